Source: an optimization exercise on an open RTL-to-GDS flow (aim: small area, a short achievable clock period and few clock cycles per item). Production flows keep margins and buffers that such runs may drop.
In this exercise RTL edits were held to simulation tests only and were not proved equivalent to the original.
Runs are listed by start time; runs that overlapped did not see each other's results, and the first one shown may already differ from the original design.
Some runs may be left out. An edit can pass the tests and still lose a function that they never use.
Power and IR drop assume default switching activity.

[flow/config.mk]
export PLATFORM = sky130hd
export DESIGN_NAME = inav_decoder
export DESIGN_NICKNAME = inav_decoder
export VERILOG_FILES = /design/flow/design.v
export SDC_FILE = /design/flow/constraint.sdc
export NUM_CORES = 4
export LEC_CHECK = 0
export CAP_MARGIN = 20
export CORE_MARGIN = 2
export CORE_UTILIZATION = 40
export PLACE_DENSITY = 0.6
export SLEW_MARGIN = 20
[flow/constraint.sdc]
create_clock -name core_clock -period 8.0 [get_ports {clk}]
set_input_delay 1.6000 -clock core_clock [delete_from_list [all_inputs] [get_ports {clk}]]
set_output_delay 1.6000 -clock core_clock [all_outputs]
set_load 0.01 [all_outputs]
[flow/design.v]
module inav_decoder (
    input  wire         clk,
    input  wire         rst,         
    input  wire         cmd_valid,
    output wire         cmd_ready,
    input  wire [124:0] cmd,
    output reg          rsp_valid,
    output wire [485:0] rsp
);
    localparam [2:0] ST_OK         = 3'd0;
    localparam [2:0] ST_FRAMING    = 3'd1;
    localparam [2:0] ST_CRC        = 3'd2;
    localparam [2:0] ST_UNKNOWN_WT = 3'd3;
    localparam [2:0] ST_EVEN_BUF   = 3'd4;
    localparam [2:0] ST_RESYNC     = 3'd5;
    localparam [2:0] ST_ILLEGAL    = 3'd7;
    reg          rdy;
    reg          asm_odd;       
    reg  [117:6] evb;           
    reg          v1;            
    reg  [3:0]   op1;
    reg  [2:0]   st1;           
    reg          pair1;         
    reg          ev1;           
    reg  [23:0]  syn;
    reg  [15:0]  pd;            
    assign cmd_ready = rdy;
    wire       accept    = cmd_valid & rdy;
    wire [3:0] op        = cmd[124:121];
    wire       odd       = cmd[120];
    wire       marker_ok = (cmd[119] == odd);
    wire       submit    = (op == 4'h0);
    wire       ev_load   = accept & submit & marker_ok & ~odd;
    wire [7:0]  lo = cmd[13:6] & {8{~odd}};
    wire [23:0] syn_in;
    assign syn_in[0] = lo[0] ^ cmd[30] ^ cmd[31] ^ cmd[32] ^ cmd[33] ^ cmd[34] ^ cmd[35] ^ cmd[40] ^ cmd[44] ^ cmd[46] ^ cmd[47] ^ cmd[48] ^ cmd[49] ^ cmd[50] ^ cmd[51] ^ cmd[52] ^ cmd[53] ^ cmd[57] ^ cmd[60] ^ cmd[63] ^ cmd[66] ^ cmd[69] ^ cmd[70] ^ cmd[73] ^ cmd[76] ^ cmd[81] ^ cmd[83] ^ cmd[84] ^ cmd[86] ^ cmd[87] ^ cmd[89] ^ cmd[92] ^ cmd[95] ^ cmd[97] ^ cmd[99] ^ cmd[101] ^ cmd[102] ^ cmd[105] ^ cmd[106] ^ cmd[110] ^ cmd[112] ^ cmd[114] ^ cmd[115] ^ cmd[117] ^ cmd[118];
    assign syn_in[1] = lo[1] ^ cmd[30] ^ cmd[36] ^ cmd[40] ^ cmd[41] ^ cmd[44] ^ cmd[45] ^ cmd[46] ^ cmd[54] ^ cmd[57] ^ cmd[58] ^ cmd[60] ^ cmd[61] ^ cmd[63] ^ cmd[64] ^ cmd[66] ^ cmd[67] ^ cmd[69] ^ cmd[71] ^ cmd[73] ^ cmd[74] ^ cmd[76] ^ cmd[77] ^ cmd[81] ^ cmd[82] ^ cmd[83] ^ cmd[85] ^ cmd[86] ^ cmd[88] ^ cmd[89] ^ cmd[90] ^ cmd[92] ^ cmd[93] ^ cmd[95] ^ cmd[96] ^ cmd[97] ^ cmd[98] ^ cmd[99] ^ cmd[100] ^ cmd[101] ^ cmd[103] ^ cmd[105] ^ cmd[107] ^ cmd[110] ^ cmd[111] ^ cmd[112] ^ cmd[113] ^ cmd[114] ^ cmd[116] ^ cmd[117] ^ cmd[119];
    assign syn_in[2] = lo[2] ^ cmd[31] ^ cmd[37] ^ cmd[41] ^ cmd[42] ^ cmd[45] ^ cmd[46] ^ cmd[47] ^ cmd[55] ^ cmd[58] ^ cmd[59] ^ cmd[61] ^ cmd[62] ^ cmd[64] ^ cmd[65] ^ cmd[67] ^ cmd[68] ^ cmd[70] ^ cmd[72] ^ cmd[74] ^ cmd[75] ^ cmd[77] ^ cmd[78] ^ cmd[82] ^ cmd[83] ^ cmd[84] ^ cmd[86] ^ cmd[87] ^ cmd[89] ^ cmd[90] ^ cmd[91] ^ cmd[93] ^ cmd[94] ^ cmd[96] ^ cmd[97] ^ cmd[98] ^ cmd[99] ^ cmd[100] ^ cmd[101] ^ cmd[102] ^ cmd[104] ^ cmd[106] ^ cmd[108] ^ cmd[111] ^ cmd[112] ^ cmd[113] ^ cmd[114] ^ cmd[115] ^ cmd[117] ^ cmd[118];
    assign syn_in[3] = lo[3] ^ cmd[30] ^ cmd[31] ^ cmd[33] ^ cmd[34] ^ cmd[35] ^ cmd[38] ^ cmd[40] ^ cmd[42] ^ cmd[43] ^ cmd[44] ^ cmd[49] ^ cmd[50] ^ cmd[51] ^ cmd[52] ^ cmd[53] ^ cmd[56] ^ cmd[57] ^ cmd[59] ^ cmd[62] ^ cmd[65] ^ cmd[68] ^ cmd[70] ^ cmd[71] ^ cmd[75] ^ cmd[78] ^ cmd[79] ^ cmd[81] ^ cmd[85] ^ cmd[86] ^ cmd[88] ^ cmd[89] ^ cmd[90] ^ cmd[91] ^ cmd[94] ^ cmd[98] ^ cmd[100] ^ cmd[103] ^ cmd[106] ^ cmd[107] ^ cmd[109] ^ cmd[110] ^ cmd[113] ^ cmd[116] ^ cmd[117] ^ cmd[119];
    assign syn_in[4] = lo[4] ^ cmd[30] ^ cmd[33] ^ cmd[36] ^ cmd[39] ^ cmd[40] ^ cmd[41] ^ cmd[43] ^ cmd[45] ^ cmd[46] ^ cmd[47] ^ cmd[48] ^ cmd[49] ^ cmd[54] ^ cmd[58] ^ cmd[70] ^ cmd[71] ^ cmd[72] ^ cmd[73] ^ cmd[79] ^ cmd[80] ^ cmd[81] ^ cmd[82] ^ cmd[83] ^ cmd[84] ^ cmd[90] ^ cmd[91] ^ cmd[97] ^ cmd[102] ^ cmd[104] ^ cmd[105] ^ cmd[106] ^ cmd[107] ^ cmd[108] ^ cmd[111] ^ cmd[112] ^ cmd[115];
    assign syn_in[5] = lo[5] ^ cmd[30] ^ cmd[32] ^ cmd[33] ^ cmd[35] ^ cmd[37] ^ cmd[41] ^ cmd[42] ^ cmd[51] ^ cmd[52] ^ cmd[53] ^ cmd[55] ^ cmd[57] ^ cmd[59] ^ cmd[60] ^ cmd[63] ^ cmd[66] ^ cmd[69] ^ cmd[70] ^ cmd[71] ^ cmd[72] ^ cmd[74] ^ cmd[76] ^ cmd[80] ^ cmd[82] ^ cmd[85] ^ cmd[86] ^ cmd[87] ^ cmd[89] ^ cmd[91] ^ cmd[95] ^ cmd[97] ^ cmd[98] ^ cmd[99] ^ cmd[101] ^ cmd[102] ^ cmd[103] ^ cmd[107] ^ cmd[108] ^ cmd[109] ^ cmd[110] ^ cmd[113] ^ cmd[114] ^ cmd[115] ^ cmd[116] ^ cmd[117] ^ cmd[118];
    assign syn_in[6] = lo[6] ^ cmd[30] ^ cmd[32] ^ cmd[35] ^ cmd[36] ^ cmd[38] ^ cmd[40] ^ cmd[42] ^ cmd[43] ^ cmd[44] ^ cmd[46] ^ cmd[47] ^ cmd[48] ^ cmd[49] ^ cmd[50] ^ cmd[51] ^ cmd[54] ^ cmd[56] ^ cmd[57] ^ cmd[58] ^ cmd[61] ^ cmd[63] ^ cmd[64] ^ cmd[66] ^ cmd[67] ^ cmd[69] ^ cmd[71] ^ cmd[72] ^ cmd[75] ^ cmd[76] ^ cmd[77] ^ cmd[84] ^ cmd[88] ^ cmd[89] ^ cmd[90] ^ cmd[95] ^ cmd[96] ^ cmd[97] ^ cmd[98] ^ cmd[100] ^ cmd[101] ^ cmd[103] ^ cmd[104] ^ cmd[105] ^ cmd[106] ^ cmd[108] ^ cmd[109] ^ cmd[111] ^ cmd[112] ^ cmd[116] ^ cmd[119];
    assign syn_in[7] = lo[7] ^ cmd[30] ^ cmd[32] ^ cmd[34] ^ cmd[35] ^ cmd[36] ^ cmd[37] ^ cmd[39] ^ cmd[40] ^ cmd[41] ^ cmd[43] ^ cmd[45] ^ cmd[46] ^ cmd[53] ^ cmd[55] ^ cmd[58] ^ cmd[59] ^ cmd[60] ^ cmd[62] ^ cmd[63] ^ cmd[64] ^ cmd[65] ^ cmd[66] ^ cmd[67] ^ cmd[68] ^ cmd[69] ^ cmd[72] ^ cmd[77] ^ cmd[78] ^ cmd[81] ^ cmd[83] ^ cmd[84] ^ cmd[85] ^ cmd[86] ^ cmd[87] ^ cmd[90] ^ cmd[91] ^ cmd[92] ^ cmd[95] ^ cmd[96] ^ cmd[98] ^ cmd[104] ^ cmd[107] ^ cmd[109] ^ cmd[113] ^ cmd[114] ^ cmd[115] ^ cmd[118];
    assign syn_in[8] = cmd[14] ^ cmd[31] ^ cmd[33] ^ cmd[35] ^ cmd[36] ^ cmd[37] ^ cmd[38] ^ cmd[40] ^ cmd[41] ^ cmd[42] ^ cmd[44] ^ cmd[46] ^ cmd[47] ^ cmd[54] ^ cmd[56] ^ cmd[59] ^ cmd[60] ^ cmd[61] ^ cmd[63] ^ cmd[64] ^ cmd[65] ^ cmd[66] ^ cmd[67] ^ cmd[68] ^ cmd[69] ^ cmd[70] ^ cmd[73] ^ cmd[78] ^ cmd[79] ^ cmd[82] ^ cmd[84] ^ cmd[85] ^ cmd[86] ^ cmd[87] ^ cmd[88] ^ cmd[91] ^ cmd[92] ^ cmd[93] ^ cmd[96] ^ cmd[97] ^ cmd[99] ^ cmd[105] ^ cmd[108] ^ cmd[110] ^ cmd[114] ^ cmd[115] ^ cmd[116] ^ cmd[119];
    assign syn_in[9] = cmd[15] ^ cmd[32] ^ cmd[34] ^ cmd[36] ^ cmd[37] ^ cmd[38] ^ cmd[39] ^ cmd[41] ^ cmd[42] ^ cmd[43] ^ cmd[45] ^ cmd[47] ^ cmd[48] ^ cmd[55] ^ cmd[57] ^ cmd[60] ^ cmd[61] ^ cmd[62] ^ cmd[64] ^ cmd[65] ^ cmd[66] ^ cmd[67] ^ cmd[68] ^ cmd[69] ^ cmd[70] ^ cmd[71] ^ cmd[74] ^ cmd[79] ^ cmd[80] ^ cmd[83] ^ cmd[85] ^ cmd[86] ^ cmd[87] ^ cmd[88] ^ cmd[89] ^ cmd[92] ^ cmd[93] ^ cmd[94] ^ cmd[97] ^ cmd[98] ^ cmd[100] ^ cmd[106] ^ cmd[109] ^ cmd[111] ^ cmd[115] ^ cmd[116] ^ cmd[117];
    assign syn_in[10] = cmd[16] ^ cmd[30] ^ cmd[31] ^ cmd[32] ^ cmd[34] ^ cmd[37] ^ cmd[38] ^ cmd[39] ^ cmd[42] ^ cmd[43] ^ cmd[47] ^ cmd[50] ^ cmd[51] ^ cmd[52] ^ cmd[53] ^ cmd[56] ^ cmd[57] ^ cmd[58] ^ cmd[60] ^ cmd[61] ^ cmd[62] ^ cmd[65] ^ cmd[67] ^ cmd[68] ^ cmd[71] ^ cmd[72] ^ cmd[73] ^ cmd[75] ^ cmd[76] ^ cmd[80] ^ cmd[83] ^ cmd[88] ^ cmd[90] ^ cmd[92] ^ cmd[93] ^ cmd[94] ^ cmd[97] ^ cmd[98] ^ cmd[102] ^ cmd[105] ^ cmd[106] ^ cmd[107] ^ cmd[114] ^ cmd[115] ^ cmd[116];
    assign syn_in[11] = cmd[17] ^ cmd[30] ^ cmd[34] ^ cmd[38] ^ cmd[39] ^ cmd[43] ^ cmd[46] ^ cmd[47] ^ cmd[49] ^ cmd[50] ^ cmd[54] ^ cmd[58] ^ cmd[59] ^ cmd[60] ^ cmd[61] ^ cmd[62] ^ cmd[68] ^ cmd[70] ^ cmd[72] ^ cmd[74] ^ cmd[77] ^ cmd[83] ^ cmd[86] ^ cmd[87] ^ cmd[91] ^ cmd[92] ^ cmd[93] ^ cmd[94] ^ cmd[97] ^ cmd[98] ^ cmd[101] ^ cmd[102] ^ cmd[103] ^ cmd[105] ^ cmd[107] ^ cmd[108] ^ cmd[110] ^ cmd[112] ^ cmd[114] ^ cmd[116] ^ cmd[118];
    assign syn_in[12] = cmd[18] ^ cmd[31] ^ cmd[35] ^ cmd[39] ^ cmd[40] ^ cmd[44] ^ cmd[47] ^ cmd[48] ^ cmd[50] ^ cmd[51] ^ cmd[55] ^ cmd[59] ^ cmd[60] ^ cmd[61] ^ cmd[62] ^ cmd[63] ^ cmd[69] ^ cmd[71] ^ cmd[73] ^ cmd[75] ^ cmd[78] ^ cmd[84] ^ cmd[87] ^ cmd[88] ^ cmd[92] ^ cmd[93] ^ cmd[94] ^ cmd[95] ^ cmd[98] ^ cmd[99] ^ cmd[102] ^ cmd[103] ^ cmd[104] ^ cmd[106] ^ cmd[108] ^ cmd[109] ^ cmd[111] ^ cmd[113] ^ cmd[115] ^ cmd[117] ^ cmd[119];
    assign syn_in[13] = cmd[19] ^ cmd[32] ^ cmd[36] ^ cmd[40] ^ cmd[41] ^ cmd[45] ^ cmd[48] ^ cmd[49] ^ cmd[51] ^ cmd[52] ^ cmd[56] ^ cmd[60] ^ cmd[61] ^ cmd[62] ^ cmd[63] ^ cmd[64] ^ cmd[70] ^ cmd[72] ^ cmd[74] ^ cmd[76] ^ cmd[79] ^ cmd[85] ^ cmd[88] ^ cmd[89] ^ cmd[93] ^ cmd[94] ^ cmd[95] ^ cmd[96] ^ cmd[99] ^ cmd[100] ^ cmd[103] ^ cmd[104] ^ cmd[105] ^ cmd[107] ^ cmd[109] ^ cmd[110] ^ cmd[112] ^ cmd[114] ^ cmd[116] ^ cmd[118];
    assign syn_in[14] = cmd[20] ^ cmd[30] ^ cmd[31] ^ cmd[32] ^ cmd[34] ^ cmd[35] ^ cmd[37] ^ cmd[40] ^ cmd[41] ^ cmd[42] ^ cmd[44] ^ cmd[47] ^ cmd[48] ^ cmd[51] ^ cmd[60] ^ cmd[61] ^ cmd[62] ^ cmd[64] ^ cmd[65] ^ cmd[66] ^ cmd[69] ^ cmd[70] ^ cmd[71] ^ cmd[75] ^ cmd[76] ^ cmd[77] ^ cmd[80] ^ cmd[81] ^ cmd[83] ^ cmd[84] ^ cmd[87] ^ cmd[90] ^ cmd[92] ^ cmd[94] ^ cmd[96] ^ cmd[99] ^ cmd[100] ^ cmd[102] ^ cmd[104] ^ cmd[108] ^ cmd[111] ^ cmd[112] ^ cmd[113] ^ cmd[114] ^ cmd[118] ^ cmd[119];
    assign syn_in[15] = cmd[21] ^ cmd[31] ^ cmd[32] ^ cmd[33] ^ cmd[35] ^ cmd[36] ^ cmd[38] ^ cmd[41] ^ cmd[42] ^ cmd[43] ^ cmd[45] ^ cmd[48] ^ cmd[49] ^ cmd[52] ^ cmd[61] ^ cmd[62] ^ cmd[63] ^ cmd[65] ^ cmd[66] ^ cmd[67] ^ cmd[70] ^ cmd[71] ^ cmd[72] ^ cmd[76] ^ cmd[77] ^ cmd[78] ^ cmd[81] ^ cmd[82] ^ cmd[84] ^ cmd[85] ^ cmd[88] ^ cmd[91] ^ cmd[93] ^ cmd[95] ^ cmd[97] ^ cmd[100] ^ cmd[101] ^ cmd[103] ^ cmd[105] ^ cmd[109] ^ cmd[112] ^ cmd[113] ^ cmd[114] ^ cmd[115] ^ cmd[119];
    assign syn_in[16] = cmd[22] ^ cmd[32] ^ cmd[33] ^ cmd[34] ^ cmd[36] ^ cmd[37] ^ cmd[39] ^ cmd[42] ^ cmd[43] ^ cmd[44] ^ cmd[46] ^ cmd[49] ^ cmd[50] ^ cmd[53] ^ cmd[62] ^ cmd[63] ^ cmd[64] ^ cmd[66] ^ cmd[67] ^ cmd[68] ^ cmd[71] ^ cmd[72] ^ cmd[73] ^ cmd[77] ^ cmd[78] ^ cmd[79] ^ cmd[82] ^ cmd[83] ^ cmd[85] ^ cmd[86] ^ cmd[89] ^ cmd[92] ^ cmd[94] ^ cmd[96] ^ cmd[98] ^ cmd[101] ^ cmd[102] ^ cmd[104] ^ cmd[106] ^ cmd[110] ^ cmd[113] ^ cmd[114] ^ cmd[115] ^ cmd[116];
    assign syn_in[17] = cmd[23] ^ cmd[30] ^ cmd[31] ^ cmd[32] ^ cmd[37] ^ cmd[38] ^ cmd[43] ^ cmd[45] ^ cmd[46] ^ cmd[48] ^ cmd[49] ^ cmd[52] ^ cmd[53] ^ cmd[54] ^ cmd[57] ^ cmd[60] ^ cmd[64] ^ cmd[65] ^ cmd[66] ^ cmd[67] ^ cmd[68] ^ cmd[70] ^ cmd[72] ^ cmd[74] ^ cmd[76] ^ cmd[78] ^ cmd[79] ^ cmd[80] ^ cmd[81] ^ cmd[89] ^ cmd[90] ^ cmd[92] ^ cmd[93] ^ cmd[101] ^ cmd[103] ^ cmd[106] ^ cmd[107] ^ cmd[110] ^ cmd[111] ^ cmd[112] ^ cmd[116] ^ cmd[118];
    assign syn_in[18] = cmd[24] ^ cmd[30] ^ cmd[34] ^ cmd[35] ^ cmd[38] ^ cmd[39] ^ cmd[40] ^ cmd[48] ^ cmd[51] ^ cmd[52] ^ cmd[54] ^ cmd[55] ^ cmd[57] ^ cmd[58] ^ cmd[60] ^ cmd[61] ^ cmd[63] ^ cmd[65] ^ cmd[67] ^ cmd[68] ^ cmd[70] ^ cmd[71] ^ cmd[75] ^ cmd[76] ^ cmd[77] ^ cmd[79] ^ cmd[80] ^ cmd[82] ^ cmd[83] ^ cmd[84] ^ cmd[86] ^ cmd[87] ^ cmd[89] ^ cmd[90] ^ cmd[91] ^ cmd[92] ^ cmd[93] ^ cmd[94] ^ cmd[95] ^ cmd[97] ^ cmd[99] ^ cmd[101] ^ cmd[104] ^ cmd[105] ^ cmd[106] ^ cmd[107] ^ cmd[108] ^ cmd[110] ^ cmd[111] ^ cmd[113] ^ cmd[114] ^ cmd[115] ^ cmd[118] ^ cmd[119];
    assign syn_in[19] = cmd[25] ^ cmd[31] ^ cmd[35] ^ cmd[36] ^ cmd[39] ^ cmd[40] ^ cmd[41] ^ cmd[49] ^ cmd[52] ^ cmd[53] ^ cmd[55] ^ cmd[56] ^ cmd[58] ^ cmd[59] ^ cmd[61] ^ cmd[62] ^ cmd[64] ^ cmd[66] ^ cmd[68] ^ cmd[69] ^ cmd[71] ^ cmd[72] ^ cmd[76] ^ cmd[77] ^ cmd[78] ^ cmd[80] ^ cmd[81] ^ cmd[83] ^ cmd[84] ^ cmd[85] ^ cmd[87] ^ cmd[88] ^ cmd[90] ^ cmd[91] ^ cmd[92] ^ cmd[93] ^ cmd[94] ^ cmd[95] ^ cmd[96] ^ cmd[98] ^ cmd[100] ^ cmd[102] ^ cmd[105] ^ cmd[106] ^ cmd[107] ^ cmd[108] ^ cmd[109] ^ cmd[111] ^ cmd[112] ^ cmd[114] ^ cmd[115] ^ cmd[116] ^ cmd[119];
    assign syn_in[20] = cmd[26] ^ cmd[32] ^ cmd[36] ^ cmd[37] ^ cmd[40] ^ cmd[41] ^ cmd[42] ^ cmd[50] ^ cmd[53] ^ cmd[54] ^ cmd[56] ^ cmd[57] ^ cmd[59] ^ cmd[60] ^ cmd[62] ^ cmd[63] ^ cmd[65] ^ cmd[67] ^ cmd[69] ^ cmd[70] ^ cmd[72] ^ cmd[73] ^ cmd[77] ^ cmd[78] ^ cmd[79] ^ cmd[81] ^ cmd[82] ^ cmd[84] ^ cmd[85] ^ cmd[86] ^ cmd[88] ^ cmd[89] ^ cmd[91] ^ cmd[92] ^ cmd[93] ^ cmd[94] ^ cmd[95] ^ cmd[96] ^ cmd[97] ^ cmd[99] ^ cmd[101] ^ cmd[103] ^ cmd[106] ^ cmd[107] ^ cmd[108] ^ cmd[109] ^ cmd[110] ^ cmd[112] ^ cmd[113] ^ cmd[115] ^ cmd[116] ^ cmd[117];
    assign syn_in[21] = cmd[27] ^ cmd[33] ^ cmd[37] ^ cmd[38] ^ cmd[41] ^ cmd[42] ^ cmd[43] ^ cmd[51] ^ cmd[54] ^ cmd[55] ^ cmd[57] ^ cmd[58] ^ cmd[60] ^ cmd[61] ^ cmd[63] ^ cmd[64] ^ cmd[66] ^ cmd[68] ^ cmd[70] ^ cmd[71] ^ cmd[73] ^ cmd[74] ^ cmd[78] ^ cmd[79] ^ cmd[80] ^ cmd[82] ^ cmd[83] ^ cmd[85] ^ cmd[86] ^ cmd[87] ^ cmd[89] ^ cmd[90] ^ cmd[92] ^ cmd[93] ^ cmd[94] ^ cmd[95] ^ cmd[96] ^ cmd[97] ^ cmd[98] ^ cmd[100] ^ cmd[102] ^ cmd[104] ^ cmd[107] ^ cmd[108] ^ cmd[109] ^ cmd[110] ^ cmd[111] ^ cmd[113] ^ cmd[114] ^ cmd[116] ^ cmd[117] ^ cmd[118];
    assign syn_in[22] = cmd[28] ^ cmd[34] ^ cmd[38] ^ cmd[39] ^ cmd[42] ^ cmd[43] ^ cmd[44] ^ cmd[52] ^ cmd[55] ^ cmd[56] ^ cmd[58] ^ cmd[59] ^ cmd[61] ^ cmd[62] ^ cmd[64] ^ cmd[65] ^ cmd[67] ^ cmd[69] ^ cmd[71] ^ cmd[72] ^ cmd[74] ^ cmd[75] ^ cmd[79] ^ cmd[80] ^ cmd[81] ^ cmd[83] ^ cmd[84] ^ cmd[86] ^ cmd[87] ^ cmd[88] ^ cmd[90] ^ cmd[91] ^ cmd[93] ^ cmd[94] ^ cmd[95] ^ cmd[96] ^ cmd[97] ^ cmd[98] ^ cmd[99] ^ cmd[101] ^ cmd[103] ^ cmd[105] ^ cmd[108] ^ cmd[109] ^ cmd[110] ^ cmd[111] ^ cmd[112] ^ cmd[114] ^ cmd[115] ^ cmd[117] ^ cmd[118] ^ cmd[119];
    assign syn_in[23] = cmd[29] ^ cmd[30] ^ cmd[31] ^ cmd[32] ^ cmd[33] ^ cmd[34] ^ cmd[39] ^ cmd[43] ^ cmd[45] ^ cmd[46] ^ cmd[47] ^ cmd[48] ^ cmd[49] ^ cmd[50] ^ cmd[51] ^ cmd[52] ^ cmd[56] ^ cmd[59] ^ cmd[62] ^ cmd[65] ^ cmd[68] ^ cmd[69] ^ cmd[72] ^ cmd[75] ^ cmd[80] ^ cmd[82] ^ cmd[83] ^ cmd[85] ^ cmd[86] ^ cmd[88] ^ cmd[91] ^ cmd[94] ^ cmd[96] ^ cmd[98] ^ cmd[100] ^ cmd[101] ^ cmd[104] ^ cmd[105] ^ cmd[109] ^ cmd[111] ^ cmd[113] ^ cmd[114] ^ cmd[116] ^ cmd[117] ^ cmd[119];
    reg [2:0] st_in;
    always @(*) begin
        case (op)
            4'h0:    st_in = !marker_ok ? ST_FRAMING :
                             !odd ? (asm_odd ? ST_RESYNC : ST_EVEN_BUF) :
                             ST_FRAMING;
            4'h1, 4'h4, 4'h5, 4'h6, 4'h7, 4'h8, 4'h9, 4'hA, 4'hB:
                     st_in = ST_OK;
            default: st_in = ST_ILLEGAL;
        endcase
    end
    always @(posedge clk) begin
        rdy   <= ~rst;
        v1    <= accept & ~rst;
        op1   <= op;
        st1   <= st_in;
        pair1 <= submit & marker_ok & odd & asm_odd;
        ev1   <= submit & marker_ok & ~odd;
        syn   <= syn_in;
        pd    <= cmd[117:102];
        if (ev_load)
            evb <= cmd[117:6];
        if (rst || (accept && op == 4'h1))
            asm_odd <= 1'b0;
        else if (accept && submit && marker_ok)
            asm_odd <= ~odd;
    end
    reg  [23:0]  evsyn;         
    wire [23:0]  syn_x;
    assign syn_x[0] = syn[0] ^ syn[4] ^ syn[6] ^ syn[8] ^ syn[12] ^ syn[13] ^ syn[16] ^ syn[21] ^ syn[23];
    assign syn_x[1] = syn[0] ^ syn[1] ^ syn[4] ^ syn[5] ^ syn[6] ^ syn[7] ^ syn[8] ^ syn[9] ^ syn[12] ^ syn[14] ^ syn[16] ^ syn[17] ^ syn[21] ^ syn[22] ^ syn[23];
    assign syn_x[2] = syn[0] ^ syn[1] ^ syn[2] ^ syn[5] ^ syn[6] ^ syn[7] ^ syn[8] ^ syn[9] ^ syn[10] ^ syn[13] ^ syn[15] ^ syn[17] ^ syn[18] ^ syn[22] ^ syn[23];
    assign syn_x[3] = syn[0] ^ syn[1] ^ syn[2] ^ syn[3] ^ syn[4] ^ syn[7] ^ syn[9] ^ syn[10] ^ syn[11] ^ syn[12] ^ syn[13] ^ syn[14] ^ syn[18] ^ syn[19] ^ syn[21];
    assign syn_x[4] = syn[1] ^ syn[2] ^ syn[3] ^ syn[5] ^ syn[6] ^ syn[10] ^ syn[11] ^ syn[14] ^ syn[15] ^ syn[16] ^ syn[19] ^ syn[20] ^ syn[21] ^ syn[22] ^ syn[23];
    assign syn_x[5] = syn[0] ^ syn[2] ^ syn[3] ^ syn[7] ^ syn[8] ^ syn[11] ^ syn[13] ^ syn[15] ^ syn[17] ^ syn[20] ^ syn[22];
    assign syn_x[6] = syn[0] ^ syn[1] ^ syn[3] ^ syn[6] ^ syn[9] ^ syn[13] ^ syn[14] ^ syn[18];
    assign syn_x[7] = syn[1] ^ syn[2] ^ syn[6] ^ syn[7] ^ syn[8] ^ syn[10] ^ syn[12] ^ syn[13] ^ syn[14] ^ syn[15] ^ syn[16] ^ syn[19] ^ syn[21] ^ syn[23];
    assign syn_x[8] = syn[2] ^ syn[3] ^ syn[7] ^ syn[8] ^ syn[9] ^ syn[11] ^ syn[13] ^ syn[14] ^ syn[15] ^ syn[16] ^ syn[17] ^ syn[20] ^ syn[22];
    assign syn_x[9] = syn[0] ^ syn[3] ^ syn[4] ^ syn[8] ^ syn[9] ^ syn[10] ^ syn[12] ^ syn[14] ^ syn[15] ^ syn[16] ^ syn[17] ^ syn[18] ^ syn[21] ^ syn[23];
    assign syn_x[10] = syn[0] ^ syn[1] ^ syn[5] ^ syn[6] ^ syn[8] ^ syn[9] ^ syn[10] ^ syn[11] ^ syn[12] ^ syn[15] ^ syn[17] ^ syn[18] ^ syn[19] ^ syn[21] ^ syn[22] ^ syn[23];
    assign syn_x[11] = syn[0] ^ syn[1] ^ syn[2] ^ syn[4] ^ syn[7] ^ syn[8] ^ syn[9] ^ syn[10] ^ syn[11] ^ syn[18] ^ syn[19] ^ syn[20] ^ syn[21] ^ syn[22];
    assign syn_x[12] = syn[1] ^ syn[2] ^ syn[3] ^ syn[5] ^ syn[8] ^ syn[9] ^ syn[10] ^ syn[11] ^ syn[12] ^ syn[19] ^ syn[20] ^ syn[21] ^ syn[22] ^ syn[23];
    assign syn_x[13] = syn[0] ^ syn[2] ^ syn[3] ^ syn[4] ^ syn[6] ^ syn[9] ^ syn[10] ^ syn[11] ^ syn[12] ^ syn[13] ^ syn[20] ^ syn[21] ^ syn[22] ^ syn[23];
    assign syn_x[14] = syn[0] ^ syn[1] ^ syn[3] ^ syn[5] ^ syn[6] ^ syn[7] ^ syn[8] ^ syn[10] ^ syn[11] ^ syn[14] ^ syn[16] ^ syn[22];
    assign syn_x[15] = syn[0] ^ syn[1] ^ syn[2] ^ syn[4] ^ syn[6] ^ syn[7] ^ syn[8] ^ syn[9] ^ syn[11] ^ syn[12] ^ syn[15] ^ syn[17] ^ syn[23];
    assign syn_x[16] = syn[0] ^ syn[1] ^ syn[2] ^ syn[3] ^ syn[5] ^ syn[7] ^ syn[8] ^ syn[9] ^ syn[10] ^ syn[12] ^ syn[13] ^ syn[16] ^ syn[18];
    assign syn_x[17] = syn[0] ^ syn[1] ^ syn[2] ^ syn[3] ^ syn[9] ^ syn[10] ^ syn[11] ^ syn[12] ^ syn[14] ^ syn[16] ^ syn[17] ^ syn[19] ^ syn[21] ^ syn[23];
    assign syn_x[18] = syn[0] ^ syn[1] ^ syn[2] ^ syn[3] ^ syn[6] ^ syn[8] ^ syn[10] ^ syn[11] ^ syn[15] ^ syn[16] ^ syn[17] ^ syn[18] ^ syn[20] ^ syn[21] ^ syn[22] ^ syn[23];
    assign syn_x[19] = syn[0] ^ syn[1] ^ syn[2] ^ syn[3] ^ syn[4] ^ syn[7] ^ syn[9] ^ syn[11] ^ syn[12] ^ syn[16] ^ syn[17] ^ syn[18] ^ syn[19] ^ syn[21] ^ syn[22] ^ syn[23];
    assign syn_x[20] = syn[0] ^ syn[1] ^ syn[2] ^ syn[3] ^ syn[4] ^ syn[5] ^ syn[8] ^ syn[10] ^ syn[12] ^ syn[13] ^ syn[17] ^ syn[18] ^ syn[19] ^ syn[20] ^ syn[22] ^ syn[23];
    assign syn_x[21] = syn[1] ^ syn[2] ^ syn[3] ^ syn[4] ^ syn[5] ^ syn[6] ^ syn[9] ^ syn[11] ^ syn[13] ^ syn[14] ^ syn[18] ^ syn[19] ^ syn[20] ^ syn[21] ^ syn[23];
    assign syn_x[22] = syn[2] ^ syn[3] ^ syn[4] ^ syn[5] ^ syn[6] ^ syn[7] ^ syn[10] ^ syn[12] ^ syn[14] ^ syn[15] ^ syn[19] ^ syn[20] ^ syn[21] ^ syn[22];
    assign syn_x[23] = syn[3] ^ syn[5] ^ syn[7] ^ syn[11] ^ syn[12] ^ syn[15] ^ syn[20] ^ syn[22];
    reg  [119:0] w1;
    reg  [119:0] w2;
    reg  [121:0] w3;
    reg  [119:0] w4;
    reg  [98:0]  w5;
    reg  [118:0] w6;
    reg  [115:0] w7;
    reg  [120:0] w8;
    reg  [121:0] w9;
    reg  [121:0] w10;
    reg  [4:1]   eph_rx;
    reg  [10:7]  alm_rx;
    reg          rx5, rx6;      
    reg          new_eph, new_iono, new_utc, new_alm;
    reg  [2:0]   st2;
    reg          flag2;
    reg  [10:1]  sel;           
    wire [121:0] data  = {evb[111:6], pd};    
    wire [5:0]   wt    = evb[117:112];        
    wire         crc_ok = (syn == evsyn);
    wire         wt_ok  = (wt <= 6'd10);
    wire         acc    = v1 & pair1 & crc_ok & wt_ok;
    wire         clr    = rst | (v1 && op1 == 4'h1);
    wire [10:0] wdec;
    genvar gi;
    generate
        for (gi = 0; gi <= 10; gi = gi + 1) begin : g_dec
            assign wdec[gi] = (wt == gi);
        end
    endgenerate
    wire [10:1] we = {10{acc}} & wdec[10:1];
    wire [9:0] iod_d  = data[121:112];
    wire [9:0] iod1_n = wdec[1] ? iod_d : w1[119:110];
    wire [9:0] iod2_n = wdec[2] ? iod_d : w2[119:110];
    wire [9:0] iod3_n = wdec[3] ? iod_d : w3[121:112];
    wire [9:0] iod4_n = wdec[4] ? iod_d : w4[119:110];
    wire [3:0] ioda_d   = data[121:118];
    wire [3:0] ioda7_n  = wdec[7]  ? ioda_d : w7[115:112];
    wire [3:0] ioda8_n  = wdec[8]  ? ioda_d : w8[120:117];
    wire [3:0] ioda9_n  = wdec[9]  ? ioda_d : w9[121:118];
    wire [3:0] ioda10_n = wdec[10] ? ioda_d : w10[121:118];
    wire [4:1]  eph_rx_n = eph_rx | wdec[4:1];
    wire [10:7] alm_rx_n = alm_rx | wdec[10:7];
    wire eph_consistent = (&eph_rx_n) && (iod1_n == iod2_n) &&
                          (iod2_n == iod3_n) && (iod3_n == iod4_n);
    wire slot1_both = alm_rx_n[7] & alm_rx_n[8];
    wire slot2_both = alm_rx_n[8] & alm_rx_n[9];
    wire slot3_both = alm_rx_n[9] & alm_rx_n[10];
    wire slot1_eq   = (ioda7_n == ioda8_n);
    wire slot2_eq   = (ioda8_n == ioda9_n);
    wire slot3_eq   = (ioda9_n == ioda10_n);
    wire slot1_ok   = slot1_both &  slot1_eq;
    wire slot2_ok   = slot2_both &  slot2_eq;
    wire slot3_ok   = slot3_both &  slot3_eq;
    wire slot1_bad  = slot1_both & ~slot1_eq;
    wire slot2_bad  = slot2_both & ~slot2_eq;
    wire slot3_bad  = slot3_both & ~slot3_eq;
    wire alm_any_ok  = (wdec[7] & slot1_ok) | (wdec[8] & (slot1_ok | slot2_ok)) |
                       (wdec[9] & (slot2_ok | slot3_ok)) | (wdec[10] & slot3_ok);
    wire alm_any_bad = (wdec[7] & slot1_bad) | (wdec[8] & (slot1_bad | slot2_bad)) |
                       (wdec[9] & (slot2_bad | slot3_bad)) | (wdec[10] & slot3_bad);
    wire is_eph = wdec[1] | wdec[2] | wdec[3] | wdec[4];
    wire is_alm = wdec[7] | wdec[8] | wdec[9] | wdec[10];
    reg new_sel;
    always @(*) begin
        case (op1[1:0])
            2'd0:    new_sel = new_eph;
            2'd1:    new_sel = new_iono;
            2'd2:    new_sel = new_utc;
            default: new_sel = new_alm;
        endcase
    end
    wire hasnew = (op1[3:2] == 2'b01);
    wire get    = (op1[3:2] == 2'b10);
    always @(posedge clk) begin
        if (v1 && ev1)
            evsyn <= syn_x;
        if (we[1])  w1  <= data[121:2];
        if (we[2])  w2  <= data[121:2];
        if (we[3])  w3  <= data[121:0];
        if (we[4])  w4  <= data[121:2];
        if (we[5])  w5  <= data[121:23];
        if (we[6])  w6  <= data[121:3];
        if (we[7])  w7  <= data[121:6];
        if (we[8])  w8  <= data[121:1];
        if (we[9])  w9  <= data[121:0];
        if (we[10]) w10 <= data[121:0];
        if (clr) begin
            eph_rx   <= 4'd0;
            alm_rx   <= 4'd0;
            rx5      <= 1'b0;
            rx6      <= 1'b0;
            new_eph  <= 1'b0;
            new_iono <= 1'b0;
            new_utc  <= 1'b0;
            new_alm  <= 1'b0;
        end else if (v1) begin
            if (acc && is_eph) begin
                eph_rx  <= eph_rx_n;
                new_eph <= eph_consistent;
            end
            if (acc && wdec[5]) begin
                rx5      <= 1'b1;
                new_iono <= 1'b1;
            end
            if (acc && wdec[6]) begin
                rx6     <= 1'b1;
                new_utc <= 1'b1;
            end
            if (acc && is_alm) begin
                alm_rx <= alm_rx_n;
                if (alm_any_ok)
                    new_alm <= 1'b1;
                else if (alm_any_bad)
                    new_alm <= 1'b0;
            end
            if (hasnew) begin
                case (op1[1:0])
                    2'd0: new_eph  <= 1'b0;
                    2'd1: new_iono <= 1'b0;
                    2'd2: new_utc  <= 1'b0;
                    default: new_alm <= 1'b0;
                endcase
            end
        end
        rsp_valid <= v1 & ~rst;
        st2       <= !pair1 ? st1 : !crc_ok ? ST_CRC : !wt_ok ? ST_UNKNOWN_WT : ST_OK;
        flag2     <= hasnew & new_sel;
        sel[1]    <= get & (op1[1:0] == 2'd0) & eph_rx[1];
        sel[2]    <= get & (op1[1:0] == 2'd0) & eph_rx[2];
        sel[3]    <= get & (op1[1:0] == 2'd0) & eph_rx[3];
        sel[4]    <= get & (op1[1:0] == 2'd0) & eph_rx[4];
        sel[5]    <= get & (op1[1:0] == 2'd1) & rx5;
        sel[6]    <= get & (op1[1:0] == 2'd2) & rx6;
        sel[7]    <= get & (op1[1:0] == 2'd3) & alm_rx[7];
        sel[8]    <= get & (op1[1:0] == 2'd3) & alm_rx[8];
        sel[9]    <= get & (op1[1:0] == 2'd3) & alm_rx[9];
        sel[10]   <= get & (op1[1:0] == 2'd3) & alm_rx[10];
    end
    wire [481:0] rec_eph  = {w1 & {120{sel[1]}}, w2 & {120{sel[2]}},
                             w3 & {122{sel[3]}}, w4 & {120{sel[4]}}};
    wire [98:0]  rec_iono = w5 & {99{sel[5]}};
    wire [118:0] rec_utc  = w6 & {119{sel[6]}};
    wire [480:0] rec_alm  = {w7 & {116{sel[7]}}, w8 & {121{sel[8]}},
                             w9 & {122{sel[9]}}, w10 & {122{sel[10]}}};
    assign rsp = {st2, flag2,
                  rec_eph | {383'd0, rec_iono} | {363'd0, rec_utc} | {1'b0, rec_alm}};
endmodule
[flow/run.sh]
#!/bin/bash
# synth_recipe.tcl (not shown) runs the flow's synth.tcl, then flattens the netlist and writes it again
# the make line also repeats each setting of config.mk as NAME=value (left out here)
make -C /OpenROAD-flow-scripts/flow DESIGN_CONFIG=/design/flow/config.mk WORK_HOME=/design/flow/orfs CLKGATE_MAP_FILE= SYNTH_SCRIPT=/design/flow/synth_recipe.tcl finish
==> flow_summary.json, run 1 <==
{
  "clock_path_buffers": 3,
  "synth_compound_area_share_pct": 10.47,
  "seqPwrFrac_pct": 43.7,
  "num_io_pins": 616,
  "yosys.area_share.adder_pct": 0.02238,
  "synthFlopType": "edfxtp_1",
  "leakagePower_nw": 22.07,
  "wire_per_inst_um": 33.30,
  "synth_top_area_cell": "edfxtp_1",
  "synth_top_area_share_pct": 70.73,
  "synth_edf_count": 1317,
  "clock_sinks": 1398,
  "worst_pin_slew_ps": 1144,
  "startpoint_type": "flip-flop",
  "core-area_um2": 139200,
  "synth_comb_area_leader": "XOR/XNOR gates",
  "tns_ps": 0,
  "rsz0062_at_grt": "false",
  "worstPathRequired_ps": 6400,
  "drt_wl_total_um": 199500,
  "cts_setup_buffers": 0,
  "p_per_area_nw_per_um2": 283.1,
  "grt_pass1_vias": 32010,
  "p_int_mw": 14.16,
  "place.port_buffers": 609,
  "final_cell_area_um2": 68930,
  "fill_cells": 11750,
  "grt_first_pass_wirelength_um": 268900,
  "place_ws_ps": 3092,
  "area_growth_pct": 23.28,
  "dp_hpwl_um": 134000,
  "syn-num-nets": 3497,
  "grt_max_degree": 124,
  "layout_common_cells": "edfxtp_1, clkdlybuf4s50_1, xnor2_1",
  "critical_path_arrival_ps": 3770,
  "violations": "antenna violations",
  "grt.total_usage_pct": 27.40,
  "fmax_mhz": 186.1,
  "muxShareOfSynthArea_pct": 0.3670,
  "netlist_area_um2": 55920,
  "nets": 4119,
  "p_comb_share_pct": 22.5,
  "antenna_found_initial": 31,
  "async_reset_ff_share_pct": 0,
  "pwr-share-clk_pct": 33.8,
  "min_period_ps": 5374,
  "worstHoldPathType": "flip-flop to flip-flop",
  "drive_gt1_share_pct": 7.473,
  "initial_core_util_pct": 40.17,
  "initialDrtViolationCount": 4205,
  "crit_slowest_cell": "dfxtp_4",
  "peakVddDrop_mv": 0.2254,
  "instances_no_fill": 5992,
  "synth-seq-cells": 1398,
  "synth-simple-area-share_pct": 2.334,
  "ys_seq_area_share_pct": 73.63,
  "dp_cells": 5717,
  "critical_path_buf_inv_count": 2,
  "dr.pass1.iters": 6,
  "critical_path_class": "flip-flop to output pin",
  "switching_share_pct": 27.42,
  "via_per_inst": 5.664,
  "p_switching_mw": 5.350,
  "maxCapViolCount": 0,
  "cts_root_buf": "clkbuf_16",
  "worstPathCellList": "buf_4 > a22oi_1 > nand2_1 > clkdlybuf4s50_1",
  "ctsHoldBuffers": 0,
  "cpPeakStageDelay_ps": 850,
  "post_cts_resized": 0,
  "finalWorstSetupSlack_ps": 2626,
  "rows": 137,
  "place_area_um2": 64240,
  "path_delay_family": "buffers and inverters",
  "min_period_over_period_pct": 67.17,
  "die_w_um": 377.9,
  "crit_path_end_kind": "output pin",
  "synth_warnings": 1,
  "globalplace.congestion": 0.9236,
  "insertion_delay_ps": 780,
  "syn_avg_cell_area_um2": 16.60,
  "numCtsBuffers": 146,
  "skew_ps": 29.62,
  "synthCells": 3368,
  "slew_viol_final": 0,
  "setup_violations": 0,
  "antenna_left": 1,
  "vias": 33940,
  "ys_top_cells_by_area": "edfxtp_1, xnor2_1, a22o_1",
  "cts_tree": "built",
  "synth_xor_xnor_area_share_pct": 11.53,
  "max_slew_margin_pct": 23.75,
  "status": "complete, but fails checks",
  "grt_overflow_total": 0,
  "cp_max_fo": 63,
  "finalHoldViolCount": 0,
  "final_common_cell": "edfxtp_1",
  "cts_max_level": 4,
  "synth.distinct_cells": 77,
  "clk_pin_slew_worst_paths_ps": 50,
  "dieHeight_um": 377.9,
  "drc": 0,
  "dieArea_um2": 142800
}
## path summary, 6_finish.rpt
kind / from / cells past startpoint / to / slack, ps
worst min register to register: rx5 / 1 / rx5 / 460
worst min-delay path: rx5 / 1 / rx5 / 460
worst max register to register: syn[20] / 6 / w1[11] / 3150
worst max-delay path: sel[4] / 4 / rsp[1] / 2630
## registers in the layout (all words and copies together) (netlist names), 112 cells and up
register  cells
w3          122
w1          120
w7          116
w2          120
w6          119
w4          120
w10         122
evb         112
w8          121
w9          122
## stage by stage
| step | power (mW) | hold slack (ps) | util (%) |
|---|---|---|---|
| after CTS | 19.57 | 463.2 | 49.49 |
| after global routing | 20.16 | 472.8 | 49.51 |
| after detailed placement | 13.04 | 453.3 | 46.15 |
| after global placement | 13.03 | 440.5 | 46.12 |
| after floorplan | 11.98 | 413.8 | - |
| final | 19.51 | 462.5 | 49.52 |
## cells by family (layout without fill, tap and decap cells)
logic type / count (synthesis) / count (layout)
muxes: 20 / 20
xor gates and xnor gates: 726 / 726
and+or+nand+nor: 266 / 266
adders and majority gates: 1 / 1
DFF: 1398 / 1398
buffers and inverters: 230 / 970
AOI/OAI and AO/OA: 727 / 727
other: 0 / 8
## cells in the mapped netlist (6+ instances only)
cell type	number
edfxtp_1	1317
xnor2_1	594
a22o_1	369
a22oi_1	203
clkbuf_1	165
nand2_1	132
xor2_1	123
dfxtp_1	81
nor2_1	34
a21oi_1	33
inv_1	33
a222oi_1	20
o21ai_0	19
nor2b_1	17
mux2i_1	16
buf_2	15
o22ai_1	14
and2_1	12
o21a_1	12
buf_1	9
nand2b_1	9
nand4_1	9
nor4_1	8
a221oi_1	7
nand3_1	7
a31oi_1	6
and3_1	6
nor3_1	6
o211ai_1	6
## power groups by stage
| stage | Sequential [mW] | Combinational, mW | Clock [mW] |
|---|---|---|---|
| 2_1_floorplan | 8.48 | 3.50 | 0 |
| 3_3_place_gp | 8.69 | 4.34 | 0 |
| 5_1_grt | 8.54 | 4.68 | 6.95 |
| 3_5_place_dp | 8.69 | 4.35 | 0 |
| 4_1_cts | 8.53 | 4.36 | 6.69 |
| 6_report | 8.53 | 4.39 | 6.59 |
## cell type report
cell class | instances | area (um2) | area share, %
sequential | 1398 | 41210 | 59.78
antenna | 8 | 20.02 | 0.02904
inverter | 33 | 123.9 | 0.1797
clock buffer | 183 | 3940 | 5.716
timing repair buffer | 671 | 6684 | 9.696
tap | 1876 | 2347 | 3.405
multi-input combinational | 1740 | 13900 | 20.17
clock inverter | 83 | 708.2 | 1.027
## layer usage
metal | vias up | share of wire [%] | routed length, um | GRT usage [%]
met5 | - | 0.014 | 27 | 0
met3 | 235 | 7.8 | 15620 | 4.985
li1 | 14210 | - | - | -
met1 | 17770 | 42 | 84220 | 38.94
met4 | 4 | 2.8 | 5612 | 7.645
met2 | 1722 | 47 | 94050 | 43.16
Testbench counts, summed over its fixed seeds: cycles 5,616, items 5,600.
==> run 2: changes to the inputs <==
==> flow/design.v (replaced) <==
module inav_decoder (
    input  wire         clk,
    input  wire         rst,         
    input  wire         cmd_valid,
    output wire         cmd_ready,
    input  wire [124:0] cmd,
    output reg          rsp_valid,
    output wire [485:0] rsp
);
    localparam [2:0] ST_OK         = 3'd0;
    localparam [2:0] ST_FRAMING    = 3'd1;
    localparam [2:0] ST_CRC        = 3'd2;
    localparam [2:0] ST_UNKNOWN_WT = 3'd3;
    localparam [2:0] ST_EVEN_BUF   = 3'd4;
    localparam [2:0] ST_RESYNC     = 3'd5;
    localparam [2:0] ST_ILLEGAL    = 3'd7;
    reg          rdy;
    reg          asm_odd;       
    reg  [117:6] evb;           
    reg          v1;            
    reg  [3:0]   op1;
    reg  [2:0]   st1;           
    reg          pair1;         
    reg          ev1;           
    reg  [23:0]  syn;
    reg  [15:0]  pd;            
    assign cmd_ready = rdy;
    wire       accept    = cmd_valid & rdy;
    wire [3:0] op        = cmd[124:121];
    wire       odd       = cmd[120];
    wire       marker_ok = (cmd[119] == odd);
    wire       submit    = (op == 4'h0);
    wire       ev_load   = accept & submit & marker_ok & ~odd;
    wire [7:0]  lo = cmd[13:6] & {8{~odd}};
    wire [23:0] syn_in;
    wire rx_0 = cmd[60] ^ cmd[92];
    wire rx_1 = cmd[61] ^ cmd[93];
    wire rx_2 = cmd[62] ^ cmd[94];
    wire rx_3 = cmd[83] ^ cmd[114];
    wire rx_4 = cmd[63] ^ cmd[95];
    wire rx_5 = cmd[64] ^ cmd[96];
    wire rx_6 = cmd[70] ^ cmd[97];
    wire rx_7 = cmd[71] ^ cmd[98];
    wire rx_8 = cmd[84] ^ cmd[115];
    wire rx_9 = cmd[85] ^ cmd[116];
    wire rx_10 = cmd[86] ^ cmd[110];
    wire rx_11 = cmd[32] ^ cmd[72];
    wire rx_12 = cmd[57] ^ cmd[89];
    wire rx_13 = cmd[58] ^ cmd[90];
    wire rx_14 = cmd[59] ^ cmd[91];
    wire rx_15 = cmd[65] ^ cmd[67];
    wire rx_16 = cmd[87] ^ cmd[108];
    wire rx_17 = cmd[88] ^ cmd[109];
    wire rx_18 = cmd[30] ^ cmd[107];
    wire rx_19 = cmd[35] ^ cmd[40];
    wire rx_20 = cmd[36] ^ cmd[41];
    wire rx_21 = cmd[37] ^ cmd[42];
    wire rx_22 = cmd[38] ^ cmd[43];
    wire rx_23 = cmd[66] ^ cmd[69];
    wire rx_24 = cmd[80] ^ cmd[111];
    wire rx_25 = cmd[81] ^ cmd[112];
    wire rx_26 = cmd[82] ^ cmd[113];
    wire rx_27 = cmd[34] ^ rx_3;
    wire rx_28 = cmd[105] ^ rx_1;
    wire rx_29 = cmd[39] ^ cmd[68];
    wire rx_30 = cmd[46] ^ cmd[101];
    wire rx_31 = cmd[52] ^ cmd[76];
    wire rx_32 = cmd[106] ^ rx_2;
    wire rx_33 = cmd[31] ^ cmd[47];
    wire rx_34 = cmd[44] ^ cmd[119];
    wire rx_35 = cmd[48] ^ cmd[49];
    wire rx_36 = cmd[51] ^ cmd[75];
    wire rx_37 = cmd[74] ^ cmd[118];
    wire rx_38 = cmd[99] ^ cmd[117];
    wire rx_39 = cmd[54] ^ rx_0;
    wire rx_40 = cmd[55] ^ rx_16;
    wire rx_41 = cmd[56] ^ rx_17;
    wire rx_42 = cmd[77] ^ rx_5;
    wire rx_43 = cmd[78] ^ rx_8;
    wire rx_44 = cmd[79] ^ rx_9;
    wire rx_45 = cmd[103] ^ rx_4;
    wire rx_46 = rx_6 ^ rx_10;
    wire rx_47 = cmd[45] ^ cmd[100];
    wire rx_48 = cmd[73] ^ cmd[102];
    wire rx_49 = cmd[53] ^ rx_11;
    wire rx_50 = cmd[104] ^ rx_13;
    wire rx_51 = rx_7 ^ rx_12;
    wire rx_52 = rx_19 ^ rx_23;
    wire rx_53 = rx_27 ^ rx_29;
    wire rx_54 = cmd[33] ^ rx_26;
    wire rx_55 = cmd[50] ^ rx_30;
    wire rx_56 = rx_14 ^ rx_15;
    wire rx_57 = rx_20 ^ rx_25;
    wire rx_58 = rx_21 ^ rx_32;
    wire rx_59 = rx_28 ^ rx_31;
    wire rx_60 = rx_39 ^ rx_46;
    wire rx_61 = cmd[42] ^ rx_22;
    wire rx_62 = cmd[79] ^ rx_24;
    wire rx_63 = cmd[105] ^ rx_35;
    wire rx_64 = rx_0 ^ rx_33;
    wire rx_65 = rx_34 ^ rx_36;
    wire rx_66 = rx_18 ^ rx_49;
    wire rx_67 = rx_37 ^ rx_40;
    wire rx_68 = rx_38 ^ rx_45;
    wire rx_69 = rx_42 ^ rx_52;
    wire rx_70 = rx_43 ^ rx_56;
    wire rx_71 = cmd[41] ^ cmd[102];
    wire rx_72 = cmd[66] ^ cmd[78];
    wire rx_73 = cmd[70] ^ cmd[90];
    wire rx_74 = cmd[71] ^ cmd[91];
    wire rx_75 = cmd[77] ^ cmd[101];
    wire rx_76 = cmd[86] ^ cmd[98];
    wire rx_77 = cmd[49] ^ rx_14;
    wire rx_78 = cmd[97] ^ rx_13;
    wire rx_79 = cmd[100] ^ rx_24;
    wire rx_80 = cmd[104] ^ rx_2;
    wire rx_81 = cmd[106] ^ rx_8;
    wire rx_82 = cmd[116] ^ rx_22;
    wire rx_83 = cmd[118] ^ rx_4;
    wire rx_84 = rx_6 ^ rx_47;
    wire rx_85 = rx_7 ^ rx_48;
    wire rx_86 = cmd[30] ^ rx_55;
    wire rx_87 = cmd[40] ^ rx_57;
    wire rx_88 = cmd[52] ^ rx_41;
    wire rx_89 = cmd[68] ^ rx_44;
    wire rx_90 = cmd[107] ^ rx_41;
    wire rx_91 = cmd[113] ^ rx_65;
    wire rx_92 = cmd[117] ^ rx_51;
    wire rx_93 = rx_11 ^ rx_45;
    wire rx_94 = rx_25 ^ rx_27;
    wire rx_95 = rx_28 ^ rx_34;
    wire rx_96 = cmd[43] ^ rx_53;
    wire rx_97 = cmd[115] ^ rx_58;
    wire rx_98 = cmd[119] ^ rx_59;
    wire rx_99 = rx_63 ^ rx_86;
    wire rx_100 = cmd[31] ^ cmd[53];
    wire rx_101 = cmd[32] ^ cmd[48];
    wire rx_102 = cmd[33] ^ cmd[46];
    wire rx_103 = cmd[35] ^ cmd[114];
    wire rx_104 = cmd[36] ^ cmd[67];
    wire rx_105 = cmd[37] ^ cmd[45];
    wire rx_106 = cmd[38] ^ cmd[99];
    wire rx_107 = cmd[39] ^ cmd[69];
    wire rx_108 = cmd[47] ^ cmd[54];
    wire rx_109 = cmd[51] ^ cmd[60];
    wire rx_110 = cmd[55] ^ cmd[87];
    wire rx_111 = cmd[56] ^ cmd[88];
    wire rx_112 = cmd[61] ^ cmd[76];
    wire rx_113 = cmd[62] ^ cmd[85];
    wire rx_114 = cmd[69] ^ cmd[96];
    wire rx_115 = cmd[72] ^ cmd[75];
    wire rx_116 = cmd[72] ^ cmd[102];
    wire rx_117 = cmd[89] ^ cmd[112];
    wire rx_118 = cmd[31] ^ rx_15;
    wire rx_119 = cmd[48] ^ rx_19;
    wire rx_120 = cmd[51] ^ rx_48;
    wire rx_121 = cmd[65] ^ rx_73;
    wire rx_122 = cmd[68] ^ rx_30;
    wire rx_123 = cmd[73] ^ rx_26;
    wire rx_124 = cmd[74] ^ rx_23;
    wire rx_125 = cmd[82] ^ rx_102;
    wire rx_126 = cmd[84] ^ rx_112;
    wire rx_127 = cmd[93] ^ rx_12;
    wire rx_128 = cmd[95] ^ rx_7;
    wire rx_129 = cmd[103] ^ rx_2;
    wire rx_130 = cmd[108] ^ rx_108;
    wire rx_131 = cmd[109] ^ rx_21;
    wire rx_132 = cmd[110] ^ rx_35;
    wire rx_133 = cmd[111] ^ rx_1;
    wire rx_134 = cmd[114] ^ rx_5;
    wire rx_135 = rx_0 ^ rx_20;
    wire rx_136 = rx_1 ^ rx_22;
    wire rx_137 = rx_3 ^ rx_9;
    wire rx_138 = rx_9 ^ rx_14;
    wire rx_139 = rx_10 ^ rx_18;
    wire rx_140 = rx_15 ^ rx_36;
    wire rx_141 = rx_16 ^ rx_21;
    wire rx_142 = rx_18 ^ rx_74;
    wire rx_143 = rx_33 ^ rx_76;
    wire rx_144 = rx_38 ^ rx_115;
    wire rx_145 = cmd[50] ^ rx_32;
    wire rx_146 = cmd[94] ^ rx_50;
    wire rx_147 = cmd[99] ^ rx_80;
    wire rx_148 = cmd[100] ^ rx_61;
    wire rx_149 = cmd[104] ^ rx_85;
    wire rx_150 = cmd[111] ^ rx_51;
    wire rx_151 = rx_12 ^ rx_81;
    wire rx_152 = rx_17 ^ rx_43;
    wire rx_153 = rx_20 ^ rx_134;
    wire rx_154 = rx_31 ^ rx_46;
    wire rx_155 = rx_37 ^ rx_82;
    wire rx_156 = rx_40 ^ rx_119;
    wire rx_157 = rx_44 ^ rx_49;
    wire rx_158 = rx_50 ^ rx_130;
    wire rx_159 = rx_54 ^ rx_72;
    wire rx_160 = rx_54 ^ rx_103;
    wire rx_161 = rx_62 ^ rx_142;
    wire rx_162 = rx_77 ^ rx_100;
    wire rx_163 = rx_110 ^ rx_135;
    wire rx_164 = cmd[34] ^ rx_92;
    wire rx_165 = cmd[80] ^ rx_66;
    wire rx_166 = cmd[101] ^ rx_67;
    wire rx_167 = rx_3 ^ rx_67;
    wire rx_168 = rx_50 ^ rx_70;
    wire rx_169 = rx_53 ^ rx_60;
    wire rx_170 = rx_60 ^ rx_70;
    wire rx_171 = rx_64 ^ rx_91;
    wire rx_172 = rx_66 ^ rx_105;
    wire rx_173 = rx_68 ^ rx_87;
    wire rx_174 = rx_69 ^ rx_79;
    wire rx_175 = rx_78 ^ rx_95;
    wire rx_176 = rx_83 ^ rx_151;
    wire rx_177 = rx_57 ^ rx_98;
    wire rx_178 = rx_123 ^ rx_173;
    wire rx_179 = cmd[32] ^ cmd[33];
    wire rx_180 = cmd[44] ^ cmd[53];
    wire rx_181 = cmd[87] ^ lo[0];
    wire rx_182 = rx_38 ^ rx_179;
    wire rx_183 = rx_180 ^ rx_52;
    wire rx_184 = rx_64 ^ rx_120;
    wire rx_185 = rx_181 ^ rx_182;
    wire rx_186 = rx_94 ^ rx_154;
    wire rx_187 = rx_183 ^ rx_184;
    wire rx_188 = rx_185 ^ rx_99;
    wire rx_189 = rx_176 ^ rx_186;
    wire rx_190 = rx_187 ^ rx_188;
    wire rx_191 = rx_189 ^ rx_190;
    wire rx_192 = cmd[67] ^ cmd[76];
    wire rx_193 = cmd[88] ^ lo[1];
    wire rx_194 = rx_30 ^ rx_47;
    wire rx_195 = rx_192 ^ rx_39;
    wire rx_196 = rx_42 ^ rx_124;
    wire rx_197 = rx_137 ^ rx_139;
    wire rx_198 = rx_193 ^ rx_194;
    wire rx_199 = rx_150 ^ rx_195;
    wire rx_200 = rx_196 ^ rx_197;
    wire rx_201 = rx_198 ^ rx_175;
    wire rx_202 = rx_199 ^ rx_200;
    wire rx_203 = rx_178 ^ rx_201;
    wire rx_204 = rx_202 ^ rx_203;
    wire rx_205 = lo[2] ^ rx_26;
    wire rx_206 = rx_71 ^ rx_117;
    wire rx_207 = rx_42 ^ rx_84;
    wire rx_208 = rx_122 ^ rx_133;
    wire rx_209 = rx_143 ^ rx_144;
    wire rx_210 = rx_205 ^ rx_206;
    wire rx_211 = rx_58 ^ rx_207;
    wire rx_212 = rx_208 ^ rx_209;
    wire rx_213 = rx_210 ^ rx_167;
    wire rx_214 = rx_168 ^ rx_211;
    wire rx_215 = rx_212 ^ rx_213;
    wire rx_216 = rx_214 ^ rx_215;
    wire rx_217 = cmd[33] ^ cmd[78];
    wire rx_218 = cmd[81] ^ cmd[103];
    wire rx_219 = lo[3] ^ rx_19;
    wire rx_220 = rx_217 ^ rx_218;
    wire rx_221 = rx_121 ^ rx_139;
    wire rx_222 = rx_219 ^ rx_220;
    wire rx_223 = rx_88 ^ rx_89;
    wire rx_224 = rx_91 ^ rx_145;
    wire rx_225 = rx_148 ^ rx_162;
    wire rx_226 = rx_221 ^ rx_222;
    wire rx_227 = rx_164 ^ rx_223;
    wire rx_228 = rx_224 ^ rx_225;
    wire rx_229 = rx_226 ^ rx_227;
    wire rx_230 = rx_228 ^ rx_229;
    wire rx_231 = cmd[39] ^ cmd[43];
    wire rx_232 = cmd[45] ^ cmd[72];
    wire rx_233 = cmd[83] ^ lo[4];
    wire rx_234 = rx_6 ^ rx_48;
    wire rx_235 = rx_231 ^ rx_232;
    wire rx_236 = rx_63 ^ rx_81;
    wire rx_237 = rx_125 ^ rx_233;
    wire rx_238 = rx_234 ^ rx_235;
    wire rx_239 = rx_87 ^ rx_158;
    wire rx_240 = rx_161 ^ rx_236;
    wire rx_241 = rx_237 ^ rx_238;
    wire rx_242 = rx_239 ^ rx_240;
    wire rx_243 = rx_241 ^ rx_242;
    wire rx_244 = cmd[115] ^ lo[5];
    wire rx_245 = rx_23 ^ rx_71;
    wire rx_246 = rx_109 ^ rx_51;
    wire rx_247 = rx_131 ^ rx_138;
    wire rx_248 = rx_244 ^ rx_245;
    wire rx_249 = rx_68 ^ rx_154;
    wire rx_250 = rx_160 ^ rx_246;
    wire rx_251 = rx_247 ^ rx_248;
    wire rx_252 = rx_165 ^ rx_166;
    wire rx_253 = rx_249 ^ rx_250;
    wire rx_254 = rx_251 ^ rx_252;
    wire rx_255 = rx_253 ^ rx_254;
    wire rx_256 = cmd[97] ^ cmd[106];
    wire rx_257 = cmd[112] ^ cmd[116];
    wire rx_258 = lo[6] ^ rx_104;
    wire rx_259 = rx_256 ^ rx_257;
    wire rx_260 = rx_41 ^ rx_65;
    wire rx_261 = rx_126 ^ rx_258;
    wire rx_262 = rx_259 ^ rx_69;
    wire rx_263 = rx_93 ^ rx_148;
    wire rx_264 = rx_150 ^ rx_158;
    wire rx_265 = rx_260 ^ rx_261;
    wire rx_266 = rx_99 ^ rx_262;
    wire rx_267 = rx_263 ^ rx_264;
    wire rx_268 = rx_265 ^ rx_266;
    wire rx_269 = rx_267 ^ rx_268;
    wire rx_270 = cmd[46] ^ cmd[81];
    wire rx_271 = cmd[109] ^ cmd[113];
    wire rx_272 = lo[7] ^ rx_76;
    wire rx_273 = rx_113 ^ rx_270;
    wire rx_274 = rx_271 ^ rx_83;
    wire rx_275 = rx_272 ^ rx_273;
    wire rx_276 = rx_69 ^ rx_163;
    wire rx_277 = rx_274 ^ rx_275;
    wire rx_278 = rx_96 ^ rx_168;
    wire rx_279 = rx_172 ^ rx_276;
    wire rx_280 = rx_277 ^ rx_278;
    wire rx_281 = rx_279 ^ rx_280;
    wire rx_282 = cmd[14] ^ cmd[63];
    wire rx_283 = cmd[73] ^ rx_33;
    wire rx_284 = rx_106 ^ rx_111;
    wire rx_285 = rx_282 ^ rx_52;
    wire rx_286 = rx_125 ^ rx_141;
    wire rx_287 = rx_283 ^ rx_284;
    wire rx_288 = rx_89 ^ rx_95;
    wire rx_289 = rx_153 ^ rx_285;
    wire rx_290 = rx_286 ^ rx_287;
    wire rx_291 = rx_170 ^ rx_288;
    wire rx_292 = rx_289 ^ rx_290;
    wire rx_293 = rx_291 ^ rx_292;
    wire rx_294 = cmd[15] ^ cmd[47];
    wire rx_295 = cmd[64] ^ cmd[83];
    wire rx_296 = cmd[86] ^ rx_15;
    wire rx_297 = rx_17 ^ rx_24;
    wire rx_298 = rx_29 ^ rx_101;
    wire rx_299 = rx_294 ^ rx_295;
    wire rx_300 = rx_44 ^ rx_84;
    wire rx_301 = rx_124 ^ rx_136;
    wire rx_302 = rx_296 ^ rx_297;
    wire rx_303 = rx_298 ^ rx_299;
    wire rx_304 = rx_163 ^ rx_300;
    wire rx_305 = rx_301 ^ rx_302;
    wire rx_306 = rx_303 ^ rx_97;
    wire rx_307 = rx_164 ^ rx_304;
    wire rx_308 = rx_305 ^ rx_306;
    wire rx_309 = rx_307 ^ rx_308;
    wire rx_310 = cmd[16] ^ cmd[50];
    wire rx_311 = cmd[57] ^ rx_111;
    wire rx_312 = rx_310 ^ rx_64;
    wire rx_313 = rx_78 ^ rx_82;
    wire rx_314 = rx_85 ^ rx_140;
    wire rx_315 = rx_311 ^ rx_53;
    wire rx_316 = rx_59 ^ rx_312;
    wire rx_317 = rx_313 ^ rx_314;
    wire rx_318 = rx_97 ^ rx_165;
    wire rx_319 = rx_315 ^ rx_316;
    wire rx_320 = rx_317 ^ rx_318;
    wire rx_321 = rx_319 ^ rx_320;
    wire rx_322 = cmd[17] ^ cmd[47];
    wire rx_323 = cmd[58] ^ cmd[77];
    wire rx_324 = cmd[98] ^ cmd[112];
    wire rx_325 = rx_16 ^ rx_18;
    wire rx_326 = rx_116 ^ rx_322;
    wire rx_327 = rx_323 ^ rx_324;
    wire rx_328 = rx_28 ^ rx_55;
    wire rx_329 = rx_77 ^ rx_129;
    wire rx_330 = rx_325 ^ rx_326;
    wire rx_331 = rx_327 ^ rx_155;
    wire rx_332 = rx_328 ^ rx_329;
    wire rx_333 = rx_330 ^ rx_169;
    wire rx_334 = rx_331 ^ rx_332;
    wire rx_335 = rx_333 ^ rx_334;
    wire rx_336 = cmd[18] ^ cmd[59];
    wire rx_337 = rx_107 ^ rx_336;
    wire rx_338 = rx_133 ^ rx_337;
    wire rx_339 = rx_68 ^ rx_145;
    wire rx_340 = rx_149 ^ rx_152;
    wire rx_341 = rx_156 ^ rx_338;
    wire rx_342 = rx_171 ^ rx_339;
    wire rx_343 = rx_340 ^ rx_341;
    wire rx_344 = rx_342 ^ rx_343;
    wire rx_345 = cmd[19] ^ cmd[40];
    wire rx_346 = cmd[70] ^ rx_37;
    wire rx_347 = rx_47 ^ rx_109;
    wire rx_348 = rx_117 ^ rx_345;
    wire rx_349 = rx_44 ^ rx_132;
    wire rx_350 = rx_346 ^ rx_347;
    wire rx_351 = rx_348 ^ rx_59;
    wire rx_352 = rx_90 ^ rx_93;
    wire rx_353 = rx_147 ^ rx_153;
    wire rx_354 = rx_349 ^ rx_350;
    wire rx_355 = rx_351 ^ rx_352;
    wire rx_356 = rx_353 ^ rx_354;
    wire rx_357 = rx_355 ^ rx_356;
    wire rx_358 = cmd[20] ^ cmd[30];
    wire rx_359 = cmd[71] ^ cmd[118];
    wire rx_360 = rx_71 ^ rx_101;
    wire rx_361 = rx_358 ^ rx_359;
    wire rx_362 = rx_121 ^ rx_126;
    wire rx_363 = rx_141 ^ rx_360;
    wire rx_364 = rx_361 ^ rx_94;
    wire rx_365 = rx_147 ^ rx_362;
    wire rx_366 = rx_363 ^ rx_171;
    wire rx_367 = rx_174 ^ rx_364;
    wire rx_368 = rx_365 ^ rx_366;
    wire rx_369 = rx_367 ^ rx_368;
    wire rx_370 = cmd[21] ^ cmd[66];
    wire rx_371 = rx_35 ^ rx_74;
    wire rx_372 = rx_75 ^ rx_113;
    wire rx_373 = rx_370 ^ rx_61;
    wire rx_374 = rx_84 ^ rx_118;
    wire rx_375 = rx_371 ^ rx_372;
    wire rx_376 = rx_93 ^ rx_152;
    wire rx_377 = rx_160 ^ rx_373;
    wire rx_378 = rx_374 ^ rx_375;
    wire rx_379 = rx_376 ^ rx_377;
    wire rx_380 = rx_378 ^ rx_177;
    wire rx_381 = rx_379 ^ rx_380;
    wire rx_382 = cmd[22] ^ cmd[44];
    wire rx_383 = cmd[49] ^ cmd[63];
    wire rx_384 = cmd[89] ^ cmd[92];
    wire rx_385 = rx_10 ^ rx_104;
    wire rx_386 = rx_382 ^ rx_383;
    wire rx_387 = rx_384 ^ rx_42;
    wire rx_388 = rx_55 ^ rx_385;
    wire rx_389 = rx_386 ^ rx_149;
    wire rx_390 = rx_157 ^ rx_159;
    wire rx_391 = rx_387 ^ rx_388;
    wire rx_392 = rx_96 ^ rx_97;
    wire rx_393 = rx_389 ^ rx_390;
    wire rx_394 = rx_391 ^ rx_392;
    wire rx_395 = rx_393 ^ rx_394;
    wire rx_396 = cmd[23] ^ cmd[64];
    wire rx_397 = cmd[103] ^ cmd[106];
    wire rx_398 = rx_25 ^ rx_31;
    wire rx_399 = rx_72 ^ rx_73;
    wire rx_400 = rx_396 ^ rx_397;
    wire rx_401 = rx_39 ^ rx_62;
    wire rx_402 = rx_118 ^ rx_122;
    wire rx_403 = rx_127 ^ rx_132;
    wire rx_404 = rx_398 ^ rx_399;
    wire rx_405 = rx_400 ^ rx_155;
    wire rx_406 = rx_401 ^ rx_402;
    wire rx_407 = rx_403 ^ rx_404;
    wire rx_408 = rx_172 ^ rx_405;
    wire rx_409 = rx_406 ^ rx_407;
    wire rx_410 = rx_408 ^ rx_409;
    wire rx_411 = cmd[24] ^ rx_26;
    wire rx_412 = rx_75 ^ rx_106;
    wire rx_413 = rx_140 ^ rx_411;
    wire rx_414 = rx_412 ^ rx_146;
    wire rx_415 = rx_156 ^ rx_161;
    wire rx_416 = rx_413 ^ rx_98;
    wire rx_417 = rx_169 ^ rx_176;
    wire rx_418 = rx_414 ^ rx_415;
    wire rx_419 = rx_416 ^ rx_417;
    wire rx_420 = rx_418 ^ rx_419;
    wire rx_421 = cmd[25] ^ cmd[92];
    wire rx_422 = rx_13 ^ rx_29;
    wire rx_423 = rx_116 ^ rx_421;
    wire rx_424 = rx_32 ^ rx_40;
    wire rx_425 = rx_43 ^ rx_128;
    wire rx_426 = rx_137 ^ rx_422;
    wire rx_427 = rx_423 ^ rx_90;
    wire rx_428 = rx_162 ^ rx_424;
    wire rx_429 = rx_425 ^ rx_426;
    wire rx_430 = rx_174 ^ rx_427;
    wire rx_431 = rx_428 ^ rx_429;
    wire rx_432 = rx_177 ^ rx_430;
    wire rx_433 = rx_431 ^ rx_432;
    wire rx_434 = cmd[26] ^ cmd[50];
    wire rx_435 = cmd[108] ^ rx_75;
    wire rx_436 = rx_114 ^ rx_434;
    wire rx_437 = rx_127 ^ rx_435;
    wire rx_438 = rx_436 ^ rx_58;
    wire rx_439 = rx_90 ^ rx_157;
    wire rx_440 = rx_437 ^ rx_170;
    wire rx_441 = rx_438 ^ rx_439;
    wire rx_442 = rx_178 ^ rx_440;
    wire rx_443 = rx_441 ^ rx_442;
    wire rx_444 = cmd[27] ^ cmd[41];
    wire rx_445 = cmd[107] ^ rx_4;
    wire rx_446 = rx_5 ^ rx_444;
    wire rx_447 = rx_79 ^ rx_120;
    wire rx_448 = rx_131 ^ rx_136;
    wire rx_449 = rx_445 ^ rx_446;
    wire rx_450 = rx_60 ^ rx_89;
    wire rx_451 = rx_92 ^ rx_146;
    wire rx_452 = rx_159 ^ rx_447;
    wire rx_453 = rx_448 ^ rx_449;
    wire rx_454 = rx_167 ^ rx_450;
    wire rx_455 = rx_451 ^ rx_452;
    wire rx_456 = rx_453 ^ rx_454;
    wire rx_457 = rx_455 ^ rx_456;
    wire rx_458 = cmd[28] ^ rx_5;
    wire rx_459 = rx_8 ^ rx_10;
    wire rx_460 = rx_107 ^ rx_56;
    wire rx_461 = rx_61 ^ rx_62;
    wire rx_462 = rx_128 ^ rx_129;
    wire rx_463 = rx_144 ^ rx_458;
    wire rx_464 = rx_459 ^ rx_88;
    wire rx_465 = rx_94 ^ rx_460;
    wire rx_466 = rx_461 ^ rx_462;
    wire rx_467 = rx_463 ^ rx_166;
    wire rx_468 = rx_175 ^ rx_464;
    wire rx_469 = rx_465 ^ rx_466;
    wire rx_470 = rx_467 ^ rx_468;
    wire rx_471 = rx_469 ^ rx_470;
    wire rx_472 = cmd[29] ^ cmd[65];
    wire rx_473 = cmd[117] ^ cmd[119];
    wire rx_474 = rx_11 ^ rx_24;
    wire rx_475 = rx_36 ^ rx_47;
    wire rx_476 = rx_114 ^ rx_472;
    wire rx_477 = rx_473 ^ rx_54;
    wire rx_478 = rx_80 ^ rx_138;
    wire rx_479 = rx_143 ^ rx_474;
    wire rx_480 = rx_475 ^ rx_476;
    wire rx_481 = rx_88 ^ rx_477;
    wire rx_482 = rx_478 ^ rx_479;
    wire rx_483 = rx_480 ^ rx_96;
    wire rx_484 = rx_99 ^ rx_481;
    wire rx_485 = rx_482 ^ rx_483;
    wire rx_486 = rx_484 ^ rx_485;
    assign syn_in[0] = rx_191;
    assign syn_in[1] = rx_204;
    assign syn_in[2] = rx_216;
    assign syn_in[3] = rx_230;
    assign syn_in[4] = rx_243;
    assign syn_in[5] = rx_255;
    assign syn_in[6] = rx_269;
    assign syn_in[7] = rx_281;
    assign syn_in[8] = rx_293;
    assign syn_in[9] = rx_309;
    assign syn_in[10] = rx_321;
    assign syn_in[11] = rx_335;
    assign syn_in[12] = rx_344;
    assign syn_in[13] = rx_357;
    assign syn_in[14] = rx_369;
    assign syn_in[15] = rx_381;
    assign syn_in[16] = rx_395;
    assign syn_in[17] = rx_410;
    assign syn_in[18] = rx_420;
    assign syn_in[19] = rx_433;
    assign syn_in[20] = rx_443;
    assign syn_in[21] = rx_457;
    assign syn_in[22] = rx_471;
    assign syn_in[23] = rx_486;
    reg [2:0] st_in;
    always @(*) begin
        case (op)
            4'h0:    st_in = !marker_ok ? ST_FRAMING :
                             !odd ? (asm_odd ? ST_RESYNC : ST_EVEN_BUF) :
                             ST_FRAMING;
            4'h1, 4'h4, 4'h5, 4'h6, 4'h7, 4'h8, 4'h9, 4'hA, 4'hB:
                     st_in = ST_OK;
            default: st_in = ST_ILLEGAL;
        endcase
    end
    always @(posedge clk) begin
        rdy   <= ~rst;
        v1    <= accept & ~rst;
        op1   <= op;
        st1   <= st_in;
        pair1 <= submit & marker_ok & odd & asm_odd;
        ev1   <= submit & marker_ok & ~odd;
        syn   <= syn_in;
        pd    <= cmd[117:102];
        if (ev_load)
            evb <= cmd[117:6];
        if (rst || (accept && op == 4'h1))
            asm_odd <= 1'b0;
        else if (accept && submit && marker_ok)
            asm_odd <= ~odd;
    end
    reg  [23:0]  evsyn;         
    wire [23:0]  syn_x;
    wire tx_0 = syn[0] ^ syn[1];
    wire tx_1 = syn[2] ^ syn[3];
    wire tx_2 = syn[21] ^ syn[23];
    wire tx_3 = syn[11] ^ syn[22];
    wire tx_4 = syn[8] ^ syn[10];
    wire tx_5 = syn[9] ^ syn[12];
    wire tx_6 = syn[18] ^ tx_0;
    wire tx_7 = syn[20] ^ tx_1;
    wire tx_8 = syn[6] ^ tx_2;
    wire tx_9 = syn[7] ^ syn[15];
    wire tx_10 = syn[14] ^ syn[16];
    wire tx_11 = syn[4] ^ syn[19];
    wire tx_12 = syn[5] ^ tx_4;
    wire tx_13 = syn[17] ^ tx_5;
    wire tx_14 = tx_3 ^ tx_7;
    wire tx_15 = syn[13] ^ tx_6;
    wire tx_16 = syn[13] ^ tx_8;
    wire tx_17 = syn[0] ^ syn[4];
    wire tx_18 = syn[1] ^ syn[19];
    wire tx_19 = syn[2] ^ tx_9;
    wire tx_20 = syn[7] ^ tx_1;
    wire tx_21 = syn[14] ^ tx_11;
    wire tx_22 = tx_0 ^ tx_10;
    wire tx_23 = syn[15] ^ tx_8;
    wire tx_24 = tx_2 ^ tx_13;
    wire tx_25 = tx_3 ^ tx_6;
    wire tx_26 = syn[17] ^ tx_14;
    wire tx_27 = tx_12 ^ tx_15;
    wire tx_28 = syn[3] ^ syn[6];
    wire tx_29 = syn[4] ^ syn[8];
    wire tx_30 = syn[5] ^ syn[10];
    wire tx_31 = syn[6] ^ syn[22];
    wire tx_32 = syn[8] ^ syn[13];
    wire tx_33 = syn[10] ^ syn[11];
    wire tx_34 = syn[17] ^ syn[23];
    wire tx_35 = syn[12] ^ tx_9;
    wire tx_36 = tx_4 ^ tx_10;
    wire tx_37 = tx_9 ^ tx_32;
    wire tx_38 = syn[7] ^ tx_22;
    wire tx_39 = syn[16] ^ tx_20;
    wire tx_40 = syn[21] ^ tx_21;
    wire tx_41 = tx_13 ^ tx_29;
    wire tx_42 = syn[12] ^ tx_16;
    wire tx_43 = tx_5 ^ tx_14;
    wire tx_44 = tx_11 ^ tx_25;
    wire tx_45 = tx_26 ^ tx_37;
    wire tx_46 = tx_27 ^ tx_34;
    wire tx_47 = syn[8] ^ syn[16];
    wire tx_48 = tx_17 ^ tx_47;
    wire tx_49 = tx_48 ^ tx_42;
    wire tx_50 = syn[5] ^ syn[22];
    wire tx_51 = tx_50 ^ tx_8;
    wire tx_52 = tx_38 ^ tx_41;
    wire tx_53 = tx_51 ^ tx_52;
    wire tx_54 = syn[9] ^ tx_31;
    wire tx_55 = tx_19 ^ tx_54;
    wire tx_56 = tx_55 ^ tx_46;
    wire tx_57 = tx_5 ^ tx_33;
    wire tx_58 = tx_20 ^ tx_57;
    wire tx_59 = tx_15 ^ tx_40;
    wire tx_60 = tx_58 ^ tx_59;
    wire tx_61 = tx_10 ^ tx_18;
    wire tx_62 = tx_30 ^ tx_61;
    wire tx_63 = tx_14 ^ tx_23;
    wire tx_64 = tx_62 ^ tx_63;
    wire tx_65 = syn[0] ^ tx_45;
    wire tx_66 = syn[9] ^ syn[14];
    wire tx_67 = tx_28 ^ tx_66;
    wire tx_68 = tx_67 ^ tx_15;
    wire tx_69 = tx_18 ^ tx_19;
    wire tx_70 = tx_36 ^ tx_69;
    wire tx_71 = tx_42 ^ tx_70;
    wire tx_72 = syn[9] ^ tx_10;
    wire tx_73 = tx_72 ^ tx_45;
    wire tx_74 = syn[3] ^ syn[15];
    wire tx_75 = syn[18] ^ tx_17;
    wire tx_76 = tx_74 ^ tx_36;
    wire tx_77 = tx_75 ^ tx_24;
    wire tx_78 = tx_76 ^ tx_77;
    wire tx_79 = syn[19] ^ tx_12;
    wire tx_80 = tx_13 ^ tx_23;
    wire tx_81 = tx_25 ^ tx_79;
    wire tx_82 = tx_80 ^ tx_81;
    wire tx_83 = syn[2] ^ syn[7];
    wire tx_84 = syn[9] ^ syn[20];
    wire tx_85 = syn[21] ^ tx_4;
    wire tx_86 = tx_83 ^ tx_84;
    wire tx_87 = tx_85 ^ tx_86;
    wire tx_88 = tx_87 ^ tx_44;
    wire tx_89 = tx_2 ^ tx_18;
    wire tx_90 = tx_12 ^ tx_89;
    wire tx_91 = tx_90 ^ tx_43;
    wire tx_92 = syn[10] ^ tx_17;
    wire tx_93 = tx_92 ^ tx_16;
    wire tx_94 = tx_43 ^ tx_93;
    wire tx_95 = tx_3 ^ tx_28;
    wire tx_96 = tx_12 ^ tx_95;
    wire tx_97 = tx_38 ^ tx_96;
    wire tx_98 = syn[6] ^ syn[11];
    wire tx_99 = syn[23] ^ tx_0;
    wire tx_100 = tx_98 ^ tx_19;
    wire tx_101 = tx_99 ^ tx_41;
    wire tx_102 = tx_100 ^ tx_101;
    wire tx_103 = tx_5 ^ tx_39;
    wire tx_104 = tx_27 ^ tx_103;
    wire tx_105 = syn[19] ^ tx_1;
    wire tx_106 = tx_33 ^ tx_22;
    wire tx_107 = tx_105 ^ tx_24;
    wire tx_108 = tx_106 ^ tx_107;
    wire tx_109 = syn[16] ^ tx_4;
    wire tx_110 = tx_6 ^ tx_109;
    wire tx_111 = tx_23 ^ tx_110;
    wire tx_112 = tx_26 ^ tx_111;
    wire tx_113 = tx_24 ^ tx_39;
    wire tx_114 = tx_44 ^ tx_113;
    wire tx_115 = syn[12] ^ syn[22];
    wire tx_116 = tx_11 ^ tx_115;
    wire tx_117 = tx_7 ^ tx_116;
    wire tx_118 = tx_117 ^ tx_46;
    wire tx_119 = syn[1] ^ syn[5];
    wire tx_120 = syn[9] ^ syn[11];
    wire tx_121 = syn[18] ^ tx_119;
    wire tx_122 = tx_120 ^ tx_7;
    wire tx_123 = tx_21 ^ tx_121;
    wire tx_124 = tx_16 ^ tx_122;
    wire tx_125 = tx_123 ^ tx_124;
    wire tx_126 = tx_30 ^ tx_31;
    wire tx_127 = tx_7 ^ tx_35;
    wire tx_128 = tx_126 ^ tx_40;
    wire tx_129 = tx_127 ^ tx_128;
    wire tx_130 = syn[3] ^ syn[5];
    wire tx_131 = syn[20] ^ tx_3;
    wire tx_132 = tx_130 ^ tx_35;
    wire tx_133 = tx_131 ^ tx_132;
    assign syn_x[0] = tx_49;
    assign syn_x[1] = tx_53;
    assign syn_x[2] = tx_56;
    assign syn_x[3] = tx_60;
    assign syn_x[4] = tx_64;
    assign syn_x[5] = tx_65;
    assign syn_x[6] = tx_68;
    assign syn_x[7] = tx_71;
    assign syn_x[8] = tx_73;
    assign syn_x[9] = tx_78;
    assign syn_x[10] = tx_82;
    assign syn_x[11] = tx_88;
    assign syn_x[12] = tx_91;
    assign syn_x[13] = tx_94;
    assign syn_x[14] = tx_97;
    assign syn_x[15] = tx_102;
    assign syn_x[16] = tx_104;
    assign syn_x[17] = tx_108;
    assign syn_x[18] = tx_112;
    assign syn_x[19] = tx_114;
    assign syn_x[20] = tx_118;
    assign syn_x[21] = tx_125;
    assign syn_x[22] = tx_129;
    assign syn_x[23] = tx_133;
    reg  [119:0] w1;
    reg  [119:0] w2;
    reg  [121:0] w3;
    reg  [119:0] w4;
    reg  [98:0]  w5;
    reg  [118:0] w6;
    reg  [115:0] w7;
    reg  [120:0] w8;
    reg  [121:0] w9;
    reg  [121:0] w10;
    reg  [4:1]   eph_rx;
    reg  [10:7]  alm_rx;
    reg          rx5, rx6;      
    reg          new_eph, new_iono, new_utc, new_alm;
    reg  [2:0]   st2;
    reg          flag2;
    reg  [10:1]  sel;           
    wire [121:0] data  = {evb[111:6], pd};    
    wire [5:0]   wt    = evb[117:112];        
    wire         crc_ok = (syn == evsyn);
    wire         wt_ok  = (wt <= 6'd10);
    wire         acc    = v1 & pair1 & crc_ok & wt_ok;
    wire         clr    = rst | (v1 && op1 == 4'h1);
    wire [10:0] wdec;
    genvar gi;
    generate
        for (gi = 0; gi <= 10; gi = gi + 1) begin : g_dec
            assign wdec[gi] = (wt == gi);
        end
    endgenerate
    wire [10:1] we = {10{acc}} & wdec[10:1];
    wire [9:0] iod_d  = data[121:112];
    wire [9:0] iod1_n = wdec[1] ? iod_d : w1[119:110];
    wire [9:0] iod2_n = wdec[2] ? iod_d : w2[119:110];
    wire [9:0] iod3_n = wdec[3] ? iod_d : w3[121:112];
    wire [9:0] iod4_n = wdec[4] ? iod_d : w4[119:110];
    wire [3:0] ioda_d   = data[121:118];
    wire [3:0] ioda7_n  = wdec[7]  ? ioda_d : w7[115:112];
    wire [3:0] ioda8_n  = wdec[8]  ? ioda_d : w8[120:117];
    wire [3:0] ioda9_n  = wdec[9]  ? ioda_d : w9[121:118];
    wire [3:0] ioda10_n = wdec[10] ? ioda_d : w10[121:118];
    wire [4:1]  eph_rx_n = eph_rx | wdec[4:1];
    wire [10:7] alm_rx_n = alm_rx | wdec[10:7];
    wire eph_consistent = (&eph_rx_n) && (iod1_n == iod2_n) &&
                          (iod2_n == iod3_n) && (iod3_n == iod4_n);
    wire slot1_both = alm_rx_n[7] & alm_rx_n[8];
    wire slot2_both = alm_rx_n[8] & alm_rx_n[9];
    wire slot3_both = alm_rx_n[9] & alm_rx_n[10];
    wire slot1_eq   = (ioda7_n == ioda8_n);
    wire slot2_eq   = (ioda8_n == ioda9_n);
    wire slot3_eq   = (ioda9_n == ioda10_n);
    wire slot1_ok   = slot1_both &  slot1_eq;
    wire slot2_ok   = slot2_both &  slot2_eq;
    wire slot3_ok   = slot3_both &  slot3_eq;
    wire slot1_bad  = slot1_both & ~slot1_eq;
    wire slot2_bad  = slot2_both & ~slot2_eq;
    wire slot3_bad  = slot3_both & ~slot3_eq;
    wire alm_any_ok  = (wdec[7] & slot1_ok) | (wdec[8] & (slot1_ok | slot2_ok)) |
                       (wdec[9] & (slot2_ok | slot3_ok)) | (wdec[10] & slot3_ok);
    wire alm_any_bad = (wdec[7] & slot1_bad) | (wdec[8] & (slot1_bad | slot2_bad)) |
                       (wdec[9] & (slot2_bad | slot3_bad)) | (wdec[10] & slot3_bad);
    wire is_eph = wdec[1] | wdec[2] | wdec[3] | wdec[4];
    wire is_alm = wdec[7] | wdec[8] | wdec[9] | wdec[10];
    reg new_sel;
    always @(*) begin
        case (op1[1:0])
            2'd0:    new_sel = new_eph;
            2'd1:    new_sel = new_iono;
            2'd2:    new_sel = new_utc;
            default: new_sel = new_alm;
        endcase
    end
    wire hasnew = (op1[3:2] == 2'b01);
    wire get    = (op1[3:2] == 2'b10);
    always @(posedge clk) begin
        if (v1 && ev1)
            evsyn <= syn_x;
        if (we[1])  w1  <= data[121:2];
        if (we[2])  w2  <= data[121:2];
        if (we[3])  w3  <= data[121:0];
        if (we[4])  w4  <= data[121:2];
        if (we[5])  w5  <= data[121:23];
        if (we[6])  w6  <= data[121:3];
        if (we[7])  w7  <= data[121:6];
        if (we[8])  w8  <= data[121:1];
        if (we[9])  w9  <= data[121:0];
        if (we[10]) w10 <= data[121:0];
        if (clr) begin
            eph_rx   <= 4'd0;
            alm_rx   <= 4'd0;
            rx5      <= 1'b0;
            rx6      <= 1'b0;
            new_eph  <= 1'b0;
            new_iono <= 1'b0;
            new_utc  <= 1'b0;
            new_alm  <= 1'b0;
        end else if (v1) begin
            if (acc && is_eph) begin
                eph_rx  <= eph_rx_n;
                new_eph <= eph_consistent;
            end
            if (acc && wdec[5]) begin
                rx5      <= 1'b1;
                new_iono <= 1'b1;
            end
            if (acc && wdec[6]) begin
                rx6     <= 1'b1;
                new_utc <= 1'b1;
            end
            if (acc && is_alm) begin
                alm_rx <= alm_rx_n;
                if (alm_any_ok)
                    new_alm <= 1'b1;
                else if (alm_any_bad)
                    new_alm <= 1'b0;
            end
            if (hasnew) begin
                case (op1[1:0])
                    2'd0: new_eph  <= 1'b0;
                    2'd1: new_iono <= 1'b0;
                    2'd2: new_utc  <= 1'b0;
                    default: new_alm <= 1'b0;
                endcase
            end
        end
        rsp_valid <= v1 & ~rst;
        st2       <= !pair1 ? st1 : !crc_ok ? ST_CRC : !wt_ok ? ST_UNKNOWN_WT : ST_OK;
        flag2     <= hasnew & new_sel;
        sel[1]    <= get & (op1[1:0] == 2'd0) & eph_rx[1];
        sel[2]    <= get & (op1[1:0] == 2'd0) & eph_rx[2];
        sel[3]    <= get & (op1[1:0] == 2'd0) & eph_rx[3];
        sel[4]    <= get & (op1[1:0] == 2'd0) & eph_rx[4];
        sel[5]    <= get & (op1[1:0] == 2'd1) & rx5;
        sel[6]    <= get & (op1[1:0] == 2'd2) & rx6;
        sel[7]    <= get & (op1[1:0] == 2'd3) & alm_rx[7];
        sel[8]    <= get & (op1[1:0] == 2'd3) & alm_rx[8];
        sel[9]    <= get & (op1[1:0] == 2'd3) & alm_rx[9];
        sel[10]   <= get & (op1[1:0] == 2'd3) & alm_rx[10];
    end
    wire [481:0] rec_eph  = {w1 & {120{sel[1]}}, w2 & {120{sel[2]}},
                             w3 & {122{sel[3]}}, w4 & {120{sel[4]}}};
    wire [98:0]  rec_iono = w5 & {99{sel[5]}};
    wire [118:0] rec_utc  = w6 & {119{sel[6]}};
    wire [480:0] rec_alm  = {w7 & {116{sel[7]}}, w8 & {121{sel[8]}},
                             w9 & {122{sel[9]}}, w10 & {122{sel[10]}}};
    assign rsp = {st2, flag2,
                  rec_eph | {383'd0, rec_iono} | {363'd0, rec_utc} | {1'b0, rec_alm}};
endmodule
--- a/flow/config.mk
+++ b/flow/config.mk
@@ -9,4 +9,6 @@
 export CORE_MARGIN = 2
 export CORE_UTILIZATION = 40
 export PLACE_DENSITY = 0.6
+export SETUP_SLACK_MARGIN = 5
 export SLEW_MARGIN = 20
+export TNS_END_PERCENT = 100
==> run 2 against run 1 <==
The run now finishes clean. Synthesized cell count shrank 2.4%. Combinational power is 8.4% higher. Die area is 1.2% lower. Worst hold slack worse by 23 ps. Critical path type unchanged.
==> flow_summary.json, run 2 <==
{
  "status": "no timing/DRC/antenna violations",
  "ctsHoldBuffers": 0,
  "num_io_pins": 616,
  "syn_avg_cell_area_um2": 16.80,
  "final_cell_area_um2": 78600,
  "syn-num-nets": 3417,
  "seqPwrFrac_pct": 42.3,
  "clock_path_buffers": 3,
  "initialDrtViolationCount": 5796,
  "synthCells": 3288,
  "leakagePower_nw": 28.61,
  "cts_root_buf": "clkbuf_16",
  "cp_max_fo": 7,
  "min_period_over_period_pct": 49.38,
  "max_slew_margin_pct": 22.53,
  "dieHeight_um": 375.6,
  "nets": 4559,
  "cpPeakStageDelay_ps": 350,
  "synth_top_area_share_pct": 71.60,
  "fmax_mhz": 253.1,
  "crit_path_end_kind": "output pin",
  "globalplace.congestion": 0.9192,
  "core-area_um2": 137300,
  "worstHoldPathType": "flip-flop to flip-flop",
  "grt_overflow_total": 0,
  "finalHoldViolCount": 0,
  "pwr-share-clk_pct": 34.1,
  "p_switching_mw": 5.659,
  "via_per_inst": 5.989,
  "tns_ps": 0,
  "synthFlopType": "edfxtp_1",
  "setup_violations": 0,
  "p_int_mw": 14.51,
  "initial_core_util_pct": 40.22,
  "numCtsBuffers": 148,
  "rsz0062_at_grt": "true",
  "dieArea_um2": 141100,
  "final_common_cell": "edfxtp_1",
  "grt.total_usage_pct": 32.57,
  "synth_comb_area_leader": "XOR/XNOR gates",
  "synth_top_area_cell": "edfxtp_1",
  "drc": 0,
  "yosysMostFrequentCell": "edfxtp_1",
  "synth_compound_area_share_pct": 10.28,
  "layout_common_cells": "edfxtp_1, xnor2_1, a22o_1",
  "die_w_um": 375.6,
  "muxShareOfSynthArea_pct": 0.3126,
  "synth_xor_xnor_area_share_pct": 11.14,
  "antenna_found_initial": 45,
  "switching_share_pct": 28.06,
  "synth_commonest_cells": "edfxtp_1, xnor2_1, a22o_1",
  "cts_max_level": 4,
  "startpoint_type": "flip-flop",
  "dr.pass1.iters": 9,
  "clock_sinks": 1398,
  "rows": 136,
  "drt_wl_total_um": 249100,
  "place_area_um2": 63670,
  "maxCapViolCount": 0,
  "largestRegisters": "w10: 122 flops, w3: 122 flops, w9: 122 flops",
  "ys_seq_area_share_pct": 74.53,
  "netlist_area_um2": 55240,
  "grt_pass1_vias": 34820,
  "fill_cells": 10610,
  "seq_area_um2": 41230,
  "dp_hpwl_um": 128500,
  "p_per_area_nw_per_um2": 256.6,
  "critical_path_arrival_ps": 2350,
  "hold_slack_ps": 439.8,
  "grt_max_degree": 122,
  "synth-simple-area-share_pct": 2.220,
  "multi_input_area_um2": 16420,
  "cts_tree": "built",
  "p_comb_share_pct": 23.6,
  "yosys.area_share.adder_pct": 0.02265,
  "area_growth_pct": 42.30,
  "async_reset_ff_share_pct": 0,
  "critical_path_class": "flip-flop to output pin",
  "path_delay_family": "buffers and inverters",
  "worst_pin_slew_ps": 1157,
  "peakVddDrop_mv": 0.3028,
  "worstPathCellList": "buf_16 > buf_12 > buf_8 > buf_8 > buf_16 > buf_6 > a22o_1 > buf_6",
  "place.port_buffers": 609,
  "synth.distinct_cells": 59,
  "wire_per_inst_um": 39.20,
  "synth_warnings": 1,
  "clk_pin_slew_worst_paths_ps": 70,
  "antenna_left": 0,
  "grt_first_pass_wirelength_um": 310100,
  "ys_top_cells_by_area": "edfxtp_1, xnor2_1, a22o_1",
  "vias": 38060,
  "drive_gt1_share_pct": 37.90,
  "crit_slowest_cell": "dfxtp_4",
  "insertion_delay_ps": 820,
  "synth-seq-cells": 1398,
  "synth_edf_count": 1317,
  "worstPathRequired_ps": 6400,
  "critical_path_buf_inv_count": 7,
  "skew_ps": 44.20,
  "min_period_ps": 3950,
  "slew_viol_final": 0
}
[run 2: per-layer routing]
metal  track usage [%]  vias to the layer above  wire [um]
met4             10.50                       46      11240
li1                  -                    15060          -
met5                 0                        -        299
met3             7.027                      468      24940
met2             51.03                     2600     114800
met1             45.32                    19890      97830
[run 2: logic make-up (layout without fill, tap and decap cells)]
family | Yosys count | count (layout)
XOR/XNOR | 696 | 696
buffers and inverters | 217 | 1478
AO/OA/AOI/OAI | 701 | 701
flip-flops | 1398 | 1398
AND/OR/NAND/NOR | 259 | 259
other | 0 | 12
adder cells (fa/ha/maj) | 1 | 1
multiplexers | 16 | 16
[run 2: worst paths after layout]
path | from | depth (start not counted) | endpoint | slack [ps]
hold reg to reg | rx6 | 2 | sel[6] | 440
hold / removal | rx6 | 2 | sel[6] | 440
setup reg to reg | evb[112] | 10 | w10[75] | 5070
setup / recovery | sel[3] | 8 | rsp[191] | 4050
[run 2: metrics by stage]
stage	power, mW	instances	utilization (%)	worst slack (ps)
finish	20.17	6355	57.24	4050
global route	20.73	6345	57.22	4007
CTS	19.91	6148	54.59	3953
detailed placement	12.78	5577	46.37	3082
global placement	12.80	5575	46.35	3084
floorplan	11.82	3288	-	3081
[run 2: tightest hold or removal path, delay by kind of cell, from the launching register on]
family / cells / cell delay [ps]
AND/OR/NAND/NOR: 2 / 100
flip-flops: 1 / 310
[run 2: repair_timing]
action	4_1_cts	5_1_grt
setup endpoints to repair	1765	1290
setup buffers	225	150
pin swaps	176	264
gates cloned	77	45
resized for setup	2290	750
[run 2: final cells by class]
class / instances / area share, %
clock buffer: 191 / 5.010
sequential: 1398 / 52.45
multi-input combinational: 1673 / 20.89
clock inverter: 78 / 1.081
tap: 1794 / 2.856
antenna: 12 / 0.03820
inverter: 35 / 0.1719
timing repair buffer: 1174 / 17.50
[run 2: power groups by stage]
stage          Clock [mW]  Combinational (mW)  Sequential [mW]
2_1_floorplan           0                3.33             8.49
3_3_place_gp            0                4.14             8.66
3_5_place_dp            0                4.13             8.66
4_1_cts              6.89                4.50             8.52
5_1_grt              7.20                5.01             8.52
6_report             6.88                4.76             8.53
Testbench counts for the RTL of run 2, summed over its fixed seeds: cycles 5,616, items 5,600.
==> run 3: changes to the inputs <==
==> flow/design.v (replaced) <==
module inav_decoder (
    input  wire         clk,
    input  wire         rst,         
    input  wire         cmd_valid,
    output wire         cmd_ready,
    input  wire [124:0] cmd,
    output reg          rsp_valid,
    output wire [485:0] rsp
);
    localparam [2:0] ST_OK         = 3'd0;
    localparam [2:0] ST_FRAMING    = 3'd1;
    localparam [2:0] ST_CRC        = 3'd2;
    localparam [2:0] ST_UNKNOWN_WT = 3'd3;
    localparam [2:0] ST_EVEN_BUF   = 3'd4;
    localparam [2:0] ST_RESYNC     = 3'd5;
    localparam [2:0] ST_ILLEGAL    = 3'd7;
    reg          rdy;
    reg          asm_odd;       
    reg  [117:6] evb;           
    reg          v1;            
    reg  [3:0]   op1;
    reg  [2:0]   st1;           
    reg          pair1;         
    reg          ev1;           
    reg  [23:0]  syn0, syn1;    
    reg  [15:0]  pd;            
    reg  [3:0]   gt1;           
    assign cmd_ready = rdy;
    wire       accept    = cmd_valid & rdy;
    wire [3:0] op        = cmd[124:121];
    wire       odd       = cmd[120];
    wire       marker_ok = (cmd[119] == odd);
    wire       submit    = (op == 4'h0);
    wire       ev_load   = accept & submit & marker_ok & ~odd;
    wire [7:0]  lo = cmd[13:6] & {8{~odd}};
    wire [23:0] syn_in0, syn_in1;
    wire r0x_0 = cmd[60] ^ cmd[92];
    wire r0x_1 = cmd[62] ^ cmd[94];
    wire r0x_2 = cmd[86] ^ cmd[114];
    wire r0x_3 = cmd[64] ^ cmd[96];
    wire r0x_4 = cmd[98] ^ cmd[116];
    wire r0x_5 = cmd[32] ^ cmd[72];
    wire r0x_6 = cmd[40] ^ cmd[84];
    wire r0x_7 = cmd[58] ^ cmd[90];
    wire r0x_8 = cmd[70] ^ cmd[110];
    wire r0x_9 = cmd[56] ^ cmd[88];
    wire r0x_10 = cmd[30] ^ cmd[34];
    wire r0x_11 = cmd[36] ^ cmd[66];
    wire r0x_12 = cmd[38] ^ cmd[42];
    wire r0x_13 = cmd[52] ^ cmd[76];
    wire r0x_14 = cmd[68] ^ cmd[78];
    wire r0x_15 = cmd[102] ^ cmd[108];
    wire r0x_16 = cmd[46] ^ r0x_2;
    wire r0x_17 = cmd[106] ^ r0x_1;
    wire r0x_18 = cmd[48] ^ cmd[104];
    wire r0x_19 = cmd[74] ^ cmd[118];
    wire r0x_20 = cmd[100] ^ cmd[112];
    wire r0x_21 = cmd[54] ^ r0x_0;
    wire r0x_22 = r0x_3 ^ r0x_7;
    wire r0x_23 = cmd[50] ^ r0x_4;
    wire r0x_24 = r0x_8 ^ r0x_21;
    wire r0x_25 = cmd[80] ^ cmd[82];
    wire r0x_26 = cmd[44] ^ r0x_6;
    wire r0x_27 = r0x_5 ^ r0x_9;
    wire r0x_28 = cmd[68] ^ r0x_10;
    wire r0x_29 = cmd[72] ^ r0x_15;
    wire r0x_30 = cmd[82] ^ r0x_11;
    wire r0x_31 = cmd[104] ^ r0x_14;
    wire r0x_32 = cmd[114] ^ r0x_13;
    wire r0x_33 = cmd[30] ^ cmd[46];
    wire r0x_34 = cmd[44] ^ cmd[110];
    wire r0x_35 = cmd[106] ^ cmd[112];
    wire r0x_36 = cmd[32] ^ r0x_0;
    wire r0x_37 = cmd[66] ^ r0x_13;
    wire r0x_38 = cmd[70] ^ r0x_20;
    wire r0x_39 = cmd[80] ^ r0x_12;
    wire r0x_40 = cmd[118] ^ r0x_10;
    wire r0x_41 = r0x_1 ^ r0x_18;
    wire r0x_42 = r0x_2 ^ r0x_19;
    wire r0x_43 = r0x_9 ^ r0x_14;
    wire r0x_44 = cmd[86] ^ r0x_17;
    wire r0x_45 = r0x_16 ^ r0x_22;
    wire r0x_46 = r0x_16 ^ r0x_23;
    wire r0x_47 = cmd[36] ^ cmd[116];
    wire r0x_48 = cmd[42] ^ cmd[82];
    wire r0x_49 = cmd[48] ^ cmd[64];
    wire r0x_50 = cmd[50] ^ cmd[78];
    wire r0x_51 = cmd[52] ^ cmd[100];
    wire r0x_52 = cmd[74] ^ cmd[88];
    wire r0x_53 = cmd[80] ^ cmd[90];
    wire r0x_54 = cmd[84] ^ cmd[98];
    wire r0x_55 = cmd[106] ^ cmd[108];
    wire r0x_56 = cmd[108] ^ cmd[112];
    wire r0x_57 = cmd[30] ^ r0x_4;
    wire r0x_58 = cmd[34] ^ r0x_34;
    wire r0x_59 = cmd[38] ^ r0x_19;
    wire r0x_60 = cmd[40] ^ r0x_8;
    wire r0x_61 = cmd[42] ^ r0x_15;
    wire r0x_62 = cmd[62] ^ r0x_5;
    wire r0x_63 = cmd[94] ^ r0x_25;
    wire r0x_64 = cmd[98] ^ r0x_0;
    wire r0x_65 = r0x_4 ^ r0x_11;
    wire r0x_66 = r0x_6 ^ r0x_7;
    wire r0x_67 = r0x_18 ^ r0x_33;
    wire r0x_68 = r0x_5 ^ r0x_37;
    wire r0x_69 = r0x_16 ^ r0x_26;
    wire r0x_70 = r0x_17 ^ r0x_29;
    wire r0x_71 = r0x_20 ^ r0x_32;
    wire r0x_72 = r0x_22 ^ r0x_42;
    wire r0x_73 = r0x_23 ^ r0x_27;
    wire r0x_74 = r0x_27 ^ r0x_41;
    wire r0x_75 = r0x_36 ^ r0x_40;
    wire r0x_76 = cmd[48] ^ cmd[50];
    wire r0x_77 = cmd[102] ^ lo[0];
    wire r0x_78 = r0x_8 ^ r0x_35;
    wire r0x_79 = r0x_76 ^ r0x_37;
    wire r0x_80 = r0x_77 ^ r0x_78;
    wire r0x_81 = r0x_69 ^ r0x_75;
    wire r0x_82 = r0x_79 ^ r0x_80;
    wire r0x_83 = r0x_81 ^ r0x_82;
    wire r0x_84 = cmd[40] ^ cmd[76];
    wire r0x_85 = r0x_20 ^ r0x_34;
    wire r0x_86 = r0x_52 ^ r0x_84;
    wire r0x_87 = r0x_21 ^ r0x_30;
    wire r0x_88 = r0x_57 ^ r0x_85;
    wire r0x_89 = r0x_86 ^ r0x_45;
    wire r0x_90 = r0x_87 ^ r0x_88;
    wire r0x_91 = r0x_89 ^ r0x_90;
    wire r0x_92 = lo[2] ^ r0x_19;
    wire r0x_93 = r0x_48 ^ r0x_54;
    wire r0x_94 = r0x_31 ^ r0x_38;
    wire r0x_95 = r0x_92 ^ r0x_93;
    wire r0x_96 = r0x_45 ^ r0x_70;
    wire r0x_97 = r0x_94 ^ r0x_95;
    wire r0x_98 = r0x_96 ^ r0x_97;
    wire r0x_99 = cmd[44] ^ cmd[90];
    wire r0x_100 = r0x_10 ^ r0x_12;
    wire r0x_101 = r0x_51 ^ r0x_99;
    wire r0x_102 = r0x_23 ^ r0x_43;
    wire r0x_103 = r0x_60 ^ r0x_100;
    wire r0x_104 = r0x_101 ^ r0x_44;
    wire r0x_105 = r0x_102 ^ r0x_103;
    wire r0x_106 = r0x_104 ^ r0x_105;
    wire r0x_107 = cmd[36] ^ cmd[54];
    wire r0x_108 = cmd[70] ^ lo[4];
    wire r0x_109 = r0x_25 ^ r0x_35;
    wire r0x_110 = r0x_107 ^ r0x_29;
    wire r0x_111 = r0x_66 ^ r0x_67;
    wire r0x_112 = r0x_108 ^ r0x_109;
    wire r0x_113 = r0x_110 ^ r0x_111;
    wire r0x_114 = r0x_112 ^ r0x_113;
    wire r0x_115 = cmd[60] ^ r0x_8;
    wire r0x_116 = r0x_25 ^ r0x_42;
    wire r0x_117 = r0x_57 ^ r0x_61;
    wire r0x_118 = r0x_115 ^ r0x_68;
    wire r0x_119 = r0x_116 ^ r0x_117;
    wire r0x_120 = r0x_118 ^ r0x_119;
    wire r0x_121 = cmd[54] ^ cmd[76];
    wire r0x_122 = lo[6] ^ r0x_11;
    wire r0x_123 = r0x_12 ^ r0x_20;
    wire r0x_124 = r0x_55 ^ r0x_121;
    wire r0x_125 = r0x_22 ^ r0x_26;
    wire r0x_126 = r0x_67 ^ r0x_122;
    wire r0x_127 = r0x_123 ^ r0x_124;
    wire r0x_128 = r0x_73 ^ r0x_125;
    wire r0x_129 = r0x_126 ^ r0x_127;
    wire r0x_130 = r0x_128 ^ r0x_129;
    wire r0x_131 = r0x_6 ^ r0x_11;
    wire r0x_132 = r0x_31 ^ r0x_40;
    wire r0x_133 = r0x_62 ^ r0x_64;
    wire r0x_134 = r0x_131 ^ r0x_45;
    wire r0x_135 = r0x_132 ^ r0x_133;
    wire r0x_136 = r0x_134 ^ r0x_135;
    wire r0x_137 = cmd[14] ^ cmd[108];
    wire r0x_138 = cmd[116] ^ r0x_3;
    wire r0x_139 = r0x_12 ^ r0x_137;
    wire r0x_140 = r0x_30 ^ r0x_43;
    wire r0x_141 = r0x_138 ^ r0x_139;
    wire r0x_142 = r0x_24 ^ r0x_69;
    wire r0x_143 = r0x_140 ^ r0x_141;
    wire r0x_144 = r0x_142 ^ r0x_143;
    wire r0x_145 = cmd[34] ^ cmd[68];
    wire r0x_146 = cmd[70] ^ cmd[100];
    wire r0x_147 = r0x_49 ^ r0x_52;
    wire r0x_148 = r0x_145 ^ r0x_146;
    wire r0x_149 = r0x_36 ^ r0x_39;
    wire r0x_150 = r0x_65 ^ r0x_147;
    wire r0x_151 = r0x_148 ^ r0x_44;
    wire r0x_152 = r0x_149 ^ r0x_150;
    wire r0x_153 = r0x_151 ^ r0x_152;
    wire r0x_154 = cmd[16] ^ cmd[102];
    wire r0x_155 = r0x_0 ^ r0x_7;
    wire r0x_156 = r0x_154 ^ r0x_17;
    wire r0x_157 = r0x_28 ^ r0x_32;
    wire r0x_158 = r0x_39 ^ r0x_155;
    wire r0x_159 = r0x_73 ^ r0x_156;
    wire r0x_160 = r0x_157 ^ r0x_158;
    wire r0x_161 = r0x_159 ^ r0x_160;
    wire r0x_162 = cmd[58] ^ cmd[112];
    wire r0x_163 = r0x_1 ^ r0x_162;
    wire r0x_164 = r0x_28 ^ r0x_29;
    wire r0x_165 = r0x_59 ^ r0x_163;
    wire r0x_166 = r0x_24 ^ r0x_46;
    wire r0x_167 = r0x_164 ^ r0x_165;
    wire r0x_168 = r0x_166 ^ r0x_167;
    wire r0x_169 = cmd[18] ^ cmd[88];
    wire r0x_170 = r0x_15 ^ r0x_18;
    wire r0x_171 = r0x_50 ^ r0x_169;
    wire r0x_172 = r0x_17 ^ r0x_26;
    wire r0x_173 = r0x_64 ^ r0x_170;
    wire r0x_174 = r0x_171 ^ r0x_172;
    wire r0x_175 = r0x_173 ^ r0x_174;
    wire r0x_176 = cmd[60] ^ r0x_3;
    wire r0x_177 = r0x_19 ^ r0x_47;
    wire r0x_178 = r0x_60 ^ r0x_176;
    wire r0x_179 = r0x_177 ^ r0x_71;
    wire r0x_180 = r0x_74 ^ r0x_178;
    wire r0x_181 = r0x_179 ^ r0x_180;
    wire r0x_182 = cmd[20] ^ cmd[66];
    wire r0x_183 = cmd[76] ^ cmd[114];
    wire r0x_184 = r0x_3 ^ r0x_53;
    wire r0x_185 = r0x_182 ^ r0x_183;
    wire r0x_186 = r0x_26 ^ r0x_38;
    wire r0x_187 = r0x_41 ^ r0x_61;
    wire r0x_188 = r0x_184 ^ r0x_185;
    wire r0x_189 = r0x_75 ^ r0x_186;
    wire r0x_190 = r0x_187 ^ r0x_188;
    wire r0x_191 = r0x_189 ^ r0x_190;
    wire r0x_192 = cmd[48] ^ cmd[78];
    wire r0x_193 = cmd[84] ^ cmd[88];
    wire r0x_194 = r0x_12 ^ r0x_192;
    wire r0x_195 = r0x_193 ^ r0x_30;
    wire r0x_196 = r0x_32 ^ r0x_38;
    wire r0x_197 = r0x_62 ^ r0x_194;
    wire r0x_198 = r0x_195 ^ r0x_196;
    wire r0x_199 = r0x_197 ^ r0x_198;
    wire r0x_200 = cmd[22] ^ cmd[42];
    wire r0x_201 = cmd[92] ^ cmd[102];
    wire r0x_202 = r0x_3 ^ r0x_5;
    wire r0x_203 = r0x_200 ^ r0x_201;
    wire r0x_204 = r0x_17 ^ r0x_30;
    wire r0x_205 = r0x_31 ^ r0x_58;
    wire r0x_206 = r0x_202 ^ r0x_203;
    wire r0x_207 = r0x_46 ^ r0x_204;
    wire r0x_208 = r0x_205 ^ r0x_206;
    wire r0x_209 = r0x_207 ^ r0x_208;
    wire r0x_210 = cmd[116] ^ r0x_14;
    wire r0x_211 = r0x_33 ^ r0x_35;
    wire r0x_212 = r0x_49 ^ r0x_53;
    wire r0x_213 = r0x_59 ^ r0x_210;
    wire r0x_214 = r0x_211 ^ r0x_212;
    wire r0x_215 = r0x_24 ^ r0x_68;
    wire r0x_216 = r0x_213 ^ r0x_214;
    wire r0x_217 = r0x_215 ^ r0x_216;
    wire r0x_218 = cmd[24] ^ cmd[38];
    wire r0x_219 = cmd[118] ^ r0x_2;
    wire r0x_220 = r0x_13 ^ r0x_18;
    wire r0x_221 = r0x_55 ^ r0x_218;
    wire r0x_222 = r0x_28 ^ r0x_63;
    wire r0x_223 = r0x_66 ^ r0x_219;
    wire r0x_224 = r0x_220 ^ r0x_221;
    wire r0x_225 = r0x_24 ^ r0x_222;
    wire r0x_226 = r0x_223 ^ r0x_224;
    wire r0x_227 = r0x_225 ^ r0x_226;
    wire r0x_228 = cmd[80] ^ cmd[92];
    wire r0x_229 = r0x_6 ^ r0x_228;
    wire r0x_230 = r0x_22 ^ r0x_43;
    wire r0x_231 = r0x_65 ^ r0x_229;
    wire r0x_232 = r0x_70 ^ r0x_71;
    wire r0x_233 = r0x_230 ^ r0x_231;
    wire r0x_234 = r0x_232 ^ r0x_233;
    wire r0x_235 = cmd[26] ^ cmd[96];
    wire r0x_236 = r0x_6 ^ r0x_47;
    wire r0x_237 = r0x_48 ^ r0x_50;
    wire r0x_238 = r0x_56 ^ r0x_235;
    wire r0x_239 = r0x_27 ^ r0x_236;
    wire r0x_240 = r0x_237 ^ r0x_238;
    wire r0x_241 = r0x_24 ^ r0x_44;
    wire r0x_242 = r0x_239 ^ r0x_240;
    wire r0x_243 = r0x_241 ^ r0x_242;
    wire r0x_244 = cmd[66] ^ cmd[100];
    wire r0x_245 = r0x_4 ^ r0x_12;
    wire r0x_246 = r0x_15 ^ r0x_244;
    wire r0x_247 = r0x_31 ^ r0x_63;
    wire r0x_248 = r0x_245 ^ r0x_246;
    wire r0x_249 = r0x_24 ^ r0x_72;
    wire r0x_250 = r0x_247 ^ r0x_248;
    wire r0x_251 = r0x_249 ^ r0x_250;
    wire r0x_252 = cmd[28] ^ cmd[52];
    wire r0x_253 = cmd[72] ^ r0x_1;
    wire r0x_254 = r0x_9 ^ r0x_54;
    wire r0x_255 = r0x_56 ^ r0x_252;
    wire r0x_256 = r0x_39 ^ r0x_58;
    wire r0x_257 = r0x_253 ^ r0x_254;
    wire r0x_258 = r0x_255 ^ r0x_72;
    wire r0x_259 = r0x_256 ^ r0x_257;
    wire r0x_260 = r0x_258 ^ r0x_259;
    wire r0x_261 = cmd[96] ^ r0x_25;
    wire r0x_262 = r0x_51 ^ r0x_28;
    wire r0x_263 = r0x_261 ^ r0x_46;
    wire r0x_264 = r0x_74 ^ r0x_262;
    wire r0x_265 = r0x_263 ^ r0x_264;
    assign syn_in0[0] = r0x_83;
    assign syn_in0[1] = r0x_91;
    assign syn_in0[2] = r0x_98;
    assign syn_in0[3] = r0x_106;
    assign syn_in0[4] = r0x_114;
    assign syn_in0[5] = r0x_120;
    assign syn_in0[6] = r0x_130;
    assign syn_in0[7] = r0x_136;
    assign syn_in0[8] = r0x_144;
    assign syn_in0[9] = r0x_153;
    assign syn_in0[10] = r0x_161;
    assign syn_in0[11] = r0x_168;
    assign syn_in0[12] = r0x_175;
    assign syn_in0[13] = r0x_181;
    assign syn_in0[14] = r0x_191;
    assign syn_in0[15] = r0x_199;
    assign syn_in0[16] = r0x_209;
    assign syn_in0[17] = r0x_217;
    assign syn_in0[18] = r0x_227;
    assign syn_in0[19] = r0x_234;
    assign syn_in0[20] = r0x_243;
    assign syn_in0[21] = r0x_251;
    assign syn_in0[22] = r0x_260;
    assign syn_in0[23] = r0x_265;
    wire r1x_0 = cmd[61] ^ cmd[93];
    wire r1x_1 = cmd[63] ^ cmd[95];
    wire r1x_2 = cmd[97] ^ cmd[115];
    wire r1x_3 = cmd[39] ^ cmd[83];
    wire r1x_4 = cmd[41] ^ cmd[85];
    wire r1x_5 = cmd[57] ^ cmd[89];
    wire r1x_6 = cmd[59] ^ cmd[91];
    wire r1x_7 = cmd[65] ^ cmd[67];
    wire r1x_8 = cmd[71] ^ cmd[111];
    wire r1x_9 = cmd[55] ^ cmd[87];
    wire r1x_10 = cmd[69] ^ cmd[109];
    wire r1x_11 = cmd[105] ^ r1x_0;
    wire r1x_12 = cmd[35] ^ cmd[119];
    wire r1x_13 = cmd[43] ^ cmd[49];
    wire r1x_14 = cmd[77] ^ cmd[101];
    wire r1x_15 = cmd[113] ^ cmd[117];
    wire r1x_16 = r1x_2 ^ r1x_7;
    wire r1x_17 = cmd[31] ^ cmd[47];
    wire r1x_18 = cmd[51] ^ cmd[75];
    wire r1x_19 = cmd[53] ^ cmd[107];
    wire r1x_20 = cmd[99] ^ r1x_1;
    wire r1x_21 = cmd[37] ^ cmd[79];
    wire r1x_22 = cmd[81] ^ cmd[103];
    wire r1x_23 = r1x_6 ^ r1x_10;
    wire r1x_24 = r1x_8 ^ r1x_9;
    wire r1x_25 = cmd[33] ^ cmd[73];
    wire r1x_26 = cmd[45] ^ r1x_4;
    wire r1x_27 = r1x_5 ^ r1x_15;
    wire r1x_28 = r1x_12 ^ r1x_18;
    wire r1x_29 = r1x_3 ^ r1x_11;
    wire r1x_30 = r1x_13 ^ r1x_14;
    wire r1x_31 = r1x_19 ^ r1x_23;
    wire r1x_32 = cmd[33] ^ cmd[71];
    wire r1x_33 = cmd[45] ^ cmd[111];
    wire r1x_34 = cmd[69] ^ cmd[83];
    wire r1x_35 = cmd[77] ^ cmd[81];
    wire r1x_36 = cmd[79] ^ cmd[107];
    wire r1x_37 = cmd[97] ^ cmd[107];
    wire r1x_38 = cmd[31] ^ r1x_22;
    wire r1x_39 = cmd[37] ^ r1x_9;
    wire r1x_40 = cmd[87] ^ r1x_17;
    wire r1x_41 = r1x_4 ^ r1x_21;
    wire r1x_42 = r1x_15 ^ r1x_17;
    wire r1x_43 = r1x_0 ^ r1x_24;
    wire r1x_44 = r1x_11 ^ r1x_26;
    wire r1x_45 = r1x_20 ^ r1x_27;
    wire r1x_46 = cmd[35] ^ cmd[51];
    wire r1x_47 = cmd[41] ^ cmd[99];
    wire r1x_48 = cmd[43] ^ cmd[117];
    wire r1x_49 = cmd[47] ^ cmd[103];
    wire r1x_50 = cmd[51] ^ cmd[109];
    wire r1x_51 = cmd[65] ^ cmd[85];
    wire r1x_52 = cmd[81] ^ cmd[105];
    wire r1x_53 = cmd[91] ^ cmd[113];
    wire r1x_54 = cmd[101] ^ cmd[119];
    wire r1x_55 = cmd[113] ^ cmd[115];
    wire r1x_56 = cmd[43] ^ r1x_1;
    wire r1x_57 = cmd[47] ^ r1x_3;
    wire r1x_58 = cmd[53] ^ r1x_25;
    wire r1x_59 = cmd[61] ^ r1x_8;
    wire r1x_60 = cmd[73] ^ r1x_14;
    wire r1x_61 = cmd[101] ^ r1x_5;
    wire r1x_62 = cmd[109] ^ r1x_32;
    wire r1x_63 = r1x_2 ^ r1x_46;
    wire r1x_64 = r1x_3 ^ r1x_55;
    wire r1x_65 = r1x_5 ^ r1x_10;
    wire r1x_66 = r1x_13 ^ r1x_19;
    wire r1x_67 = cmd[49] ^ r1x_20;
    wire r1x_68 = cmd[67] ^ r1x_30;
    wire r1x_69 = r1x_6 ^ r1x_16;
    wire r1x_70 = r1x_16 ^ r1x_24;
    wire r1x_71 = r1x_20 ^ r1x_28;
    wire r1x_72 = r1x_23 ^ r1x_54;
    wire r1x_73 = r1x_25 ^ r1x_41;
    wire r1x_74 = r1x_28 ^ r1x_59;
    wire r1x_75 = r1x_33 ^ r1x_42;
    wire r1x_76 = r1x_34 ^ r1x_40;
    wire r1x_77 = r1x_38 ^ r1x_62;
    wire r1x_78 = r1x_29 ^ r1x_70;
    wire r1x_79 = r1x_31 ^ r1x_45;
    wire r1x_80 = cmd[117] ^ r1x_52;
    wire r1x_81 = r1x_58 ^ r1x_61;
    wire r1x_82 = r1x_63 ^ r1x_80;
    wire r1x_83 = r1x_67 ^ r1x_76;
    wire r1x_84 = r1x_81 ^ r1x_82;
    wire r1x_85 = r1x_83 ^ r1x_84;
    wire r1x_86 = cmd[67] ^ cmd[119];
    wire r1x_87 = lo[1] ^ r1x_8;
    wire r1x_88 = r1x_22 ^ r1x_34;
    wire r1x_89 = r1x_37 ^ r1x_86;
    wire r1x_90 = r1x_60 ^ r1x_87;
    wire r1x_91 = r1x_88 ^ r1x_89;
    wire r1x_92 = r1x_44 ^ r1x_45;
    wire r1x_93 = r1x_90 ^ r1x_91;
    wire r1x_94 = r1x_92 ^ r1x_93;
    wire r1x_95 = cmd[75] ^ cmd[83];
    wire r1x_96 = cmd[89] ^ r1x_0;
    wire r1x_97 = r1x_14 ^ r1x_47;
    wire r1x_98 = r1x_95 ^ r1x_39;
    wire r1x_99 = r1x_96 ^ r1x_97;
    wire r1x_100 = r1x_69 ^ r1x_75;
    wire r1x_101 = r1x_98 ^ r1x_99;
    wire r1x_102 = r1x_100 ^ r1x_101;
    wire r1x_103 = cmd[79] ^ lo[3];
    wire r1x_104 = r1x_6 ^ r1x_51;
    wire r1x_105 = r1x_27 ^ r1x_28;
    wire r1x_106 = r1x_66 ^ r1x_103;
    wire r1x_107 = r1x_104 ^ r1x_77;
    wire r1x_108 = r1x_105 ^ r1x_106;
    wire r1x_109 = r1x_107 ^ r1x_108;
    wire r1x_110 = cmd[41] ^ cmd[45];
    wire r1x_111 = cmd[91] ^ r1x_2;
    wire r1x_112 = r1x_8 ^ r1x_13;
    wire r1x_113 = r1x_25 ^ r1x_36;
    wire r1x_114 = r1x_52 ^ r1x_110;
    wire r1x_115 = r1x_57 ^ r1x_111;
    wire r1x_116 = r1x_112 ^ r1x_113;
    wire r1x_117 = r1x_114 ^ r1x_115;
    wire r1x_118 = r1x_116 ^ r1x_117;
    wire r1x_119 = cmd[101] ^ cmd[103];
    wire r1x_120 = lo[5] ^ r1x_4;
    wire r1x_121 = r1x_32 ^ r1x_119;
    wire r1x_122 = r1x_39 ^ r1x_63;
    wire r1x_123 = r1x_120 ^ r1x_121;
    wire r1x_124 = r1x_122 ^ r1x_123;
    wire r1x_125 = r1x_79 ^ r1x_124;
    wire r1x_126 = cmd[97] ^ cmd[105];
    wire r1x_127 = r1x_1 ^ r1x_49;
    wire r1x_128 = r1x_126 ^ r1x_65;
    wire r1x_129 = r1x_127 ^ r1x_68;
    wire r1x_130 = r1x_74 ^ r1x_128;
    wire r1x_131 = r1x_129 ^ r1x_130;
    wire r1x_132 = cmd[35] ^ lo[7];
    wire r1x_133 = r1x_7 ^ r1x_35;
    wire r1x_134 = r1x_26 ^ r1x_39;
    wire r1x_135 = r1x_56 ^ r1x_64;
    wire r1x_136 = r1x_132 ^ r1x_133;
    wire r1x_137 = r1x_31 ^ r1x_134;
    wire r1x_138 = r1x_135 ^ r1x_136;
    wire r1x_139 = r1x_137 ^ r1x_138;
    wire r1x_140 = cmd[63] ^ cmd[69];
    wire r1x_141 = cmd[99] ^ r1x_12;
    wire r1x_142 = r1x_140 ^ r1x_11;
    wire r1x_143 = r1x_40 ^ r1x_141;
    wire r1x_144 = r1x_69 ^ r1x_73;
    wire r1x_145 = r1x_142 ^ r1x_143;
    wire r1x_146 = r1x_144 ^ r1x_145;
    wire r1x_147 = cmd[15] ^ r1x_21;
    wire r1x_148 = r1x_48 ^ r1x_16;
    wire r1x_149 = r1x_26 ^ r1x_57;
    wire r1x_150 = r1x_65 ^ r1x_147;
    wire r1x_151 = r1x_43 ^ r1x_148;
    wire r1x_152 = r1x_149 ^ r1x_150;
    wire r1x_153 = r1x_151 ^ r1x_152;
    wire r1x_154 = cmd[37] ^ cmd[43];
    wire r1x_155 = cmd[57] ^ cmd[71];
    wire r1x_156 = cmd[73] ^ r1x_17;
    wire r1x_157 = r1x_18 ^ r1x_19;
    wire r1x_158 = r1x_154 ^ r1x_155;
    wire r1x_159 = r1x_16 ^ r1x_156;
    wire r1x_160 = r1x_157 ^ r1x_158;
    wire r1x_161 = r1x_29 ^ r1x_159;
    wire r1x_162 = r1x_160 ^ r1x_161;
    wire r1x_163 = cmd[17] ^ cmd[87];
    wire r1x_164 = r1x_6 ^ r1x_37;
    wire r1x_165 = r1x_49 ^ r1x_163;
    wire r1x_166 = r1x_30 ^ r1x_164;
    wire r1x_167 = r1x_165 ^ r1x_29;
    wire r1x_168 = r1x_166 ^ r1x_167;
    wire r1x_169 = cmd[39] ^ cmd[59];
    wire r1x_170 = cmd[73] ^ cmd[103];
    wire r1x_171 = cmd[115] ^ r1x_10;
    wire r1x_172 = r1x_169 ^ r1x_170;
    wire r1x_173 = r1x_42 ^ r1x_171;
    wire r1x_174 = r1x_172 ^ r1x_43;
    wire r1x_175 = r1x_71 ^ r1x_173;
    wire r1x_176 = r1x_174 ^ r1x_175;
    wire r1x_177 = cmd[19] ^ cmd[89];
    wire r1x_178 = cmd[103] ^ r1x_36;
    wire r1x_179 = r1x_50 ^ r1x_177;
    wire r1x_180 = r1x_178 ^ r1x_179;
    wire r1x_181 = r1x_44 ^ r1x_67;
    wire r1x_182 = r1x_180 ^ r1x_181;
    wire r1x_183 = cmd[37] ^ cmd[65];
    wire r1x_184 = cmd[113] ^ r1x_35;
    wire r1x_185 = r1x_47 ^ r1x_183;
    wire r1x_186 = r1x_184 ^ r1x_185;
    wire r1x_187 = r1x_74 ^ r1x_76;
    wire r1x_188 = r1x_186 ^ r1x_187;
    wire r1x_189 = cmd[21] ^ r1x_1;
    wire r1x_190 = r1x_12 ^ r1x_53;
    wire r1x_191 = r1x_16 ^ r1x_30;
    wire r1x_192 = r1x_189 ^ r1x_190;
    wire r1x_193 = r1x_44 ^ r1x_77;
    wire r1x_194 = r1x_191 ^ r1x_192;
    wire r1x_195 = r1x_193 ^ r1x_194;
    wire r1x_196 = cmd[63] ^ cmd[71];
    wire r1x_197 = cmd[85] ^ cmd[89];
    wire r1x_198 = r1x_21 ^ r1x_196;
    wire r1x_199 = r1x_197 ^ r1x_58;
    wire r1x_200 = r1x_64 ^ r1x_198;
    wire r1x_201 = r1x_68 ^ r1x_199;
    wire r1x_202 = r1x_200 ^ r1x_201;
    wire r1x_203 = cmd[23] ^ cmd[93];
    wire r1x_204 = r1x_7 ^ r1x_21;
    wire r1x_205 = r1x_33 ^ r1x_203;
    wire r1x_206 = r1x_38 ^ r1x_61;
    wire r1x_207 = r1x_66 ^ r1x_204;
    wire r1x_208 = r1x_205 ^ r1x_206;
    wire r1x_209 = r1x_207 ^ r1x_208;
    wire r1x_210 = r1x_5 ^ r1x_14;
    wire r1x_211 = r1x_36 ^ r1x_53;
    wire r1x_212 = r1x_210 ^ r1x_211;
    wire r1x_213 = r1x_71 ^ r1x_212;
    wire r1x_214 = r1x_78 ^ r1x_213;
    wire r1x_215 = cmd[25] ^ cmd[31];
    wire r1x_216 = cmd[49] ^ cmd[95];
    wire r1x_217 = cmd[115] ^ r1x_4;
    wire r1x_218 = r1x_12 ^ r1x_35;
    wire r1x_219 = r1x_215 ^ r1x_216;
    wire r1x_220 = r1x_24 ^ r1x_217;
    wire r1x_221 = r1x_218 ^ r1x_219;
    wire r1x_222 = r1x_29 ^ r1x_31;
    wire r1x_223 = r1x_220 ^ r1x_221;
    wire r1x_224 = r1x_222 ^ r1x_223;
    wire r1x_225 = cmd[93] ^ r1x_22;
    wire r1x_226 = r1x_16 ^ r1x_41;
    wire r1x_227 = r1x_60 ^ r1x_225;
    wire r1x_228 = r1x_226 ^ r1x_227;
    wire r1x_229 = r1x_79 ^ r1x_228;
    wire r1x_230 = cmd[27] ^ cmd[83];
    wire r1x_231 = r1x_37 ^ r1x_50;
    wire r1x_232 = r1x_230 ^ r1x_27;
    wire r1x_233 = r1x_56 ^ r1x_231;
    wire r1x_234 = r1x_43 ^ r1x_73;
    wire r1x_235 = r1x_232 ^ r1x_233;
    wire r1x_236 = r1x_234 ^ r1x_235;
    wire r1x_237 = cmd[75] ^ cmd[79];
    wire r1x_238 = cmd[95] ^ cmd[99];
    wire r1x_239 = r1x_22 ^ r1x_48;
    wire r1x_240 = r1x_237 ^ r1x_238;
    wire r1x_241 = r1x_239 ^ r1x_240;
    wire r1x_242 = r1x_72 ^ r1x_241;
    wire r1x_243 = r1x_78 ^ r1x_242;
    wire r1x_244 = cmd[29] ^ cmd[33];
    wire r1x_245 = cmd[105] ^ r1x_3;
    wire r1x_246 = r1x_13 ^ r1x_18;
    wire r1x_247 = r1x_51 ^ r1x_244;
    wire r1x_248 = r1x_245 ^ r1x_246;
    wire r1x_249 = r1x_247 ^ r1x_72;
    wire r1x_250 = r1x_75 ^ r1x_248;
    wire r1x_251 = r1x_249 ^ r1x_250;
    assign syn_in1[0] = r1x_85;
    assign syn_in1[1] = r1x_94;
    assign syn_in1[2] = r1x_102;
    assign syn_in1[3] = r1x_109;
    assign syn_in1[4] = r1x_118;
    assign syn_in1[5] = r1x_125;
    assign syn_in1[6] = r1x_131;
    assign syn_in1[7] = r1x_139;
    assign syn_in1[8] = r1x_146;
    assign syn_in1[9] = r1x_153;
    assign syn_in1[10] = r1x_162;
    assign syn_in1[11] = r1x_168;
    assign syn_in1[12] = r1x_176;
    assign syn_in1[13] = r1x_182;
    assign syn_in1[14] = r1x_188;
    assign syn_in1[15] = r1x_195;
    assign syn_in1[16] = r1x_202;
    assign syn_in1[17] = r1x_209;
    assign syn_in1[18] = r1x_214;
    assign syn_in1[19] = r1x_224;
    assign syn_in1[20] = r1x_229;
    assign syn_in1[21] = r1x_236;
    assign syn_in1[22] = r1x_243;
    assign syn_in1[23] = r1x_251;
    reg [2:0] st_in;
    always @(*) begin
        case (op)
            4'h0:    st_in = !marker_ok ? ST_FRAMING :
                             !odd ? (asm_odd ? ST_RESYNC : ST_EVEN_BUF) :
                             ST_FRAMING;
            4'h1, 4'h4, 4'h5, 4'h6, 4'h7, 4'h8, 4'h9, 4'hA, 4'hB:
                     st_in = ST_OK;
            default: st_in = ST_ILLEGAL;
        endcase
    end
    always @(posedge clk) begin
        rdy   <= ~rst;
        v1    <= accept & ~rst;
        op1   <= op;
        st1   <= st_in;
        pair1 <= submit & marker_ok & odd & asm_odd;
        ev1   <= submit & marker_ok & ~odd;
        syn0  <= syn_in0;
        syn1  <= syn_in1;
        pd    <= cmd[117:102];
        gt1   <= {op == 4'hB, op == 4'hA, op == 4'h9, op == 4'h8};
        if (ev_load)
            evb <= cmd[117:6];
        if (rst || (accept && op == 4'h1))
            asm_odd <= 1'b0;
        else if (accept && submit && marker_ok)
            asm_odd <= ~odd;
    end
    reg  [23:0]  evsyn;         
    wire [23:0]  sab = syn0 ^ syn1;
    wire [23:0]  syn_x;
    wire tx_0 = sab[0] ^ sab[1];
    wire tx_1 = sab[2] ^ sab[3];
    wire tx_2 = sab[21] ^ sab[23];
    wire tx_3 = sab[11] ^ sab[22];
    wire tx_4 = sab[8] ^ sab[10];
    wire tx_5 = sab[9] ^ sab[12];
    wire tx_6 = sab[18] ^ tx_0;
    wire tx_7 = sab[20] ^ tx_1;
    wire tx_8 = sab[6] ^ tx_2;
    wire tx_9 = sab[7] ^ sab[15];
    wire tx_10 = sab[14] ^ sab[16];
    wire tx_11 = sab[4] ^ sab[19];
    wire tx_12 = sab[5] ^ tx_4;
    wire tx_13 = sab[17] ^ tx_5;
    wire tx_14 = tx_3 ^ tx_7;
    wire tx_15 = sab[13] ^ tx_6;
    wire tx_16 = sab[13] ^ tx_8;
    wire tx_17 = sab[0] ^ sab[4];
    wire tx_18 = sab[1] ^ sab[19];
    wire tx_19 = sab[2] ^ tx_9;
    wire tx_20 = sab[7] ^ tx_1;
    wire tx_21 = sab[14] ^ tx_11;
    wire tx_22 = tx_0 ^ tx_10;
    wire tx_23 = sab[15] ^ tx_8;
    wire tx_24 = tx_2 ^ tx_13;
    wire tx_25 = tx_3 ^ tx_6;
    wire tx_26 = sab[17] ^ tx_14;
    wire tx_27 = tx_12 ^ tx_15;
    wire tx_28 = sab[3] ^ sab[6];
    wire tx_29 = sab[4] ^ sab[8];
    wire tx_30 = sab[5] ^ sab[10];
    wire tx_31 = sab[6] ^ sab[22];
    wire tx_32 = sab[8] ^ sab[13];
    wire tx_33 = sab[10] ^ sab[11];
    wire tx_34 = sab[17] ^ sab[23];
    wire tx_35 = sab[12] ^ tx_9;
    wire tx_36 = tx_4 ^ tx_10;
    wire tx_37 = tx_9 ^ tx_32;
    wire tx_38 = sab[7] ^ tx_22;
    wire tx_39 = sab[16] ^ tx_20;
    wire tx_40 = sab[21] ^ tx_21;
    wire tx_41 = tx_13 ^ tx_29;
    wire tx_42 = sab[12] ^ tx_16;
    wire tx_43 = tx_5 ^ tx_14;
    wire tx_44 = tx_11 ^ tx_25;
    wire tx_45 = sab[8] ^ sab[16];
    wire tx_46 = tx_17 ^ tx_45;
    wire tx_47 = tx_46 ^ tx_42;
    wire tx_48 = sab[5] ^ sab[22];
    wire tx_49 = tx_48 ^ tx_8;
    wire tx_50 = tx_38 ^ tx_41;
    wire tx_51 = tx_49 ^ tx_50;
    wire tx_52 = sab[9] ^ tx_31;
    wire tx_53 = tx_34 ^ tx_19;
    wire tx_54 = tx_52 ^ tx_53;
    wire tx_55 = tx_27 ^ tx_54;
    wire tx_56 = tx_5 ^ tx_33;
    wire tx_57 = tx_20 ^ tx_56;
    wire tx_58 = tx_15 ^ tx_40;
    wire tx_59 = tx_57 ^ tx_58;
    wire tx_60 = tx_10 ^ tx_18;
    wire tx_61 = tx_30 ^ tx_60;
    wire tx_62 = tx_14 ^ tx_23;
    wire tx_63 = tx_61 ^ tx_62;
    wire tx_64 = sab[0] ^ tx_37;
    wire tx_65 = tx_64 ^ tx_26;
    wire tx_66 = sab[9] ^ sab[14];
    wire tx_67 = tx_28 ^ tx_66;
    wire tx_68 = tx_67 ^ tx_15;
    wire tx_69 = tx_18 ^ tx_19;
    wire tx_70 = tx_36 ^ tx_69;
    wire tx_71 = tx_42 ^ tx_70;
    wire tx_72 = sab[9] ^ tx_10;
    wire tx_73 = tx_37 ^ tx_72;
    wire tx_74 = tx_73 ^ tx_26;
    wire tx_75 = sab[3] ^ sab[15];
    wire tx_76 = sab[18] ^ tx_17;
    wire tx_77 = tx_75 ^ tx_36;
    wire tx_78 = tx_76 ^ tx_24;
    wire tx_79 = tx_77 ^ tx_78;
    wire tx_80 = sab[19] ^ tx_12;
    wire tx_81 = tx_13 ^ tx_23;
    wire tx_82 = tx_25 ^ tx_80;
    wire tx_83 = tx_81 ^ tx_82;
    wire tx_84 = sab[2] ^ sab[7];
    wire tx_85 = sab[9] ^ sab[20];
    wire tx_86 = sab[21] ^ tx_4;
    wire tx_87 = tx_84 ^ tx_85;
    wire tx_88 = tx_86 ^ tx_87;
    wire tx_89 = tx_88 ^ tx_44;
    wire tx_90 = tx_2 ^ tx_18;
    wire tx_91 = tx_12 ^ tx_90;
    wire tx_92 = tx_91 ^ tx_43;
    wire tx_93 = sab[10] ^ tx_17;
    wire tx_94 = tx_93 ^ tx_16;
    wire tx_95 = tx_43 ^ tx_94;
    wire tx_96 = tx_3 ^ tx_28;
    wire tx_97 = tx_12 ^ tx_96;
    wire tx_98 = tx_38 ^ tx_97;
    wire tx_99 = sab[6] ^ sab[11];
    wire tx_100 = sab[23] ^ tx_0;
    wire tx_101 = tx_99 ^ tx_19;
    wire tx_102 = tx_100 ^ tx_41;
    wire tx_103 = tx_101 ^ tx_102;
    wire tx_104 = tx_5 ^ tx_39;
    wire tx_105 = tx_27 ^ tx_104;
    wire tx_106 = sab[19] ^ tx_1;
    wire tx_107 = tx_33 ^ tx_22;
    wire tx_108 = tx_106 ^ tx_24;
    wire tx_109 = tx_107 ^ tx_108;
    wire tx_110 = sab[16] ^ tx_4;
    wire tx_111 = tx_6 ^ tx_110;
    wire tx_112 = tx_23 ^ tx_111;
    wire tx_113 = tx_26 ^ tx_112;
    wire tx_114 = tx_24 ^ tx_39;
    wire tx_115 = tx_44 ^ tx_114;
    wire tx_116 = sab[12] ^ sab[22];
    wire tx_117 = tx_11 ^ tx_34;
    wire tx_118 = tx_116 ^ tx_7;
    wire tx_119 = tx_117 ^ tx_118;
    wire tx_120 = tx_27 ^ tx_119;
    wire tx_121 = sab[1] ^ sab[5];
    wire tx_122 = sab[9] ^ sab[11];
    wire tx_123 = sab[18] ^ tx_121;
    wire tx_124 = tx_122 ^ tx_7;
    wire tx_125 = tx_21 ^ tx_123;
    wire tx_126 = tx_16 ^ tx_124;
    wire tx_127 = tx_125 ^ tx_126;
    wire tx_128 = tx_30 ^ tx_31;
    wire tx_129 = tx_7 ^ tx_35;
    wire tx_130 = tx_128 ^ tx_40;
    wire tx_131 = tx_129 ^ tx_130;
    wire tx_132 = sab[3] ^ sab[5];
    wire tx_133 = sab[20] ^ tx_3;
    wire tx_134 = tx_132 ^ tx_35;
    wire tx_135 = tx_133 ^ tx_134;
    assign syn_x[0] = tx_47;
    assign syn_x[1] = tx_51;
    assign syn_x[2] = tx_55;
    assign syn_x[3] = tx_59;
    assign syn_x[4] = tx_63;
    assign syn_x[5] = tx_65;
    assign syn_x[6] = tx_68;
    assign syn_x[7] = tx_71;
    assign syn_x[8] = tx_74;
    assign syn_x[9] = tx_79;
    assign syn_x[10] = tx_83;
    assign syn_x[11] = tx_89;
    assign syn_x[12] = tx_92;
    assign syn_x[13] = tx_95;
    assign syn_x[14] = tx_98;
    assign syn_x[15] = tx_103;
    assign syn_x[16] = tx_105;
    assign syn_x[17] = tx_109;
    assign syn_x[18] = tx_113;
    assign syn_x[19] = tx_115;
    assign syn_x[20] = tx_120;
    assign syn_x[21] = tx_127;
    assign syn_x[22] = tx_131;
    assign syn_x[23] = tx_135;
    reg  [119:0] w1;
    reg  [119:0] w2;
    reg  [121:0] w3;
    reg  [119:0] w4;
    reg  [98:0]  w5;
    reg  [118:0] w6;
    reg  [115:0] w7;
    reg  [120:0] w8;
    reg  [121:0] w9;
    reg  [121:0] w10;
    reg  [4:1]   eph_rx;
    reg  [10:7]  alm_rx;
    reg          rx5, rx6;      
    reg          new_eph, new_iono, new_utc, new_alm;
    reg  [2:0]   st2;
    reg          flag2;
    reg  [10:1]  sel0, sel1, sel2, sel3;    
    wire [121:0] data  = {evb[111:6], pd};    
    wire [5:0]   wt    = evb[117:112];        
    wire         crc_ok = (sab == evsyn);
    wire         wt_ok  = (wt <= 6'd10);
    wire         acc    = v1 & pair1 & crc_ok & wt_ok;
    wire         clr    = rst | (v1 && op1 == 4'h1);
    wire [10:0] wdec;
    genvar gi;
    generate
        for (gi = 0; gi <= 10; gi = gi + 1) begin : g_dec
            assign wdec[gi] = (wt == gi);
        end
    endgenerate
    wire [10:1] we = {10{acc}} & wdec[10:1];
    wire [9:0] iod_d  = data[121:112];
    wire [9:0] iod1_n = wdec[1] ? iod_d : w1[119:110];
    wire [9:0] iod2_n = wdec[2] ? iod_d : w2[119:110];
    wire [9:0] iod3_n = wdec[3] ? iod_d : w3[121:112];
    wire [9:0] iod4_n = wdec[4] ? iod_d : w4[119:110];
    wire [3:0] ioda_d   = data[121:118];
    wire [3:0] ioda7_n  = wdec[7]  ? ioda_d : w7[115:112];
    wire [3:0] ioda8_n  = wdec[8]  ? ioda_d : w8[120:117];
    wire [3:0] ioda9_n  = wdec[9]  ? ioda_d : w9[121:118];
    wire [3:0] ioda10_n = wdec[10] ? ioda_d : w10[121:118];
    wire [4:1]  eph_rx_n = eph_rx | wdec[4:1];
    wire [10:7] alm_rx_n = alm_rx | wdec[10:7];
    wire eph_consistent = (&eph_rx_n) && (iod1_n == iod2_n) &&
                          (iod2_n == iod3_n) && (iod3_n == iod4_n);
    wire slot1_both = alm_rx_n[7] & alm_rx_n[8];
    wire slot2_both = alm_rx_n[8] & alm_rx_n[9];
    wire slot3_both = alm_rx_n[9] & alm_rx_n[10];
    wire slot1_eq   = (ioda7_n == ioda8_n);
    wire slot2_eq   = (ioda8_n == ioda9_n);
    wire slot3_eq   = (ioda9_n == ioda10_n);
    wire slot1_ok   = slot1_both &  slot1_eq;
    wire slot2_ok   = slot2_both &  slot2_eq;
    wire slot3_ok   = slot3_both &  slot3_eq;
    wire slot1_bad  = slot1_both & ~slot1_eq;
    wire slot2_bad  = slot2_both & ~slot2_eq;
    wire slot3_bad  = slot3_both & ~slot3_eq;
    wire alm_any_ok  = (wdec[7] & slot1_ok) | (wdec[8] & (slot1_ok | slot2_ok)) |
                       (wdec[9] & (slot2_ok | slot3_ok)) | (wdec[10] & slot3_ok);
    wire alm_any_bad = (wdec[7] & slot1_bad) | (wdec[8] & (slot1_bad | slot2_bad)) |
                       (wdec[9] & (slot2_bad | slot3_bad)) | (wdec[10] & slot3_bad);
    wire is_eph = wdec[1] | wdec[2] | wdec[3] | wdec[4];
    wire is_alm = wdec[7] | wdec[8] | wdec[9] | wdec[10];
    reg new_sel;
    always @(*) begin
        case (op1[1:0])
            2'd0:    new_sel = new_eph;
            2'd1:    new_sel = new_iono;
            2'd2:    new_sel = new_utc;
            default: new_sel = new_alm;
        endcase
    end
    wire hasnew = (op1[3:2] == 2'b01);
    wire get    = (op1[3:2] == 2'b10);
    wire [10:1] rx    = {alm_rx, rx6, rx5, eph_rx};
    wire [3:0]  gdec  = {op1[1:0] == 2'd3, op1[1:0] == 2'd2, op1[1:0] == 2'd1, op1[1:0] == 2'd0};
    wire [10:1] gsel  = {{4{gdec[3]}}, gdec[2], gdec[1], {4{gdec[0]}}};
    wire [10:1] gsel1 = {{4{gt1[3]}}, gt1[2], gt1[1], {4{gt1[0]}}};
    always @(posedge clk) begin
        if (v1 && ev1)
            evsyn <= syn_x;
        if (we[1])  w1  <= data[121:2];
        if (we[2])  w2  <= data[121:2];
        if (we[3])  w3  <= data[121:0];
        if (we[4])  w4  <= data[121:2];
        if (we[5])  w5  <= data[121:23];
        if (we[6])  w6  <= data[121:3];
        if (we[7])  w7  <= data[121:6];
        if (we[8])  w8  <= data[121:1];
        if (we[9])  w9  <= data[121:0];
        if (we[10]) w10 <= data[121:0];
        if (clr) begin
            eph_rx   <= 4'd0;
            alm_rx   <= 4'd0;
            rx5      <= 1'b0;
            rx6      <= 1'b0;
            new_eph  <= 1'b0;
            new_iono <= 1'b0;
            new_utc  <= 1'b0;
            new_alm  <= 1'b0;
        end else if (v1) begin
            if (acc && is_eph) begin
                eph_rx  <= eph_rx_n;
                new_eph <= eph_consistent;
            end
            if (acc && wdec[5]) begin
                rx5      <= 1'b1;
                new_iono <= 1'b1;
            end
            if (acc && wdec[6]) begin
                rx6     <= 1'b1;
                new_utc <= 1'b1;
            end
            if (acc && is_alm) begin
                alm_rx <= alm_rx_n;
                if (alm_any_ok)
                    new_alm <= 1'b1;
                else if (alm_any_bad)
                    new_alm <= 1'b0;
            end
            if (hasnew) begin
                case (op1[1:0])
                    2'd0: new_eph  <= 1'b0;
                    2'd1: new_iono <= 1'b0;
                    2'd2: new_utc  <= 1'b0;
                    default: new_alm <= 1'b0;
                endcase
            end
        end
        rsp_valid <= v1 & ~rst;
        st2       <= !pair1 ? st1 : !crc_ok ? ST_CRC : !wt_ok ? ST_UNKNOWN_WT : ST_OK;
        flag2     <= hasnew & new_sel;
        sel0      <= {10{get}} & gsel & rx;
        sel1      <= {10{get & v1}} & gsel & rx;
        sel2      <= gsel1 & rx;
        sel3      <= {10{v1}} & gsel1 & rx;
    end
    wire [119:0] r1;
    wire [119:0] r2;
    wire [121:0] r3;
    wire [119:0] r4;
    wire [98:0]  r5;
    wire [118:0] r6;
    wire [115:0] r7;
    wire [120:0] r8;
    wire [121:0] r9;
    wire [121:0] r10;
    wire [3:0]   s1  = {sel3[1],  sel2[1],  sel1[1],  sel0[1]};
    wire [3:0]   s2  = {sel3[2],  sel2[2],  sel1[2],  sel0[2]};
    wire [3:0]   s3  = {sel3[3],  sel2[3],  sel1[3],  sel0[3]};
    wire [3:0]   s4  = {sel3[4],  sel2[4],  sel1[4],  sel0[4]};
    wire [3:0]   s5  = {sel3[5],  sel2[5],  sel1[5],  sel0[5]};
    wire [3:0]   s6  = {sel3[6],  sel2[6],  sel1[6],  sel0[6]};
    wire [3:0]   s7  = {sel3[7],  sel2[7],  sel1[7],  sel0[7]};
    wire [3:0]   s8  = {sel3[8],  sel2[8],  sel1[8],  sel0[8]};
    wire [3:0]   s9  = {sel3[9],  sel2[9],  sel1[9],  sel0[9]};
    wire [3:0]   s10 = {sel3[10], sel2[10], sel1[10], sel0[10]};
    genvar bi;
    generate
        for (bi = 0; bi < 122; bi = bi + 1) begin : g_rec
            if (bi < 120) assign r1[bi]  = w1[bi]  & s1[bi * 4 / 120];
            if (bi < 120) assign r2[bi]  = w2[bi]  & s2[bi * 4 / 120];
            assign r3[bi] = w3[bi] & s3[bi * 4 / 122];
            if (bi < 120) assign r4[bi]  = w4[bi]  & s4[bi * 4 / 120];
            if (bi < 99)  assign r5[bi]  = w5[bi]  & s5[bi * 4 / 99];
            if (bi < 119) assign r6[bi]  = w6[bi]  & s6[bi * 4 / 119];
            if (bi < 116) assign r7[bi]  = w7[bi]  & s7[bi * 4 / 116];
            if (bi < 121) assign r8[bi]  = w8[bi]  & s8[bi * 4 / 121];
            assign r9[bi]  = w9[bi]  & s9[bi * 4 / 122];
            assign r10[bi] = w10[bi] & s10[bi * 4 / 122];
        end
    endgenerate
    wire [481:0] rec_eph  = {r1, r2, r3, r4};
    wire [98:0]  rec_iono = r5;
    wire [118:0] rec_utc  = r6;
    wire [480:0] rec_alm  = {r7, r8, r9, r10};
    assign rsp = {st2, flag2,
                  rec_eph | {383'd0, rec_iono} | {363'd0, rec_utc} | {1'b0, rec_alm}};
endmodule
==> run 3 against run 2 <==
Worst hold slack improved by 12 ps. Final cell count grew 1.5%. Global-route usage is 2.8 points lower. Clock skew shrank 11 ps. Cell area decreased by 0.23%. Die area up 3.9%. Utilization shrank 2.0 points. Clock power increased by 1%. Combinational power rose by 64%. Synthesized cell count increased by 3.4%. Critical path type unchanged.
==> flow_summary.json, run 3 <==
{
  "dp_hpwl_um": 134900,
  "syn-num-nets": 3530,
  "yosysMostFrequentCell": "edfxtp_1",
  "hold_slack_ps": 452.1,
  "rows": 138,
  "netlist_area_um2": 57390,
  "pwr-share-clk_pct": 29.2,
  "p_int_mw": 16.55,
  "maxCapViolCount": 0,
  "layout_common_cells": "edfxtp_1, xnor2_1, a22o_1, buf_2, buf_6",
  "cts_root_buf": "clkbuf_16",
  "critical_path_buf_inv_count": 3,
  "core-area_um2": 141900,
  "worstPathRequired_ps": 6400,
  "skew_ps": 33.03,
  "ctsHoldBuffers": 0,
  "drc": 0,
  "dp_cells": 5813,
  "initialDrtViolationCount": 4885,
  "synth_edf_count": 1317,
  "drt_wl_total_um": 230300,
  "crit_slowest_cell": "dfxtp_4",
  "ys_top_cells_by_area": "edfxtp_1, xnor2_1, a22o_1",
  "largestRegisters": "w10: 122 flops, w3: 122 flops, w9: 122 flops",
  "antenna_left": 0,
  "rsz0062_at_grt": "true",
  "wire_per_inst_um": 35.70,
  "dieArea_um2": 146500,
  "rr_startpoint": "evsyn[0]",
  "finalWorstSetupSlack_ps": 4422,
  "place_area_um2": 66140,
  "worstPathCellList": "buf_12 > a222oi_1 > inv_1 > buf_2",
  "status": "no timing/DRC/antenna violations",
  "worstHoldPathType": "flip-flop to flip-flop",
  "min_period_over_period_pct": 44.72,
  "numCtsBuffers": 149,
  "slew_viol_final": 0,
  "grt_overflow_total": 0,
  "num_io_pins": 616,
  "drive_gt1_share_pct": 35.09,
  "p_per_area_nw_per_um2": 303.8,
  "leakagePower_nw": 28.30,
  "clock_sinks": 1456,
  "tns_ps": 0,
  "nets": 4548,
  "final_cell_area_um2": 78420,
  "peakVddDrop_mv": 0.4669,
  "crit_path_end_kind": "output pin",
  "dr.pass1.iters": 6,
  "grt_first_pass_wirelength_um": 297200,
  "startpoint": "sel3[4]",
  "place_ws_ps": 2820,
  "place.port_buffers": 609,
  "p_total_mw": 23.82,
  "insertion_delay_ps": 800,
  "antenna_found_initial": 69,
  "synthFlopType": "edfxtp_1",
  "synth_top_area_share_pct": 68.91,
  "cts_tree": "built",
  "fmax_mhz": 279.5,
  "critical_path_class": "flip-flop to output pin",
  "synth_top_area_cell": "edfxtp_1",
  "synth_commonest_cells": "edfxtp_1, xnor2_1, a22o_1",
  "worst_pin_slew_ps": 1137,
  "cpPeakStageDelay_ps": 380,
  "p_switching_mw": 7.276,
  "startpoint_type": "flip-flop",
  "ys_seq_area_share_pct": 73.76,
  "max_slew_margin_pct": 24.21,
  "final_util_pct": 55.25,
  "critical_path_arrival_ps": 1980,
  "dieHeight_um": 382.8,
  "final_common_cell": "edfxtp_1",
  "die_w_um": 382.8,
  "initial_core_util_pct": 40.44,
  "clock_path_buffers": 3,
  "cp_max_fo": 11,
  "finalHoldViolCount": 0,
  "cts_max_level": 4,
  "grt_pass1_vias": 35200,
  "hp-start": "st1[2]",
  "clk_pin_slew_worst_paths_ps": 50,
  "min_period_ps": 3578,
  "p_comb_share_pct": 32.7,
  "setup_violations": 0,
  "seqPwrFrac_pct": 38.1,
  "async_reset_ff_share_pct": 0,
  "synthCells": 3401,
  "synth.distinct_cells": 66,
  "grt_max_degree": 122,
  "synth_warnings": 1,
  "via_per_inst": 5.822,
  "syn_avg_cell_area_um2": 16.87,
  "switching_share_pct": 30.54,
  "synth-seq-cells": 1456,
  "vias": 37550,
  "instances_no_fill": 6450,
  "grt.total_usage_pct": 29.79,
  "globalplace.congestion": 0.9312,
  "area_growth_pct": 36.64,
  "path_delay_family": "buffers and inverters"
}
==> run 3: final cells by class <==
cell class / instances / area, um2
Fill cell: 11150 / 63510
Sequential cell: 1456 / 42480
Multi-Input combinational cell: 1749 / 16870
Timing Repair Buffer: 1033 / 11680
Clock buffer: 201 / 4139
Tap cell: 1890 / 2365
Clock inverter: 68 / 699.4
Inverter: 29 / 117.6
Antenna cell: 23 / 57.56
Timing Repair inverter: 1 / 7.507
==> run 3: kinds of logic after synthesis <==
logic type / after synthesis / synth area share [%]
AO/OA/AOI/OAI: 700 / 9.957
XOR/XNOR: 731 / 11.93
adder cells (fa/ha/maj): 1 / 0.02180
buffers and inverters: 197 / 1.308
flip-flops: 1456 / 73.76
multiplexers: 23 / 0.4273
AND/OR/NAND/NOR: 293 / 2.599
==> run 3: path summary, 6_finish.rpt <==
path,end,slack (ps),cells after the start
max,rsp[109],4420,4
min,st2[2],450,1
max reg2reg,w6[23],4980,9
min reg2reg,st2[2],450,1
==> run 3: power by group through the flow <==
stage | sequential (mW) | combinational [mW] | clock (mW)
after floorplan | 9.18 | 5.73 | 0
after global placement | 9.23 | 7.52 | 0
after detailed placement | 9.23 | 7.46 | 0
after CTS | 9.07 | 7.64 | 7.00
after global routing | 9.08 | 8.20 | 7.30
final | 9.07 | 7.79 | 6.96
==> run 3: worst register-to-register path, cell delays in order (launching register included) <==
cell and delay (ps):
edfxtp_1 360, xnor3_1 430, nand4_1 170, nor4_4 370
nand4_1 150, buf_6 190, nand2b_2 220, nor2_4 150
buf_12 160, buf_6 350
==> run 3: layer usage <==
metal	vias to the layer above	GRT usage (%)	wire (um)
li1	15240	-	-
met4	48	12.56	8900
met3	400	8.037	23200
met2	2369	46.15	107500
met5	-	0	322
met1	19500	39.58	90310
==> run 3: timing repair <==
action / 4_1_cts / 5_1_grt
gates resized for setup: 2693 / 446
setup buffers: 181 / 63
setup endpoints to repair: 1841 / 1255
pin swaps: 216 / 227
hold endpoints to repair: 0 / 0
cloned: 75 / 26
Testbench counts for the RTL of run 3, summed over its fixed seeds: cycles 5,616, items 5,600.
==> run 4: changes to the inputs <==
--- a/flow/config.mk
+++ b/flow/config.mk
@@ -9,6 +9,6 @@
 export CORE_MARGIN = 2
 export CORE_UTILIZATION = 40
 export PLACE_DENSITY = 0.6
-export SETUP_SLACK_MARGIN = 5
+export SETUP_SLACK_MARGIN = 4.6
 export SLEW_MARGIN = 20
 export TNS_END_PERCENT = 100
==> run 4 against run 3 <==
Flip-flop and latch count unchanged. Highest routed layer unchanged. Final cell count down 0.64%. Critical path depth up 1.
==> flow_summary.json, run 4 <==
{
  "initialDrtViolationCount": 4744,
  "antenna_found_initial": 46,
  "cpPeakStageDelay_ps": 410,
  "rr_startpoint": "syn1[22]",
  "setup_violations": 0,
  "peakVddDrop_mv": 0.5868,
  "wl_met1_um": 90250,
  "synth_top_area_cell": "edfxtp_1",
  "worstHoldPathType": "flip-flop to flip-flop",
  "grt_first_pass_wirelength_um": 294400,
  "critical_path_arrival_ps": 2110,
  "cp_max_fo": 7,
  "cts_root_buf": "clkbuf_16",
  "dr.pass1.iters": 6,
  "synth.distinct_cells": 66,
  "path_delay_family": "buffers and inverters",
  "num_io_pins": 616,
  "min_period_over_period_pct": 46.38,
  "drc": 0,
  "slew_viol_final": 0,
  "status": "no timing/DRC/antenna violations",
  "ys_top_cells_by_area": "edfxtp_1, xnor2_1, a22o_1",
  "insertion_delay_ps": 800,
  "met3_length_um": 20040,
  "rows": 138,
  "drive_gt1_share_pct": 31.33,
  "syn_avg_cell_area_um2": 16.87,
  "rr_worst_depth": 7,
  "vias": 36770,
  "final_common_cell": "edfxtp_1",
  "highest_layer": "met5",
  "worst_pin_slew_ps": 1012,
  "tns_ps": 0,
  "skew_ps": 39.22,
  "wire_per_inst_um": 34.77,
  "worstPathRequired_ps": 6400,
  "crit_path_end": "rsp[111]",
  "max_slew_margin_pct": 32.51,
  "place.port_buffers": 609,
  "startpoint_type": "flip-flop",
  "area_growth_pct": 33.82,
  "yosysMostFrequentCell": "edfxtp_1",
  "leakagePower_nw": 27.91,
  "synth_commonest_cells": "edfxtp_1, xnor2_1, a22o_1",
  "largestRegisters": "w10: 122 flops, w3: 122 flops, w9: 122 flops",
  "nets": 4512,
  "antenna_left": 0,
  "rsz0062_at_grt": "true",
  "die_w_um": 382.8,
  "cts_max_level": 4,
  "grt.total_usage_pct": 29.28,
  "dp_hpwl_um": 134800,
  "dieHeight_um": 382.8,
  "synth_top_area_share_pct": 68.91,
  "min_period_ps": 3710,
  "via_per_inst": 5.737,
  "crit_slowest_cell": "dfxtp_4",
  "numCtsBuffers": 147,
  "r2r_setup_slack_ps": 4660,
  "p_per_area_nw_per_um2": 303.9,
  "critical_path_buf_inv_count": 4,
  "maxCapViolCount": 0,
  "async_reset_ff_share_pct": 0,
  "syn-num-nets": 3530,
  "grt_overflow_total": 0,
  "crit_cells": 5,
  "final_util_pct": 54.11,
  "grt_pass1_vias": 34780,
  "initial_core_util_pct": 40.44,
  "cts_tree": "built",
  "r2r_end": "w4[3]",
  "p_total_mw": 23.34,
  "synth_warnings": 1,
  "fmax_mhz": 269.5,
  "globalplace.congestion": 0.9094,
  "synth-seq-cells": 1456,
  "startpoint": "sel3[4]",
  "synthCells": 3401,
  "synthFlopType": "edfxtp_1",
  "drt_wl_total_um": 222900,
  "clk_pin_slew_worst_paths_ps": 60,
  "ys_seq_area_share_pct": 73.76,
  "layout_common_cells": "edfxtp_1, xnor2_1, a22o_1",
  "crit_path_end_kind": "output pin",
  "synth_edf_count": 1317,
  "hold_path_depth": 1,
  "dieArea_um2": 146500,
  "grt_max_degree": 122,
  "clock_path_buffers": 3,
  "critical_path_class": "flip-flop to output pin",
  "core-area_um2": 141900,
  "worstPathCellList": "buf_12 > buf_16 > a222oi_1 > inv_1 > buf_2",
  "clock_sinks": 1456,
  "finalHoldViolCount": 0,
  "netlist_area_um2": 57390,
  "wl_met2_um": 104500
}
-- run 4: cell type report --
type / count / area [um2]
Clock buffer: 194 / 4064
Inverter: 29 / 117.6
Antenna cell: 16 / 40.04
Timing Repair Buffer: 1001 / 11100
Clock inverter: 75 / 733.2
Sequential cell: 1456 / 42490
Fill cell: 11310 / 65130
Tap cell: 1890 / 2365
Multi-Input combinational cell: 1748 / 15890
-- run 4: cells by family (layout without fill, tap and decap cells) --
| group | after synthesis | count (layout) | share of synthesized area [%] |
|---|---|---|---|
| AOI/OAI and AO/OA | 700 | 700 | 9.957 |
| adders and majority gates | 1 | 1 | 0.02180 |
| DFF | 1456 | 1456 | 73.76 |
| buffers and inverters | 197 | 1299 | 1.308 |
| and+or+nand+nor | 293 | 293 | 2.599 |
| xor gates and xnor gates | 731 | 731 | 11.93 |
| other | 0 | 16 | 0 |
| muxes | 23 | 23 | 0.4273 |
-- run 4: report_power, final --
part	leakage, nW	total, mW	switching (mW)	internal, mW
combinational	12.5	7.34	3.79	3.55
clock	2.36	6.90	2.95	3.95
sequential	13.0	9.09	0.189	8.90
total	27.9	23.3	6.93	16.4
-- run 4: how the worst min path moves through the flow --
stage	startpoint	end	slack, ps
after global placement	st1[0]	st2[0]	440
after global routing	st1[2]	st2[2]	470
after CTS	st1[2]	st2[2]	450
after detailed placement	st1[2]	st2[2]	430
after floorplan	st1[2]	st2[2]	410
final	st1[2]	st2[2]	440
-- run 4: repair_timing --
| item | 4_1_cts | 5_1_grt |
|---|---|---|
| setup endpoints to repair | 1463 | 959 |
| hold buffers | 0 | 0 |
| pin swaps | 177 | 176 |
| resized for setup | 2221 | 524 |
| cloned | 66 | 18 |
| setup buffers | 134 | 87 |
-- run 4: routing by layer --
metal  vias to the layer above  global-route usage, %
li1                      15170                      -
met1                     19080                  40.82
met2                      2124                  45.97
met3                       358                  5.756
met4                        40                  9.879
met5                         -                      0
-- run 4: metrics by stage --
stage	setup slack [ps]	cells	instance area [um2]	hold WS, ps
final	4290	6409	76800	444.8
after global routing	4245	6403	76780	471.1
after CTS	4128	6288	74170	445.3
after detailed placement	3207	5819	66040	427.2
after global placement	3215	5819	66040	439.8
after floorplan	3567	3401	57530	413.8
==> run 5: changes to the inputs <==
--- a/flow/design.v
+++ b/flow/design.v
@@ -16,7 +16,9 @@
     localparam [2:0] ST_ILLEGAL    = 3'd7;
     reg          rdy;
     reg          asm_odd;       
-    reg  [117:6] evb;           
+    reg  [111:6] evb;           
+    reg  [10:1]  evwt;          
+    reg          evwt_ok;       
     reg          v1;            
     reg  [3:0]   op1;
     reg  [2:0]   st1;           
@@ -32,6 +34,13 @@
     wire       marker_ok = (cmd[119] == odd);
     wire       submit    = (op == 4'h0);
     wire       ev_load   = accept & submit & marker_ok & ~odd;
+    wire [10:0] wt_in;
+    genvar gi;
+    generate
+        for (gi = 0; gi <= 10; gi = gi + 1) begin : g_dec
+            assign wt_in[gi] = (cmd[117:112] == gi);
+        end
+    endgenerate
     wire [7:0]  lo = cmd[13:6] & {8{~odd}};
     wire [23:0] syn_in0, syn_in1;
     wire r0x_0 = cmd[60] ^ cmd[92];
@@ -622,8 +631,11 @@
         syn1  <= syn_in1;
         pd    <= cmd[117:102];
         gt1   <= {op == 4'hB, op == 4'hA, op == 4'h9, op == 4'h8};
-        if (ev_load)
-            evb <= cmd[117:6];
+        if (ev_load) begin
+            evb     <= cmd[111:6];
+            evwt    <= wt_in[10:1];
+            evwt_ok <= (cmd[117:112] <= 6'd10);
+        end
         if (rst || (accept && op == 4'h1))
             asm_odd <= 1'b0;
         else if (accept && submit && marker_ok)
@@ -810,18 +822,11 @@
     reg          flag2;
     reg  [10:1]  sel0, sel1, sel2, sel3;    
     wire [121:0] data  = {evb[111:6], pd};    
-    wire [5:0]   wt    = evb[117:112];        
     wire         crc_ok = (sab == evsyn);
-    wire         wt_ok  = (wt <= 6'd10);
+    wire         wt_ok  = evwt_ok;
     wire         acc    = v1 & pair1 & crc_ok & wt_ok;
     wire         clr    = rst | (v1 && op1 == 4'h1);
-    wire [10:0] wdec;
-    genvar gi;
-    generate
-        for (gi = 0; gi <= 10; gi = gi + 1) begin : g_dec
-            assign wdec[gi] = (wt == gi);
-        end
-    endgenerate
+    wire [10:1] wdec = evwt;
     wire [10:1] we = {10{acc}} & wdec[10:1];
     wire [9:0] iod_d  = data[121:112];
     wire [9:0] iod1_n = wdec[1] ? iod_d : w1[119:110];
--- a/flow/config.mk
+++ b/flow/config.mk
@@ -9,6 +9,6 @@
 export CORE_MARGIN = 2
 export CORE_UTILIZATION = 40
 export PLACE_DENSITY = 0.6
-export SETUP_SLACK_MARGIN = 4.6
+export SETUP_SLACK_MARGIN = 5
 export SLEW_MARGIN = 20
 export TNS_END_PERCENT = 100
==> run 5 against run 4 <==
Synthesized area is 0.20% lower. Critical path depth shrank 1. Maximum frequency fell by 2.6%. Clock power up 0.9%. Count of clock-buffer cells in the layout is the same. Worst hold slack better by 5.1 ps. Final cell count rose by 1.9%. Global-route usage grew 0.63 points. Sequential share of layout area shrank 1.4 points. Non-clock buffer count up 119. Synthesized cell count decreased by 0.18%. Largest cell class unchanged.
==> flow_summary.json, run 5 <==
{
  "synth.distinct_cells": 66,
  "finalHoldViolCount": 0,
  "path_delay_family": "buffers and inverters",
  "async_reset_ff_share_pct": 0,
  "ctsHoldBuffers": 0,
  "synth_warnings": 1,
  "drc": 0,
  "netlist_area_um2": 57280,
  "p_total_mw": 23.56,
  "hold_path_depth": 1,
  "final_common_cell": "edfxtp_1",
  "core-area_um2": 141800,
  "critical_path_class": "flip-flop to output pin",
  "max_slew_margin_pct": 28.48,
  "crit_path_end_kind": "output pin",
  "ys_top_cells_by_area": "edfxtp_1, xnor2_1, a22o_1",
  "fill_cells": 11030,
  "globalplace.congestion": 0.8983,
  "syn-num-nets": 3524,
  "synth_top_area_cell": "edfxtp_1",
  "cts_root_buf": "clkbuf_16",
  "place.port_buffers": 609,
  "p_per_area_nw_per_um2": 297.7,
  "instances_no_fill": 6528,
  "crit_cells": 4,
  "skew_ps": 39.96,
  "synthCells": 3395,
  "via_per_inst": 5.765,
  "nets": 4636,
  "dieHeight_um": 382.4,
  "grt.total_usage_pct": 29.92,
  "synth_compound_area_share_pct": 9.703,
  "hold_end": "st2[2]",
  "antenna_found_initial": 37,
  "synth_comb_area_leader": "XOR/XNOR gates",
  "hp-start": "st1[2]",
  "place_area_um2": 66030,
  "cpPeakStageDelay_ps": 570,
  "cts_max_level": 4,
  "drt_wl_total_um": 230300,
  "crit_slowest_cell": "clkdlybuf4s50_1",
  "grt_pass1_vias": 35190,
  "setup_violations": 0,
  "dp_cells": 5812,
  "min_period_over_period_pct": 47.60,
  "critical_path_arrival_ps": 2210,
  "leakagePower_nw": 28.64,
  "synthFlopType": "edfxtp_1",
  "critical_path_buf_inv_count": 2,
  "grt_overflow_total": 0,
  "peakVddDrop_mv": 0.5622,
  "place_ws_ps": 3048,
  "cp_max_fo": 24,
  "worstHoldPathType": "flip-flop to flip-flop",
  "synth_edf_count": 1322,
  "r2r_end": "w6[43]",
  "syn_avg_cell_area_um2": 16.87,
  "tns_ps": 0,
  "maxCapViolCount": 0,
  "wire_per_inst_um": 35.28,
  "dieArea_um2": 146200,
  "rsz0062_at_grt": "true",
  "worstPathCellList": "buf_12 > a22oi_2 > nand2_2 > clkdlybuf4s50_1",
  "final_cell_area_um2": 79150,
  "largestRegisters": "w10: 122 flops, w3: 122 flops, w9: 122 flops",
  "clk_pin_slew_worst_paths_ps": 60,
  "num_io_pins": 616,
  "synth-seq-cells": 1461,
  "drive_gt1_share_pct": 35.71,
  "yosys.area_share.adder_pct": 0.02184,
  "numCtsBuffers": 147,
  "finalWorstSetupSlack_ps": 4192,
  "rr_startpoint": "syn1[0]",
  "synth_top_area_share_pct": 69.31,
  "muxShareOfSynthArea_pct": 0.4063,
  "rows": 138,
  "startpoint_type": "flip-flop",
  "grt_first_pass_wirelength_um": 299200,
  "dp_hpwl_um": 133300,
  "insertion_delay_ps": 810,
  "min_period_ps": 3808,
  "vias": 37630,
  "synth_xor_xnor_area_share_pct": 11.85,
  "status": "no timing/DRC/antenna violations",
  "final_util_pct": 55.83,
  "grt_max_degree": 59,
  "worst_pin_slew_ps": 1065,
  "yosysMostFrequentCell": "edfxtp_1",
  "rr_worst_depth": 8,
  "synth_commonest_cells": "edfxtp_1, xnor2_1, a22o_1",
  "slew_viol_final": 0,
  "initial_core_util_pct": 40.40,
  "synth-simple-area-share_pct": 2.405,
  "clock_sinks": 1461,
  "dr.pass1.iters": 8,
  "hold_slack_ps": 449.9,
  "ys_seq_area_share_pct": 74.17,
  "r2r_setup_slack_ps": 5040,
  "clock_path_buffers": 3,
  "layout_common_cells": "edfxtp_1, xnor2_1, a22o_1",
  "cts_tree": "built",
  "worstPathRequired_ps": 6400,
  "initialDrtViolationCount": 5347,
  "antenna_left": 0,
  "fmax_mhz": 262.6,
  "area_growth_pct": 38.18,
  "die_w_um": 382.4
}
[run 5: changes by cell type after synthesis, moves of 11 or more]
| cell | before | now |
|---|---|---|
| inv_1 | 29 | 48 |
| xnor3_2 | 0 | 12 |
| a21oi_1 | 15 | 29 |
| xor2_1 | 142 | 131 |
| xnor3_1 | 23 | 7 |
| nor2_1 | 24 | 49 |
[run 5: final cells by class]
type,instances,area [um2],area share [%]
well taps,1890,2365,2.988
flip-flops and latches,1461,42640,53.87
repair buffers,1120,12660,16.00
diodes,14,35.03,0.04426
inverters,49,200.2,0.2529
clock inverters,72,734.5,0.9280
repair inverters,1,7.507,0.009485
clock buffers,194,4071,5.144
multi-input cells,1727,16430,20.76
[run 5: worst reg2reg max path: cells and delay by family (launching register included)]
family	cells	cell delay [ps]
buf+inv	3	640
xor+xnor	1	410
simple gates	4	1050
flops	1	340
[run 5: kinds of logic after synthesis]
| kind of cell | after synthesis |
|---|---|
| adder cells (fa/ha/maj) | 1 |
| AO/OA/AOI/OAI | 686 |
| multiplexers | 22 |
| XOR/XNOR | 726 |
| flip-flops | 1461 |
| buffers and inverters | 212 |
| AND/OR/NAND/NOR | 287 |
[run 5: routing by layer]
layer	vias to the layer above	track usage, %	wire length [um]
met1	19700	41.54	92690
met5	-	0	132
met2	2220	48.11	109400
met4	20	9.456	8169
li1	15340	-	-
met3	360	5.006	19900
[run 5: timing repair]
action	4_1_cts	5_1_grt
pin swaps	180	284
setup buffers	218	114
gates cloned	81	23
setup endpoints to repair	1820	1098
gates resized for setup	2472	626
[run 5: worst max-delay path by stage]
stage              from        to  slack [ps]
3_5_place_dp   cmd[120]   evb[30]        3050
4_1_cts         sel3[5]   rsp[92]        4110
5_1_grt         sel3[4]  rsp[118]        4150
3_3_place_gp   cmd[120]   evb[30]        3060
6_report        sel3[5]   rsp[92]        4190
2_1_floorplan  cmd[120]  evb[100]        3640
[run 5: power breakdown]
| group | internal (mW) | leakage (nW) | switching [mW] | total [mW] |
|---|---|---|---|---|
| Sequential | 8.93 | 13.1 | 0.198 | 9.13 |
| Combinational | 3.60 | 13.2 | 3.87 | 7.47 |
| Clock | 3.98 | 2.35 | 2.98 | 6.96 |
| Total | 16.5 | 28.6 | 7.04 | 23.6 |
Testbench counts for the RTL of run 5, summed over its fixed seeds: cycles 5,616, items 5,600.
==> run 6: changes to the inputs <==
--- a/flow/config.mk
+++ b/flow/config.mk
@@ -7,8 +7,8 @@
 export LEC_CHECK = 0
 export CAP_MARGIN = 20
 export CORE_MARGIN = 2
-export CORE_UTILIZATION = 40
-export PLACE_DENSITY = 0.6
+export CORE_UTILIZATION = 60
+export PLACE_DENSITY = 0.72
 export SETUP_SLACK_MARGIN = 5
 export SLEW_MARGIN = 20
 export TNS_END_PERCENT = 100
==> run 6 against run 5 <==
Still clean. Cell area shrank 1.5%. Combinational power barely moved. Via count is 8.9% higher. Critical path depth up 1. Clock skew decreased by 0.88 ps. Total power decreased by 0.41%. Flip-flop and latch count unchanged. Worst hold slack improved by 19 ps. Die area decreased by 33%. Sequential power barely moved.
==> flow_summary.json, run 6 <==
{
  "slew_viol_final": 0,
  "die_w_um": 313.0,
  "antenna_left": 0,
  "yosysMostFrequentCell": "edfxtp_1",
  "grt_first_pass_wirelength_um": 296100,
  "critical_path_arrival_ps": 2040,
  "seq_area_um2": 42630,
  "worstPathRequired_ps": 6400,
  "worstPathCellList": "buf_12 > buf_16 > buf_6 > a22o_1 > buf_6",
  "multi_input_area_um2": 16220,
  "syn_avg_cell_area_um2": 16.87,
  "peakVddDrop_mv": 0.8622,
  "synth_commonest_cells": "edfxtp_1, xnor2_1, a22o_1",
  "ctsHoldBuffers": 0,
  "status": "no timing/DRC/antenna violations",
  "final_common_cell": "edfxtp_1",
  "cpPeakStageDelay_ps": 430,
  "cp_max_fo": 7,
  "drive_gt1_share_pct": 34.61,
  "globalplace.congestion": 0.9376,
  "synth_top_area_cell": "edfxtp_1",
  "num_io_pins": 616,
  "fmax_mhz": 274.4,
  "synth.distinct_cells": 66,
  "dr.pass1.iters": 10,
  "numCtsBuffers": 142,
  "place_ws_ps": 2978,
  "antenna_found_initial": 36,
  "grt_max_degree": 65,
  "cts_root_buf": "clkbuf_16",
  "rsz0062_at_grt": "true",
  "synthFlopType": "edfxtp_1",
  "synthCells": 3395,
  "largestRegisters": "w10: 122 flops, w3: 122 flops, w9: 122 flops",
  "dieHeight_um": 313.0,
  "async_reset_ff_share_pct": 0,
  "min_period_over_period_pct": 45.55,
  "p_total_mw": 23.46,
  "grt.total_usage_pct": 43.91,
  "initial_core_util_pct": 60.37,
  "synth_warnings": 1,
  "tns_ps": 0,
  "crit_path_end_kind": "output pin",
  "min_period_ps": 3644,
  "via_per_inst": 6.949,
  "clk_pin_slew_worst_paths_ps": 60,
  "ys_seq_area_share_pct": 74.17,
  "setup_violations": 0,
  "area_growth_pct": 36.07,
  "insertion_delay_ps": 790,
  "skew_ps": 39.09,
  "wire_per_inst_um": 39.59,
  "layout_common_cells": "edfxtp_1, xnor2_1, a22o_1",
  "dieArea_um2": 97950,
  "clock_sinks": 1461,
  "crit_slowest_cell": "dfxtp_4",
  "cts_max_level": 4,
  "clock_path_buffers": 3,
  "initialDrtViolationCount": 7871,
  "worst_pin_slew_ps": 1123,
  "synth_edf_count": 1322,
  "nets": 4630,
  "finalWorstSetupSlack_ps": 4356,
  "finalHoldViolCount": 0,
  "grt_overflow_total": 0,
  "p_per_area_nw_per_um2": 301.1,
  "worstHoldPathType": "flip-flop to flip-flop",
  "ys_top_cells_by_area": "edfxtp_1, xnor2_1, a22o_1",
  "vias": 41000,
  "netlist_area_um2": 57280,
  "core-area_um2": 94870,
  "grt_pass1_vias": 37810,
  "maxCapViolCount": 0,
  "syn-num-nets": 3524,
  "place.port_buffers": 609,
  "max_slew_margin_pct": 24.58,
  "leakagePower_nw": 28.42,
  "synth-seq-cells": 1461,
  "critical_path_class": "flip-flop to output pin",
  "cts_tree": "built",
  "dp_hpwl_um": 120700,
  "synth_top_area_share_pct": 69.31,
  "fill_cells": 4503,
  "drt_wl_total_um": 233600,
  "rows": 113,
  "cp_common_cell": "buf_6",
  "drc": 0,
  "startpoint_type": "flip-flop"
}
## run 6: cell type report
cell class	instances	share of cell area, %
antenna	23	0.07385
sequential	1461	54.71
tap	1265	2.031
multi-input combinational	1733	20.81
inverter	49	0.2472
timing repair buffer	1114	16.28
clock buffer	182	4.873
clock inverter	73	0.9809
## run 6: worst max-delay path: cells and delay by family (launching register included)
kind,cells,cell delay [ps]
AO/OA/AOI/OAI,1,220
buffers and inverters,4,570
flip-flops,1,430
## run 6: path summary, 6_finish.rpt
path | slack, ps | from | depth (start not counted) | endpoint
max reg2reg | 4880 | syn1[9] | 13 | w9[80]
min | 470 | asm_odd | 2 | pair1
min reg2reg | 470 | asm_odd | 2 | pair1
max | 4360 | sel0[1] | 5 | rsp[366]
## run 6: per-layer routing
layer	global-route usage, %	wire length [um]	vias up
met1	59.47	77700	20250
met2	66.12	103700	4478
met4	24.88	17560	10
met3	10.45	34490	939
li1	-	-	15320
met5	0	65	-
## run 6: what timing repair did
item	in CTS	in global routing
resized for setup	2704	389
endpoints found under the setup margin	1819	1459
setup buffers	240	81
gates cloned	88	36
pin swaps	269	232
## run 6: cells by family after synthesis
kind of cell	synth area share, %
compound gates	9.703
xor+xnor	11.85
fa+ha+maj	0.02184
buf+inv	1.444
flops	74.17
mux	0.4063
simple gates	2.405
## run 6: stage by stage
step,instance area (um2),std cells,utilization [%],hold slack (ps)
after global placement,65150,5177,68.68,442.8
after CTS,74670,5760,78.71,464.3
final,77930,5900,82.15,469.3
after detailed placement,65160,5177,68.68,450.3
after floorplan,57620,3395,-,413.8
after global routing,77920,5893,82.13,486.1
## run 6: power by group
group	internal, mW	switching, mW
sequential	8.93	0.221
combinational	3.66	3.84
clock	3.77	3.04
total	16.4	7.10
==> run 7: changes to the inputs <==
==> flow/flow/run.sh (new file) <==
#!/bin/bash
# The standard layout (standard.sh), with two changes to how it is
# made: ports are buffered with buf_2 (rather than the delay-buffer cell
# buffer_ports picks on its own), and synthesis may not map to a222oi_1,
# which has no stronger size for timing repair to swap to.
set -euo pipefail
export BUFFER_PORTS_ARGS="-buffer_cell sky130_fd_sc_hd__buf_2"
export DONT_USE_CELLS="sky130_fd_sc_hd__a222oi_1"
bash standard.sh finish > make_finish.log 2>&1
tail -n 20 make_finish.log
==> flow/standard.sh (new file) <==
#!/bin/bash
# synth_recipe.tcl (not shown) runs the flow's synth.tcl, then flattens the netlist and writes it again
# the make line also repeats each setting of config.mk as NAME=value (left out here)
make -C /OpenROAD-flow-scripts/flow DESIGN_CONFIG=/design/flow/config.mk WORK_HOME=/design/flow/orfs CLKGATE_MAP_FILE= SYNTH_SCRIPT=/design/flow/synth_recipe.tcl "${@:-finish}"
--- a/flow/config.mk
+++ b/flow/config.mk
@@ -7,8 +7,8 @@
 export LEC_CHECK = 0
 export CAP_MARGIN = 20
 export CORE_MARGIN = 2
-export CORE_UTILIZATION = 60
-export PLACE_DENSITY = 0.72
+export CORE_UTILIZATION = 40
+export PLACE_DENSITY = 0.6
 export SETUP_SLACK_MARGIN = 5
 export SLEW_MARGIN = 20
 export TNS_END_PERCENT = 100
removed: flow/run.sh
==> run 7 against run 6 <==
Still clean on timing, DRC and antenna. Maximum frequency decreased by 3.3%. Synthesized cell count did not move. Non-clock buffer count down 257. Via count fell by 12%. Clock power grew 0.7%. Global-route usage down 15 points. Count of clock-buffer cells in the layout is 5 higher. Highest routed layer unchanged.
==> flow_summary.json, run 7 <==
{
  "status": "no timing/DRC/antenna violations",
  "async_reset_ff_share_pct": 0,
  "dr.pass1.iters": 7,
  "synth_top_area_cell": "edfxtp_1",
  "synth_commonest_cells": "edfxtp_1, xnor2_1, a22o_1",
  "setup_violations": 0,
  "drc": 0,
  "area_growth_pct": 30.03,
  "clock_sinks": 1461,
  "grt_first_pass_wirelength_um": 288500,
  "critical_path_class": "flip-flop to output pin",
  "min_period_ps": 3768,
  "synth-seq-cells": 1461,
  "startpoint_type": "flip-flop",
  "insertion_delay_ps": 800,
  "wl_met1_um": 88250,
  "synth_top_area_share_pct": 69.31,
  "maxCapViolCount": 0,
  "via_per_inst": 5.742,
  "largestRegisters": "w10: 122 flops, w3: 122 flops, w9: 122 flops",
  "clk_pin_slew_worst_paths_ps": 60,
  "antenna_left": 0,
  "peakVddDrop_mv": 0.6576,
  "ys_top_cells_by_area": "edfxtp_1, xnor2_1, a22o_1",
  "rows": 138,
  "slew_viol_final": 0,
  "critical_path_arrival_ps": 2170,
  "globalplace.congestion": 0.8882,
  "final_common_cell": "edfxtp_1",
  "worstPathRequired_ps": 6400,
  "crit_path_end_kind": "output pin",
  "num_io_pins": 616,
  "crit_path_end": "rsp[118]",
  "syn-num-nets": 3524,
  "synthCells": 3395,
  "synth_warnings": 1,
  "worstPathCellList": "buf_12 > a222oi_1 > inv_1 > buf_2",
  "dp_hpwl_um": 131400,
  "path_delay_family": "compound AO/OA/AOI/OAI gates",
  "clock_path_buffers": 3,
  "nets": 4374,
  "worstHoldPathType": "flip-flop to flip-flop",
  "place.port_buffers": 609,
  "cts_max_level": 4,
  "dieArea_um2": 146200,
  "hold_path_depth": 2,
  "core-area_um2": 141800,
  "critical_path_buf_inv_count": 3,
  "rsz0062_at_grt": "true",
  "wire_per_inst_um": 34.93,
  "finalHoldViolCount": 0,
  "yosysMostFrequentCell": "edfxtp_1",
  "drt_wl_total_um": 218900,
  "r2r_end": "w4[3]",
  "startpoint": "sel3[10]",
  "die_w_um": 382.4,
  "p_per_area_nw_per_um2": 314.3,
  "highest_layer": "met5",
  "crit_cells": 4,
  "synthFlopType": "edfxtp_1",
  "place_area_um2": 62870,
  "final_util_pct": 52.54,
  "worst_pin_slew_ps": 1077,
  "r2r_setup_slack_ps": 4960,
  "cts_tree": "built",
  "fmax_mhz": 265.4,
  "dieHeight_um": 382.4,
  "grt_max_degree": 61,
  "cp_max_fo": 15,
  "numCtsBuffers": 149,
  "final_cell_area_um2": 74480,
  "ctsHoldBuffers": 0,
  "rr_worst_depth": 7,
  "grt_overflow_total": 0,
  "netlist_area_um2": 57280,
  "vias": 35980,
  "synth.distinct_cells": 66,
  "ys_seq_area_share_pct": 74.17,
  "hp-start": "st1[0]",
  "initial_core_util_pct": 40.40,
  "rr_startpoint": "syn1[0]",
  "tns_ps": 0,
  "fill_cells": 11360,
  "cts_root_buf": "clkbuf_16",
  "synth_edf_count": 1322,
  "cpPeakStageDelay_ps": 580,
  "min_period_over_period_pct": 47.09,
  "antenna_found_initial": 46,
  "max_slew_margin_pct": 27.67,
  "grt.total_usage_pct": 28.75,
  "skew_ps": 27.50,
  "leakagePower_nw": 26.45,
  "drive_gt1_share_pct": 32.83,
  "grt_pass1_vias": 34140,
  "initialDrtViolationCount": 4883,
  "crit_slowest_cell": "a222oi_1",
  "syn_avg_cell_area_um2": 16.87,
  "layout_common_cells": "edfxtp_1, xnor2_1, buf_2",
  "met3_length_um": 19030,
  "wl_met2_um": 103200
}
## run 7: changes by cell type in the layout (fill, tap and decap cells not counted), moves of 28 or more
cell,previous run,this run
xnor2_1,495,541
buf_6,239,169
buf_4,134,58
a22o_1,349,319
dlygate4sd2_1,45,0
xnor2_2,53,25
clkdlybuf4s50_1,48,0
a22o_4,14,44
buf_12,115,71
buf_2,346,454
buf_8,37,7
## run 7: how the worst min path moves through the flow
stage | to | slack (ps)
after floorplan | st2[2] | 410
after global placement | pair1 | 440
after detailed placement | pair1 | 440
after CTS | st2[0] | 430
after global routing | st2[0] | 450
final | st2[0] | 440
## run 7: cell type report
class | count | area [um2] | area share, %
timing repair buffer | 857 | 8805 | 11.82
clock inverter | 81 | 802.0 | 1.077
antenna | 15 | 37.54 | 0.05040
multi-input combinational | 1727 | 15720 | 21.11
sequential | 1461 | 42600 | 57.20
inverter | 49 | 192.7 | 0.2587
tap | 1890 | 2365 | 3.175
clock buffer | 187 | 3954 | 5.309
## run 7: cell families after synthesis
group / count (synthesis) / share of synthesized area (%)
flip-flops: 1461 / 74.17
AND/OR/NAND/NOR: 287 / 2.405
buffers and inverters: 212 / 1.444
XOR/XNOR: 726 / 11.85
multiplexers: 22 / 0.4063
AO/OA/AOI/OAI: 686 / 9.703
adder cells (fa/ha/maj): 1 / 0.02184
## run 7: tightest hold or removal path, cell delays in order (launching register included)
cell	delay, ps
dfxtp_1	300
inv_1	40
o22ai_1	70
## run 7: metal layers
layer  up-vias  global-route usage [%]
met5         -                       0
met4        28                   9.376
met3       357                   5.364
met2      2041                   46.30
met1     18740                   39.37
li1      14820                       -
## run 7: report_power, final
| part | switching (mW) | leakage, nW | internal, mW |
|---|---|---|---|
| combinational | 3.95 | 11.1 | 3.50 |
| clock | 3.00 | 2.31 | 3.86 |
| sequential | 0.158 | 13.1 | 8.94 |
| total | 7.11 | 26.4 | 16.3 |
## run 7: through the flow
step           power, mW  hold slack (ps)  worst slack (ps)  instances
5_1_grt            24.28            448.2              4191       6259
4_1_cts            23.39            431.3              4154       6217
6_report           23.41            442.8              4232       6267
3_5_place_dp       16.57            441.3              3766       5797
2_1_floorplan      14.97            413.8              3644       3395
3_3_place_gp       16.63            438.0              3773       5797
## run 7: repair_timing
action | in CTS | in global routing
pin swaps | 180 | 122
gates resized for setup | 719 | 108
setup buffers | 76 | 19
endpoints found under the setup margin | 1744 | 852
cloned | 76 | 16
hold endpoints to repair | 0 | 0
==> run 8: changes to the inputs <==
==> flow/flow/run.sh (replaced) <==
#!/bin/bash
# The standard layout (standard.sh), with two changes to how it is
# made: ports are buffered with buf_2 (rather than the delay-buffer cell
# buffer_ports picks on its own), and a222oi_1, which has no stronger size
# for timing repair to swap to, is added to the platform's don't-use list.
set -euo pipefail
PLATFORM_DONT_USE="$(sed -n '/^export DONT_USE_CELLS/,/^#/p' "$FLOW_HOME/platforms/sky130hd/config.mk" | grep -o 'sky130_fd_sc_hd__[a-z0-9_]*' | tr '\n' ' ')"
bash standard.sh "BUFFER_PORTS_ARGS=-buffer_cell sky130_fd_sc_hd__buf_2" \
    "DONT_USE_CELLS=${PLATFORM_DONT_USE}sky130_fd_sc_hd__a222oi_1" finish > make_finish.log 2>&1
tail -n 20 make_finish.log
==> run 8 against run 7 <==
Critical path type unchanged. Synthesized area hardly changed. Highest routed layer unchanged. Maximum frequency is 9.3% higher. Largest cell class unchanged. Still clean. Global-route usage down 1.3 points.
==> flow_summary.json, run 8 <==
{
  "min_period_over_period_pct": 43.08,
  "tns_ps": 0,
  "drc": 0,
  "drt_wl_total_um": 218700,
  "cp_max_fo": 8,
  "seqPwrFrac_pct": 38.8,
  "initial_core_util_pct": 40.38,
  "r2r_setup_slack_ps": 5010,
  "p_int_mw": 16.23,
  "fmax_mhz": 290.1,
  "syn-num-nets": 3545,
  "async_reset_ff_share_pct": 0,
  "dieArea_um2": 146300,
  "place.port_buffers": 609,
  "p_per_area_nw_per_um2": 320.9,
  "ctsHoldBuffers": 0,
  "clk_pin_slew_worst_paths_ps": 60,
  "synth_commonest_cells": "edfxtp_1, xnor2_1, a22o_1",
  "min_period_ps": 3447,
  "worstHoldPathType": "flip-flop to flip-flop",
  "grt_first_pass_wirelength_um": 277200,
  "synthFlopType": "edfxtp_1",
  "dieHeight_um": 382.5,
  "numCtsBuffers": 146,
  "hold_path_depth": 2,
  "area_growth_pct": 27.30,
  "rr_startpoint": "syn1[0]",
  "final_cell_area_um2": 72960,
  "hp-start": "asm_odd",
  "dp_hpwl_um": 132100,
  "via_per_inst": 5.750,
  "p_comb_share_pct": 32.3,
  "r2r_end": "w8[33]",
  "drive_gt1_share_pct": 30.95,
  "skew_ps": 33.18,
  "ys_seq_area_share_pct": 74.12,
  "synth.distinct_cells": 66,
  "wire_per_inst_um": 35.04,
  "synth-seq-cells": 1461,
  "clock_sinks": 1461,
  "cts_root_buf": "clkbuf_16",
  "startpoint_type": "flip-flop",
  "synth_warnings": 1,
  "largestRegisters": "w10: 122 flops, w3: 122 flops, w9: 122 flops",
  "hold_end": "pair1",
  "critical_path_arrival_ps": 1850,
  "worstPathRequired_ps": 6400,
  "place_area_um2": 62910,
  "grt_pass1_vias": 33590,
  "synth_top_area_cell": "edfxtp_1",
  "rsz0062_at_grt": "true",
  "slew_viol_final": 0,
  "setup_violations": 0,
  "dr.pass1.iters": 5,
  "max_slew_margin_pct": 32.76,
  "globalplace.congestion": 0.9053,
  "peakVddDrop_mv": 0.4917,
  "grt_max_degree": 76,
  "grt.total_usage_pct": 27.43,
  "clock_path_buffers": 3,
  "ys_top_cells_by_area": "edfxtp_1, xnor2_1, a22o_1",
  "core-area_um2": 141900,
  "cts_tree": "built",
  "switching_share_pct": 30.68,
  "worst_pin_slew_ps": 1001,
  "syn_avg_cell_area_um2": 16.78,
  "insertion_delay_ps": 800,
  "crit_path_end_kind": "output pin",
  "critical_path_class": "flip-flop to output pin",
  "initialDrtViolationCount": 4813,
  "netlist_area_um2": 57310,
  "antenna_left": 0,
  "p_switching_mw": 7.184,
  "synth_top_area_share_pct": 69.27,
  "die_w_um": 382.5,
  "nets": 4344,
  "synthCells": 3416,
  "rr_worst_depth": 8,
  "yosysMostFrequentCell": "edfxtp_1",
  "pwr-share-clk_pct": 28.9,
  "num_io_pins": 616,
  "leakagePower_nw": 25.86,
  "grt_overflow_total": 0,
  "maxCapViolCount": 0,
  "status": "no timing/DRC/antenna violations",
  "rows": 138,
  "final_common_cell": "edfxtp_1",
  "vias": 35880,
  "synth_edf_count": 1322,
  "finalHoldViolCount": 0,
  "antenna_found_initial": 50,
  "cts_max_level": 4,
  "layout_common_cells": "edfxtp_1, xnor2_1, buf_2"
}
-- run 8: changes by cell type in the layout (fill, tap and decap cells not counted), moves of 10 or more --
cell | before | now
a222oi_1 | 22 | 0
buf_16 | 80 | 32
a22oi_2 | 183 | 146
buf_12 | 71 | 59
xnor2_1 | 541 | 531
nand2_1 | 106 | 144
clkbuf_16 | 167 | 193
buf_2 | 454 | 506
a22oi_1 | 18 | 75
buf_6 | 169 | 106
buf_4 | 58 | 47
inv_1 | 46 | 25
-- run 8: final cells by class --
class | instances | area [um2]
Antenna cell | 14 | 35.03
Clock buffer | 195 | 3980
Clock inverter | 74 | 737.0
Fill cell | 11680 | 68970
Inverter | 28 | 113.9
Multi-Input combinational cell | 1773 | 15670
Sequential cell | 1461 | 42600
Tap cell | 1890 | 2365
Timing Repair Buffer | 805 | 7452
-- run 8: how the worst max path moves through the flow --
stage	startpoint	endpoint	slack (ps)
final	sel1[2]	rsp[298]	4550
after global routing	sel3[4]	rsp[117]	4520
after CTS	sel3[10]	rsp[118]	4530
after detailed placement	cmd[120]	evb[34]	3550
after global placement	cmd[120]	evb[34]	3540
after floorplan	cmd[120]	evb[100]	3640
-- run 8: worst max-delay path, stage by stage, from the launching register on --
cell and delay, ps:
dfxtp_4 480, buf_12 200, a22o_1 210, buf_2 150
-- run 8: what timing repair did --
item	in CTS	in global routing
resized for setup	363	285
setup buffers	41	6
pin swaps	55	154
gates cloned	34	59
setup endpoints to repair	1755	1199
-- run 8: logic make-up (layout without fill, tap and decap cells) --
| logic type | count (synthesis) | after routing | synth area share, % |
|---|---|---|---|
| buf+inv | 192 | 1102 | 1.312 |
| other cells | 0 | 14 | 0 |
| flops | 1461 | 1461 | 74.12 |
| fa+ha+maj | 1 | 1 | 0.02183 |
| simple gates | 325 | 335 | 2.655 |
| mux | 22 | 22 | 0.4061 |
| compound gates | 689 | 689 | 9.637 |
| xor+xnor | 726 | 726 | 11.85 |
-- run 8: per-stage QoR --
stage | cells | power, mW | utilization, % | hold slack, ps | setup WS, ps
floorplan | 3416 | 14.97 | - | 413.8 | 3644
global placement | 5817 | 16.76 | 44.32 | 438.4 | 3544
detailed placement | 5817 | 16.68 | 44.32 | 430.7 | 3550
CTS | 6161 | 23.42 | 49.54 | 439.9 | 4526
global route | 6231 | 24.27 | 51.39 | 462.4 | 4518
finish | 6240 | 23.41 | 51.40 | 443.0 | 4553
-- run 8: layer usage --
layer	share of wire (%)	vias to the layer above	global-route usage [%]	wire length, um
met3	9.6	314	6.039	20920
li1	-	14740	-	-
met5	0.083	-	0	181
met1	40	18640	37.32	87220
met4	3.1	30	8.691	6727
met2	47	2156	43.85	103600
-- run 8: power groups by stage --
| stage | clock, mW | combinational [mW] | sequential (mW) |
|---|---|---|---|
| finish | 6.76 | 7.56 | 9.09 |
| global route | 7.12 | 8.05 | 9.10 |
| CTS | 6.82 | 7.50 | 9.10 |
| detailed placement | 0 | 7.43 | 9.25 |
| global placement | 0 | 7.52 | 9.25 |
| floorplan | 0 | 5.76 | 9.21 |
==> run 9: changes to the inputs <==
--- a/flow/config.mk
+++ b/flow/config.mk
@@ -8,6 +8,9 @@
 export CAP_MARGIN = 20
 export CORE_MARGIN = 2
 export CORE_UTILIZATION = 40
+export CTS_BUF_LIST = sky130_fd_sc_hd__clkbuf_8 sky130_fd_sc_hd__clkbuf_16
+export CTS_CLUSTER_DIAMETER = 50
+export CTS_CLUSTER_SIZE = 12
 export PLACE_DENSITY = 0.6
 export SETUP_SLACK_MARGIN = 5
 export SLEW_MARGIN = 20
==> run 9 against run 8 <==
Critical path depth is 1 higher. First-iteration DRC count is 2.7% lower. Largest power group unchanged. Clock skew is 5.9 ps lower. Synthesized area stayed put. Sequential power hardly changed. Sequential share of layout area is 0.082 points higher. Cell area is 0.15% lower. Worst setup slack better by 3.9 ps. Total power is 0.13% lower. Clock power is 0.6% lower. Register-to-register slack worse by 30 ps. Synthesized cell count stayed put.
==> flow_summary.json, run 9 <==
{
  "status": "no timing/DRC/antenna violations",
  "critical_path_class": "flip-flop to output pin",
  "worst_pin_slew_ps": 1011,
  "hold_slack_ps": 445.3,
  "synth_warnings": 1,
  "nets": 4352,
  "grt_max_degree": 63,
  "dieHeight_um": 382.5,
  "critical_path_arrival_ps": 1840,
  "crit_path_end_kind": "output pin",
  "drc": 0,
  "synth_edf_count": 1322,
  "clock_path_buffers": 3,
  "setup_violations": 0,
  "tns_ps": 0,
  "dieArea_um2": 146300,
  "synth_commonest_cells": "edfxtp_1, xnor2_1, a22o_1",
  "skew_ps": 27.23,
  "clk_pin_slew_worst_paths_ps": 60,
  "final_common_cell": "edfxtp_1",
  "min_period_ps": 3443,
  "grt_pass1_vias": 33530,
  "die_w_um": 382.5,
  "syn_avg_cell_area_um2": 16.78,
  "cp_max_fo": 8,
  "synthCells": 3416,
  "dp_hpwl_um": 132100,
  "globalplace.congestion": 0.9053,
  "rsz0062_at_grt": "true",
  "p_total_mw": 23.38,
  "instances_no_fill": 6217,
  "ys_top_cells_by_area": "edfxtp_1, xnor2_1, a22o_1",
  "max_slew_margin_pct": 32.10,
  "syn-num-nets": 3545,
  "clock_sinks": 1461,
  "cts_max_level": 4,
  "leakagePower_nw": 25.97,
  "rows": 138,
  "worstPathRequired_ps": 6400,
  "maxCapViolCount": 0,
  "place_area_um2": 62910,
  "synth_top_area_share_pct": 69.27,
  "dr.pass1.iters": 5,
  "layout_common_cells": "edfxtp_1, xnor2_1, buf_2",
  "grt_first_pass_wirelength_um": 275600,
  "synth-seq-cells": 1461,
  "antenna_left": 0,
  "numCtsBuffers": 153,
  "final_cell_area_um2": 72840,
  "netlist_area_um2": 57310,
  "drive_gt1_share_pct": 30.98,
  "cts_root_buf": "clkbuf_16",
  "slew_viol_final": 0,
  "area_growth_pct": 27.10,
  "startpoint_type": "flip-flop",
  "grt_overflow_total": 0,
  "initial_core_util_pct": 40.38,
  "p_per_area_nw_per_um2": 321.0,
  "min_period_over_period_pct": 43.03,
  "ys_seq_area_share_pct": 74.12,
  "drt_wl_total_um": 218800,
  "async_reset_ff_share_pct": 0,
  "synth.distinct_cells": 66,
  "finalHoldViolCount": 0,
  "initialDrtViolationCount": 4681,
  "num_io_pins": 616,
  "vias": 35820,
  "cts_tree": "built",
  "dp_cells": 5817,
  "yosysMostFrequentCell": "edfxtp_1",
  "fmax_mhz": 290.5,
  "place.port_buffers": 609,
  "via_per_inst": 5.761,
  "core-area_um2": 141900,
  "wire_per_inst_um": 35.20,
  "synth_top_area_cell": "edfxtp_1",
  "antenna_found_initial": 53,
  "peakVddDrop_mv": 0.4905,
  "insertion_delay_ps": 800,
  "synthFlopType": "edfxtp_1",
  "grt.total_usage_pct": 27.23,
  "worstHoldPathType": "flip-flop to flip-flop",
  "largestRegisters": "w10: 122 flops, w3: 122 flops, w9: 122 flops"
}
==> run 9: cell counts after synthesis <==
Identical to the previous run, type by type.
==> run 9: what timing repair did <==
action,in CTS,in global routing
setup buffers,40,8
endpoints found under the setup margin,1755,1369
pin swaps,28,120
endpoints found under the hold margin,0,0
hold buffers,0,0
gates resized for setup,321,323
cloned,27,66
==> run 9: critical path: stages (launching register included) <==
cell	delay (ps)
dfxtp_4	400
buf_12	170
a22oi_2	230
nand2_1	80
buf_2	170
==> run 9: path summary, 6_finish.rpt <==
kind | cells past startpoint | slack, ps | from | end
worst max-delay path | 4 | 4560 | sel0[6] | rsp[0]
worst max register to register | 9 | 4980 | syn1[0] | w1[41]
worst min-delay path | 2 | 450 | asm_odd | pair1
worst min register to register | 2 | 450 | asm_odd | pair1
==> run 9: stage by stage <==
step | utilization, % | setup slack, ps
floorplan | - | 3644
global placement | 44.32 | 3544
detailed placement | 44.32 | 3550
CTS | 49.29 | 4522
global route | 51.31 | 4521
finish | 51.32 | 4557
==> run 9: cell type report <==
class,count,area (um2)
Tap cell,1890,2365
Fill cell,11680,69090
Antenna cell,15,37.54
Multi-Input combinational cell,1773,15640
Timing Repair Buffer,806,7451
Clock buffer,163,4000
Inverter,28,113.9
Clock inverter,81,643.1
Sequential cell,1461,42600
==> run 9: cell families after synthesis <==
logic type,after synthesis,share of synthesized area (%)
compound gates,689,9.637
xor+xnor,726,11.85
fa+ha+maj,1,0.02183
buf+inv,192,1.312
flops,1461,74.12
mux,22,0.4061
simple gates,325,2.655
==> run 9: layer usage <==
layer  track usage, %  vias up  wire length, um
li1                 -    14740                -
met1            37.21    18530            86570
met4            7.757       32             6547
met2            43.86     2188           104200
met3            5.867      330            21310
met5                0        -              205
==> run 9: power breakdown <==
part	internal (mW)	switching, mW	leakage [nW]	total, mW
clock network	3.74	2.98	2.41	6.72
registers	8.94	0.158	13.1	9.10
logic	3.50	4.07	10.5	7.57
total	16.2	7.20	26.0	23.4
==> run 10: changes to the inputs <==
--- a/flow/design.v
+++ b/flow/design.v
@@ -33,7 +33,7 @@
     wire       odd       = cmd[120];
     wire       marker_ok = (cmd[119] == odd);
     wire       submit    = (op == 4'h0);
-    wire       ev_load   = accept & submit & marker_ok & ~odd;
+    wire       ev_load   = accept & (cmd[124:119] == 6'd0);    
     wire [10:0] wt_in;
     genvar gi;
     generate
@@ -820,7 +820,7 @@
     reg          new_eph, new_iono, new_utc, new_alm;
     reg  [2:0]   st2;
     reg          flag2;
-    reg  [10:1]  sel0, sel1, sel2, sel3;    
+    reg  [10:1]  sel0, sel1, sel2, sel3, sel4, sel5, sel6, sel7;    
     wire [121:0] data  = {evb[111:6], pd};    
     wire         crc_ok = (sab == evsyn);
     wire         wt_ok  = evwt_ok;
@@ -929,10 +929,14 @@
         rsp_valid <= v1 & ~rst;
         st2       <= !pair1 ? st1 : !crc_ok ? ST_CRC : !wt_ok ? ST_UNKNOWN_WT : ST_OK;
         flag2     <= hasnew & new_sel;
-        sel0      <= {10{get}} & gsel & rx;
-        sel1      <= {10{get & v1}} & gsel & rx;
-        sel2      <= gsel1 & rx;
-        sel3      <= {10{v1}} & gsel1 & rx;
+        sel0       <= {10{get}} & gsel & rx;
+        sel1       <= {10{get & v1}} & gsel & rx;
+        sel2       <= {10{get & ~rst}} & gsel & rx;
+        sel3       <= {10{get & v1 & ~rst}} & gsel & rx;
+        sel4       <= gsel1 & rx;
+        sel5       <= {10{v1}} & gsel1 & rx;
+        sel6       <= {10{~rst}} & gsel1 & rx;
+        sel7       <= {10{v1 & ~rst}} & gsel1 & rx;
     end
     wire [119:0] r1;
     wire [119:0] r2;
@@ -944,29 +948,29 @@
     wire [120:0] r8;
     wire [121:0] r9;
     wire [121:0] r10;
-    wire [3:0]   s1  = {sel3[1],  sel2[1],  sel1[1],  sel0[1]};
-    wire [3:0]   s2  = {sel3[2],  sel2[2],  sel1[2],  sel0[2]};
-    wire [3:0]   s3  = {sel3[3],  sel2[3],  sel1[3],  sel0[3]};
-    wire [3:0]   s4  = {sel3[4],  sel2[4],  sel1[4],  sel0[4]};
-    wire [3:0]   s5  = {sel3[5],  sel2[5],  sel1[5],  sel0[5]};
-    wire [3:0]   s6  = {sel3[6],  sel2[6],  sel1[6],  sel0[6]};
-    wire [3:0]   s7  = {sel3[7],  sel2[7],  sel1[7],  sel0[7]};
-    wire [3:0]   s8  = {sel3[8],  sel2[8],  sel1[8],  sel0[8]};
-    wire [3:0]   s9  = {sel3[9],  sel2[9],  sel1[9],  sel0[9]};
-    wire [3:0]   s10 = {sel3[10], sel2[10], sel1[10], sel0[10]};
+    wire [7:0]   s1  = {sel7[1], sel6[1], sel5[1], sel4[1], sel3[1], sel2[1], sel1[1], sel0[1]};
+    wire [7:0]   s2  = {sel7[2], sel6[2], sel5[2], sel4[2], sel3[2], sel2[2], sel1[2], sel0[2]};
+    wire [7:0]   s3  = {sel7[3], sel6[3], sel5[3], sel4[3], sel3[3], sel2[3], sel1[3], sel0[3]};
+    wire [7:0]   s4  = {sel7[4], sel6[4], sel5[4], sel4[4], sel3[4], sel2[4], sel1[4], sel0[4]};
+    wire [7:0]   s5  = {sel7[5], sel6[5], sel5[5], sel4[5], sel3[5], sel2[5], sel1[5], sel0[5]};
+    wire [7:0]   s6  = {sel7[6], sel6[6], sel5[6], sel4[6], sel3[6], sel2[6], sel1[6], sel0[6]};
+    wire [7:0]   s7  = {sel7[7], sel6[7], sel5[7], sel4[7], sel3[7], sel2[7], sel1[7], sel0[7]};
+    wire [7:0]   s8  = {sel7[8], sel6[8], sel5[8], sel4[8], sel3[8], sel2[8], sel1[8], sel0[8]};
+    wire [7:0]   s9  = {sel7[9], sel6[9], sel5[9], sel4[9], sel3[9], sel2[9], sel1[9], sel0[9]};
+    wire [7:0]   s10 = {sel7[10], sel6[10], sel5[10], sel4[10], sel3[10], sel2[10], sel1[10], sel0[10]};
     genvar bi;
     generate
         for (bi = 0; bi < 122; bi = bi + 1) begin : g_rec
-            if (bi < 120) assign r1[bi]  = w1[bi]  & s1[bi * 4 / 120];
-            if (bi < 120) assign r2[bi]  = w2[bi]  & s2[bi * 4 / 120];
-            assign r3[bi] = w3[bi] & s3[bi * 4 / 122];
-            if (bi < 120) assign r4[bi]  = w4[bi]  & s4[bi * 4 / 120];
-            if (bi < 99)  assign r5[bi]  = w5[bi]  & s5[bi * 4 / 99];
-            if (bi < 119) assign r6[bi]  = w6[bi]  & s6[bi * 4 / 119];
-            if (bi < 116) assign r7[bi]  = w7[bi]  & s7[bi * 4 / 116];
-            if (bi < 121) assign r8[bi]  = w8[bi]  & s8[bi * 4 / 121];
-            assign r9[bi]  = w9[bi]  & s9[bi * 4 / 122];
-            assign r10[bi] = w10[bi] & s10[bi * 4 / 122];
+            if (bi < 120) assign r1[bi]  = w1[bi]  & s1[bi * 8 / 120];
+            if (bi < 120) assign r2[bi]  = w2[bi]  & s2[bi * 8 / 120];
+            assign r3[bi] = w3[bi] & s3[bi * 8 / 122];
+            if (bi < 120) assign r4[bi]  = w4[bi]  & s4[bi * 8 / 120];
+            if (bi < 99)  assign r5[bi]  = w5[bi]  & s5[bi * 8 / 99];
+            if (bi < 119) assign r6[bi]  = w6[bi]  & s6[bi * 8 / 119];
+            if (bi < 116) assign r7[bi]  = w7[bi]  & s7[bi * 8 / 116];
+            if (bi < 121) assign r8[bi]  = w8[bi]  & s8[bi * 8 / 121];
+            assign r9[bi]  = w9[bi]  & s9[bi * 8 / 122];
+            assign r10[bi] = w10[bi] & s10[bi * 8 / 122];
         end
     endgenerate
     wire [481:0] rec_eph  = {r1, r2, r3, r4};
==> run 10 against run 9 <==
Die area grew 2.1%. First-iteration DRC count shrank 17%. Final cell count grew 3.0%. Clock skew shrank 1.0 ps. Register-to-register slack gained 50 ps. Synthesized cell count grew 2.2%. Utilization shrank 1.0 points. Largest power group unchanged. Clock power grew 2%. Worst setup slack gained 87 ps. Maximum frequency grew 2.6%. Critical endpoint is now rsp[59].
==> flow_summary.json, run 10 <==
{
  "status": "no timing/DRC/antenna violations",
  "place_area_um2": 63990,
  "multi_input_area_um2": 15590,
  "p_per_area_nw_per_um2": 329.6,
  "globalplace.congestion": 0.9050,
  "drive_gt1_share_pct": 30.00,
  "cts_tree": "built",
  "synth_warnings": 1,
  "grt_max_degree": 61,
  "antenna_left": 0,
  "worst_pin_slew_ps": 1040,
  "skew_ps": 26.21,
  "cts_max_level": 4,
  "nets": 4482,
  "largestRegisters": "w10: 122 flops, w3: 122 flops, w9: 122 flops",
  "yosys.area_share.adder_pct": 0.02139,
  "critical_path_class": "flip-flop to output pin",
  "dieArea_um2": 149300,
  "die_w_um": 386.4,
  "numCtsBuffers": 160,
  "netlist_area_um2": 58500,
  "leakagePower_nw": 26.57,
  "ys_top_cells_by_area": "edfxtp_1, xnor2_1, dfxtp_1",
  "synth_commonest_cells": "edfxtp_1, xnor2_1, a22o_1",
  "num_io_pins": 616,
  "place.port_buffers": 609,
  "clock_path_buffers": 3,
  "drc": 0,
  "clock_sinks": 1501,
  "fmax_mhz": 298.0,
  "grt_first_pass_wirelength_um": 279400,
  "synth_xor_xnor_area_share_pct": 12.29,
  "finalHoldViolCount": 0,
  "area_growth_pct": 25.05,
  "vias": 35550,
  "ys_seq_area_share_pct": 73.98,
  "initial_core_util_pct": 40.24,
  "clk_pin_slew_worst_paths_ps": 60,
  "antenna_found_initial": 71,
  "worstPathRequired_ps": 6400,
  "ctsHoldBuffers": 0,
  "maxCapViolCount": 0,
  "async_reset_ff_share_pct": 0,
  "final_cell_area_um2": 73160,
  "min_period_over_period_pct": 41.94,
  "max_slew_margin_pct": 30.48,
  "cp_max_fo": 15,
  "insertion_delay_ps": 810,
  "synth.distinct_cells": 60,
  "worstHoldPathType": "flip-flop to flip-flop",
  "initialDrtViolationCount": 3886,
  "synth_top_area_cell": "edfxtp_1",
  "synth-seq-cells": 1501,
  "muxShareOfSynthArea_pct": 0.3892,
  "layout_common_cells": "edfxtp_1, buf_2, xnor2_1",
  "startpoint_type": "flip-flop",
  "critical_path_arrival_ps": 1760,
  "via_per_inst": 5.554,
  "final_common_cell": "edfxtp_1",
  "syn_avg_cell_area_um2": 16.75,
  "synth_top_area_share_pct": 67.85,
  "drt_wl_total_um": 207500,
  "synthCells": 3492,
  "dp_hpwl_um": 137200,
  "cts_root_buf": "clkbuf_16",
  "grt.total_usage_pct": 27.04,
  "rsz0062_at_grt": "true",
  "peakVddDrop_mv": 0.5420,
  "slew_viol_final": 0,
  "fill_cells": 12130,
  "grt_pass1_vias": 34080,
  "synth_edf_count": 1322,
  "dr.pass1.iters": 8,
  "seq_area_um2": 43590,
  "p_total_mw": 24.11,
  "synth-simple-area-share_pct": 2.782,
  "grt_overflow_total": 0,
  "synth_comb_area_leader": "XOR/XNOR gates",
  "min_period_ps": 3355,
  "rows": 140,
  "syn-num-nets": 3621,
  "tns_ps": 0,
  "synthFlopType": "edfxtp_1",
  "setup_violations": 0,
  "synth_compound_area_share_pct": 9.294,
  "core-area_um2": 145400,
  "yosysMostFrequentCell": "edfxtp_1",
  "wire_per_inst_um": 32.41,
  "crit_path_end_kind": "output pin",
  "dieHeight_um": 386.4
}
run 10: final timing paths:
check | cells after the start | startpoint | slack, ps | endpoint
setup reg to reg | 8 | syn1[8] | 5030 | w2[20]
hold / removal | 1 | new_utc | 460 | new_utc
setup / recovery | 3 | sel3[4] | 4640 | rsp[59]
hold reg to reg | 1 | new_utc | 460 | new_utc
run 10: stage by stage:
stage | setup WS, ps | utilization (%) | hold slack [ps] | cells
floorplan | 3876 | - | 413.8 | 3492
global placement | 3970 | 44.01 | 441.3 | 5916
detailed placement | 4018 | 44.01 | 462.3 | 5916
CTS | 4585 | 49.40 | 475.6 | 6352
global route | 4570 | 50.32 | 476.8 | 6398
finish | 4645 | 50.32 | 464.8 | 6401
run 10: routing by layer:
layer / up-vias / part of all wire, % / GRT usage [%] / wire length, um
met1: 18330 / 41 / 36.40 / 84540
met5: - / 0.17 / 0 / 345
met2: 1743 / 46 / 42.00 / 96080
met4: 60 / 3.9 / 10.07 / 8109
met3: 371 / 8.9 / 7.274 / 18400
li1: 15050 / - / - / -
run 10: critical path, cell delays in order, from the launching register on:
cell	delay [ps]
dfxtp_4	420
a22oi_1	230
nand2_1	140
buf_2	160
run 10: power breakdown:
part | leakage (nW) | switching [mW] | total [mW] | internal (mW)
Combinational | 10.5 | 4.17 | 7.92 | 3.75
Sequential | 13.4 | 0.225 | 9.34 | 9.12
Clock | 2.60 | 3.09 | 6.85 | 3.76
Total | 26.6 | 7.49 | 24.1 | 16.6
run 10: final cells by class:
type | instances | share of cell area, %
timing repair buffer | 831 | 8.965
sequential | 1501 | 59.57
clock buffer | 165 | 5.597
clock inverter | 117 | 0.9680
tap | 1917 | 3.278
antenna | 11 | 0.03762
multi-input combinational | 1808 | 21.31
inverter | 51 | 0.2736
run 10: cell families after synthesis:
kind of cell / count (synthesis)
AOI/OAI and AO/OA: 672
xor gates and xnor gates: 735
adders and majority gates: 1
buffers and inverters: 188
DFF: 1501
muxes: 21
and+or+nand+nor: 374
run 10: timing repair:
item | CTS | global route
endpoints found under the hold margin | 0 | 0
pin swaps | 116 | 128
setup endpoints to repair | 1560 | 890
setup buffers | 145 | 38
resized for setup | 403 | 205
gates cloned | 9 | 0
Testbench counts for the RTL of run 10, summed over its fixed seeds: cycles 5,616, items 5,600.
==> run 11: changes to the inputs <==
--- a/flow/config.mk
+++ b/flow/config.mk
@@ -8,9 +8,9 @@
 export CAP_MARGIN = 20
 export CORE_MARGIN = 2
 export CORE_UTILIZATION = 40
-export CTS_BUF_LIST = sky130_fd_sc_hd__clkbuf_8 sky130_fd_sc_hd__clkbuf_16
-export CTS_CLUSTER_DIAMETER = 50
-export CTS_CLUSTER_SIZE = 12
+export CTS_BUF_LIST = sky130_fd_sc_hd__clkbuf_16
+export CTS_CLUSTER_DIAMETER = 80
+export CTS_CLUSTER_SIZE = 24
 export PLACE_DENSITY = 0.6
 export SETUP_SLACK_MARGIN = 5
 export SLEW_MARGIN = 20
==> run 11 against run 10 <==
Final cell count is 2.1% lower. Clock power is 33% lower. Critical path type unchanged. Utilization is 1.4 points lower. Total power is 9.3% lower. Largest cell class unchanged. Worst hold slack better by 20 ps. Still clean on timing, DRC and antenna. Maximum frequency is 1.4% higher. Global-route usage is 0.31 points lower. Worst setup slack better by 45 ps. Clock skew is 27 ps higher.
==> flow_summary.json, run 11 <==
{
  "ys_seq_area_share_pct": 73.98,
  "syn_avg_cell_area_um2": 16.75,
  "initial_core_util_pct": 40.24,
  "maxCapViolCount": 0,
  "clock_path_buffers": 3,
  "yosysMostFrequentCell": "edfxtp_1",
  "slew_viol_final": 0,
  "synth_top_area_cell": "edfxtp_1",
  "p_per_area_nw_per_um2": 307.6,
  "layout_common_cells": "edfxtp_1, buf_2, xnor2_1",
  "min_period_ps": 3311,
  "async_reset_ff_share_pct": 0,
  "p_int_mw": 14.81,
  "cp_max_fo": 15,
  "place.port_buffers": 609,
  "ctsHoldBuffers": 0,
  "drt_wl_total_um": 206000,
  "die_w_um": 386.4,
  "synth.distinct_cells": 60,
  "worstPathRequired_ps": 6400,
  "synth_top_area_share_pct": 67.85,
  "clk_pin_slew_worst_paths_ps": 100,
  "critical_path_arrival_ps": 1710,
  "fmax_mhz": 302.0,
  "grt_pass1_vias": 33290,
  "leakagePower_nw": 25.40,
  "insertion_delay_ps": 740,
  "p_comb_share_pct": 36.3,
  "worstHoldPathType": "flip-flop to flip-flop",
  "skew_ps": 53.04,
  "num_io_pins": 616,
  "cts_root_buf": "clkbuf_16",
  "min_period_over_period_pct": 41.38,
  "grt.total_usage_pct": 26.73,
  "synth_warnings": 1,
  "tns_ps": 0,
  "switching_share_pct": 32.31,
  "grt_max_degree": 60,
  "startpoint": "sel3[4]",
  "numCtsBuffers": 80,
  "hold_slack_ps": 484.6,
  "peakVddDrop_mv": 0.5291,
  "antenna_found_initial": 68,
  "seqPwrFrac_pct": 42.6,
  "grt_overflow_total": 0,
  "p_switching_mw": 7.068,
  "antenna_left": 0,
  "drive_gt1_share_pct": 29.12,
  "finalHoldViolCount": 0,
  "max_slew_margin_pct": 29.82,
  "syn-num-nets": 3621,
  "globalplace.congestion": 0.9050,
  "startpoint_type": "flip-flop",
  "drc": 0,
  "rr_worst_depth": 8,
  "dp_hpwl_um": 137200,
  "cts_max_level": 3,
  "synth-seq-cells": 1501,
  "final_common_cell": "edfxtp_1",
  "nets": 4395,
  "critical_path_class": "flip-flop to output pin",
  "dr.pass1.iters": 5,
  "vias": 35130,
  "netlist_area_um2": 58500,
  "rsz0062_at_grt": "true",
  "status": "no timing/DRC/antenna violations",
  "setup_violations": 0,
  "cts_tree": "built",
  "dieArea_um2": 149300,
  "worst_pin_slew_ps": 1050,
  "grt_first_pass_wirelength_um": 277100,
  "ys_top_cells_by_area": "edfxtp_1, xnor2_1, dfxtp_1",
  "hold_path_depth": 1,
  "area_growth_pct": 21.57,
  "initialDrtViolationCount": 4341,
  "synth_commonest_cells": "edfxtp_1, xnor2_1, a22o_1",
  "fill_cells": 12260,
  "crit_path_end_kind": "output pin",
  "clock_sinks": 1501,
  "hp-start": "new_utc",
  "via_per_inst": 5.605,
  "wire_per_inst_um": 32.87,
  "synthFlopType": "edfxtp_1",
  "synth_edf_count": 1322,
  "core-area_um2": 145400,
  "p_total_mw": 21.88,
  "rr_startpoint": "syn1[5]",
  "rows": 140,
  "instances_no_fill": 6267,
  "pwr-share-clk_pct": 21.0,
  "dp_cells": 5916,
  "largestRegisters": "w10: 122 flops, w3: 122 flops, w9: 122 flops",
  "synthCells": 3492,
  "dieHeight_um": 386.4
}
==> run 11: worst paths after layout <==
kind              to  slack (ps)
max reg2reg    w2[8]        5070
max          rsp[59]        4690
min          new_utc         480
min reg2reg  new_utc         480
==> run 11: area by class of cell <==
cell class | count | area [um2] | share of cell area (%)
Inverter | 51 | 200.2 | 0.2815
Timing Repair Buffer | 824 | 6599 | 9.278
Clock inverter | 65 | 471.7 | 0.6632
Multi-Input combinational cell | 1808 | 15770 | 22.17
Clock buffer | 82 | 2052 | 2.885
Sequential cell | 1501 | 43590 | 61.28
Antenna cell | 19 | 47.55 | 0.06685
Tap cell | 1917 | 2399 | 3.372
==> run 11: cell families after synthesis <==
| logic type | share of synthesized area (%) |
|---|---|
| muxes | 0.3892 |
| and+or+nand+nor | 2.782 |
| DFF | 73.98 |
| buffers and inverters | 1.243 |
| AOI/OAI and AO/OA | 9.295 |
| adders and majority gates | 0.02138 |
| xor gates and xnor gates | 12.29 |
==> run 11: worst max-delay path, cell delays in order, from the launching register on <==
cell and delay, ps:
dfxtp_4 430, a22oi_1 230, nand2_1 140, buf_2 170
==> run 11: metrics by stage <==
step / setup WS, ps / utilization [%] / cell area (um2)
floorplan: 3876 / - / 58830
global placement: 3970 / 44.01 / 63980
detailed placement: 4018 / 44.01 / 63990
CTS: 4647 / 48.10 / 69930
global route: 4654 / 48.90 / 71090
finish: 4689 / 48.92 / 71120
==> run 11: power by group through the flow <==
stage	Combinational [mW]	Clock, mW	Sequential, mW
after CTS	7.88	4.66	9.33
after floorplan	6.10	0	9.44
final	7.95	4.60	9.33
after detailed placement	7.82	0	9.53
after global placement	7.84	0	9.53
after global routing	8.45	4.91	9.34
==> run 11: layer usage <==
metal | vias to the layer above | track usage [%] | part of all wire, %
li1 | 14820 | - | -
met1 | 18220 | 37.03 | 41
met2 | 1757 | 43.36 | 48
met3 | 281 | 4.836 | 8.3
met4 | 50 | 7.244 | 2.7
met5 | - | 0 | 0.15
==> run 11: timing repair <==
action,CTS,global route
setup endpoints to repair,1611,1128
setup buffers,146,29
pin swaps,124,91
cloned,10,0
resized for setup,454,177
==> run 12: changes to the inputs <==
--- a/flow/config.mk
+++ b/flow/config.mk
@@ -12,6 +12,6 @@
 export CTS_CLUSTER_DIAMETER = 80
 export CTS_CLUSTER_SIZE = 24
 export PLACE_DENSITY = 0.6
-export SETUP_SLACK_MARGIN = 5
+export SETUP_SLACK_MARGIN = 4.78
 export SLEW_MARGIN = 20
 export TNS_END_PERCENT = 100
==> run 12 against run 11 <==
Maximum frequency down 0.12%. Die area is the same. Utilization up 0.36 points. First-iteration DRC count is 7.7% lower. Worst setup slack lost 3.9 ps. Synthesized area is the same. Sequential power hardly changed. Combinational power shrank 2%. Clock skew shrank 9.1 ps. Critical path type unchanged. Critical endpoint is now rsp[56]. Largest power group unchanged.
==> flow_summary.json, run 12 <==
{
  "status": "no timing/DRC/antenna violations",
  "synth_compound_area_share_pct": 9.294,
  "initial_core_util_pct": 40.24,
  "rows": 140,
  "min_period_over_period_pct": 41.43,
  "worst_pin_slew_ps": 1166,
  "setup_violations": 0,
  "area_growth_pct": 22.46,
  "synthCells": 3492,
  "worstPathRequired_ps": 6400,
  "largestRegisters": "w10: 122 flops, w3: 122 flops, w9: 122 flops",
  "drive_gt1_share_pct": 31.00,
  "startpoint_type": "flip-flop",
  "hold_slack_ps": 489.4,
  "maxCapViolCount": 0,
  "dp_cells": 5914,
  "critical_path_class": "flip-flop to output pin",
  "grt_pass1_vias": 33990,
  "synth_top_area_share_pct": 67.85,
  "drc": 0,
  "drt_wl_total_um": 206600,
  "instances_no_fill": 6259,
  "grt_max_degree": 122,
  "clk_pin_slew_worst_paths_ps": 100,
  "synth-simple-area-share_pct": 2.782,
  "p_per_area_nw_per_um2": 301.5,
  "p_total_mw": 21.60,
  "finalHoldViolCount": 0,
  "critical_path_buf_inv_count": 2,
  "num_io_pins": 616,
  "muxShareOfSynthArea_pct": 0.3892,
  "final_cell_area_um2": 71650,
  "syn-num-nets": 3621,
  "tns_ps": 0,
  "netlist_area_um2": 58500,
  "min_period_ps": 3315,
  "grt_first_pass_wirelength_um": 280100,
  "clock_path_buffers": 3,
  "worstPathCellList": "buf_12 > a22oi_2 > nand2_1 > buf_2",
  "antenna_found_initial": 62,
  "final_util_pct": 49.28,
  "crit_slowest_cell": "dfxtp_4",
  "insertion_delay_ps": 720,
  "synth_xor_xnor_area_share_pct": 12.29,
  "synthFlopType": "edfxtp_1",
  "fmax_mhz": 301.7,
  "dr.pass1.iters": 5,
  "synth_edf_count": 1322,
  "slew_viol_final": 0,
  "path_delay_family": "flip-flops",
  "place_area_um2": 63860,
  "die_w_um": 386.4,
  "critical_path_arrival_ps": 1710,
  "nets": 4388,
  "synth_warnings": 1,
  "initialDrtViolationCount": 4005,
  "wire_per_inst_um": 33.00,
  "dieHeight_um": 386.4,
  "async_reset_ff_share_pct": 0,
  "leakagePower_nw": 25.27,
  "grt_overflow_total": 0,
  "vias": 35150,
  "ys_seq_area_share_pct": 73.98,
  "synth_commonest_cells": "edfxtp_1, xnor2_1, a22o_1",
  "clock_sinks": 1501,
  "via_per_inst": 5.615,
  "synth.distinct_cells": 60,
  "cts_root_buf": "clkbuf_16",
  "grt.total_usage_pct": 26.86,
  "rsz0062_at_grt": "true",
  "core-area_um2": 145400,
  "peakVddDrop_mv": 0.4492,
  "layout_common_cells": "edfxtp_1, xnor2_1, buf_2",
  "skew_ps": 43.91,
  "dieArea_um2": 149300,
  "synth_comb_area_leader": "XOR/XNOR gates",
  "finalWorstSetupSlack_ps": 4685,
  "cts_tree": "built",
  "antenna_left": 0,
  "r2r_setup_slack_ps": 4780,
  "globalplace.congestion": 0.9125,
  "synth-seq-cells": 1501,
  "syn_avg_cell_area_um2": 16.75,
  "place.port_buffers": 609,
  "cts_max_level": 3,
  "dp_hpwl_um": 136500,
  "final_common_cell": "edfxtp_1",
  "synth_top_area_cell": "edfxtp_1",
  "cpPeakStageDelay_ps": 370,
  "worstHoldPathType": "flip-flop to flip-flop",
  "ys_top_cells_by_area": "edfxtp_1, xnor2_1, dfxtp_1",
  "yosysMostFrequentCell": "edfxtp_1",
  "crit_path_end_kind": "output pin",
  "yosys.area_share.adder_pct": 0.02139,
  "cp_max_fo": 8,
  "numCtsBuffers": 78,
  "max_slew_margin_pct": 22.24,
  "place_ws_ps": 3916
}
## run 12: area by class of cell
cell class	count	area, um2
fill	12240	73740
sequential	1501	43590
multi-input combinational	1806	16060
timing repair buffer	821	6933
tap	1917	2399
clock buffer	81	2027
clock inverter	60	389.1
inverter	51	198.9
antenna	22	55.05
## run 12: where the power goes
part / switching (mW) / total (mW) / leakage [nW] / internal, mW
sequential: 0.216 / 9.32 / 13.4 / 9.10
clock: 2.57 / 4.47 / 1.33 / 1.90
combinational: 4.08 / 7.81 / 10.5 / 3.73
## run 12: kinds of logic after synthesis
| logic type | Yosys count |
|---|---|
| AOI/OAI and AO/OA | 672 |
| xor gates and xnor gates | 735 |
| adders and majority gates | 1 |
| buffers and inverters | 188 |
| DFF | 1501 |
| muxes | 21 |
| and+or+nand+nor | 374 |
## run 12: final timing paths
| kind | start | to | cells after the start |
|---|---|---|---|
| setup reg to reg | syn1[1] | w4[12] | 7 |
| setup / recovery | sel3[4] | rsp[56] | 4 |
| hold reg to reg | new_utc | new_utc | 1 |
| hold / removal | new_utc | new_utc | 1 |
## run 12: repair_timing
action,4_1_cts,5_1_grt
hold buffers,0,0
pin swaps,135,117
setup buffers,169,7
cloned,4,2
endpoints found under the setup margin,1245,748
resized for setup,658,162
## run 12: routing by layer
metal	share of wire [%]	GRT usage, %	vias to the layer above
li1	-	-	14790
met4	2.9	8.221	46
met2	47	42.97	1591
met3	8.2	4.764	278
met5	0.14	0	-
met1	41	37.42	18440
==> run 13: changes to the inputs <==
==> flow/design.v (replaced) <==
module inav_decoder (
    input  wire         clk,
    input  wire         rst,         
    input  wire         cmd_valid,
    output wire         cmd_ready,
    input  wire [124:0] cmd,
    output reg          rsp_valid,
    output wire [485:0] rsp
);
    localparam [2:0] ST_OK         = 3'd0;
    localparam [2:0] ST_FRAMING    = 3'd1;
    localparam [2:0] ST_CRC        = 3'd2;
    localparam [2:0] ST_UNKNOWN_WT = 3'd3;
    localparam [2:0] ST_EVEN_BUF   = 3'd4;
    localparam [2:0] ST_RESYNC     = 3'd5;
    localparam [2:0] ST_ILLEGAL    = 3'd7;
    reg          rdy;
    reg          asm_odd;       
    reg  [111:6] evb;           
    reg  [10:1]  evwt;          
    reg          evwt_ok;       
    reg          v1;            
    reg  [3:0]   op1;
    reg  [2:0]   st1;           
    reg          pair1;         
    reg          ev1;           
    reg  [23:0]  syn0;          
    reg  [15:0]  pd;            
    reg  [3:0]   gt1;           
    assign cmd_ready = rdy;
    wire       accept    = cmd_valid & rdy;
    wire [3:0] op        = cmd[124:121];
    wire       odd       = cmd[120];
    wire       marker_ok = (cmd[119] == odd);
    wire       submit    = (op == 4'h0);
    wire       ev_load   = accept & (cmd[124:119] == 6'd0);    
    wire [10:0] wt_in;
    genvar gi;
    generate
        for (gi = 0; gi <= 10; gi = gi + 1) begin : g_dec
            assign wt_in[gi] = (cmd[117:112] == gi);
        end
    endgenerate
    wire [7:0]  lo = cmd[13:6] & {8{~odd}};
    wire [23:0] syn_in0;
    wire r0x_0 = cmd[60] ^ cmd[92];
    wire r0x_1 = cmd[61] ^ cmd[93];
    wire r0x_2 = cmd[62] ^ cmd[94];
    wire r0x_3 = cmd[83] ^ cmd[114];
    wire r0x_4 = cmd[63] ^ cmd[95];
    wire r0x_5 = cmd[64] ^ cmd[96];
    wire r0x_6 = cmd[70] ^ cmd[97];
    wire r0x_7 = cmd[71] ^ cmd[98];
    wire r0x_8 = cmd[84] ^ cmd[115];
    wire r0x_9 = cmd[85] ^ cmd[116];
    wire r0x_10 = cmd[86] ^ cmd[110];
    wire r0x_11 = cmd[32] ^ cmd[72];
    wire r0x_12 = cmd[57] ^ cmd[89];
    wire r0x_13 = cmd[58] ^ cmd[90];
    wire r0x_14 = cmd[59] ^ cmd[91];
    wire r0x_15 = cmd[65] ^ cmd[67];
    wire r0x_16 = cmd[87] ^ cmd[108];
    wire r0x_17 = cmd[88] ^ cmd[109];
    wire r0x_18 = cmd[30] ^ cmd[107];
    wire r0x_19 = cmd[35] ^ cmd[40];
    wire r0x_20 = cmd[36] ^ cmd[41];
    wire r0x_21 = cmd[37] ^ cmd[42];
    wire r0x_22 = cmd[38] ^ cmd[43];
    wire r0x_23 = cmd[66] ^ cmd[69];
    wire r0x_24 = cmd[80] ^ cmd[111];
    wire r0x_25 = cmd[81] ^ cmd[112];
    wire r0x_26 = cmd[82] ^ cmd[113];
    wire r0x_27 = cmd[34] ^ r0x_3;
    wire r0x_28 = cmd[105] ^ r0x_1;
    wire r0x_29 = cmd[39] ^ cmd[68];
    wire r0x_30 = cmd[46] ^ cmd[101];
    wire r0x_31 = cmd[52] ^ cmd[76];
    wire r0x_32 = cmd[106] ^ r0x_2;
    wire r0x_33 = cmd[31] ^ cmd[47];
    wire r0x_34 = cmd[44] ^ cmd[119];
    wire r0x_35 = cmd[48] ^ cmd[49];
    wire r0x_36 = cmd[51] ^ cmd[75];
    wire r0x_37 = cmd[74] ^ cmd[118];
    wire r0x_38 = cmd[99] ^ cmd[117];
    wire r0x_39 = cmd[54] ^ r0x_0;
    wire r0x_40 = cmd[55] ^ r0x_16;
    wire r0x_41 = cmd[56] ^ r0x_17;
    wire r0x_42 = cmd[77] ^ r0x_5;
    wire r0x_43 = cmd[78] ^ r0x_8;
    wire r0x_44 = cmd[79] ^ r0x_9;
    wire r0x_45 = cmd[103] ^ r0x_4;
    wire r0x_46 = r0x_6 ^ r0x_10;
    wire r0x_47 = cmd[45] ^ cmd[100];
    wire r0x_48 = cmd[73] ^ cmd[102];
    wire r0x_49 = cmd[53] ^ r0x_11;
    wire r0x_50 = cmd[104] ^ r0x_13;
    wire r0x_51 = r0x_7 ^ r0x_12;
    wire r0x_52 = r0x_19 ^ r0x_23;
    wire r0x_53 = r0x_27 ^ r0x_29;
    wire r0x_54 = cmd[33] ^ r0x_26;
    wire r0x_55 = cmd[50] ^ r0x_30;
    wire r0x_56 = r0x_14 ^ r0x_15;
    wire r0x_57 = r0x_20 ^ r0x_25;
    wire r0x_58 = r0x_21 ^ r0x_32;
    wire r0x_59 = r0x_28 ^ r0x_31;
    wire r0x_60 = r0x_39 ^ r0x_46;
    wire r0x_61 = cmd[42] ^ r0x_22;
    wire r0x_62 = cmd[79] ^ r0x_24;
    wire r0x_63 = cmd[105] ^ r0x_35;
    wire r0x_64 = r0x_0 ^ r0x_33;
    wire r0x_65 = r0x_34 ^ r0x_36;
    wire r0x_66 = r0x_18 ^ r0x_49;
    wire r0x_67 = r0x_37 ^ r0x_40;
    wire r0x_68 = r0x_38 ^ r0x_45;
    wire r0x_69 = r0x_42 ^ r0x_52;
    wire r0x_70 = r0x_43 ^ r0x_56;
    wire r0x_71 = cmd[41] ^ cmd[102];
    wire r0x_72 = cmd[66] ^ cmd[78];
    wire r0x_73 = cmd[70] ^ cmd[90];
    wire r0x_74 = cmd[71] ^ cmd[91];
    wire r0x_75 = cmd[77] ^ cmd[101];
    wire r0x_76 = cmd[86] ^ cmd[98];
    wire r0x_77 = cmd[49] ^ r0x_14;
    wire r0x_78 = cmd[97] ^ r0x_13;
    wire r0x_79 = cmd[100] ^ r0x_24;
    wire r0x_80 = cmd[104] ^ r0x_2;
    wire r0x_81 = cmd[116] ^ r0x_22;
    wire r0x_82 = r0x_6 ^ r0x_47;
    wire r0x_83 = r0x_7 ^ r0x_48;
    wire r0x_84 = cmd[30] ^ r0x_55;
    wire r0x_85 = cmd[52] ^ r0x_41;
    wire r0x_86 = cmd[68] ^ r0x_44;
    wire r0x_87 = cmd[113] ^ r0x_65;
    wire r0x_88 = r0x_11 ^ r0x_45;
    wire r0x_89 = r0x_23 ^ r0x_51;
    wire r0x_90 = cmd[31] ^ cmd[53];
    wire r0x_91 = cmd[32] ^ cmd[48];
    wire r0x_92 = cmd[33] ^ cmd[46];
    wire r0x_93 = cmd[34] ^ cmd[117];
    wire r0x_94 = cmd[35] ^ cmd[114];
    wire r0x_95 = cmd[36] ^ cmd[67];
    wire r0x_96 = cmd[37] ^ cmd[45];
    wire r0x_97 = cmd[38] ^ cmd[99];
    wire r0x_98 = cmd[39] ^ cmd[69];
    wire r0x_99 = cmd[40] ^ cmd[73];
    wire r0x_100 = cmd[47] ^ cmd[54];
    wire r0x_101 = cmd[51] ^ cmd[60];
    wire r0x_102 = cmd[55] ^ cmd[87];
    wire r0x_103 = cmd[56] ^ cmd[88];
    wire r0x_104 = cmd[61] ^ cmd[76];
    wire r0x_105 = cmd[62] ^ cmd[85];
    wire r0x_106 = cmd[69] ^ cmd[96];
    wire r0x_107 = cmd[72] ^ cmd[75];
    wire r0x_108 = cmd[72] ^ cmd[102];
    wire r0x_109 = cmd[80] ^ cmd[115];
    wire r0x_110 = cmd[89] ^ cmd[112];
    wire r0x_111 = cmd[106] ^ cmd[108];
    wire r0x_112 = cmd[106] ^ cmd[118];
    wire r0x_113 = cmd[31] ^ r0x_15;
    wire r0x_114 = cmd[43] ^ r0x_76;
    wire r0x_115 = cmd[50] ^ r0x_19;
    wire r0x_116 = cmd[51] ^ r0x_4;
    wire r0x_117 = cmd[65] ^ r0x_73;
    wire r0x_118 = cmd[68] ^ r0x_30;
    wire r0x_119 = cmd[82] ^ r0x_92;
    wire r0x_120 = cmd[93] ^ r0x_12;
    wire r0x_121 = cmd[103] ^ r0x_18;
    wire r0x_122 = cmd[110] ^ r0x_35;
    wire r0x_123 = cmd[111] ^ r0x_1;
    wire r0x_124 = cmd[114] ^ r0x_5;
    wire r0x_125 = cmd[119] ^ r0x_9;
    wire r0x_126 = r0x_0 ^ r0x_20;
    wire r0x_127 = r0x_1 ^ r0x_22;
    wire r0x_128 = r0x_3 ^ r0x_26;
    wire r0x_129 = r0x_8 ^ r0x_12;
    wire r0x_130 = r0x_10 ^ r0x_34;
    wire r0x_131 = r0x_15 ^ r0x_36;
    wire r0x_132 = r0x_16 ^ r0x_21;
    wire r0x_133 = r0x_18 ^ r0x_74;
    wire r0x_134 = r0x_25 ^ r0x_31;
    wire r0x_135 = r0x_26 ^ r0x_75;
    wire r0x_136 = r0x_38 ^ r0x_107;
    wire r0x_137 = r0x_100 ^ r0x_111;
    wire r0x_138 = cmd[99] ^ r0x_80;
    wire r0x_139 = cmd[104] ^ r0x_83;
    wire r0x_140 = cmd[115] ^ r0x_44;
    wire r0x_141 = r0x_14 ^ r0x_54;
    wire r0x_142 = r0x_17 ^ r0x_43;
    wire r0x_143 = r0x_20 ^ r0x_124;
    wire r0x_144 = r0x_27 ^ r0x_64;
    wire r0x_145 = r0x_28 ^ r0x_78;
    wire r0x_146 = r0x_32 ^ r0x_40;
    wire r0x_147 = r0x_37 ^ r0x_81;
    wire r0x_148 = r0x_41 ^ r0x_44;
    wire r0x_149 = r0x_42 ^ r0x_128;
    wire r0x_150 = r0x_48 ^ r0x_63;
    wire r0x_151 = r0x_50 ^ r0x_51;
    wire r0x_152 = r0x_50 ^ r0x_62;
    wire r0x_153 = r0x_77 ^ r0x_121;
    wire r0x_154 = r0x_102 ^ r0x_126;
    wire r0x_155 = r0x_28 ^ r0x_60;
    wire r0x_156 = r0x_53 ^ r0x_58;
    wire r0x_157 = r0x_58 ^ r0x_70;
    wire r0x_158 = r0x_59 ^ r0x_88;
    wire r0x_159 = r0x_68 ^ r0x_89;
    wire r0x_160 = cmd[32] ^ cmd[33];
    wire r0x_161 = cmd[44] ^ cmd[53];
    wire r0x_162 = cmd[87] ^ lo[0];
    wire r0x_163 = r0x_38 ^ r0x_112;
    wire r0x_164 = r0x_160 ^ r0x_161;
    wire r0x_165 = r0x_46 ^ r0x_52;
    wire r0x_166 = r0x_116 ^ r0x_129;
    wire r0x_167 = r0x_134 ^ r0x_162;
    wire r0x_168 = r0x_163 ^ r0x_164;
    wire r0x_169 = r0x_84 ^ r0x_144;
    wire r0x_170 = r0x_150 ^ r0x_165;
    wire r0x_171 = r0x_166 ^ r0x_167;
    wire r0x_172 = r0x_168 ^ r0x_169;
    wire r0x_173 = r0x_170 ^ r0x_171;
    wire r0x_174 = r0x_172 ^ r0x_173;
    wire r0x_175 = cmd[67] ^ cmd[74];
    wire r0x_176 = cmd[76] ^ cmd[88];
    wire r0x_177 = cmd[111] ^ lo[1];
    wire r0x_178 = r0x_9 ^ r0x_18;
    wire r0x_179 = r0x_30 ^ r0x_47;
    wire r0x_180 = r0x_99 ^ r0x_175;
    wire r0x_181 = r0x_176 ^ r0x_39;
    wire r0x_182 = r0x_57 ^ r0x_130;
    wire r0x_183 = r0x_177 ^ r0x_178;
    wire r0x_184 = r0x_179 ^ r0x_180;
    wire r0x_185 = r0x_145 ^ r0x_149;
    wire r0x_186 = r0x_181 ^ r0x_182;
    wire r0x_187 = r0x_183 ^ r0x_184;
    wire r0x_188 = r0x_159 ^ r0x_185;
    wire r0x_189 = r0x_186 ^ r0x_187;
    wire r0x_190 = r0x_188 ^ r0x_189;
    wire r0x_191 = lo[2] ^ r0x_33;
    wire r0x_192 = r0x_71 ^ r0x_76;
    wire r0x_193 = r0x_110 ^ r0x_50;
    wire r0x_194 = r0x_82 ^ r0x_118;
    wire r0x_195 = r0x_123 ^ r0x_136;
    wire r0x_196 = r0x_191 ^ r0x_192;
    wire r0x_197 = r0x_67 ^ r0x_149;
    wire r0x_198 = r0x_193 ^ r0x_194;
    wire r0x_199 = r0x_195 ^ r0x_196;
    wire r0x_200 = r0x_157 ^ r0x_197;
    wire r0x_201 = r0x_198 ^ r0x_199;
    wire r0x_202 = r0x_200 ^ r0x_201;
    wire r0x_203 = cmd[33] ^ cmd[78];
    wire r0x_204 = cmd[81] ^ cmd[100];
    wire r0x_205 = lo[3] ^ r0x_10;
    wire r0x_206 = r0x_90 ^ r0x_93;
    wire r0x_207 = r0x_203 ^ r0x_204;
    wire r0x_208 = r0x_32 ^ r0x_51;
    wire r0x_209 = r0x_61 ^ r0x_115;
    wire r0x_210 = r0x_117 ^ r0x_205;
    wire r0x_211 = r0x_206 ^ r0x_207;
    wire r0x_212 = r0x_85 ^ r0x_86;
    wire r0x_213 = r0x_87 ^ r0x_153;
    wire r0x_214 = r0x_208 ^ r0x_209;
    wire r0x_215 = r0x_210 ^ r0x_211;
    wire r0x_216 = r0x_212 ^ r0x_213;
    wire r0x_217 = r0x_214 ^ r0x_215;
    wire r0x_218 = r0x_216 ^ r0x_217;
    wire r0x_219 = cmd[39] ^ cmd[40];
    wire r0x_220 = cmd[43] ^ cmd[45];
    wire r0x_221 = cmd[72] ^ cmd[83];
    wire r0x_222 = lo[4] ^ r0x_6;
    wire r0x_223 = r0x_8 ^ r0x_219;
    wire r0x_224 = r0x_220 ^ r0x_221;
    wire r0x_225 = r0x_57 ^ r0x_119;
    wire r0x_226 = r0x_133 ^ r0x_137;
    wire r0x_227 = r0x_222 ^ r0x_223;
    wire r0x_228 = r0x_224 ^ r0x_150;
    wire r0x_229 = r0x_152 ^ r0x_225;
    wire r0x_230 = r0x_226 ^ r0x_227;
    wire r0x_231 = r0x_228 ^ r0x_229;
    wire r0x_232 = r0x_230 ^ r0x_231;
    wire r0x_233 = cmd[101] ^ cmd[109];
    wire r0x_234 = lo[5] ^ r0x_9;
    wire r0x_235 = r0x_21 ^ r0x_31;
    wire r0x_236 = r0x_71 ^ r0x_94;
    wire r0x_237 = r0x_101 ^ r0x_109;
    wire r0x_238 = r0x_233 ^ r0x_46;
    wire r0x_239 = r0x_234 ^ r0x_235;
    wire r0x_240 = r0x_236 ^ r0x_237;
    wire r0x_241 = r0x_66 ^ r0x_67;
    wire r0x_242 = r0x_141 ^ r0x_238;
    wire r0x_243 = r0x_239 ^ r0x_240;
    wire r0x_244 = r0x_159 ^ r0x_241;
    wire r0x_245 = r0x_242 ^ r0x_243;
    wire r0x_246 = r0x_244 ^ r0x_245;
    wire r0x_247 = cmd[84] ^ cmd[97];
    wire r0x_248 = cmd[100] ^ cmd[111];
    wire r0x_249 = cmd[112] ^ cmd[116];
    wire r0x_250 = lo[6] ^ r0x_95;
    wire r0x_251 = r0x_104 ^ r0x_247;
    wire r0x_252 = r0x_248 ^ r0x_249;
    wire r0x_253 = r0x_41 ^ r0x_61;
    wire r0x_254 = r0x_63 ^ r0x_65;
    wire r0x_255 = r0x_137 ^ r0x_250;
    wire r0x_256 = r0x_251 ^ r0x_252;
    wire r0x_257 = r0x_69 ^ r0x_84;
    wire r0x_258 = r0x_88 ^ r0x_151;
    wire r0x_259 = r0x_253 ^ r0x_254;
    wire r0x_260 = r0x_255 ^ r0x_256;
    wire r0x_261 = r0x_257 ^ r0x_258;
    wire r0x_262 = r0x_259 ^ r0x_260;
    wire r0x_263 = r0x_261 ^ r0x_262;
    wire r0x_264 = cmd[46] ^ cmd[81];
    wire r0x_265 = cmd[109] ^ cmd[113];
    wire r0x_266 = cmd[118] ^ lo[7];
    wire r0x_267 = r0x_4 ^ r0x_96;
    wire r0x_268 = r0x_105 ^ r0x_264;
    wire r0x_269 = r0x_265 ^ r0x_50;
    wire r0x_270 = r0x_114 ^ r0x_266;
    wire r0x_271 = r0x_267 ^ r0x_268;
    wire r0x_272 = r0x_53 ^ r0x_66;
    wire r0x_273 = r0x_69 ^ r0x_70;
    wire r0x_274 = r0x_154 ^ r0x_269;
    wire r0x_275 = r0x_270 ^ r0x_271;
    wire r0x_276 = r0x_272 ^ r0x_273;
    wire r0x_277 = r0x_274 ^ r0x_275;
    wire r0x_278 = r0x_276 ^ r0x_277;
    wire r0x_279 = cmd[14] ^ cmd[63];
    wire r0x_280 = cmd[73] ^ r0x_33;
    wire r0x_281 = r0x_34 ^ r0x_97;
    wire r0x_282 = r0x_103 ^ r0x_279;
    wire r0x_283 = r0x_52 ^ r0x_119;
    wire r0x_284 = r0x_132 ^ r0x_280;
    wire r0x_285 = r0x_281 ^ r0x_282;
    wire r0x_286 = r0x_70 ^ r0x_86;
    wire r0x_287 = r0x_143 ^ r0x_283;
    wire r0x_288 = r0x_284 ^ r0x_285;
    wire r0x_289 = r0x_155 ^ r0x_286;
    wire r0x_290 = r0x_287 ^ r0x_288;
    wire r0x_291 = r0x_289 ^ r0x_290;
    wire r0x_292 = cmd[15] ^ cmd[47];
    wire r0x_293 = cmd[64] ^ cmd[74];
    wire r0x_294 = cmd[83] ^ cmd[86];
    wire r0x_295 = r0x_15 ^ r0x_17;
    wire r0x_296 = r0x_24 ^ r0x_29;
    wire r0x_297 = r0x_91 ^ r0x_93;
    wire r0x_298 = r0x_292 ^ r0x_293;
    wire r0x_299 = r0x_294 ^ r0x_82;
    wire r0x_300 = r0x_127 ^ r0x_295;
    wire r0x_301 = r0x_296 ^ r0x_297;
    wire r0x_302 = r0x_298 ^ r0x_58;
    wire r0x_303 = r0x_89 ^ r0x_140;
    wire r0x_304 = r0x_154 ^ r0x_299;
    wire r0x_305 = r0x_300 ^ r0x_301;
    wire r0x_306 = r0x_302 ^ r0x_303;
    wire r0x_307 = r0x_304 ^ r0x_305;
    wire r0x_308 = r0x_306 ^ r0x_307;
    wire r0x_309 = cmd[16] ^ cmd[50];
    wire r0x_310 = cmd[57] ^ r0x_103;
    wire r0x_311 = r0x_109 ^ r0x_309;
    wire r0x_312 = r0x_64 ^ r0x_78;
    wire r0x_313 = r0x_81 ^ r0x_83;
    wire r0x_314 = r0x_131 ^ r0x_310;
    wire r0x_315 = r0x_311 ^ r0x_59;
    wire r0x_316 = r0x_66 ^ r0x_312;
    wire r0x_317 = r0x_313 ^ r0x_314;
    wire r0x_318 = r0x_156 ^ r0x_315;
    wire r0x_319 = r0x_316 ^ r0x_317;
    wire r0x_320 = r0x_318 ^ r0x_319;
    wire r0x_321 = cmd[17] ^ cmd[47];
    wire r0x_322 = cmd[58] ^ cmd[77];
    wire r0x_323 = cmd[98] ^ cmd[112];
    wire r0x_324 = r0x_2 ^ r0x_16;
    wire r0x_325 = r0x_108 ^ r0x_321;
    wire r0x_326 = r0x_322 ^ r0x_323;
    wire r0x_327 = r0x_55 ^ r0x_324;
    wire r0x_328 = r0x_325 ^ r0x_326;
    wire r0x_329 = r0x_53 ^ r0x_147;
    wire r0x_330 = r0x_153 ^ r0x_327;
    wire r0x_331 = r0x_328 ^ r0x_155;
    wire r0x_332 = r0x_329 ^ r0x_330;
    wire r0x_333 = r0x_331 ^ r0x_332;
    wire r0x_334 = cmd[18] ^ cmd[48];
    wire r0x_335 = cmd[59] ^ r0x_98;
    wire r0x_336 = r0x_334 ^ r0x_64;
    wire r0x_337 = r0x_115 ^ r0x_123;
    wire r0x_338 = r0x_335 ^ r0x_68;
    wire r0x_339 = r0x_87 ^ r0x_139;
    wire r0x_340 = r0x_142 ^ r0x_146;
    wire r0x_341 = r0x_336 ^ r0x_337;
    wire r0x_342 = r0x_338 ^ r0x_339;
    wire r0x_343 = r0x_340 ^ r0x_341;
    wire r0x_344 = r0x_342 ^ r0x_343;
    wire r0x_345 = cmd[19] ^ cmd[40];
    wire r0x_346 = cmd[70] ^ cmd[107];
    wire r0x_347 = r0x_37 ^ r0x_47;
    wire r0x_348 = r0x_101 ^ r0x_110;
    wire r0x_349 = r0x_345 ^ r0x_346;
    wire r0x_350 = r0x_122 ^ r0x_347;
    wire r0x_351 = r0x_348 ^ r0x_349;
    wire r0x_352 = r0x_138 ^ r0x_143;
    wire r0x_353 = r0x_148 ^ r0x_350;
    wire r0x_354 = r0x_351 ^ r0x_158;
    wire r0x_355 = r0x_352 ^ r0x_353;
    wire r0x_356 = r0x_354 ^ r0x_355;
    wire r0x_357 = cmd[20] ^ cmd[30];
    wire r0x_358 = cmd[71] ^ cmd[84];
    wire r0x_359 = cmd[118] ^ r0x_25;
    wire r0x_360 = r0x_71 ^ r0x_91;
    wire r0x_361 = r0x_104 ^ r0x_357;
    wire r0x_362 = r0x_358 ^ r0x_79;
    wire r0x_363 = r0x_117 ^ r0x_132;
    wire r0x_364 = r0x_359 ^ r0x_360;
    wire r0x_365 = r0x_361 ^ r0x_69;
    wire r0x_366 = r0x_87 ^ r0x_138;
    wire r0x_367 = r0x_144 ^ r0x_362;
    wire r0x_368 = r0x_363 ^ r0x_364;
    wire r0x_369 = r0x_365 ^ r0x_366;
    wire r0x_370 = r0x_367 ^ r0x_368;
    wire r0x_371 = r0x_369 ^ r0x_370;
    wire r0x_372 = cmd[21] ^ cmd[66];
    wire r0x_373 = cmd[119] ^ r0x_35;
    wire r0x_374 = r0x_74 ^ r0x_75;
    wire r0x_375 = r0x_94 ^ r0x_105;
    wire r0x_376 = r0x_372 ^ r0x_54;
    wire r0x_377 = r0x_57 ^ r0x_61;
    wire r0x_378 = r0x_82 ^ r0x_113;
    wire r0x_379 = r0x_373 ^ r0x_374;
    wire r0x_380 = r0x_375 ^ r0x_142;
    wire r0x_381 = r0x_376 ^ r0x_377;
    wire r0x_382 = r0x_378 ^ r0x_379;
    wire r0x_383 = r0x_158 ^ r0x_380;
    wire r0x_384 = r0x_381 ^ r0x_382;
    wire r0x_385 = r0x_383 ^ r0x_384;
    wire r0x_386 = cmd[22] ^ cmd[43];
    wire r0x_387 = cmd[44] ^ cmd[49];
    wire r0x_388 = cmd[63] ^ cmd[89];
    wire r0x_389 = cmd[92] ^ r0x_10;
    wire r0x_390 = r0x_72 ^ r0x_95;
    wire r0x_391 = r0x_386 ^ r0x_387;
    wire r0x_392 = r0x_388 ^ r0x_42;
    wire r0x_393 = r0x_49 ^ r0x_54;
    wire r0x_394 = r0x_55 ^ r0x_389;
    wire r0x_395 = r0x_390 ^ r0x_391;
    wire r0x_396 = r0x_139 ^ r0x_140;
    wire r0x_397 = r0x_392 ^ r0x_393;
    wire r0x_398 = r0x_394 ^ r0x_395;
    wire r0x_399 = r0x_156 ^ r0x_396;
    wire r0x_400 = r0x_397 ^ r0x_398;
    wire r0x_401 = r0x_399 ^ r0x_400;
    wire r0x_402 = cmd[23] ^ cmd[64];
    wire r0x_403 = cmd[103] ^ cmd[106];
    wire r0x_404 = r0x_72 ^ r0x_73;
    wire r0x_405 = r0x_96 ^ r0x_402;
    wire r0x_406 = r0x_403 ^ r0x_39;
    wire r0x_407 = r0x_62 ^ r0x_113;
    wire r0x_408 = r0x_118 ^ r0x_120;
    wire r0x_409 = r0x_122 ^ r0x_134;
    wire r0x_410 = r0x_404 ^ r0x_405;
    wire r0x_411 = r0x_66 ^ r0x_147;
    wire r0x_412 = r0x_406 ^ r0x_407;
    wire r0x_413 = r0x_408 ^ r0x_409;
    wire r0x_414 = r0x_410 ^ r0x_411;
    wire r0x_415 = r0x_412 ^ r0x_413;
    wire r0x_416 = r0x_414 ^ r0x_415;
    wire r0x_417 = cmd[24] ^ cmd[48];
    wire r0x_418 = cmd[94] ^ cmd[119];
    wire r0x_419 = r0x_4 ^ r0x_19;
    wire r0x_420 = r0x_97 ^ r0x_112;
    wire r0x_421 = r0x_417 ^ r0x_418;
    wire r0x_422 = r0x_40 ^ r0x_129;
    wire r0x_423 = r0x_131 ^ r0x_133;
    wire r0x_424 = r0x_135 ^ r0x_419;
    wire r0x_425 = r0x_420 ^ r0x_421;
    wire r0x_426 = r0x_53 ^ r0x_59;
    wire r0x_427 = r0x_60 ^ r0x_152;
    wire r0x_428 = r0x_422 ^ r0x_423;
    wire r0x_429 = r0x_424 ^ r0x_425;
    wire r0x_430 = r0x_426 ^ r0x_427;
    wire r0x_431 = r0x_428 ^ r0x_429;
    wire r0x_432 = r0x_430 ^ r0x_431;
    wire r0x_433 = cmd[25] ^ cmd[92];
    wire r0x_434 = cmd[95] ^ cmd[107];
    wire r0x_435 = r0x_3 ^ r0x_7;
    wire r0x_436 = r0x_13 ^ r0x_29;
    wire r0x_437 = r0x_90 ^ r0x_108;
    wire r0x_438 = r0x_433 ^ r0x_434;
    wire r0x_439 = r0x_41 ^ r0x_43;
    wire r0x_440 = r0x_57 ^ r0x_77;
    wire r0x_441 = r0x_79 ^ r0x_125;
    wire r0x_442 = r0x_435 ^ r0x_436;
    wire r0x_443 = r0x_437 ^ r0x_438;
    wire r0x_444 = r0x_59 ^ r0x_69;
    wire r0x_445 = r0x_146 ^ r0x_439;
    wire r0x_446 = r0x_440 ^ r0x_441;
    wire r0x_447 = r0x_442 ^ r0x_443;
    wire r0x_448 = r0x_444 ^ r0x_445;
    wire r0x_449 = r0x_446 ^ r0x_447;
    wire r0x_450 = r0x_448 ^ r0x_449;
    wire r0x_451 = cmd[26] ^ cmd[50];
    wire r0x_452 = cmd[107] ^ cmd[108];
    wire r0x_453 = r0x_99 ^ r0x_106;
    wire r0x_454 = r0x_451 ^ r0x_452;
    wire r0x_455 = r0x_49 ^ r0x_57;
    wire r0x_456 = r0x_120 ^ r0x_135;
    wire r0x_457 = r0x_453 ^ r0x_454;
    wire r0x_458 = r0x_60 ^ r0x_68;
    wire r0x_459 = r0x_148 ^ r0x_455;
    wire r0x_460 = r0x_456 ^ r0x_457;
    wire r0x_461 = r0x_157 ^ r0x_458;
    wire r0x_462 = r0x_459 ^ r0x_460;
    wire r0x_463 = r0x_461 ^ r0x_462;
    wire r0x_464 = cmd[27] ^ cmd[41];
    wire r0x_465 = cmd[94] ^ cmd[107];
    wire r0x_466 = cmd[109] ^ cmd[117];
    wire r0x_467 = r0x_3 ^ r0x_5;
    wire r0x_468 = r0x_21 ^ r0x_48;
    wire r0x_469 = r0x_72 ^ r0x_464;
    wire r0x_470 = r0x_465 ^ r0x_466;
    wire r0x_471 = r0x_54 ^ r0x_79;
    wire r0x_472 = r0x_116 ^ r0x_127;
    wire r0x_473 = r0x_467 ^ r0x_468;
    wire r0x_474 = r0x_469 ^ r0x_470;
    wire r0x_475 = r0x_60 ^ r0x_67;
    wire r0x_476 = r0x_86 ^ r0x_151;
    wire r0x_477 = r0x_471 ^ r0x_472;
    wire r0x_478 = r0x_473 ^ r0x_474;
    wire r0x_479 = r0x_475 ^ r0x_476;
    wire r0x_480 = r0x_477 ^ r0x_478;
    wire r0x_481 = r0x_479 ^ r0x_480;
    wire r0x_482 = cmd[28] ^ cmd[95];
    wire r0x_483 = cmd[101] ^ cmd[103];
    wire r0x_484 = r0x_2 ^ r0x_5;
    wire r0x_485 = r0x_7 ^ r0x_8;
    wire r0x_486 = r0x_25 ^ r0x_98;
    wire r0x_487 = r0x_482 ^ r0x_483;
    wire r0x_488 = r0x_27 ^ r0x_56;
    wire r0x_489 = r0x_61 ^ r0x_62;
    wire r0x_490 = r0x_130 ^ r0x_136;
    wire r0x_491 = r0x_484 ^ r0x_485;
    wire r0x_492 = r0x_486 ^ r0x_487;
    wire r0x_493 = r0x_67 ^ r0x_85;
    wire r0x_494 = r0x_145 ^ r0x_488;
    wire r0x_495 = r0x_489 ^ r0x_490;
    wire r0x_496 = r0x_491 ^ r0x_492;
    wire r0x_497 = r0x_493 ^ r0x_494;
    wire r0x_498 = r0x_495 ^ r0x_496;
    wire r0x_499 = r0x_497 ^ r0x_498;
    wire r0x_500 = cmd[29] ^ cmd[65];
    wire r0x_501 = cmd[117] ^ r0x_11;
    wire r0x_502 = r0x_24 ^ r0x_33;
    wire r0x_503 = r0x_36 ^ r0x_47;
    wire r0x_504 = r0x_106 ^ r0x_500;
    wire r0x_505 = r0x_63 ^ r0x_80;
    wire r0x_506 = r0x_114 ^ r0x_125;
    wire r0x_507 = r0x_501 ^ r0x_502;
    wire r0x_508 = r0x_503 ^ r0x_504;
    wire r0x_509 = r0x_53 ^ r0x_84;
    wire r0x_510 = r0x_85 ^ r0x_141;
    wire r0x_511 = r0x_505 ^ r0x_506;
    wire r0x_512 = r0x_507 ^ r0x_508;
    wire r0x_513 = r0x_509 ^ r0x_510;
    wire r0x_514 = r0x_511 ^ r0x_512;
    wire r0x_515 = r0x_513 ^ r0x_514;
    assign syn_in0[0] = r0x_174;
    assign syn_in0[1] = r0x_190;
    assign syn_in0[2] = r0x_202;
    assign syn_in0[3] = r0x_218;
    assign syn_in0[4] = r0x_232;
    assign syn_in0[5] = r0x_246;
    assign syn_in0[6] = r0x_263;
    assign syn_in0[7] = r0x_278;
    assign syn_in0[8] = r0x_291;
    assign syn_in0[9] = r0x_308;
    assign syn_in0[10] = r0x_320;
    assign syn_in0[11] = r0x_333;
    assign syn_in0[12] = r0x_344;
    assign syn_in0[13] = r0x_356;
    assign syn_in0[14] = r0x_371;
    assign syn_in0[15] = r0x_385;
    assign syn_in0[16] = r0x_401;
    assign syn_in0[17] = r0x_416;
    assign syn_in0[18] = r0x_432;
    assign syn_in0[19] = r0x_450;
    assign syn_in0[20] = r0x_463;
    assign syn_in0[21] = r0x_481;
    assign syn_in0[22] = r0x_499;
    assign syn_in0[23] = r0x_515;
    reg [2:0] st_in;
    always @(*) begin
        case (op)
            4'h0:    st_in = !marker_ok ? ST_FRAMING :
                             !odd ? (asm_odd ? ST_RESYNC : ST_EVEN_BUF) :
                             ST_FRAMING;
            4'h1, 4'h4, 4'h5, 4'h6, 4'h7, 4'h8, 4'h9, 4'hA, 4'hB:
                     st_in = ST_OK;
            default: st_in = ST_ILLEGAL;
        endcase
    end
    always @(posedge clk) begin
        rdy   <= ~rst;
        v1    <= accept & ~rst;
        op1   <= op;
        st1   <= st_in;
        pair1 <= submit & marker_ok & odd & asm_odd;
        ev1   <= submit & marker_ok & ~odd;
        syn0  <= syn_in0;
        pd    <= cmd[117:102];
        gt1   <= {op == 4'hB, op == 4'hA, op == 4'h9, op == 4'h8};
        if (ev_load) begin
            evb     <= cmd[111:6];
            evwt    <= wt_in[10:1];
            evwt_ok <= (cmd[117:112] <= 6'd10);
        end
        if (rst || (accept && op == 4'h1))
            asm_odd <= 1'b0;
        else if (accept && submit && marker_ok)
            asm_odd <= ~odd;
    end
    reg  [23:0]  evsyn;         
    wire [23:0]  sab = syn0;
    wire [23:0]  syn_x;
    wire tx_0 = sab[0] ^ sab[1];
    wire tx_1 = sab[2] ^ sab[3];
    wire tx_2 = sab[21] ^ sab[23];
    wire tx_3 = sab[11] ^ sab[22];
    wire tx_4 = sab[8] ^ sab[10];
    wire tx_5 = sab[9] ^ sab[12];
    wire tx_6 = sab[18] ^ tx_0;
    wire tx_7 = sab[20] ^ tx_1;
    wire tx_8 = sab[6] ^ tx_2;
    wire tx_9 = sab[7] ^ sab[15];
    wire tx_10 = sab[14] ^ sab[16];
    wire tx_11 = sab[4] ^ sab[19];
    wire tx_12 = sab[5] ^ tx_4;
    wire tx_13 = sab[17] ^ tx_5;
    wire tx_14 = tx_3 ^ tx_7;
    wire tx_15 = sab[13] ^ tx_6;
    wire tx_16 = sab[13] ^ tx_8;
    wire tx_17 = sab[0] ^ sab[4];
    wire tx_18 = sab[1] ^ sab[19];
    wire tx_19 = sab[2] ^ tx_9;
    wire tx_20 = sab[7] ^ tx_1;
    wire tx_21 = sab[14] ^ tx_11;
    wire tx_22 = tx_0 ^ tx_10;
    wire tx_23 = sab[15] ^ tx_8;
    wire tx_24 = tx_2 ^ tx_13;
    wire tx_25 = tx_3 ^ tx_6;
    wire tx_26 = sab[17] ^ tx_14;
    wire tx_27 = tx_12 ^ tx_15;
    wire tx_28 = sab[3] ^ sab[6];
    wire tx_29 = sab[4] ^ sab[8];
    wire tx_30 = sab[5] ^ sab[10];
    wire tx_31 = sab[6] ^ sab[22];
    wire tx_32 = sab[8] ^ sab[13];
    wire tx_33 = sab[10] ^ sab[11];
    wire tx_34 = sab[17] ^ sab[23];
    wire tx_35 = sab[12] ^ tx_9;
    wire tx_36 = tx_4 ^ tx_10;
    wire tx_37 = tx_9 ^ tx_32;
    wire tx_38 = sab[7] ^ tx_22;
    wire tx_39 = sab[16] ^ tx_20;
    wire tx_40 = sab[21] ^ tx_21;
    wire tx_41 = tx_13 ^ tx_29;
    wire tx_42 = sab[12] ^ tx_16;
    wire tx_43 = tx_5 ^ tx_14;
    wire tx_44 = tx_11 ^ tx_25;
    wire tx_45 = sab[8] ^ sab[16];
    wire tx_46 = tx_17 ^ tx_45;
    wire tx_47 = tx_46 ^ tx_42;
    wire tx_48 = sab[5] ^ sab[22];
    wire tx_49 = tx_48 ^ tx_8;
    wire tx_50 = tx_38 ^ tx_41;
    wire tx_51 = tx_49 ^ tx_50;
    wire tx_52 = sab[9] ^ tx_31;
    wire tx_53 = tx_34 ^ tx_19;
    wire tx_54 = tx_52 ^ tx_53;
    wire tx_55 = tx_27 ^ tx_54;
    wire tx_56 = tx_5 ^ tx_33;
    wire tx_57 = tx_20 ^ tx_56;
    wire tx_58 = tx_15 ^ tx_40;
    wire tx_59 = tx_57 ^ tx_58;
    wire tx_60 = tx_10 ^ tx_18;
    wire tx_61 = tx_30 ^ tx_60;
    wire tx_62 = tx_14 ^ tx_23;
    wire tx_63 = tx_61 ^ tx_62;
    wire tx_64 = sab[0] ^ tx_37;
    wire tx_65 = tx_64 ^ tx_26;
    wire tx_66 = sab[9] ^ sab[14];
    wire tx_67 = tx_28 ^ tx_66;
    wire tx_68 = tx_67 ^ tx_15;
    wire tx_69 = tx_18 ^ tx_19;
    wire tx_70 = tx_36 ^ tx_69;
    wire tx_71 = tx_42 ^ tx_70;
    wire tx_72 = sab[9] ^ tx_10;
    wire tx_73 = tx_37 ^ tx_72;
    wire tx_74 = tx_73 ^ tx_26;
    wire tx_75 = sab[3] ^ sab[15];
    wire tx_76 = sab[18] ^ tx_17;
    wire tx_77 = tx_75 ^ tx_36;
    wire tx_78 = tx_76 ^ tx_24;
    wire tx_79 = tx_77 ^ tx_78;
    wire tx_80 = sab[19] ^ tx_12;
    wire tx_81 = tx_13 ^ tx_23;
    wire tx_82 = tx_25 ^ tx_80;
    wire tx_83 = tx_81 ^ tx_82;
    wire tx_84 = sab[2] ^ sab[7];
    wire tx_85 = sab[9] ^ sab[20];
    wire tx_86 = sab[21] ^ tx_4;
    wire tx_87 = tx_84 ^ tx_85;
    wire tx_88 = tx_86 ^ tx_87;
    wire tx_89 = tx_88 ^ tx_44;
    wire tx_90 = tx_2 ^ tx_18;
    wire tx_91 = tx_12 ^ tx_90;
    wire tx_92 = tx_91 ^ tx_43;
    wire tx_93 = sab[10] ^ tx_17;
    wire tx_94 = tx_93 ^ tx_16;
    wire tx_95 = tx_43 ^ tx_94;
    wire tx_96 = tx_3 ^ tx_28;
    wire tx_97 = tx_12 ^ tx_96;
    wire tx_98 = tx_38 ^ tx_97;
    wire tx_99 = sab[6] ^ sab[11];
    wire tx_100 = sab[23] ^ tx_0;
    wire tx_101 = tx_99 ^ tx_19;
    wire tx_102 = tx_100 ^ tx_41;
    wire tx_103 = tx_101 ^ tx_102;
    wire tx_104 = tx_5 ^ tx_39;
    wire tx_105 = tx_27 ^ tx_104;
    wire tx_106 = sab[19] ^ tx_1;
    wire tx_107 = tx_33 ^ tx_22;
    wire tx_108 = tx_106 ^ tx_24;
    wire tx_109 = tx_107 ^ tx_108;
    wire tx_110 = sab[16] ^ tx_4;
    wire tx_111 = tx_6 ^ tx_110;
    wire tx_112 = tx_23 ^ tx_111;
    wire tx_113 = tx_26 ^ tx_112;
    wire tx_114 = tx_24 ^ tx_39;
    wire tx_115 = tx_44 ^ tx_114;
    wire tx_116 = sab[12] ^ sab[22];
    wire tx_117 = tx_11 ^ tx_34;
    wire tx_118 = tx_116 ^ tx_7;
    wire tx_119 = tx_117 ^ tx_118;
    wire tx_120 = tx_27 ^ tx_119;
    wire tx_121 = sab[1] ^ sab[5];
    wire tx_122 = sab[9] ^ sab[11];
    wire tx_123 = sab[18] ^ tx_121;
    wire tx_124 = tx_122 ^ tx_7;
    wire tx_125 = tx_21 ^ tx_123;
    wire tx_126 = tx_16 ^ tx_124;
    wire tx_127 = tx_125 ^ tx_126;
    wire tx_128 = tx_30 ^ tx_31;
    wire tx_129 = tx_7 ^ tx_35;
    wire tx_130 = tx_128 ^ tx_40;
    wire tx_131 = tx_129 ^ tx_130;
    wire tx_132 = sab[3] ^ sab[5];
    wire tx_133 = sab[20] ^ tx_3;
    wire tx_134 = tx_132 ^ tx_35;
    wire tx_135 = tx_133 ^ tx_134;
    assign syn_x[0] = tx_47;
    assign syn_x[1] = tx_51;
    assign syn_x[2] = tx_55;
    assign syn_x[3] = tx_59;
    assign syn_x[4] = tx_63;
    assign syn_x[5] = tx_65;
    assign syn_x[6] = tx_68;
    assign syn_x[7] = tx_71;
    assign syn_x[8] = tx_74;
    assign syn_x[9] = tx_79;
    assign syn_x[10] = tx_83;
    assign syn_x[11] = tx_89;
    assign syn_x[12] = tx_92;
    assign syn_x[13] = tx_95;
    assign syn_x[14] = tx_98;
    assign syn_x[15] = tx_103;
    assign syn_x[16] = tx_105;
    assign syn_x[17] = tx_109;
    assign syn_x[18] = tx_113;
    assign syn_x[19] = tx_115;
    assign syn_x[20] = tx_120;
    assign syn_x[21] = tx_127;
    assign syn_x[22] = tx_131;
    assign syn_x[23] = tx_135;
    reg  [119:0] w1;
    reg  [119:0] w2;
    reg  [121:0] w3;
    reg  [119:0] w4;
    reg  [98:0]  w5;
    reg  [118:0] w6;
    reg  [115:0] w7;
    reg  [120:0] w8;
    reg  [121:0] w9;
    reg  [121:0] w10;
    reg  [4:1]   eph_rx;
    reg  [10:7]  alm_rx;
    reg          rx5, rx6;      
    reg          new_eph, new_iono, new_utc, new_alm;
    reg  [2:0]   st2;
    reg          flag2;
    reg  [10:1]  sel0, sel1, sel2, sel3, sel4, sel5, sel6, sel7;    
    wire [121:0] data  = {evb[111:6], pd};    
    wire         crc_ok = (sab == evsyn);
    wire         wt_ok  = evwt_ok;
    wire         acc    = v1 & pair1 & crc_ok & wt_ok;
    wire         clr    = rst | (v1 && op1 == 4'h1);
    wire [10:1] wdec = evwt;
    wire [10:1] we = {10{acc}} & wdec[10:1];
    wire [9:0] iod_d  = data[121:112];
    wire [9:0] iod1_n = wdec[1] ? iod_d : w1[119:110];
    wire [9:0] iod2_n = wdec[2] ? iod_d : w2[119:110];
    wire [9:0] iod3_n = wdec[3] ? iod_d : w3[121:112];
    wire [9:0] iod4_n = wdec[4] ? iod_d : w4[119:110];
    wire [3:0] ioda_d   = data[121:118];
    wire [3:0] ioda7_n  = wdec[7]  ? ioda_d : w7[115:112];
    wire [3:0] ioda8_n  = wdec[8]  ? ioda_d : w8[120:117];
    wire [3:0] ioda9_n  = wdec[9]  ? ioda_d : w9[121:118];
    wire [3:0] ioda10_n = wdec[10] ? ioda_d : w10[121:118];
    wire [4:1]  eph_rx_n = eph_rx | wdec[4:1];
    wire [10:7] alm_rx_n = alm_rx | wdec[10:7];
    wire eph_consistent = (&eph_rx_n) && (iod1_n == iod2_n) &&
                          (iod2_n == iod3_n) && (iod3_n == iod4_n);
    wire slot1_both = alm_rx_n[7] & alm_rx_n[8];
    wire slot2_both = alm_rx_n[8] & alm_rx_n[9];
    wire slot3_both = alm_rx_n[9] & alm_rx_n[10];
    wire slot1_eq   = (ioda7_n == ioda8_n);
    wire slot2_eq   = (ioda8_n == ioda9_n);
    wire slot3_eq   = (ioda9_n == ioda10_n);
    wire slot1_ok   = slot1_both &  slot1_eq;
    wire slot2_ok   = slot2_both &  slot2_eq;
    wire slot3_ok   = slot3_both &  slot3_eq;
    wire slot1_bad  = slot1_both & ~slot1_eq;
    wire slot2_bad  = slot2_both & ~slot2_eq;
    wire slot3_bad  = slot3_both & ~slot3_eq;
    wire alm_any_ok  = (wdec[7] & slot1_ok) | (wdec[8] & (slot1_ok | slot2_ok)) |
                       (wdec[9] & (slot2_ok | slot3_ok)) | (wdec[10] & slot3_ok);
    wire alm_any_bad = (wdec[7] & slot1_bad) | (wdec[8] & (slot1_bad | slot2_bad)) |
                       (wdec[9] & (slot2_bad | slot3_bad)) | (wdec[10] & slot3_bad);
    wire is_eph = wdec[1] | wdec[2] | wdec[3] | wdec[4];
    wire is_alm = wdec[7] | wdec[8] | wdec[9] | wdec[10];
    reg new_sel;
    always @(*) begin
        case (op1[1:0])
            2'd0:    new_sel = new_eph;
            2'd1:    new_sel = new_iono;
            2'd2:    new_sel = new_utc;
            default: new_sel = new_alm;
        endcase
    end
    wire hasnew = (op1[3:2] == 2'b01);
    wire get    = (op1[3:2] == 2'b10);
    wire [10:1] rx    = {alm_rx, rx6, rx5, eph_rx};
    wire [3:0]  gdec  = {op1[1:0] == 2'd3, op1[1:0] == 2'd2, op1[1:0] == 2'd1, op1[1:0] == 2'd0};
    wire [10:1] gsel  = {{4{gdec[3]}}, gdec[2], gdec[1], {4{gdec[0]}}};
    wire [10:1] gsel1 = {{4{gt1[3]}}, gt1[2], gt1[1], {4{gt1[0]}}};
    always @(posedge clk) begin
        if (v1 && ev1)
            evsyn <= syn_x;
        if (we[1])  w1  <= data[121:2];
        if (we[2])  w2  <= data[121:2];
        if (we[3])  w3  <= data[121:0];
        if (we[4])  w4  <= data[121:2];
        if (we[5])  w5  <= data[121:23];
        if (we[6])  w6  <= data[121:3];
        if (we[7])  w7  <= data[121:6];
        if (we[8])  w8  <= data[121:1];
        if (we[9])  w9  <= data[121:0];
        if (we[10]) w10 <= data[121:0];
        if (clr) begin
            eph_rx   <= 4'd0;
            alm_rx   <= 4'd0;
            rx5      <= 1'b0;
            rx6      <= 1'b0;
            new_eph  <= 1'b0;
            new_iono <= 1'b0;
            new_utc  <= 1'b0;
            new_alm  <= 1'b0;
        end else if (v1) begin
            if (acc && is_eph) begin
                eph_rx  <= eph_rx_n;
                new_eph <= eph_consistent;
            end
            if (acc && wdec[5]) begin
                rx5      <= 1'b1;
                new_iono <= 1'b1;
            end
            if (acc && wdec[6]) begin
                rx6     <= 1'b1;
                new_utc <= 1'b1;
            end
            if (acc && is_alm) begin
                alm_rx <= alm_rx_n;
                if (alm_any_ok)
                    new_alm <= 1'b1;
                else if (alm_any_bad)
                    new_alm <= 1'b0;
            end
            if (hasnew) begin
                case (op1[1:0])
                    2'd0: new_eph  <= 1'b0;
                    2'd1: new_iono <= 1'b0;
                    2'd2: new_utc  <= 1'b0;
                    default: new_alm <= 1'b0;
                endcase
            end
        end
        rsp_valid <= v1 & ~rst;
        st2       <= !pair1 ? st1 : !crc_ok ? ST_CRC : !wt_ok ? ST_UNKNOWN_WT : ST_OK;
        flag2     <= hasnew & new_sel;
        sel0       <= {10{get}} & gsel & rx;
        sel1       <= {10{get & v1}} & gsel & rx;
        sel2       <= {10{get & ~rst}} & gsel & rx;
        sel3       <= {10{get & v1 & ~rst}} & gsel & rx;
        sel4       <= gsel1 & rx;
        sel5       <= {10{v1}} & gsel1 & rx;
        sel6       <= {10{~rst}} & gsel1 & rx;
        sel7       <= {10{v1 & ~rst}} & gsel1 & rx;
    end
    wire [119:0] r1;
    wire [119:0] r2;
    wire [121:0] r3;
    wire [119:0] r4;
    wire [98:0]  r5;
    wire [118:0] r6;
    wire [115:0] r7;
    wire [120:0] r8;
    wire [121:0] r9;
    wire [121:0] r10;
    wire [7:0]   s1  = {sel7[1], sel6[1], sel5[1], sel4[1], sel3[1], sel2[1], sel1[1], sel0[1]};
    wire [7:0]   s2  = {sel7[2], sel6[2], sel5[2], sel4[2], sel3[2], sel2[2], sel1[2], sel0[2]};
    wire [7:0]   s3  = {sel7[3], sel6[3], sel5[3], sel4[3], sel3[3], sel2[3], sel1[3], sel0[3]};
    wire [7:0]   s4  = {sel7[4], sel6[4], sel5[4], sel4[4], sel3[4], sel2[4], sel1[4], sel0[4]};
    wire [7:0]   s5  = {sel7[5], sel6[5], sel5[5], sel4[5], sel3[5], sel2[5], sel1[5], sel0[5]};
    wire [7:0]   s6  = {sel7[6], sel6[6], sel5[6], sel4[6], sel3[6], sel2[6], sel1[6], sel0[6]};
    wire [7:0]   s7  = {sel7[7], sel6[7], sel5[7], sel4[7], sel3[7], sel2[7], sel1[7], sel0[7]};
    wire [7:0]   s8  = {sel7[8], sel6[8], sel5[8], sel4[8], sel3[8], sel2[8], sel1[8], sel0[8]};
    wire [7:0]   s9  = {sel7[9], sel6[9], sel5[9], sel4[9], sel3[9], sel2[9], sel1[9], sel0[9]};
    wire [7:0]   s10 = {sel7[10], sel6[10], sel5[10], sel4[10], sel3[10], sel2[10], sel1[10], sel0[10]};
    genvar bi;
    generate
        for (bi = 0; bi < 122; bi = bi + 1) begin : g_rec
            if (bi < 120) assign r1[bi]  = w1[bi]  & s1[bi * 8 / 120];
            if (bi < 120) assign r2[bi]  = w2[bi]  & s2[bi * 8 / 120];
            assign r3[bi] = w3[bi] & s3[bi * 8 / 122];
            if (bi < 120) assign r4[bi]  = w4[bi]  & s4[bi * 8 / 120];
            if (bi < 99)  assign r5[bi]  = w5[bi]  & s5[bi * 8 / 99];
            if (bi < 119) assign r6[bi]  = w6[bi]  & s6[bi * 8 / 119];
            if (bi < 116) assign r7[bi]  = w7[bi]  & s7[bi * 8 / 116];
            if (bi < 121) assign r8[bi]  = w8[bi]  & s8[bi * 8 / 121];
            assign r9[bi]  = w9[bi]  & s9[bi * 8 / 122];
            assign r10[bi] = w10[bi] & s10[bi * 8 / 122];
        end
    endgenerate
    wire [481:0] rec_eph  = {r1, r2, r3, r4};
    wire [98:0]  rec_iono = r5;
    wire [118:0] rec_utc  = r6;
    wire [480:0] rec_alm  = {r7, r8, r9, r10};
    assign rsp = {st2, flag2,
                  rec_eph | {383'd0, rec_iono} | {363'd0, rec_utc} | {1'b0, rec_alm}};
endmodule
--- a/flow/config.mk
+++ b/flow/config.mk
@@ -12,6 +12,6 @@
 export CTS_CLUSTER_DIAMETER = 80
 export CTS_CLUSTER_SIZE = 24
 export PLACE_DENSITY = 0.6
-export SETUP_SLACK_MARGIN = 4.78
+export SETUP_SLACK_MARGIN = 5
 export SLEW_MARGIN = 20
 export TNS_END_PERCENT = 100
==> run 13 against run 12 <==
Still clean. Utilization is 0.48 points higher. Synthesized area fell by 2.1%. Clock skew down 2.3 ps. Global-route usage grew 0.75 points. Worst hold slack better by 7.0 ps. Count of clock-buffer cells in the layout increased by 1. Maximum frequency about the same. Via count decreased by 0.16%. Worst setup slack improved by 2.6 ps. Synthesized cell count down 2.1%. Sequential share of layout area rose by 0.31 points. Critical endpoint is now rsp[70]. Highest routed layer unchanged.
==> flow_summary.json, run 13 <==
{
  "status": "no timing/DRC/antenna violations",
  "r2r_setup_slack_ps": 5070,
  "ys_top_cells_by_area": "edfxtp_1, xnor2_1, a22o_1",
  "initial_core_util_pct": 40.40,
  "synth_edf_count": 1322,
  "cpPeakStageDelay_ps": 410,
  "critical_path_class": "flip-flop to output pin",
  "ctsHoldBuffers": 0,
  "via_per_inst": 5.666,
  "initialDrtViolationCount": 4179,
  "die_w_um": 382.4,
  "synth_top_area_cell": "edfxtp_1",
  "globalplace.congestion": 0.9756,
  "seqPwrFrac_pct": 49.7,
  "syn-num-nets": 3547,
  "p_comb_share_pct": 24.8,
  "worst_pin_slew_ps": 955.6,
  "synth_warnings": 1,
  "crit_cells": 4,
  "min_period_ps": 3312,
  "nets": 4343,
  "setup_violations": 0,
  "critical_path_arrival_ps": 1710,
  "pwr-share-clk_pct": 25.5,
  "dieHeight_um": 382.4,
  "path_delay_family": "flip-flops",
  "grt_max_degree": 64,
  "drive_gt1_share_pct": 30.84,
  "dp_hpwl_um": 134900,
  "leakagePower_nw": 25.04,
  "synth_commonest_cells": "edfxtp_1, xnor2_1, a22o_1",
  "antenna_found_initial": 61,
  "worstHoldPathType": "flip-flop to flip-flop",
  "cp_max_fo": 8,
  "insertion_delay_ps": 750,
  "grt.total_usage_pct": 27.61,
  "synthCells": 3418,
  "vias": 35090,
  "yosysMostFrequentCell": "edfxtp_1",
  "p_switching_mw": 5.166,
  "worstPathRequired_ps": 6400,
  "drc": 0,
  "rsz0062_at_grt": "true",
  "grt_overflow_total": 0,
  "critical_path_buf_inv_count": 2,
  "wire_per_inst_um": 33.84,
  "clock_path_buffers": 3,
  "startpoint": "sel4[10]",
  "startpoint_type": "flip-flop",
  "final_common_cell": "edfxtp_1",
  "finalWorstSetupSlack_ps": 4688,
  "switching_share_pct": 28.90,
  "synth_top_area_share_pct": 69.32,
  "dr.pass1.iters": 6,
  "layout_common_cells": "edfxtp_1, buf_2, xnor2_1",
  "syn_avg_cell_area_um2": 16.75,
  "synth.distinct_cells": 60,
  "cts_tree": "built",
  "largestRegisters": "w10: 122 flops, w3: 122 flops, w9: 122 flops",
  "grt_first_pass_wirelength_um": 276200,
  "crit_slowest_cell": "dfxtp_4",
  "antenna_left": 0,
  "tns_ps": 0,
  "crit_path_end": "rsp[70]",
  "clock_sinks": 1477,
  "peakVddDrop_mv": 0.2541,
  "async_reset_ff_share_pct": 0,
  "fmax_mhz": 301.9,
  "dieArea_um2": 146200,
  "num_io_pins": 616,
  "slew_viol_final": 0,
  "synth-seq-cells": 1477,
  "area_growth_pct": 23.17,
  "cts_max_level": 3,
  "min_period_over_period_pct": 41.40,
  "p_int_mw": 12.71,
  "grt_pass1_vias": 32850,
  "synthFlopType": "edfxtp_1",
  "rr_worst_depth": 9,
  "r2r_end": "w10[14]",
  "hold_slack_ps": 496.4,
  "netlist_area_um2": 57270,
  "maxCapViolCount": 0,
  "finalHoldViolCount": 0,
  "worstPathCellList": "buf_6 > a22oi_2 > nand2_2 > buf_2",
  "clk_pin_slew_worst_paths_ps": 90,
  "max_slew_margin_pct": 36.29,
  "crit_path_end_kind": "output pin",
  "skew_ps": 41.66,
  "place.port_buffers": 609,
  "place_ws_ps": 3720,
  "p_per_area_nw_per_um2": 253.4,
  "drt_wl_total_um": 209600,
  "rows": 138,
  "numCtsBuffers": 79,
  "cts_root_buf": "clkbuf_16",
  "rr_startpoint": "evsyn[23]",
  "core-area_um2": 141800,
  "ys_seq_area_share_pct": 74.74
}
run 13: cell count changes in the layout (fill, tap and decap cells not counted), moves of 18 or more:
cell     delta
dfxtp_1    -38
a22oi_1   +117
xnor3_1    -25
buf_2      +53
a22oi_2   -118
xnor2_1    -54
buf_6      -50
xnor2_2    +18
run 13: stage by stage:
stage | total power, mW | util [%] | cells | area [um2]
after floorplan | 12.32 | - | 3418 | 57650
after global routing | 18.42 | 49.73 | 6177 | 70490
after CTS | 17.80 | 48.42 | 6122 | 68630
after global placement | 13.30 | 44.19 | 5808 | 62650
final | 17.88 | 49.76 | 6193 | 70530
after detailed placement | 13.25 | 44.19 | 5808 | 62650
run 13: worst reg2reg max path, cell delays in order (launching register included):
cell,delay (ps)
edfxtp_1,410
xnor2_1,220
nand4_1,100
or4_4,590
nor4_4,200
buf_4,190
buf_8,170
and2_4,260
buf_12,200
buf_16,250
run 13: per-layer routing:
layer  vias to the layer above  global-route usage [%]  part of all wire [%]
li1                      14590                       -                     -
met1                     18260                   38.42                    41
met2                      1874                   42.22                    46
met3                       316                   6.723                   9.7
met4                        48                   9.806                   3.8
met5                         -                       0                  0.14
run 13: worst min-delay path by stage:
stage,startpoint,to,slack [ps],depth (start not counted)
2_1_floorplan,st1[0],st2[0],400,2
3_3_place_gp,new_alm,new_alm,460,2
3_5_place_dp,pd[0],w3[0],460,0
4_1_cts,new_alm,new_alm,490,2
5_1_grt,pd[0],w9[0],520,0
6_report,new_alm,new_alm,500,2
run 13: timing repair:
action                     4_1_cts  5_1_grt
hold endpoints to repair         0        0
setup buffers                  145       46
setup endpoints to repair     1670     1122
resized for setup              422      269
pin swaps                       82       67
gates cloned                    22        2
run 13: power groups by stage:
| stage | Clock [mW] | Combinational [mW] | Sequential [mW] |
|---|---|---|---|
| global route | 4.88 | 4.66 | 8.88 |
| finish | 4.56 | 4.44 | 8.88 |
| detailed placement | 0 | 4.20 | 9.05 |
| floorplan | 0 | 3.42 | 8.90 |
| CTS | 4.63 | 4.31 | 8.86 |
| global placement | 0 | 4.24 | 9.06 |
run 13: cell type report:
cell class / count / area, um2
Tap cell: 1890 / 2365
Clock inverter: 65 / 461.7
Clock buffer: 82 / 2052
Timing Repair Buffer: 846 / 6980
Inverter: 41 / 156.4
Sequential cell: 1477 / 43130
Multi-Input combinational cell: 1769 / 15330
Fill cell: 11810 / 71220
Antenna cell: 23 / 57.56
run 13: cells by family after synthesis:
family / Yosys count / synth area share [%]
DFF: 1477 / 74.74
xor gates and xnor gates: 690 / 11.09
AOI/OAI and AO/OA: 671 / 9.491
and+or+nand+nor: 371 / 2.871
buffers and inverters: 182 / 1.309
muxes: 26 / 0.4785
adders and majority gates: 1 / 0.02184
Testbench counts for the RTL of run 13, summed over its fixed seeds: cycles 5,616, items 5,600.
==> run 14: changes to the inputs <==
--- a/flow/config.mk
+++ b/flow/config.mk
@@ -14,4 +14,4 @@
 export PLACE_DENSITY = 0.6
 export SETUP_SLACK_MARGIN = 5
 export SLEW_MARGIN = 20
-export TNS_END_PERCENT = 100
+export TNS_END_PERCENT = 30
==> run 14 against run 13 <==
Die area stayed put. Worst hold slack worse by 7.0 ps. Global-route usage is 0.55 points lower. First-iteration DRC count is 5.5% higher. Clock skew is 6.4 ps higher. Cell area is 2.0% lower. Flip-flop and latch count stayed put. Critical path type unchanged.
==> flow_summary.json, run 14 <==
{
  "status": "no timing/DRC/antenna violations",
  "clock_sinks": 1477,
  "initial_core_util_pct": 40.40,
  "cts_tree": "built",
  "synth_top_area_share_pct": 69.32,
  "synthCells": 3418,
  "via_per_inst": 5.655,
  "p_total_mw": 17.71,
  "grt_max_degree": 78,
  "pwr-share-clk_pct": 25.0,
  "fmax_mhz": 298.3,
  "globalplace.congestion": 0.9282,
  "seq_area_um2": 43120,
  "slew_viol_final": 0,
  "insertion_delay_ps": 750,
  "switching_share_pct": 29.01,
  "grt_overflow_total": 0,
  "yosysMostFrequentCell": "edfxtp_1",
  "fill_cells": 12010,
  "dp_cells": 5805,
  "syn_avg_cell_area_um2": 16.75,
  "initialDrtViolationCount": 4408,
  "setup_violations": 0,
  "p_int_mw": 12.57,
  "netlist_area_um2": 57270,
  "async_reset_ff_share_pct": 0,
  "cts_root_buf": "clkbuf_16",
  "syn-num-nets": 3547,
  "min_period_ps": 3353,
  "antenna_left": 0,
  "vias": 34760,
  "worst_pin_slew_ps": 1174,
  "ys_top_cells_by_area": "edfxtp_1, xnor2_1, a22o_1",
  "die_w_um": 382.4,
  "startpoint_type": "flip-flop",
  "num_io_pins": 616,
  "instances_no_fill": 6146,
  "layout_common_cells": "edfxtp_1, buf_2, xnor2_1",
  "final_common_cell": "edfxtp_1",
  "worstHoldPathType": "flip-flop to flip-flop",
  "multi_input_area_um2": 14950,
  "critical_path_class": "flip-flop to output pin",
  "synthFlopType": "edfxtp_1",
  "wire_per_inst_um": 33.84,
  "p_per_area_nw_per_um2": 256.2,
  "dieArea_um2": 146200,
  "rows": 138,
  "tns_ps": 0,
  "place.port_buffers": 609,
  "critical_path_arrival_ps": 1750,
  "synth_edf_count": 1322,
  "dr.pass1.iters": 5,
  "core-area_um2": 141800,
  "drt_wl_total_um": 208000,
  "grt.total_usage_pct": 27.06,
  "numCtsBuffers": 77,
  "min_period_over_period_pct": 41.91,
  "clk_pin_slew_worst_paths_ps": 90,
  "synth_commonest_cells": "edfxtp_1, xnor2_1, a22o_1",
  "dieHeight_um": 382.4,
  "rsz0062_at_grt": "true",
  "grt_first_pass_wirelength_um": 271600,
  "synth_top_area_cell": "edfxtp_1",
  "seqPwrFrac_pct": 50.0,
  "drc": 0,
  "leakagePower_nw": 24.47,
  "maxCapViolCount": 0,
  "peakVddDrop_mv": 0.2817,
  "cp_max_fo": 8,
  "area_growth_pct": 20.74,
  "synth.distinct_cells": 60,
  "p_comb_share_pct": 25.0,
  "finalHoldViolCount": 0,
  "hold_slack_ps": 489.3,
  "clock_path_buffers": 3,
  "drive_gt1_share_pct": 29.58,
  "p_switching_mw": 5.139,
  "synth-seq-cells": 1477,
  "worstPathRequired_ps": 6400,
  "ctsHoldBuffers": 0,
  "nets": 4303,
  "antenna_found_initial": 61,
  "cts_max_level": 3,
  "max_slew_margin_pct": 21.72,
  "grt_pass1_vias": 32180,
  "skew_ps": 48.01,
  "largestRegisters": "w10: 122 flops, w3: 122 flops, w9: 122 flops",
  "synth_warnings": 1,
  "dp_hpwl_um": 138200,
  "ys_seq_area_share_pct": 74.74,
  "crit_path_end_kind": "output pin"
}
run 14: cell count changes in the layout (fill, tap and decap cells not counted), moves of 7 or more:
cell     previous run  this run
buf_2             514       535
buf_16             20         8
dfxtp_2            15         7
a22oi_2            82       101
a22o_1            334       351
dfxtp_1            58        65
xnor2_4            14         6
xnor2_1           470       481
a22o_4             29        12
buf_6             129       104
a22oi_1           136       117
xor2_4             14         5
buf_12             68        47
run 14: layout make-up:
cell class                 instances  share of cell area [%]
inverter                          41                  0.2262
sequential                      1477                   62.37
antenna                           17                 0.06153
timing repair buffer             809                   8.798
clock buffer                      78                   2.823
multi-input combinational       1768                   21.62
clock inverter                    66                  0.6840
tap                             1890                   3.420
run 14: metal layers:
layer	up-vias	wire length, um	GRT usage (%)
li1	14510	-	-
met1	18340	90050	39.66
met3	233	16720	4.865
met4	62	4468	5.621
met5	-	368	0
met2	1609	96380	42.22
run 14: cells by family after synthesis:
kind of cell	Yosys count	share of synthesized area, %
fa+ha+maj	1	0.02184
buf+inv	182	1.309
mux	26	0.4785
flops	1477	74.74
xor+xnor	690	11.09
compound gates	671	9.491
simple gates	371	2.871
run 14: path summary, 6_finish.rpt:
check | start | to | slack [ps] | cells past startpoint
worst min register to register | new_alm | new_alm | 490 | 2
worst min-delay path | new_alm | new_alm | 490 | 2
worst max register to register | evsyn[6] | w3[117] | 4850 | 6
worst max-delay path | sel3[6] | rsp[57] | 4650 | 4
run 14: metrics by stage:
| stage | setup slack (ps) | cell area (um2) | util [%] |
|---|---|---|---|
| global route | 4608 | 69110 | 48.75 |
| detailed placement | 3858 | 62380 | 44.00 |
| CTS | 4614 | 66150 | 46.67 |
| finish | 4647 | 69140 | 48.77 |
| floorplan | 3887 | 57330 | - |
| global placement | 3785 | 62380 | 44.00 |
run 14: repair_timing:
action,in CTS,in global routing
endpoints found under the setup margin,1691,1503
resized for setup,220,411
endpoints found under the hold margin,0,0
cloned,12,0
pin swaps,11,118
setup buffers,48,119
run 14: critical path: stages (launching register included):
cell	delay (ps)
dfxtp_4	370
buf_12	140
a22oi_1	230
nand2_2	120
buf_6	140
run 14: power by group through the flow:
stage,clock network (mW),registers [mW],logic [mW]
6_report,4.43,8.86,4.42
3_3_place_gp,0,9.06,4.30
5_1_grt,4.74,8.87,4.69
3_5_place_dp,0,9.06,4.27
2_1_floorplan,0,8.90,3.40
4_1_cts,4.48,8.88,4.32
==> run 15: changes to the inputs <==
==> flow/design.v (replaced) <==
module inav_decoder (
    input  wire         clk,
    input  wire         rst,         
    input  wire         cmd_valid,
    output wire         cmd_ready,
    input  wire [124:0] cmd,
    output reg          rsp_valid,
    output wire [485:0] rsp
);
    localparam [2:0] ST_OK         = 3'd0;
    localparam [2:0] ST_FRAMING    = 3'd1;
    localparam [2:0] ST_CRC        = 3'd2;
    localparam [2:0] ST_UNKNOWN_WT = 3'd3;
    localparam [2:0] ST_EVEN_BUF   = 3'd4;
    localparam [2:0] ST_RESYNC     = 3'd5;
    localparam [2:0] ST_ILLEGAL    = 3'd7;
    reg          rdy;
    reg          asm_odd;       
    reg  [111:6] evb;           
    reg  [10:1]  evwt;          
    reg          evwt_ok;       
    reg          v1;            
    reg  [3:0]   op1;
    reg  [2:0]   st1;           
    reg          pair1;         
    reg          ev1;           
    reg  [23:0]  syn0, syn1;    
    reg  [15:0]  pd;            
    reg  [3:0]   gt1;           
    reg  [3:0]   gta;           
    assign cmd_ready = rdy;
    wire       accept    = cmd_valid & rdy;
    wire [3:0] op        = cmd[124:121];
    wire       odd       = cmd[120];
    wire       marker_ok = (cmd[119] == odd);
    wire       submit    = (op == 4'h0);
    wire       ev_load   = accept & (cmd[124:119] == 6'd0);    
    wire [10:0] wt_in;
    genvar gi;
    generate
        for (gi = 0; gi <= 10; gi = gi + 1) begin : g_dec
            assign wt_in[gi] = (cmd[117:112] == gi);
        end
    endgenerate
    wire [7:0]  lo = cmd[13:6] & {8{~odd}};
    wire [23:0] syn_in0, syn_in1;
    wire r0x_0 = cmd[60] ^ cmd[92];
    wire r0x_1 = cmd[62] ^ cmd[94];
    wire r0x_2 = cmd[86] ^ cmd[114];
    wire r0x_3 = cmd[64] ^ cmd[96];
    wire r0x_4 = cmd[98] ^ cmd[116];
    wire r0x_5 = cmd[32] ^ cmd[72];
    wire r0x_6 = cmd[40] ^ cmd[84];
    wire r0x_7 = cmd[58] ^ cmd[90];
    wire r0x_8 = cmd[70] ^ cmd[110];
    wire r0x_9 = cmd[56] ^ cmd[88];
    wire r0x_10 = cmd[30] ^ cmd[34];
    wire r0x_11 = cmd[36] ^ cmd[66];
    wire r0x_12 = cmd[38] ^ cmd[42];
    wire r0x_13 = cmd[52] ^ cmd[76];
    wire r0x_14 = cmd[68] ^ cmd[78];
    wire r0x_15 = cmd[102] ^ cmd[108];
    wire r0x_16 = cmd[46] ^ r0x_2;
    wire r0x_17 = cmd[106] ^ r0x_1;
    wire r0x_18 = cmd[48] ^ cmd[104];
    wire r0x_19 = cmd[74] ^ cmd[118];
    wire r0x_20 = cmd[100] ^ cmd[112];
    wire r0x_21 = cmd[54] ^ r0x_0;
    wire r0x_22 = r0x_3 ^ r0x_7;
    wire r0x_23 = cmd[50] ^ r0x_4;
    wire r0x_24 = r0x_8 ^ r0x_21;
    wire r0x_25 = cmd[80] ^ cmd[82];
    wire r0x_26 = cmd[44] ^ r0x_6;
    wire r0x_27 = r0x_5 ^ r0x_9;
    wire r0x_28 = cmd[68] ^ r0x_10;
    wire r0x_29 = cmd[72] ^ r0x_15;
    wire r0x_30 = cmd[82] ^ r0x_11;
    wire r0x_31 = cmd[104] ^ r0x_14;
    wire r0x_32 = cmd[114] ^ r0x_13;
    wire r0x_33 = cmd[30] ^ cmd[46];
    wire r0x_34 = cmd[44] ^ cmd[110];
    wire r0x_35 = cmd[106] ^ cmd[112];
    wire r0x_36 = cmd[32] ^ r0x_0;
    wire r0x_37 = cmd[66] ^ r0x_13;
    wire r0x_38 = cmd[70] ^ r0x_20;
    wire r0x_39 = cmd[80] ^ r0x_12;
    wire r0x_40 = cmd[118] ^ r0x_10;
    wire r0x_41 = r0x_1 ^ r0x_18;
    wire r0x_42 = r0x_2 ^ r0x_19;
    wire r0x_43 = r0x_9 ^ r0x_14;
    wire r0x_44 = cmd[86] ^ r0x_17;
    wire r0x_45 = r0x_16 ^ r0x_22;
    wire r0x_46 = r0x_16 ^ r0x_23;
    wire r0x_47 = cmd[36] ^ cmd[116];
    wire r0x_48 = cmd[42] ^ cmd[82];
    wire r0x_49 = cmd[48] ^ cmd[64];
    wire r0x_50 = cmd[50] ^ cmd[78];
    wire r0x_51 = cmd[52] ^ cmd[100];
    wire r0x_52 = cmd[74] ^ cmd[88];
    wire r0x_53 = cmd[80] ^ cmd[90];
    wire r0x_54 = cmd[84] ^ cmd[98];
    wire r0x_55 = cmd[106] ^ cmd[108];
    wire r0x_56 = cmd[108] ^ cmd[112];
    wire r0x_57 = cmd[30] ^ r0x_4;
    wire r0x_58 = cmd[34] ^ r0x_34;
    wire r0x_59 = cmd[38] ^ r0x_19;
    wire r0x_60 = cmd[40] ^ r0x_8;
    wire r0x_61 = cmd[42] ^ r0x_15;
    wire r0x_62 = cmd[62] ^ r0x_5;
    wire r0x_63 = cmd[94] ^ r0x_25;
    wire r0x_64 = cmd[98] ^ r0x_0;
    wire r0x_65 = r0x_4 ^ r0x_11;
    wire r0x_66 = r0x_6 ^ r0x_7;
    wire r0x_67 = r0x_18 ^ r0x_33;
    wire r0x_68 = r0x_5 ^ r0x_37;
    wire r0x_69 = r0x_16 ^ r0x_26;
    wire r0x_70 = r0x_17 ^ r0x_29;
    wire r0x_71 = r0x_20 ^ r0x_32;
    wire r0x_72 = r0x_22 ^ r0x_42;
    wire r0x_73 = r0x_23 ^ r0x_27;
    wire r0x_74 = r0x_27 ^ r0x_41;
    wire r0x_75 = r0x_36 ^ r0x_40;
    wire r0x_76 = cmd[48] ^ cmd[50];
    wire r0x_77 = cmd[102] ^ lo[0];
    wire r0x_78 = r0x_8 ^ r0x_35;
    wire r0x_79 = r0x_76 ^ r0x_37;
    wire r0x_80 = r0x_77 ^ r0x_78;
    wire r0x_81 = r0x_69 ^ r0x_75;
    wire r0x_82 = r0x_79 ^ r0x_80;
    wire r0x_83 = r0x_81 ^ r0x_82;
    wire r0x_84 = cmd[40] ^ cmd[76];
    wire r0x_85 = r0x_20 ^ r0x_34;
    wire r0x_86 = r0x_52 ^ r0x_84;
    wire r0x_87 = r0x_21 ^ r0x_30;
    wire r0x_88 = r0x_57 ^ r0x_85;
    wire r0x_89 = r0x_86 ^ r0x_45;
    wire r0x_90 = r0x_87 ^ r0x_88;
    wire r0x_91 = r0x_89 ^ r0x_90;
    wire r0x_92 = lo[2] ^ r0x_19;
    wire r0x_93 = r0x_48 ^ r0x_54;
    wire r0x_94 = r0x_31 ^ r0x_38;
    wire r0x_95 = r0x_92 ^ r0x_93;
    wire r0x_96 = r0x_45 ^ r0x_70;
    wire r0x_97 = r0x_94 ^ r0x_95;
    wire r0x_98 = r0x_96 ^ r0x_97;
    wire r0x_99 = cmd[44] ^ cmd[90];
    wire r0x_100 = r0x_10 ^ r0x_12;
    wire r0x_101 = r0x_51 ^ r0x_99;
    wire r0x_102 = r0x_23 ^ r0x_43;
    wire r0x_103 = r0x_60 ^ r0x_100;
    wire r0x_104 = r0x_101 ^ r0x_44;
    wire r0x_105 = r0x_102 ^ r0x_103;
    wire r0x_106 = r0x_104 ^ r0x_105;
    wire r0x_107 = cmd[36] ^ cmd[54];
    wire r0x_108 = cmd[70] ^ lo[4];
    wire r0x_109 = r0x_25 ^ r0x_35;
    wire r0x_110 = r0x_107 ^ r0x_29;
    wire r0x_111 = r0x_66 ^ r0x_67;
    wire r0x_112 = r0x_108 ^ r0x_109;
    wire r0x_113 = r0x_110 ^ r0x_111;
    wire r0x_114 = r0x_112 ^ r0x_113;
    wire r0x_115 = cmd[60] ^ r0x_8;
    wire r0x_116 = r0x_25 ^ r0x_42;
    wire r0x_117 = r0x_57 ^ r0x_61;
    wire r0x_118 = r0x_115 ^ r0x_68;
    wire r0x_119 = r0x_116 ^ r0x_117;
    wire r0x_120 = r0x_118 ^ r0x_119;
    wire r0x_121 = cmd[54] ^ cmd[76];
    wire r0x_122 = lo[6] ^ r0x_11;
    wire r0x_123 = r0x_12 ^ r0x_20;
    wire r0x_124 = r0x_55 ^ r0x_121;
    wire r0x_125 = r0x_22 ^ r0x_26;
    wire r0x_126 = r0x_67 ^ r0x_122;
    wire r0x_127 = r0x_123 ^ r0x_124;
    wire r0x_128 = r0x_73 ^ r0x_125;
    wire r0x_129 = r0x_126 ^ r0x_127;
    wire r0x_130 = r0x_128 ^ r0x_129;
    wire r0x_131 = r0x_6 ^ r0x_11;
    wire r0x_132 = r0x_31 ^ r0x_40;
    wire r0x_133 = r0x_62 ^ r0x_64;
    wire r0x_134 = r0x_131 ^ r0x_45;
    wire r0x_135 = r0x_132 ^ r0x_133;
    wire r0x_136 = r0x_134 ^ r0x_135;
    wire r0x_137 = cmd[14] ^ cmd[108];
    wire r0x_138 = cmd[116] ^ r0x_3;
    wire r0x_139 = r0x_12 ^ r0x_137;
    wire r0x_140 = r0x_30 ^ r0x_43;
    wire r0x_141 = r0x_138 ^ r0x_139;
    wire r0x_142 = r0x_24 ^ r0x_69;
    wire r0x_143 = r0x_140 ^ r0x_141;
    wire r0x_144 = r0x_142 ^ r0x_143;
    wire r0x_145 = cmd[34] ^ cmd[68];
    wire r0x_146 = cmd[70] ^ cmd[100];
    wire r0x_147 = r0x_49 ^ r0x_52;
    wire r0x_148 = r0x_145 ^ r0x_146;
    wire r0x_149 = r0x_36 ^ r0x_39;
    wire r0x_150 = r0x_65 ^ r0x_147;
    wire r0x_151 = r0x_148 ^ r0x_44;
    wire r0x_152 = r0x_149 ^ r0x_150;
    wire r0x_153 = r0x_151 ^ r0x_152;
    wire r0x_154 = cmd[16] ^ cmd[102];
    wire r0x_155 = r0x_0 ^ r0x_7;
    wire r0x_156 = r0x_154 ^ r0x_17;
    wire r0x_157 = r0x_28 ^ r0x_32;
    wire r0x_158 = r0x_39 ^ r0x_155;
    wire r0x_159 = r0x_73 ^ r0x_156;
    wire r0x_160 = r0x_157 ^ r0x_158;
    wire r0x_161 = r0x_159 ^ r0x_160;
    wire r0x_162 = cmd[58] ^ cmd[112];
    wire r0x_163 = r0x_1 ^ r0x_162;
    wire r0x_164 = r0x_28 ^ r0x_29;
    wire r0x_165 = r0x_59 ^ r0x_163;
    wire r0x_166 = r0x_24 ^ r0x_46;
    wire r0x_167 = r0x_164 ^ r0x_165;
    wire r0x_168 = r0x_166 ^ r0x_167;
    wire r0x_169 = cmd[18] ^ cmd[88];
    wire r0x_170 = r0x_15 ^ r0x_18;
    wire r0x_171 = r0x_50 ^ r0x_169;
    wire r0x_172 = r0x_17 ^ r0x_26;
    wire r0x_173 = r0x_64 ^ r0x_170;
    wire r0x_174 = r0x_171 ^ r0x_172;
    wire r0x_175 = r0x_173 ^ r0x_174;
    wire r0x_176 = cmd[60] ^ r0x_3;
    wire r0x_177 = r0x_19 ^ r0x_47;
    wire r0x_178 = r0x_60 ^ r0x_176;
    wire r0x_179 = r0x_177 ^ r0x_71;
    wire r0x_180 = r0x_74 ^ r0x_178;
    wire r0x_181 = r0x_179 ^ r0x_180;
    wire r0x_182 = cmd[20] ^ cmd[66];
    wire r0x_183 = cmd[76] ^ cmd[114];
    wire r0x_184 = r0x_3 ^ r0x_53;
    wire r0x_185 = r0x_182 ^ r0x_183;
    wire r0x_186 = r0x_26 ^ r0x_38;
    wire r0x_187 = r0x_41 ^ r0x_61;
    wire r0x_188 = r0x_184 ^ r0x_185;
    wire r0x_189 = r0x_75 ^ r0x_186;
    wire r0x_190 = r0x_187 ^ r0x_188;
    wire r0x_191 = r0x_189 ^ r0x_190;
    wire r0x_192 = cmd[48] ^ cmd[78];
    wire r0x_193 = cmd[84] ^ cmd[88];
    wire r0x_194 = r0x_12 ^ r0x_192;
    wire r0x_195 = r0x_193 ^ r0x_30;
    wire r0x_196 = r0x_32 ^ r0x_38;
    wire r0x_197 = r0x_62 ^ r0x_194;
    wire r0x_198 = r0x_195 ^ r0x_196;
    wire r0x_199 = r0x_197 ^ r0x_198;
    wire r0x_200 = cmd[22] ^ cmd[42];
    wire r0x_201 = cmd[92] ^ cmd[102];
    wire r0x_202 = r0x_3 ^ r0x_5;
    wire r0x_203 = r0x_200 ^ r0x_201;
    wire r0x_204 = r0x_17 ^ r0x_30;
    wire r0x_205 = r0x_31 ^ r0x_58;
    wire r0x_206 = r0x_202 ^ r0x_203;
    wire r0x_207 = r0x_46 ^ r0x_204;
    wire r0x_208 = r0x_205 ^ r0x_206;
    wire r0x_209 = r0x_207 ^ r0x_208;
    wire r0x_210 = cmd[116] ^ r0x_14;
    wire r0x_211 = r0x_33 ^ r0x_35;
    wire r0x_212 = r0x_49 ^ r0x_53;
    wire r0x_213 = r0x_59 ^ r0x_210;
    wire r0x_214 = r0x_211 ^ r0x_212;
    wire r0x_215 = r0x_24 ^ r0x_68;
    wire r0x_216 = r0x_213 ^ r0x_214;
    wire r0x_217 = r0x_215 ^ r0x_216;
    wire r0x_218 = cmd[24] ^ cmd[38];
    wire r0x_219 = cmd[118] ^ r0x_2;
    wire r0x_220 = r0x_13 ^ r0x_18;
    wire r0x_221 = r0x_55 ^ r0x_218;
    wire r0x_222 = r0x_28 ^ r0x_63;
    wire r0x_223 = r0x_66 ^ r0x_219;
    wire r0x_224 = r0x_220 ^ r0x_221;
    wire r0x_225 = r0x_24 ^ r0x_222;
    wire r0x_226 = r0x_223 ^ r0x_224;
    wire r0x_227 = r0x_225 ^ r0x_226;
    wire r0x_228 = cmd[80] ^ cmd[92];
    wire r0x_229 = r0x_6 ^ r0x_228;
    wire r0x_230 = r0x_22 ^ r0x_43;
    wire r0x_231 = r0x_65 ^ r0x_229;
    wire r0x_232 = r0x_70 ^ r0x_71;
    wire r0x_233 = r0x_230 ^ r0x_231;
    wire r0x_234 = r0x_232 ^ r0x_233;
    wire r0x_235 = cmd[26] ^ cmd[96];
    wire r0x_236 = r0x_6 ^ r0x_47;
    wire r0x_237 = r0x_48 ^ r0x_50;
    wire r0x_238 = r0x_56 ^ r0x_235;
    wire r0x_239 = r0x_27 ^ r0x_236;
    wire r0x_240 = r0x_237 ^ r0x_238;
    wire r0x_241 = r0x_24 ^ r0x_44;
    wire r0x_242 = r0x_239 ^ r0x_240;
    wire r0x_243 = r0x_241 ^ r0x_242;
    wire r0x_244 = cmd[66] ^ cmd[100];
    wire r0x_245 = r0x_4 ^ r0x_12;
    wire r0x_246 = r0x_15 ^ r0x_244;
    wire r0x_247 = r0x_31 ^ r0x_63;
    wire r0x_248 = r0x_245 ^ r0x_246;
    wire r0x_249 = r0x_24 ^ r0x_72;
    wire r0x_250 = r0x_247 ^ r0x_248;
    wire r0x_251 = r0x_249 ^ r0x_250;
    wire r0x_252 = cmd[28] ^ cmd[52];
    wire r0x_253 = cmd[72] ^ r0x_1;
    wire r0x_254 = r0x_9 ^ r0x_54;
    wire r0x_255 = r0x_56 ^ r0x_252;
    wire r0x_256 = r0x_39 ^ r0x_58;
    wire r0x_257 = r0x_253 ^ r0x_254;
    wire r0x_258 = r0x_255 ^ r0x_72;
    wire r0x_259 = r0x_256 ^ r0x_257;
    wire r0x_260 = r0x_258 ^ r0x_259;
    wire r0x_261 = cmd[96] ^ r0x_25;
    wire r0x_262 = r0x_51 ^ r0x_28;
    wire r0x_263 = r0x_261 ^ r0x_46;
    wire r0x_264 = r0x_74 ^ r0x_262;
    wire r0x_265 = r0x_263 ^ r0x_264;
    assign syn_in0[0] = r0x_83;
    assign syn_in0[1] = r0x_91;
    assign syn_in0[2] = r0x_98;
    assign syn_in0[3] = r0x_106;
    assign syn_in0[4] = r0x_114;
    assign syn_in0[5] = r0x_120;
    assign syn_in0[6] = r0x_130;
    assign syn_in0[7] = r0x_136;
    assign syn_in0[8] = r0x_144;
    assign syn_in0[9] = r0x_153;
    assign syn_in0[10] = r0x_161;
    assign syn_in0[11] = r0x_168;
    assign syn_in0[12] = r0x_175;
    assign syn_in0[13] = r0x_181;
    assign syn_in0[14] = r0x_191;
    assign syn_in0[15] = r0x_199;
    assign syn_in0[16] = r0x_209;
    assign syn_in0[17] = r0x_217;
    assign syn_in0[18] = r0x_227;
    assign syn_in0[19] = r0x_234;
    assign syn_in0[20] = r0x_243;
    assign syn_in0[21] = r0x_251;
    assign syn_in0[22] = r0x_260;
    assign syn_in0[23] = r0x_265;
    wire r1x_0 = cmd[61] ^ cmd[93];
    wire r1x_1 = cmd[63] ^ cmd[95];
    wire r1x_2 = cmd[97] ^ cmd[115];
    wire r1x_3 = cmd[39] ^ cmd[83];
    wire r1x_4 = cmd[41] ^ cmd[85];
    wire r1x_5 = cmd[57] ^ cmd[89];
    wire r1x_6 = cmd[59] ^ cmd[91];
    wire r1x_7 = cmd[65] ^ cmd[67];
    wire r1x_8 = cmd[71] ^ cmd[111];
    wire r1x_9 = cmd[55] ^ cmd[87];
    wire r1x_10 = cmd[69] ^ cmd[109];
    wire r1x_11 = cmd[105] ^ r1x_0;
    wire r1x_12 = cmd[35] ^ cmd[119];
    wire r1x_13 = cmd[43] ^ cmd[49];
    wire r1x_14 = cmd[77] ^ cmd[101];
    wire r1x_15 = cmd[113] ^ cmd[117];
    wire r1x_16 = r1x_2 ^ r1x_7;
    wire r1x_17 = cmd[31] ^ cmd[47];
    wire r1x_18 = cmd[51] ^ cmd[75];
    wire r1x_19 = cmd[53] ^ cmd[107];
    wire r1x_20 = cmd[99] ^ r1x_1;
    wire r1x_21 = cmd[37] ^ cmd[79];
    wire r1x_22 = cmd[81] ^ cmd[103];
    wire r1x_23 = r1x_6 ^ r1x_10;
    wire r1x_24 = r1x_8 ^ r1x_9;
    wire r1x_25 = cmd[33] ^ cmd[73];
    wire r1x_26 = cmd[45] ^ r1x_4;
    wire r1x_27 = r1x_5 ^ r1x_15;
    wire r1x_28 = r1x_12 ^ r1x_18;
    wire r1x_29 = r1x_3 ^ r1x_11;
    wire r1x_30 = r1x_13 ^ r1x_14;
    wire r1x_31 = r1x_19 ^ r1x_23;
    wire r1x_32 = cmd[33] ^ cmd[71];
    wire r1x_33 = cmd[45] ^ cmd[111];
    wire r1x_34 = cmd[69] ^ cmd[83];
    wire r1x_35 = cmd[77] ^ cmd[81];
    wire r1x_36 = cmd[79] ^ cmd[107];
    wire r1x_37 = cmd[97] ^ cmd[107];
    wire r1x_38 = cmd[31] ^ r1x_22;
    wire r1x_39 = cmd[37] ^ r1x_9;
    wire r1x_40 = cmd[87] ^ r1x_17;
    wire r1x_41 = r1x_4 ^ r1x_21;
    wire r1x_42 = r1x_15 ^ r1x_17;
    wire r1x_43 = r1x_0 ^ r1x_24;
    wire r1x_44 = r1x_11 ^ r1x_26;
    wire r1x_45 = r1x_20 ^ r1x_27;
    wire r1x_46 = cmd[35] ^ cmd[51];
    wire r1x_47 = cmd[41] ^ cmd[99];
    wire r1x_48 = cmd[43] ^ cmd[117];
    wire r1x_49 = cmd[47] ^ cmd[103];
    wire r1x_50 = cmd[51] ^ cmd[109];
    wire r1x_51 = cmd[65] ^ cmd[85];
    wire r1x_52 = cmd[81] ^ cmd[105];
    wire r1x_53 = cmd[91] ^ cmd[113];
    wire r1x_54 = cmd[101] ^ cmd[119];
    wire r1x_55 = cmd[113] ^ cmd[115];
    wire r1x_56 = cmd[43] ^ r1x_1;
    wire r1x_57 = cmd[47] ^ r1x_3;
    wire r1x_58 = cmd[53] ^ r1x_25;
    wire r1x_59 = cmd[61] ^ r1x_8;
    wire r1x_60 = cmd[73] ^ r1x_14;
    wire r1x_61 = cmd[101] ^ r1x_5;
    wire r1x_62 = cmd[109] ^ r1x_32;
    wire r1x_63 = r1x_2 ^ r1x_46;
    wire r1x_64 = r1x_3 ^ r1x_55;
    wire r1x_65 = r1x_5 ^ r1x_10;
    wire r1x_66 = r1x_13 ^ r1x_19;
    wire r1x_67 = cmd[49] ^ r1x_20;
    wire r1x_68 = cmd[67] ^ r1x_30;
    wire r1x_69 = r1x_6 ^ r1x_16;
    wire r1x_70 = r1x_16 ^ r1x_24;
    wire r1x_71 = r1x_20 ^ r1x_28;
    wire r1x_72 = r1x_23 ^ r1x_54;
    wire r1x_73 = r1x_25 ^ r1x_41;
    wire r1x_74 = r1x_28 ^ r1x_59;
    wire r1x_75 = r1x_33 ^ r1x_42;
    wire r1x_76 = r1x_34 ^ r1x_40;
    wire r1x_77 = r1x_38 ^ r1x_62;
    wire r1x_78 = r1x_29 ^ r1x_70;
    wire r1x_79 = r1x_31 ^ r1x_45;
    wire r1x_80 = cmd[117] ^ r1x_52;
    wire r1x_81 = r1x_58 ^ r1x_61;
    wire r1x_82 = r1x_63 ^ r1x_80;
    wire r1x_83 = r1x_67 ^ r1x_76;
    wire r1x_84 = r1x_81 ^ r1x_82;
    wire r1x_85 = r1x_83 ^ r1x_84;
    wire r1x_86 = cmd[67] ^ cmd[119];
    wire r1x_87 = lo[1] ^ r1x_8;
    wire r1x_88 = r1x_22 ^ r1x_34;
    wire r1x_89 = r1x_37 ^ r1x_86;
    wire r1x_90 = r1x_60 ^ r1x_87;
    wire r1x_91 = r1x_88 ^ r1x_89;
    wire r1x_92 = r1x_44 ^ r1x_45;
    wire r1x_93 = r1x_90 ^ r1x_91;
    wire r1x_94 = r1x_92 ^ r1x_93;
    wire r1x_95 = cmd[75] ^ cmd[83];
    wire r1x_96 = cmd[89] ^ r1x_0;
    wire r1x_97 = r1x_14 ^ r1x_47;
    wire r1x_98 = r1x_95 ^ r1x_39;
    wire r1x_99 = r1x_96 ^ r1x_97;
    wire r1x_100 = r1x_69 ^ r1x_75;
    wire r1x_101 = r1x_98 ^ r1x_99;
    wire r1x_102 = r1x_100 ^ r1x_101;
    wire r1x_103 = cmd[79] ^ lo[3];
    wire r1x_104 = r1x_6 ^ r1x_51;
    wire r1x_105 = r1x_27 ^ r1x_28;
    wire r1x_106 = r1x_66 ^ r1x_103;
    wire r1x_107 = r1x_104 ^ r1x_77;
    wire r1x_108 = r1x_105 ^ r1x_106;
    wire r1x_109 = r1x_107 ^ r1x_108;
    wire r1x_110 = cmd[41] ^ cmd[45];
    wire r1x_111 = cmd[91] ^ r1x_2;
    wire r1x_112 = r1x_8 ^ r1x_13;
    wire r1x_113 = r1x_25 ^ r1x_36;
    wire r1x_114 = r1x_52 ^ r1x_110;
    wire r1x_115 = r1x_57 ^ r1x_111;
    wire r1x_116 = r1x_112 ^ r1x_113;
    wire r1x_117 = r1x_114 ^ r1x_115;
    wire r1x_118 = r1x_116 ^ r1x_117;
    wire r1x_119 = cmd[101] ^ cmd[103];
    wire r1x_120 = lo[5] ^ r1x_4;
    wire r1x_121 = r1x_32 ^ r1x_119;
    wire r1x_122 = r1x_39 ^ r1x_63;
    wire r1x_123 = r1x_120 ^ r1x_121;
    wire r1x_124 = r1x_122 ^ r1x_123;
    wire r1x_125 = r1x_79 ^ r1x_124;
    wire r1x_126 = cmd[97] ^ cmd[105];
    wire r1x_127 = r1x_1 ^ r1x_49;
    wire r1x_128 = r1x_126 ^ r1x_65;
    wire r1x_129 = r1x_127 ^ r1x_68;
    wire r1x_130 = r1x_74 ^ r1x_128;
    wire r1x_131 = r1x_129 ^ r1x_130;
    wire r1x_132 = cmd[35] ^ lo[7];
    wire r1x_133 = r1x_7 ^ r1x_35;
    wire r1x_134 = r1x_26 ^ r1x_39;
    wire r1x_135 = r1x_56 ^ r1x_64;
    wire r1x_136 = r1x_132 ^ r1x_133;
    wire r1x_137 = r1x_31 ^ r1x_134;
    wire r1x_138 = r1x_135 ^ r1x_136;
    wire r1x_139 = r1x_137 ^ r1x_138;
    wire r1x_140 = cmd[63] ^ cmd[69];
    wire r1x_141 = cmd[99] ^ r1x_12;
    wire r1x_142 = r1x_140 ^ r1x_11;
    wire r1x_143 = r1x_40 ^ r1x_141;
    wire r1x_144 = r1x_69 ^ r1x_73;
    wire r1x_145 = r1x_142 ^ r1x_143;
    wire r1x_146 = r1x_144 ^ r1x_145;
    wire r1x_147 = cmd[15] ^ r1x_21;
    wire r1x_148 = r1x_48 ^ r1x_16;
    wire r1x_149 = r1x_26 ^ r1x_57;
    wire r1x_150 = r1x_65 ^ r1x_147;
    wire r1x_151 = r1x_43 ^ r1x_148;
    wire r1x_152 = r1x_149 ^ r1x_150;
    wire r1x_153 = r1x_151 ^ r1x_152;
    wire r1x_154 = cmd[37] ^ cmd[43];
    wire r1x_155 = cmd[57] ^ cmd[71];
    wire r1x_156 = cmd[73] ^ r1x_17;
    wire r1x_157 = r1x_18 ^ r1x_19;
    wire r1x_158 = r1x_154 ^ r1x_155;
    wire r1x_159 = r1x_16 ^ r1x_156;
    wire r1x_160 = r1x_157 ^ r1x_158;
    wire r1x_161 = r1x_29 ^ r1x_159;
    wire r1x_162 = r1x_160 ^ r1x_161;
    wire r1x_163 = cmd[17] ^ cmd[87];
    wire r1x_164 = r1x_6 ^ r1x_37;
    wire r1x_165 = r1x_49 ^ r1x_163;
    wire r1x_166 = r1x_30 ^ r1x_164;
    wire r1x_167 = r1x_165 ^ r1x_29;
    wire r1x_168 = r1x_166 ^ r1x_167;
    wire r1x_169 = cmd[39] ^ cmd[59];
    wire r1x_170 = cmd[73] ^ cmd[103];
    wire r1x_171 = cmd[115] ^ r1x_10;
    wire r1x_172 = r1x_169 ^ r1x_170;
    wire r1x_173 = r1x_42 ^ r1x_171;
    wire r1x_174 = r1x_172 ^ r1x_43;
    wire r1x_175 = r1x_71 ^ r1x_173;
    wire r1x_176 = r1x_174 ^ r1x_175;
    wire r1x_177 = cmd[19] ^ cmd[89];
    wire r1x_178 = cmd[103] ^ r1x_36;
    wire r1x_179 = r1x_50 ^ r1x_177;
    wire r1x_180 = r1x_178 ^ r1x_179;
    wire r1x_181 = r1x_44 ^ r1x_67;
    wire r1x_182 = r1x_180 ^ r1x_181;
    wire r1x_183 = cmd[37] ^ cmd[65];
    wire r1x_184 = cmd[113] ^ r1x_35;
    wire r1x_185 = r1x_47 ^ r1x_183;
    wire r1x_186 = r1x_184 ^ r1x_185;
    wire r1x_187 = r1x_74 ^ r1x_76;
    wire r1x_188 = r1x_186 ^ r1x_187;
    wire r1x_189 = cmd[21] ^ r1x_1;
    wire r1x_190 = r1x_12 ^ r1x_53;
    wire r1x_191 = r1x_16 ^ r1x_30;
    wire r1x_192 = r1x_189 ^ r1x_190;
    wire r1x_193 = r1x_44 ^ r1x_77;
    wire r1x_194 = r1x_191 ^ r1x_192;
    wire r1x_195 = r1x_193 ^ r1x_194;
    wire r1x_196 = cmd[63] ^ cmd[71];
    wire r1x_197 = cmd[85] ^ cmd[89];
    wire r1x_198 = r1x_21 ^ r1x_196;
    wire r1x_199 = r1x_197 ^ r1x_58;
    wire r1x_200 = r1x_64 ^ r1x_198;
    wire r1x_201 = r1x_68 ^ r1x_199;
    wire r1x_202 = r1x_200 ^ r1x_201;
    wire r1x_203 = cmd[23] ^ cmd[93];
    wire r1x_204 = r1x_7 ^ r1x_21;
    wire r1x_205 = r1x_33 ^ r1x_203;
    wire r1x_206 = r1x_38 ^ r1x_61;
    wire r1x_207 = r1x_66 ^ r1x_204;
    wire r1x_208 = r1x_205 ^ r1x_206;
    wire r1x_209 = r1x_207 ^ r1x_208;
    wire r1x_210 = r1x_5 ^ r1x_14;
    wire r1x_211 = r1x_36 ^ r1x_53;
    wire r1x_212 = r1x_210 ^ r1x_211;
    wire r1x_213 = r1x_71 ^ r1x_212;
    wire r1x_214 = r1x_78 ^ r1x_213;
    wire r1x_215 = cmd[25] ^ cmd[31];
    wire r1x_216 = cmd[49] ^ cmd[95];
    wire r1x_217 = cmd[115] ^ r1x_4;
    wire r1x_218 = r1x_12 ^ r1x_35;
    wire r1x_219 = r1x_215 ^ r1x_216;
    wire r1x_220 = r1x_24 ^ r1x_217;
    wire r1x_221 = r1x_218 ^ r1x_219;
    wire r1x_222 = r1x_29 ^ r1x_31;
    wire r1x_223 = r1x_220 ^ r1x_221;
    wire r1x_224 = r1x_222 ^ r1x_223;
    wire r1x_225 = cmd[93] ^ r1x_22;
    wire r1x_226 = r1x_16 ^ r1x_41;
    wire r1x_227 = r1x_60 ^ r1x_225;
    wire r1x_228 = r1x_226 ^ r1x_227;
    wire r1x_229 = r1x_79 ^ r1x_228;
    wire r1x_230 = cmd[27] ^ cmd[83];
    wire r1x_231 = r1x_37 ^ r1x_50;
    wire r1x_232 = r1x_230 ^ r1x_27;
    wire r1x_233 = r1x_56 ^ r1x_231;
    wire r1x_234 = r1x_43 ^ r1x_73;
    wire r1x_235 = r1x_232 ^ r1x_233;
    wire r1x_236 = r1x_234 ^ r1x_235;
    wire r1x_237 = cmd[75] ^ cmd[79];
    wire r1x_238 = cmd[95] ^ cmd[99];
    wire r1x_239 = r1x_22 ^ r1x_48;
    wire r1x_240 = r1x_237 ^ r1x_238;
    wire r1x_241 = r1x_239 ^ r1x_240;
    wire r1x_242 = r1x_72 ^ r1x_241;
    wire r1x_243 = r1x_78 ^ r1x_242;
    wire r1x_244 = cmd[29] ^ cmd[33];
    wire r1x_245 = cmd[105] ^ r1x_3;
    wire r1x_246 = r1x_13 ^ r1x_18;
    wire r1x_247 = r1x_51 ^ r1x_244;
    wire r1x_248 = r1x_245 ^ r1x_246;
    wire r1x_249 = r1x_247 ^ r1x_72;
    wire r1x_250 = r1x_75 ^ r1x_248;
    wire r1x_251 = r1x_249 ^ r1x_250;
    assign syn_in1[0] = r1x_85;
    assign syn_in1[1] = r1x_94;
    assign syn_in1[2] = r1x_102;
    assign syn_in1[3] = r1x_109;
    assign syn_in1[4] = r1x_118;
    assign syn_in1[5] = r1x_125;
    assign syn_in1[6] = r1x_131;
    assign syn_in1[7] = r1x_139;
    assign syn_in1[8] = r1x_146;
    assign syn_in1[9] = r1x_153;
    assign syn_in1[10] = r1x_162;
    assign syn_in1[11] = r1x_168;
    assign syn_in1[12] = r1x_176;
    assign syn_in1[13] = r1x_182;
    assign syn_in1[14] = r1x_188;
    assign syn_in1[15] = r1x_195;
    assign syn_in1[16] = r1x_202;
    assign syn_in1[17] = r1x_209;
    assign syn_in1[18] = r1x_214;
    assign syn_in1[19] = r1x_224;
    assign syn_in1[20] = r1x_229;
    assign syn_in1[21] = r1x_236;
    assign syn_in1[22] = r1x_243;
    assign syn_in1[23] = r1x_251;
    reg [2:0] st_in;
    always @(*) begin
        case (op)
            4'h0:    st_in = !marker_ok ? ST_FRAMING :
                             !odd ? (asm_odd ? ST_RESYNC : ST_EVEN_BUF) :
                             ST_FRAMING;
            4'h1, 4'h4, 4'h5, 4'h6, 4'h7, 4'h8, 4'h9, 4'hA, 4'hB:
                     st_in = ST_OK;
            default: st_in = ST_ILLEGAL;
        endcase
    end
    always @(posedge clk) begin
        rdy   <= ~rst;
        v1    <= accept & ~rst;
        op1   <= op;
        st1   <= st_in;
        pair1 <= submit & marker_ok & odd & asm_odd;
        ev1   <= submit & marker_ok & ~odd;
        syn0  <= syn_in0;
        syn1  <= syn_in1;
        pd    <= cmd[117:102];
        gt1   <= {op == 4'hB, op == 4'hA, op == 4'h9, op == 4'h8};
        gta   <= {4{accept}} & {op == 4'hB, op == 4'hA, op == 4'h9, op == 4'h8};
        if (ev_load) begin
            evb     <= cmd[111:6];
            evwt    <= wt_in[10:1];
            evwt_ok <= (cmd[117:112] <= 6'd10);
        end
        if (rst || (accept && op == 4'h1))
            asm_odd <= 1'b0;
        else if (accept && submit && marker_ok)
            asm_odd <= ~odd;
    end
    reg  [23:0]  evsyn;         
    wire [23:0]  sab = syn0 ^ syn1;
    wire [23:0]  syn_x;
    wire tx_0 = sab[0] ^ sab[1];
    wire tx_1 = sab[2] ^ sab[3];
    wire tx_2 = sab[21] ^ sab[23];
    wire tx_3 = sab[11] ^ sab[22];
    wire tx_4 = sab[8] ^ sab[10];
    wire tx_5 = sab[9] ^ sab[12];
    wire tx_6 = sab[18] ^ tx_0;
    wire tx_7 = sab[20] ^ tx_1;
    wire tx_8 = sab[6] ^ tx_2;
    wire tx_9 = sab[7] ^ sab[15];
    wire tx_10 = sab[14] ^ sab[16];
    wire tx_11 = sab[4] ^ sab[19];
    wire tx_12 = sab[5] ^ tx_4;
    wire tx_13 = sab[17] ^ tx_5;
    wire tx_14 = tx_3 ^ tx_7;
    wire tx_15 = sab[13] ^ tx_6;
    wire tx_16 = sab[13] ^ tx_8;
    wire tx_17 = sab[0] ^ sab[4];
    wire tx_18 = sab[1] ^ sab[19];
    wire tx_19 = sab[2] ^ tx_9;
    wire tx_20 = sab[7] ^ tx_1;
    wire tx_21 = sab[14] ^ tx_11;
    wire tx_22 = tx_0 ^ tx_10;
    wire tx_23 = sab[15] ^ tx_8;
    wire tx_24 = tx_2 ^ tx_13;
    wire tx_25 = tx_3 ^ tx_6;
    wire tx_26 = sab[17] ^ tx_14;
    wire tx_27 = tx_12 ^ tx_15;
    wire tx_28 = sab[3] ^ sab[6];
    wire tx_29 = sab[4] ^ sab[8];
    wire tx_30 = sab[5] ^ sab[10];
    wire tx_31 = sab[6] ^ sab[22];
    wire tx_32 = sab[8] ^ sab[13];
    wire tx_33 = sab[10] ^ sab[11];
    wire tx_34 = sab[17] ^ sab[23];
    wire tx_35 = sab[12] ^ tx_9;
    wire tx_36 = tx_4 ^ tx_10;
    wire tx_37 = tx_9 ^ tx_32;
    wire tx_38 = sab[7] ^ tx_22;
    wire tx_39 = sab[16] ^ tx_20;
    wire tx_40 = sab[21] ^ tx_21;
    wire tx_41 = tx_13 ^ tx_29;
    wire tx_42 = sab[12] ^ tx_16;
    wire tx_43 = tx_5 ^ tx_14;
    wire tx_44 = tx_11 ^ tx_25;
    wire tx_45 = sab[8] ^ sab[16];
    wire tx_46 = tx_17 ^ tx_45;
    wire tx_47 = tx_46 ^ tx_42;
    wire tx_48 = sab[5] ^ sab[22];
    wire tx_49 = tx_48 ^ tx_8;
    wire tx_50 = tx_38 ^ tx_41;
    wire tx_51 = tx_49 ^ tx_50;
    wire tx_52 = sab[9] ^ tx_31;
    wire tx_53 = tx_34 ^ tx_19;
    wire tx_54 = tx_52 ^ tx_53;
    wire tx_55 = tx_27 ^ tx_54;
    wire tx_56 = tx_5 ^ tx_33;
    wire tx_57 = tx_20 ^ tx_56;
    wire tx_58 = tx_15 ^ tx_40;
    wire tx_59 = tx_57 ^ tx_58;
    wire tx_60 = tx_10 ^ tx_18;
    wire tx_61 = tx_30 ^ tx_60;
    wire tx_62 = tx_14 ^ tx_23;
    wire tx_63 = tx_61 ^ tx_62;
    wire tx_64 = sab[0] ^ tx_37;
    wire tx_65 = tx_64 ^ tx_26;
    wire tx_66 = sab[9] ^ sab[14];
    wire tx_67 = tx_28 ^ tx_66;
    wire tx_68 = tx_67 ^ tx_15;
    wire tx_69 = tx_18 ^ tx_19;
    wire tx_70 = tx_36 ^ tx_69;
    wire tx_71 = tx_42 ^ tx_70;
    wire tx_72 = sab[9] ^ tx_10;
    wire tx_73 = tx_37 ^ tx_72;
    wire tx_74 = tx_73 ^ tx_26;
    wire tx_75 = sab[3] ^ sab[15];
    wire tx_76 = sab[18] ^ tx_17;
    wire tx_77 = tx_75 ^ tx_36;
    wire tx_78 = tx_76 ^ tx_24;
    wire tx_79 = tx_77 ^ tx_78;
    wire tx_80 = sab[19] ^ tx_12;
    wire tx_81 = tx_13 ^ tx_23;
    wire tx_82 = tx_25 ^ tx_80;
    wire tx_83 = tx_81 ^ tx_82;
    wire tx_84 = sab[2] ^ sab[7];
    wire tx_85 = sab[9] ^ sab[20];
    wire tx_86 = sab[21] ^ tx_4;
    wire tx_87 = tx_84 ^ tx_85;
    wire tx_88 = tx_86 ^ tx_87;
    wire tx_89 = tx_88 ^ tx_44;
    wire tx_90 = tx_2 ^ tx_18;
    wire tx_91 = tx_12 ^ tx_90;
    wire tx_92 = tx_91 ^ tx_43;
    wire tx_93 = sab[10] ^ tx_17;
    wire tx_94 = tx_93 ^ tx_16;
    wire tx_95 = tx_43 ^ tx_94;
    wire tx_96 = tx_3 ^ tx_28;
    wire tx_97 = tx_12 ^ tx_96;
    wire tx_98 = tx_38 ^ tx_97;
    wire tx_99 = sab[6] ^ sab[11];
    wire tx_100 = sab[23] ^ tx_0;
    wire tx_101 = tx_99 ^ tx_19;
    wire tx_102 = tx_100 ^ tx_41;
    wire tx_103 = tx_101 ^ tx_102;
    wire tx_104 = tx_5 ^ tx_39;
    wire tx_105 = tx_27 ^ tx_104;
    wire tx_106 = sab[19] ^ tx_1;
    wire tx_107 = tx_33 ^ tx_22;
    wire tx_108 = tx_106 ^ tx_24;
    wire tx_109 = tx_107 ^ tx_108;
    wire tx_110 = sab[16] ^ tx_4;
    wire tx_111 = tx_6 ^ tx_110;
    wire tx_112 = tx_23 ^ tx_111;
    wire tx_113 = tx_26 ^ tx_112;
    wire tx_114 = tx_24 ^ tx_39;
    wire tx_115 = tx_44 ^ tx_114;
    wire tx_116 = sab[12] ^ sab[22];
    wire tx_117 = tx_11 ^ tx_34;
    wire tx_118 = tx_116 ^ tx_7;
    wire tx_119 = tx_117 ^ tx_118;
    wire tx_120 = tx_27 ^ tx_119;
    wire tx_121 = sab[1] ^ sab[5];
    wire tx_122 = sab[9] ^ sab[11];
    wire tx_123 = sab[18] ^ tx_121;
    wire tx_124 = tx_122 ^ tx_7;
    wire tx_125 = tx_21 ^ tx_123;
    wire tx_126 = tx_16 ^ tx_124;
    wire tx_127 = tx_125 ^ tx_126;
    wire tx_128 = tx_30 ^ tx_31;
    wire tx_129 = tx_7 ^ tx_35;
    wire tx_130 = tx_128 ^ tx_40;
    wire tx_131 = tx_129 ^ tx_130;
    wire tx_132 = sab[3] ^ sab[5];
    wire tx_133 = sab[20] ^ tx_3;
    wire tx_134 = tx_132 ^ tx_35;
    wire tx_135 = tx_133 ^ tx_134;
    assign syn_x[0] = tx_47;
    assign syn_x[1] = tx_51;
    assign syn_x[2] = tx_55;
    assign syn_x[3] = tx_59;
    assign syn_x[4] = tx_63;
    assign syn_x[5] = tx_65;
    assign syn_x[6] = tx_68;
    assign syn_x[7] = tx_71;
    assign syn_x[8] = tx_74;
    assign syn_x[9] = tx_79;
    assign syn_x[10] = tx_83;
    assign syn_x[11] = tx_89;
    assign syn_x[12] = tx_92;
    assign syn_x[13] = tx_95;
    assign syn_x[14] = tx_98;
    assign syn_x[15] = tx_103;
    assign syn_x[16] = tx_105;
    assign syn_x[17] = tx_109;
    assign syn_x[18] = tx_113;
    assign syn_x[19] = tx_115;
    assign syn_x[20] = tx_120;
    assign syn_x[21] = tx_127;
    assign syn_x[22] = tx_131;
    assign syn_x[23] = tx_135;
    reg  [119:0] w1;
    reg  [119:0] w2;
    reg  [121:0] w3;
    reg  [119:0] w4;
    reg  [98:0]  w5;
    reg  [118:0] w6;
    reg  [115:0] w7;
    reg  [120:0] w8;
    reg  [121:0] w9;
    reg  [121:0] w10;
    reg  [4:1]   eph_rx;
    reg  [10:7]  alm_rx;
    reg          rx5, rx6;      
    reg          new_eph, new_iono, new_utc, new_alm;
    reg  [2:0]   st2;
    reg          flag2;
    reg  [10:1]  sel0, sel1, sel2, sel3, sel4, sel5, sel6, sel7, sel8, sel9, sel10, sel11;
    wire [121:0] data  = {evb[111:6], pd};    
    wire         crc_ok = (sab == evsyn);
    wire         wt_ok  = evwt_ok;
    wire         acc    = v1 & pair1 & crc_ok & wt_ok;
    wire         clr    = rst | (v1 && op1 == 4'h1);
    wire [10:1] wdec = evwt;
    wire [10:1] we = {10{acc}} & wdec[10:1];
    wire [9:0] iod_d  = data[121:112];
    wire [9:0] iod1_n = wdec[1] ? iod_d : w1[119:110];
    wire [9:0] iod2_n = wdec[2] ? iod_d : w2[119:110];
    wire [9:0] iod3_n = wdec[3] ? iod_d : w3[121:112];
    wire [9:0] iod4_n = wdec[4] ? iod_d : w4[119:110];
    wire [3:0] ioda_d   = data[121:118];
    wire [3:0] ioda7_n  = wdec[7]  ? ioda_d : w7[115:112];
    wire [3:0] ioda8_n  = wdec[8]  ? ioda_d : w8[120:117];
    wire [3:0] ioda9_n  = wdec[9]  ? ioda_d : w9[121:118];
    wire [3:0] ioda10_n = wdec[10] ? ioda_d : w10[121:118];
    wire [4:1]  eph_rx_n = eph_rx | wdec[4:1];
    wire [10:7] alm_rx_n = alm_rx | wdec[10:7];
    wire eph_consistent = (&eph_rx_n) && (iod1_n == iod2_n) &&
                          (iod2_n == iod3_n) && (iod3_n == iod4_n);
    wire slot1_both = alm_rx_n[7] & alm_rx_n[8];
    wire slot2_both = alm_rx_n[8] & alm_rx_n[9];
    wire slot3_both = alm_rx_n[9] & alm_rx_n[10];
    wire slot1_eq   = (ioda7_n == ioda8_n);
    wire slot2_eq   = (ioda8_n == ioda9_n);
    wire slot3_eq   = (ioda9_n == ioda10_n);
    wire slot1_ok   = slot1_both &  slot1_eq;
    wire slot2_ok   = slot2_both &  slot2_eq;
    wire slot3_ok   = slot3_both &  slot3_eq;
    wire slot1_bad  = slot1_both & ~slot1_eq;
    wire slot2_bad  = slot2_both & ~slot2_eq;
    wire slot3_bad  = slot3_both & ~slot3_eq;
    wire alm_any_ok  = (wdec[7] & slot1_ok) | (wdec[8] & (slot1_ok | slot2_ok)) |
                       (wdec[9] & (slot2_ok | slot3_ok)) | (wdec[10] & slot3_ok);
    wire alm_any_bad = (wdec[7] & slot1_bad) | (wdec[8] & (slot1_bad | slot2_bad)) |
                       (wdec[9] & (slot2_bad | slot3_bad)) | (wdec[10] & slot3_bad);
    wire is_eph = wdec[1] | wdec[2] | wdec[3] | wdec[4];
    wire is_alm = wdec[7] | wdec[8] | wdec[9] | wdec[10];
    reg new_sel;
    always @(*) begin
        case (op1[1:0])
            2'd0:    new_sel = new_eph;
            2'd1:    new_sel = new_iono;
            2'd2:    new_sel = new_utc;
            default: new_sel = new_alm;
        endcase
    end
    wire hasnew = (op1[3:2] == 2'b01);
    wire get    = (op1[3:2] == 2'b10);
    wire [10:1] rx    = {alm_rx, rx6, rx5, eph_rx};
    wire [3:0]  gdec  = {op1[1:0] == 2'd3, op1[1:0] == 2'd2, op1[1:0] == 2'd1, op1[1:0] == 2'd0};
    wire [10:1] gsel  = {{4{gdec[3]}}, gdec[2], gdec[1], {4{gdec[0]}}};
    wire [10:1] gsel1 = {{4{gt1[3]}}, gt1[2], gt1[1], {4{gt1[0]}}};
    wire [10:1] gsela = {{4{gta[3]}}, gta[2], gta[1], {4{gta[0]}}};
    always @(posedge clk) begin
        if (v1 && ev1)
            evsyn <= syn_x;
        if (we[1])  w1  <= data[121:2];
        if (we[2])  w2  <= data[121:2];
        if (we[3])  w3  <= data[121:0];
        if (we[4])  w4  <= data[121:2];
        if (we[5])  w5  <= data[121:23];
        if (we[6])  w6  <= data[121:3];
        if (we[7])  w7  <= data[121:6];
        if (we[8])  w8  <= data[121:1];
        if (we[9])  w9  <= data[121:0];
        if (we[10]) w10 <= data[121:0];
        if (clr) begin
            eph_rx   <= 4'd0;
            alm_rx   <= 4'd0;
            rx5      <= 1'b0;
            rx6      <= 1'b0;
            new_eph  <= 1'b0;
            new_iono <= 1'b0;
            new_utc  <= 1'b0;
            new_alm  <= 1'b0;
        end else if (v1) begin
            if (acc && is_eph) begin
                eph_rx  <= eph_rx_n;
                new_eph <= eph_consistent;
            end
            if (acc && wdec[5]) begin
                rx5      <= 1'b1;
                new_iono <= 1'b1;
            end
            if (acc && wdec[6]) begin
                rx6     <= 1'b1;
                new_utc <= 1'b1;
            end
            if (acc && is_alm) begin
                alm_rx <= alm_rx_n;
                if (alm_any_ok)
                    new_alm <= 1'b1;
                else if (alm_any_bad)
                    new_alm <= 1'b0;
            end
            if (hasnew) begin
                case (op1[1:0])
                    2'd0: new_eph  <= 1'b0;
                    2'd1: new_iono <= 1'b0;
                    2'd2: new_utc  <= 1'b0;
                    default: new_alm <= 1'b0;
                endcase
            end
        end
        rsp_valid <= v1 & ~rst;
        st2       <= !pair1 ? st1 : !crc_ok ? ST_CRC : !wt_ok ? ST_UNKNOWN_WT : ST_OK;
        flag2     <= hasnew & new_sel;
        sel0       <= {10{get}} & gsel & rx;
        sel1       <= {10{get & v1}} & gsel & rx;
        sel2       <= {10{get & ~rst}} & gsel & rx;
        sel3       <= {10{get & v1 & ~rst}} & gsel & rx;
        sel4       <= gsel1 & rx;
        sel5       <= {10{v1}} & gsel1 & rx;
        sel6       <= {10{~rst}} & gsel1 & rx;
        sel7       <= {10{v1 & ~rst}} & gsel1 & rx;
        sel8       <= gsela & rx;
        sel9       <= {10{v1}} & gsela & rx;
        sel10      <= {10{~rst}} & gsela & rx;
        sel11      <= {10{v1 & ~rst}} & gsela & rx;
    end
    wire [119:0] r1;
    wire [119:0] r2;
    wire [121:0] r3;
    wire [119:0] r4;
    wire [98:0]  r5;
    wire [118:0] r6;
    wire [115:0] r7;
    wire [120:0] r8;
    wire [121:0] r9;
    wire [121:0] r10;
    wire [11:0]  s1  = {sel11[1], sel10[1], sel9[1], sel8[1], sel7[1], sel6[1], sel5[1], sel4[1], sel3[1], sel2[1], sel1[1], sel0[1]};
    wire [11:0]  s2  = {sel11[2], sel10[2], sel9[2], sel8[2], sel7[2], sel6[2], sel5[2], sel4[2], sel3[2], sel2[2], sel1[2], sel0[2]};
    wire [11:0]  s3  = {sel11[3], sel10[3], sel9[3], sel8[3], sel7[3], sel6[3], sel5[3], sel4[3], sel3[3], sel2[3], sel1[3], sel0[3]};
    wire [11:0]  s4  = {sel11[4], sel10[4], sel9[4], sel8[4], sel7[4], sel6[4], sel5[4], sel4[4], sel3[4], sel2[4], sel1[4], sel0[4]};
    wire [11:0]  s5  = {sel11[5], sel10[5], sel9[5], sel8[5], sel7[5], sel6[5], sel5[5], sel4[5], sel3[5], sel2[5], sel1[5], sel0[5]};
    wire [11:0]  s6  = {sel11[6], sel10[6], sel9[6], sel8[6], sel7[6], sel6[6], sel5[6], sel4[6], sel3[6], sel2[6], sel1[6], sel0[6]};
    wire [11:0]  s7  = {sel11[7], sel10[7], sel9[7], sel8[7], sel7[7], sel6[7], sel5[7], sel4[7], sel3[7], sel2[7], sel1[7], sel0[7]};
    wire [11:0]  s8  = {sel11[8], sel10[8], sel9[8], sel8[8], sel7[8], sel6[8], sel5[8], sel4[8], sel3[8], sel2[8], sel1[8], sel0[8]};
    wire [11:0]  s9  = {sel11[9], sel10[9], sel9[9], sel8[9], sel7[9], sel6[9], sel5[9], sel4[9], sel3[9], sel2[9], sel1[9], sel0[9]};
    wire [11:0]  s10 = {sel11[10], sel10[10], sel9[10], sel8[10], sel7[10], sel6[10], sel5[10], sel4[10], sel3[10], sel2[10], sel1[10], sel0[10]};
    genvar bi;
    generate
        for (bi = 0; bi < 122; bi = bi + 1) begin : g_rec
            if (bi < 120) assign r1[bi]  = w1[bi]  & s1[bi * 12 / 120];
            if (bi < 120) assign r2[bi]  = w2[bi]  & s2[bi * 12 / 120];
            assign r3[bi] = w3[bi] & s3[bi * 12 / 122];
            if (bi < 120) assign r4[bi]  = w4[bi]  & s4[bi * 12 / 120];
            if (bi < 99)  assign r5[bi]  = w5[bi]  & s5[bi * 12 / 99];
            if (bi < 119) assign r6[bi]  = w6[bi]  & s6[bi * 12 / 119];
            if (bi < 116) assign r7[bi]  = w7[bi]  & s7[bi * 12 / 116];
            if (bi < 121) assign r8[bi]  = w8[bi]  & s8[bi * 12 / 121];
            assign r9[bi]  = w9[bi]  & s9[bi * 12 / 122];
            assign r10[bi] = w10[bi] & s10[bi * 12 / 122];
        end
    endgenerate
    wire [481:0] rec_eph  = {r1, r2, r3, r4};
    wire [98:0]  rec_iono = r5;
    wire [118:0] rec_utc  = r6;
    wire [480:0] rec_alm  = {r7, r8, r9, r10};
    assign rsp = {st2, flag2,
                  rec_eph | {383'd0, rec_iono} | {363'd0, rec_utc} | {1'b0, rec_alm}};
endmodule
==> run 15 against run 14 <==
Maximum frequency up 2.0%. Largest power group unchanged. Worst hold slack got worse by 24 ps. Utilization fell by 1.0 points. Clock power up 4%. Critical endpoint is now rsp[206]. Highest routed layer unchanged. Cell area up 2.2%. Clock skew is 11 ps lower. First-iteration DRC count down 1.4%. Sequential power grew 7.1%. Synthesized area grew 4.2%. Global-route usage is 1.6 points lower. Register-to-register slack gained 180 ps.
==> flow_summary.json, run 15 <==
{
  "grt_first_pass_wirelength_um": 269100,
  "drt_wl_total_um": 205900,
  "globalplace.congestion": 0.9142,
  "cts_root_buf": "clkbuf_16",
  "synth_edf_count": 1322,
  "status": "no timing/DRC/antenna violations",
  "maxCapViolCount": 0,
  "grt_overflow_total": 0,
  "r2r_setup_slack_ps": 5030,
  "critical_path_arrival_ps": 1690,
  "synthCells": 3621,
  "ys_seq_area_share_pct": 74.01,
  "cp_max_fo": 6,
  "worstHoldPathType": "flip-flop to flip-flop",
  "syn-num-nets": 3750,
  "drive_gt1_share_pct": 27.54,
  "rr_startpoint": "syn1[13]",
  "synthFlopType": "edfxtp_1",
  "wire_per_inst_um": 32.45,
  "leakagePower_nw": 25.26,
  "yosysMostFrequentCell": "edfxtp_1",
  "rr_worst_depth": 10,
  "max_slew_margin_pct": 30.94,
  "cts_max_level": 3,
  "clock_sinks": 1545,
  "hp-start": "st1[0]",
  "grt.total_usage_pct": 25.43,
  "nets": 4454,
  "initialDrtViolationCount": 4347,
  "vias": 35650,
  "worst_pin_slew_ps": 1032,
  "final_common_cell": "edfxtp_1",
  "insertion_delay_ps": 730,
  "peakVddDrop_mv": 0.5271,
  "initial_core_util_pct": 40.32,
  "async_reset_ff_share_pct": 0,
  "tns_ps": 0,
  "grt_max_degree": 71,
  "startpoint_type": "flip-flop",
  "cts_tree": "built",
  "via_per_inst": 5.619,
  "ctsHoldBuffers": 0,
  "place.port_buffers": 609,
  "numCtsBuffers": 79,
  "instances_no_fill": 6345,
  "hold_end": "st2[0]",
  "synth_top_area_cell": "edfxtp_1",
  "final_util_pct": 47.74,
  "skew_ps": 37.01,
  "synth_warnings": 1,
  "area_growth_pct": 18.42,
  "clk_pin_slew_worst_paths_ps": 100,
  "setup_violations": 0,
  "dr.pass1.iters": 5,
  "layout_common_cells": "edfxtp_1, buf_2, xnor2_1",
  "dieArea_um2": 152300,
  "worstPathRequired_ps": 6400,
  "startpoint": "sel8[3]",
  "critical_path_class": "flip-flop to output pin",
  "netlist_area_um2": 59670,
  "finalHoldViolCount": 0,
  "dp_hpwl_um": 141300,
  "largestRegisters": "w10: 122 flops, w3: 122 flops, w9: 122 flops",
  "clock_path_buffers": 3,
  "fmax_mhz": 304.3,
  "die_w_um": 390.2,
  "syn_avg_cell_area_um2": 16.48,
  "num_io_pins": 616,
  "antenna_left": 0,
  "r2r_end": "w9[104]",
  "hold_path_depth": 2,
  "core-area_um2": 148000,
  "synth_top_area_share_pct": 66.53,
  "p_per_area_nw_per_um2": 313.1,
  "synth-seq-cells": 1545,
  "synth_commonest_cells": "edfxtp_1, xnor2_1, a22o_1",
  "crit_path_end_kind": "output pin",
  "dp_cells": 6024,
  "dieHeight_um": 390.2,
  "synth.distinct_cells": 63,
  "slew_viol_final": 0,
  "ys_top_cells_by_area": "edfxtp_1, xnor2_1, dfxtp_1",
  "grt_pass1_vias": 32920,
  "rsz0062_at_grt": "true",
  "rows": 141,
  "drc": 0,
  "min_period_ps": 3287,
  "min_period_over_period_pct": 41.08,
  "antenna_found_initial": 66
}
==> run 15: cell count changes in the layout (fill, tap and decap cells not counted), sizes merged, moves of 19 or more <==
cell,change
inv,+22
buf,-26
xnor2,+19
dfxtp,+68
nor2,+33
and2,-21
xnor3,+20
==> run 15: area by class of cell <==
cell class / instances / area, um2
clock buffers: 84 / 2102
inverters: 59 / 229.0
multi-input cells: 1845 / 15440
repair buffers: 795 / 5488
well taps: 1930 / 2415
clock inverters: 62 / 389.1
flip-flops and latches: 1545 / 44540
diodes: 25 / 62.56
fillers: 12610 / 77350
==> run 15: report_power, final <==
part	switching, mW	internal (mW)
logic	4.26	3.76
clock network	2.62	1.99
registers	0.172	9.32
total	7.05	15.1
==> run 15: what timing repair did <==
action	4_1_cts	5_1_grt
setup buffers	37	91
gates cloned	10	12
gates resized for setup	232	252
endpoints found under the setup margin	1665	1451
pin swaps	15	77
==> run 15: cell families after synthesis <==
group | after synthesis | synth area share [%]
flops | 1545 | 74.01
xor+xnor | 729 | 11.88
compound gates | 690 | 9.297
simple gates | 396 | 2.808
buf+inv | 233 | 1.508
mux | 27 | 0.4760
fa+ha+maj | 1 | 0.02096
==> run 15: per-layer routing <==
metal,GRT usage [%],vias up,wire (um)
li1,-,15030,-
met1,34.73,18480,83380
met2,41.05,1779,98740
met3,4.315,313,16720
met4,9.000,42,6781
met5,0,-,258
==> run 15: how the worst max path moves through the flow <==
| stage | slack [ps] | cells past startpoint | to |
|---|---|---|---|
| after global routing | 4680 | 4 | rsp[68] |
| after detailed placement | 3740 | 7 | w4[50] |
| after floorplan | 3850 | 5 | evb[100] |
| after global placement | 3800 | 7 | w4[51] |
| after CTS | 4680 | 4 | rsp[67] |
| final | 4710 | 3 | rsp[206] |
==> run 15: critical path: stages, from the launching register on <==
cell and delay, ps:
dfxtp_4 390, clkbuf_4 180, a22o_1 250, buf_2 150
==> run 15: stage by stage <==
stage | worst slack [ps] | hold WS (ps) | total power, mW | area [um2]
final | 4713 | 465.7 | 22.12 | 70660
after global routing | 4682 | 480.6 | 22.91 | 70630
after CTS | 4683 | 465.4 | 22.08 | 68610
after detailed placement | 3743 | 437.8 | 17.49 | 64900
after global placement | 3796 | 440.5 | 17.54 | 64900
after floorplan | 3853 | 413.8 | 15.80 | 59850
Testbench counts for the RTL of run 15, summed over its fixed seeds: cycles 5,616, items 5,600.
==> run 16: changes to the inputs <==
==> flow/design.v (replaced) <==
module inav_decoder (
    input  wire         clk,
    input  wire         rst,         
    input  wire         cmd_valid,
    output wire         cmd_ready,
    input  wire [124:0] cmd,
    output reg          rsp_valid,
    output wire [485:0] rsp
);
    localparam [2:0] ST_OK         = 3'd0;
    localparam [2:0] ST_FRAMING    = 3'd1;
    localparam [2:0] ST_CRC        = 3'd2;
    localparam [2:0] ST_UNKNOWN_WT = 3'd3;
    localparam [2:0] ST_EVEN_BUF   = 3'd4;
    localparam [2:0] ST_RESYNC     = 3'd5;
    localparam [2:0] ST_ILLEGAL    = 3'd7;
    reg          rdy;
    reg          asm_odd;       
    reg  [111:6] evb;           
    reg  [10:1]  evwt;          
    reg          evwt_ok;       
    reg          v1;            
    reg  [3:0]   op1;
    reg  [2:0]   st1;           
    reg          pair1;         
    reg          ev1;           
    reg  [23:0]  syn0;          
    reg  [15:0]  pd;            
    reg  [3:0]   gt1;           
    reg  [3:0]   gta;           
    assign cmd_ready = rdy;
    wire       accept    = cmd_valid & rdy;
    wire [3:0] op        = cmd[124:121];
    wire       odd       = cmd[120];
    wire       marker_ok = (cmd[119] == odd);
    wire       submit    = (op == 4'h0);
    wire       ev_load   = accept & (cmd[124:119] == 6'd0);    
    wire [10:0] wt_in;
    genvar gi;
    generate
        for (gi = 0; gi <= 10; gi = gi + 1) begin : g_dec
            assign wt_in[gi] = (cmd[117:112] == gi);
        end
    endgenerate
    wire [7:0]  lo = cmd[13:6] & {8{~odd}};
    wire [23:0] syn_in0;
    wire r0x_0 = cmd[60] ^ cmd[92];
    wire r0x_1 = cmd[61] ^ cmd[93];
    wire r0x_2 = cmd[62] ^ cmd[94];
    wire r0x_3 = cmd[83] ^ cmd[114];
    wire r0x_4 = cmd[63] ^ cmd[95];
    wire r0x_5 = cmd[64] ^ cmd[96];
    wire r0x_6 = cmd[70] ^ cmd[97];
    wire r0x_7 = cmd[71] ^ cmd[98];
    wire r0x_8 = cmd[84] ^ cmd[115];
    wire r0x_9 = cmd[85] ^ cmd[116];
    wire r0x_10 = cmd[86] ^ cmd[110];
    wire r0x_11 = cmd[32] ^ cmd[72];
    wire r0x_12 = cmd[57] ^ cmd[89];
    wire r0x_13 = cmd[58] ^ cmd[90];
    wire r0x_14 = cmd[59] ^ cmd[91];
    wire r0x_15 = cmd[65] ^ cmd[67];
    wire r0x_16 = cmd[87] ^ cmd[108];
    wire r0x_17 = cmd[88] ^ cmd[109];
    wire r0x_18 = cmd[30] ^ cmd[107];
    wire r0x_19 = cmd[35] ^ cmd[40];
    wire r0x_20 = cmd[36] ^ cmd[41];
    wire r0x_21 = cmd[37] ^ cmd[42];
    wire r0x_22 = cmd[38] ^ cmd[43];
    wire r0x_23 = cmd[66] ^ cmd[69];
    wire r0x_24 = cmd[80] ^ cmd[111];
    wire r0x_25 = cmd[81] ^ cmd[112];
    wire r0x_26 = cmd[82] ^ cmd[113];
    wire r0x_27 = cmd[34] ^ r0x_3;
    wire r0x_28 = cmd[105] ^ r0x_1;
    wire r0x_29 = cmd[39] ^ cmd[68];
    wire r0x_30 = cmd[46] ^ cmd[101];
    wire r0x_31 = cmd[52] ^ cmd[76];
    wire r0x_32 = cmd[106] ^ r0x_2;
    wire r0x_33 = cmd[31] ^ cmd[47];
    wire r0x_34 = cmd[44] ^ cmd[119];
    wire r0x_35 = cmd[48] ^ cmd[49];
    wire r0x_36 = cmd[51] ^ cmd[75];
    wire r0x_37 = cmd[74] ^ cmd[118];
    wire r0x_38 = cmd[99] ^ cmd[117];
    wire r0x_39 = cmd[54] ^ r0x_0;
    wire r0x_40 = cmd[55] ^ r0x_16;
    wire r0x_41 = cmd[56] ^ r0x_17;
    wire r0x_42 = cmd[77] ^ r0x_5;
    wire r0x_43 = cmd[78] ^ r0x_8;
    wire r0x_44 = cmd[79] ^ r0x_9;
    wire r0x_45 = cmd[103] ^ r0x_4;
    wire r0x_46 = r0x_6 ^ r0x_10;
    wire r0x_47 = cmd[45] ^ cmd[100];
    wire r0x_48 = cmd[73] ^ cmd[102];
    wire r0x_49 = cmd[53] ^ r0x_11;
    wire r0x_50 = cmd[104] ^ r0x_13;
    wire r0x_51 = r0x_7 ^ r0x_12;
    wire r0x_52 = r0x_19 ^ r0x_23;
    wire r0x_53 = r0x_27 ^ r0x_29;
    wire r0x_54 = cmd[33] ^ r0x_26;
    wire r0x_55 = cmd[50] ^ r0x_30;
    wire r0x_56 = r0x_14 ^ r0x_15;
    wire r0x_57 = r0x_20 ^ r0x_25;
    wire r0x_58 = r0x_21 ^ r0x_32;
    wire r0x_59 = r0x_28 ^ r0x_31;
    wire r0x_60 = r0x_39 ^ r0x_46;
    wire r0x_61 = cmd[42] ^ r0x_22;
    wire r0x_62 = cmd[79] ^ r0x_24;
    wire r0x_63 = cmd[105] ^ r0x_35;
    wire r0x_64 = r0x_0 ^ r0x_33;
    wire r0x_65 = r0x_34 ^ r0x_36;
    wire r0x_66 = r0x_18 ^ r0x_49;
    wire r0x_67 = r0x_37 ^ r0x_40;
    wire r0x_68 = r0x_38 ^ r0x_45;
    wire r0x_69 = r0x_42 ^ r0x_52;
    wire r0x_70 = r0x_43 ^ r0x_56;
    wire r0x_71 = cmd[41] ^ cmd[102];
    wire r0x_72 = cmd[66] ^ cmd[78];
    wire r0x_73 = cmd[70] ^ cmd[90];
    wire r0x_74 = cmd[71] ^ cmd[91];
    wire r0x_75 = cmd[77] ^ cmd[101];
    wire r0x_76 = cmd[86] ^ cmd[98];
    wire r0x_77 = cmd[49] ^ r0x_14;
    wire r0x_78 = cmd[97] ^ r0x_13;
    wire r0x_79 = cmd[100] ^ r0x_24;
    wire r0x_80 = cmd[104] ^ r0x_2;
    wire r0x_81 = cmd[116] ^ r0x_22;
    wire r0x_82 = r0x_6 ^ r0x_47;
    wire r0x_83 = r0x_7 ^ r0x_48;
    wire r0x_84 = cmd[30] ^ r0x_55;
    wire r0x_85 = cmd[52] ^ r0x_41;
    wire r0x_86 = cmd[68] ^ r0x_44;
    wire r0x_87 = cmd[113] ^ r0x_65;
    wire r0x_88 = r0x_11 ^ r0x_45;
    wire r0x_89 = r0x_23 ^ r0x_51;
    wire r0x_90 = cmd[31] ^ cmd[53];
    wire r0x_91 = cmd[32] ^ cmd[48];
    wire r0x_92 = cmd[33] ^ cmd[46];
    wire r0x_93 = cmd[34] ^ cmd[117];
    wire r0x_94 = cmd[35] ^ cmd[114];
    wire r0x_95 = cmd[36] ^ cmd[67];
    wire r0x_96 = cmd[37] ^ cmd[45];
    wire r0x_97 = cmd[38] ^ cmd[99];
    wire r0x_98 = cmd[39] ^ cmd[69];
    wire r0x_99 = cmd[40] ^ cmd[73];
    wire r0x_100 = cmd[47] ^ cmd[54];
    wire r0x_101 = cmd[51] ^ cmd[60];
    wire r0x_102 = cmd[55] ^ cmd[87];
    wire r0x_103 = cmd[56] ^ cmd[88];
    wire r0x_104 = cmd[61] ^ cmd[76];
    wire r0x_105 = cmd[62] ^ cmd[85];
    wire r0x_106 = cmd[69] ^ cmd[96];
    wire r0x_107 = cmd[72] ^ cmd[75];
    wire r0x_108 = cmd[72] ^ cmd[102];
    wire r0x_109 = cmd[80] ^ cmd[115];
    wire r0x_110 = cmd[89] ^ cmd[112];
    wire r0x_111 = cmd[106] ^ cmd[108];
    wire r0x_112 = cmd[106] ^ cmd[118];
    wire r0x_113 = cmd[31] ^ r0x_15;
    wire r0x_114 = cmd[43] ^ r0x_76;
    wire r0x_115 = cmd[50] ^ r0x_19;
    wire r0x_116 = cmd[51] ^ r0x_4;
    wire r0x_117 = cmd[65] ^ r0x_73;
    wire r0x_118 = cmd[68] ^ r0x_30;
    wire r0x_119 = cmd[82] ^ r0x_92;
    wire r0x_120 = cmd[93] ^ r0x_12;
    wire r0x_121 = cmd[103] ^ r0x_18;
    wire r0x_122 = cmd[110] ^ r0x_35;
    wire r0x_123 = cmd[111] ^ r0x_1;
    wire r0x_124 = cmd[114] ^ r0x_5;
    wire r0x_125 = cmd[119] ^ r0x_9;
    wire r0x_126 = r0x_0 ^ r0x_20;
    wire r0x_127 = r0x_1 ^ r0x_22;
    wire r0x_128 = r0x_3 ^ r0x_26;
    wire r0x_129 = r0x_8 ^ r0x_12;
    wire r0x_130 = r0x_10 ^ r0x_34;
    wire r0x_131 = r0x_15 ^ r0x_36;
    wire r0x_132 = r0x_16 ^ r0x_21;
    wire r0x_133 = r0x_18 ^ r0x_74;
    wire r0x_134 = r0x_25 ^ r0x_31;
    wire r0x_135 = r0x_26 ^ r0x_75;
    wire r0x_136 = r0x_38 ^ r0x_107;
    wire r0x_137 = r0x_100 ^ r0x_111;
    wire r0x_138 = cmd[99] ^ r0x_80;
    wire r0x_139 = cmd[104] ^ r0x_83;
    wire r0x_140 = cmd[115] ^ r0x_44;
    wire r0x_141 = r0x_14 ^ r0x_54;
    wire r0x_142 = r0x_17 ^ r0x_43;
    wire r0x_143 = r0x_20 ^ r0x_124;
    wire r0x_144 = r0x_27 ^ r0x_64;
    wire r0x_145 = r0x_28 ^ r0x_78;
    wire r0x_146 = r0x_32 ^ r0x_40;
    wire r0x_147 = r0x_37 ^ r0x_81;
    wire r0x_148 = r0x_41 ^ r0x_44;
    wire r0x_149 = r0x_42 ^ r0x_128;
    wire r0x_150 = r0x_48 ^ r0x_63;
    wire r0x_151 = r0x_50 ^ r0x_51;
    wire r0x_152 = r0x_50 ^ r0x_62;
    wire r0x_153 = r0x_77 ^ r0x_121;
    wire r0x_154 = r0x_102 ^ r0x_126;
    wire r0x_155 = r0x_28 ^ r0x_60;
    wire r0x_156 = r0x_53 ^ r0x_58;
    wire r0x_157 = r0x_58 ^ r0x_70;
    wire r0x_158 = r0x_59 ^ r0x_88;
    wire r0x_159 = r0x_68 ^ r0x_89;
    wire r0x_160 = cmd[32] ^ cmd[33];
    wire r0x_161 = cmd[44] ^ cmd[53];
    wire r0x_162 = cmd[87] ^ lo[0];
    wire r0x_163 = r0x_38 ^ r0x_112;
    wire r0x_164 = r0x_160 ^ r0x_161;
    wire r0x_165 = r0x_46 ^ r0x_52;
    wire r0x_166 = r0x_116 ^ r0x_129;
    wire r0x_167 = r0x_134 ^ r0x_162;
    wire r0x_168 = r0x_163 ^ r0x_164;
    wire r0x_169 = r0x_84 ^ r0x_144;
    wire r0x_170 = r0x_150 ^ r0x_165;
    wire r0x_171 = r0x_166 ^ r0x_167;
    wire r0x_172 = r0x_168 ^ r0x_169;
    wire r0x_173 = r0x_170 ^ r0x_171;
    wire r0x_174 = r0x_172 ^ r0x_173;
    wire r0x_175 = cmd[67] ^ cmd[74];
    wire r0x_176 = cmd[76] ^ cmd[88];
    wire r0x_177 = cmd[111] ^ lo[1];
    wire r0x_178 = r0x_9 ^ r0x_18;
    wire r0x_179 = r0x_30 ^ r0x_47;
    wire r0x_180 = r0x_99 ^ r0x_175;
    wire r0x_181 = r0x_176 ^ r0x_39;
    wire r0x_182 = r0x_57 ^ r0x_130;
    wire r0x_183 = r0x_177 ^ r0x_178;
    wire r0x_184 = r0x_179 ^ r0x_180;
    wire r0x_185 = r0x_145 ^ r0x_149;
    wire r0x_186 = r0x_181 ^ r0x_182;
    wire r0x_187 = r0x_183 ^ r0x_184;
    wire r0x_188 = r0x_159 ^ r0x_185;
    wire r0x_189 = r0x_186 ^ r0x_187;
    wire r0x_190 = r0x_188 ^ r0x_189;
    wire r0x_191 = lo[2] ^ r0x_33;
    wire r0x_192 = r0x_71 ^ r0x_76;
    wire r0x_193 = r0x_110 ^ r0x_50;
    wire r0x_194 = r0x_82 ^ r0x_118;
    wire r0x_195 = r0x_123 ^ r0x_136;
    wire r0x_196 = r0x_191 ^ r0x_192;
    wire r0x_197 = r0x_67 ^ r0x_149;
    wire r0x_198 = r0x_193 ^ r0x_194;
    wire r0x_199 = r0x_195 ^ r0x_196;
    wire r0x_200 = r0x_157 ^ r0x_197;
    wire r0x_201 = r0x_198 ^ r0x_199;
    wire r0x_202 = r0x_200 ^ r0x_201;
    wire r0x_203 = cmd[33] ^ cmd[78];
    wire r0x_204 = cmd[81] ^ cmd[100];
    wire r0x_205 = lo[3] ^ r0x_10;
    wire r0x_206 = r0x_90 ^ r0x_93;
    wire r0x_207 = r0x_203 ^ r0x_204;
    wire r0x_208 = r0x_32 ^ r0x_51;
    wire r0x_209 = r0x_61 ^ r0x_115;
    wire r0x_210 = r0x_117 ^ r0x_205;
    wire r0x_211 = r0x_206 ^ r0x_207;
    wire r0x_212 = r0x_85 ^ r0x_86;
    wire r0x_213 = r0x_87 ^ r0x_153;
    wire r0x_214 = r0x_208 ^ r0x_209;
    wire r0x_215 = r0x_210 ^ r0x_211;
    wire r0x_216 = r0x_212 ^ r0x_213;
    wire r0x_217 = r0x_214 ^ r0x_215;
    wire r0x_218 = r0x_216 ^ r0x_217;
    wire r0x_219 = cmd[39] ^ cmd[40];
    wire r0x_220 = cmd[43] ^ cmd[45];
    wire r0x_221 = cmd[72] ^ cmd[83];
    wire r0x_222 = lo[4] ^ r0x_6;
    wire r0x_223 = r0x_8 ^ r0x_219;
    wire r0x_224 = r0x_220 ^ r0x_221;
    wire r0x_225 = r0x_57 ^ r0x_119;
    wire r0x_226 = r0x_133 ^ r0x_137;
    wire r0x_227 = r0x_222 ^ r0x_223;
    wire r0x_228 = r0x_224 ^ r0x_150;
    wire r0x_229 = r0x_152 ^ r0x_225;
    wire r0x_230 = r0x_226 ^ r0x_227;
    wire r0x_231 = r0x_228 ^ r0x_229;
    wire r0x_232 = r0x_230 ^ r0x_231;
    wire r0x_233 = cmd[101] ^ cmd[109];
    wire r0x_234 = lo[5] ^ r0x_9;
    wire r0x_235 = r0x_21 ^ r0x_31;
    wire r0x_236 = r0x_71 ^ r0x_94;
    wire r0x_237 = r0x_101 ^ r0x_109;
    wire r0x_238 = r0x_233 ^ r0x_46;
    wire r0x_239 = r0x_234 ^ r0x_235;
    wire r0x_240 = r0x_236 ^ r0x_237;
    wire r0x_241 = r0x_66 ^ r0x_67;
    wire r0x_242 = r0x_141 ^ r0x_238;
    wire r0x_243 = r0x_239 ^ r0x_240;
    wire r0x_244 = r0x_159 ^ r0x_241;
    wire r0x_245 = r0x_242 ^ r0x_243;
    wire r0x_246 = r0x_244 ^ r0x_245;
    wire r0x_247 = cmd[84] ^ cmd[97];
    wire r0x_248 = cmd[100] ^ cmd[111];
    wire r0x_249 = cmd[112] ^ cmd[116];
    wire r0x_250 = lo[6] ^ r0x_95;
    wire r0x_251 = r0x_104 ^ r0x_247;
    wire r0x_252 = r0x_248 ^ r0x_249;
    wire r0x_253 = r0x_41 ^ r0x_61;
    wire r0x_254 = r0x_63 ^ r0x_65;
    wire r0x_255 = r0x_137 ^ r0x_250;
    wire r0x_256 = r0x_251 ^ r0x_252;
    wire r0x_257 = r0x_69 ^ r0x_84;
    wire r0x_258 = r0x_88 ^ r0x_151;
    wire r0x_259 = r0x_253 ^ r0x_254;
    wire r0x_260 = r0x_255 ^ r0x_256;
    wire r0x_261 = r0x_257 ^ r0x_258;
    wire r0x_262 = r0x_259 ^ r0x_260;
    wire r0x_263 = r0x_261 ^ r0x_262;
    wire r0x_264 = cmd[46] ^ cmd[81];
    wire r0x_265 = cmd[109] ^ cmd[113];
    wire r0x_266 = cmd[118] ^ lo[7];
    wire r0x_267 = r0x_4 ^ r0x_96;
    wire r0x_268 = r0x_105 ^ r0x_264;
    wire r0x_269 = r0x_265 ^ r0x_50;
    wire r0x_270 = r0x_114 ^ r0x_266;
    wire r0x_271 = r0x_267 ^ r0x_268;
    wire r0x_272 = r0x_53 ^ r0x_66;
    wire r0x_273 = r0x_69 ^ r0x_70;
    wire r0x_274 = r0x_154 ^ r0x_269;
    wire r0x_275 = r0x_270 ^ r0x_271;
    wire r0x_276 = r0x_272 ^ r0x_273;
    wire r0x_277 = r0x_274 ^ r0x_275;
    wire r0x_278 = r0x_276 ^ r0x_277;
    wire r0x_279 = cmd[14] ^ cmd[63];
    wire r0x_280 = cmd[73] ^ r0x_33;
    wire r0x_281 = r0x_34 ^ r0x_97;
    wire r0x_282 = r0x_103 ^ r0x_279;
    wire r0x_283 = r0x_52 ^ r0x_119;
    wire r0x_284 = r0x_132 ^ r0x_280;
    wire r0x_285 = r0x_281 ^ r0x_282;
    wire r0x_286 = r0x_70 ^ r0x_86;
    wire r0x_287 = r0x_143 ^ r0x_283;
    wire r0x_288 = r0x_284 ^ r0x_285;
    wire r0x_289 = r0x_155 ^ r0x_286;
    wire r0x_290 = r0x_287 ^ r0x_288;
    wire r0x_291 = r0x_289 ^ r0x_290;
    wire r0x_292 = cmd[15] ^ cmd[47];
    wire r0x_293 = cmd[64] ^ cmd[74];
    wire r0x_294 = cmd[83] ^ cmd[86];
    wire r0x_295 = r0x_15 ^ r0x_17;
    wire r0x_296 = r0x_24 ^ r0x_29;
    wire r0x_297 = r0x_91 ^ r0x_93;
    wire r0x_298 = r0x_292 ^ r0x_293;
    wire r0x_299 = r0x_294 ^ r0x_82;
    wire r0x_300 = r0x_127 ^ r0x_295;
    wire r0x_301 = r0x_296 ^ r0x_297;
    wire r0x_302 = r0x_298 ^ r0x_58;
    wire r0x_303 = r0x_89 ^ r0x_140;
    wire r0x_304 = r0x_154 ^ r0x_299;
    wire r0x_305 = r0x_300 ^ r0x_301;
    wire r0x_306 = r0x_302 ^ r0x_303;
    wire r0x_307 = r0x_304 ^ r0x_305;
    wire r0x_308 = r0x_306 ^ r0x_307;
    wire r0x_309 = cmd[16] ^ cmd[50];
    wire r0x_310 = cmd[57] ^ r0x_103;
    wire r0x_311 = r0x_109 ^ r0x_309;
    wire r0x_312 = r0x_64 ^ r0x_78;
    wire r0x_313 = r0x_81 ^ r0x_83;
    wire r0x_314 = r0x_131 ^ r0x_310;
    wire r0x_315 = r0x_311 ^ r0x_59;
    wire r0x_316 = r0x_66 ^ r0x_312;
    wire r0x_317 = r0x_313 ^ r0x_314;
    wire r0x_318 = r0x_156 ^ r0x_315;
    wire r0x_319 = r0x_316 ^ r0x_317;
    wire r0x_320 = r0x_318 ^ r0x_319;
    wire r0x_321 = cmd[17] ^ cmd[47];
    wire r0x_322 = cmd[58] ^ cmd[77];
    wire r0x_323 = cmd[98] ^ cmd[112];
    wire r0x_324 = r0x_2 ^ r0x_16;
    wire r0x_325 = r0x_108 ^ r0x_321;
    wire r0x_326 = r0x_322 ^ r0x_323;
    wire r0x_327 = r0x_55 ^ r0x_324;
    wire r0x_328 = r0x_325 ^ r0x_326;
    wire r0x_329 = r0x_53 ^ r0x_147;
    wire r0x_330 = r0x_153 ^ r0x_327;
    wire r0x_331 = r0x_328 ^ r0x_155;
    wire r0x_332 = r0x_329 ^ r0x_330;
    wire r0x_333 = r0x_331 ^ r0x_332;
    wire r0x_334 = cmd[18] ^ cmd[48];
    wire r0x_335 = cmd[59] ^ r0x_98;
    wire r0x_336 = r0x_334 ^ r0x_64;
    wire r0x_337 = r0x_115 ^ r0x_123;
    wire r0x_338 = r0x_335 ^ r0x_68;
    wire r0x_339 = r0x_87 ^ r0x_139;
    wire r0x_340 = r0x_142 ^ r0x_146;
    wire r0x_341 = r0x_336 ^ r0x_337;
    wire r0x_342 = r0x_338 ^ r0x_339;
    wire r0x_343 = r0x_340 ^ r0x_341;
    wire r0x_344 = r0x_342 ^ r0x_343;
    wire r0x_345 = cmd[19] ^ cmd[40];
    wire r0x_346 = cmd[70] ^ cmd[107];
    wire r0x_347 = r0x_37 ^ r0x_47;
    wire r0x_348 = r0x_101 ^ r0x_110;
    wire r0x_349 = r0x_345 ^ r0x_346;
    wire r0x_350 = r0x_122 ^ r0x_347;
    wire r0x_351 = r0x_348 ^ r0x_349;
    wire r0x_352 = r0x_138 ^ r0x_143;
    wire r0x_353 = r0x_148 ^ r0x_350;
    wire r0x_354 = r0x_351 ^ r0x_158;
    wire r0x_355 = r0x_352 ^ r0x_353;
    wire r0x_356 = r0x_354 ^ r0x_355;
    wire r0x_357 = cmd[20] ^ cmd[30];
    wire r0x_358 = cmd[71] ^ cmd[84];
    wire r0x_359 = cmd[118] ^ r0x_25;
    wire r0x_360 = r0x_71 ^ r0x_91;
    wire r0x_361 = r0x_104 ^ r0x_357;
    wire r0x_362 = r0x_358 ^ r0x_79;
    wire r0x_363 = r0x_117 ^ r0x_132;
    wire r0x_364 = r0x_359 ^ r0x_360;
    wire r0x_365 = r0x_361 ^ r0x_69;
    wire r0x_366 = r0x_87 ^ r0x_138;
    wire r0x_367 = r0x_144 ^ r0x_362;
    wire r0x_368 = r0x_363 ^ r0x_364;
    wire r0x_369 = r0x_365 ^ r0x_366;
    wire r0x_370 = r0x_367 ^ r0x_368;
    wire r0x_371 = r0x_369 ^ r0x_370;
    wire r0x_372 = cmd[21] ^ cmd[66];
    wire r0x_373 = cmd[119] ^ r0x_35;
    wire r0x_374 = r0x_74 ^ r0x_75;
    wire r0x_375 = r0x_94 ^ r0x_105;
    wire r0x_376 = r0x_372 ^ r0x_54;
    wire r0x_377 = r0x_57 ^ r0x_61;
    wire r0x_378 = r0x_82 ^ r0x_113;
    wire r0x_379 = r0x_373 ^ r0x_374;
    wire r0x_380 = r0x_375 ^ r0x_142;
    wire r0x_381 = r0x_376 ^ r0x_377;
    wire r0x_382 = r0x_378 ^ r0x_379;
    wire r0x_383 = r0x_158 ^ r0x_380;
    wire r0x_384 = r0x_381 ^ r0x_382;
    wire r0x_385 = r0x_383 ^ r0x_384;
    wire r0x_386 = cmd[22] ^ cmd[43];
    wire r0x_387 = cmd[44] ^ cmd[49];
    wire r0x_388 = cmd[63] ^ cmd[89];
    wire r0x_389 = cmd[92] ^ r0x_10;
    wire r0x_390 = r0x_72 ^ r0x_95;
    wire r0x_391 = r0x_386 ^ r0x_387;
    wire r0x_392 = r0x_388 ^ r0x_42;
    wire r0x_393 = r0x_49 ^ r0x_54;
    wire r0x_394 = r0x_55 ^ r0x_389;
    wire r0x_395 = r0x_390 ^ r0x_391;
    wire r0x_396 = r0x_139 ^ r0x_140;
    wire r0x_397 = r0x_392 ^ r0x_393;
    wire r0x_398 = r0x_394 ^ r0x_395;
    wire r0x_399 = r0x_156 ^ r0x_396;
    wire r0x_400 = r0x_397 ^ r0x_398;
    wire r0x_401 = r0x_399 ^ r0x_400;
    wire r0x_402 = cmd[23] ^ cmd[64];
    wire r0x_403 = cmd[103] ^ cmd[106];
    wire r0x_404 = r0x_72 ^ r0x_73;
    wire r0x_405 = r0x_96 ^ r0x_402;
    wire r0x_406 = r0x_403 ^ r0x_39;
    wire r0x_407 = r0x_62 ^ r0x_113;
    wire r0x_408 = r0x_118 ^ r0x_120;
    wire r0x_409 = r0x_122 ^ r0x_134;
    wire r0x_410 = r0x_404 ^ r0x_405;
    wire r0x_411 = r0x_66 ^ r0x_147;
    wire r0x_412 = r0x_406 ^ r0x_407;
    wire r0x_413 = r0x_408 ^ r0x_409;
    wire r0x_414 = r0x_410 ^ r0x_411;
    wire r0x_415 = r0x_412 ^ r0x_413;
    wire r0x_416 = r0x_414 ^ r0x_415;
    wire r0x_417 = cmd[24] ^ cmd[48];
    wire r0x_418 = cmd[94] ^ cmd[119];
    wire r0x_419 = r0x_4 ^ r0x_19;
    wire r0x_420 = r0x_97 ^ r0x_112;
    wire r0x_421 = r0x_417 ^ r0x_418;
    wire r0x_422 = r0x_40 ^ r0x_129;
    wire r0x_423 = r0x_131 ^ r0x_133;
    wire r0x_424 = r0x_135 ^ r0x_419;
    wire r0x_425 = r0x_420 ^ r0x_421;
    wire r0x_426 = r0x_53 ^ r0x_59;
    wire r0x_427 = r0x_60 ^ r0x_152;
    wire r0x_428 = r0x_422 ^ r0x_423;
    wire r0x_429 = r0x_424 ^ r0x_425;
    wire r0x_430 = r0x_426 ^ r0x_427;
    wire r0x_431 = r0x_428 ^ r0x_429;
    wire r0x_432 = r0x_430 ^ r0x_431;
    wire r0x_433 = cmd[25] ^ cmd[92];
    wire r0x_434 = cmd[95] ^ cmd[107];
    wire r0x_435 = r0x_3 ^ r0x_7;
    wire r0x_436 = r0x_13 ^ r0x_29;
    wire r0x_437 = r0x_90 ^ r0x_108;
    wire r0x_438 = r0x_433 ^ r0x_434;
    wire r0x_439 = r0x_41 ^ r0x_43;
    wire r0x_440 = r0x_57 ^ r0x_77;
    wire r0x_441 = r0x_79 ^ r0x_125;
    wire r0x_442 = r0x_435 ^ r0x_436;
    wire r0x_443 = r0x_437 ^ r0x_438;
    wire r0x_444 = r0x_59 ^ r0x_69;
    wire r0x_445 = r0x_146 ^ r0x_439;
    wire r0x_446 = r0x_440 ^ r0x_441;
    wire r0x_447 = r0x_442 ^ r0x_443;
    wire r0x_448 = r0x_444 ^ r0x_445;
    wire r0x_449 = r0x_446 ^ r0x_447;
    wire r0x_450 = r0x_448 ^ r0x_449;
    wire r0x_451 = cmd[26] ^ cmd[50];
    wire r0x_452 = cmd[107] ^ cmd[108];
    wire r0x_453 = r0x_99 ^ r0x_106;
    wire r0x_454 = r0x_451 ^ r0x_452;
    wire r0x_455 = r0x_49 ^ r0x_57;
    wire r0x_456 = r0x_120 ^ r0x_135;
    wire r0x_457 = r0x_453 ^ r0x_454;
    wire r0x_458 = r0x_60 ^ r0x_68;
    wire r0x_459 = r0x_148 ^ r0x_455;
    wire r0x_460 = r0x_456 ^ r0x_457;
    wire r0x_461 = r0x_157 ^ r0x_458;
    wire r0x_462 = r0x_459 ^ r0x_460;
    wire r0x_463 = r0x_461 ^ r0x_462;
    wire r0x_464 = cmd[27] ^ cmd[41];
    wire r0x_465 = cmd[94] ^ cmd[107];
    wire r0x_466 = cmd[109] ^ cmd[117];
    wire r0x_467 = r0x_3 ^ r0x_5;
    wire r0x_468 = r0x_21 ^ r0x_48;
    wire r0x_469 = r0x_72 ^ r0x_464;
    wire r0x_470 = r0x_465 ^ r0x_466;
    wire r0x_471 = r0x_54 ^ r0x_79;
    wire r0x_472 = r0x_116 ^ r0x_127;
    wire r0x_473 = r0x_467 ^ r0x_468;
    wire r0x_474 = r0x_469 ^ r0x_470;
    wire r0x_475 = r0x_60 ^ r0x_67;
    wire r0x_476 = r0x_86 ^ r0x_151;
    wire r0x_477 = r0x_471 ^ r0x_472;
    wire r0x_478 = r0x_473 ^ r0x_474;
    wire r0x_479 = r0x_475 ^ r0x_476;
    wire r0x_480 = r0x_477 ^ r0x_478;
    wire r0x_481 = r0x_479 ^ r0x_480;
    wire r0x_482 = cmd[28] ^ cmd[95];
    wire r0x_483 = cmd[101] ^ cmd[103];
    wire r0x_484 = r0x_2 ^ r0x_5;
    wire r0x_485 = r0x_7 ^ r0x_8;
    wire r0x_486 = r0x_25 ^ r0x_98;
    wire r0x_487 = r0x_482 ^ r0x_483;
    wire r0x_488 = r0x_27 ^ r0x_56;
    wire r0x_489 = r0x_61 ^ r0x_62;
    wire r0x_490 = r0x_130 ^ r0x_136;
    wire r0x_491 = r0x_484 ^ r0x_485;
    wire r0x_492 = r0x_486 ^ r0x_487;
    wire r0x_493 = r0x_67 ^ r0x_85;
    wire r0x_494 = r0x_145 ^ r0x_488;
    wire r0x_495 = r0x_489 ^ r0x_490;
    wire r0x_496 = r0x_491 ^ r0x_492;
    wire r0x_497 = r0x_493 ^ r0x_494;
    wire r0x_498 = r0x_495 ^ r0x_496;
    wire r0x_499 = r0x_497 ^ r0x_498;
    wire r0x_500 = cmd[29] ^ cmd[65];
    wire r0x_501 = cmd[117] ^ r0x_11;
    wire r0x_502 = r0x_24 ^ r0x_33;
    wire r0x_503 = r0x_36 ^ r0x_47;
    wire r0x_504 = r0x_106 ^ r0x_500;
    wire r0x_505 = r0x_63 ^ r0x_80;
    wire r0x_506 = r0x_114 ^ r0x_125;
    wire r0x_507 = r0x_501 ^ r0x_502;
    wire r0x_508 = r0x_503 ^ r0x_504;
    wire r0x_509 = r0x_53 ^ r0x_84;
    wire r0x_510 = r0x_85 ^ r0x_141;
    wire r0x_511 = r0x_505 ^ r0x_506;
    wire r0x_512 = r0x_507 ^ r0x_508;
    wire r0x_513 = r0x_509 ^ r0x_510;
    wire r0x_514 = r0x_511 ^ r0x_512;
    wire r0x_515 = r0x_513 ^ r0x_514;
    assign syn_in0[0] = r0x_174;
    assign syn_in0[1] = r0x_190;
    assign syn_in0[2] = r0x_202;
    assign syn_in0[3] = r0x_218;
    assign syn_in0[4] = r0x_232;
    assign syn_in0[5] = r0x_246;
    assign syn_in0[6] = r0x_263;
    assign syn_in0[7] = r0x_278;
    assign syn_in0[8] = r0x_291;
    assign syn_in0[9] = r0x_308;
    assign syn_in0[10] = r0x_320;
    assign syn_in0[11] = r0x_333;
    assign syn_in0[12] = r0x_344;
    assign syn_in0[13] = r0x_356;
    assign syn_in0[14] = r0x_371;
    assign syn_in0[15] = r0x_385;
    assign syn_in0[16] = r0x_401;
    assign syn_in0[17] = r0x_416;
    assign syn_in0[18] = r0x_432;
    assign syn_in0[19] = r0x_450;
    assign syn_in0[20] = r0x_463;
    assign syn_in0[21] = r0x_481;
    assign syn_in0[22] = r0x_499;
    assign syn_in0[23] = r0x_515;
    reg [2:0] st_in;
    always @(*) begin
        case (op)
            4'h0:    st_in = !marker_ok ? ST_FRAMING :
                             !odd ? (asm_odd ? ST_RESYNC : ST_EVEN_BUF) :
                             ST_FRAMING;
            4'h1, 4'h4, 4'h5, 4'h6, 4'h7, 4'h8, 4'h9, 4'hA, 4'hB:
                     st_in = ST_OK;
            default: st_in = ST_ILLEGAL;
        endcase
    end
    always @(posedge clk) begin
        rdy   <= ~rst;
        v1    <= accept & ~rst;
        op1   <= op;
        st1   <= st_in;
        pair1 <= submit & marker_ok & odd & asm_odd;
        ev1   <= submit & marker_ok & ~odd;
        syn0  <= syn_in0;
        pd    <= cmd[117:102];
        gt1   <= {op == 4'hB, op == 4'hA, op == 4'h9, op == 4'h8};
        gta   <= {4{accept}} & {op == 4'hB, op == 4'hA, op == 4'h9, op == 4'h8};
        if (ev_load) begin
            evb     <= cmd[111:6];
            evwt    <= wt_in[10:1];
            evwt_ok <= (cmd[117:112] <= 6'd10);
        end
        if (rst || (accept && op == 4'h1))
            asm_odd <= 1'b0;
        else if (accept && submit && marker_ok)
            asm_odd <= ~odd;
    end
    reg  [23:0]  evsyn;         
    wire [23:0]  sab = syn0;
    wire [23:0]  syn_x;
    wire tx_0 = sab[0] ^ sab[1];
    wire tx_1 = sab[2] ^ sab[3];
    wire tx_2 = sab[21] ^ sab[23];
    wire tx_3 = sab[11] ^ sab[22];
    wire tx_4 = sab[8] ^ sab[10];
    wire tx_5 = sab[9] ^ sab[12];
    wire tx_6 = sab[18] ^ tx_0;
    wire tx_7 = sab[20] ^ tx_1;
    wire tx_8 = sab[6] ^ tx_2;
    wire tx_9 = sab[7] ^ sab[15];
    wire tx_10 = sab[14] ^ sab[16];
    wire tx_11 = sab[4] ^ sab[19];
    wire tx_12 = sab[5] ^ tx_4;
    wire tx_13 = sab[17] ^ tx_5;
    wire tx_14 = tx_3 ^ tx_7;
    wire tx_15 = sab[13] ^ tx_6;
    wire tx_16 = sab[13] ^ tx_8;
    wire tx_17 = sab[0] ^ sab[4];
    wire tx_18 = sab[1] ^ sab[19];
    wire tx_19 = sab[2] ^ tx_9;
    wire tx_20 = sab[7] ^ tx_1;
    wire tx_21 = sab[14] ^ tx_11;
    wire tx_22 = tx_0 ^ tx_10;
    wire tx_23 = sab[15] ^ tx_8;
    wire tx_24 = tx_2 ^ tx_13;
    wire tx_25 = tx_3 ^ tx_6;
    wire tx_26 = sab[17] ^ tx_14;
    wire tx_27 = tx_12 ^ tx_15;
    wire tx_28 = sab[3] ^ sab[6];
    wire tx_29 = sab[4] ^ sab[8];
    wire tx_30 = sab[5] ^ sab[10];
    wire tx_31 = sab[6] ^ sab[22];
    wire tx_32 = sab[8] ^ sab[13];
    wire tx_33 = sab[10] ^ sab[11];
    wire tx_34 = sab[17] ^ sab[23];
    wire tx_35 = sab[12] ^ tx_9;
    wire tx_36 = tx_4 ^ tx_10;
    wire tx_37 = tx_9 ^ tx_32;
    wire tx_38 = sab[7] ^ tx_22;
    wire tx_39 = sab[16] ^ tx_20;
    wire tx_40 = sab[21] ^ tx_21;
    wire tx_41 = tx_13 ^ tx_29;
    wire tx_42 = sab[12] ^ tx_16;
    wire tx_43 = tx_5 ^ tx_14;
    wire tx_44 = tx_11 ^ tx_25;
    wire tx_45 = sab[8] ^ sab[16];
    wire tx_46 = tx_17 ^ tx_45;
    wire tx_47 = tx_46 ^ tx_42;
    wire tx_48 = sab[5] ^ sab[22];
    wire tx_49 = tx_48 ^ tx_8;
    wire tx_50 = tx_38 ^ tx_41;
    wire tx_51 = tx_49 ^ tx_50;
    wire tx_52 = sab[9] ^ tx_31;
    wire tx_53 = tx_34 ^ tx_19;
    wire tx_54 = tx_52 ^ tx_53;
    wire tx_55 = tx_27 ^ tx_54;
    wire tx_56 = tx_5 ^ tx_33;
    wire tx_57 = tx_20 ^ tx_56;
    wire tx_58 = tx_15 ^ tx_40;
    wire tx_59 = tx_57 ^ tx_58;
    wire tx_60 = tx_10 ^ tx_18;
    wire tx_61 = tx_30 ^ tx_60;
    wire tx_62 = tx_14 ^ tx_23;
    wire tx_63 = tx_61 ^ tx_62;
    wire tx_64 = sab[0] ^ tx_37;
    wire tx_65 = tx_64 ^ tx_26;
    wire tx_66 = sab[9] ^ sab[14];
    wire tx_67 = tx_28 ^ tx_66;
    wire tx_68 = tx_67 ^ tx_15;
    wire tx_69 = tx_18 ^ tx_19;
    wire tx_70 = tx_36 ^ tx_69;
    wire tx_71 = tx_42 ^ tx_70;
    wire tx_72 = sab[9] ^ tx_10;
    wire tx_73 = tx_37 ^ tx_72;
    wire tx_74 = tx_73 ^ tx_26;
    wire tx_75 = sab[3] ^ sab[15];
    wire tx_76 = sab[18] ^ tx_17;
    wire tx_77 = tx_75 ^ tx_36;
    wire tx_78 = tx_76 ^ tx_24;
    wire tx_79 = tx_77 ^ tx_78;
    wire tx_80 = sab[19] ^ tx_12;
    wire tx_81 = tx_13 ^ tx_23;
    wire tx_82 = tx_25 ^ tx_80;
    wire tx_83 = tx_81 ^ tx_82;
    wire tx_84 = sab[2] ^ sab[7];
    wire tx_85 = sab[9] ^ sab[20];
    wire tx_86 = sab[21] ^ tx_4;
    wire tx_87 = tx_84 ^ tx_85;
    wire tx_88 = tx_86 ^ tx_87;
    wire tx_89 = tx_88 ^ tx_44;
    wire tx_90 = tx_2 ^ tx_18;
    wire tx_91 = tx_12 ^ tx_90;
    wire tx_92 = tx_91 ^ tx_43;
    wire tx_93 = sab[10] ^ tx_17;
    wire tx_94 = tx_93 ^ tx_16;
    wire tx_95 = tx_43 ^ tx_94;
    wire tx_96 = tx_3 ^ tx_28;
    wire tx_97 = tx_12 ^ tx_96;
    wire tx_98 = tx_38 ^ tx_97;
    wire tx_99 = sab[6] ^ sab[11];
    wire tx_100 = sab[23] ^ tx_0;
    wire tx_101 = tx_99 ^ tx_19;
    wire tx_102 = tx_100 ^ tx_41;
    wire tx_103 = tx_101 ^ tx_102;
    wire tx_104 = tx_5 ^ tx_39;
    wire tx_105 = tx_27 ^ tx_104;
    wire tx_106 = sab[19] ^ tx_1;
    wire tx_107 = tx_33 ^ tx_22;
    wire tx_108 = tx_106 ^ tx_24;
    wire tx_109 = tx_107 ^ tx_108;
    wire tx_110 = sab[16] ^ tx_4;
    wire tx_111 = tx_6 ^ tx_110;
    wire tx_112 = tx_23 ^ tx_111;
    wire tx_113 = tx_26 ^ tx_112;
    wire tx_114 = tx_24 ^ tx_39;
    wire tx_115 = tx_44 ^ tx_114;
    wire tx_116 = sab[12] ^ sab[22];
    wire tx_117 = tx_11 ^ tx_34;
    wire tx_118 = tx_116 ^ tx_7;
    wire tx_119 = tx_117 ^ tx_118;
    wire tx_120 = tx_27 ^ tx_119;
    wire tx_121 = sab[1] ^ sab[5];
    wire tx_122 = sab[9] ^ sab[11];
    wire tx_123 = sab[18] ^ tx_121;
    wire tx_124 = tx_122 ^ tx_7;
    wire tx_125 = tx_21 ^ tx_123;
    wire tx_126 = tx_16 ^ tx_124;
    wire tx_127 = tx_125 ^ tx_126;
    wire tx_128 = tx_30 ^ tx_31;
    wire tx_129 = tx_7 ^ tx_35;
    wire tx_130 = tx_128 ^ tx_40;
    wire tx_131 = tx_129 ^ tx_130;
    wire tx_132 = sab[3] ^ sab[5];
    wire tx_133 = sab[20] ^ tx_3;
    wire tx_134 = tx_132 ^ tx_35;
    wire tx_135 = tx_133 ^ tx_134;
    assign syn_x[0] = tx_47;
    assign syn_x[1] = tx_51;
    assign syn_x[2] = tx_55;
    assign syn_x[3] = tx_59;
    assign syn_x[4] = tx_63;
    assign syn_x[5] = tx_65;
    assign syn_x[6] = tx_68;
    assign syn_x[7] = tx_71;
    assign syn_x[8] = tx_74;
    assign syn_x[9] = tx_79;
    assign syn_x[10] = tx_83;
    assign syn_x[11] = tx_89;
    assign syn_x[12] = tx_92;
    assign syn_x[13] = tx_95;
    assign syn_x[14] = tx_98;
    assign syn_x[15] = tx_103;
    assign syn_x[16] = tx_105;
    assign syn_x[17] = tx_109;
    assign syn_x[18] = tx_113;
    assign syn_x[19] = tx_115;
    assign syn_x[20] = tx_120;
    assign syn_x[21] = tx_127;
    assign syn_x[22] = tx_131;
    assign syn_x[23] = tx_135;
    reg  [119:0] w1;
    reg  [119:0] w2;
    reg  [121:0] w3;
    reg  [119:0] w4;
    reg  [98:0]  w5;
    reg  [118:0] w6;
    reg  [115:0] w7;
    reg  [120:0] w8;
    reg  [121:0] w9;
    reg  [121:0] w10;
    reg  [4:1]   eph_rx;
    reg  [10:7]  alm_rx;
    reg          rx5, rx6;      
    reg          new_eph, new_iono, new_utc, new_alm;
    reg  [2:0]   st2;
    reg          flag2;
    reg  [10:1]  sel0, sel1, sel2, sel3, sel4, sel5, sel6, sel7, sel8, sel9, sel10, sel11;
    wire [121:0] data  = {evb[111:6], pd};    
    wire         crc_ok = (sab == evsyn);
    wire         wt_ok  = evwt_ok;
    wire         acc    = v1 & pair1 & crc_ok & wt_ok;
    wire         clr    = rst | (v1 && op1 == 4'h1);
    wire [10:1] wdec = evwt;
    wire [10:1] we = {10{acc}} & wdec[10:1];
    wire [9:0] iod_d  = data[121:112];
    wire [9:0] iod1_n = wdec[1] ? iod_d : w1[119:110];
    wire [9:0] iod2_n = wdec[2] ? iod_d : w2[119:110];
    wire [9:0] iod3_n = wdec[3] ? iod_d : w3[121:112];
    wire [9:0] iod4_n = wdec[4] ? iod_d : w4[119:110];
    wire [3:0] ioda_d   = data[121:118];
    wire [3:0] ioda7_n  = wdec[7]  ? ioda_d : w7[115:112];
    wire [3:0] ioda8_n  = wdec[8]  ? ioda_d : w8[120:117];
    wire [3:0] ioda9_n  = wdec[9]  ? ioda_d : w9[121:118];
    wire [3:0] ioda10_n = wdec[10] ? ioda_d : w10[121:118];
    wire [4:1]  eph_rx_n = eph_rx | wdec[4:1];
    wire [10:7] alm_rx_n = alm_rx | wdec[10:7];
    wire eph_consistent = (&eph_rx_n) && (iod1_n == iod2_n) &&
                          (iod2_n == iod3_n) && (iod3_n == iod4_n);
    wire slot1_both = alm_rx_n[7] & alm_rx_n[8];
    wire slot2_both = alm_rx_n[8] & alm_rx_n[9];
    wire slot3_both = alm_rx_n[9] & alm_rx_n[10];
    wire slot1_eq   = (ioda7_n == ioda8_n);
    wire slot2_eq   = (ioda8_n == ioda9_n);
    wire slot3_eq   = (ioda9_n == ioda10_n);
    wire slot1_ok   = slot1_both &  slot1_eq;
    wire slot2_ok   = slot2_both &  slot2_eq;
    wire slot3_ok   = slot3_both &  slot3_eq;
    wire slot1_bad  = slot1_both & ~slot1_eq;
    wire slot2_bad  = slot2_both & ~slot2_eq;
    wire slot3_bad  = slot3_both & ~slot3_eq;
    wire alm_any_ok  = (wdec[7] & slot1_ok) | (wdec[8] & (slot1_ok | slot2_ok)) |
                       (wdec[9] & (slot2_ok | slot3_ok)) | (wdec[10] & slot3_ok);
    wire alm_any_bad = (wdec[7] & slot1_bad) | (wdec[8] & (slot1_bad | slot2_bad)) |
                       (wdec[9] & (slot2_bad | slot3_bad)) | (wdec[10] & slot3_bad);
    wire is_eph = wdec[1] | wdec[2] | wdec[3] | wdec[4];
    wire is_alm = wdec[7] | wdec[8] | wdec[9] | wdec[10];
    reg new_sel;
    always @(*) begin
        case (op1[1:0])
            2'd0:    new_sel = new_eph;
            2'd1:    new_sel = new_iono;
            2'd2:    new_sel = new_utc;
            default: new_sel = new_alm;
        endcase
    end
    wire hasnew = (op1[3:2] == 2'b01);
    wire get    = (op1[3:2] == 2'b10);
    wire [10:1] rx    = {alm_rx, rx6, rx5, eph_rx};
    wire [3:0]  gdec  = {op1[1:0] == 2'd3, op1[1:0] == 2'd2, op1[1:0] == 2'd1, op1[1:0] == 2'd0};
    wire [10:1] gsel  = {{4{gdec[3]}}, gdec[2], gdec[1], {4{gdec[0]}}};
    wire [10:1] gsel1 = {{4{gt1[3]}}, gt1[2], gt1[1], {4{gt1[0]}}};
    wire [10:1] gsela = {{4{gta[3]}}, gta[2], gta[1], {4{gta[0]}}};
    always @(posedge clk) begin
        if (v1 && ev1)
            evsyn <= syn_x;
        if (we[1])  w1  <= data[121:2];
        if (we[2])  w2  <= data[121:2];
        if (we[3])  w3  <= data[121:0];
        if (we[4])  w4  <= data[121:2];
        if (we[5])  w5  <= data[121:23];
        if (we[6])  w6  <= data[121:3];
        if (we[7])  w7  <= data[121:6];
        if (we[8])  w8  <= data[121:1];
        if (we[9])  w9  <= data[121:0];
        if (we[10]) w10 <= data[121:0];
        if (clr) begin
            eph_rx   <= 4'd0;
            alm_rx   <= 4'd0;
            rx5      <= 1'b0;
            rx6      <= 1'b0;
            new_eph  <= 1'b0;
            new_iono <= 1'b0;
            new_utc  <= 1'b0;
            new_alm  <= 1'b0;
        end else if (v1) begin
            if (acc && is_eph) begin
                eph_rx  <= eph_rx_n;
                new_eph <= eph_consistent;
            end
            if (acc && wdec[5]) begin
                rx5      <= 1'b1;
                new_iono <= 1'b1;
            end
            if (acc && wdec[6]) begin
                rx6     <= 1'b1;
                new_utc <= 1'b1;
            end
            if (acc && is_alm) begin
                alm_rx <= alm_rx_n;
                if (alm_any_ok)
                    new_alm <= 1'b1;
                else if (alm_any_bad)
                    new_alm <= 1'b0;
            end
            if (hasnew) begin
                case (op1[1:0])
                    2'd0: new_eph  <= 1'b0;
                    2'd1: new_iono <= 1'b0;
                    2'd2: new_utc  <= 1'b0;
                    default: new_alm <= 1'b0;
                endcase
            end
        end
        rsp_valid <= v1 & ~rst;
        st2       <= !pair1 ? st1 : !crc_ok ? ST_CRC : !wt_ok ? ST_UNKNOWN_WT : ST_OK;
        flag2     <= hasnew & new_sel;
        sel0       <= {10{get}} & gsel & rx;
        sel1       <= {10{get & v1}} & gsel & rx;
        sel2       <= {10{get & ~rst}} & gsel & rx;
        sel3       <= {10{get & v1 & ~rst}} & gsel & rx;
        sel4       <= gsel1 & rx;
        sel5       <= {10{v1}} & gsel1 & rx;
        sel6       <= {10{~rst}} & gsel1 & rx;
        sel7       <= {10{v1 & ~rst}} & gsel1 & rx;
        sel8       <= gsela & rx;
        sel9       <= {10{v1}} & gsela & rx;
        sel10      <= {10{~rst}} & gsela & rx;
        sel11      <= {10{v1 & ~rst}} & gsela & rx;
    end
    wire [119:0] r1;
    wire [119:0] r2;
    wire [121:0] r3;
    wire [119:0] r4;
    wire [98:0]  r5;
    wire [118:0] r6;
    wire [115:0] r7;
    wire [120:0] r8;
    wire [121:0] r9;
    wire [121:0] r10;
    wire [11:0]  s1  = {sel11[1], sel10[1], sel9[1], sel8[1], sel7[1], sel6[1], sel5[1], sel4[1], sel3[1], sel2[1], sel1[1], sel0[1]};
    wire [11:0]  s2  = {sel11[2], sel10[2], sel9[2], sel8[2], sel7[2], sel6[2], sel5[2], sel4[2], sel3[2], sel2[2], sel1[2], sel0[2]};
    wire [11:0]  s3  = {sel11[3], sel10[3], sel9[3], sel8[3], sel7[3], sel6[3], sel5[3], sel4[3], sel3[3], sel2[3], sel1[3], sel0[3]};
    wire [11:0]  s4  = {sel11[4], sel10[4], sel9[4], sel8[4], sel7[4], sel6[4], sel5[4], sel4[4], sel3[4], sel2[4], sel1[4], sel0[4]};
    wire [11:0]  s5  = {sel11[5], sel10[5], sel9[5], sel8[5], sel7[5], sel6[5], sel5[5], sel4[5], sel3[5], sel2[5], sel1[5], sel0[5]};
    wire [11:0]  s6  = {sel11[6], sel10[6], sel9[6], sel8[6], sel7[6], sel6[6], sel5[6], sel4[6], sel3[6], sel2[6], sel1[6], sel0[6]};
    wire [11:0]  s7  = {sel11[7], sel10[7], sel9[7], sel8[7], sel7[7], sel6[7], sel5[7], sel4[7], sel3[7], sel2[7], sel1[7], sel0[7]};
    wire [11:0]  s8  = {sel11[8], sel10[8], sel9[8], sel8[8], sel7[8], sel6[8], sel5[8], sel4[8], sel3[8], sel2[8], sel1[8], sel0[8]};
    wire [11:0]  s9  = {sel11[9], sel10[9], sel9[9], sel8[9], sel7[9], sel6[9], sel5[9], sel4[9], sel3[9], sel2[9], sel1[9], sel0[9]};
    wire [11:0]  s10 = {sel11[10], sel10[10], sel9[10], sel8[10], sel7[10], sel6[10], sel5[10], sel4[10], sel3[10], sel2[10], sel1[10], sel0[10]};
    genvar bi;
    generate
        for (bi = 0; bi < 122; bi = bi + 1) begin : g_rec
            if (bi < 120) assign r1[bi]  = w1[bi]  & s1[bi * 12 / 120];
            if (bi < 120) assign r2[bi]  = w2[bi]  & s2[bi * 12 / 120];
            assign r3[bi] = w3[bi] & s3[bi * 12 / 122];
            if (bi < 120) assign r4[bi]  = w4[bi]  & s4[bi * 12 / 120];
            if (bi < 99)  assign r5[bi]  = w5[bi]  & s5[bi * 12 / 99];
            if (bi < 119) assign r6[bi]  = w6[bi]  & s6[bi * 12 / 119];
            if (bi < 116) assign r7[bi]  = w7[bi]  & s7[bi * 12 / 116];
            if (bi < 121) assign r8[bi]  = w8[bi]  & s8[bi * 12 / 121];
            assign r9[bi]  = w9[bi]  & s9[bi * 12 / 122];
            assign r10[bi] = w10[bi] & s10[bi * 12 / 122];
        end
    endgenerate
    wire [481:0] rec_eph  = {r1, r2, r3, r4};
    wire [98:0]  rec_iono = r5;
    wire [118:0] rec_utc  = r6;
    wire [480:0] rec_alm  = {r7, r8, r9, r10};
    assign rsp = {st2, flag2,
                  rec_eph | {383'd0, rec_iono} | {363'd0, rec_utc} | {1'b0, rec_alm}};
endmodule
==> run 16 against run 15 <==
Utilization about the same. Non-clock buffer count up 5. Sequential power down 4.4%. Worst setup slack worse by 28 ps. Final cell count down 1.2%. Total power down 19%. Count of clock-buffer cells in the layout down 2. Maximum frequency down 0.86%. Critical path depth unchanged. Die area down 1.6%. Routed wire length down 1.0%. Sequential share of layout area up 0.33 points. Critical endpoint is now rsp[89]. Largest cell class unchanged.
==> flow_summary.json, run 16 <==
{
  "rr_startpoint": "evsyn[23]",
  "worstPathRequired_ps": 6400,
  "die_w_um": 387.2,
  "cp_max_fo": 1,
  "maxCapViolCount": 0,
  "startpoint_type": "flip-flop",
  "worst_pin_slew_ps": 1079,
  "drive_gt1_share_pct": 28.43,
  "vias": 34960,
  "rsz0062_at_grt": "true",
  "status": "no timing/DRC/antenna violations",
  "dieArea_um2": 149900,
  "leakagePower_nw": 24.68,
  "netlist_area_um2": 58730,
  "drt_wl_total_um": 203700,
  "area_growth_pct": 18.41,
  "synth_warnings": 1,
  "core-area_um2": 145700,
  "cts_max_level": 3,
  "p_per_area_nw_per_um2": 257.8,
  "async_reset_ff_share_pct": 0,
  "worstPathCellList": "a22oi_2 > nand2_2 > buf_6",
  "place.port_buffers": 609,
  "hp-start": "st1[2]",
  "synth_compound_area_share_pct": 9.380,
  "wl_met1_um": 83220,
  "crit_path_end_kind": "output pin",
  "muxShareOfSynthArea_pct": 0.3302,
  "synth-seq-cells": 1521,
  "seq_area_um2": 44060,
  "met3_length_um": 18190,
  "fill_cells": 12450,
  "max_slew_margin_pct": 28.06,
  "synthCells": 3582,
  "hold_slack_ps": 488.8,
  "instances_no_fill": 6271,
  "grt.total_usage_pct": 25.87,
  "wire_per_inst_um": 32.49,
  "initial_core_util_pct": 40.30,
  "startpoint": "w5[89]",
  "syn-num-nets": 3711,
  "cpPeakStageDelay_ps": 470,
  "ys_top_cells_by_area": "edfxtp_1, xnor2_1, dfxtp_1",
  "synth_edf_count": 1322,
  "tns_ps": 0,
  "synth_top_area_cell": "edfxtp_1",
  "min_period_over_period_pct": 41.44,
  "synth_top_area_share_pct": 67.59,
  "dp_cells": 5945,
  "via_per_inst": 5.574,
  "hold_path_depth": 1,
  "wl_met2_um": 96380,
  "initialDrtViolationCount": 3971,
  "peakVddDrop_mv": 0.2847,
  "crit_path_end": "rsp[89]",
  "yosysMostFrequentCell": "edfxtp_1",
  "r2r_setup_slack_ps": 4800,
  "synthFlopType": "edfxtp_1",
  "synth_comb_area_leader": "XOR/XNOR gates",
  "syn_avg_cell_area_um2": 16.40,
  "drc": 0,
  "antenna_found_initial": 58,
  "yosys.area_share.adder_pct": 0.02130,
  "numCtsBuffers": 78,
  "setup_violations": 0,
  "synth_xor_xnor_area_share_pct": 11.14,
  "globalplace.congestion": 0.9649,
  "finalHoldViolCount": 0,
  "num_io_pins": 616,
  "crit_slowest_cell": "edfxtp_1",
  "fmax_mhz": 301.7,
  "grt_max_degree": 123,
  "dp_hpwl_um": 139900,
  "skew_ps": 41.57,
  "worstHoldPathType": "flip-flop to flip-flop",
  "grt_pass1_vias": 32730,
  "clock_path_buffers": 3,
  "synth-simple-area-share_pct": 3.187,
  "r2r_end": "w1[61]",
  "critical_path_arrival_ps": 1720,
  "rows": 140,
  "grt_overflow_total": 0,
  "insertion_delay_ps": 730,
  "final_common_cell": "edfxtp_1",
  "layout_common_cells": "edfxtp_1, buf_2, xnor2_1",
  "largestRegisters": "w10: 122 flops, w3: 122 flops, w9: 122 flops",
  "slew_viol_final": 0,
  "clock_sinks": 1521,
  "rr_worst_depth": 6,
  "dr.pass1.iters": 6,
  "critical_path_class": "flip-flop to output pin",
  "ys_seq_area_share_pct": 74.37,
  "grt_first_pass_wirelength_um": 269600,
  "dieHeight_um": 387.2,
  "ctsHoldBuffers": 0,
  "nets": 4406,
  "cts_tree": "built",
  "min_period_ps": 3315,
  "antenna_left": 0,
  "multi_input_area_um2": 15040,
  "synth.distinct_cells": 71,
  "clk_pin_slew_worst_paths_ps": 90,
  "highest_layer": "met5",
  "cts_root_buf": "clkbuf_16",
  "synth_commonest_cells": "edfxtp_1, xnor2_1, a22o_1"
}
==> run 16: cell count changes in the layout (fill, tap and decap cells not counted), moves of 12 or more <==
| cell | delta |
|---|---|
| buf_2 | -29 |
| buf_4 | -13 |
| buf_6 | +59 |
| dfxtp_1 | -21 |
| diode_2 | -12 |
| inv_1 | -19 |
| nor2_1 | +30 |
| xnor3_1 | -19 |
| xor2_1 | -30 |
==> run 16: routing by layer <==
| metal | track usage, % | vias up |
|---|---|---|
| met5 | 0 | - |
| met3 | 5.776 | 259 |
| li1 | - | 14860 |
| met4 | 7.237 | 48 |
| met2 | 41.15 | 1623 |
| met1 | 35.70 | 18170 |
==> run 16: per-stage QoR <==
stage	total power [mW]	util (%)	cell area [um2]	setup WS, ps
2_1_floorplan	12.57	-	58820	3863
3_3_place_gp	13.56	43.74	63750	3734
3_5_place_dp	13.55	43.74	63750	3748
4_1_cts	17.97	45.77	66700	4643
5_1_grt	18.53	47.70	69520	4640
6_report	17.93	47.72	69550	4685
==> run 16: kinds of logic (layout without fill, tap and decap cells) <==
family / after synthesis / in the layout
compound gates: 681 / 681
xor+xnor: 690 / 690
fa+ha+maj: 1 / 1
buf+inv: 238 / 990
flops: 1521 / 1521
mux: 18 / 18
other cells: 0 / 13
simple gates: 433 / 440
==> run 16: layout make-up <==
cell class              count  area share (%)
multi-input cells        1830           21.62
diodes                     13         0.04678
well taps                1917           3.449
repair buffers            800           7.752
flip-flops and latches   1521           63.36
clock buffers              82           2.950
clock inverters            62          0.5721
inverters                  46          0.2519
==> run 16: worst min path at each step <==
stage | to | slack, ps
floorplan | st2[2] | 410
global placement | new_alm | 460
detailed placement | w10[0] | 450
CTS | st2[2] | 480
global route | st2[2] | 490
finish | st2[2] | 490
==> run 16: critical path, delay by kind of cell, from the launching register on <==
kind                   cells  cell delay [ps]
flip-flops                 1              470
AND/OR/NAND/NOR            1              160
AO/OA/AOI/OAI              1              210
buffers and inverters      1              160
==> run 16: repair_timing <==
item | 4_1_cts | 5_1_grt
pin swaps | 5 | 124
endpoints found under the setup margin | 1777 | 1298
gates cloned | 6 | 1
hold endpoints to repair | 0 | 0
setup buffers | 16 | 146
gates resized for setup | 140 | 448
==> run 16: report_power, final <==
group | leakage, nW | switching [mW] | total (mW) | internal (mW)
Combinational | 9.72 | 2.30 | 4.37 | 2.07
Clock | 1.34 | 2.54 | 4.49 | 1.94
Sequential | 13.6 | 0.210 | 9.07 | 8.86
Testbench counts for the RTL of run 16, summed over its fixed seeds: cycles 5,616, items 5,600.
==> run 17: changes to the inputs <==
--- a/flow/config.mk
+++ b/flow/config.mk
@@ -7,11 +7,11 @@
 export LEC_CHECK = 0
 export CAP_MARGIN = 20
 export CORE_MARGIN = 2
-export CORE_UTILIZATION = 40
+export CORE_UTILIZATION = 45
 export CTS_BUF_LIST = sky130_fd_sc_hd__clkbuf_16
 export CTS_CLUSTER_DIAMETER = 80
 export CTS_CLUSTER_SIZE = 24
-export PLACE_DENSITY = 0.6
+export PLACE_DENSITY = 0.65
 export SETUP_SLACK_MARGIN = 5
 export SLEW_MARGIN = 20
 export TNS_END_PERCENT = 30
==> run 17 against run 16 <==
Worst hold slack worse by 25 ps. Largest power group unchanged. Critical path depth stayed put. Sequential share of layout area grew 0.55 points. Largest cell class unchanged. Final cell count shrank 3.2%.
==> flow_summary.json, run 17 <==
{
  "status": "no timing/DRC/antenna violations",
  "dieArea_um2": 133400,
  "ys_top_cells_by_area": "edfxtp_1, xnor2_1, dfxtp_1",
  "critical_path_class": "flip-flop to output pin",
  "place.port_buffers": 609,
  "largestRegisters": "w10: 122 flops, w3: 122 flops, w9: 122 flops",
  "netlist_area_um2": 58730,
  "worstPathCellList": "a22oi_2 > nand2_2 > buf_2",
  "clk_pin_slew_worst_paths_ps": 100,
  "worstPathRequired_ps": 6400,
  "seq_area_um2": 44060,
  "antenna_found_initial": 47,
  "final_common_cell": "edfxtp_1",
  "cts_root_buf": "clkbuf_16",
  "peakVddDrop_mv": 0.2244,
  "initial_core_util_pct": 45.36,
  "drive_gt1_share_pct": 28.16,
  "fill_cells": 10540,
  "leakagePower_nw": 24.61,
  "dp_hpwl_um": 138400,
  "p_switching_mw": 5.172,
  "startpoint_type": "flip-flop",
  "cpPeakStageDelay_ps": 420,
  "syn-num-nets": 3711,
  "cts_tree": "built",
  "synth-seq-cells": 1521,
  "grt_first_pass_wirelength_um": 266800,
  "place_ws_ps": 3773,
  "setup_violations": 0,
  "grt_max_degree": 62,
  "place_area_um2": 63530,
  "layout_common_cells": "edfxtp_1, buf_2, xnor2_1",
  "synth_warnings": 1,
  "globalplace.congestion": 0.9395,
  "ys_seq_area_share_pct": 74.37,
  "dieHeight_um": 365.3,
  "path_delay_family": "flip-flops",
  "vias": 35620,
  "rsz0062_at_grt": "true",
  "synthFlopType": "edfxtp_1",
  "num_io_pins": 616,
  "p_comb_share_pct": 25.0,
  "pwr-share-clk_pct": 24.6,
  "finalWorstSetupSlack_ps": 4714,
  "via_per_inst": 5.867,
  "yosysMostFrequentCell": "edfxtp_1",
  "seqPwrFrac_pct": 50.5,
  "area_growth_pct": 17.39,
  "die_w_um": 365.3,
  "critical_path_arrival_ps": 1690,
  "skew_ps": 42.06,
  "ctsHoldBuffers": 0,
  "drc": 0,
  "syn_avg_cell_area_um2": 16.40,
  "rows": 132,
  "numCtsBuffers": 77,
  "insertion_delay_ps": 720,
  "switching_share_pct": 28.69,
  "min_period_over_period_pct": 41.07,
  "max_slew_margin_pct": 23.59,
  "fmax_mhz": 304.3,
  "async_reset_ff_share_pct": 0,
  "worstHoldPathType": "flip-flop to flip-flop",
  "grt_pass1_vias": 32860,
  "synthCells": 3582,
  "initialDrtViolationCount": 4869,
  "dr.pass1.iters": 6,
  "synth_edf_count": 1322,
  "antenna_left": 0,
  "final_cell_area_um2": 68950,
  "crit_path_end_kind": "output pin",
  "multi_input_area_um2": 15290,
  "clock_sinks": 1521,
  "p_total_mw": 18.03,
  "synth_top_area_cell": "edfxtp_1",
  "core-area_um2": 129500,
  "nets": 4380,
  "worst_pin_slew_ps": 1138,
  "cts_max_level": 3,
  "p_per_area_nw_per_um2": 261.4,
  "synth_commonest_cells": "edfxtp_1, xnor2_1, a22o_1",
  "slew_viol_final": 0,
  "synth_top_area_share_pct": 67.59,
  "min_period_ps": 3286,
  "drt_wl_total_um": 202800,
  "synth.distinct_cells": 71,
  "p_int_mw": 12.85,
  "maxCapViolCount": 0,
  "crit_slowest_cell": "dfxtp_4",
  "critical_path_buf_inv_count": 1,
  "clock_path_buffers": 3,
  "tns_ps": 0,
  "grt.total_usage_pct": 29.03,
  "wire_per_inst_um": 33.39,
  "grt_overflow_total": 0,
  "cp_max_fo": 10,
  "finalHoldViolCount": 0
}
run 17: cell families after synthesis:
| logic type | Yosys count | synth area share (%) |
|---|---|---|
| simple gates | 433 | 3.187 |
| flops | 1521 | 74.37 |
| fa+ha+maj | 1 | 0.02130 |
| compound gates | 681 | 9.380 |
| mux | 18 | 0.3302 |
| buf+inv | 238 | 1.564 |
| xor+xnor | 690 | 11.14 |
run 17: worst paths after layout:
path	start	to	slack (ps)	cells after the start
max reg2reg	syn0[22]	w10[60]	4950	6
min	st1[2]	st2[2]	460	1
max	sel8[4]	rsp[88]	4710	3
min reg2reg	st1[2]	st2[2]	460	1
run 17: per-layer routing:
metal | global-route usage [%] | routed length (um) | vias to the layer above | part of all wire (%)
met4 | 8.900 | 6621 | 40 | 3.3
met3 | 4.683 | 17840 | 279 | 8.8
li1 | - | - | 14810 | -
met1 | 41.70 | 83290 | 18510 | 41
met2 | 45.57 | 94760 | 1986 | 47
met5 | 0 | 243 | - | 0.12
run 17: what timing repair did:
action                                   CTS  global route
endpoints found under the hold margin      0             0
endpoints found under the setup margin  1787          1162
gates cloned                              10             0
setup buffers                             16           115
pin swaps                                  9           111
gates resized for setup                  167           355
run 17: cell type report:
type / instances / area share [%]
diodes: 15 / 0.05444
clock buffers: 81 / 2.940
clock inverters: 62 / 0.5099
inverters: 46 / 0.2541
multi-input cells: 1833 / 22.18
flip-flops and latches: 1521 / 63.91
well taps: 1742 / 3.161
repair buffers: 772 / 6.987
run 17: stage by stage:
| stage | util (%) | hold slack (ps) | instances |
|---|---|---|---|
| 2_1_floorplan | - | 413.8 | 3582 |
| 3_3_place_gp | 49.06 | 434.8 | 5773 |
| 3_5_place_dp | 49.06 | 458.0 | 5773 |
| 4_1_cts | 51.36 | 475.2 | 5942 |
| 5_1_grt | 53.22 | 483.8 | 6059 |
| 6_report | 53.25 | 463.6 | 6072 |
run 17: worst register-to-register path: cells and delay by family (launching register included):
family,cells,cell delay (ps)
DFF,1,600
buffers and inverters,1,380
and+or+nand+nor,4,1510
xor gates and xnor gates,1,180
run 17: power groups by stage:
stage,logic (mW),clock network [mW],registers [mW]
after floorplan,3.46,0,9.12
after global placement,4.29,0,9.30
after detailed placement,4.28,0,9.29
after CTS,4.34,4.48,9.11
after global routing,4.73,4.76,9.10
final,4.50,4.43,9.10
==> run 18: changes to the inputs <==
--- a/flow/config.mk
+++ b/flow/config.mk
@@ -7,11 +7,11 @@
 export LEC_CHECK = 0
 export CAP_MARGIN = 20
 export CORE_MARGIN = 2
-export CORE_UTILIZATION = 45
+export CORE_UTILIZATION = 40
 export CTS_BUF_LIST = sky130_fd_sc_hd__clkbuf_16
 export CTS_CLUSTER_DIAMETER = 80
 export CTS_CLUSTER_SIZE = 24
-export PLACE_DENSITY = 0.65
+export PLACE_DENSITY = 0.6
 export SETUP_SLACK_MARGIN = 5
 export SLEW_MARGIN = 20
-export TNS_END_PERCENT = 30
+export TNS_END_PERCENT = 100
==> run 18 against run 17 <==
Still clean. Sequential power barely moved. Global-route usage fell by 2.7 points. Flip-flop and latch count unchanged. Combinational power decreased by 3%. Via count decreased by 0.97%. Final cell count grew 3.6%. Largest cell class unchanged. Largest power group unchanged. Highest routed layer unchanged.
==> flow_summary.json, run 18 <==
{
  "startpoint_type": "flip-flop",
  "synth_commonest_cells": "edfxtp_1, xnor2_1, a22o_1",
  "grt.total_usage_pct": 26.35,
  "tns_ps": 0,
  "final_cell_area_um2": 70200,
  "dieHeight_um": 387.2,
  "min_period_ps": 3306,
  "place_area_um2": 63920,
  "place.port_buffers": 609,
  "cts_tree": "built",
  "numCtsBuffers": 79,
  "worstPathRequired_ps": 6400,
  "drive_gt1_share_pct": 29.49,
  "antenna_left": 0,
  "hold_path_depth": 1,
  "vias": 35280,
  "netlist_area_um2": 58730,
  "dieArea_um2": 149900,
  "cts_max_level": 3,
  "worstHoldPathType": "flip-flop to flip-flop",
  "num_io_pins": 616,
  "via_per_inst": 5.610,
  "synth-seq-cells": 1521,
  "die_w_um": 387.2,
  "max_slew_margin_pct": 26.04,
  "clk_pin_slew_worst_paths_ps": 90,
  "syn_avg_cell_area_um2": 16.40,
  "synthFlopType": "edfxtp_1",
  "finalWorstSetupSlack_ps": 4694,
  "place_ws_ps": 3756,
  "dp_hpwl_um": 141200,
  "setup_violations": 0,
  "synth_warnings": 1,
  "synth_top_area_cell": "edfxtp_1",
  "synth_top_area_share_pct": 67.59,
  "largestRegisters": "w10: 122 flops, w3: 122 flops, w9: 122 flops",
  "rr_worst_depth": 6,
  "critical_path_arrival_ps": 1710,
  "worst_pin_slew_ps": 1109,
  "grt_pass1_vias": 33390,
  "skew_ps": 25.94,
  "fmax_mhz": 302.5,
  "area_growth_pct": 19.52,
  "syn-num-nets": 3711,
  "leakagePower_nw": 25.04,
  "crit_path_end_kind": "output pin",
  "maxCapViolCount": 0,
  "cts_root_buf": "clkbuf_16",
  "status": "no timing/DRC/antenna violations",
  "ys_top_cells_by_area": "edfxtp_1, xnor2_1, dfxtp_1",
  "yosysMostFrequentCell": "edfxtp_1",
  "p_per_area_nw_per_um2": 256.3,
  "slew_viol_final": 0,
  "globalplace.congestion": 0.9328,
  "drt_wl_total_um": 204200,
  "nets": 4426,
  "dr.pass1.iters": 10,
  "grt_overflow_total": 0,
  "synth_edf_count": 1322,
  "clock_sinks": 1521,
  "layout_common_cells": "edfxtp_1, buf_2, xnor2_1",
  "synthCells": 3582,
  "grt_first_pass_wirelength_um": 274900,
  "ys_seq_area_share_pct": 74.37,
  "peakVddDrop_mv": 0.2480,
  "initialDrtViolationCount": 3791,
  "rsz0062_at_grt": "true",
  "drc": 0,
  "hold_slack_ps": 487.0,
  "synth.distinct_cells": 71,
  "antenna_found_initial": 57,
  "critical_path_class": "flip-flop to output pin",
  "core-area_um2": 145700,
  "cp_max_fo": 1,
  "finalHoldViolCount": 0,
  "clock_path_buffers": 3,
  "insertion_delay_ps": 740,
  "rows": 140,
  "min_period_over_period_pct": 41.32,
  "grt_max_degree": 62,
  "final_common_cell": "edfxtp_1",
  "async_reset_ff_share_pct": 0,
  "wire_per_inst_um": 32.48,
  "initial_core_util_pct": 40.30
}
==> run 18: where the power goes <==
| part | internal [mW] | total (mW) | leakage, nW | switching, mW |
|---|---|---|---|---|
| Combinational | 2.11 | 4.36 | 10.1 | 2.26 |
| Clock | 1.96 | 4.56 | 1.35 | 2.60 |
| Sequential | 8.85 | 9.07 | 13.6 | 0.215 |
==> run 18: final timing paths <==
path	to	from	slack, ps
max	rsp[1]	w6[1]	4690
min	st2[1]	st1[1]	490
max reg2reg	w8[82]	syn0[22]	5030
min reg2reg	st2[1]	st1[1]	490
==> run 18: logic make-up (layout without fill, tap and decap cells) <==
group | after synthesis | after routing | share of synthesized area [%]
flip-flops | 1521 | 1521 | 74.37
other | 0 | 11 | 0
multiplexers | 18 | 18 | 0.3302
adder cells (fa/ha/maj) | 1 | 1 | 0.02130
AO/OA/AOI/OAI | 681 | 681 | 9.380
AND/OR/NAND/NOR | 433 | 437 | 3.187
buffers and inverters | 238 | 1013 | 1.564
XOR/XNOR | 690 | 690 | 11.14
==> run 18: metal layers <==
layer	up-vias	share of wire, %	global-route usage (%)
met1	18430	41	36.28
met2	1641	47	42.24
met3	263	8.4	5.349
met5	-	0.15	0
li1	14900	-	-
met4	52	3.0	7.834
==> run 18: layout make-up <==
cell class / count / area (um2)
flip-flops and latches: 1521 / 44110
clock inverters: 61 / 367.9
clock buffers: 84 / 2102
fillers: 12530 / 75540
inverters: 46 / 175.2
repair buffers: 822 / 5708
multi-input cells: 1827 / 15300
well taps: 1917 / 2399
diodes: 11 / 27.53
==> run 18: worst max-delay path, stage by stage (launching register included) <==
cell      delay, ps
edfxtp_1        420
a22oi_2         250
nand2_2         140
buf_2           170
==> run 18: repair_timing <==
action	in CTS	in global routing
hold buffers	0	0
hold endpoints to repair	0	0
cloned	5	0
setup buffers	126	56
setup endpoints to repair	1682	1276
gates resized for setup	476	150
pin swaps	103	134
==> run 18: stage by stage <==
step                total power, mW  utilization [%]  instances
floorplan                     12.60                -       3582
global placement              13.56            43.86       5946
detailed placement            13.55            43.86       5946
CTS                           18.00            47.37       6222
global route                  18.64            48.15       6280
finish                        17.99            48.17       6289
==> run 19: changes to the inputs <==
--- a/flow/config.mk
+++ b/flow/config.mk
@@ -7,11 +7,11 @@
 export LEC_CHECK = 0
 export CAP_MARGIN = 20
 export CORE_MARGIN = 2
-export CORE_UTILIZATION = 40
+export CORE_UTILIZATION = 50
 export CTS_BUF_LIST = sky130_fd_sc_hd__clkbuf_16
 export CTS_CLUSTER_DIAMETER = 80
 export CTS_CLUSTER_SIZE = 24
-export PLACE_DENSITY = 0.6
+export PLACE_DENSITY = 0.66
 export SETUP_SLACK_MARGIN = 5
 export SLEW_MARGIN = 20
-export TNS_END_PERCENT = 100
+export TNS_END_PERCENT = 30
==> run 19 against run 18 <==
Count of clock-buffer cells in the layout down 6. Clock power down 6.8%. Total power down 0.41%. Register-to-register slack worse by 70 ps. Worst setup slack better by 46 ps. Highest routed layer unchanged. Combinational power up 5.3%. Largest cell class unchanged. Via count up 0.84%.
==> flow_summary.json, run 19 <==
{
  "dieHeight_um": 346.7,
  "peakVddDrop_mv": 0.2952,
  "hold_end": "st2[1]",
  "worst_pin_slew_ps": 1033,
  "synthFlopType": "edfxtp_1",
  "grt_overflow_total": 0,
  "clock_sinks": 1521,
  "maxCapViolCount": 0,
  "layout_common_cells": "edfxtp_1, buf_2, xnor2_1",
  "core-area_um2": 116400,
  "switching_share_pct": 28.63,
  "via_per_inst": 6.047,
  "numCtsBuffers": 75,
  "syn-num-nets": 3711,
  "cts_root_buf": "clkbuf_16",
  "setup_violations": 0,
  "worstPathRequired_ps": 6400,
  "worstHoldPathType": "flip-flop to flip-flop",
  "p_comb_share_pct": 25.6,
  "p_switching_mw": 5.130,
  "syn_avg_cell_area_um2": 16.40,
  "synthCells": 3582,
  "cts_tree": "built",
  "hold_slack_ps": 471.9,
  "slew_viol_final": 0,
  "final_cell_area_um2": 68940,
  "place.port_buffers": 609,
  "drive_gt1_share_pct": 28.73,
  "cpPeakStageDelay_ps": 410,
  "p_int_mw": 12.79,
  "vias": 35580,
  "grt_max_degree": 62,
  "die_w_um": 346.7,
  "synth_top_area_cell": "edfxtp_1",
  "final_common_cell": "edfxtp_1",
  "pwr-share-clk_pct": 23.7,
  "antenna_left": 0,
  "min_period_ps": 3259,
  "grt_first_pass_wirelength_um": 263300,
  "wire_per_inst_um": 33.39,
  "nets": 4411,
  "fmax_mhz": 306.8,
  "rows": 125,
  "rr_startpoint": "syn0[22]",
  "globalplace.congestion": 0.9401,
  "grt_pass1_vias": 32830,
  "critical_path_class": "flip-flop to output pin",
  "finalHoldViolCount": 0,
  "dr.pass1.iters": 7,
  "clock_path_buffers": 3,
  "hold_path_depth": 1,
  "initial_core_util_pct": 50.47,
  "startpoint_type": "flip-flop",
  "drt_wl_total_um": 196400,
  "hp-start": "st1[1]",
  "largestRegisters": "w10: 122 flops, w3: 122 flops, w9: 122 flops",
  "crit_slowest_cell": "dfxtp_4",
  "status": "no timing/DRC/antenna violations",
  "seqPwrFrac_pct": 50.7,
  "r2r_end": "w9[114]",
  "leakagePower_nw": 24.75,
  "dp_hpwl_um": 131700,
  "rsz0062_at_grt": "true",
  "ys_seq_area_share_pct": 74.37,
  "place_area_um2": 63220,
  "ys_top_cells_by_area": "edfxtp_1, xnor2_1, dfxtp_1",
  "num_io_pins": 616,
  "min_period_over_period_pct": 40.74,
  "synth_top_area_share_pct": 67.59,
  "p_per_area_nw_per_um2": 259.9,
  "tns_ps": 0,
  "synth-seq-cells": 1521,
  "cp_max_fo": 5,
  "synth_commonest_cells": "edfxtp_1, xnor2_1, a22o_1",
  "worstPathCellList": "buf_8 > a22oi_2 > nand2_1 > buf_6",
  "crit_path_end_kind": "output pin",
  "initialDrtViolationCount": 4828,
  "ctsHoldBuffers": 0,
  "synth.distinct_cells": 71,
  "insertion_delay_ps": 690,
  "rr_worst_depth": 5,
  "async_reset_ff_share_pct": 0,
  "max_slew_margin_pct": 31.10,
  "dieArea_um2": 120200,
  "skew_ps": 34.26,
  "clk_pin_slew_worst_paths_ps": 100,
  "cts_max_level": 3,
  "netlist_area_um2": 58730,
  "drc": 0,
  "synth_edf_count": 1322,
  "synth_warnings": 1,
  "area_growth_pct": 17.38,
  "r2r_setup_slack_ps": 4960,
  "antenna_found_initial": 45,
  "critical_path_arrival_ps": 1660,
  "grt.total_usage_pct": 31.39,
  "yosysMostFrequentCell": "edfxtp_1"
}
==> run 19: cell types whose count changed in the layout (fill, tap and decap cells not counted), moves of 10 or more <==
cell	change
buf_12	-13
dfxtp_4	-11
a22o_1	+11
clkbuf_4	+10
buf_6	-48
a22o_4	-11
buf_2	+29
dfxtp_2	+11
==> run 19: power by group through the flow <==
stage	clock network (mW)	logic (mW)	registers (mW)
after detailed placement	0	4.32	9.28
after CTS	4.29	4.39	9.10
after global placement	0	4.34	9.29
after global routing	4.56	4.81	9.09
final	4.25	4.59	9.08
after floorplan	0	3.46	9.12
==> run 19: layout make-up <==
| cell class | instances | area [um2] |
|---|---|---|
| Antenna cell | 19 | 47.55 |
| Clock inverter | 57 | 265.3 |
| Clock buffer | 78 | 1952 |
| Timing Repair Buffer | 802 | 5125 |
| Tap cell | 1524 | 1907 |
| Multi-Input combinational cell | 1836 | 15390 |
| Sequential cell | 1521 | 44080 |
| Inverter | 46 | 175.2 |
| Fill cell | 8892 | 47420 |
==> run 19: timing repair <==
item	4_1_cts	5_1_grt
setup endpoints to repair	1625	1439
gates cloned	12	1
resized for setup	232	317
pin swaps	20	108
setup buffers	33	132
==> run 19: worst max-delay path by stage <==
stage          startpoint       end  depth (start not counted)
6_report          sel8[4]   rsp[82]                          4
2_1_floorplan    cmd[120]  evb[100]                          5
3_5_place_dp      syn0[7]    w6[49]                          6
5_1_grt           sel8[4]   rsp[85]                          4
4_1_cts           sel8[4]   rsp[82]                          4
3_3_place_gp      cmd[97]  syn0[20]                          8
==> run 19: logic make-up (layout without fill, tap and decap cells) <==
group | count (synthesis) | count (layout) | share of synthesized area, %
other | 0 | 19 | 0
multiplexers | 18 | 18 | 0.3302
XOR/XNOR | 690 | 690 | 11.14
flip-flops | 1521 | 1521 | 74.37
adder cells (fa/ha/maj) | 1 | 1 | 0.02130
AND/OR/NAND/NOR | 433 | 446 | 3.187
buffers and inverters | 238 | 983 | 1.564
AO/OA/AOI/OAI | 681 | 681 | 9.380
==> run 19: metal layers <==
layer  global-route usage (%)  share of wire, %  wire, um
met1                    45.08                40     79280
met2                    48.85                46     91010
met3                    6.022                10     19630
met4                    9.494               3.2      6262
met5                        0              0.12       245
==> run 19: through the flow <==
| step | total power, mW | worst slack [ps] | util, % | instances |
|---|---|---|---|---|
| 2_1_floorplan | 12.57 | 3863 | - | 3582 |
| 5_1_grt | 18.45 | 4717 | 59.22 | 5871 |
| 3_5_place_dp | 13.60 | 3907 | 54.33 | 5550 |
| 3_3_place_gp | 13.63 | 3910 | 54.33 | 5550 |
| 4_1_cts | 17.78 | 4762 | 57.10 | 5730 |
| 6_report | 17.92 | 4741 | 59.25 | 5883 |
==> run 19: worst max-delay path: cells and delay by family, from the launching register on <==
family | cells | cell delay, ps
flip-flops | 1 | 410
buffers and inverters | 2 | 300
AO/OA/AOI/OAI | 1 | 150
AND/OR/NAND/NOR | 1 | 110
==> run 20: changes to the inputs <==
--- a/flow/config.mk
+++ b/flow/config.mk
@@ -7,11 +7,11 @@
 export LEC_CHECK = 0
 export CAP_MARGIN = 20
 export CORE_MARGIN = 2
-export CORE_UTILIZATION = 50
+export CORE_UTILIZATION = 48
 export CTS_BUF_LIST = sky130_fd_sc_hd__clkbuf_16
 export CTS_CLUSTER_DIAMETER = 80
 export CTS_CLUSTER_SIZE = 24
-export PLACE_DENSITY = 0.66
+export PLACE_DENSITY = 0.62
 export SETUP_SLACK_MARGIN = 5
 export SLEW_MARGIN = 20
 export TNS_END_PERCENT = 30
==> run 20 against run 19 <==
Still clean on timing, DRC and antenna. Worst setup slack improved by 6.6 ps. Combinational power down 5.2%. Cell area shrank 1.1%. Synthesized cell count unchanged. Die area rose by 4.1%. Total power fell by 0.20%. Maximum frequency rose by 0.20%. Worst hold slack got worse by 16 ps. Critical path type unchanged. Largest cell class unchanged. Highest routed layer unchanged.
==> flow_summary.json, run 20 <==
{
  "clock_path_buffers": 3,
  "synth-simple-area-share_pct": 3.187,
  "dieHeight_um": 353.8,
  "drc": 0,
  "min_period_ps": 3253,
  "grt_max_degree": 63,
  "drive_gt1_share_pct": 27.23,
  "p_per_area_nw_per_um2": 262.2,
  "maxCapViolCount": 0,
  "netlist_area_um2": 58730,
  "place_ws_ps": 3942,
  "worstHoldPathType": "flip-flop to flip-flop",
  "insertion_delay_ps": 700,
  "die_w_um": 353.8,
  "vias": 34860,
  "grt_pass1_vias": 32620,
  "fmax_mhz": 307.4,
  "area_growth_pct": 16.14,
  "syn_avg_cell_area_um2": 16.40,
  "peakVddDrop_mv": 0.2651,
  "synth_xor_xnor_area_share_pct": 11.14,
  "rsz0062_at_grt": "true",
  "ys_top_cells_by_area": "edfxtp_1, xnor2_1, dfxtp_1",
  "dp_hpwl_um": 134200,
  "muxShareOfSynthArea_pct": 0.3302,
  "ys_seq_area_share_pct": 74.37,
  "grt.total_usage_pct": 30.05,
  "final_common_cell": "edfxtp_1",
  "instances_no_fill": 5929,
  "yosys.area_share.adder_pct": 0.02130,
  "synth_compound_area_share_pct": 9.380,
  "dr.pass1.iters": 5,
  "synth_top_area_cell": "edfxtp_1",
  "synth_commonest_cells": "edfxtp_1, xnor2_1, a22o_1",
  "p_int_mw": 12.87,
  "yosysMostFrequentCell": "edfxtp_1",
  "status": "no timing/DRC/antenna violations",
  "initial_core_util_pct": 48.32,
  "clk_pin_slew_worst_paths_ps": 100,
  "synth-seq-cells": 1521,
  "num_io_pins": 616,
  "pwr-share-clk_pct": 24.9,
  "switching_share_pct": 28.03,
  "finalHoldViolCount": 0,
  "grt_first_pass_wirelength_um": 261600,
  "p_comb_share_pct": 24.3,
  "rows": 128,
  "critical_path_class": "flip-flop to output pin",
  "synth_top_area_share_pct": 67.59,
  "drt_wl_total_um": 195500,
  "min_period_over_period_pct": 40.66,
  "cts_root_buf": "clkbuf_16",
  "setup_violations": 0,
  "max_slew_margin_pct": 27.17,
  "cp_max_fo": 10,
  "crit_path_end_kind": "output pin",
  "cts_tree": "built",
  "synth_comb_area_leader": "XOR/XNOR gates",
  "leakagePower_nw": 24.36,
  "synth_edf_count": 1322,
  "dieArea_um2": 125200,
  "synth_warnings": 1,
  "slew_viol_final": 0,
  "fill_cells": 9668,
  "worstPathRequired_ps": 6400,
  "largestRegisters": "w10: 122 flops, w3: 122 flops, w9: 122 flops",
  "skew_ps": 27.66,
  "startpoint_type": "flip-flop",
  "seqPwrFrac_pct": 50.7,
  "globalplace.congestion": 0.9424,
  "initialDrtViolationCount": 4344,
  "p_switching_mw": 5.012,
  "finalWorstSetupSlack_ps": 4747,
  "syn-num-nets": 3711,
  "clock_sinks": 1521,
  "synth.distinct_cells": 71,
  "dp_cells": 5655,
  "numCtsBuffers": 77,
  "synthCells": 3582,
  "cts_max_level": 3,
  "async_reset_ff_share_pct": 0,
  "layout_common_cells": "edfxtp_1, buf_2, xnor2_1",
  "nets": 4356,
  "synthFlopType": "edfxtp_1",
  "worst_pin_slew_ps": 1092,
  "core-area_um2": 121600,
  "antenna_found_initial": 47,
  "grt_overflow_total": 0,
  "critical_path_arrival_ps": 1650,
  "via_per_inst": 5.880,
  "place.port_buffers": 609,
  "wire_per_inst_um": 32.97,
  "antenna_left": 0,
  "tns_ps": 0
}
## run 20: kinds of logic after synthesis
| logic type | Yosys count |
|---|---|
| DFF | 1521 |
| xor gates and xnor gates | 690 |
| AOI/OAI and AO/OA | 681 |
| and+or+nand+nor | 433 |
| buffers and inverters | 238 |
| adders and majority gates | 1 |
| muxes | 18 |
## run 20: path summary, 6_finish.rpt
check / startpoint / end / slack [ps] / depth (start not counted)
max reg2reg: syn0[7] / w2[71] / 4930 / 6
min: st1[0] / st2[0] / 460 / 2
max: sel0[4] / rsp[1] / 4750 / 3
min reg2reg: st1[0] / st2[0] / 460 / 2
## run 20: worst max-delay path, stage by stage (launching register included)
cell	delay (ps)
dfxtp_4	420
a22oi_1	220
nand2_1	160
buf_2	170
## run 20: layout make-up
type / count / area (um2) / share of cell area, %
inverter: 46 / 175.2 / 0.2568
antenna: 14 / 35.03 / 0.05136
multi-input combinational: 1830 / 15070 / 22.10
tap: 1625 / 2033 / 2.981
sequential: 1521 / 44090 / 64.64
timing repair buffer: 751 / 4409 / 6.464
clock inverter: 61 / 366.6 / 0.5374
clock buffer: 81 / 2027 / 2.972
## run 20: stage by stage
step	hold WS (ps)	area (um2)	utilization (%)	total power, mW
4_1_cts	455.0	66350	54.58	17.87
3_3_place_gp	437.7	63370	52.13	13.50
6_report	455.5	68210	56.12	17.88
2_1_floorplan	413.8	58820	-	12.57
3_5_place_dp	441.8	63370	52.13	13.51
5_1_grt	478.2	68190	56.09	18.51
## run 20: metal layers
metal	vias up	wire length [um]	GRT usage, %
met5	-	235	0
met4	42	4876	7.872
met2	1666	92540	47.64
li1	14760	-	-
met1	18150	80460	42.83
met3	241	17360	5.716
## run 20: power by group through the flow
stage               sequential [mW]  combinational (mW)  clock, mW
floorplan                      9.12                3.46          0
global placement               9.29                4.21          0
detailed placement             9.29                4.22          0
CTS                            9.10                4.25       4.52
global route                   9.08                4.65       4.78
finish                         9.07                4.35       4.46
## run 20: timing repair
item / in CTS / in global routing
resized for setup: 183 / 258
pin swaps: 9 / 70
setup endpoints to repair: 1606 / 1036
gates cloned: 7 / 0
setup buffers: 16 / 95
hold buffers: 0 / 0

[separate check: timing with driven ports]
No port has a modelled driver above. Below, the same layouts with a new extraction and two added sets of constraints.
Step 1 sets driving cells, clkbuf_16 on the clock port and buf_2 on the other inputs (assumed; they add their load-dependent delay and slew).
Step 2, shift: input delay + t, output delay - t, t = (earliest + latest rising clock arrival at the registers) / 2. This alone moves slack from input paths to output paths.
a / b / c = no drivers / after step 1 / after step 2; a / b = the first two.
run	shift t [ns]	setup slack, ns	worst setup path at the end	latest minus earliest clock arrival (ns)	worst register clock-pin slew, ns
run 1	0.843	2.626 / 2.552 / 2.946	input to register	0.031 / 0.031	0.06 / 0.06
run 2	0.887	4.050 / 3.963 / 4.013	input to register	0.045 / 0.046	0.07 / 0.07
run 3	0.861	4.422 / 4.344 / 4.024	input to register	0.037 / 0.037	0.07 / 0.07
run 4	0.857	4.290 / 4.211 / 3.669	input to register	0.042 / 0.043	0.07 / 0.07
run 5	0.865	4.192 / 4.113 / 4.042	input to register	0.041 / 0.041	0.07 / 0.07
run 6	0.845	4.356 / 4.287 / 4.118	input to register	0.041 / 0.041	0.08 / 0.08
run 7	0.863	4.232 / 4.155 / 4.118	input to register	0.030 / 0.030	0.07 / 0.07
run 8	0.861	4.553 / 4.479 / 4.152	input to register	0.036 / 0.037	0.07 / 0.07
run 9	0.861	4.557 / 4.482 / 4.130	input to register	0.027 / 0.028	0.06 / 0.06
run 10	0.871	4.645 / 4.567 / 4.160	input to register	0.031 / 0.030	0.06 / 0.06
run 11	0.789	4.689 / 4.614 / 4.230	input to register	0.053 / 0.054	0.10 / 0.10
run 12	0.774	4.685 / 4.612 / 4.019	input to register	0.045 / 0.045	0.10 / 0.10
run 13	0.817	4.688 / 4.600 / 4.135	input to register	0.045 / 0.044	0.11 / 0.11
run 14	0.815	4.647 / 4.562 / 3.940	input to register	0.051 / 0.050	0.10 / 0.10
run 15	0.790	4.713 / 4.633 / 4.038	input to register	0.042 / 0.042	0.10 / 0.10
run 16	0.787	4.685 / 4.607 / 4.071	input to register	0.045 / 0.044	0.10 / 0.10
run 17	0.768	4.714 / 4.641 / 4.119	input to register	0.042 / 0.042	0.10 / 0.10
run 18	0.803	4.694 / 4.615 / 4.144	input to register	0.027 / 0.028	0.10 / 0.10
run 19	0.745	4.741 / 4.667 / 4.078	input to register	0.036 / 0.036	0.10 / 0.10
run 20	0.758	4.747 / 4.672 / 4.170	input to register	0.029 / 0.029	0.10 / 0.10
For run 14, which loses most, drivers alone change the setup slack by -0.085 ns; drivers and shift together by -0.707 ns.
